Context: an optimization exercise on an open-source flow, tuned for small area, a short achievable clock period and few clock cycles per item. The choices shown serve that exercise and are no tape-out recipe.
RTL that was checked went through simulation tests only; none was proved equivalent to the original.
The runs stand in the order in which they began. Some may have run side by side, so a run need not build on the results above it, and the first need not be the original design.
The series may have gaps, and a smaller design here may also do less where the tests do not look.
Function not checked in runs 2 to 14, 22, 25, 31 and 32: the RTL went through the layout flow alone.
Power and IR drop assume default switching activity.

==> design.v <==
module lora_rx_decoder (
    input  wire        clk,
    input  wire        rst,           
    input  wire        start,
    input  wire [3:0]  cfg_sf,        
    input  wire [3:0]  cfg_ppm,       
    input  wire [2:0]  cfg_rdd,       
    input  wire        cfg_explicit,  
    input  wire        sym_valid,
    output wire        sym_ready,
    input  wire [15:0] sym_data,
    output wire        out_valid,
    input  wire        out_ready,
    output wire [7:0]  out_data
);
    localparam [63:0] SEED0_N = 64'h6572D100E85C2EFF;
    localparam [63:0] SEED1_N = 64'hE85C2EFFFFFFFFFF;
    localparam [63:0] SEED0_1 = 64'h05121100F8ECFEEF;
    localparam [63:0] SEED1_1 = 64'hF8ECFEEFEFEFEFEF;
    localparam [2:0] S_IDLE  = 3'd0,
                     S_LOAD  = 3'd1,
                     S_DEINT = 3'd2,
                     S_SKIP  = 3'd3,
                     S_OUT   = 3'd4;
    reg  [2:0]  state;
    reg  [3:0]  sf;
    reg  [3:0]  ppm;
    reg  [2:0]  rdd;
    reg         expl;
    reg         header;               
    reg  [11:0] symbuf [0:7];         
    reg  [7:0]  cwbuf  [0:11];        
    reg  [3:0]  idx;                  
    reg  [3:0]  skip_cnt;
    reg  [63:0] wr0, wr1;
    reg         widx;
    function [63:0] lfsr_step(input [63:0] r);
        lfsr_step = {r[39:32] ^ r[31:24] ^ r[23:16] ^ r[7:0], r[63:8]};
    endfunction
    function [15:0] gray16(input [15:0] n);
        gray16 = n ^ (n >> 1);
    endfunction
    wire [3:0] cur_w     = header ? 4'd8 : (4'd4 + {1'b0, rdd});
    wire [2:0] cur_rdd   = header ? 3'd4 : rdd;
    wire [3:0] hdr_skip  = expl ? 4'd5 : 4'd0;
    wire [3:0] ppm_eff   = (cfg_ppm == 4'd0) ? cfg_sf : cfg_ppm;
    wire [3:0]  sh       = sf - ppm;
    wire [16:0] rnd      = (sh == 4'd0) ? 17'd0 : (17'd1 << (sh - 4'd1));
    wire [16:0] sum      = {1'b0, sym_data} + rnd;
    wire [16:0] shifted  = sum >> sh;
    wire [15:0] pmask    = (16'd1 << ppm) - 16'd1;
    wire [15:0] sym_t    = shifted[15:0] & pmask;
    wire [15:0] sym_g    = gray16(sym_t);
    reg [7:0] deint [0:11];
    integer j, k, t, m;
    always @* begin
        for (j = 0; j < 12; j = j + 1) begin
            deint[j] = 8'd0;
            for (k = 0; k < 8; k = k + 1) begin
                m = j - k;
                for (t = 0; t < 8; t = t + 1)
                    if (m < 0) m = m + ppm;
                if (k < cur_w && j < ppm)
                    deint[j][k] = symbuf[k][m];
            end
        end
    end
    wire [7:0] key      = widx ? wr1[7:0] : wr0[7:0];
    wire [7:0] wmask    = (cur_rdd == 3'd4) ? 8'hFF : ((8'd16 << cur_rdd) - 8'd1);
    wire       use_key  = !(header && (idx < hdr_skip));
    wire [7:0] cw_in    = cwbuf[idx];
    wire [7:0] cw       = (use_key ? (cw_in ^ (key & wmask)) : cw_in) & wmask;
    wire b0 = cw[0], b1 = cw[1], b2 = cw[2], b3 = cw[3];
    wire b4 = cw[4], b5 = cw[5], b6 = cw[6], b7 = cw[7];
    wire p0 = b0 ^ b1 ^ b2 ^ b4;
    wire p1 = b1 ^ b2 ^ b3 ^ b5;
    wire p2 = b0 ^ b1 ^ b3 ^ b6;
    wire p3 = b0 ^ b2 ^ b3 ^ b7;
    wire [3:0] s84 = {p3, p2, p1, p0};
    wire [2:0] s74 = {p2, p1, p0};
    reg [3:0] dec_d;
    reg       dec_e, dec_b;
    always @* begin
        dec_d = cw[3:0];
        dec_e = 1'b0;
        dec_b = 1'b0;
        case (cur_rdd)
            3'd1: dec_e = b4 ^ (b0 ^ b1 ^ b2 ^ b3);
            3'd2: dec_e = (b4 ^ (b0 ^ b1 ^ b2)) | (b5 ^ (b1 ^ b2 ^ b3));
            3'd3: begin
                dec_e = (s74 != 3'd0);
                case (s74)
                    3'd5: dec_d = cw[3:0] ^ 4'h1;
                    3'd7: dec_d = cw[3:0] ^ 4'h2;
                    3'd3: dec_d = cw[3:0] ^ 4'h4;
                    3'd6: dec_d = cw[3:0] ^ 4'h8;
                    default: ;
                endcase
            end
            3'd4: begin
                dec_e = (s84 != 4'd0);
                case (s84)
                    4'hD: dec_d = cw[3:0] ^ 4'h1;
                    4'h7: dec_d = cw[3:0] ^ 4'h2;
                    4'hB: dec_d = cw[3:0] ^ 4'h4;
                    4'hE: dec_d = cw[3:0] ^ 4'h8;
                    4'h0, 4'h1, 4'h2, 4'h4, 4'h8: ;
                    default: dec_b = 1'b1;
                endcase
            end
            default: ;
        endcase
    end
    assign out_data  = {2'b00, dec_b, dec_e, dec_d};
    assign out_valid = (state == S_OUT);
    assign sym_ready = (state == S_LOAD);
    integer i;
    always @(posedge clk) begin
        if (rst) begin
            state    <= S_IDLE;
            header   <= 1'b1;
            idx      <= 4'd0;
            skip_cnt <= 4'd0;
            wr0      <= SEED0_N;
            wr1      <= SEED1_N;
            widx     <= 1'b0;
        end else if (start) begin
            sf       <= cfg_sf;
            ppm      <= ppm_eff;
            rdd      <= cfg_rdd;
            expl     <= cfg_explicit;
            header   <= 1'b1;
            idx      <= 4'd0;
            skip_cnt <= 4'd0;
            wr0      <= SEED0_N;
            wr1      <= SEED1_N;
            widx     <= 1'b0;
            state    <= S_LOAD;
        end else begin
            case (state)
                S_LOAD: if (sym_valid) begin
                    symbuf[idx[2:0]] <= sym_g[11:0];
                    if (idx == cur_w - 4'd1) begin
                        idx   <= 4'd0;
                        state <= S_DEINT;
                    end else begin
                        idx <= idx + 4'd1;
                    end
                end
                S_DEINT: begin
                    for (i = 0; i < 12; i = i + 1)
                        cwbuf[i] <= deint[i];
                    state <= (skip_cnt != 4'd0) ? S_SKIP : S_OUT;
                end
                S_SKIP: begin
                    if (widx) wr1 <= lfsr_step(wr1);
                    else      wr0 <= lfsr_step(wr0);
                    widx     <= ~widx;
                    skip_cnt <= skip_cnt - 4'd1;
                    if (skip_cnt == 4'd1)
                        state <= S_OUT;
                end
                S_OUT: if (out_ready) begin
                    if (use_key) begin
                        if (widx) wr1 <= lfsr_step(wr1);
                        else      wr0 <= lfsr_step(wr0);
                        widx <= ~widx;
                    end
                    if (idx == ppm - 4'd1) begin
                        idx   <= 4'd0;
                        state <= S_LOAD;
                        if (header) begin
                            header   <= 1'b0;
                            skip_cnt <= ppm - hdr_skip;
                            widx     <= 1'b0;
                            if (rdd == 3'd1) begin
                                wr0 <= SEED0_1;
                                wr1 <= SEED1_1;
                            end else begin
                                wr0 <= SEED0_N;
                                wr1 <= SEED1_N;
                            end
                        end
                    end else begin
                        idx <= idx + 4'd1;
                    end
                end
                default: ;
            endcase
        end
    end
endmodule
==> run.sh <==
#!/bin/bash
# synth_recipe.tcl (not shown) runs the flow's synth.tcl, then flattens the netlist and writes it again
# the make line also repeats each setting of config.mk as NAME=value (left out here)
make -C /OpenROAD-flow-scripts/flow DESIGN_CONFIG=/design/flow/config.mk WORK_HOME=/design/flow/orfs CLKGATE_MAP_FILE= SYNTH_SCRIPT=/design/flow/synth_recipe.tcl finish
==> config.mk <==
export PLATFORM = sky130hd
export DESIGN_NAME = lora_rx_decoder
export DESIGN_NICKNAME = lora_rx_decoder
export VERILOG_FILES = /design/flow/design.v
export SDC_FILE = /design/flow/constraint.sdc
export NUM_CORES = 4
export LEC_CHECK = 0
export CAP_MARGIN = 20
export CORE_MARGIN = 2
export CORE_UTILIZATION = 40
export SLEW_MARGIN = 20
==> constraint.sdc <==
create_clock -name core_clock -period 9.0 [get_ports {clk}]
set_input_delay 1.8000 -clock core_clock [delete_from_list [all_inputs] [get_ports {clk}]]
set_output_delay 1.8000 -clock core_clock [all_outputs]
set_load 0.01 [all_outputs]
==> metrics.md, run 1 <==
| Metric | Value |
|---|---|
| Status | `timing/DRC/antenna clean` |
| Share of post-route cells with drive strength above 1 | `15.1%` |
| Final wirelength | `roughly 110 mm` |
| Worst Hold Depth | `2` |
| Core area | `approximately 88,000 µm²` |
| Vias | `between 30,000 and 40,000` |
| WHS Endpoint | `wr1[35]$_SDFFE_PP1P_` |
| Final Hold Vio Count | `0` |
| WL/cell | `20.8 µm` |
| Worst R2R Setup Slack | `around 0.44 ns` |
| CP max stage delay | `0.47 ns` |
| Max FO, Critical Path | `11` |
| Final Skew | `around 0.027 ns` |
| Yosys cell types | `roughly 140` |
| Final WS setup | `0.444 ns` |
| DP HPWL | `approximately 84 mm` |
| Yosys top cell area share | `between 10% and 20%` |
| Drt pass-1 iters | `9` |
| Final Cycle Share | `95.1%` |
| Ant diodes | `0` |
| Worst slew pin tran | `1.10 ns` |
| Most common cell in the netlist | `nand2_1` |
| Cell depth of the worst flop-to-flop path | `36` |
| Power density over cell area | `between 200 and 250 nW/µm²` |
| H-tree depth | `2` |
| Fraction of registers with async set/reset | `0%` |
| Post-synth EDFFs | `between 200 and 250` |
| Worst reg2reg startpoint | `ppm[1]$_DFFE_PP_` |
| Largest net degree at the start of global routing | `84` |
| Port bufs | `40` |
| Die H | `302 µm` |
| Crit path launch type | `register` |
| Max_slew headroom | `26.6%` |
| Mapped Area | `between 30,000 and 40,000 µm²` |
| Initial Util | `approximately 40%` |
| Synth Register Bits | `345` |
| Main flop type after synthesis | `edfxtp_1` |
| Total CTS buffers | `37` |
| Largest area contributor in the netlist | `edfxtp_1` |
| Achievable Freq | `between 100 and 150 MHz` |
| Clock Path Buffers | `3` |
| Final Max Slew Viols | `0` |
| Grt ovf | `0` |
| Reg-to-Reg End | `cwbuf[1][3]$_SDFFCE_PN0P_` |
| Worst IR Drop VDD | `~150 µV` |
| Critical Path RT | `around 9.4 ns` |
| Nets | `approximately 4,600` |
| Initial antenna violation count | `0` |
| Setup WS pre-CTS | `between 0.03 and 0.04 ns` |
| Vias/cell | `~6` |
| CTS tree | `done` |
| Iteration-0 DRC Markers | `between 2,000 and 3,000` |
| Largest cells by area after synthesis | `edfxtp_1, ha_1, dfxtp_1` |
| Min-Delay Path Class | `register to register` |
| CP arrival | `between 8 and 9 ns` |
| Syn Area/Cell | `between 8 and 9 µm²` |
| Die footprint | `slightly above 90,000 µm²` |
| Die width | `just over 300 µm` |
| Setup-failing EPs final | `0` |
| Most common cell on crit path | `ha_1` |
| Final non-filler cell total | `~5,500` |
| Gpl congestion | `around 0.96` |
| Post-route ant nets | `0` |
| Clock transition at the registers of the reported paths | `0.06 ns` |
| Vias in the first global route | `approximately 30,000` |
| CP Class | `register to register` |
| Clk sinks | `345` |
| Leakage | `between 15 and 20 nW` |
| CP Capture Type | `register` |
| Synthesis-to-finish area growth | `13.7%` |
| All-layer global routing usage | `between 20% and 30%` |
| YS warnings | `3` |
| # DRC | `0` |
| Post-Synthesis Cells | `between 4,000 and 5,000` |
| Hold-fix buffers, CTS | `0` |
| Final min period | `8.56 ns` |
| Min-Delay Startpoint | `wr1[43]$_SDFFE_PP1P_` |
| Std-Cell Rows | `~110` |
| Post-Place Cells | `5,345` |
| CP max-delay cell | `fa_1` |
| CTS Root Cell | `clkbuf_16` |
| Max-cap viol count | `0` |
| Io pins | `43` |
| Sequential element share of the synthesized area | `25.1%` |
| First-pass GRT wire length | `~180 mm` |
| Clock Latency Late Sink | `~0.57 ns` |
| Most instantiated cells after synthesis | `nand2_1, nor2_1, a21oi_1` |
[sequential cells by signal (all words and copies together) (netlist names)]
register	count
state	3
wr1	64
idx	4
skip_cnt	4
symbuf	96
rdd	3
wr0	64
cwbuf	96
sf	4
header	1
expl	1
ppm	4
widx	1
[area by class of cell]
class | instances | area, µm²
Sequential cell | 345 | 8950
Inverter | 184 | 702
Fill cell | 8603 | 47900
Timing Repair Buffer | 237 | 1960
Tap cell | 1165 | 1460
Multi-Input combinational cell | 3466 | 26100
Clock inverter | 16 | 234
Clock buffer | 50 | 1060
[worst max-delay path: cells and delay by family, from the launching register on]
family	cells	cell delay, ns
DFF	1	0.44
muxes	2	0.49
and+or+nand+nor	10	1.22
xor gates and xnor gates	1	0.14
buffers and inverters	4	0.59
AOI/OAI and AO/OA	11	2.93
adders and majority gates	8	2.56
[layout by cell type (no fill, tap or decap), drive strengths merged, types with 83 or more instances in the layout]
cell    instances
mux2i         171
nor2          309
mux2           92
edfxtp        204
xnor2         188
nand2         461
a21oi         272
ha            245
nand3         128
o21ai         197
xor2          107
and2           83
buf           196
dfxtp         141
inv           178
[repair_timing]
action,CTS,global route
hold endpoints to repair,0,0
setup buffers,0,49
setup endpoints to repair,0,28
resized for setup,0,102
[layer usage]
metal	up-vias	GRT usage (%)	routed length [µm]
li1	15710	-	-
met1	15702	33.9	51800
met2	1118	39.0	51400
met3	218	2.69	7140
met4	0	7.01	3320
met5	-	0	0
[power by group]
group / switching (mW) / internal (mW)
Sequential: 0.0101 / 1.80
Combinational: 2.75 / 1.90
Clock: 0.683 / 0.955
Total: 3.45 / 4.65
[metrics by stage]
stage | setup TNS, ns | hold WS (ns) | total power [mW] | util, % | instance area [µm²]
2_1_floorplan | -39.78 | 0.436 | 5.18 | - | 36400
3_3_place_gp | 0 | 0.447 | 6.24 | 43.4 | 38300
3_5_place_dp | 0 | 0.454 | 6.27 | 43.4 | 38300
4_1_cts | 0 | 0.470 | 7.91 | 44.8 | 39600
5_1_grt | -0.413 | 0.484 | 8.64 | 45.8 | 40500
6_report | 0 | 0.466 | 8.10 | 45.8 | 40500
[how the worst max path moves through the flow]
stage                                start                        end  slack, ns
final                     ppm[1]$_DFFE_PP_  cwbuf[1][3]$_SDFFCE_PN0P_       0.44
after global placement    ppm[1]$_DFFE_PP_  cwbuf[0][5]$_SDFFCE_PN0P_       0.10
after floorplan           ppm[1]$_DFFE_PP_  cwbuf[4][5]$_SDFFCE_PN0P_      -1.90
after global routing      ppm[1]$_DFFE_PP_  cwbuf[5][6]$_SDFFCE_PN0P_       -0.1
after detailed placement  ppm[1]$_DFFE_PP_  cwbuf[0][6]$_SDFFCE_PN0P_       0.03
after CTS                 ppm[1]$_DFFE_PP_  cwbuf[0][6]$_SDFFCE_PN0P_       0.01
[cell families after synthesis]
logic type | count (synthesis) | share of synthesized area, %
adder cells (fa/ha/maj) | 286 | 10.9
buffers and inverters | 381 | 4.57
AO/OA/AOI/OAI | 1173 | 23.4
other | 1 | 0.0105
XOR/XNOR | 299 | 7.72
AND/OR/NAND/NOR | 1430 | 19.7
multiplexers | 275 | 8.62
flip-flops | 345 | 25.1
Testbench counts, summed over its fixed seeds: cycles 13,064, bytes 6,173.
==> run 2, diff against run 1 <==
==> design.v (replaced) <==
module lora_rx_decoder (
    input  wire        clk,
    input  wire        rst,           
    input  wire        start,
    input  wire [3:0]  cfg_sf,        
    input  wire [3:0]  cfg_ppm,       
    input  wire [2:0]  cfg_rdd,       
    input  wire        cfg_explicit,  
    input  wire        sym_valid,
    output wire        sym_ready,
    input  wire [15:0] sym_data,
    output wire        out_valid,
    input  wire        out_ready,
    output wire [7:0]  out_data
);
    reg  [3:0]  sh;                   
    reg  [3:0]  pm1;                  
    reg  [2:0]  rdd;
    reg         expl;
    reg         in_v;
    reg  [11:0] in_q;                 
    reg         in_rb;                
    reg  [11:0] sb [0:7];
    reg  [2:0]  m;                    
    reg  [2:0]  r;                    
    reg         ld_hdr;               
    reg         sb_full;
    reg         first_x;              
    reg  [11:0] cb [0:7];
    reg  [3:0]  j;                    
    reg         cw_v;
    reg         cw_hdr;
    reg         ov;
    reg  [5:0]  od;
    reg  [7:0]  s;
    reg         widx;
    wire [3:0] ppm_eff = (cfg_ppm == 4'd0) ? cfg_sf : cfg_ppm;
    wire take    = cw_v & (~ov | out_ready);
    wire cw_last = (j == pm1);
    wire xfer    = sb_full & (~cw_v | (take & cw_last));
    wire s1_go   = in_v & (~sb_full | xfer);
    wire [2:0] wl1 = ld_hdr ? 3'd7 : (3'd3 + rdd);    
    wire ld_last = (m == wl1);
    assign sym_ready = ~in_v | ~sb_full | ~cw_v;
    wire acc = sym_valid & sym_ready;
    wire [15:0] shq   = sym_data >> sh;
    wire [15:0] shr   = {sym_data[14:0], 1'b0} >> sh;
    wire        rb    = (sh != 4'd0) & shr[0];
    wire [3:0]  ppm   = pm1 + 4'd1;
    wire [11:0] pmask = ~(12'hFFF << ppm);
    wire [11:0] t     = (in_q + {11'd0, in_rb}) & pmask;
    wire [11:0] g     = t ^ (t >> 1);
    wire [11:0] rot   = (g << r) | (g >> (ppm - {1'b0, r}));
    wire [7:0] cw = {cb[7][0], cb[6][0], cb[5][0], cb[4][0],
                     cb[3][0], cb[2][0], cb[1][0], cb[0][0]};
    wire [2:0] cur_rdd = cw_hdr ? 3'd4 : rdd;
    wire use_key = ~(cw_hdr & expl & (j < 4'd5));
    wire [3:0] key = widx ? {s[0], s[1], s[2], s[3]} : {s[4], s[5], s[6], s[7]};
    wire b0 = cw[0], b1 = cw[1], b2 = cw[2], b3 = cw[3];
    wire b4 = cw[4], b5 = cw[5], b6 = cw[6], b7 = cw[7];
    wire p0 = b0 ^ b1 ^ b2 ^ b4;
    wire p1 = b1 ^ b2 ^ b3 ^ b5;
    wire p2 = b0 ^ b1 ^ b3 ^ b6;
    wire p3 = b0 ^ b2 ^ b3 ^ b7;
    wire [3:0] s84 = {p3, p2, p1, p0};
    wire [2:0] s74 = {p2, p1, p0};
    reg [3:0] flip;
    reg       dec_e, dec_b;
    always @* begin
        flip  = 4'd0;
        dec_e = 1'b0;
        dec_b = 1'b0;
        case (cur_rdd)
            3'd1: dec_e = b4 ^ (b0 ^ b1 ^ b2 ^ b3);
            3'd2: dec_e = (b4 ^ (b0 ^ b1 ^ b2)) | (b5 ^ (b1 ^ b2 ^ b3));
            3'd3: begin
                dec_e = (s74 != 3'd0);
                case (s74)
                    3'd5: flip = 4'h1;
                    3'd7: flip = 4'h2;
                    3'd3: flip = 4'h4;
                    3'd6: flip = 4'h8;
                    default: ;
                endcase
            end
            3'd4: begin
                dec_e = (s84 != 4'd0);
                case (s84)
                    4'hD: flip = 4'h1;
                    4'h7: flip = 4'h2;
                    4'hB: flip = 4'h4;
                    4'hE: flip = 4'h8;
                    4'h0, 4'h1, 4'h2, 4'h4, 4'h8: ;
                    default: dec_b = 1'b1;
                endcase
            end
            default: ;
        endcase
    end
    wire [3:0] dec_d = cw[3:0] ^ flip ^ (use_key ? key : 4'd0);
    assign out_valid = ov;
    assign out_data  = {2'b00, od};
    integer i;
    always @(posedge clk) begin
        if (acc) begin
            in_q  <= shq[11:0];
            in_rb <= rb;
        end
        if (s1_go)
            sb[m] <= rot;
        for (i = 0; i < 8; i = i + 1) begin
            if (xfer)
                cb[i] <= sb[i];
            else if (take)
                cb[i] <= {cb[i][11], cb[i][11:1]};
        end
        if (take)
            od <= {dec_b, dec_e, dec_d};
    end
    always @(posedge clk) begin
        if (start) begin
            sh   <= cfg_sf - ppm_eff;
            pm1  <= ppm_eff - 4'd1;
            rdd  <= cfg_rdd;
            expl <= cfg_explicit;
        end
        if (rst | start) begin
            in_v    <= 1'b0;
            m       <= 3'd0;
            r       <= 3'd0;
            ld_hdr  <= 1'b1;
            sb_full <= 1'b0;
            first_x <= 1'b1;
            cw_v    <= 1'b0;
            cw_hdr  <= 1'b1;
            j       <= 4'd0;
            ov      <= 1'b0;
            s       <= 8'hFF;
            widx    <= 1'b0;
        end else begin
            if (acc)
                in_v <= 1'b1;
            else if (s1_go)
                in_v <= 1'b0;
            if (s1_go) begin
                if (ld_last) begin
                    m      <= 3'd0;
                    r      <= 3'd0;
                    ld_hdr <= 1'b0;
                end else begin
                    m <= m + 3'd1;
                    r <= ({1'b0, r} == pm1) ? 3'd0 : r + 3'd1;
                end
            end
            if (s1_go & ld_last)
                sb_full <= 1'b1;
            else if (xfer)
                sb_full <= 1'b0;
            if (xfer) begin
                cw_v    <= 1'b1;
                cw_hdr  <= first_x;
                first_x <= 1'b0;
                j       <= 4'd0;
            end else if (take) begin
                if (cw_last)
                    cw_v <= 1'b0;
                j <= j + 4'd1;
            end
            if (take)
                ov <= 1'b1;
            else if (out_ready)
                ov <= 1'b0;
            if (take & use_key) begin
                if (widx)
                    s <= {s[0] ^ s[2] ^ s[3] ^ s[4], s[7:1]};
                widx <= ~widx;
            end
        end
    end
endmodule
==> metrics.md, run 2 <==
| Metric | Value |
|---|---|
| Initial Util | `40.3% (about the same)` |
| # DRC | `0 (unchanged)` |
| Sequential element share of the synthesized area | `57.2% (was 25.1%)` |
| Die footprint | `33,000 µm² (was 91,400 µm²)` |
| Final min period | `4.41 ns (was 8.56 ns)` |
| Vias | `8,729 (was 32,748)` |
| Largest net degree at the start of global routing | `92 (was 84)` |
| CP max stage delay | `0.80 ns (was 0.47 ns)` |
| Most common cell in the netlist | `nand2_1 (unchanged)` |
| Post-synth EDFFs | `223 (was 204)` |
| Sum of negative setup slack | `0 ns (unchanged)` |
| Crit path launch type | `register (unchanged)` |
| Hold-fix buffers, CTS | `0 (unchanged)` |
| Core Util, Final | `45.1% (was 45.8%)` |
| Drt pass-1 iters | `6 (was 9)` |
| Nets | `1,260 (was 4,589)` |
| Die width | `182 µm (was 302 µm)` |
| Top Family by Delay on Critical Path | `compound AO/OA/AOI/OAI gates (unchanged)` |
| Commonest non-fill, non-tap cell in the layout | `nand2_1 (unchanged)` |
| Final Hold Vio Count | `0 (unchanged)` |
| Worst R2R Setup Slack | `4.59 ns (was 0.44 ns)` |
| Final Power | `2.90 mW (was 8.10 mW)` |
| All-layer global routing usage | `16.5% (was 24.1%)` |
| Worst IR Drop VDD | `136 µV (was 147 µV)` |
| Clock Latency Late Sink | `0.54 ns (was 0.57 ns)` |
| Ant diodes | `0 (unchanged)` |
| Yosys cell types | `87 (was 137)` |
| YS warnings | `2 (was 3)` |
| Leakage | `5.22 nW (was 15.7 nW)` |
| Share of post-route cells with drive strength above 1 | `7.45% (was 15.1%)` |
| Io pins | `43 (unchanged)` |
| Achievable Freq | `227 MHz (was 117 MHz)` |
| CTS Root Cell | `clkbuf_16 (unchanged)` |
| Status | `timing/DRC/antenna clean (unchanged)` |
| Std-Cell Rows | `65 (was 109)` |
| DP HPWL | `18.3 mm (was 84.4 mm)` |
| Total CTS buffers | `27 (was 37)` |
| Critical Path RT | `9.20 ns (was 9.39 ns)` |
| Yosys top cell area share | `53.0% (was 17.2%)` |
| Final non-filler cell total | `1,624 (was 5,463)` |
| Post-Place Cells | `1,577 (was 5,345)` |
| Fraction of registers with async set/reset | `0% (unchanged)` |
| WL/cell | `16.9 µm (was 20.8 µm)` |
| Post-route ant nets | `0 (unchanged)` |
| Cell depth of the worst flop-to-flop path | `11 (was 36)` |
| Synthesis-to-finish area growth | `11.9% (was 13.7%)` |
| Initial antenna violation count | `0 (unchanged)` |
| Post-CTS Setup Inserts | `0 (unchanged)` |
| Most frequent cells in the layout | `nand2_1, edfxtp_1, nor2_1, a21oi_1, xnor2_1 (was nand2_1, nor2_1, a21oi_1, ha_1, edfxtp_1)` |
| Grt ovf | `0 (unchanged)` |
| Max_slew headroom | `20.1% (was 26.6%)` |
| Port bufs | `40 (unchanged)` |
| H-tree depth | `1 (was 2)` |
| Cell Chain, Critical Path | `ha_1 -> xnor2_1 -> inv_1 -> ha_1 -> a21oi_1 -> o21ai_0 -> xnor2_1 -> nand2_1 -> o32ai_1 -> a311oi_1 -> o221ai_1` |
| Mapped Area | `12,600 µm² (was 35,600 µm²)` |
| Worst slew pin tran | `1.19 ns (was 1.10 ns)` |
| Die H | `182 µm (was 302 µm)` |
| Setup-failing EPs final | `0 (unchanged)` |
| Final Max Slew Viols | `0 (unchanged)` |
| RSZ-0062 raised after global routing | `no` |
| Post-CTS Resized | `0 (unchanged)` |
| Buf/Inv on CP | `1 (was 4)` |
| Worst Hold Depth | `2 (unchanged)` |
| Power density over cell area | `205 nW/µm² (was 200 nW/µm²)` |
| Iteration-0 DRC Markers | `739 (was 2,847)` |
| Max FO, Critical Path | `10 (was 11)` |
| CP Capture Type | `register (unchanged)` |
| Syn Area/Cell | `10.7 µm² (was 8.50 µm²)` |
| Clk sinks | `249 (was 345)` |
| CP arrival | `4.61 ns (was 8.94 ns)` |
| Post-Synthesis Cells | `1,180 (was 4,190)` |
| Final Skew | `0.0229 ns (was 0.0268 ns)` |
| Main flop type after synthesis | `edfxtp_1 (unchanged)` |
| Largest area contributor in the netlist | `edfxtp_1 (unchanged)` |
| First-pass GRT wire length | `43.9 mm (was 176 mm)` |
| Final wirelength | `27.5 mm (was 114 mm)` |
| Vias/cell | `5.38 (was 5.99)` |
| Final Cycle Share | `49.0% (was 95.1%)` |
| Largest cells by area after synthesis | `edfxtp_1, nand2_1, dfxtp_1 (was edfxtp_1, ha_1, dfxtp_1)` |
| Synth Register Bits | `249 (was 345)` |
| WHS Endpoint | `first_x$_SDFFE_PP1N_ (was wr1[35]$_SDFFE_PP1P_)` |
| Most instantiated cells after synthesis | `nand2_1, edfxtp_1, nor2_1 (was nand2_1, nor2_1, a21oi_1)` |
| CP max-delay cell | `o221ai_1 (was fa_1)` |
| Vias in the first global route | `8,134 (was 30,599)` |
| Max-cap viol count | `0 (unchanged)` |
| CTS tree | `done (unchanged)` |
| Gpl congestion | `0.919 (was 0.965)` |
| Clock Path Buffers | `3 (unchanged)` |
| Clock transition at the registers of the reported paths | `0.06 ns (about the same)` |
| Min-Delay Startpoint | `first_x$_SDFFE_PP1N_ (was wr1[43]$_SDFFE_PP1P_)` |
| Min-Delay Path Class | `register to register (unchanged)` |
| Reg-to-Reg End | `sb[3][2]$_DFFE_PP_ (was cwbuf[1][3]$_SDFFCE_PN0P_)` |
| Core area | `31,300 µm² (was 88,400 µm²)` |
| Worst reg2reg startpoint | `pm1[1]$_DFFE_PP_ (was ppm[1]$_DFFE_PP_)` |
| CP Class | `register to register (unchanged)` |
-- run 2: cell count changes after synthesis, sizes merged, moves of 145 or more --
cell   delta
nor2    -254
ha      -225
a21oi   -226
o21ai   -170
xnor2   -145
-- run 2: stage by stage --
step,area [µm²],hold slack [ns],worst slack (ns)
after floorplan,12600,0.423,3.81
after global placement,13300,0.432,4.18
after CTS,14100,0.451,4.65
after detailed placement,13300,0.441,4.12
final,14100,0.447,4.59
after global routing,14100,0.469,4.23
-- run 2: how the worst max path moves through the flow --
| stage | from | slack [ns] | endpoint | cells after the start |
|---|---|---|---|---|
| after floorplan | out_ready | 3.81 | cb[0][0]$_DFFE_PP_ | 6 |
| after global placement | out_ready | 4.18 | sb[4][6]$_DFFE_PP_ | 6 |
| after detailed placement | out_ready | 4.12 | sb[7][8]$_DFFE_PP_ | 6 |
| after CTS | pm1[1]$_DFFE_PP_ | 4.65 | sb[6][11]$_DFFE_PP_ | 11 |
| after global routing | pm1[1]$_DFFE_PP_ | 4.23 | sb[0][11]$_DFFE_PP_ | 11 |
| final | pm1[1]$_DFFE_PP_ | 4.59 | sb[3][2]$_DFFE_PP_ | 11 |
-- run 2: worst reg2reg max path: stages (launching register included) --
cell,delay [ns]
edfxtp_1,0.56
ha_1,0.37
xnor2_1,0.44
inv_1,0.18
ha_1,0.37
a21oi_1,0.15
o21ai_0,0.16
xnor2_1,0.59
nand2_1,0.11
o32ai_1,0.27
a311oi_1,0.08
o221ai_1,0.80
-- run 2: logic make-up after synthesis --
family | synth area share, %
adders and majority gates | 2.30
AOI/OAI and AO/OA | 11.2
DFF | 57.2
muxes | 3.12
and+or+nand+nor | 17.8
buffers and inverters | 3.82
xor gates and xnor gates | 4.56
other | 0.0297
-- run 2: power by group --
part	switching, mW	internal, mW	total [mW]
clock network	0.427	0.553	0.980
registers	0.0352	1.33	1.37
logic	0.364	0.188	0.553
-- run 2: metal layers --
metal / up-vias / wire length, µm / track usage, % / share of wire (%)
li1: 4292 / - / - / -
met2: 237 / 13200 / 28.5 / 48
met1: 4151 / 12300 / 22.0 / 45
met5: - / 0 / 0 / 0
met3: 49 / 1360 / 2.43 / 4.9
met4: 0 / 618 / 4.10 / 2.2
-- run 2: layout make-up --
| cell class | instances | area, µm² |
|---|---|---|
| tap | 402 | 503 |
| timing repair buffer | 56 | 528 |
| inverter | 33 | 124 |
| clock buffer | 38 | 717 |
| fill | 2896 | 17200 |
| multi-input combinational | 838 | 4990 |
| sequential | 249 | 7220 |
| clock inverter | 8 | 55.1 |
==> run 3, diff against run 2 <==
--- a/design.v
+++ b/design.v
@@ -15,5 +15,5 @@
 );
     reg  [3:0]  sh;                   
-    reg  [3:0]  pm1;                  
+    reg  [3:0]  ppm;                  
     reg  [2:0]  rdd;
     reg         expl;
@@ -37,21 +37,21 @@
     wire [3:0] ppm_eff = (cfg_ppm == 4'd0) ? cfg_sf : cfg_ppm;
     wire take    = cw_v & (~ov | out_ready);
-    wire cw_last = (j == pm1);
+    wire cw_last = (j == ppm - 4'd1);
     wire xfer    = sb_full & (~cw_v | (take & cw_last));
     wire s1_go   = in_v & (~sb_full | xfer);
     wire [2:0] wl1 = ld_hdr ? 3'd7 : (3'd3 + rdd);    
     wire ld_last = (m == wl1);
-    assign sym_ready = ~in_v | ~sb_full | ~cw_v;
-    wire acc = sym_valid & sym_ready;
+    reg  rdy;
+    assign sym_ready = rdy;
+    wire acc = sym_valid & rdy;
     wire [15:0] shq   = sym_data >> sh;
     wire [15:0] shr   = {sym_data[14:0], 1'b0} >> sh;
     wire        rb    = (sh != 4'd0) & shr[0];
-    wire [3:0]  ppm   = pm1 + 4'd1;
     wire [11:0] pmask = ~(12'hFFF << ppm);
     wire [11:0] t     = (in_q + {11'd0, in_rb}) & pmask;
     wire [11:0] g     = t ^ (t >> 1);
     wire [11:0] rot   = (g << r) | (g >> (ppm - {1'b0, r}));
-    wire [7:0] cw = {cb[7][0], cb[6][0], cb[5][0], cb[4][0],
-                     cb[3][0], cb[2][0], cb[1][0], cb[0][0]};
+    wire [7:0] cw = {cb[7][j], cb[6][j], cb[5][j], cb[4][j],
+                     cb[3][j], cb[2][j], cb[1][j], cb[0][j]};
     wire [2:0] cur_rdd = cw_hdr ? 3'd4 : rdd;
     wire use_key = ~(cw_hdr & expl & (j < 4'd5));
@@ -109,17 +109,21 @@
         if (s1_go)
             sb[m] <= rot;
-        for (i = 0; i < 8; i = i + 1) begin
+        for (i = 0; i < 8; i = i + 1)
             if (xfer)
                 cb[i] <= sb[i];
-            else if (take)
-                cb[i] <= {cb[i][11], cb[i][11:1]};
-        end
         if (take)
             od <= {dec_b, dec_e, dec_d};
     end
+    wire in_v_n    = acc | (in_v & ~s1_go);
+    wire sb_full_n = (s1_go & ld_last) | (sb_full & ~xfer);
+    wire cw_v_n    = xfer | (cw_v & ~(take & cw_last));
     always @(posedge clk) begin
+        if (rst | start)
+            rdy <= ~rst;
+        else
+            rdy <= ~in_v_n | ~sb_full_n | ~cw_v_n;
         if (start) begin
             sh   <= cfg_sf - ppm_eff;
-            pm1  <= ppm_eff - 4'd1;
+            ppm  <= ppm_eff;
             rdd  <= cfg_rdd;
             expl <= cfg_explicit;
@@ -150,5 +154,5 @@
                 end else begin
                     m <= m + 3'd1;
-                    r <= ({1'b0, r} == pm1) ? 3'd0 : r + 3'd1;
+                    r <= ({1'b0, r} == ppm - 4'd1) ? 3'd0 : r + 3'd1;
                 end
             end
==> metrics.md, run 3 <==
| Metric | Value |
|---|---|
| Vias/cell | `5.36 (was 5.38)` |
| Sw Pwr | `0.651 mW (was 0.827 mW)` |
| Clock transition at the registers of the reported paths | `0.06 ns (about the same)` |
| Max-cap viol count | `0 (unchanged)` |
| Fraction of registers with async set/reset | `0% (unchanged)` |
| All-layer global routing usage | `16.0% (was 16.5%)` |
| Final Hold Vio Count | `0 (unchanged)` |
| Post-route ant nets | `0 (unchanged)` |
| Leakage | `4.42 nW (was 5.22 nW)` |
| Post-CTS Resized | `0 (unchanged)` |
| Post-CTS Setup Inserts | `0 (unchanged)` |
| Final Max Slew Viols | `0 (unchanged)` |
| Setup-failing EPs final | `0 (unchanged)` |
| Crit path launch type | `input port (was register)` |
| H-tree depth | `1 (unchanged)` |
| Drt pass-1 iters | `5 (was 6)` |
| Post-synth EDFFs | `223 (unchanged)` |
| Vias | `7,043 (was 8,729)` |
| Die H | `175 µm (was 182 µm)` |
| RSZ-0062 raised after global routing | `no (unchanged)` |
| Final non-filler cell total | `1,315 (was 1,624)` |
| Comb pwr share | `11.5% (was 19.0%)` |
| Clk sinks | `250 (was 249)` |
| Cell Area, Placed | `12,500 µm² (was 13,300 µm²)` |
| Worst slew pin tran | `1.13 ns (was 1.19 ns)` |
| CTS Root Cell | `clkbuf_16 (unchanged)` |
| Max FO, Critical Path | `12 (was 10)` |
| Flop pwr share | `49.9% (was 47.2%)` |
| Share of post-route cells with drive strength above 1 | `12.5% (was 7.45%)` |
| Largest area contributor in the netlist | `edfxtp_1 (unchanged)` |
| Vias in the first global route | `6,976 (was 8,134)` |
| Grt ovf | `0 (unchanged)` |
| Sum of negative setup slack | `0 ns (unchanged)` |
| Die footprint | `30,700 µm² (was 33,000 µm²)` |
| Initial antenna violation count | `0 (unchanged)` |
| Post-Place Cells | `1,267 (was 1,577)` |
| DP HPWL | `16.0 mm (was 18.3 mm)` |
| Main flop type after synthesis | `edfxtp_1 (unchanged)` |
| YS warnings | `2 (unchanged)` |
| Switching share of power | `24.5% (was 28.5%)` |
| Max_slew headroom | `24.5% (was 20.1%)` |
| Int Pwr | `2.01 mW (was 2.08 mW)` |
| Gpl congestion | `0.842 (was 0.919)` |
| CP Capture Type | `register (unchanged)` |
| Ant diodes | `0 (unchanged)` |
| Std-Cell Rows | `62 (was 65)` |
| Io pins | `43 (unchanged)` |
| Total CTS buffers | `26 (was 27)` |
| Port bufs | `40 (unchanged)` |
| Achievable Freq | `233 MHz (was 227 MHz)` |
| Syn Area/Cell | `13.4 µm² (was 10.7 µm²)` |
| Final Skew | `0.0178 ns (was 0.0229 ns)` |
| Smallest hold slack | `0.408 ns (was 0.447 ns)` |
| Clock Path Buffers | `3 (unchanged)` |
| Worst IR Drop VDD | `120 µV (was 136 µV)` |
| Clock Latency Late Sink | `0.54 ns (about the same)` |
| Setup WS pre-CTS | `4.10 ns (was 4.12 ns)` |
| Most common cell in the netlist | `edfxtp_1 (was nand2_1)` |
| Largest cells by area after synthesis | `edfxtp_1, mux4_2, dfxtp_1 (was edfxtp_1, nand2_1, dfxtp_1)` |
| Core area | `28,800 µm² (was 31,300 µm²)` |
| CP Class | `input port to register (was register to register)` |
| First-pass GRT wire length | `38.5 mm (was 43.9 mm)` |
| Nets | `966 (was 1,260)` |
| Non-Filler Cell Area, Final | `13,300 µm² (was 14,100 µm²)` |
| Synth Register Bits | `250 (was 249)` |
| Min-Delay Path Class | `register to register (unchanged)` |
| Post-Synthesis Cells | `875 (was 1,180)` |
| CTS tree | `done (unchanged)` |
| Die width | `175 µm (was 182 µm)` |
| WL/cell | `18.5 µm (was 16.9 µm)` |
| Mapped Area | `11,700 µm² (was 12,600 µm²)` |
| Hold-fix buffers, CTS | `0 (unchanged)` |
| Yosys top cell area share | `57.2% (was 53.0%)` |
| Most frequent cells in the layout | `edfxtp_1, nand2_1, nor2_1, a21oi_1, clkdlybuf4s50_1 (was nand2_1, edfxtp_1, nor2_1, a21oi_1, xnor2_1)` |
| Final wirelength | `24.3 mm (was 27.5 mm)` |
| Final min period | `4.30 ns (was 4.41 ns)` |
| CP arrival | `4.45 ns (was 4.61 ns)` |
| Final WS setup | `4.70 ns (was 4.59 ns)` |
| Sequential element share of the synthesized area | `61.8% (was 57.2%)` |
| Power density over cell area | `200 nW/µm² (was 205 nW/µm²)` |
| Yosys cell types | `77 (was 87)` |
| Status | `timing/DRC/antenna clean (unchanged)` |
| Largest net degree at the start of global routing | `98 (was 92)` |
| # DRC | `0 (unchanged)` |
| Initial Util | `40.7% (was 40.3%)` |
| Iteration-0 DRC Markers | `540 (was 739)` |
| Part of the power in the clock network | `38.6% (was 33.8%)` |
| Commonest non-fill, non-tap cell in the layout | `edfxtp_1 (was nand2_1)` |
| Synthesis-to-finish area growth | `13.8% (was 11.9%)` |
| Critical Path RT | `9.15 ns (was 9.20 ns)` |
| Final Cycle Share | `47.8% (was 49.0%)` |
| Most instantiated cells after synthesis | `edfxtp_1, nand2_1, nor2_1 (was nand2_1, edfxtp_1, nor2_1)` |
==> run 3: path summary, 6_finish.rpt <==
| path | from | endpoint | slack [ns] | cells after the start |
|---|---|---|---|---|
| max | out_ready | sb[5][7]$_DFFE_PP_ | 4.70 | 7 |
| max reg2reg | r[0]$_SDFFE_PP0P_ | sb[2][4]$_DFFE_PP_ | 4.78 | 7 |
| min reg2reg | sb[2][2]$_DFFE_PP_ | cb[2][2]$_DFFE_PP_ | 0.41 | 0 |
| min | sb[2][2]$_DFFE_PP_ | cb[2][2]$_DFFE_PP_ | 0.41 | 0 |
==> run 3: kinds of logic (layout without fill, tap and decap cells) <==
logic type	Yosys count	count (layout)	share of synthesized area, %
and+or+nand+nor	226	226	8.95
xor gates and xnor gates	59	59	4.92
AOI/OAI and AO/OA	171	171	9.98
other	1	2	0.0320
muxes	72	72	9.23
buffers and inverters	74	129	2.63
adders and majority gates	22	22	2.48
DFF	250	250	61.8
==> run 3: per-stage QoR <==
step | power, mW | util [%]
detailed placement | 1.66 | 43.5
finish | 2.66 | 46.3
global placement | 1.65 | 43.5
global route | 2.76 | 46.3
floorplan | 1.54 | -
CTS | 2.69 | 46.3
==> run 3: worst max-delay path: stages <==
cell             delay [ns]
clkdlybuf4s50_1        0.44
nand2b_1               0.11
nand2_1                0.11
o41a_1                 0.49
a21boi_1               0.39
nand2_1                0.28
nor2_1                 0.82
==> run 3: final cells by class <==
class                           instances  area, µm²
Tap cell                              384        480
Inverter                               32        121
Multi-Input combinational cell        552       4200
Clock inverter                         11        126
Timing Repair Buffer                   49        472
Sequential cell                       250       7240
Fill cell                            2531      15400
Clock buffer                           37        692
==> run 3: power by group through the flow <==
stage | Combinational, mW | Sequential (mW) | Clock [mW]
floorplan | 0.208 | 1.33 | 0
global placement | 0.303 | 1.35 | 0
detailed placement | 0.303 | 1.35 | 0
CTS | 0.305 | 1.33 | 1.05
global route | 0.332 | 1.33 | 1.10
finish | 0.306 | 1.33 | 1.03
==> run 3: metal layers <==
layer,GRT usage [%],vias up,wire [µm]
met3,2.46,31,1210
met2,27.8,161,12000
li1,-,3388,-
met1,21.2,3463,10700
met4,3.89,0,418
met5,0,-,0
==> run 4, diff against run 3 <==
--- a/config.mk
+++ b/config.mk
@@ -9,3 +9,4 @@
 export CORE_MARGIN = 2
 export CORE_UTILIZATION = 40
+export SETUP_SLACK_MARGIN = 5
 export SLEW_MARGIN = 20
==> metrics.md, run 4 <==
| Metric | Value |
|---|---|
| Std-Cell Rows | `62 (unchanged)` |
| Io pins | `43 (unchanged)` |
| CP max-delay cell | `nor3_2 (was nor2_1)` |
| Clock Latency Late Sink | `0.52 ns (was 0.54 ns)` |
| Leakage | `4.46 nW (was 4.42 nW)` |
| Cell Chain, Critical Path | `clkdlybuf4s50_1 -> nand2b_4 -> nand2_2 -> o41a_1 -> a21bo_2 -> nor3_2 (was clkdlybuf4s50_1 -> nand2b_1 -> nand2_1 -> o41a_1 -> a21boi_1 -> nand2_1 -> nor2_1)` |
| Die footprint | `30,700 µm² (unchanged)` |
| Cell Area, Placed | `12,500 µm² (about the same)` |
| Drt pass-1 iters | `5 (unchanged)` |
| Largest net degree at the start of global routing | `89 (was 98)` |
| RSZ-0062 raised after global routing | `yes (was no)` |
| Crit path launch type | `input port (unchanged)` |
| Sequential element share of the synthesized area | `61.8% (unchanged)` |
| Final Hold Vio Count | `0 (unchanged)` |
| Vias/cell | `5.33 (was 5.36)` |
| Yosys top cell area share | `57.2% (unchanged)` |
| # DRC | `0 (unchanged)` |
| Vias in the first global route | `6,785 (was 6,976)` |
| Post-Synthesis Cells | `875 (unchanged)` |
| Port bufs | `40 (unchanged)` |
| Main flop type after synthesis | `edfxtp_1 (unchanged)` |
| Iteration-0 DRC Markers | `536 (was 540)` |
| Yosys cell types | `77 (unchanged)` |
| CP arrival | `4.00 ns (was 4.45 ns)` |
| CTS tree | `done (unchanged)` |
| Fraction of registers with async set/reset | `0% (unchanged)` |
| Clk sinks | `250 (unchanged)` |
| Total CTS buffers | `26 (unchanged)` |
| Syn Area/Cell | `13.4 µm² (unchanged)` |
| CP Capture Type | `register (unchanged)` |
| Post-route ant nets | `0 (unchanged)` |
| Mapped Area | `11,700 µm² (unchanged)` |
| Final Cycle Share | `42.9% (was 47.8%)` |
| Final Skew | `0.0147 ns (was 0.0178 ns)` |
| CP Class | `input port to register (unchanged)` |
| Final Max Slew Viols | `0 (unchanged)` |
| Sum of negative setup slack | `0 ns (unchanged)` |
| Most frequent cells in the layout | `edfxtp_1, nand2_1, nor2_1, a21oi_1, clkdlybuf4s50_1 (unchanged)` |
| Most instantiated cells after synthesis | `edfxtp_1, nand2_1, nor2_1 (unchanged)` |
| Synthesis-to-finish area growth | `15.1% (was 13.8%)` |
| Final WS setup | `5.14 ns (was 4.70 ns)` |
| Setup-failing EPs final | `0 (unchanged)` |
| First-pass GRT wire length | `38.5 mm (about the same)` |
| Power density over cell area | `198 nW/µm² (was 200 nW/µm²)` |
| CP max stage delay | `0.71 ns (was 0.82 ns)` |
| CTS Root Cell | `clkbuf_16 (unchanged)` |
| WL/cell | `18.7 µm (was 18.5 µm)` |
| Critical Path RT | `9.14 ns (was 9.15 ns)` |
| Max-cap viol count | `0 (unchanged)` |
| Min-Delay Path Class | `register to register (unchanged)` |
| Final wirelength | `24.6 mm (was 24.3 mm)` |
| Worst IR Drop VDD | `130 µV (was 120 µV)` |
| Grt ovf | `0 (unchanged)` |
| Final min period | `3.86 ns (was 4.30 ns)` |
| Largest cells by area after synthesis | `edfxtp_1, mux4_2, dfxtp_1 (unchanged)` |
| All-layer global routing usage | `16.0% (about the same)` |
| Non-Filler Cell Area, Final | `13,500 µm² (was 13,300 µm²)` |
| Gpl congestion | `0.846 (was 0.842)` |
| Max_slew headroom | `42.2% (was 24.5%)` |
| Die width | `175 µm (unchanged)` |
| Share of post-route cells with drive strength above 1 | `14.7% (was 12.5%)` |
| Synth Register Bits | `250 (unchanged)` |
| Commonest non-fill, non-tap cell in the layout | `edfxtp_1 (unchanged)` |
| Most common cell in the netlist | `edfxtp_1 (unchanged)` |
| Achievable Freq | `259 MHz (was 233 MHz)` |
| Initial Util | `40.7% (unchanged)` |
| Nets | `968 (was 966)` |
| H-tree depth | `1 (unchanged)` |
| Status | `timing/DRC/antenna clean (unchanged)` |
| Largest area contributor in the netlist | `edfxtp_1 (unchanged)` |
| Smallest hold slack | `0.412 ns (was 0.408 ns)` |
| DP HPWL | `16.3 mm (was 16.0 mm)` |
| Post-synth EDFFs | `223 (unchanged)` |
| Worst slew pin tran | `0.861 ns (was 1.13 ns)` |
| Core area | `28,800 µm² (unchanged)` |
| Die H | `175 µm (unchanged)` |
| Vias | `7,016 (was 7,043)` |
| Hold-fix buffers, CTS | `0 (unchanged)` |
| Initial antenna violation count | `0 (unchanged)` |
| Clock Path Buffers | `3 (unchanged)` |
| Ant diodes | `0 (unchanged)` |
| Max FO, Critical Path | `12 (unchanged)` |
| YS warnings | `2 (unchanged)` |
| Final Power | `2.66 mW (about the same)` |
| Setup WS pre-CTS | `4.15 ns (was 4.10 ns)` |
| Clock transition at the registers of the reported paths | `0.06 ns (about the same)` |
-- run 4: cell count changes in the layout (fill, tap and decap cells not counted), moves of 3 or more --
cell,delta
clkbuf_1,-10
clkinv_2,+5
buf_12,+3
dfxtp_1,-3
dfxtp_2,+3
nor2_1,-3
nor2_4,+3
nor3_2,-3
nor3_4,+3
-- run 4: cell families after synthesis --
logic type / Yosys count / share of synthesized area (%)
flip-flops: 250 / 61.8
AND/OR/NAND/NOR: 226 / 8.95
AO/OA/AOI/OAI: 171 / 9.98
buffers and inverters: 74 / 2.63
multiplexers: 72 / 9.23
XOR/XNOR: 59 / 4.92
adder cells (fa/ha/maj): 22 / 2.48
other: 1 / 0.0320
-- run 4: stage by stage --
step	utilization, %	std cells
3_3_place_gp	43.5	1264
3_5_place_dp	43.5	1265
4_1_cts	46.5	1313
5_1_grt	46.8	1316
2_1_floorplan	-	876
6_report	46.8	1316
-- run 4: area by class of cell --
type,instances,area [µm²]
Timing Repair Buffer,51,528
Sequential cell,250,7240
Tap cell,384,480
Fill cell,2571,15300
Clock buffer,27,654
Inverter,32,124
Clock inverter,20,174
Multi-Input combinational cell,552,4280
-- run 4: timing repair --
item	in CTS	in global routing
setup buffers	1	3
resized for setup	6	9
endpoints found under the setup margin	156	104
pin swaps	0	1
gates cloned	0	0
-- run 4: final timing paths --
kind,start,to,slack (ns),cells after the start
setup / recovery,out_ready,sb[2][0]$_DFFE_PP_,5.14,6
hold / removal,sb[7][4]$_DFFE_PP_,cb[7][4]$_DFFE_PP_,0.41,0
setup reg to reg,r[0]$_SDFFE_PP0P_,sb[7][1]$_DFFE_PP_,5.32,7
hold reg to reg,sb[7][4]$_DFFE_PP_,cb[7][4]$_DFFE_PP_,0.41,0
-- run 4: per-layer routing --
| layer | vias up | share of wire [%] | track usage [%] |
|---|---|---|---|
| met5 | - | 0 | 0 |
| li1 | 3388 | - | - |
| met3 | 29 | 4.6 | 2.24 |
| met4 | 0 | 1.3 | 3.13 |
| met2 | 152 | 49 | 27.4 |
| met1 | 3447 | 45 | 21.9 |
-- run 4: report_power, final --
group	total [mW]	switching (mW)	internal, mW
combinational	0.310	0.193	0.117
sequential	1.33	0.0274	1.30
clock	1.03	0.436	0.589
total	2.66	0.656	2.01
-- run 4: critical path: cells and delay by family --
family | cells | cell delay (ns)
AO/OA/AOI/OAI | 2 | 0.84
buffers and inverters | 1 | 0.45
AND/OR/NAND/NOR | 3 | 0.89
==> run 5, diff against run 4 <==
--- a/design.v
+++ b/design.v
@@ -33,8 +33,11 @@
     reg         ov;
     reg  [5:0]  od;
+    reg         bv;
+    reg  [5:0]  bd;
     reg  [7:0]  s;
     reg         widx;
     wire [3:0] ppm_eff = (cfg_ppm == 4'd0) ? cfg_sf : cfg_ppm;
-    wire take    = cw_v & (~ov | out_ready);
+    wire take    = cw_v & ~bv;
+    wire a_free  = ~ov | out_ready;
     wire cw_last = (j == ppm - 4'd1);
     wire xfer    = sb_full & (~cw_v | (take & cw_last));
@@ -112,6 +115,8 @@
             if (xfer)
                 cb[i] <= sb[i];
-        if (take)
-            od <= {dec_b, dec_e, dec_d};
+        if (a_free)
+            od <= bv ? bd : {dec_b, dec_e, dec_d};
+        if (~a_free & take)
+            bd <= {dec_b, dec_e, dec_d};
     end
     wire in_v_n    = acc | (in_v & ~s1_go);
@@ -124,5 +129,5 @@
             rdy <= ~in_v_n | ~sb_full_n | ~cw_v_n;
         if (start) begin
-            sh   <= cfg_sf - ppm_eff;
+            sh   <= (cfg_ppm == 4'd0) ? 4'd0 : cfg_sf - cfg_ppm;
             ppm  <= ppm_eff;
             rdd  <= cfg_rdd;
@@ -140,4 +145,5 @@
             j       <= 4'd0;
             ov      <= 1'b0;
+            bv      <= 1'b0;
             s       <= 8'hFF;
             widx    <= 1'b0;
@@ -171,8 +177,10 @@
                 j <= j + 4'd1;
             end
-            if (take)
-                ov <= 1'b1;
-            else if (out_ready)
-                ov <= 1'b0;
+            if (a_free)
+                ov <= bv | take;
+            if (a_free)
+                bv <= 1'b0;
+            else if (take)
+                bv <= 1'b1;
             if (take & use_key) begin
                 if (widx)
==> flow/run.sh (new file) <==
#!/bin/bash
# Standard layout, with copies of the helper scripts kept for reference.
cp standard.sh standard.sh.txt
cp config.mk config.mk.txt
bash standard.sh > standard.log 2>&1
==> standard.sh (new file) <==
#!/bin/bash
# synth_recipe.tcl (not shown) runs the flow's synth.tcl, then flattens the netlist and writes it again
# the make line also repeats each setting of config.mk as NAME=value (left out here)
make -C /OpenROAD-flow-scripts/flow DESIGN_CONFIG=/design/flow/config.mk WORK_HOME=/design/flow/orfs CLKGATE_MAP_FILE= SYNTH_SCRIPT=/design/flow/synth_recipe.tcl "${@:-finish}"
removed: run.sh
==> metrics.md, run 5 <==
| Metric | Value |
|---|---|
| Die width | `180 µm (was 175 µm)` |
| Vias/cell | `5.38 (was 5.33)` |
| Max FO, Critical Path | `14 (was 12)` |
| Fraction of registers with async set/reset | `0% (unchanged)` |
| Largest area contributor in the netlist | `edfxtp_1 (unchanged)` |
| Final wirelength | `25.7 mm (was 24.6 mm)` |
| Clock Latency Late Sink | `0.53 ns (was 0.52 ns)` |
| CP Class | `register to register (was input port to register)` |
| Yosys top cell area share | `55.7% (was 57.2%)` |
| Final Cycle Share | `42.1% (was 42.9%)` |
| Core area | `30,500 µm² (was 28,800 µm²)` |
| Int Pwr | `2.11 mW (was 2.01 mW)` |
| Drt pass-1 iters | `5 (unchanged)` |
| Post-Synthesis Cells | `941 (was 875)` |
| Crit path launch type | `register (was input port)` |
| Yosys cell types | `88 (was 77)` |
| Sw Pwr | `0.674 mW (was 0.656 mW)` |
| Vias | `7,473 (was 7,016)` |
| H-tree depth | `1 (unchanged)` |
| Cell Area, Placed | `13,100 µm² (was 12,500 µm²)` |
| Final Power | `2.78 mW (was 2.66 mW)` |
| Part of the power in the clock network | `39.4% (was 38.5%)` |
| Most common cell in the netlist | `edfxtp_1 (unchanged)` |
| Vias in the first global route | `7,294 (was 6,785)` |
| DP HPWL | `17.2 mm (was 16.3 mm)` |
| Final Hold Vio Count | `0 (unchanged)` |
| Synth Register Bits | `257 (was 250)` |
| Initial antenna violation count | `0 (unchanged)` |
| Final WS setup | `5.21 ns (was 5.14 ns)` |
| Mapped Area | `12,300 µm² (was 11,700 µm²)` |
| First-pass GRT wire length | `41.0 mm (was 38.5 mm)` |
| Setup WS pre-CTS | `4.93 ns (was 4.15 ns)` |
| Std-Cell Rows | `64 (was 62)` |
| Total CTS buffers | `26 (unchanged)` |
| Largest cells by area after synthesis | `edfxtp_1, dfxtp_1, mux4_2 (was edfxtp_1, mux4_2, dfxtp_1)` |
| Initial Util | `40.5% (was 40.7%)` |
| Port bufs | `40 (unchanged)` |
| Syn Area/Cell | `13.1 µm² (was 13.4 µm²)` |
| Grt ovf | `0 (unchanged)` |
| Clock Path Buffers | `3 (unchanged)` |
| Post-synth EDFFs | `229 (was 223)` |
| Sequential element share of the synthesized area | `60.2% (was 61.8%)` |
| Switching share of power | `24.2% (was 24.6%)` |
| Most frequent cells in the layout | `edfxtp_1, nor2_1, nand2_1, mux2i_1, a21oi_1 (was edfxtp_1, nand2_1, nor2_1, a21oi_1, clkdlybuf4s50_1)` |
| Comb pwr share | `11.3% (was 11.6%)` |
| Share of post-route cells with drive strength above 1 | `13.2% (was 14.7%)` |
| WL/cell | `18.5 µm (was 18.7 µm)` |
| Die H | `180 µm (was 175 µm)` |
| CTS tree | `done (unchanged)` |
| Achievable Freq | `264 MHz (was 259 MHz)` |
| Main flop type after synthesis | `edfxtp_1 (unchanged)` |
| Hold-fix buffers, CTS | `0 (unchanged)` |
| Nets | `1,027 (was 968)` |
| Commonest non-fill, non-tap cell in the layout | `edfxtp_1 (unchanged)` |
| Setup-failing EPs final | `0 (unchanged)` |
| Most instantiated cells after synthesis | `edfxtp_1, nor2_1, nand2_1 (was edfxtp_1, nand2_1, nor2_1)` |
| Final Max Slew Viols | `0 (unchanged)` |
| Post-route ant nets | `0 (unchanged)` |
| RSZ-0062 raised after global routing | `no (was yes)` |
| Non-Filler Cell Area, Final | `14,100 µm² (was 13,500 µm²)` |
| Io pins | `43 (unchanged)` |
| Power density over cell area | `198 nW/µm² (about the same)` |
| Flop pwr share | `49.3% (was 49.9%)` |
| Iteration-0 DRC Markers | `566 (was 536)` |
| CTS Root Cell | `clkbuf_16 (unchanged)` |
| Sum of negative setup slack | `0 ns (unchanged)` |
| Smallest hold slack | `0.415 ns (was 0.412 ns)` |
| CP arrival | `3.88 ns (was 4.00 ns)` |
| Leakage | `4.68 nW (was 4.46 nW)` |
| Worst slew pin tran | `0.950 ns (was 0.861 ns)` |
| Min-Delay Path Class | `register to register (unchanged)` |
| YS warnings | `2 (unchanged)` |
| # DRC | `0 (unchanged)` |
| Clock transition at the registers of the reported paths | `0.06 ns (about the same)` |
| Max-cap viol count | `0 (unchanged)` |
| Worst IR Drop VDD | `117 µV (was 130 µV)` |
| Largest net degree at the start of global routing | `52 (was 89)` |
| Final min period | `3.79 ns (was 3.86 ns)` |
| Max_slew headroom | `36.5% (was 42.2%)` |
| Gpl congestion | `0.841 (was 0.846)` |
| Clk sinks | `257 (was 250)` |
| Final Skew | `0.0140 ns (was 0.0147 ns)` |
| CP Capture Type | `register (unchanged)` |
| Synthesis-to-finish area growth | `13.9% (was 15.1%)` |
| Critical Path RT | `9.09 ns (was 9.14 ns)` |
| Die footprint | `32,300 µm² (was 30,700 µm²)` |
| All-layer global routing usage | `15.8% (was 16.0%)` |
| Ant diodes | `0 (unchanged)` |
| Status | `timing/DRC/antenna clean (unchanged)` |
==> run 5: cell count changes in the layout (fill, tap and decap cells not counted), moves of 5 or more <==
| cell | previous run | this run |
|---|---|---|
| a22o_1 | 5 | 0 |
| buf_4 | 6 | 11 |
| mux2i_1 | 27 | 44 |
| nand2b_1 | 5 | 14 |
| edfxtp_1 | 223 | 229 |
| nand2_1 | 69 | 64 |
| mux2_2 | 17 | 8 |
| dfxtp_1 | 22 | 27 |
| a211oi_1 | 5 | 10 |
| a21oi_1 | 51 | 44 |
| nor2_1 | 62 | 80 |
==> run 5: what timing repair did <==
| item | CTS | global route |
|---|---|---|
| setup buffers | 0 | 1 |
| endpoints found under the setup margin | 72 | 135 |
| gates resized for setup | 3 | 5 |
| cloned | 1 | 1 |
| pin swaps | 0 | 1 |
==> run 5: logic make-up (layout without fill, tap and decap cells) <==
| family | count (synthesis) | after routing | share of synthesized area [%] |
|---|---|---|---|
| muxes | 79 | 79 | 9.28 |
| DFF | 257 | 257 | 60.2 |
| buffers and inverters | 77 | 127 | 2.79 |
| and+or+nand+nor | 265 | 265 | 10.4 |
| adders and majority gates | 20 | 20 | 2.13 |
| xor gates and xnor gates | 61 | 61 | 4.63 |
| other | 1 | 2 | 0.0304 |
| AOI/OAI and AO/OA | 181 | 181 | 10.6 |
==> run 5: power by group through the flow <==
stage                     Sequential [mW]  Combinational (mW)  Clock (mW)
after floorplan                      1.37               0.216           0
after global placement               1.40               0.304           0
after detailed placement             1.40               0.305           0
after CTS                            1.37               0.308        1.12
after global routing                 1.37               0.345        1.17
final                                1.37               0.314        1.09
==> run 5: final timing paths <==
check,start,to,slack [ns],cells past startpoint
min reg2reg,sb[7][4]$_DFFE_PP_,cb[7][4]$_DFFE_PP_,0.42,0
max,r[2]$_SDFFE_PP0P_,sb[6][1]$_DFFE_PP_,5.21,7
min,sb[7][4]$_DFFE_PP_,cb[7][4]$_DFFE_PP_,0.42,0
max reg2reg,r[2]$_SDFFE_PP0P_,sb[6][1]$_DFFE_PP_,5.21,7
==> run 5: final cells by class <==
type	count	area, µm²
fill	2724	16400
sequential	257	7440
multi-input combinational	608	4650
clock buffer	27	654
tap	396	495
timing repair buffer	52	494
clock inverter	18	211
inverter	28	109
timing repair inverter	2	10.0
==> run 5: critical path: stages (launching register included) <==
cell and delay, ns:
dfxtp_1 0.65, inv_1 0.38, ha_1 0.43, a21o_1 0.21
xnor2_1 0.73, nor2_1 0.28, a21oi_1 0.20, nand3_1 0.44
==> run 5: routing by layer <==
metal	GRT usage [%]	part of all wire [%]
met4	4.49	2.0
met1	21.4	45
met3	1.86	4.0
met5	0	0
met2	27.0	49
==> run 5: per-stage QoR <==
step | util (%) | instances
after floorplan | - | 942
after global placement | 43.0 | 1339
after detailed placement | 43.0 | 1339
after CTS | 45.9 | 1385
after global routing | 46.1 | 1388
final | 46.1 | 1388
==> run 6, diff against run 5 <==
--- a/design.v
+++ b/design.v
@@ -33,11 +33,8 @@
     reg         ov;
     reg  [5:0]  od;
-    reg         bv;
-    reg  [5:0]  bd;
     reg  [7:0]  s;
     reg         widx;
     wire [3:0] ppm_eff = (cfg_ppm == 4'd0) ? cfg_sf : cfg_ppm;
-    wire take    = cw_v & ~bv;
-    wire a_free  = ~ov | out_ready;
+    wire take    = cw_v & (~ov | out_ready);
     wire cw_last = (j == ppm - 4'd1);
     wire xfer    = sb_full & (~cw_v | (take & cw_last));
@@ -115,8 +112,6 @@
             if (xfer)
                 cb[i] <= sb[i];
-        if (a_free)
-            od <= bv ? bd : {dec_b, dec_e, dec_d};
-        if (~a_free & take)
-            bd <= {dec_b, dec_e, dec_d};
+        if (take)
+            od <= {dec_b, dec_e, dec_d};
     end
     wire in_v_n    = acc | (in_v & ~s1_go);
@@ -129,5 +124,5 @@
             rdy <= ~in_v_n | ~sb_full_n | ~cw_v_n;
         if (start) begin
-            sh   <= (cfg_ppm == 4'd0) ? 4'd0 : cfg_sf - cfg_ppm;
+            sh   <= cfg_sf - ppm_eff;
             ppm  <= ppm_eff;
             rdd  <= cfg_rdd;
@@ -145,5 +140,4 @@
             j       <= 4'd0;
             ov      <= 1'b0;
-            bv      <= 1'b0;
             s       <= 8'hFF;
             widx    <= 1'b0;
@@ -177,10 +171,8 @@
                 j <= j + 4'd1;
             end
-            if (a_free)
-                ov <= bv | take;
-            if (a_free)
-                bv <= 1'b0;
-            else if (take)
-                bv <= 1'b1;
+            if (take)
+                ov <= 1'b1;
+            else if (out_ready)
+                ov <= 1'b0;
             if (take & use_key) begin
                 if (widx)
==> flow/run.sh (replaced) <==
#!/bin/bash
# Standard layout, with timing repair aimed 6.2 ns below the clock period
# (ORFS SETUP_SLACK_MARGIN), so that the layout achieves a shorter period.
bash standard.sh SETUP_SLACK_MARGIN=6.2 finish > standard.log 2>&1
--- a/config.mk
+++ b/config.mk
@@ -9,4 +9,3 @@
 export CORE_MARGIN = 2
 export CORE_UTILIZATION = 40
-export SETUP_SLACK_MARGIN = 5
 export SLEW_MARGIN = 20
==> metrics.md, run 6 <==
| Metric | Value |
|---|---|
| Status | `timing/DRC/antenna clean (unchanged)` |
| Max_slew headroom | `38.1% (was 36.5%)` |
| Initial antenna violation count | `0 (unchanged)` |
| Largest cells by area after synthesis | `edfxtp_1, mux4_2, dfxtp_1 (was edfxtp_1, dfxtp_1, mux4_2)` |
| Clock Latency Late Sink | `0.55 ns (was 0.53 ns)` |
| Power density over cell area | `179 nW/µm² (was 198 nW/µm²)` |
| Setup-failing EPs final | `0 (unchanged)` |
| Most frequent cells in the layout | `edfxtp_1, buf_4, nand2_1, nor2_1, a21oi_1 (was edfxtp_1, nor2_1, nand2_1, mux2i_1, a21oi_1)` |
| Flop pwr share | `46.6% (was 49.3%)` |
| Core Util, Final | `55.1% (was 46.1%)` |
| CTS Root Cell | `clkbuf_16 (unchanged)` |
| Post-route ant nets | `0 (unchanged)` |
| CP Capture Type | `register (unchanged)` |
| Iteration-0 DRC Markers | `525 (was 566)` |
| Non-Filler Cell Area, Final | `15,900 µm² (was 14,100 µm²)` |
| Vias in the first global route | `7,500 (was 7,294)` |
| Cell Area, Placed | `12,700 µm² (was 13,100 µm²)` |
| Critical Path RT | `9.27 ns (was 9.09 ns)` |
| Sw Pwr | `0.716 mW (was 0.674 mW)` |
| Largest net degree at the start of global routing | `32 (was 52)` |
| Leakage | `5.47 nW (was 4.68 nW)` |
| Worst Hold Depth | `0 (unchanged)` |
| All-layer global routing usage | `18.1% (was 15.8%)` |
| Die H | `175 µm (was 180 µm)` |
| Setup WS pre-CTS | `4.12 ns (was 4.93 ns)` |
| Register Area | `7260 µm² (was 7440 µm²)` |
| Synth Register Bits | `250 (was 257)` |
| Clock transition at the registers of the reported paths | `0.06 ns (about the same)` |
| Main flop type after synthesis | `edfxtp_1 (unchanged)` |
| Gpl congestion | `0.804 (was 0.841)` |
| RSZ-0062 raised after global routing | `yes (was no)` |
| CP arrival | `3.45 ns (was 3.88 ns)` |
| Min-Delay Startpoint | `sb[6][1]$_DFFE_PP_ (was sb[7][4]$_DFFE_PP_)` |
| Comb pwr share | `15.3% (was 11.3%)` |
| Vias | `7,673 (was 7,473)` |
| Largest area contributor in the netlist | `edfxtp_1 (unchanged)` |
| Ant diodes | `0 (unchanged)` |
| Final Hold Vio Count | `0 (unchanged)` |
| Fraction of registers with async set/reset | `0% (unchanged)` |
| Final Cycle Share | `35.4% (was 42.1%)` |
| Most instantiated cells after synthesis | `edfxtp_1, nand2_1, nor2_1 (was edfxtp_1, nor2_1, nand2_1)` |
| # DRC | `0 (unchanged)` |
| Min-Delay Path Class | `register to register (unchanged)` |
| Achievable Freq | `314 MHz (was 264 MHz)` |
| Sum of negative setup slack | `0 ns (unchanged)` |
| Total CTS buffers | `27 (was 26)` |
| Fill count | `2,301 (was 2,724)` |
| DP HPWL | `16.0 mm (was 17.2 mm)` |
| Hold-fix buffers, CTS | `0 (unchanged)` |
| Std-Cell Rows | `62 (was 64)` |
| Post-synth EDFFs | `223 (was 229)` |
| Final wirelength | `28.3 mm (was 25.7 mm)` |
| Multi-input logic area | `5210 µm² (was 4650 µm²)` |
| Grt ovf | `0 (unchanged)` |
| Post-Synthesis Cells | `875 (was 941)` |
| Part of the power in the clock network | `38.1% (was 39.4%)` |
| Vias/cell | `5.36 (was 5.38)` |
| Crit path launch type | `register (unchanged)` |
| Io pins | `43 (unchanged)` |
| Core area | `28,800 µm² (was 30,500 µm²)` |
| Switching share of power | `25.2% (was 24.2%)` |
| Sequential element share of the synthesized area | `61.8% (was 60.2%)` |
| First-pass GRT wire length | `42.8 mm (was 41.0 mm)` |
| Mapped Area | `11,700 µm² (was 12,300 µm²)` |
| Synthesis-to-finish area growth | `35.3% (was 13.9%)` |
| Worst IR Drop VDD | `160 µV (was 117 µV)` |
| Initial Util | `40.7% (was 40.5%)` |
| Die width | `175 µm (was 180 µm)` |
| Clock Path Buffers | `3 (unchanged)` |
| Clk sinks | `250 (was 257)` |
| CTS tree | `done (unchanged)` |
| Int Pwr | `2.13 mW (was 2.11 mW)` |
| Worst reg2reg startpoint | `in_rb$_DFFE_PP_ (was r[2]$_SDFFE_PP0P_)` |
| Port bufs | `40 (unchanged)` |
| H-tree depth | `1 (unchanged)` |
| Yosys top cell area share | `57.2% (was 55.7%)` |
| Cell depth of the worst flop-to-flop path | `10 (was 7)` |
| Commonest non-fill, non-tap cell in the layout | `edfxtp_1 (unchanged)` |
| CP Class | `register to register (unchanged)` |
| Worst slew pin tran | `0.928 ns (was 0.950 ns)` |
| Final Skew | `0.0107 ns (was 0.0140 ns)` |
| Max FO, Critical Path | `8 (was 14)` |
| Final min period | `3.18 ns (was 3.79 ns)` |
| Final Power | `2.84 mW (was 2.78 mW)` |
| Final WS setup | `5.82 ns (was 5.21 ns)` |
| Yosys cell types | `77 (was 88)` |
| Max-cap viol count | `0 (unchanged)` |
| WL/cell | `19.7 µm (was 18.5 µm)` |
| YS warnings | `2 (unchanged)` |
| Share of post-route cells with drive strength above 1 | `36.1% (was 13.2%)` |
| Most common cell in the netlist | `edfxtp_1 (unchanged)` |
| Drt pass-1 iters | `5 (unchanged)` |
| Die footprint | `30,700 µm² (was 32,300 µm²)` |
| Crit path launch | `in_rb$_DFFE_PP_ (was r[2]$_SDFFE_PP0P_)` |
| Syn Area/Cell | `13.4 µm² (was 13.1 µm²)` |
| Final Max Slew Viols | `0 (unchanged)` |
| Nets | `1,084 (was 1,027)` |
-- run 6: layout make-up --
type                       instances  area share, %
sequential                       250           45.8
multi-input combinational        552           32.9
timing repair buffer             161           11.8
clock buffer                      33           4.40
tap                              384           3.03
clock inverter                    15           1.01
inverter                          32          0.876
timing repair inverter             5          0.237
-- run 6: per-layer routing --
| metal | wire length [µm] | global-route usage [%] | share of wire, % | up-vias |
|---|---|---|---|---|
| met5 | 0 | 0.641 | 0 | - |
| met4 | 1050 | 6.49 | 3.7 | 0 |
| met3 | 1090 | 2.57 | 3.9 | 72 |
| met2 | 14500 | 31.4 | 51 | 179 |
| met1 | 11600 | 23.2 | 41 | 3803 |
| li1 | - | - | - | 3619 |
-- run 6: through the flow --
| step | std cells | hold WS, ns |
|---|---|---|
| CTS | 1406 | 0.414 |
| floorplan | 876 | 0.400 |
| detailed placement | 1263 | 0.405 |
| global route | 1432 | 0.418 |
| finish | 1432 | 0.413 |
| global placement | 1263 | 0.401 |
-- run 6: final timing paths --
kind	to	slack [ns]
max	sb[7][11]$_DFFE_PP_	5.82
min	cb[6][1]$_DFFE_PP_	0.41
max reg2reg	sb[7][11]$_DFFE_PP_	5.82
min reg2reg	cb[6][1]$_DFFE_PP_	0.41
-- run 6: worst max-delay path, cell delays in order, from the launching register on --
cell and delay (ns):
edfxtp_1 0.39, ha_4 0.16, ha_4 0.12, nand4_1 0.09
buf_6 0.16, or3_4 0.33, a2bb2o_4 0.20, a32o_2 0.22
a22o_4 0.26, mux4_2 0.51, a211o_4 0.45
-- run 6: kinds of logic (layout without fill, tap and decap cells) --
group | after synthesis | count (layout) | share of synthesized area, %
AOI/OAI and AO/OA | 171 | 171 | 9.98
xor gates and xnor gates | 59 | 59 | 4.92
adders and majority gates | 22 | 22 | 2.48
buffers and inverters | 74 | 246 | 2.63
DFF | 250 | 250 | 61.8
muxes | 72 | 72 | 9.23
other | 1 | 2 | 0.0320
and+or+nand+nor | 226 | 226 | 8.95
-- run 6: power groups by stage --
stage	registers, mW	logic [mW]	clock network (mW)
floorplan	1.33	0.217	0
global placement	1.35	0.306	0
detailed placement	1.35	0.306	0
CTS	1.32	0.383	1.10
global route	1.33	0.466	1.15
finish	1.33	0.435	1.08
-- run 6: repair_timing --
action,CTS,global route
gates resized for setup,201,97
endpoints found under the setup margin,335,326
setup buffers,80,24
pin swaps,47,57
cloned,15,2
==> run 7, diff against run 6 <==
--- a/design.v
+++ b/design.v
@@ -33,8 +33,11 @@
     reg         ov;
     reg  [5:0]  od;
+    reg         bv;
+    reg  [5:0]  bd;
     reg  [7:0]  s;
     reg         widx;
     wire [3:0] ppm_eff = (cfg_ppm == 4'd0) ? cfg_sf : cfg_ppm;
-    wire take    = cw_v & (~ov | out_ready);
+    wire take    = cw_v & ~bv;
+    wire a_free  = ~ov | out_ready;
     wire cw_last = (j == ppm - 4'd1);
     wire xfer    = sb_full & (~cw_v | (take & cw_last));
@@ -112,6 +115,8 @@
             if (xfer)
                 cb[i] <= sb[i];
-        if (take)
-            od <= {dec_b, dec_e, dec_d};
+        if (a_free)
+            od <= bv ? bd : {dec_b, dec_e, dec_d};
+        if (~a_free & take)
+            bd <= {dec_b, dec_e, dec_d};
     end
     wire in_v_n    = acc | (in_v & ~s1_go);
@@ -124,5 +129,5 @@
             rdy <= ~in_v_n | ~sb_full_n | ~cw_v_n;
         if (start) begin
-            sh   <= cfg_sf - ppm_eff;
+            sh   <= (cfg_ppm == 4'd0) ? 4'd0 : cfg_sf - cfg_ppm;
             ppm  <= ppm_eff;
             rdd  <= cfg_rdd;
@@ -140,4 +145,5 @@
             j       <= 4'd0;
             ov      <= 1'b0;
+            bv      <= 1'b0;
             s       <= 8'hFF;
             widx    <= 1'b0;
@@ -171,8 +177,10 @@
                 j <= j + 4'd1;
             end
-            if (take)
-                ov <= 1'b1;
-            else if (out_ready)
-                ov <= 1'b0;
+            if (a_free)
+                ov <= bv | take;
+            if (a_free)
+                bv <= 1'b0;
+            else if (take)
+                bv <= 1'b1;
             if (take & use_key) begin
                 if (widx)
==> metrics.md, run 7 <==
| Metric | Value |
|---|---|
| Max FO, Critical Path | `8 (unchanged)` |
| CP max stage delay | `0.51 ns (about the same)` |
| Iteration-0 DRC Markers | `519 (was 525)` |
| Nets | `1,103 (was 1,084)` |
| Post-Synthesis Cells | `941 (was 875)` |
| YS warnings | `2 (unchanged)` |
| Largest cells by area after synthesis | `edfxtp_1, dfxtp_1, mux4_2 (was edfxtp_1, mux4_2, dfxtp_1)` |
| Clock transition at the registers of the reported paths | `0.06 ns (about the same)` |
| WL/cell | `19.3 µm (was 19.7 µm)` |
| Main flop type after synthesis | `edfxtp_1 (unchanged)` |
| Most frequent cells in the layout | `edfxtp_1, nor2_1, nand2_1, buf_4, mux2i_1 (was edfxtp_1, buf_4, nand2_1, nor2_1, a21oi_1)` |
| CP max-delay cell | `mux4_2 (unchanged)` |
| Core area | `30,500 µm² (was 28,800 µm²)` |
| Power density over cell area | `178 nW/µm² (was 179 nW/µm²)` |
| Commonest non-fill, non-tap cell in the layout | `edfxtp_1 (unchanged)` |
| Leakage | `5.43 nW (was 5.47 nW)` |
| Io pins | `43 (unchanged)` |
| Ant diodes | `0 (unchanged)` |
| Initial Util | `40.5% (was 40.7%)` |
| Grt ovf | `0 (unchanged)` |
| Sequential element share of the synthesized area | `60.2% (was 61.8%)` |
| Drt pass-1 iters | `5 (unchanged)` |
| Final Max Slew Viols | `0 (unchanged)` |
| Core Util, Final | `52.3% (was 55.1%)` |
| Final WS setup | `6.00 ns (was 5.82 ns)` |
| Die footprint | `32,300 µm² (was 30,700 µm²)` |
| Clock Path Buffers | `3 (unchanged)` |
| Post-synth EDFFs | `229 (was 223)` |
| Synthesis-to-finish area growth | `29.2% (was 35.3%)` |
| Clk sinks | `257 (was 250)` |
| Yosys cell types | `88 (was 77)` |
| CP arrival | `3.27 ns (was 3.45 ns)` |
| Cell Chain, Critical Path | `ha_4 -> ha_4 -> inv_4 -> nor3_4 -> o2111a_1 -> nor4_4 -> o22ai_4 -> mux4_2 -> a221o_2 -> buf_12 (was ha_4 -> ha_4 -> nand4_1 -> buf_6 -> or3_4 -> a2bb2o_4 -> a32o_2 -> a22o_4 -> mux4_2 -> a211o_4)` |
| Final wirelength | `28.4 mm (was 28.3 mm)` |
| RSZ-0062 raised after global routing | `yes (unchanged)` |
| Worst IR Drop VDD | `164 µV (was 160 µV)` |
| Critical Path RT | `9.28 ns (was 9.27 ns)` |
| Status | `timing/DRC/antenna clean (unchanged)` |
| Die H | `180 µm (was 175 µm)` |
| Register Area | `7460 µm² (was 7260 µm²)` |
| # DRC | `0 (unchanged)` |
| CP Capture Type | `register (unchanged)` |
| CTS Root Cell | `clkbuf_16 (unchanged)` |
| Setup WS pre-CTS | `5.06 ns (was 4.12 ns)` |
| Fill count | `2,486 (was 2,301)` |
| DP HPWL | `17.0 mm (was 16.0 mm)` |
| Port bufs | `40 (unchanged)` |
| Mapped Area | `12,300 µm² (was 11,700 µm²)` |
| Final Cycle Share | `33.3% (was 35.4%)` |
| Synth Register Bits | `257 (was 250)` |
| Achievable Freq | `334 MHz (was 314 MHz)` |
| Non-Filler Cell Area, Final | `16,000 µm² (was 15,900 µm²)` |
| Sum of negative setup slack | `0 ns (unchanged)` |
| Hold-fix buffers, CTS | `0 (unchanged)` |
| Gpl congestion | `0.862 (was 0.804)` |
| Final Skew | `0.0102 ns (was 0.0107 ns)` |
| H-tree depth | `1 (unchanged)` |
| Syn Area/Cell | `13.1 µm² (was 13.4 µm²)` |
| Final min period | `3.00 ns (was 3.18 ns)` |
| Post-route ant nets | `0 (unchanged)` |
| CP Class | `register to register (unchanged)` |
| Max-cap viol count | `0 (unchanged)` |
| Vias | `8,019 (was 7,673)` |
| Die width | `180 µm (was 175 µm)` |
| Worst R2R Setup Slack | `6.00 ns (was 5.82 ns)` |
| Vias/cell | `5.47 (was 5.36)` |
| Crit path launch type | `register (unchanged)` |
| Largest net degree at the start of global routing | `41 (was 32)` |
| Yosys top cell area share | `55.7% (was 57.2%)` |
| All-layer global routing usage | `16.9% (was 18.1%)` |
| Setup-failing EPs final | `0 (unchanged)` |
| Clock Latency Late Sink | `0.53 ns (was 0.55 ns)` |
| Std-Cell Rows | `64 (was 62)` |
| Final Hold Vio Count | `0 (unchanged)` |
| Most instantiated cells after synthesis | `edfxtp_1, nor2_1, nand2_1 (was edfxtp_1, nand2_1, nor2_1)` |
| CTS tree | `done (unchanged)` |
| Worst slew pin tran | `0.981 ns (was 0.928 ns)` |
| Multi-input logic area | `5610 µm² (was 5210 µm²)` |
| First-pass GRT wire length | `43.7 mm (was 42.8 mm)` |
| Most common cell in the netlist | `edfxtp_1 (unchanged)` |
| Min-Delay Path Class | `register to register (unchanged)` |
| Max_slew headroom | `34.6% (was 38.1%)` |
| Share of post-route cells with drive strength above 1 | `32.5% (was 36.1%)` |
| Cell Area, Placed | `13,200 µm² (was 12,700 µm²)` |
| Vias in the first global route | `7,890 (was 7,500)` |
| Initial antenna violation count | `0 (unchanged)` |
| Largest area contributor in the netlist | `edfxtp_1 (unchanged)` |
| Total CTS buffers | `26 (was 27)` |
| Most common cell on crit path | `ha_4 (unchanged)` |
| Fraction of registers with async set/reset | `0% (unchanged)` |
[run 7: stage by stage]
stage                     instances  power [mW]  hold slack, ns
after floorplan                 942        1.60           0.400
after global placement         1333        1.71           0.400
after detailed placement       1334        1.71           0.405
after CTS                      1445        2.81           0.418
after global routing           1467        2.94           0.422
final                          1467        2.84           0.417
[run 7: cell type report]
cell class	count	share of cell area (%)
clock inverters	18	0.926
flip-flops and latches	257	46.8
repair buffers	130	9.15
multi-input cells	608	35.2
inverters	28	0.737
clock buffers	30	4.17
well taps	396	3.11
[run 7: report_power, final]
group / switching [mW] / internal [mW]
Combinational: 0.244 / 0.193
Sequential: 0.0311 / 1.34
Clock: 0.442 / 0.588
[run 7: worst max-delay path: cells and delay by family, from the launching register on]
| family | cells | cell delay, ns |
|---|---|---|
| adder cells (fa/ha/maj) | 2 | 0.39 |
| flip-flops | 1 | 0.41 |
| AND/OR/NAND/NOR | 2 | 0.38 |
| multiplexers | 1 | 0.51 |
| buffers and inverters | 2 | 0.23 |
| AO/OA/AOI/OAI | 3 | 0.82 |
[run 7: kinds of logic after synthesis]
| logic type | Yosys count | synth area share (%) |
|---|---|---|
| AND/OR/NAND/NOR | 265 | 10.4 |
| other | 1 | 0.0304 |
| flip-flops | 257 | 60.2 |
| multiplexers | 79 | 9.28 |
| adder cells (fa/ha/maj) | 20 | 2.13 |
| AO/OA/AOI/OAI | 181 | 10.6 |
| buffers and inverters | 77 | 2.79 |
| XOR/XNOR | 61 | 4.63 |
[run 7: per-layer routing]
layer	up-vias	wire length [µm]	track usage, %	share of wire (%)
met4	0	671	4.78	2.4
met1	3993	11700	21.8	41
met3	45	1240	2.19	4.4
li1	3780	-	-	-
met5	-	0	0	0
met2	201	14800	30.0	52
[run 7: final timing paths]
kind,startpoint,endpoint,cells past startpoint
setup / recovery,in_rb$_DFFE_PP_,sb[7][5]$_DFFE_PP_,10
hold / removal,sb[4][1]$_DFFE_PP_,cb[4][1]$_DFFE_PP_,0
setup reg to reg,in_rb$_DFFE_PP_,sb[7][5]$_DFFE_PP_,10
hold reg to reg,sb[4][1]$_DFFE_PP_,cb[4][1]$_DFFE_PP_,0
[run 7: what timing repair did]
| item | 4_1_cts | 5_1_grt |
|---|---|---|
| gates cloned | 2 | 1 |
| pin swaps | 44 | 42 |
| hold endpoints to repair | 0 | 0 |
| setup buffers | 61 | 21 |
| setup endpoints to repair | 349 | 242 |
| resized for setup | 178 | 96 |
==> run 8, diff against run 7 <==
--- a/design.v
+++ b/design.v
@@ -15,10 +15,10 @@
 );
     reg  [3:0]  sh;                   
-    reg  [3:0]  ppm;                  
+    reg  [3:0]  sf;                   
+    reg  [3:0]  pm1;                  
     reg  [2:0]  rdd;
     reg         expl;
     reg         in_v;
-    reg  [11:0] in_q;                 
-    reg         in_rb;                
+    reg  [11:0] in_u;                 
     reg  [11:0] sb [0:7];
     reg  [2:0]  m;                    
@@ -40,5 +40,5 @@
     wire take    = cw_v & ~bv;
     wire a_free  = ~ov | out_ready;
-    wire cw_last = (j == ppm - 4'd1);
+    wire cw_last = (j == pm1);
     wire xfer    = sb_full & (~cw_v | (take & cw_last));
     wire s1_go   = in_v & (~sb_full | xfer);
@@ -48,11 +48,21 @@
     assign sym_ready = rdy;
     wire acc = sym_valid & rdy;
-    wire [15:0] shq   = sym_data >> sh;
-    wire [15:0] shr   = {sym_data[14:0], 1'b0} >> sh;
-    wire        rb    = (sh != 4'd0) & shr[0];
-    wire [11:0] pmask = ~(12'hFFF << ppm);
-    wire [11:0] t     = (in_q + {11'd0, in_rb}) & pmask;
-    wire [11:0] g     = t ^ (t >> 1);
-    wire [11:0] rot   = (g << r) | (g >> (ppm - {1'b0, r}));
+    reg  [11:0] cy;
+    integer ci;
+    always @* begin
+        cy[0] = (sh == 4'd1);
+        for (ci = 1; ci < 12; ci = ci + 1)
+            cy[ci] = (sh == ci + 1) | (cy[ci-1] & sym_data[ci-1]);
+    end
+    wire [11:0] u_in = sym_data[11:0] ^ cy;
+    reg  [11:0] gm;
+    always @* for (ci = 0; ci < 12; ci = ci + 1) gm[ci] = (ci + 1 < sf);
+    wire [11:0] G     = in_u ^ ({1'b0, in_u[11:1]} & gm);
+    wire [4:0]  sa    = {1'b0, sh} + 5'd7 - {2'b0, r};
+    wire [18:0] Gx    = {G, 7'd0};
+    wire [18:0] A     = Gx >> sa;
+    wire [11:0] B     = G >> (sf - {1'b0, r});
+    reg  [11:0] rot;
+    always @* for (ci = 0; ci < 12; ci = ci + 1) rot[ci] = (ci < r) ? B[ci] : A[ci];
     wire [7:0] cw = {cb[7][j], cb[6][j], cb[5][j], cb[4][j],
                      cb[3][j], cb[2][j], cb[1][j], cb[0][j]};
@@ -107,6 +117,5 @@
     always @(posedge clk) begin
         if (acc) begin
-            in_q  <= shq[11:0];
-            in_rb <= rb;
+            in_u  <= u_in;
         end
         if (s1_go)
@@ -130,5 +139,6 @@
         if (start) begin
             sh   <= (cfg_ppm == 4'd0) ? 4'd0 : cfg_sf - cfg_ppm;
-            ppm  <= ppm_eff;
+            sf   <= cfg_sf;
+            pm1  <= ppm_eff - 4'd1;
             rdd  <= cfg_rdd;
             expl <= cfg_explicit;
@@ -160,5 +170,5 @@
                 end else begin
                     m <= m + 3'd1;
-                    r <= ({1'b0, r} == ppm - 4'd1) ? 3'd0 : r + 3'd1;
+                    r <= ({1'b0, r} == pm1) ? 3'd0 : r + 3'd1;
                 end
             end
==> flow/run.sh (replaced) <==
#!/bin/bash
bash standard.sh 'SETUP_SLACK_MARGIN=6.2' 'MATCH_CELL_FOOTPRINT=0' 'BUFFER_PORTS_ARGS=-buffer_cell sky130_fd_sc_hd__buf_2' 'CTS_BUF_LIST=sky130_fd_sc_hd__clkbuf_8' finish > standard.log 2>&1
==> metrics.md, run 8 <==
| Metric | Value |
|---|---|
| H-tree depth | `2 (was 1)` |
| # DRC | `0 (unchanged)` |
| Initial Util | `40.5% (about the same)` |
| CP Capture Type | `register (unchanged)` |
| Cell depth of the worst flop-to-flop path | `25 (was 10)` |
| RSZ-0062 raised after global routing | `yes (unchanged)` |
| Die footprint | `31,400 µm² (was 32,300 µm²)` |
| Int Pwr | `2.19 mW (was 2.12 mW)` |
| Port bufs | `36 (was 40)` |
| Worst reg2reg startpoint | `sh[0]$_SDFFCE_PN0P_ (was in_rb$_DFFE_PP_)` |
| Grt ovf | `0 (unchanged)` |
| Core area | `29,600 µm² (was 30,500 µm²)` |
| CTS tree | `done (unchanged)` |
| Post-Place Cells | `1,247 (was 1,334)` |
| Sequential element share of the synthesized area | `62.8% (was 60.2%)` |
| Hold-fix buffers, CTS | `0 (unchanged)` |
| WHS Endpoint | `cb[3][9]$_DFFE_PP_ (was cb[4][1]$_DFFE_PP_)` |
| CP Class | `input port to register (was register to register)` |
| Sum of negative setup slack | `0 ns (unchanged)` |
| Mapped Area | `12,000 µm² (was 12,300 µm²)` |
| Min-Delay Path Class | `register to register (unchanged)` |
| Final Cycle Share | `57.4% (was 33.3%)` |
| Final Max Slew Viols | `0 (unchanged)` |
| Post-Synthesis Cells | `845 (was 941)` |
| Final wirelength | `25.9 mm (was 28.4 mm)` |
| DP HPWL | `16.1 mm (was 17.0 mm)` |
| Critical Path RT | `9.31 ns (was 9.28 ns)` |
| Setup-failing EPs final | `0 (unchanged)` |
| Achievable Freq | `193 MHz (was 334 MHz)` |
| Io pins | `43 (unchanged)` |
| Die H | `177 µm (was 180 µm)` |
| Initial antenna violation count | `0 (unchanged)` |
| Synth Register Bits | `260 (was 257)` |
| Leakage | `5.23 nW (was 5.43 nW)` |
| Most frequent cells in the layout | `edfxtp_1, nand2_1, nor2_1, buf_4, clkbuf_8 (was edfxtp_1, nor2_1, nand2_1, buf_4, mux2i_1)` |
| Final WS setup | `3.83 ns (was 6.00 ns)` |
| Vias in the first global route | `7,211 (was 7,890)` |
| Std-Cell Rows | `63 (was 64)` |
| WL/cell | `18.5 µm (was 19.3 µm)` |
| Setup WS pre-CTS | `3.17 ns (was 5.06 ns)` |
| Clock Path Buffers | `3 (unchanged)` |
| Switching share of power | `28.0% (was 25.3%)` |
| Clk sinks | `260 (was 257)` |
| Sw Pwr | `0.852 mW (was 0.717 mW)` |
| Clock Latency Late Sink | `0.57 ns (was 0.53 ns)` |
| Smallest hold slack | `0.407 ns (was 0.417 ns)` |
| CTS Root Cell | `clkbuf_8 (was clkbuf_16)` |
| Syn Area/Cell | `14.2 µm² (was 13.1 µm²)` |
| Final non-filler cell total | `1,395 (was 1,467)` |
| Drt pass-1 iters | `5 (unchanged)` |
| Power density over cell area | `205 nW/µm² (was 178 nW/µm²)` |
| Worst Hold Depth | `0 (unchanged)` |
| Commonest non-fill, non-tap cell in the layout | `edfxtp_1 (unchanged)` |
| Crit path launch type | `input port (was register)` |
| Final Hold Vio Count | `0 (unchanged)` |
| CP max stage delay | `0.21 ns (was 0.51 ns)` |
| Vias | `7,234 (was 8,019)` |
| Largest area contributor in the netlist | `edfxtp_1 (unchanged)` |
| Flop pwr share | `46.4% (was 48.3%)` |
| First-pass GRT wire length | `40.0 mm (was 43.7 mm)` |
| Max-cap viol count | `0 (unchanged)` |
| Cell Chain, Critical Path | `buf_6 -> ha_4 -> a21o_1 -> ha_2 -> a31o_4 -> ha_4 -> a21o_1 -> ha_2 -> a21o_1 -> ha_2 -> a21o_1 -> ha_2 -> a31o_4 -> ha_4 -> a21o_1 -> ha_2 -> a21o_1 -> ha_2 -> a21o_1 -> ha_2 -> a31o_4 -> ha_4 -> a31oi_4 -> xnor2_2 (was ha_4 -> ha_4 -> inv_4 -> nor3_4 -> o2111a_1 -> nor4_4 -> o22ai_4 -> mux4_2 -> a221o_2 -> buf_12)` |
| Max_slew headroom | `51.4% (was 34.6%)` |
| Final Skew | `0.0212 ns (was 0.0102 ns)` |
| Min-Delay Startpoint | `sb[3][9]$_DFFE_PP_ (was sb[4][1]$_DFFE_PP_)` |
| Worst IR Drop VDD | `121 µV (was 164 µV)` |
| Reg-to-Reg End | `in_u[11]$_DFFE_PP_ (was sb[7][5]$_DFFE_PP_)` |
| CP max-delay cell | `a31o_4 (was mux4_2)` |
| Die width | `177 µm (was 180 µm)` |
| Clock transition at the registers of the reported paths | `0.06 ns (about the same)` |
| YS warnings | `2 (unchanged)` |
| Max FO, Critical Path | `1 (was 8)` |
| Worst R2R Setup Slack | `4.18 ns (was 6.00 ns)` |
| Largest net degree at the start of global routing | `85 (was 41)` |
| Part of the power in the clock network | `32.2% (was 36.3%)` |
| Ant diodes | `0 (unchanged)` |
| Buf/Inv on CP | `1 (was 2)` |
| Gpl congestion | `0.873 (was 0.862)` |
| Share of post-route cells with drive strength above 1 | `33.7% (was 32.5%)` |
| Post-synth EDFFs | `232 (was 229)` |
| Most common cell in the netlist | `edfxtp_1 (unchanged)` |
| Vias/cell | `5.19 (was 5.47)` |
| Comb pwr share | `21.3% (was 15.4%)` |
| Yosys cell types | `69 (was 88)` |
| Iteration-0 DRC Markers | `367 (was 519)` |
| Nets | `1,040 (was 1,103)` |
| Largest cells by area after synthesis | `edfxtp_1, mux4_2, dfxtp_1 (was edfxtp_1, dfxtp_1, mux4_2)` |
| Post-route ant nets | `0 (unchanged)` |
| All-layer global routing usage | `16.6% (was 16.9%)` |
| Final min period | `5.17 ns (was 3.00 ns)` |
| CP arrival | `5.48 ns (was 3.27 ns)` |
| Worst slew pin tran | `0.728 ns (was 0.981 ns)` |
| Yosys top cell area share | `58.2% (was 55.7%)` |
| Top Family by Delay on Critical Path | `compound AO/OA/AOI/OAI gates (unchanged)` |
| Fraction of registers with async set/reset | `0% (unchanged)` |
| Synthesis-to-finish area growth | `24.1% (was 29.2%)` |
| Status | `timing/DRC/antenna clean (unchanged)` |
| Main flop type after synthesis | `edfxtp_1 (unchanged)` |
| Total CTS buffers | `43 (was 26)` |
| Most instantiated cells after synthesis | `edfxtp_1, nand2_1, nor2_1 (was edfxtp_1, nor2_1, nand2_1)` |
==> run 8: changes by cell type after synthesis, moves of 6 or more <==
| cell | previous run | this run |
|---|---|---|
| nor2_1 | 82 | 63 |
| xnor2_1 | 32 | 42 |
| mux2i_1 | 44 | 30 |
| nor3_1 | 18 | 12 |
| a21oi_1 | 44 | 38 |
| and2_1 | 11 | 5 |
| a211oi_1 | 10 | 2 |
| o21ai_0 | 29 | 22 |
| nand3_1 | 20 | 10 |
| buf_2 | 7 | 0 |
| ha_1 | 17 | 33 |
==> run 8: stage by stage <==
stage | power, mW | utilization [%] | cell area (µm²)
final | 3.04 | 50.3 | 14900
after floorplan | 1.73 | - | 12200
after global routing | 3.17 | 50.3 | 14900
after global placement | 1.88 | 43.2 | 12800
after CTS | 2.95 | 48.1 | 14200
after detailed placement | 1.88 | 43.2 | 12800
==> run 8: cell type report <==
class,instances,area [µm²]
clock buffers,47,647
repair buffers,116,981
fillers,2559,14700
well taps,390,488
multi-input cells,523,4900
flip-flops and latches,260,7550
clock inverters,32,186
inverters,27,113
==> run 8: timing repair <==
item                                    in CTS  in global routing
gates cloned                                 2                  1
endpoints found under the setup margin     260                267
pin swaps                                   13                 22
resized for setup                           65                 75
setup buffers                               29                 37
==> run 8: layer usage <==
layer | part of all wire [%] | global-route usage [%] | vias up
li1 | - | - | 3425
met1 | 43 | 21.0 | 3596
met2 | 51 | 28.9 | 159
met3 | 3.5 | 2.94 | 54
met4 | 2.7 | 5.44 | 0
met5 | 0 | 0 | -
==> run 8: worst register-to-register path, delay by kind of cell (launching register included) <==
family | cells | cell delay (ns)
adders and majority gates | 11 | 1.71
and+or+nand+nor | 2 | 0.42
DFF | 1 | 0.56
xor gates and xnor gates | 1 | 0.07
AOI/OAI and AO/OA | 11 | 1.83
==> run 8: kinds of logic (layout without fill, tap and decap cells) <==
kind of cell | count (synthesis) | after routing | share of synthesized area, %
DFF | 260 | 260 | 62.8
and+or+nand+nor | 206 | 206 | 7.91
AOI/OAI and AO/OA | 138 | 138 | 7.75
muxes | 71 | 71 | 9.73
xor gates and xnor gates | 69 | 69 | 5.17
buffers and inverters | 63 | 222 | 2.55
adders and majority gates | 37 | 37 | 4.03
other | 1 | 2 | 0.0313
==> run 8: worst max path at each step <==
stage,depth (start not counted),slack [ns],from,end
floorplan,23,3.42,sym_data[0],in_u[11]$_DFFE_PP_
global route,24,3.72,sym_data[0],in_u[11]$_DFFE_PP_
finish,24,3.83,sym_data[0],in_u[11]$_DFFE_PP_
CTS,24,3.83,sym_data[0],in_u[11]$_DFFE_PP_
global placement,24,3.22,sym_data[0],in_u[11]$_DFFE_PP_
detailed placement,24,3.17,sym_data[0],in_u[11]$_DFFE_PP_
==> run 8: power groups by stage <==
| stage | clock [mW] | sequential (mW) | combinational, mW |
|---|---|---|---|
| 2_1_floorplan | 0 | 1.43 | 0.292 |
| 3_5_place_dp | 0 | 1.44 | 0.441 |
| 3_3_place_gp | 0 | 1.44 | 0.434 |
| 5_1_grt | 1.06 | 1.42 | 0.696 |
| 6_report | 0.981 | 1.41 | 0.649 |
| 4_1_cts | 1.01 | 1.42 | 0.522 |
==> run 9, diff against run 8 <==
==> flow/run.sh (replaced) <==
#!/bin/bash
bash standard.sh 'SETUP_SLACK_MARGIN=6.2' finish > standard.log 2>&1
==> metrics.md, run 9 <==
| Metric | Value |
|---|---|
| CP arrival | `5.51 ns (was 5.48 ns)` |
| Compound-Gate Fraction of Synth Area | `7.75% (unchanged)` |
| Main flop type after synthesis | `edfxtp_1 (unchanged)` |
| Most frequent cells in the layout | `edfxtp_1, nand2_1, nor2_1, buf_4, xnor2_1 (was edfxtp_1, nand2_1, nor2_1, buf_4, clkbuf_8)` |
| Final wirelength | `25.5 mm (was 25.9 mm)` |
| Fill count | `2,454 (was 2,559)` |
| Hold-fix buffers, CTS | `0 (unchanged)` |
| Nets | `1,022 (was 1,040)` |
| Non-Filler Cell Area, Final | `15,100 µm² (was 14,900 µm²)` |
| CP Capture Type | `register (unchanged)` |
| Most instantiated cells after synthesis | `edfxtp_1, nand2_1, nor2_1 (unchanged)` |
| Std-Cell Rows | `63 (unchanged)` |
| Final Cycle Share | `58.0% (was 57.4%)` |
| Drt pass-1 iters | `5 (unchanged)` |
| Vias | `7,125 (was 7,234)` |
| Gpl congestion | `0.861 (was 0.873)` |
| Iteration-0 DRC Markers | `441 (was 367)` |
| Clock Path Buffers | `3 (unchanged)` |
| H-tree depth | `1 (was 2)` |
| WL/cell | `18.7 µm (was 18.5 µm)` |
| Final Power | `3.12 mW (was 3.04 mW)` |
| Xor and xnor area share after synthesis | `5.17% (unchanged)` |
| Share of post-route cells with drive strength above 1 | `30.5% (was 33.7%)` |
| Worst IR Drop VDD | `138 µV (was 121 µV)` |
| Crit path launch | `sym_data[0] (unchanged)` |
| Largest area contributor in the netlist | `edfxtp_1 (unchanged)` |
| Worst slew pin tran | `0.660 ns (was 0.728 ns)` |
| Final Skew | `0.0214 ns (was 0.0212 ns)` |
| Status | `timing/DRC/antenna clean (unchanged)` |
| Min-Delay Startpoint | `sb[4][7]$_DFFE_PP_ (was sb[3][9]$_DFFE_PP_)` |
| Max_slew headroom | `56.0% (was 51.4%)` |
| Vias/cell | `5.23 (was 5.19)` |
| Commonest non-fill, non-tap cell in the layout | `edfxtp_1 (unchanged)` |
| Setup WS pre-CTS | `2.82 ns (was 3.17 ns)` |
| Clock transition at the registers of the reported paths | `0.06 ns (about the same)` |
| Port bufs | `36 (unchanged)` |
| Mapped Area | `12,000 µm² (unchanged)` |
| # DRC | `0 (unchanged)` |
| Yosys top cell area share | `58.2% (unchanged)` |
| RSZ-0062 raised after global routing | `yes (unchanged)` |
| CP Class | `input port to register (unchanged)` |
| Adder-cell share of the synthesized area | `4.03% (unchanged)` |
| Post-synthesis simple-gate area fraction | `7.91% (unchanged)` |
| Die H | `177 µm (unchanged)` |
| Max Used Layer | `met4 (unchanged)` |
| Grt ovf | `0 (unchanged)` |
| Largest net degree at the start of global routing | `86 (was 85)` |
| Smallest hold slack | `0.415 ns (was 0.407 ns)` |
| Metal2 WL | `12.9 mm (was 13.1 mm)` |
| CTS Root Cell | `clkbuf_16 (was clkbuf_8)` |
| YS warnings | `2 (unchanged)` |
| Leakage | `5.18 nW (was 5.23 nW)` |
| Met3 WL | `927 µm (was 913 µm)` |
| Clock Latency Late Sink | `0.54 ns (was 0.57 ns)` |
| Max FO, Critical Path | `1 (unchanged)` |
| Core area | `29,600 µm² (unchanged)` |
| Final Max Slew Viols | `0 (unchanged)` |
| Io pins | `43 (unchanged)` |
| Min-Delay Path Class | `register to register (unchanged)` |
| Worst reg2reg startpoint | `sh[0]$_SDFFCE_PN0P_ (unchanged)` |
| Synthesis-to-finish area growth | `26.2% (was 24.1%)` |
| Yosys cell types | `69 (unchanged)` |
| Fraction of registers with async set/reset | `0% (unchanged)` |
| Main combinational cell family by area after synthesis | `multiplexers (unchanged)` |
| Final min period | `5.22 ns (was 5.17 ns)` |
| Cell Area, Placed | `12,900 µm² (was 12,800 µm²)` |
| Crit path launch type | `input port (unchanged)` |
| Mux share of post-synthesis cell area | `9.73% (unchanged)` |
| Sum of negative setup slack | `0 ns (unchanged)` |
| Final Hold Vio Count | `0 (unchanged)` |
| All-layer global routing usage | `16.5% (was 16.6%)` |
| Power density over cell area | `206 nW/µm² (was 205 nW/µm²)` |
| Post-synth EDFFs | `232 (unchanged)` |
| Most common cell in the netlist | `edfxtp_1 (unchanged)` |
| First-pass GRT wire length | `39.5 mm (was 40.0 mm)` |
| Post-Route M1 WL | `11.0 mm (was 11.1 mm)` |
| Ant diodes | `0 (unchanged)` |
| Critical Path RT | `9.29 ns (was 9.31 ns)` |
| Sequential element share of the synthesized area | `62.8% (unchanged)` |
| Final WS setup | `3.78 ns (was 3.83 ns)` |
| Initial Util | `40.5% (unchanged)` |
| DP HPWL | `16.2 mm (was 16.1 mm)` |
| Setup-failing EPs final | `0 (unchanged)` |
| Achievable Freq | `192 MHz (was 193 MHz)` |
| Total CTS buffers | `27 (was 43)` |
| Vias in the first global route | `7,110 (was 7,211)` |
| Syn Area/Cell | `14.2 µm² (unchanged)` |
| Die footprint | `31,400 µm² (unchanged)` |
| Clk sinks | `260 (unchanged)` |
| CTS tree | `done (unchanged)` |
| Largest cells by area after synthesis | `edfxtp_1, mux4_2, dfxtp_1 (unchanged)` |
| Initial antenna violation count | `0 (unchanged)` |
| Synth Register Bits | `260 (unchanged)` |
| Die width | `177 µm (unchanged)` |
| Max-cap viol count | `0 (unchanged)` |
| Post-route ant nets | `0 (unchanged)` |
| Post-Synthesis Cells | `845 (unchanged)` |
==> run 9: cell counts after synthesis <==
Identical to the previous run, type by type.
==> run 9: metrics by stage <==
stage	util (%)	cells
4_1_cts	50.0	1349
3_5_place_dp	43.7	1245
2_1_floorplan	-	846
3_3_place_gp	43.7	1245
6_report	51.1	1363
5_1_grt	51.1	1363
==> run 9: power breakdown <==
part | leakage [nW] | internal, mW | switching [mW]
clock | 0.403 | 0.612 | 0.452
sequential | 2.36 | 1.39 | 0.0178
combinational | 2.42 | 0.286 | 0.357
total | 5.18 | 2.29 | 0.826
==> run 9: cell families (layout without fill, tap and decap cells) <==
group,after synthesis,after routing
buffers and inverters,63,190
AND/OR/NAND/NOR,206,206
other,1,2
multiplexers,71,71
XOR/XNOR,69,69
adder cells (fa/ha/maj),37,37
AO/OA/AOI/OAI,138,138
flip-flops,260,260
==> run 9: path summary, 6_finish.rpt <==
path | end | slack, ns | cells past startpoint
min reg2reg | cb[4][7]$_DFFE_PP_ | 0.41 | 0
max reg2reg | in_u[11]$_DFFE_PP_ | 4.17 | 25
max | in_u[11]$_DFFE_PP_ | 3.78 | 24
min | cb[4][7]$_DFFE_PP_ | 0.41 | 0
==> run 9: timing repair <==
action                                  in CTS  in global routing
setup buffers                               53                 14
gates resized for setup                    144                 43
endpoints found under the setup margin     293                229
pin swaps                                   33                 26
cloned                                       2                  0
==> run 9: final cells by class <==
type | instances | area (µm²) | share of cell area [%]
Sequential cell | 260 | 7550 | 49.9
Clock buffer | 34 | 702 | 4.64
Clock inverter | 15 | 141 | 0.935
Multi-Input combinational cell | 523 | 4910 | 32.5
Tap cell | 390 | 488 | 3.23
Inverter | 27 | 116 | 0.770
Timing Repair Buffer | 114 | 1210 | 7.99
==> run 9: critical path, cell delays in order <==
cell and delay [ns]:
buf_6 0.10, ha_4 0.14, a21o_1 0.15, ha_2 0.17, a31o_4 0.21, ha_4 0.14, a21o_1 0.15, ha_2 0.16
a21o_1 0.15, ha_2 0.16, a21o_1 0.15, ha_2 0.16, a31o_4 0.21, ha_4 0.14, a21o_1 0.15, ha_2 0.16
a21o_1 0.15, ha_2 0.16, a21o_1 0.15, ha_2 0.17, a31o_4 0.21, ha_4 0.16, a31oi_4 0.14, xnor2_1 0.08
==> run 9: routing by layer <==
layer	vias up	global-route usage [%]
li1	3393	-
met1	3543	21.2
met2	150	28.8
met3	39	2.19
met4	0	5.13
met5	-	0
==> run 10, diff against run 9 <==
--- a/design.v
+++ b/design.v
@@ -48,10 +48,24 @@
     assign sym_ready = rdy;
     wire acc = sym_valid & rdy;
-    reg  [11:0] cy;
+    reg  [11:0] below, pa0, pa1, pa2, pa3, cy;
     integer ci;
     always @* begin
-        cy[0] = (sh == 4'd1);
-        for (ci = 1; ci < 12; ci = ci + 1)
-            cy[ci] = (sh == ci + 1) | (cy[ci-1] & sym_data[ci-1]);
+        for (ci = 0; ci < 12; ci = ci + 1)
+            below[ci] = (ci + 1 < sh);
+        pa0 = sym_data[11:0] | below;
+        for (ci = 0; ci < 12; ci = ci + 1) begin
+            pa1[ci] = (ci >= 1) ? pa0[ci] & pa0[ci-1] : pa0[ci];
+        end
+        for (ci = 0; ci < 12; ci = ci + 1) begin
+            pa2[ci] = (ci >= 2) ? pa1[ci] & pa1[ci-2] : pa1[ci];
+        end
+        for (ci = 0; ci < 12; ci = ci + 1) begin
+            pa3[ci] = (ci >= 4) ? pa2[ci] & pa2[ci-4] : pa2[ci];
+        end
+        for (ci = 0; ci < 12; ci = ci + 1) begin
+            cy[ci] = (sh != 4'd0) & ~below[ci] &
+                     ((ci == 0) ? 1'b1 :
+                      (ci - 1 >= 8) ? pa3[ci-1] & pa3[ci-9] : pa3[ci-1]);
+        end
     end
     wire [11:0] u_in = sym_data[11:0] ^ cy;
==> flow/run.sh (replaced) <==
#!/bin/bash
bash standard.sh 'SETUP_SLACK_MARGIN=6.2' 'MATCH_CELL_FOOTPRINT=0' 'BUFFER_PORTS_ARGS=-buffer_cell sky130_fd_sc_hd__buf_2' 'CTS_BUF_LIST=sky130_fd_sc_hd__clkbuf_8' finish > standard.log 2>&1
==> metrics.md, run 10 <==
| Metric | Value |
|---|---|
| Leakage | `5.39 nW (was 5.18 nW)` |
| First-pass GRT wire length | `41.7 mm (was 39.5 mm)` |
| Worst slew pin tran | `0.763 ns (was 0.660 ns)` |
| Status | `timing/DRC/antenna clean (unchanged)` |
| Critical Path RT | `9.32 ns (was 9.29 ns)` |
| Metal2 WL | `13.4 mm (was 12.9 mm)` |
| Vias | `7,696 (was 7,125)` |
| Max Used Layer | `met4 (unchanged)` |
| Max FO, Critical Path | `6 (was 1)` |
| Vias/cell | `5.26 (was 5.23)` |
| Grt ovf | `0 (unchanged)` |
| Final Hold Vio Count | `0 (unchanged)` |
| DP HPWL | `16.9 mm (was 16.2 mm)` |
| Iteration-0 DRC Markers | `574 (was 441)` |
| Std-Cell Rows | `63 (unchanged)` |
| Max-cap viol count | `0 (unchanged)` |
| RSZ-0062 raised after global routing | `yes (unchanged)` |
| Cell depth of the worst flop-to-flop path | `14 (was 25)` |
| Initial Util | `40.6% (was 40.5%)` |
| Most instantiated cells after synthesis | `edfxtp_1, nand2_1, nor2_1 (unchanged)` |
| Final Cycle Share | `37.7% (was 58.0%)` |
| Crit path launch | `j[0]$_SDFFE_PP0P_ (was sym_data[0])` |
| Non-Filler Cell Area, Final | `15,500 µm² (was 15,100 µm²)` |
| Power density over cell area | `199 nW/µm² (was 206 nW/µm²)` |
| Yosys cell types | `69 (unchanged)` |
| Most frequent cells in the layout | `edfxtp_1, buf_4, nand2_1, nor2_1, clkbuf_8 (was edfxtp_1, nand2_1, nor2_1, buf_4, xnor2_1)` |
| YS warnings | `2 (unchanged)` |
| Final Skew | `0.0178 ns (was 0.0214 ns)` |
| Sequential element share of the synthesized area | `62.3% (was 62.8%)` |
| All-layer global routing usage | `17.3% (was 16.5%)` |
| Setup-failing EPs final | `0 (unchanged)` |
| Reg-to-Reg End | `od[3]$_DFFE_PP_ (was in_u[11]$_DFFE_PP_)` |
| Die footprint | `31,600 µm² (was 31,400 µm²)` |
| Die width | `178 µm (was 177 µm)` |
| Yosys top cell area share | `57.7% (was 58.2%)` |
| CTS Root Cell | `clkbuf_8 (was clkbuf_16)` |
| Main flop type after synthesis | `edfxtp_1 (unchanged)` |
| Fraction of registers with async set/reset | `0% (unchanged)` |
| Drt pass-1 iters | `5 (unchanged)` |
| Setup WS pre-CTS | `4.90 ns (was 2.82 ns)` |
| Io pins | `43 (unchanged)` |
| Die H | `178 µm (was 177 µm)` |
| Crit path launch type | `register (was input port)` |
| Worst R2R Setup Slack | `5.61 ns (was 4.17 ns)` |
| Smallest hold slack | `0.410 ns (was 0.415 ns)` |
| Nets | `1,099 (was 1,022)` |
| CP Class | `register to register (was input port to register)` |
| Final WS setup | `5.61 ns (was 3.78 ns)` |
| Largest cells by area after synthesis | `edfxtp_1, dfxtp_1, mux4_2 (was edfxtp_1, mux4_2, dfxtp_1)` |
| Worst reg2reg startpoint | `j[0]$_SDFFE_PP0P_ (was sh[0]$_SDFFCE_PN0P_)` |
| CP arrival | `3.71 ns (was 5.51 ns)` |
| Sum of negative setup slack | `0 ns (unchanged)` |
| Final wirelength | `26.7 mm (was 25.5 mm)` |
| Commonest non-fill, non-tap cell in the layout | `edfxtp_1 (unchanged)` |
| Achievable Freq | `295 MHz (was 192 MHz)` |
| Post-Synthesis Cells | `891 (was 845)` |
| Clock Latency Late Sink | `0.57 ns (was 0.54 ns)` |
| # DRC | `0 (unchanged)` |
| Met3 WL | `1.01 mm (was 927 µm)` |
| Critical Path End | `od[3]$_DFFE_PP_ (was in_u[11]$_DFFE_PP_)` |
| Worst IR Drop VDD | `130 µV (was 138 µV)` |
| Clock Path Buffers | `3 (unchanged)` |
| Final min period | `3.39 ns (was 5.22 ns)` |
| Final Max Slew Viols | `0 (unchanged)` |
| Mapped Area | `12,100 µm² (was 12,000 µm²)` |
| Post-synth EDFFs | `232 (unchanged)` |
| Synthesis-to-finish area growth | `28.1% (was 26.2%)` |
| Clock transition at the registers of the reported paths | `0.06 ns (about the same)` |
| Clk sinks | `260 (unchanged)` |
| CTS tree | `done (unchanged)` |
| Vias in the first global route | `7,755 (was 7,110)` |
| Port bufs | `36 (unchanged)` |
| Most common cell in the netlist | `edfxtp_1 (unchanged)` |
| Initial antenna violation count | `0 (unchanged)` |
| CP Capture Type | `register (unchanged)` |
| Core Util, Final | `52.0% (was 51.1%)` |
| WL/cell | `18.3 µm (was 18.7 µm)` |
| Largest area contributor in the netlist | `edfxtp_1 (unchanged)` |
| Largest net degree at the start of global routing | `73 (was 86)` |
| Core area | `29,700 µm² (was 29,600 µm²)` |
| H-tree depth | `2 (was 1)` |
| Syn Area/Cell | `13.6 µm² (was 14.2 µm²)` |
| Post-route ant nets | `0 (unchanged)` |
| Min-Delay Path Class | `register to register (unchanged)` |
| Max_slew headroom | `49.1% (was 56.0%)` |
| Share of post-route cells with drive strength above 1 | `36.3% (was 30.5%)` |
| Gpl congestion | `0.895 (was 0.861)` |
| Ant diodes | `0 (unchanged)` |
| Synth Register Bits | `260 (unchanged)` |
| Total CTS buffers | `42 (was 27)` |
| Post-Route M1 WL | `11.4 mm (was 11.0 mm)` |
| Cell Area, Placed | `12,800 µm² (was 12,900 µm²)` |
==> run 10: logic make-up (layout without fill, tap and decap cells) <==
group                    after synthesis  after routing  synth area share, %
adder cells (fa/ha/maj)               26             26                 2.86
AND/OR/NAND/NOR                      218            218                 8.25
XOR/XNOR                              78             78                 5.78
buffers and inverters                 72            252                 2.55
multiplexers                          79             79                 9.73
AO/OA/AOI/OAI                        157            157                 8.48
flip-flops                           260            260                 62.3
other                                  1              2               0.0311
==> run 10: what timing repair did <==
action / 4_1_cts / 5_1_grt
hold buffers: 0 / 0
setup buffers: 67 / 33
pin swaps: 32 / 35
setup endpoints to repair: 251 / 225
resized for setup: 108 / 78
cloned: 1 / 0
==> run 10: cell type report <==
| class | instances | area (µm²) |
|---|---|---|
| Tap cell | 390 | 488 |
| Inverter | 33 | 145 |
| Fill cell | 2447 | 14300 |
| Clock buffer | 42 | 578 |
| Sequential cell | 260 | 7550 |
| Clock inverter | 33 | 223 |
| Timing Repair Buffer | 144 | 1270 |
| Multi-Input combinational cell | 560 | 5210 |
==> run 10: metal layers <==
layer | GRT usage (%) | vias to the layer above
met5 | 0 | -
li1 | - | 3623
met4 | 6.18 | 0
met2 | 30.2 | 178
met3 | 3.15 | 80
met1 | 21.5 | 3815
==> run 10: through the flow <==
step,power (mW),instances
global route,3.22,1462
finish,3.08,1462
global placement,1.88,1286
detailed placement,1.88,1286
floorplan,1.74,892
CTS,3.04,1429
==> run 10: how the worst min path moves through the flow <==
stage,to,depth (start not counted),startpoint
2_1_floorplan,cb[0][0]$_DFFE_PP_,0,sb[0][0]$_DFFE_PP_
3_3_place_gp,cb[4][10]$_DFFE_PP_,0,sb[4][10]$_DFFE_PP_
3_5_place_dp,cb[0][10]$_DFFE_PP_,0,sb[0][10]$_DFFE_PP_
4_1_cts,cb[0][11]$_DFFE_PP_,0,sb[0][11]$_DFFE_PP_
5_1_grt,cb[4][9]$_DFFE_PP_,0,sb[4][9]$_DFFE_PP_
6_report,cb[5][3]$_DFFE_PP_,0,sb[5][3]$_DFFE_PP_
==> run 10: worst max-delay path: stages (launching register included) <==
cell	delay, ns
dfxtp_4	0.38
buf_12	0.14
mux4_2	0.55
mux2i_4	0.25
a21oi_4	0.10
xnor2_2	0.17
buf_6	0.15
xnor2_4	0.19
ha_2	0.20
and2_4	0.14
o211ai_1	0.11
a211oi_2	0.24
a311oi_2	0.08
xnor2_1	0.17
mux2_2	0.27
==> run 10: report_power, final <==
part | switching (mW) | internal [mW] | total, mW
clock network | 0.470 | 0.503 | 0.973
registers | 0.0169 | 1.39 | 1.41
logic | 0.383 | 0.316 | 0.699
==> run 11, diff against run 10 <==
==> flow/run.sh (replaced) <==
#!/bin/bash
bash standard.sh 'SETUP_SLACK_MARGIN=6.2' 'MATCH_CELL_FOOTPRINT=0' 'BUFFER_PORTS_ARGS=-buffer_cell sky130_fd_sc_hd__buf_2' 'CTS_BUF_LIST=sky130_fd_sc_hd__clkbuf_8' 'CORE_UTILIZATION=65' 'PLACE_DENSITY=0.8' finish > standard.log 2>&1
==> metrics.md, run 11 <==
| Metric | Value |
|---|---|
| Status | `timing/DRC/antenna clean (unchanged)` |
| Nets | `1,096 (was 1,099)` |
| CP Class | `register to register (unchanged)` |
| Largest area contributor in the netlist | `edfxtp_1 (unchanged)` |
| Post-route ant nets | `0 (unchanged)` |
| Die H | `140 µm (was 178 µm)` |
| Worst IR Drop VDD | `118 µV (was 130 µV)` |
| Switching share of power | `28.2% (about the same)` |
| Share of post-route cells with drive strength above 1 | `36.5% (was 36.3%)` |
| Final Hold Vio Count | `0 (unchanged)` |
| CTS tree | `done (unchanged)` |
| Most common cell in the netlist | `edfxtp_1 (unchanged)` |
| Critical Path RT | `9.30 ns (was 9.32 ns)` |
| Final Power | `3.07 mW (was 3.08 mW)` |
| Max FO, Critical Path | `13 (was 6)` |
| Total CTS buffers | `40 (was 42)` |
| Post-Place Cells | `1,122 (was 1,286)` |
| Clk sinks | `260 (unchanged)` |
| Fill count | `799 (was 2,447)` |
| Io pins | `43 (unchanged)` |
| # DRC | `0 (unchanged)` |
| Most frequent cells in the layout | `edfxtp_1, buf_4, nand2_1, nor2_1, clkbuf_8 (unchanged)` |
| CP arrival | `3.80 ns (was 3.71 ns)` |
| Clock Latency Late Sink | `0.55 ns (was 0.57 ns)` |
| RSZ-0062 raised after global routing | `yes (unchanged)` |
| Register Area | `7550 µm² (unchanged)` |
| Gpl congestion | `0.885 (was 0.895)` |
| Synthesis-to-finish area growth | `25.8% (was 28.1%)` |
| Ant diodes | `0 (unchanged)` |
| Min-Delay Path Class | `register to register (unchanged)` |
| Comb pwr share | `22.3% (was 22.7%)` |
| Max_slew headroom | `39.5% (was 49.1%)` |
| Power density over cell area | `202 nW/µm² (was 199 nW/µm²)` |
| Vias/cell | `6.41 (was 5.26)` |
| Crit path launch type | `register (unchanged)` |
| Syn Area/Cell | `13.6 µm² (unchanged)` |
| Final wirelength | `30.2 mm (was 26.7 mm)` |
| Setup-failing EPs final | `0 (unchanged)` |
| Part of the power in the clock network | `31.8% (was 31.6%)` |
| Vias in the first global route | `8,110 (was 7,755)` |
| Vias | `8,316 (was 7,696)` |
| Post-Synthesis Cells | `891 (unchanged)` |
| Synth Register Bits | `260 (unchanged)` |
| Main flop type after synthesis | `edfxtp_1 (unchanged)` |
| Drt pass-1 iters | `6 (was 5)` |
| Std-Cell Rows | `49 (was 63)` |
| Achievable Freq | `286 MHz (was 295 MHz)` |
| Clock Path Buffers | `3 (unchanged)` |
| Core area | `18,100 µm² (was 29,700 µm²)` |
| Worst reg2reg startpoint | `j[3]$_SDFFE_PP0P_ (was j[0]$_SDFFE_PP0P_)` |
| Die footprint | `19,700 µm² (was 31,600 µm²)` |
| Final Max Slew Viols | `0 (unchanged)` |
| CTS Root Cell | `clkbuf_8 (unchanged)` |
| Iteration-0 DRC Markers | `918 (was 574)` |
| Final Cycle Share | `38.9% (was 37.7%)` |
| Port bufs | `36 (unchanged)` |
| H-tree depth | `2 (unchanged)` |
| Setup WS pre-CTS | `4.83 ns (was 4.90 ns)` |
| Flop pwr share | `45.9% (was 45.7%)` |
| Leakage | `5.37 nW (was 5.39 nW)` |
| Commonest non-fill, non-tap cell in the layout | `edfxtp_1 (unchanged)` |
| Sum of negative setup slack | `0 ns (unchanged)` |
| All-layer global routing usage | `29.0% (was 17.3%)` |
| Initial Util | `66.8% (was 40.6%)` |
| Final non-filler cell total | `1,298 (was 1,462)` |
| Cell Chain, Critical Path | `inv_1 -> a21oi_2 -> a21oi_2 -> xnor2_2 -> buf_6 -> xnor2_4 -> ha_2 -> and2_4 -> o211ai_1 -> a211oi_2 -> a311oi_1 -> xnor2_1 -> mux2_2 (was buf_12 -> mux4_2 -> mux2i_4 -> a21oi_4 -> xnor2_2 -> buf_6 -> xnor2_4 -> ha_2 -> and2_4 -> o211ai_1 -> a211oi_2 -> a311oi_2 -> xnor2_1 -> mux2_2)` |
| Yosys cell types | `69 (unchanged)` |
| Post-synth EDFFs | `232 (unchanged)` |
| Min-Delay Startpoint | `sb[3][8]$_DFFE_PP_ (was sb[5][3]$_DFFE_PP_)` |
| WL/cell | `23.3 µm (was 18.3 µm)` |
| Fraction of registers with async set/reset | `0% (unchanged)` |
| Largest net degree at the start of global routing | `97 (was 73)` |
| Most instantiated cells after synthesis | `edfxtp_1, nand2_1, nor2_1 (unchanged)` |
| Clock transition at the registers of the reported paths | `0.06 ns (about the same)` |
| Final min period | `3.50 ns (was 3.39 ns)` |
| Grt ovf | `0 (unchanged)` |
| Sequential element share of the synthesized area | `62.3% (unchanged)` |
| Multi-input logic area | `5180 µm² (was 5210 µm²)` |
| First-pass GRT wire length | `43.6 mm (was 41.7 mm)` |
| Mapped Area | `12,100 µm² (unchanged)` |
| Most common cell on crit path | `a21oi_2` |
| CP Capture Type | `register (unchanged)` |
| Sw Pwr | `0.867 mW (was 0.870 mW)` |
| CP max-delay cell | `dfxtp_2 (was mux4_2)` |
| CP max stage delay | `0.63 ns (was 0.55 ns)` |
| DP HPWL | `16.4 mm (was 16.9 mm)` |
| Yosys top cell area share | `57.7% (unchanged)` |
| Largest cells by area after synthesis | `edfxtp_1, dfxtp_1, mux4_2 (unchanged)` |
| Die width | `140 µm (was 178 µm)` |
| Int Pwr | `2.21 mW (about the same)` |
| Hold-fix buffers, CTS | `0 (unchanged)` |
| Crit path launch | `j[3]$_SDFFE_PP0P_ (was j[0]$_SDFFE_PP0P_)` |
| Final WS setup | `5.50 ns (was 5.61 ns)` |
| Max-cap viol count | `0 (unchanged)` |
| Final Skew | `0.0271 ns (was 0.0178 ns)` |
| Initial antenna violation count | `0 (unchanged)` |
| Worst slew pin tran | `0.908 ns (was 0.763 ns)` |
| YS warnings | `2 (unchanged)` |
==> run 11: cell counts after synthesis <==
Identical to the previous run, type by type.
==> run 11: layout make-up <==
cell class | count | share of cell area, %
inverters | 33 | 0.914
clock inverters | 32 | 1.51
well taps | 229 | 1.89
flip-flops and latches | 260 | 49.7
repair buffers | 143 | 8.20
multi-input cells | 560 | 34.1
clock buffers | 41 | 3.71
==> run 11: kinds of logic (layout without fill, tap and decap cells) <==
logic type | Yosys count | in the layout | share of synthesized area (%)
AOI/OAI and AO/OA | 157 | 157 | 8.48
xor gates and xnor gates | 78 | 78 | 5.78
adders and majority gates | 26 | 26 | 2.86
buffers and inverters | 72 | 249 | 2.55
DFF | 260 | 260 | 62.3
muxes | 79 | 79 | 9.73
other | 1 | 2 | 0.0311
and+or+nand+nor | 218 | 218 | 8.25
==> run 11: per-stage QoR <==
step                      area [µm²]  utilization [%]  hold WS (ns)
final                          15200             84.0         0.397
after global routing           15200             84.0         0.405
after CTS                      14700             81.3         0.408
after detailed placement       12600             69.6         0.405
after global placement         12600             69.6         0.400
after floorplan                12300                -         0.400
==> run 11: path summary, 6_finish.rpt <==
check | endpoint | slack (ns) | cells after the start
setup reg to reg | od[3]$_DFFE_PP_ | 5.50 | 13
hold reg to reg | cb[3][8]$_DFFE_PP_ | 0.40 | 0
setup / recovery | od[3]$_DFFE_PP_ | 5.50 | 13
hold / removal | cb[3][8]$_DFFE_PP_ | 0.40 | 0
==> run 11: worst max-delay path, delay by kind of cell (launching register included) <==
kind	cells	cell delay (ns)
compound gates	5	0.82
flops	1	0.63
mux	1	0.27
buf+inv	2	0.60
simple gates	1	0.14
fa+ha+maj	1	0.23
xor+xnor	3	0.54
==> run 11: routing by layer <==
metal | track usage, % | vias up | routed length (µm)
met5 | 0 | - | 0
met4 | 12.5 | 0 | 1250
met3 | 5.16 | 122 | 2260
met2 | 51.1 | 481 | 15900
met1 | 35.5 | 4080 | 10800
li1 | - | 3633 | -
==> run 11: timing repair <==
action / 4_1_cts / 5_1_grt
gates resized for setup: 127 / 58
setup buffers: 69 / 34
pin swaps: 31 / 32
endpoints found under the setup margin: 299 / 164
==> run 11: power groups by stage <==
stage | registers, mW | clock network [mW] | logic [mW]
6_report | 1.41 | 0.976 | 0.686
5_1_grt | 1.41 | 1.03 | 0.719
4_1_cts | 1.41 | 0.981 | 0.607
3_5_place_dp | 1.45 | 0 | 0.434
3_3_place_gp | 1.44 | 0 | 0.427
2_1_floorplan | 1.43 | 0 | 0.309
==> run 12, diff against run 11 <==
--- a/design.v
+++ b/design.v
@@ -31,4 +31,8 @@
     reg         cw_v;
     reg         cw_hdr;
+    reg         q_v;
+    reg  [7:0]  q_cw;
+    reg  [3:0]  q_key;
+    reg         q_hdr;
     reg         ov;
     reg  [5:0]  od;
@@ -38,5 +42,6 @@
     reg         widx;
     wire [3:0] ppm_eff = (cfg_ppm == 4'd0) ? cfg_sf : cfg_ppm;
-    wire take    = cw_v & ~bv;
+    wire q_adv   = q_v & ~bv;
+    wire take    = cw_v & (~q_v | q_adv);
     wire a_free  = ~ov | out_ready;
     wire cw_last = (j == pm1);
@@ -81,9 +86,9 @@
     wire [7:0] cw = {cb[7][j], cb[6][j], cb[5][j], cb[4][j],
                      cb[3][j], cb[2][j], cb[1][j], cb[0][j]};
-    wire [2:0] cur_rdd = cw_hdr ? 3'd4 : rdd;
     wire use_key = ~(cw_hdr & expl & (j < 4'd5));
     wire [3:0] key = widx ? {s[0], s[1], s[2], s[3]} : {s[4], s[5], s[6], s[7]};
-    wire b0 = cw[0], b1 = cw[1], b2 = cw[2], b3 = cw[3];
-    wire b4 = cw[4], b5 = cw[5], b6 = cw[6], b7 = cw[7];
+    wire [2:0] cur_rdd = q_hdr ? 3'd4 : rdd;
+    wire b0 = q_cw[0], b1 = q_cw[1], b2 = q_cw[2], b3 = q_cw[3];
+    wire b4 = q_cw[4], b5 = q_cw[5], b6 = q_cw[6], b7 = q_cw[7];
     wire p0 = b0 ^ b1 ^ b2 ^ b4;
     wire p1 = b1 ^ b2 ^ b3 ^ b5;
@@ -125,5 +130,5 @@
         endcase
     end
-    wire [3:0] dec_d = cw[3:0] ^ flip ^ (use_key ? key : 4'd0);
+    wire [3:0] dec_d = q_cw[3:0] ^ flip ^ q_key;
     assign out_valid = ov;
     assign out_data  = {2'b00, od};
@@ -140,6 +145,11 @@
         if (a_free)
             od <= bv ? bd : {dec_b, dec_e, dec_d};
-        if (~a_free & take)
+        if (~a_free & q_adv)
             bd <= {dec_b, dec_e, dec_d};
+        if (take) begin
+            q_cw  <= cw;
+            q_key <= use_key ? key : 4'd0;
+            q_hdr <= cw_hdr;
+        end
     end
     wire in_v_n    = acc | (in_v & ~s1_go);
@@ -170,4 +180,5 @@
             ov      <= 1'b0;
             bv      <= 1'b0;
+            q_v     <= 1'b0;
             s       <= 8'hFF;
             widx    <= 1'b0;
@@ -202,9 +213,13 @@
             end
             if (a_free)
-                ov <= bv | take;
+                ov <= bv | q_adv;
             if (a_free)
                 bv <= 1'b0;
-            else if (take)
+            else if (q_adv)
                 bv <= 1'b1;
+            if (take)
+                q_v <= 1'b1;
+            else if (q_adv)
+                q_v <= 1'b0;
             if (take & use_key) begin
                 if (widx)
==> flow/run.sh (replaced) <==
#!/bin/bash
bash standard.sh 'SETUP_SLACK_MARGIN=6.2' 'MATCH_CELL_FOOTPRINT=0' 'BUFFER_PORTS_ARGS=-buffer_cell sky130_fd_sc_hd__buf_2' 'CTS_BUF_LIST=sky130_fd_sc_hd__clkbuf_8' finish > standard.log 2>&1
==> metrics.md, run 12 <==
| Metric | Value |
|---|---|
| Clock Latency Late Sink | `0.56 ns (was 0.55 ns)` |
| Final wirelength | `27.2 mm (was 30.2 mm)` |
| Sum of negative setup slack | `0 ns (unchanged)` |
| Sw Pwr | `0.924 mW (was 0.867 mW)` |
| First-pass GRT wire length | `42.3 mm (was 43.6 mm)` |
| Min-Delay Path Class | `register to register (unchanged)` |
| Std-Cell Rows | `64 (was 49)` |
| Sequential element share of the synthesized area | `63.0% (was 62.3%)` |
| Fill count | `2,619 (was 799)` |
| Post-route ant nets | `0 (unchanged)` |
| All-layer global routing usage | `16.5% (was 29.0%)` |
| H-tree depth | `2 (unchanged)` |
| Grt ovf | `0 (unchanged)` |
| Smallest hold slack | `0.404 ns (was 0.397 ns)` |
| Yosys cell types | `77 (was 69)` |
| Die width | `181 µm (was 140 µm)` |
| Clock transition at the registers of the reported paths | `0.06 ns (about the same)` |
| Part of the power in the clock network | `32.8% (was 31.8%)` |
| Switching share of power | `27.7% (was 28.2%)` |
| Achievable Freq | `310 MHz (was 286 MHz)` |
| Max-cap viol count | `0 (unchanged)` |
| Port bufs | `36 (unchanged)` |
| Vias in the first global route | `7,708 (was 8,110)` |
| Worst IR Drop VDD | `104 µV (was 118 µV)` |
| Ant diodes | `0 (unchanged)` |
| Cell depth of the worst flop-to-flop path | `9 (was 13)` |
| Die H | `181 µm (was 140 µm)` |
| Worst Hold Depth | `0 (unchanged)` |
| CTS Root Cell | `clkbuf_8 (unchanged)` |
| Final Hold Vio Count | `0 (unchanged)` |
| Post-Synthesis Cells | `919 (was 891)` |
| Flop pwr share | `44.5% (was 45.9%)` |
| CP Capture Type | `register (unchanged)` |
| Syn Area/Cell | `13.7 µm² (was 13.6 µm²)` |
| Clk sinks | `274 (was 260)` |
| Comb pwr share | `22.7% (was 22.3%)` |
| Drt pass-1 iters | `5 (was 6)` |
| Max FO, Critical Path | `8 (was 13)` |
| Vias/cell | `5.36 (was 6.41)` |
| Worst slew pin tran | `0.722 ns (was 0.908 ns)` |
| Share of post-route cells with drive strength above 1 | `28.8% (was 36.5%)` |
| # DRC | `0 (unchanged)` |
| Final Max Slew Viols | `0 (unchanged)` |
| Clock Path Buffers | `3 (unchanged)` |
| Power density over cell area | `219 nW/µm² (was 202 nW/µm²)` |
| Mapped Area | `12,600 µm² (was 12,100 µm²)` |
| Largest area contributor in the netlist | `edfxtp_1 (unchanged)` |
| YS warnings | `2 (unchanged)` |
| Critical Path RT | `9.24 ns (was 9.30 ns)` |
| Setup-failing EPs final | `0 (unchanged)` |
| Final min period | `3.23 ns (was 3.50 ns)` |
| Initial Util | `40.8% (was 66.8%)` |
| Core area | `30,800 µm² (was 18,100 µm²)` |
| DP HPWL | `17.0 mm (was 16.4 mm)` |
| CP Class | `register to register (unchanged)` |
| Io pins | `43 (unchanged)` |
| Main flop type after synthesis | `edfxtp_1 (unchanged)` |
| Synthesis-to-finish area growth | `21.0% (was 25.8%)` |
| Gpl congestion | `0.900 (was 0.885)` |
| Final Power | `3.33 mW (was 3.07 mW)` |
| Most common cell in the netlist | `edfxtp_1 (unchanged)` |
| Largest net degree at the start of global routing | `59 (was 97)` |
| Int Pwr | `2.41 mW (was 2.21 mW)` |
| Nets | `1,075 (was 1,096)` |
| Largest cells by area after synthesis | `edfxtp_1, mux4_2, dfxtp_1 (was edfxtp_1, dfxtp_1, mux4_2)` |
| Status | `timing/DRC/antenna clean (unchanged)` |
| Synth Register Bits | `274 (was 260)` |
| Initial antenna violation count | `0 (unchanged)` |
| Yosys top cell area share | `58.4% (was 57.7%)` |
| Final Cycle Share | `35.9% (was 38.9%)` |
| WL/cell | `18.8 µm (was 23.3 µm)` |
| Most instantiated cells after synthesis | `edfxtp_1, nor2_1, nand2_1 (was edfxtp_1, nand2_1, nor2_1)` |
| Total CTS buffers | `45 (was 40)` |
| Commonest non-fill, non-tap cell in the layout | `edfxtp_1 (unchanged)` |
| Post-synth EDFFs | `245 (was 232)` |
| Fraction of registers with async set/reset | `0% (unchanged)` |
| Hold-fix buffers, CTS | `0 (unchanged)` |
| RSZ-0062 raised after global routing | `yes (unchanged)` |
| Vias | `7,773 (was 8,316)` |
| Final Skew | `0.0310 ns (was 0.0271 ns)` |
| CTS tree | `done (unchanged)` |
| Die footprint | `32,900 µm² (was 19,700 µm²)` |
| Iteration-0 DRC Markers | `547 (was 918)` |
| Most frequent cells in the layout | `edfxtp_1, nor2_1, nand2_1, clkbuf_8, inv_1 (was edfxtp_1, buf_4, nand2_1, nor2_1, clkbuf_8)` |
| Max_slew headroom | `50.6% (was 39.5%)` |
| CP arrival | `3.47 ns (was 3.80 ns)` |
| Leakage | `5.25 nW (was 5.37 nW)` |
| Crit path launch type | `register (unchanged)` |
==> run 12: changes by cell type in the layout (fill, tap and decap cells not counted), sizes merged, moves of 17 or more <==
cell   before  now
buf       141   96
nand3      11   37
o21ai      36   16
inv        36   54
a21oi      49   32
==> run 12: layout make-up <==
class / count / area [µm²] / share of cell area (%)
timing repair buffer: 96 / 833 / 5.47
sequential: 274 / 7960 / 52.2
clock inverter: 34 / 255 / 1.68
clock buffer: 49 / 674 / 4.43
timing repair inverter: 2 / 12.5 / 0.0821
multi-input combinational: 559 / 4860 / 31.9
tap: 396 / 495 / 3.25
inverter: 39 / 154 / 1.01
==> run 12: layer usage <==
metal | wire, µm | vias up | track usage, %
met5 | 0 | - | 0
li1 | - | 3680 | -
met3 | 1580 | 39 | 2.83
met2 | 13500 | 230 | 28.8
met1 | 11600 | 3824 | 21.3
met4 | 534 | 0 | 4.68
==> run 12: logic make-up (layout without fill, tap and decap cells) <==
group           after synthesis  count (layout)  share of synthesized area (%)
mux                          60              60                           7.85
xor+xnor                     77              77                           5.42
fa+ha+maj                    26              26                           2.74
flops                       274             274                           63.0
buf+inv                      87             220                           2.87
other cells                   1               2                         0.0298
compound gates              149             149                           8.74
simple gates                245             245                           9.31
==> run 12: worst paths after layout <==
path / from / endpoint / slack [ns]
worst min-delay path: sb[3][7]$_DFFE_PP_ / cb[3][7]$_DFFE_PP_ / 0.40
worst max register to register: sh[1]$_SDFFCE_PP0P_ / sb[4][3]$_DFFE_PP_ / 5.77
worst min register to register: sb[3][7]$_DFFE_PP_ / cb[3][7]$_DFFE_PP_ / 0.40
worst max-delay path: sh[1]$_SDFFCE_PP0P_ / sb[4][3]$_DFFE_PP_ / 5.77
==> run 12: what timing repair did <==
action | in CTS | in global routing
setup buffers | 37 | 16
pin swaps | 23 | 15
cloned | 2 | 0
resized for setup | 86 | 26
endpoints found under the setup margin | 290 | 222
==> run 12: metrics by stage <==
stage	instances	util, %	worst slack, ns	instance area, µm²
detailed placement	1311	43.1	4.81	13300
global route	1449	49.4	5.70	15200
floorplan	920	-	6.02	12800
CTS	1433	48.6	5.81	15000
global placement	1311	43.1	4.88	13300
finish	1449	49.4	5.77	15200
==> run 12: power by group through the flow <==
stage / Sequential [mW] / Combinational (mW) / Clock [mW]
floorplan: 1.50 / 0.336 / 0
global route: 1.48 / 0.803 / 1.18
global placement: 1.52 / 0.494 / 0
finish: 1.48 / 0.755 / 1.09
CTS: 1.48 / 0.675 / 1.13
detailed placement: 1.52 / 0.498 / 0
==> run 12: worst max-delay path, stage by stage (launching register included) <==
cell,delay (ns)
edfxtp_1,0.50
ha_4,0.32
ha_4,0.13
inv_2,0.03
fa_2,0.42
xnor2_4,0.29
buf_6,0.15
nor3_4,0.04
or4_4,0.54
a221o_2,0.49
==> run 13, diff against run 12 <==
==> flow/run.sh (replaced) <==
#!/bin/bash
bash standard.sh 'SETUP_SLACK_MARGIN=6.0' 'MATCH_CELL_FOOTPRINT=0' 'BUFFER_PORTS_ARGS=-buffer_cell sky130_fd_sc_hd__buf_2' 'CTS_BUF_LIST=sky130_fd_sc_hd__clkbuf_8' finish > standard.log 2>&1
==> metrics.md, run 13 <==
| Metric | Value |
|---|---|
| Port bufs | `36 (unchanged)` |
| Nets | `1,061 (was 1,075)` |
| Status | `timing/DRC/antenna clean (unchanged)` |
| Worst R2R Setup Slack | `5.90 ns (was 5.77 ns)` |
| CTS tree | `done (unchanged)` |
| Initial antenna violation count | `0 (unchanged)` |
| Max FO, Critical Path | `8 (unchanged)` |
| Most instantiated cells after synthesis | `edfxtp_1, nor2_1, nand2_1 (unchanged)` |
| Final Cycle Share | `34.5% (was 35.9%)` |
| Worst slew pin tran | `0.657 ns (was 0.722 ns)` |
| Power density over cell area | `212 nW/µm² (was 219 nW/µm²)` |
| Critical Path RT | `9.26 ns (was 9.24 ns)` |
| Ant diodes | `0 (unchanged)` |
| Final Hold Vio Count | `0 (unchanged)` |
| Initial Util | `40.8% (unchanged)` |
| Min-Delay Path Class | `register to register (unchanged)` |
| Iteration-0 DRC Markers | `636 (was 547)` |
| Clock Latency Late Sink | `0.56 ns (about the same)` |
| Synth Register Bits | `274 (unchanged)` |
| YS warnings | `2 (unchanged)` |
| Min-Delay Startpoint | `sb[0][0]$_DFFE_PP_ (was sb[3][7]$_DFFE_PP_)` |
| WL/cell | `18.3 µm (was 18.8 µm)` |
| Most frequent cells in the layout | `edfxtp_1, nor2_1, nand2_1, clkbuf_8, xnor2_1 (was edfxtp_1, nor2_1, nand2_1, clkbuf_8, inv_1)` |
| Std-Cell Rows | `64 (unchanged)` |
| H-tree depth | `2 (unchanged)` |
| Clock Path Buffers | `3 (unchanged)` |
| Commonest non-fill, non-tap cell in the layout | `edfxtp_1 (unchanged)` |
| Final min period | `3.10 ns (was 3.23 ns)` |
| CP arrival | `3.37 ns (was 3.47 ns)` |
| Largest area contributor in the netlist | `edfxtp_1 (unchanged)` |
| Io pins | `43 (unchanged)` |
| Worst reg2reg startpoint | `sh[1]$_SDFFCE_PP0P_ (unchanged)` |
| Crit path launch type | `register (unchanged)` |
| Post-Synthesis Cells | `919 (unchanged)` |
| Die width | `181 µm (unchanged)` |
| Die H | `181 µm (unchanged)` |
| Largest net degree at the start of global routing | `71 (was 59)` |
| Mapped Area | `12,600 µm² (unchanged)` |
| Non-Filler Cell Area, Final | `14,800 µm² (was 15,200 µm²)` |
| Core area | `30,800 µm² (unchanged)` |
| All-layer global routing usage | `15.6% (was 16.5%)` |
| Leakage | `5.05 nW (was 5.25 nW)` |
| Final Max Slew Viols | `0 (unchanged)` |
| Gpl congestion | `0.915 (was 0.900)` |
| Yosys top cell area share | `58.4% (unchanged)` |
| Crit path launch | `sh[1]$_SDFFCE_PP0P_ (unchanged)` |
| Most common cell in the netlist | `edfxtp_1 (unchanged)` |
| Max-cap viol count | `0 (unchanged)` |
| Vias | `7,668 (was 7,773)` |
| Fraction of registers with async set/reset | `0% (unchanged)` |
| RSZ-0062 raised after global routing | `yes (unchanged)` |
| Clk sinks | `274 (unchanged)` |
| CTS Root Cell | `clkbuf_8 (unchanged)` |
| Final wirelength | `26.1 mm (was 27.2 mm)` |
| First-pass GRT wire length | `40.0 mm (was 42.3 mm)` |
| Grt ovf | `0 (unchanged)` |
| Drt pass-1 iters | `5 (unchanged)` |
| Die footprint | `32,900 µm² (unchanged)` |
| CP Capture Type | `register (unchanged)` |
| Share of post-route cells with drive strength above 1 | `25.0% (was 28.8%)` |
| Sequential element share of the synthesized area | `63.0% (unchanged)` |
| Synthesis-to-finish area growth | `17.5% (was 21.0%)` |
| Syn Area/Cell | `13.7 µm² (unchanged)` |
| Post-synth EDFFs | `245 (unchanged)` |
| Setup-failing EPs final | `0 (unchanged)` |
| Cell Area, Placed | `13,200 µm² (was 13,300 µm²)` |
| Vias/cell | `5.37 (was 5.36)` |
| Vias in the first global route | `7,308 (was 7,708)` |
| Total CTS buffers | `46 (was 45)` |
| Clock transition at the registers of the reported paths | `0.06 ns (about the same)` |
| CP Class | `register to register (unchanged)` |
| Max_slew headroom | `56.1% (was 50.6%)` |
| Post-route ant nets | `0 (unchanged)` |
| Main flop type after synthesis | `edfxtp_1 (unchanged)` |
| Hold-fix buffers, CTS | `0 (unchanged)` |
| Achievable Freq | `322 MHz (was 310 MHz)` |
| Final Skew | `0.0166 ns (was 0.0310 ns)` |
| Yosys cell types | `77 (unchanged)` |
| Sum of negative setup slack | `0 ns (unchanged)` |
| Worst IR Drop VDD | `124 µV (was 104 µV)` |
| # DRC | `0 (unchanged)` |
| DP HPWL | `16.8 mm (was 17.0 mm)` |
| Largest cells by area after synthesis | `edfxtp_1, mux4_2, dfxtp_1 (unchanged)` |
## run 13: changes by cell type in the layout (fill, tap and decap cells not counted), moves of 3 or more
| cell | delta |
|---|---|
| buf_6 | -13 |
| clkinv_1 | +3 |
| nand2_1 | +6 |
| nand2_2 | -4 |
| nor2_1 | +3 |
| clkinv_2 | +3 |
| a21oi_2 | -5 |
| nor3_1 | +3 |
| a21oi_1 | +5 |
| inv_1 | -8 |
## run 13: final timing paths
kind | cells past startpoint | endpoint
min | 0 | cb[0][0]$_DFFE_PP_
max | 10 | sb[5][3]$_DFFE_PP_
max reg2reg | 10 | sb[5][3]$_DFFE_PP_
min reg2reg | 0 | cb[0][0]$_DFFE_PP_
## run 13: layout make-up
cell class	count	area [µm²]
clock buffer	46	633
clock inverter	31	231
fill	2640	16000
inverter	39	154
multi-input combinational	559	4660
sequential	274	7950
tap	396	495
timing repair buffer	82	656
timing repair inverter	1	5.00
## run 13: power breakdown
group / switching (mW) / leakage (nW) / internal, mW
Combinational: 0.373 / 2.10 / 0.246
Clock: 0.473 / 0.472 / 0.565
Sequential: 0.0183 / 2.48 / 1.46
Total: 0.865 / 5.05 / 2.28
## run 13: critical path: stages, from the launching register on
cell and delay (ns):
edfxtp_1 0.43, ha_4 0.30, ha_4 0.12, inv_2 0.03
fa_2 0.38, xnor2_1 0.15, buf_4 0.17, nand3_2 0.07
o31ai_2 0.08, or4_4 0.54, a221o_2 0.52
## run 13: per-layer routing
metal  vias to the layer above  routed length (µm)  global-route usage, %
li1                       3656                   -                      -
met1                      3776               11600                   21.0
met2                       198               12600                   26.0
met3                        38                1390                   2.79
met4                         0                 478                   4.55
met5                         -                   0                      0
## run 13: stage by stage
| step | worst slack, ns | hold WS (ns) | power (mW) | utilization [%] | std cells |
|---|---|---|---|---|---|
| after floorplan | 6.00 | 0.400 | 1.82 | - | 920 |
| after global placement | 4.81 | 0.400 | 1.98 | 42.8 | 1312 |
| after detailed placement | 4.77 | 0.405 | 1.99 | 42.8 | 1312 |
| after CTS | 5.90 | 0.409 | 3.12 | 47.1 | 1411 |
| after global routing | 5.81 | 0.416 | 3.28 | 48.0 | 1428 |
| final | 5.90 | 0.412 | 3.14 | 48.0 | 1428 |
## run 13: timing repair
action,4_1_cts,5_1_grt
gates resized for setup,49,19
hold endpoints to repair,0,0
pin swaps,15,13
setup buffers,22,16
gates cloned,0,1
endpoints found under the setup margin,265,227
## run 13: cells by family after synthesis
kind of cell	after synthesis	synth area share (%)
other	1	0.0298
DFF	274	63.0
AOI/OAI and AO/OA	149	8.74
xor gates and xnor gates	77	5.42
and+or+nand+nor	245	9.31
buffers and inverters	87	2.87
adders and majority gates	26	2.74
muxes	60	7.85
==> run 14, diff against run 13 <==
--- a/design.v
+++ b/design.v
@@ -37,12 +37,10 @@
     reg         ov;
     reg  [5:0]  od;
-    reg         bv;
-    reg  [5:0]  bd;
     reg  [7:0]  s;
     reg         widx;
     wire [3:0] ppm_eff = (cfg_ppm == 4'd0) ? cfg_sf : cfg_ppm;
-    wire q_adv   = q_v & ~bv;
+    wire a_free  = ~ov | out_ready;
+    wire q_adv   = q_v & a_free;
     wire take    = cw_v & (~q_v | q_adv);
-    wire a_free  = ~ov | out_ready;
     wire cw_last = (j == pm1);
     wire xfer    = sb_full & (~cw_v | (take & cw_last));
@@ -78,8 +76,7 @@
     always @* for (ci = 0; ci < 12; ci = ci + 1) gm[ci] = (ci + 1 < sf);
     wire [11:0] G     = in_u ^ ({1'b0, in_u[11:1]} & gm);
-    wire [4:0]  sa    = {1'b0, sh} + 5'd7 - {2'b0, r};
     wire [18:0] Gx    = {G, 7'd0};
-    wire [18:0] A     = Gx >> sa;
-    wire [11:0] B     = G >> (sf - {1'b0, r});
+    wire [18:0] A     = (Gx >> sh) >> (~r);
+    wire [11:0] B     = (G >> (sf - 4'd7)) >> (~r);
     reg  [11:0] rot;
     always @* for (ci = 0; ci < 12; ci = ci + 1) rot[ci] = (ci < r) ? B[ci] : A[ci];
@@ -143,8 +140,6 @@
             if (xfer)
                 cb[i] <= sb[i];
-        if (a_free)
-            od <= bv ? bd : {dec_b, dec_e, dec_d};
-        if (~a_free & q_adv)
-            bd <= {dec_b, dec_e, dec_d};
+        if (q_adv)
+            od <= {dec_b, dec_e, dec_d};
         if (take) begin
             q_cw  <= cw;
@@ -179,5 +174,4 @@
             j       <= 4'd0;
             ov      <= 1'b0;
-            bv      <= 1'b0;
             q_v     <= 1'b0;
             s       <= 8'hFF;
@@ -213,9 +207,5 @@
             end
             if (a_free)
-                ov <= bv | q_adv;
-            if (a_free)
-                bv <= 1'b0;
-            else if (q_adv)
-                bv <= 1'b1;
+                ov <= q_adv;
             if (take)
                 q_v <= 1'b1;
==> metrics.md, run 14 <==
| Metric | Value |
|---|---|
| Final Power | `2.89 mW (was 3.14 mW)` |
| Port bufs | `36 (unchanged)` |
| Initial antenna violation count | `0 (unchanged)` |
| Worst slew pin tran | `1.08 ns (was 0.657 ns)` |
| Gpl congestion | `0.862 (was 0.915)` |
| Commonest non-fill, non-tap cell in the layout | `edfxtp_1 (unchanged)` |
| Cell Area, Placed | `13,200 µm² (about the same)` |
| Clock Path Buffers | `3 (unchanged)` |
| Fraction of registers with async set/reset | `0% (unchanged)` |
| Vias in the first global route | `8,251 (was 7,308)` |
| Final Skew | `0.0253 ns (was 0.0166 ns)` |
| Non-Filler Cell Area, Final | `15,400 µm² (was 14,800 µm²)` |
| Final Max Slew Viols | `0 (unchanged)` |
| Status | `timing/DRC/antenna clean (unchanged)` |
| Core area | `30,700 µm² (was 30,800 µm²)` |
| Most common cell on crit path | `buf_4 (was ha_4)` |
| Critical Path RT | `9.40 ns (was 9.26 ns)` |
| Max FO, Critical Path | `8 (unchanged)` |
| Synth Register Bits | `267 (was 274)` |
| Vias | `8,242 (was 7,668)` |
| Final WS setup | `5.88 ns (was 5.90 ns)` |
| Min-Delay Startpoint | `sb[3][4]$_DFFE_PP_ (was sb[0][0]$_DFFE_PP_)` |
| All-layer global routing usage | `17.3% (was 15.6%)` |
| Total CTS buffers | `43 (was 46)` |
| Final non-filler cell total | `1,475 (was 1,428)` |
| Sequential element share of the synthesized area | `61.9% (was 63.0%)` |
| Iteration-0 DRC Markers | `649 (was 636)` |
| Leakage | `5.13 nW (was 5.05 nW)` |
| Final Hold Vio Count | `0 (unchanged)` |
| Post-route ant nets | `0 (unchanged)` |
| Synthesis-to-finish area growth | `23.5% (was 17.5%)` |
| Core Util, Final | `50.3% (was 48.0%)` |
| CTS tree | `done (unchanged)` |
| Yosys top cell area share | `57.5% (was 58.4%)` |
| Cell Chain, Critical Path | `buf_6 -> ha_4 -> nand3_2 -> a22oi_2 -> buf_4 -> buf_4 -> a32oi_1 -> o221ai_2 -> a2111oi_1 -> nor2_1 -> a2bb2oi_4 -> buf_12 (was ha_4 -> ha_4 -> inv_2 -> fa_2 -> xnor2_1 -> buf_4 -> nand3_2 -> o31ai_2 -> or4_4 -> a221o_2)` |
| CP max stage delay | `0.50 ns (was 0.54 ns)` |
| Main flop type after synthesis | `edfxtp_1 (unchanged)` |
| Std-Cell Rows | `64 (unchanged)` |
| Final Cycle Share | `34.7% (was 34.5%)` |
| Io pins | `43 (unchanged)` |
| Multi-input logic area | `5270 µm² (was 4660 µm²)` |
| Grt ovf | `0 (unchanged)` |
| Yosys cell types | `77 (unchanged)` |
| WL/cell | `19.5 µm (was 18.3 µm)` |
| Hold-fix buffers, CTS | `0 (unchanged)` |
| Post-synth EDFFs | `239 (was 245)` |
| CP Class | `register to register (unchanged)` |
| Die footprint | `32,700 µm² (was 32,900 µm²)` |
| Worst Hold Depth | `0 (unchanged)` |
| Setup-failing EPs final | `0 (unchanged)` |
| Max-cap viol count | `0 (unchanged)` |
| Setup WS pre-CTS | `4.29 ns (was 4.77 ns)` |
| Min-Delay Path Class | `register to register (unchanged)` |
| Clk sinks | `267 (was 274)` |
| Sum of negative setup slack | `0 ns (unchanged)` |
| Share of post-route cells with drive strength above 1 | `30.6% (was 25.0%)` |
| Initial Util | `40.7% (was 40.8%)` |
| Fill count | `2,626 (was 2,640)` |
| Nets | `1,099 (was 1,061)` |
| CP arrival | `3.52 ns (was 3.37 ns)` |
| Most frequent cells in the layout | `edfxtp_1, nor2_1, buf_4, clkbuf_8, nand2_1 (was edfxtp_1, nor2_1, nand2_1, clkbuf_8, xnor2_1)` |
| Clock transition at the registers of the reported paths | `0.06 ns (about the same)` |
| CTS Root Cell | `clkbuf_8 (unchanged)` |
| Largest area contributor in the netlist | `edfxtp_1 (unchanged)` |
| Achievable Freq | `320 MHz (was 322 MHz)` |
| Die width | `181 µm (about the same)` |
| Post-Synthesis Cells | `947 (was 919)` |
| CP max-delay cell | `edfxtp_1 (was or4_4)` |
| CP Capture Type | `register (unchanged)` |
| Register Area | `7740 µm² (was 7950 µm²)` |
| Largest cells by area after synthesis | `edfxtp_1, mux4_2, dfxtp_1 (unchanged)` |
| Die H | `181 µm (about the same)` |
| Power density over cell area | `187 nW/µm² (was 212 nW/µm²)` |
| Crit path launch | `sf[0]$_DFFE_PP_ (was sh[1]$_SDFFCE_PP0P_)` |
| YS warnings | `2 (unchanged)` |
| Final wirelength | `28.7 mm (was 26.1 mm)` |
| Crit path launch type | `register (unchanged)` |
| DP HPWL | `17.2 mm (was 16.8 mm)` |
| Worst reg2reg startpoint | `sf[0]$_DFFE_PP_ (was sh[1]$_SDFFCE_PP0P_)` |
| Clock Latency Late Sink | `0.55 ns (was 0.56 ns)` |
| H-tree depth | `2 (unchanged)` |
| # DRC | `0 (unchanged)` |
| Mapped Area | `12,500 µm² (was 12,600 µm²)` |
| Most instantiated cells after synthesis | `edfxtp_1, nor2_1, nand2_1 (unchanged)` |
| Ant diodes | `0 (unchanged)` |
| Most common cell in the netlist | `edfxtp_1 (unchanged)` |
| Drt pass-1 iters | `7 (was 5)` |
| Smallest hold slack | `0.409 ns (was 0.412 ns)` |
| Worst IR Drop VDD | `94.9 µV (was 124 µV)` |
| Cell depth of the worst flop-to-flop path | `12 (was 10)` |
| Syn Area/Cell | `13.2 µm² (was 13.7 µm²)` |
| Final min period | `3.12 ns (was 3.10 ns)` |
| Max_slew headroom | `28.0% (was 56.1%)` |
| Vias/cell | `5.59 (was 5.37)` |
| RSZ-0062 raised after global routing | `yes (unchanged)` |
| Post-Place Cells | `1,332 (was 1,312)` |
| Largest net degree at the start of global routing | `69 (was 71)` |
| First-pass GRT wire length | `44.9 mm (was 40.0 mm)` |
run 14: cell count changes after synthesis, sizes merged, moves of 9 or more:
cell / change
a32oi: +10
nand2: -9
nor2b: +12
o21ai: +9
xnor2: -13
run 14: power breakdown:
group	leakage, nW	switching [mW]	internal, mW
combinational	2.26	0.299	0.209
clock	0.461	0.460	0.526
sequential	2.41	0.0135	1.38
run 14: worst max-delay path: cells and delay by family, from the launching register on:
kind	cells	cell delay (ns)
and+or+nand+nor	2	0.28
DFF	1	0.50
AOI/OAI and AO/OA	5	1.36
buffers and inverters	4	0.61
adders and majority gates	1	0.19
run 14: what timing repair did:
| item | in CTS | in global routing |
|---|---|---|
| pin swaps | 28 | 20 |
| setup buffers | 53 | 13 |
| cloned | 2 | 1 |
| resized for setup | 91 | 44 |
| setup endpoints to repair | 305 | 173 |
run 14: worst paths after layout:
check | slack (ns) | to
max | 5.88 | sb[3][4]$_DFFE_PP_
min | 0.41 | cb[3][4]$_DFFE_PP_
max reg2reg | 5.88 | sb[3][4]$_DFFE_PP_
min reg2reg | 0.41 | cb[3][4]$_DFFE_PP_
run 14: kinds of logic after synthesis:
group / after synthesis / share of synthesized area [%]
flops: 267 / 61.9
mux: 51 / 6.82
other cells: 1 / 0.0300
compound gates: 197 / 11.5
simple gates: 256 / 10.3
xor+xnor: 67 / 4.70
fa+ha+maj: 17 / 1.74
buf+inv: 91 / 3.04
run 14: routing by layer:
layer,vias up,global-route usage [%],share of wire (%)
met5,-,0,0
li1,3866,-,-
met3,60,2.80,5.0
met1,4048,22.6,43
met4,0,5.23,2.3
met2,268,29.8,50
run 14: final cells by class:
cell class / instances / share of cell area [%]
Sequential cell: 267 / 50.2
Tap cell: 396 / 3.21
Timing Repair inverter: 2 / 0.0973
Multi-Input combinational cell: 591 / 34.1
Inverter: 33 / 0.852
Clock inverter: 25 / 0.933
Clock buffer: 49 / 4.37
Timing Repair Buffer: 112 / 6.21
==> run 15, diff against run 14 <==
--- a/design.v
+++ b/design.v
@@ -76,7 +76,8 @@
     always @* for (ci = 0; ci < 12; ci = ci + 1) gm[ci] = (ci + 1 < sf);
     wire [11:0] G     = in_u ^ ({1'b0, in_u[11:1]} & gm);
+    wire [4:0]  sa    = {1'b0, sh} + 5'd7 - {2'b0, r};
     wire [18:0] Gx    = {G, 7'd0};
-    wire [18:0] A     = (Gx >> sh) >> (~r);
-    wire [11:0] B     = (G >> (sf - 4'd7)) >> (~r);
+    wire [18:0] A     = Gx >> sa;
+    wire [11:0] B     = G >> (sf - {1'b0, r});
     reg  [11:0] rot;
     always @* for (ci = 0; ci < 12; ci = ci + 1) rot[ci] = (ci < r) ? B[ci] : A[ci];
==> metrics.md, run 15 <==
| Metric | Value |
|---|---|
| Status | `timing/DRC/antenna clean (unchanged)` |
| Mapped Area | `12,200 µm² (was 12,500 µm²)` |
| Iteration-0 DRC Markers | `495 (was 649)` |
| Max-cap viol count | `0 (unchanged)` |
| Total CTS buffers | `43 (unchanged)` |
| Top Family by Delay on Critical Path | `simple AND/OR/NAND/NOR gates (was compound AO/OA/AOI/OAI gates)` |
| CP Capture Type | `register (unchanged)` |
| Grt ovf | `0 (unchanged)` |
| Final Skew | `0.0285 ns (was 0.0253 ns)` |
| Commonest non-fill, non-tap cell in the layout | `edfxtp_1 (unchanged)` |
| Clk sinks | `267 (unchanged)` |
| Post-Synthesis Cells | `884 (was 947)` |
| Yosys cell types | `72 (was 77)` |
| CP max-delay cell | `nor4b_4 (was edfxtp_1)` |
| Most common cell in the netlist | `edfxtp_1 (unchanged)` |
| Synth Register Bits | `267 (unchanged)` |
| Hold-fix buffers, CTS | `0 (unchanged)` |
| Critical Path RT | `9.24 ns (was 9.40 ns)` |
| Post-synth EDFFs | `239 (unchanged)` |
| Max_slew headroom | `38.3% (was 28.0%)` |
| Most frequent cells in the layout | `edfxtp_1, nor2_1, inv_1, nand2_1, buf_4 (was edfxtp_1, nor2_1, buf_4, clkbuf_8, nand2_1)` |
| Ant diodes | `0 (unchanged)` |
| Syn Area/Cell | `13.8 µm² (was 13.2 µm²)` |
| WL/cell | `18.1 µm (was 19.5 µm)` |
| Worst IR Drop VDD | `95.5 µV (was 94.9 µV)` |
| YS warnings | `2 (unchanged)` |
| Metal2 WL | `12.5 mm (was 14.4 mm)` |
| Die footprint | `32,000 µm² (was 32,700 µm²)` |
| Worst slew pin tran | `0.924 ns (was 1.08 ns)` |
| # DRC | `0 (unchanged)` |
| All-layer global routing usage | `16.3% (was 17.3%)` |
| Final Hold Vio Count | `0 (unchanged)` |
| Int Pwr | `2.17 mW (was 2.12 mW)` |
| CTS Root Cell | `clkbuf_8 (unchanged)` |
| Port bufs | `36 (unchanged)` |
| Largest area contributor in the netlist | `edfxtp_1 (unchanged)` |
| Max Used Layer | `met4 (unchanged)` |
| Std-Cell Rows | `63 (was 64)` |
| Smallest hold slack | `0.392 ns (was 0.409 ns)` |
| Final Max Slew Viols | `0 (unchanged)` |
| Gpl congestion | `0.917 (was 0.862)` |
| Met3 WL | `1.07 mm (was 1.43 mm)` |
| Min-Delay Path Class | `register to register (unchanged)` |
| H-tree depth | `2 (unchanged)` |
| Part of the power in the clock network | `31.0% (was 34.1%)` |
| Max FO, Critical Path | `8 (unchanged)` |
| Buf/Inv on CP | `3 (was 4)` |
| Comb pwr share | `21.0% (was 17.6%)` |
| Crit path launch type | `input port (was register)` |
| Switching share of power | `28.2% (was 26.7%)` |
| Achievable Freq | `340 MHz (was 320 MHz)` |
| Clock transition at the registers of the reported paths | `0.06 ns (about the same)` |
| Flop pwr share | `48.0% (was 48.3%)` |
| Nets | `1,040 (was 1,099)` |
| Final min period | `2.94 ns (was 3.12 ns)` |
| Clock Path Buffers | `3 (unchanged)` |
| Initial Util | `40.9% (was 40.7%)` |
| Main flop type after synthesis | `edfxtp_1 (unchanged)` |
| Cell Area, Placed | `12,900 µm² (was 13,200 µm²)` |
| Die width | `179 µm (was 181 µm)` |
| Power density over cell area | `208 nW/µm² (was 187 nW/µm²)` |
| Fill count | `2,598 (was 2,626)` |
| Clock Latency Late Sink | `0.55 ns (about the same)` |
| Most instantiated cells after synthesis | `edfxtp_1, nor2_1, nand2_1 (unchanged)` |
| Io pins | `43 (unchanged)` |
| Cell Chain, Critical Path | `buf_6 -> nand3b_1 -> nand4_1 -> o211ai_1 -> buf_4 -> nand2_8 -> nor4b_4 -> buf_6 (was buf_6 -> ha_4 -> nand3_2 -> a22oi_2 -> buf_4 -> buf_4 -> a32oi_1 -> o221ai_2 -> a2111oi_1 -> nor2_1 -> a2bb2oi_4 -> buf_12)` |
| Leakage | `5.00 nW (was 5.13 nW)` |
| CP Class | `input port to register (was register to register)` |
| Synthesis-to-finish area growth | `18.9% (was 23.5%)` |
| Most common cell on crit path | `buf_6 (was buf_4)` |
| RSZ-0062 raised after global routing | `yes (unchanged)` |
| Post-Route M1 WL | `11.1 mm (was 12.3 mm)` |
| First-pass GRT wire length | `40.0 mm (was 44.9 mm)` |
| Setup-failing EPs final | `0 (unchanged)` |
| Final Cycle Share | `32.6% (was 34.7%)` |
| Share of post-route cells with drive strength above 1 | `24.2% (was 30.6%)` |
| Sum of negative setup slack | `0 ns (unchanged)` |
| DP HPWL | `15.8 mm (was 17.2 mm)` |
| Largest net degree at the start of global routing | `69 (unchanged)` |
| Final wirelength | `25.4 mm (was 28.7 mm)` |
| Sequential element share of the synthesized area | `63.3% (was 61.9%)` |
| Largest cells by area after synthesis | `edfxtp_1, mux4_2, dfxtp_1 (unchanged)` |
| CTS tree | `done (unchanged)` |
| CP arrival | `3.18 ns (was 3.52 ns)` |
| Non-Filler Cell Area, Final | `14,500 µm² (was 15,400 µm²)` |
| Sw Pwr | `0.850 mW (was 0.772 mW)` |
| CP max stage delay | `0.44 ns (was 0.50 ns)` |
| Yosys top cell area share | `58.8% (was 57.5%)` |
| Vias/cell | `5.28 (was 5.59)` |
| Die H | `179 µm (was 181 µm)` |
| Fraction of registers with async set/reset | `0% (unchanged)` |
| Core area | `29,900 µm² (was 30,700 µm²)` |
| Post-route ant nets | `0 (unchanged)` |
| Vias in the first global route | `7,386 (was 8,251)` |
| Drt pass-1 iters | `5 (was 7)` |
| Initial antenna violation count | `0 (unchanged)` |
| Vias | `7,404 (was 8,242)` |
## run 15: worst paths after layout
check,startpoint,endpoint,slack (ns),cells after the start
worst min register to register,sb[0][1]$_DFFE_PP_,cb[0][1]$_DFFE_PP_,0.39,0
worst min-delay path,sb[0][1]$_DFFE_PP_,cb[0][1]$_DFFE_PP_,0.39,0
worst max register to register,r[2]$_SDFFE_PP0P_,sb[4][1]$_DFFE_PP_,6.10,11
worst max-delay path,out_ready,sb[4][11]$_DFFE_PP_,6.06,8
## run 15: layout make-up
cell class | count | area, µm² | area share [%]
repair buffers | 95 | 791 | 5.44
repair inverters | 1 | 7.51 | 0.0517
well taps | 390 | 488 | 3.36
multi-input cells | 530 | 4540 | 31.3
clock buffers | 43 | 592 | 4.07
flip-flops and latches | 267 | 7750 | 53.4
inverters | 43 | 169 | 1.16
clock inverters | 34 | 189 | 1.30
## run 15: routing by layer
metal  vias to the layer above  global-route usage (%)
met5                         -                       0
met3                        72                    2.74
met1                      3604                    20.8
li1                       3536                       -
met2                       192                    28.0
met4                         0                    6.23
## run 15: power groups by stage
stage | registers [mW] | clock network [mW] | logic [mW]
6_report | 1.45 | 0.936 | 0.632
5_1_grt | 1.45 | 1.02 | 0.683
4_1_cts | 1.45 | 0.968 | 0.593
3_5_place_dp | 1.49 | 0 | 0.470
3_3_place_gp | 1.49 | 0 | 0.467
2_1_floorplan | 1.47 | 0 | 0.320
## run 15: metrics by stage
step           power [mW]  utilization (%)  setup WS, ns  std cells
3_5_place_dp         1.96             43.3          4.67       1274
3_3_place_gp         1.95             43.3          4.61       1274
4_1_cts              3.01             47.7          5.96       1386
5_1_grt              3.15             48.6          5.96       1403
2_1_floorplan        1.79                -          4.81        885
6_report             3.02             48.6          6.06       1403
## run 15: cell families after synthesis
kind of cell | Yosys count | synth area share (%)
AO/OA/AOI/OAI | 156 | 8.76
adder cells (fa/ha/maj) | 27 | 2.93
buffers and inverters | 88 | 2.90
flip-flops | 267 | 63.3
XOR/XNOR | 76 | 5.45
AND/OR/NAND/NOR | 204 | 7.94
multiplexers | 65 | 8.66
other | 1 | 0.0307
## run 15: timing repair
item / in CTS / in global routing
cloned: 1 / 1
gates resized for setup: 38 / 26
pin swaps: 16 / 9
hold endpoints to repair: 0 / 0
setup endpoints to repair: 292 / 168
setup buffers: 34 / 16
Testbench counts for the RTL of run 15, summed over its fixed seeds: cycles 8,128, bytes 6,173.
==> run 16, diff against run 15 <==
==> flow/run.sh (replaced) <==
#!/bin/bash
bash standard.sh 'SETUP_SLACK_MARGIN=6.0' 'MATCH_CELL_FOOTPRINT=0' 'BUFFER_PORTS_ARGS=-buffer_cell sky130_fd_sc_hd__buf_2' 'CTS_BUF_LIST=sky130_fd_sc_hd__clkbuf_16' 'CTS_CLUSTER_SIZE=24' 'CTS_CLUSTER_DIAMETER=80' finish > standard.log 2>&1
==> metrics.md, run 16 <==
| Metric | Value |
|---|---|
| Status | `timing/DRC/antenna clean (unchanged)` |
| Core area | `29,900 µm² (unchanged)` |
| Grt ovf | `0 (unchanged)` |
| Achievable Freq | `335 MHz (was 340 MHz)` |
| H-tree depth | `1 (was 2)` |
| Cell Area, Placed | `12,900 µm² (unchanged)` |
| Synthesis-to-finish area growth | `17.5% (was 18.9%)` |
| CP Capture Type | `register (unchanged)` |
| Yosys top cell area share | `58.8% (unchanged)` |
| Final Cycle Share | `33.2% (was 32.6%)` |
| Most instantiated cells after synthesis | `edfxtp_1, nor2_1, nand2_1 (unchanged)` |
| Sequential element share of the synthesized area | `63.3% (unchanged)` |
| CTS tree | `done (unchanged)` |
| Drt pass-1 iters | `5 (unchanged)` |
| Std-Cell Rows | `63 (unchanged)` |
| Clk sinks | `267 (unchanged)` |
| Final Hold Vio Count | `0 (unchanged)` |
| Non-Filler Cell Area, Final | `14,400 µm² (was 14,500 µm²)` |
| Max FO, Critical Path | `6 (was 8)` |
| Largest net degree at the start of global routing | `69 (unchanged)` |
| Final wirelength | `24.7 mm (was 25.4 mm)` |
| Post-route ant nets | `0 (unchanged)` |
| Io pins | `43 (unchanged)` |
| Final Power | `2.87 mW (was 3.02 mW)` |
| Mapped Area | `12,200 µm² (unchanged)` |
| Total CTS buffers | `16 (was 43)` |
| CP arrival | `3.20 ns (was 3.18 ns)` |
| Die H | `179 µm (unchanged)` |
| Max-cap viol count | `0 (unchanged)` |
| Leakage | `4.85 nW (was 5.00 nW)` |
| Clock Path Buffers | `3 (unchanged)` |
| Vias/cell | `5.35 (was 5.28)` |
| GR Util met3 | `2.23% (was 2.74%)` |
| YS warnings | `2 (unchanged)` |
| Sum of negative setup slack | `0 ns (unchanged)` |
| Most common cell in the netlist | `edfxtp_1 (unchanged)` |
| Largest cells by area after synthesis | `edfxtp_1, mux4_2, dfxtp_1 (unchanged)` |
| Vias | `7,240 (was 7,404)` |
| WHS Endpoint | `cb[2][2]$_DFFE_PP_ (was cb[0][1]$_DFFE_PP_)` |
| Main flop type after synthesis | `edfxtp_1 (unchanged)` |
| # DRC | `0 (unchanged)` |
| Syn Area/Cell | `13.8 µm² (unchanged)` |
| Final Skew | `0.0241 ns (was 0.0285 ns)` |
| First-pass GRT wire length | `39.2 mm (was 40.0 mm)` |
| Iteration-0 DRC Markers | `471 (was 495)` |
| CP Class | `input port to register (unchanged)` |
| Most frequent cells in the layout | `edfxtp_1, nor2_1, nand2_1, buf_4, inv_1 (was edfxtp_1, nor2_1, inv_1, nand2_1, buf_4)` |
| Ant diodes | `0 (unchanged)` |
| WL/cell | `18.3 µm (was 18.1 µm)` |
| Clock Latency Late Sink | `0.49 ns (was 0.55 ns)` |
| Met2 usage | `27.1% (was 28.0%)` |
| Share of post-route cells with drive strength above 1 | `23.4% (was 24.2%)` |
| Setup-failing EPs final | `0 (unchanged)` |
| Min-Delay Startpoint | `sb[2][2]$_DFFE_PP_ (was sb[0][1]$_DFFE_PP_)` |
| Synth Register Bits | `267 (unchanged)` |
| Worst Hold Depth | `0 (unchanged)` |
| Reg-to-Reg End | `sb[6][1]$_DFFE_PP_ (was sb[4][1]$_DFFE_PP_)` |
| Worst IR Drop VDD | `161 µV (was 95.5 µV)` |
| Min-Delay Path Class | `register to register (unchanged)` |
| Hold-fix buffers, CTS | `0 (unchanged)` |
| Post-synth EDFFs | `239 (unchanged)` |
| Final Max Slew Viols | `0 (unchanged)` |
| Largest area contributor in the netlist | `edfxtp_1 (unchanged)` |
| Commonest non-fill, non-tap cell in the layout | `edfxtp_1 (unchanged)` |
| Gpl congestion | `0.917 (unchanged)` |
| Die width | `179 µm (unchanged)` |
| Core Util, Final | `48.1% (was 48.6%)` |
| All-layer global routing usage | `15.8% (was 16.3%)` |
| Gr busiest metal | `met2 (unchanged)` |
| Fraction of registers with async set/reset | `0% (unchanged)` |
| Crit path launch type | `input port (unchanged)` |
| Yosys cell types | `72 (unchanged)` |
| Worst reg2reg startpoint | `sh[1]$_SDFFCE_PN0P_ (was r[2]$_SDFFE_PP0P_)` |
| RSZ-0062 raised after global routing | `yes (unchanged)` |
| Initial Util | `40.9% (unchanged)` |
| Final min period | `2.99 ns (was 2.94 ns)` |
| Vias in the first global route | `7,100 (was 7,386)` |
| DP HPWL | `15.8 mm (unchanged)` |
| Port bufs | `36 (unchanged)` |
| Post-Synthesis Cells | `884 (unchanged)` |
| Max_slew headroom | `40.0% (was 38.3%)` |
| M1 GR Usage | `21.1% (was 20.8%)` |
| CTS Root Cell | `clkbuf_16 (was clkbuf_8)` |
| Die footprint | `32,000 µm² (unchanged)` |
| Nets | `1,017 (was 1,040)` |
| Worst slew pin tran | `0.899 ns (was 0.924 ns)` |
| Power density over cell area | `200 nW/µm² (was 208 nW/µm²)` |
| Cell depth of the worst flop-to-flop path | `12 (was 11)` |
| Fill count | `2,557 (was 2,598)` |
| Clock transition at the registers of the reported paths | `0.09 ns (was 0.06 ns)` |
| Worst R2R Setup Slack | `6.10 ns (about the same)` |
| Critical Path RT | `9.22 ns (was 9.24 ns)` |
| Initial antenna violation count | `0 (unchanged)` |
==> run 16: changes by cell type in the layout (fill, tap and decap cells not counted), sizes merged <==
cell	delta
clkinvlp	+1
buf	+3
inv	-11
clkinv	-17
clkbuf	-25
==> run 16: report_power, final <==
part,internal (mW),leakage [nW],switching (mW)
Clock,0.381,0.257,0.390
Sequential,1.43,2.41,0.0174
Combinational,0.264,2.19,0.385
Total,2.07,4.85,0.793
==> run 16: logic make-up after synthesis <==
logic type / count (synthesis) / synth area share [%]
other: 1 / 0.0307
DFF: 267 / 63.3
adders and majority gates: 27 / 2.93
AOI/OAI and AO/OA: 156 / 8.76
xor gates and xnor gates: 76 / 5.45
muxes: 65 / 8.66
buffers and inverters: 88 / 2.90
and+or+nand+nor: 204 / 7.94
==> run 16: area by class of cell <==
type	instances	area [µm²]	share of cell area [%]
Sequential cell	267	7750	54.0
Multi-Input combinational cell	530	4580	31.9
Timing Repair Buffer	99	860	5.99
Tap cell	390	488	3.40
Clock buffer	17	425	2.96
Inverter	43	169	1.18
Clock inverter	7	85.1	0.593
Timing Repair inverter	1	7.51	0.0523
==> run 16: through the flow <==
stage               hold slack [ns]  std cells  worst slack (ns)
floorplan                     0.400        885              4.81
global placement              0.400       1274              4.61
detailed placement            0.405       1274              4.67
CTS                           0.408       1335              6.00
global route                  0.422       1354              5.91
finish                        0.408       1354              6.01
==> run 16: worst max-delay path by stage <==
stage	start	end	slack [ns]
after detailed placement	r[1]$_SDFFE_PP0P_	sb[5][1]$_DFFE_PP_	4.67
after floorplan	out_ready	cb[0][0]$_DFFE_PP_	4.81
after CTS	r[2]$_SDFFE_PP0P_	sb[4][3]$_DFFE_PP_	6.00
after global placement	r[1]$_SDFFE_PP0P_	sb[5][1]$_DFFE_PP_	4.61
final	out_ready	sb[1][11]$_DFFE_PP_	6.01
after global routing	out_ready	sb[1][10]$_DFFE_PP_	5.91
==> run 16: repair_timing <==
item / in CTS / in global routing
cloned: 1 / 2
gates resized for setup: 46 / 24
pin swaps: 15 / 8
setup buffers: 36 / 17
endpoints found under the setup margin: 294 / 205
==> run 16: per-layer routing <==
layer	wire length, µm	part of all wire (%)
met1	10900	44
met2	12200	49
met3	1070	4.3
met4	555	2.2
met5	0	0
==> run 16: critical path, stage by stage <==
cell and delay [ns]:
buf_6 0.07, nand3b_1 0.11, nand4_1 0.11, o211ai_1 0.17
buf_4 0.16, and2_4 0.19, nand2_8 0.09, nor3_4 0.28
clkbuf_16 0.22
==> run 17, diff against run 16 <==
==> flow/run.sh (replaced) <==
#!/bin/bash
bash standard.sh 'SETUP_SLACK_MARGIN=6.0' 'MATCH_CELL_FOOTPRINT=0' 'BUFFER_PORTS_ARGS=-buffer_cell sky130_fd_sc_hd__buf_2' 'CTS_BUF_LIST=sky130_fd_sc_hd__clkbuf_8' 'CTS_CLUSTER_SIZE=16' 'CTS_CLUSTER_DIAMETER=60' finish > standard.log 2>&1
==> metrics.md, run 17 <==
| Metric | Value |
|---|---|
| Cell Chain, Critical Path | `buf_6 -> nand3b_1 -> nand4_1 -> o211ai_1 -> buf_4 -> nand2_8 -> buf_4 -> nor4b_4 -> buf_12 (was buf_6 -> nand3b_1 -> nand4_1 -> o211ai_1 -> buf_4 -> and2_4 -> nand2_8 -> nor3_4 -> clkbuf_16)` |
| First-pass GRT wire length | `39.5 mm (was 39.2 mm)` |
| Cell Area, Placed | `12,900 µm² (unchanged)` |
| Max_slew headroom | `39.6% (was 40.0%)` |
| Vias in the first global route | `7,174 (was 7,100)` |
| Max FO, Critical Path | `12 (was 6)` |
| Yosys top cell area share | `58.8% (unchanged)` |
| Power density over cell area | `196 nW/µm² (was 200 nW/µm²)` |
| Ant diodes | `0 (unchanged)` |
| CP arrival | `3.20 ns (about the same)` |
| Synth Register Bits | `267 (unchanged)` |
| Largest net degree at the start of global routing | `69 (unchanged)` |
| Die H | `179 µm (unchanged)` |
| Sum of negative setup slack | `0 ns (unchanged)` |
| Final non-filler cell total | `1,364 (was 1,354)` |
| Syn Area/Cell | `13.8 µm² (unchanged)` |
| Yosys cell types | `72 (unchanged)` |
| Die footprint | `32,000 µm² (unchanged)` |
| Post-Synthesis Cells | `884 (unchanged)` |
| CTS Root Cell | `clkbuf_8 (was clkbuf_16)` |
| Die width | `179 µm (unchanged)` |
| Comb pwr share | `22.6% (was 22.7%)` |
| Worst IR Drop VDD | `122 µV (was 161 µV)` |
| Final Power | `2.77 mW (was 2.87 mW)` |
| Part of the power in the clock network | `25.2% (was 26.9%)` |
| Final Skew | `0.0386 ns (was 0.0241 ns)` |
| YS warnings | `2 (unchanged)` |
| Switching share of power | `28.9% (was 27.7%)` |
| CP Class | `input port to register (unchanged)` |
| Initial antenna violation count | `0 (unchanged)` |
| H-tree depth | `1 (unchanged)` |
| Std-Cell Rows | `63 (unchanged)` |
| Final Max Slew Viols | `0 (unchanged)` |
| Most common cell on crit path | `buf_4` |
| Drt pass-1 iters | `4 (was 5)` |
| WL/cell | `18.2 µm (was 18.3 µm)` |
| RSZ-0062 raised after global routing | `yes (unchanged)` |
| CP Capture Type | `register (unchanged)` |
| Grt ovf | `0 (unchanged)` |
| Most common cell in the netlist | `edfxtp_1 (unchanged)` |
| Setup-failing EPs final | `0 (unchanged)` |
| Main flop type after synthesis | `edfxtp_1 (unchanged)` |
| Most frequent cells in the layout | `edfxtp_1, nor2_1, nand2_1, inv_1, buf_4 (was edfxtp_1, nor2_1, nand2_1, buf_4, inv_1)` |
| Most instantiated cells after synthesis | `edfxtp_1, nor2_1, nand2_1 (unchanged)` |
| Gpl congestion | `0.917 (unchanged)` |
| Mapped Area | `12,200 µm² (unchanged)` |
| CP max-delay cell | `nor4b_4 (was nor3_4)` |
| Vias | `7,260 (was 7,240)` |
| Sw Pwr | `0.801 mW (was 0.793 mW)` |
| Fill count | `2,600 (was 2,557)` |
| Post-route ant nets | `0 (unchanged)` |
| Io pins | `43 (unchanged)` |
| Flop pwr share | `52.2% (was 50.4%)` |
| Crit path launch type | `input port (unchanged)` |
| Final wirelength | `24.9 mm (was 24.7 mm)` |
| Buf/Inv on CP | `4 (was 3)` |
| All-layer global routing usage | `16.0% (was 15.8%)` |
| Iteration-0 DRC Markers | `466 (was 471)` |
| Largest cells by area after synthesis | `edfxtp_1, mux4_2, dfxtp_1 (unchanged)` |
| Port bufs | `36 (unchanged)` |
| Vias/cell | `5.32 (was 5.35)` |
| Status | `timing/DRC/antenna clean (unchanged)` |
| Int Pwr | `1.97 mW (was 2.07 mW)` |
| Clk sinks | `267 (unchanged)` |
| Hold-fix buffers, CTS | `0 (unchanged)` |
| Nets | `1,017 (unchanged)` |
| Achievable Freq | `342 MHz (was 335 MHz)` |
| Final Cycle Share | `32.5% (was 33.2%)` |
| Commonest non-fill, non-tap cell in the layout | `edfxtp_1 (unchanged)` |
| Sequential element share of the synthesized area | `63.3% (unchanged)` |
| Post-synth EDFFs | `239 (unchanged)` |
| DP HPWL | `15.8 mm (unchanged)` |
| Final WS setup | `6.07 ns (was 6.01 ns)` |
| Top Family by Delay on Critical Path | `buffers and inverters (was simple AND/OR/NAND/NOR gates)` |
| Non-Filler Cell Area, Final | `14,100 µm² (was 14,400 µm²)` |
| Share of post-route cells with drive strength above 1 | `23.0% (was 23.4%)` |
| Initial Util | `40.9% (unchanged)` |
| CTS tree | `done (unchanged)` |
| CP max stage delay | `0.31 ns (was 0.28 ns)` |
| Fraction of registers with async set/reset | `0% (unchanged)` |
| Min-Delay Path Class | `register to register (unchanged)` |
| Worst slew pin tran | `0.904 ns (was 0.899 ns)` |
| Clock Path Buffers | `3 (unchanged)` |
| Setup WS pre-CTS | `4.67 ns (unchanged)` |
| Final min period | `2.93 ns (was 2.99 ns)` |
| Synthesis-to-finish area growth | `15.8% (was 17.5%)` |
| Core area | `29,900 µm² (unchanged)` |
| Critical Path RT | `9.27 ns (was 9.22 ns)` |
| Clock Latency Late Sink | `0.58 ns (was 0.49 ns)` |
| Largest area contributor in the netlist | `edfxtp_1 (unchanged)` |
| Leakage | `4.80 nW (was 4.85 nW)` |
| Total CTS buffers | `23 (was 16)` |
| Clock transition at the registers of the reported paths | `0.09 ns (about the same)` |
| Post-Place Cells | `1,274 (unchanged)` |
| Final Hold Vio Count | `0 (unchanged)` |
| # DRC | `0 (unchanged)` |
| Max-cap viol count | `0 (unchanged)` |
[run 17: timing repair]
action	in CTS	in global routing
gates resized for setup	36	23
pin swaps	13	9
gates cloned	1	1
setup buffers	31	16
setup endpoints to repair	262	191
[run 17: cells by family (layout without fill, tap and decap cells)]
| kind of cell | Yosys count | count (layout) | synth area share [%] |
|---|---|---|---|
| mux | 65 | 65 | 8.66 |
| flops | 267 | 267 | 63.3 |
| simple gates | 204 | 204 | 7.94 |
| other cells | 1 | 2 | 0.0307 |
| xor+xnor | 76 | 76 | 5.45 |
| fa+ha+maj | 27 | 27 | 2.93 |
| buf+inv | 88 | 177 | 2.90 |
| compound gates | 156 | 156 | 8.76 |
[run 17: worst paths after layout]
path,from,end,slack (ns),cells after the start
max,out_ready,sb[2][2]$_DFFE_PP_,6.07,9
min,sb[2][9]$_DFFE_PP_,cb[2][9]$_DFFE_PP_,0.40,0
max reg2reg,sh[1]$_SDFFCE_PN0P_,sb[4][3]$_DFFE_PP_,6.10,11
min reg2reg,sb[2][9]$_DFFE_PP_,cb[2][9]$_DFFE_PP_,0.40,0
[run 17: per-stage QoR]
step           hold WS (ns)  utilization [%]
6_report              0.404             47.3
5_1_grt               0.410             47.3
4_1_cts               0.393             46.5
3_5_place_dp          0.405             43.3
3_3_place_gp          0.400             43.3
2_1_floorplan         0.400                -
[run 17: power groups by stage]
| stage | Combinational [mW] | Clock (mW) | Sequential, mW |
|---|---|---|---|
| after floorplan | 0.320 | 0 | 1.47 |
| after global placement | 0.467 | 0 | 1.49 |
| after detailed placement | 0.470 | 0 | 1.49 |
| after CTS | 0.572 | 0.726 | 1.45 |
| after global routing | 0.677 | 0.768 | 1.45 |
| final | 0.627 | 0.697 | 1.44 |
[run 17: cell type report]
class	instances	area (µm²)	area share, %
sequential	267	7750	54.8
timing repair inverter	1	7.51	0.0531
clock inverter	17	138	0.973
tap	390	488	3.45
inverter	43	165	1.17
clock buffer	24	330	2.34
timing repair buffer	92	749	5.30
multi-input combinational	530	4520	32.0
[run 17: per-layer routing]
layer | vias up | global-route usage (%) | wire [µm]
met3 | 47 | 2.31 | 822
li1 | 3477 | - | -
met5 | - | 0 | 0
met2 | 138 | 27.4 | 12100
met4 | 0 | 5.15 | 724
met1 | 3598 | 21.1 | 11200
==> run 18, diff against run 17 <==
==> flow/run.sh (replaced) <==
#!/bin/bash
bash standard.sh 'SETUP_SLACK_MARGIN=6.0' 'MATCH_CELL_FOOTPRINT=0' 'BUFFER_PORTS_ARGS=-buffer_cell sky130_fd_sc_hd__buf_2' 'CTS_BUF_LIST=sky130_fd_sc_hd__clkbuf_8' 'CTS_CLUSTER_SIZE=20' 'CTS_CLUSTER_DIAMETER=70' finish > standard.log 2>&1
==> metrics.md, run 18 <==
| Metric | Value |
|---|---|
| CP max-delay cell | `nor3b_4 (was nor4b_4)` |
| Comb pwr share | `22.9% (was 22.6%)` |
| Final Power | `2.67 mW (was 2.77 mW)` |
| CTS Root Cell | `clkbuf_8 (unchanged)` |
| Mapped Area | `12,200 µm² (unchanged)` |
| Main flop type after synthesis | `edfxtp_1 (unchanged)` |
| Post-Synthesis Cells | `884 (unchanged)` |
| Non-Filler Cell Area, Final | `14,000 µm² (was 14,100 µm²)` |
| Final Max Slew Viols | `0 (unchanged)` |
| Clock Path Buffers | `3 (unchanged)` |
| Power density over cell area | `190 nW/µm² (was 196 nW/µm²)` |
| Final min period | `2.93 ns (about the same)` |
| Largest cells by area after synthesis | `edfxtp_1, mux4_2, dfxtp_1 (unchanged)` |
| Clock Latency Late Sink | `0.55 ns (was 0.58 ns)` |
| Commonest non-fill, non-tap cell in the layout | `edfxtp_1 (unchanged)` |
| Initial antenna violation count | `0 (unchanged)` |
| Largest net degree at the start of global routing | `69 (unchanged)` |
| DP HPWL | `15.8 mm (unchanged)` |
| Leakage | `4.73 nW (was 4.80 nW)` |
| Worst slew pin tran | `0.904 ns (about the same)` |
| Status | `timing/DRC/antenna clean (unchanged)` |
| Post-route ant nets | `0 (unchanged)` |
| Vias in the first global route | `7,160 (was 7,174)` |
| Io pins | `43 (unchanged)` |
| Core area | `29,900 µm² (unchanged)` |
| Cell Area, Placed | `12,900 µm² (unchanged)` |
| Final Skew | `0.0271 ns (was 0.0386 ns)` |
| CP Class | `input port to register (unchanged)` |
| Vias | `7,193 (was 7,260)` |
| Switching share of power | `29.5% (was 28.9%)` |
| Sum of negative setup slack | `0 ns (unchanged)` |
| Synth Register Bits | `267 (unchanged)` |
| Share of post-route cells with drive strength above 1 | `22.0% (was 23.0%)` |
| Port bufs | `36 (unchanged)` |
| Crit path launch | `out_ready (unchanged)` |
| CP arrival | `3.21 ns (was 3.20 ns)` |
| Setup-failing EPs final | `0 (unchanged)` |
| Die footprint | `32,000 µm² (unchanged)` |
| Final Cycle Share | `32.5% (about the same)` |
| Core Util, Final | `46.9% (was 47.3%)` |
| Int Pwr | `1.88 mW (was 1.97 mW)` |
| Crit path launch type | `input port (unchanged)` |
| First-pass GRT wire length | `39.2 mm (was 39.5 mm)` |
| Most instantiated cells after synthesis | `edfxtp_1, nor2_1, nand2_1 (unchanged)` |
| Post-synth EDFFs | `239 (unchanged)` |
| Achievable Freq | `342 MHz (about the same)` |
| Min-Delay Startpoint | `sb[2][2]$_DFFE_PP_ (was sb[2][9]$_DFFE_PP_)` |
| H-tree depth | `1 (unchanged)` |
| Drt pass-1 iters | `5 (was 4)` |
| YS warnings | `2 (unchanged)` |
| Synthesis-to-finish area growth | `14.6% (was 15.8%)` |
| WL/cell | `18.3 µm (was 18.2 µm)` |
| Die width | `179 µm (unchanged)` |
| Fraction of registers with async set/reset | `0% (unchanged)` |
| CP max stage delay | `0.27 ns (was 0.31 ns)` |
| Clock transition at the registers of the reported paths | `0.12 ns (was 0.09 ns)` |
| Vias/cell | `5.31 (was 5.32)` |
| Initial Util | `40.9% (unchanged)` |
| Max_slew headroom | `39.7% (was 39.6%)` |
| Part of the power in the clock network | `22.9% (was 25.2%)` |
| Most common cell in the netlist | `edfxtp_1 (unchanged)` |
| Syn Area/Cell | `13.8 µm² (unchanged)` |
| Yosys cell types | `72 (unchanged)` |
| Nets | `1,010 (was 1,017)` |
| Std-Cell Rows | `63 (unchanged)` |
| Iteration-0 DRC Markers | `613 (was 466)` |
| Worst IR Drop VDD | `141 µV (was 122 µV)` |
| Worst reg2reg startpoint | `sh[1]$_SDFFCE_PN0P_ (unchanged)` |
| # DRC | `0 (unchanged)` |
| Die H | `179 µm (unchanged)` |
| Most frequent cells in the layout | `edfxtp_1, nor2_1, nand2_1, inv_1, buf_4 (unchanged)` |
| RSZ-0062 raised after global routing | `no (was yes)` |
| Ant diodes | `0 (unchanged)` |
| Final Hold Vio Count | `0 (unchanged)` |
| Cell Chain, Critical Path | `buf_6 -> nand3b_1 -> nand4_1 -> o211ai_1 -> buf_4 -> and2_4 -> nand2_8 -> nor3b_4 -> buf_12 (was buf_6 -> nand3b_1 -> nand4_1 -> o211ai_1 -> buf_4 -> nand2_8 -> buf_4 -> nor4b_4 -> buf_12)` |
| Max FO, Critical Path | `12 (unchanged)` |
| Max-cap viol count | `0 (unchanged)` |
| Min-Delay Path Class | `register to register (unchanged)` |
| Smallest hold slack | `0.405 ns (was 0.404 ns)` |
| Final wirelength | `24.8 mm (was 24.9 mm)` |
| Flop pwr share | `54.2% (was 52.2%)` |
| Sw Pwr | `0.786 mW (was 0.801 mW)` |
| CP Capture Type | `register (unchanged)` |
| Gpl congestion | `0.917 (unchanged)` |
| All-layer global routing usage | `15.9% (was 16.0%)` |
| Largest area contributor in the netlist | `edfxtp_1 (unchanged)` |
| CTS tree | `done (unchanged)` |
| Yosys top cell area share | `58.8% (unchanged)` |
| Total CTS buffers | `19 (was 23)` |
| Grt ovf | `0 (unchanged)` |
| Critical Path RT | `9.28 ns (was 9.27 ns)` |
| Sequential element share of the synthesized area | `63.3% (unchanged)` |
| Clk sinks | `267 (unchanged)` |
[run 18: cell counts after synthesis]
No cell type changed its count.
[run 18: worst paths after layout]
path                        end  slack [ns]  cells past startpoint
max          sb[3][6]$_DFFE_PP_        6.07                      9
min          cb[2][2]$_DFFE_PP_        0.41                      0
max reg2reg  sb[7][6]$_DFFE_PP_        6.09                     10
min reg2reg  cb[2][2]$_DFFE_PP_        0.41                      0
[run 18: layout make-up]
cell class	instances	area [µm²]
multi-input combinational	530	4510
clock buffer	19	262
sequential	267	7750
timing repair inverter	1	7.51
fill	2611	15900
inverter	43	165
clock inverter	15	103
tap	390	488
timing repair buffer	89	717
[run 18: repair_timing]
item / CTS / global route
gates resized for setup: 37 / 23
pin swaps: 15 / 7
setup buffers: 34 / 10
gates cloned: 1 / 1
hold buffers: 0 / 0
endpoints found under the setup margin: 284 / 159
[run 18: power groups by stage]
stage / registers, mW / clock network [mW] / logic (mW)
6_report: 1.44 / 0.611 / 0.611
3_3_place_gp: 1.49 / 0 / 0.467
3_5_place_dp: 1.49 / 0 / 0.470
2_1_floorplan: 1.47 / 0 / 0.320
4_1_cts: 1.45 / 0.634 / 0.574
5_1_grt: 1.45 / 0.675 / 0.659
[run 18: worst max-delay path, delay by kind of cell]
family	cells	cell delay, ns
buffers and inverters	3	0.43
AND/OR/NAND/NOR	5	0.79
AO/OA/AOI/OAI	1	0.17
[run 18: per-stage QoR]
stage / setup WS, ns / std cells
2_1_floorplan: 4.81 / 885
3_3_place_gp: 4.61 / 1274
3_5_place_dp: 4.67 / 1274
4_1_cts: 6.02 / 1343
5_1_grt: 6.00 / 1354
6_report: 6.07 / 1354
[run 18: kinds of logic after synthesis]
logic type                 Yosys count  share of synthesized area, %
AOI/OAI and AO/OA                  156                          8.76
xor gates and xnor gates            76                          5.45
adders and majority gates           27                          2.93
buffers and inverters               88                          2.90
DFF                                267                          63.3
muxes                               65                          8.66
other                                1                        0.0307
and+or+nand+nor                    204                          7.94
[run 18: per-layer routing]
metal  wire length (µm)  track usage (%)  vias up
li1                   -                -     3452
met3                916             2.23       45
met1              11000             20.8     3544
met4                609             4.54        0
met2              12300             27.6      152
met5                  0                0        -
==> run 19, diff against run 18 <==
==> flow/run.sh (replaced) <==
#!/bin/bash
bash standard.sh 'SETUP_SLACK_MARGIN=6.0' 'MATCH_CELL_FOOTPRINT=0' 'BUFFER_PORTS_ARGS=-buffer_cell sky130_fd_sc_hd__buf_2' 'CTS_BUF_LIST=sky130_fd_sc_hd__clkbuf_8' 'CTS_CLUSTER_SIZE=16' 'CTS_CLUSTER_DIAMETER=60' 'ABC_AREA=1' finish > standard.log 2>&1
==> metrics.md, run 19 <==
| Metric | Value |
|---|---|
| Status | `timing/DRC/antenna clean (unchanged)` |
| Gpl congestion | `0.939 (was 0.917)` |
| Synth Register Bits | `267 (unchanged)` |
| Worst reg2reg startpoint | `r[0]$_SDFFE_PP0P_ (was sh[1]$_SDFFCE_PN0P_)` |
| Grt ovf | `0 (unchanged)` |
| Commonest non-fill, non-tap cell in the layout | `edfxtp_1 (unchanged)` |
| Vias | `8,160 (was 7,193)` |
| Worst R2R Setup Slack | `6.19 ns (was 6.09 ns)` |
| Port bufs | `36 (unchanged)` |
| WHS Endpoint | `cb[1][2]$_DFFE_PP_ (was cb[2][2]$_DFFE_PP_)` |
| CP max stage delay | `0.33 ns (was 0.27 ns)` |
| Most common cell in the netlist | `edfxtp_1 (unchanged)` |
| Syn Area/Cell | `10.6 µm² (was 13.8 µm²)` |
| Leakage | `5.24 nW (was 4.73 nW)` |
| Top Family by Delay on Critical Path | `simple AND/OR/NAND/NOR gates (unchanged)` |
| Initial Util | `40.9% (about the same)` |
| Yosys top cell area share | `58.8% (about the same)` |
| All-layer global routing usage | `16.8% (was 15.9%)` |
| Most instantiated cells after synthesis | `edfxtp_1, nand2_1, nor2_1 (was edfxtp_1, nor2_1, nand2_1)` |
| Std-Cell Rows | `63 (unchanged)` |
| Min-Delay Startpoint | `sb[1][2]$_DFFE_PP_ (was sb[2][2]$_DFFE_PP_)` |
| Clock Path Buffers | `3 (unchanged)` |
| Buf/Inv on CP | `3 (unchanged)` |
| Die footprint | `31,900 µm² (was 32,000 µm²)` |
| Final Hold Vio Count | `0 (unchanged)` |
| Die width | `179 µm (about the same)` |
| Worst Hold Depth | `0 (unchanged)` |
| Most frequent cells in the layout | `edfxtp_1, nand2_1, inv_1, nand3_1, nor2_1 (was edfxtp_1, nor2_1, nand2_1, inv_1, buf_4)` |
| Max-cap viol count | `0 (unchanged)` |
| Worst IR Drop VDD | `102 µV (was 141 µV)` |
| Final Power | `2.68 mW (was 2.67 mW)` |
| Post-route ant nets | `0 (unchanged)` |
| Post-synth EDFFs | `239 (unchanged)` |
| Fraction of registers with async set/reset | `0% (unchanged)` |
| Min-Delay Path Class | `register to register (unchanged)` |
| Nets | `1,260 (was 1,010)` |
| Mapped Area | `12,200 µm² (about the same)` |
| Final Max Slew Viols | `0 (unchanged)` |
| Vias in the first global route | `8,056 (was 7,160)` |
| Vias/cell | `5.07 (was 5.31)` |
| Largest net degree at the start of global routing | `62 (was 69)` |
| Setup-failing EPs final | `0 (unchanged)` |
| Critical Path RT | `9.28 ns (about the same)` |
| CP Class | `input port to register (unchanged)` |
| First-pass GRT wire length | `41.7 mm (was 39.2 mm)` |
| Ant diodes | `0 (unchanged)` |
| Cell Chain, Critical Path | `buf_2 -> clkinv_8 -> nand3_4 -> nand2_4 -> nor2_4 -> a21oi_4 -> nand2_2 -> nand2_4 -> or2_4 -> nor2_4 -> buf_12 (was buf_6 -> nand3b_1 -> nand4_1 -> o211ai_1 -> buf_4 -> and2_4 -> nand2_8 -> nor3b_4 -> buf_12)` |
| Final wirelength | `25.8 mm (was 24.8 mm)` |
| CTS Root Cell | `clkbuf_8 (unchanged)` |
| H-tree depth | `1 (unchanged)` |
| Core area | `29,800 µm² (was 29,900 µm²)` |
| Clock transition at the registers of the reported paths | `0.10 ns (was 0.12 ns)` |
| Post-Synthesis Cells | `1,147 (was 884)` |
| Clk sinks | `267 (unchanged)` |
| Max FO, Critical Path | `12 (unchanged)` |
| Power density over cell area | `194 nW/µm² (was 190 nW/µm²)` |
| WL/cell | `16.0 µm (was 18.3 µm)` |
| Achievable Freq | `338 MHz (was 342 MHz)` |
| Sequential element share of the synthesized area | `63.4% (was 63.3%)` |
| Largest cells by area after synthesis | `edfxtp_1, nand2_1, dfxtp_1 (was edfxtp_1, mux4_2, dfxtp_1)` |
| DP HPWL | `17.4 mm (was 15.8 mm)` |
| CTS tree | `done (unchanged)` |
| Total CTS buffers | `24 (was 19)` |
| Final Skew | `0.0352 ns (was 0.0271 ns)` |
| Final Cycle Share | `32.8% (was 32.5%)` |
| Smallest hold slack | `0.415 ns (was 0.405 ns)` |
| Worst slew pin tran | `0.773 ns (was 0.904 ns)` |
| Clock Latency Late Sink | `0.57 ns (was 0.55 ns)` |
| CP arrival | `3.24 ns (was 3.21 ns)` |
| Crit path launch type | `input port (unchanged)` |
| Reg-to-Reg End | `sb[1][2]$_DFFE_PP_ (was sb[7][6]$_DFFE_PP_)` |
| Die H | `179 µm (about the same)` |
| Yosys cell types | `49 (was 72)` |
| RSZ-0062 raised after global routing | `no (unchanged)` |
| Main flop type after synthesis | `edfxtp_1 (unchanged)` |
| Io pins | `43 (unchanged)` |
| Non-Filler Cell Area, Final | `13,800 µm² (was 14,000 µm²)` |
| Core Util, Final | `46.4% (was 46.9%)` |
| Drt pass-1 iters | `5 (unchanged)` |
| Sum of negative setup slack | `0 ns (unchanged)` |
| Iteration-0 DRC Markers | `581 (was 613)` |
| Hold-fix buffers, CTS | `0 (unchanged)` |
| Synthesis-to-finish area growth | `13.3% (was 14.6%)` |
| YS warnings | `2 (unchanged)` |
| Cell Area, Placed | `12,900 µm² (about the same)` |
| Largest area contributor in the netlist | `edfxtp_1 (unchanged)` |
| CP max-delay cell | `or2_4 (was nor3b_4)` |
| Final min period | `2.96 ns (was 2.93 ns)` |
| Cell depth of the worst flop-to-flop path | `12 (was 10)` |
| Share of post-route cells with drive strength above 1 | `13.0% (was 22.0%)` |
| Max_slew headroom | `48.4% (was 39.7%)` |
| # DRC | `0 (unchanged)` |
| CP Capture Type | `register (unchanged)` |
| Initial antenna violation count | `0 (unchanged)` |
==> run 19: changes by cell type after synthesis, moves of 28 or more <==
cell and delta:
nand2_1 +180, nand3_1 +83, inv_1 +62, nor2_1 +53
o21ai_0 +47, mux4_2 -32, mux2i_1 -28
==> run 19: final cells by class <==
class | count | area (µm²)
clock buffers | 24 | 330
fillers | 2781 | 16000
clock inverters | 20 | 156
repair buffers | 59 | 473
inverters | 115 | 462
multi-input cells | 734 | 4160
flip-flops and latches | 267 | 7740
well taps | 390 | 488
==> run 19: worst max-delay path by stage <==
| stage | start | end | slack (ns) | depth (start not counted) |
|---|---|---|---|---|
| final | out_ready | sb[6][8]$_DFFE_PP_ | 6.04 | 11 |
| after global routing | sf[0]$_DFFE_PP_ | sb[4][3]$_DFFE_PP_ | 6.01 | 12 |
| after CTS | out_ready | cb[0][4]$_DFFE_PP_ | 5.99 | 7 |
| after detailed placement | out_ready | cb[4][11]$_DFFE_PP_ | 4.62 | 8 |
| after global placement | out_ready | cb[4][11]$_DFFE_PP_ | 4.67 | 8 |
| after floorplan | out_ready | j[0]$_SDFFE_PP0P_ | 4.82 | 9 |
==> run 19: worst reg2reg max path: cells and delay by family (launching register included) <==
| family | cells | cell delay (ns) |
|---|---|---|
| adders and majority gates | 3 | 0.87 |
| buffers and inverters | 4 | 0.55 |
| and+or+nand+nor | 4 | 0.52 |
| DFF | 1 | 0.56 |
| AOI/OAI and AO/OA | 1 | 0.19 |
==> run 19: kinds of logic (layout without fill, tap and decap cells) <==
group	after synthesis	after routing	synth area share, %
buf+inv	148	218	4.70
fa+ha+maj	26	26	2.85
compound gates	167	167	8.19
xor+xnor	49	49	3.98
other cells	1	2	0.0307
flops	267	267	63.4
simple gates	489	490	16.8
==> run 19: report_power, final <==
group,switching (mW),internal (mW)
combinational,0.349,0.170
sequential,0.0170,1.43
clock,0.420,0.296
total,0.786,1.90
==> run 19: routing by layer <==
metal	global-route usage, %	part of all wire [%]	routed length, µm
met1	20.6	43	11100
met5	0	0	0
met3	1.96	2.9	749
met2	30.7	51	13200
met4	5.39	2.9	739
==> run 19: repair_timing <==
action / 4_1_cts / 5_1_grt
resized for setup: 27 / 11
cloned: 1 / 0
setup buffers: 9 / 8
pin swaps: 8 / 9
setup endpoints to repair: 208 / 189
==> run 19: per-stage QoR <==
step | std cells | worst slack [ns]
after floorplan | 1148 | 4.82
after global placement | 1547 | 4.67
after detailed placement | 1547 | 4.62
after CTS | 1601 | 5.99
after global routing | 1609 | 6.01
final | 1609 | 6.04
==> run 20, diff against run 19 <==
==> flow/run.sh (replaced) <==
#!/bin/bash
bash standard.sh 'SETUP_SLACK_MARGIN=6.2' 'MATCH_CELL_FOOTPRINT=0' 'BUFFER_PORTS_ARGS=-buffer_cell sky130_fd_sc_hd__buf_2' 'CTS_BUF_LIST=sky130_fd_sc_hd__clkbuf_8' 'CTS_CLUSTER_SIZE=16' 'CTS_CLUSTER_DIAMETER=60' 'ABC_AREA=1' finish > standard.log 2>&1
==> metrics.md, run 20 <==
| Metric | Value |
|---|---|
| Int Pwr | `1.92 mW (was 1.90 mW)` |
| CP max stage delay | `0.38 ns (was 0.33 ns)` |
| Post-Synthesis Cells | `1,147 (unchanged)` |
| Vias | `8,305 (was 8,160)` |
| Crit path launch type | `register (was input port)` |
| Clock Latency Late Sink | `0.56 ns (was 0.57 ns)` |
| Yosys top cell area share | `58.8% (unchanged)` |
| RSZ-0062 raised after global routing | `yes (was no)` |
| Post-synth EDFFs | `239 (unchanged)` |
| Core area | `29,800 µm² (unchanged)` |
| Sw Pwr | `0.778 mW (was 0.786 mW)` |
| Port bufs | `36 (unchanged)` |
| Drt pass-1 iters | `5 (unchanged)` |
| Most common cell in the netlist | `edfxtp_1 (unchanged)` |
| Die H | `179 µm (unchanged)` |
| YS warnings | `2 (unchanged)` |
| Sum of negative setup slack | `0 ns (unchanged)` |
| Commonest non-fill, non-tap cell in the layout | `edfxtp_1 (unchanged)` |
| Vias/cell | `5.08 (was 5.07)` |
| Clock transition at the registers of the reported paths | `0.09 ns (was 0.10 ns)` |
| Non-Filler Cell Area, Final | `14,200 µm² (was 13,800 µm²)` |
| Max FO, Critical Path | `1 (was 12)` |
| Achievable Freq | `347 MHz (was 338 MHz)` |
| Max_slew headroom | `50.5% (was 48.4%)` |
| Std-Cell Rows | `63 (unchanged)` |
| Yosys cell types | `49 (unchanged)` |
| Io pins | `43 (unchanged)` |
| Largest net degree at the start of global routing | `61 (was 62)` |
| Syn Area/Cell | `10.6 µm² (unchanged)` |
| Critical Path RT | `7.20 ns (was 9.28 ns)` |
| Final min period | `2.88 ns (was 2.96 ns)` |
| Comb pwr share | `21.9% (was 19.3%)` |
| Clock Path Buffers | `3 (unchanged)` |
| Synth Register Bits | `267 (unchanged)` |
| Worst slew pin tran | `0.742 ns (was 0.773 ns)` |
| CTS tree | `done (unchanged)` |
| Most instantiated cells after synthesis | `edfxtp_1, nand2_1, nor2_1 (unchanged)` |
| Initial Util | `40.9% (unchanged)` |
| Vias in the first global route | `8,103 (was 8,056)` |
| Mapped Area | `12,200 µm² (unchanged)` |
| Most frequent cells in the layout | `edfxtp_1, nand2_1, nor2_1, nand3_1, inv_1 (was edfxtp_1, nand2_1, inv_1, nand3_1, nor2_1)` |
| Total CTS buffers | `22 (was 24)` |
| CP Capture Type | `output pin (was register)` |
| Final Skew | `0.0321 ns (was 0.0352 ns)` |
| Grt ovf | `0 (unchanged)` |
| Final Hold Vio Count | `0 (unchanged)` |
| Setup WS pre-CTS | `4.62 ns (about the same)` |
| Top Family by Delay on Critical Path | `flip-flops (was simple AND/OR/NAND/NOR gates)` |
| Share of post-route cells with drive strength above 1 | `17.5% (was 13.0%)` |
| CP arrival | `1.08 ns (was 3.24 ns)` |
| Synthesis-to-finish area growth | `16.6% (was 13.3%)` |
| Status | `timing/DRC/antenna clean (unchanged)` |
| Nets | `1,295 (was 1,260)` |
| Die width | `179 µm (unchanged)` |
| All-layer global routing usage | `17.1% (was 16.8%)` |
| Cell Chain, Critical Path | `buf_2 (was buf_2 -> clkinv_8 -> nand3_4 -> nand2_4 -> nor2_4 -> a21oi_4 -> nand2_2 -> nand2_4 -> or2_4 -> nor2_4 -> buf_12)` |
| Power density over cell area | `190 nW/µm² (was 194 nW/µm²)` |
| Post-route ant nets | `0 (unchanged)` |
| Worst IR Drop VDD | `90.6 µV (was 102 µV)` |
| Sequential element share of the synthesized area | `63.4% (unchanged)` |
| Leakage | `5.36 nW (was 5.24 nW)` |
| Gpl congestion | `0.924 (was 0.939)` |
| CP max-delay cell | `edfxtp_1 (was or2_4)` |
| CTS Root Cell | `clkbuf_8 (unchanged)` |
| Iteration-0 DRC Markers | `602 (was 581)` |
| CP Class | `register to output pin (was input port to register)` |
| Largest area contributor in the netlist | `edfxtp_1 (unchanged)` |
| Initial antenna violation count | `0 (unchanged)` |
| Part of the power in the clock network | `24.5% (was 26.6%)` |
| # DRC | `0 (unchanged)` |
| Final wirelength | `26.6 mm (was 25.8 mm)` |
| H-tree depth | `1 (unchanged)` |
| Final Max Slew Viols | `0 (unchanged)` |
| Main flop type after synthesis | `edfxtp_1 (unchanged)` |
| Hold-fix buffers, CTS | `0 (unchanged)` |
| Post-Place Cells | `1,547 (unchanged)` |
| Switching share of power | `28.8% (was 29.3%)` |
| Die footprint | `31,900 µm² (unchanged)` |
| Max-cap viol count | `0 (unchanged)` |
| Min-Delay Path Class | `register to register (unchanged)` |
| Setup-failing EPs final | `0 (unchanged)` |
| DP HPWL | `17.4 mm (about the same)` |
| First-pass GRT wire length | `42.4 mm (was 41.7 mm)` |
| WL/cell | `16.3 µm (was 16.0 µm)` |
| Clk sinks | `267 (unchanged)` |
| Final Cycle Share | `32.0% (was 32.8%)` |
| Final non-filler cell total | `1,634 (was 1,609)` |
| Ant diodes | `0 (unchanged)` |
| Largest cells by area after synthesis | `edfxtp_1, nand2_1, dfxtp_1 (unchanged)` |
| Cell Area, Placed | `13,000 µm² (was 12,900 µm²)` |
| Final WS setup | `6.12 ns (was 6.04 ns)` |
| Fraction of registers with async set/reset | `0% (unchanged)` |
| Flop pwr share | `53.6% (was 54.0%)` |
| Buf/Inv on CP | `1 (was 3)` |
==> run 20: final cells by class <==
type / count / area (µm²)
multi-input cells: 735 / 4300
flip-flops and latches: 267 / 7750
clock buffers: 24 / 330
inverters: 115 / 478
clock inverters: 8 / 77.6
repair buffers: 93 / 781
well taps: 390 / 488
repair inverters: 2 / 12.5
fillers: 2718 / 15600
==> run 20: path summary, 6_finish.rpt <==
| kind | start | endpoint | slack [ns] | cells after the start |
|---|---|---|---|---|
| worst max-delay path | od[4]$_DFFE_PP_ | out_data[4] | 6.12 | 1 |
| worst min-delay path | sb[4][5]$_DFFE_PP_ | cb[4][5]$_DFFE_PP_ | 0.40 | 0 |
| worst max register to register | r[2]$_SDFFE_PP0P_ | sb[2][3]$_DFFE_PP_ | 6.24 | 10 |
| worst min register to register | sb[4][5]$_DFFE_PP_ | cb[4][5]$_DFFE_PP_ | 0.40 | 0 |
==> run 20: power groups by stage <==
| stage | registers, mW | clock network [mW] | logic, mW |
|---|---|---|---|
| finish | 1.45 | 0.663 | 0.591 |
| global placement | 1.48 | 0 | 0.440 |
| detailed placement | 1.48 | 0 | 0.446 |
| CTS | 1.45 | 0.685 | 0.552 |
| global route | 1.45 | 0.728 | 0.650 |
| floorplan | 1.47 | 0 | 0.298 |
==> run 20: repair_timing <==
| item | CTS | global route |
|---|---|---|
| gates resized for setup | 50 | 26 |
| pin swaps | 19 | 12 |
| endpoints found under the setup margin | 311 | 184 |
| setup buffers | 28 | 22 |
| gates cloned | 4 | 1 |
==> run 20: through the flow <==
step	power, mW	util (%)	hold WS (ns)
global route	2.83	47.7	0.405
floorplan	1.77	-	0.400
detailed placement	1.93	43.5	0.405
global placement	1.92	43.5	0.401
finish	2.70	47.7	0.400
CTS	2.69	46.7	0.397
==> run 20: cell families (layout without fill, tap and decap cells) <==
group,after synthesis,in the layout,share of synthesized area (%)
other,1,2,0.0307
AOI/OAI and AO/OA,167,167,8.19
DFF,267,267,63.4
adders and majority gates,26,26,2.85
and+or+nand+nor,489,491,16.8
xor gates and xnor gates,49,49,3.98
buffers and inverters,148,242,4.70
==> run 20: layer usage <==
layer	GRT usage [%]	wire (µm)	up-vias
met5	0	0	-
met4	5.15	669	0
met3	2.00	1070	45
met2	31.5	13600	186
met1	20.9	11300	3945
li1	-	-	4129
==> run 21, diff against run 20 <==
==> flow/run.sh (replaced) <==
#!/bin/bash
bash standard.sh 'SETUP_SLACK_MARGIN=6.0' 'MATCH_CELL_FOOTPRINT=0' 'BUFFER_PORTS_ARGS=-buffer_cell sky130_fd_sc_hd__buf_2' 'CTS_BUF_LIST=sky130_fd_sc_hd__clkbuf_16 sky130_fd_sc_hd__clkbuf_8 sky130_fd_sc_hd__clkbuf_4' 'CTS_CLUSTER_SIZE=16' 'CTS_CLUSTER_DIAMETER=60' 'ABC_AREA=1' finish > standard.log 2>&1
==> metrics.md, run 21 <==
| Metric | Value |
|---|---|
| Vias | `8,291 (was 8,305)` |
| Initial antenna violation count | `0 (unchanged)` |
| Port bufs | `36 (unchanged)` |
| Post-Synthesis Cells | `1,147 (unchanged)` |
| YS warnings | `2 (unchanged)` |
| Max_slew headroom | `47.2% (was 50.5%)` |
| Max FO, Critical Path | `7 (was 1)` |
| Nets | `1,269 (was 1,295)` |
| Drt pass-1 iters | `5 (unchanged)` |
| Clock Latency Late Sink | `0.54 ns (was 0.56 ns)` |
| Final Power | `3.01 mW (was 2.70 mW)` |
| Synthesis-to-finish area growth | `16.5% (was 16.6%)` |
| Min-Delay Path Class | `register to register (unchanged)` |
| Final Hold Vio Count | `0 (unchanged)` |
| RSZ-0062 raised after global routing | `no (was yes)` |
| CP arrival | `3.21 ns (was 1.08 ns)` |
| Total CTS buffers | `24 (was 22)` |
| Main flop type after synthesis | `edfxtp_1 (unchanged)` |
| Clock transition at the registers of the reported paths | `0.07 ns (was 0.09 ns)` |
| Most instantiated cells after synthesis | `edfxtp_1, nand2_1, nor2_1 (unchanged)` |
| WL/cell | `16.2 µm (was 16.3 µm)` |
| Main combinational cell family by area after synthesis | `simple AND/OR/NAND/NOR gates (unchanged)` |
| Xor and xnor area share after synthesis | `3.98% (unchanged)` |
| CP Class | `input port to register (was register to output pin)` |
| Final Cycle Share | `32.8% (was 32.0%)` |
| Vias/cell | `5.12 (was 5.08)` |
| Synth Register Bits | `267 (unchanged)` |
| Status | `timing/DRC/antenna clean (unchanged)` |
| Die width | `179 µm (unchanged)` |
| Worst IR Drop VDD | `162 µV (was 90.6 µV)` |
| DP HPWL | `17.4 mm (about the same)` |
| Final Max Slew Viols | `0 (unchanged)` |
| Core area | `29,800 µm² (unchanged)` |
| Hold-fix buffers, CTS | `0 (unchanged)` |
| Post-Place Cells | `1,547 (unchanged)` |
| Final min period | `2.96 ns (was 2.88 ns)` |
| Post-route ant nets | `0 (unchanged)` |
| Sum of negative setup slack | `0 ns (unchanged)` |
| Largest net degree at the start of global routing | `62 (was 61)` |
| Most frequent cells in the layout | `edfxtp_1, nand2_1, nand3_1, inv_1, nor2_1 (was edfxtp_1, nand2_1, nor2_1, nand3_1, inv_1)` |
| Sequential element share of the synthesized area | `63.4% (unchanged)` |
| # DRC | `0 (unchanged)` |
| Die footprint | `31,900 µm² (unchanged)` |
| Setup-failing EPs final | `0 (unchanged)` |
| Share of post-route cells with drive strength above 1 | `14.7% (was 17.5%)` |
| Yosys top cell area share | `58.8% (unchanged)` |
| Leakage | `5.39 nW (was 5.36 nW)` |
| Post-synthesis simple-gate area fraction | `16.8% (unchanged)` |
| Std-Cell Rows | `63 (unchanged)` |
| Commonest non-fill, non-tap cell in the layout | `edfxtp_1 (unchanged)` |
| Syn Area/Cell | `10.6 µm² (unchanged)` |
| Vias in the first global route | `8,102 (was 8,103)` |
| Die H | `179 µm (unchanged)` |
| Critical Path RT | `9.26 ns (was 7.20 ns)` |
| Largest area contributor in the netlist | `edfxtp_1 (unchanged)` |
| Gpl congestion | `0.939 (was 0.924)` |
| Adder-cell share of the synthesized area | `2.85% (unchanged)` |
| Grt ovf | `0 (unchanged)` |
| Yosys cell types | `49 (unchanged)` |
| All-layer global routing usage | `16.9% (was 17.1%)` |
| Initial Util | `40.9% (unchanged)` |
| Worst slew pin tran | `0.791 ns (was 0.742 ns)` |
| Power density over cell area | `212 nW/µm² (was 190 nW/µm²)` |
| Achievable Freq | `338 MHz (was 347 MHz)` |
| Post-synth EDFFs | `239 (unchanged)` |
| H-tree depth | `1 (unchanged)` |
| Crit path launch type | `input port (was register)` |
| Iteration-0 DRC Markers | `565 (was 602)` |
| Largest cells by area after synthesis | `edfxtp_1, nand2_1, dfxtp_1 (unchanged)` |
| CP Capture Type | `register (was output pin)` |
| Ant diodes | `0 (unchanged)` |
| Io pins | `43 (unchanged)` |
| Mapped Area | `12,200 µm² (unchanged)` |
| Most common cell in the netlist | `edfxtp_1 (unchanged)` |
| CTS tree | `done (unchanged)` |
| Final wirelength | `26.2 mm (was 26.6 mm)` |
| Compound-Gate Fraction of Synth Area | `8.19% (unchanged)` |
| Max-cap viol count | `0 (unchanged)` |
| First-pass GRT wire length | `41.9 mm (was 42.4 mm)` |
| Clock Path Buffers | `3 (unchanged)` |
| Clk sinks | `267 (unchanged)` |
| Final Skew | `0.0160 ns (was 0.0321 ns)` |
| Final non-filler cell total | `1,618 (was 1,634)` |
| CTS Root Cell | `clkbuf_16 (was clkbuf_8)` |
| Mux share of post-synthesis cell area | `0% (unchanged)` |
| Fraction of registers with async set/reset | `0% (unchanged)` |
[run 21: worst paths after layout]
check	endpoint	start	slack, ns	cells after the start
setup / recovery	sb[4][3]$_DFFE_PP_	out_ready	6.04	11
hold / removal	cb[5][11]$_DFFE_PP_	sb[5][11]$_DFFE_PP_	0.42	0
setup reg to reg	sb[7][8]$_DFFE_PP_	sh[2]$_SDFFCE_PN0P_	6.12	10
hold reg to reg	cb[5][11]$_DFFE_PP_	sb[5][11]$_DFFE_PP_	0.42	0
[run 21: final cells by class]
type,count,area (µm²)
Sequential cell,267,7740
Timing Repair inverter,1,5.00
Tap cell,390,488
Clock inverter,10,126
Inverter,115,463
Fill cell,2720,15600
Clock buffer,34,676
Multi-Input combinational cell,734,4170
Timing Repair Buffer,67,538
[run 21: kinds of logic (layout without fill, tap and decap cells)]
kind of cell / Yosys count / after routing
compound gates: 167 / 167
xor+xnor: 49 / 49
fa+ha+maj: 26 / 26
buf+inv: 148 / 227
flops: 267 / 267
other cells: 1 / 2
simple gates: 489 / 490
[run 21: critical path: stages]
cell	delay [ns]
buf_2	0.14
clkinv_8	0.06
nand3_4	0.07
nand2_4	0.09
nor2_4	0.11
a21oi_4	0.07
nand2_2	0.09
nand2_4	0.10
or2_4	0.31
nor2_4	0.18
clkbuf_16	0.19
[run 21: layer usage]
layer	share of wire, %	GRT usage, %	vias up	routed length (µm)
li1	-	-	4090	-
met1	42	20.7	3966	11000
met2	51	30.7	186	13400
met3	3.5	1.81	49	923
met4	3.1	5.93	0	820
met5	0	0	-	0
[run 21: per-stage QoR]
| stage | hold slack [ns] | util, % | setup slack [ns] | instance area (µm²) |
|---|---|---|---|---|
| 2_1_floorplan | 0.400 | - | 4.82 | 12400 |
| 3_3_place_gp | 0.400 | 43.4 | 4.67 | 12900 |
| 3_5_place_dp | 0.405 | 43.4 | 4.62 | 12900 |
| 4_1_cts | 0.416 | 47.0 | 6.01 | 14000 |
| 5_1_grt | 0.423 | 47.7 | 5.98 | 14200 |
| 6_report | 0.416 | 47.7 | 6.04 | 14200 |
[run 21: timing repair]
action	CTS	global route
gates cloned	1	2
setup buffers	11	13
pin swaps	7	13
gates resized for setup	26	15
endpoints found under the setup margin	250	211
[run 21: power breakdown]
| part | switching (mW) | total (mW) | leakage (nW) | internal [mW] |
|---|---|---|---|---|
| sequential | 0.0168 | 1.45 | 2.40 | 1.43 |
| combinational | 0.355 | 0.530 | 2.59 | 0.175 |
| clock | 0.460 | 1.03 | 0.400 | 0.568 |
==> run 22, diff against run 21 <==
--- a/design.v
+++ b/design.v
@@ -32,6 +32,7 @@
     reg         cw_hdr;
     reg         q_v;
-    reg  [7:0]  q_cw;
-    reg  [3:0]  q_key;
+    reg  [3:0]  q_d;
+    reg  [3:0]  q_syn;
+    reg         q_par;
     reg         q_hdr;
     reg         ov;
@@ -86,13 +87,12 @@
     wire use_key = ~(cw_hdr & expl & (j < 4'd5));
     wire [3:0] key = widx ? {s[0], s[1], s[2], s[3]} : {s[4], s[5], s[6], s[7]};
+    wire b0 = cw[0], b1 = cw[1], b2 = cw[2], b3 = cw[3];
+    wire b4 = cw[4], b5 = cw[5], b6 = cw[6], b7 = cw[7];
+    wire [3:0] syn = {b0 ^ b2 ^ b3 ^ b7, b0 ^ b1 ^ b3 ^ b6,
+                      b1 ^ b2 ^ b3 ^ b5, b0 ^ b1 ^ b2 ^ b4};
     wire [2:0] cur_rdd = q_hdr ? 3'd4 : rdd;
-    wire b0 = q_cw[0], b1 = q_cw[1], b2 = q_cw[2], b3 = q_cw[3];
-    wire b4 = q_cw[4], b5 = q_cw[5], b6 = q_cw[6], b7 = q_cw[7];
-    wire p0 = b0 ^ b1 ^ b2 ^ b4;
-    wire p1 = b1 ^ b2 ^ b3 ^ b5;
-    wire p2 = b0 ^ b1 ^ b3 ^ b6;
-    wire p3 = b0 ^ b2 ^ b3 ^ b7;
-    wire [3:0] s84 = {p3, p2, p1, p0};
-    wire [2:0] s74 = {p2, p1, p0};
+    wire p0 = q_syn[0], p1 = q_syn[1];
+    wire [3:0] s84 = q_syn;
+    wire [2:0] s74 = q_syn[2:0];
     reg [3:0] flip;
     reg       dec_e, dec_b;
@@ -102,6 +102,6 @@
         dec_b = 1'b0;
         case (cur_rdd)
-            3'd1: dec_e = b4 ^ (b0 ^ b1 ^ b2 ^ b3);
-            3'd2: dec_e = (b4 ^ (b0 ^ b1 ^ b2)) | (b5 ^ (b1 ^ b2 ^ b3));
+            3'd1: dec_e = q_par;                
+            3'd2: dec_e = p0 | p1;              
             3'd3: begin
                 dec_e = (s74 != 3'd0);
@@ -128,5 +128,5 @@
         endcase
     end
-    wire [3:0] dec_d = q_cw[3:0] ^ flip ^ q_key;
+    wire [3:0] dec_d = q_d ^ flip;
     assign out_valid = ov;
     assign out_data  = {2'b00, od};
@@ -144,6 +144,7 @@
             od <= {dec_b, dec_e, dec_d};
         if (take) begin
-            q_cw  <= cw;
-            q_key <= use_key ? key : 4'd0;
+            q_d   <= cw[3:0] ^ (use_key ? key : 4'd0);
+            q_syn <= syn;
+            q_par <= syn[0] ^ b3;
             q_hdr <= cw_hdr;
         end
==> flow/run.sh (replaced) <==
#!/bin/bash
bash standard.sh 'SETUP_SLACK_MARGIN=6.2' 'MATCH_CELL_FOOTPRINT=0' 'BUFFER_PORTS_ARGS=-buffer_cell sky130_fd_sc_hd__buf_2' 'CTS_BUF_LIST=sky130_fd_sc_hd__clkbuf_8' 'CTS_CLUSTER_SIZE=16' 'CTS_CLUSTER_DIAMETER=60' 'ABC_AREA=1' finish > standard.log 2>&1
==> metrics.md, run 22 <==
| Metric | Value |
|---|---|
| Final Cycle Share | `33.1% (was 32.8%)` |
| CP arrival | `3.30 ns (was 3.21 ns)` |
| Yosys cell types | `49 (unchanged)` |
| Power density over cell area | `187 nW/µm² (was 212 nW/µm²)` |
| Vias/cell | `5.00 (was 5.12)` |
| YS warnings | `2 (unchanged)` |
| Synth Register Bits | `269 (was 267)` |
| # DRC | `0 (unchanged)` |
| All-layer global routing usage | `16.8% (was 16.9%)` |
| Port bufs | `36 (unchanged)` |
| Most common cell on crit path | `nand2_4` |
| Cell Chain, Critical Path | `buf_8 -> inv_8 -> nand3_4 -> nand2_8 -> clkinv_8 -> nand4_1 -> nand2_2 -> clkinv_4 -> nand2_4 -> nand2_4 -> or2_4 -> buf_12 -> nor2_4 -> clkbuf_16 (was buf_2 -> clkinv_8 -> nand3_4 -> nand2_4 -> nor2_4 -> a21oi_4 -> nand2_2 -> nand2_4 -> or2_4 -> nor2_4 -> clkbuf_16)` |
| Final min period | `2.98 ns (was 2.96 ns)` |
| RSZ-0062 raised after global routing | `yes (was no)` |
| Non-Filler Cell Area, Final | `15,200 µm² (was 14,200 µm²)` |
| Most instantiated cells after synthesis | `nand2_1, edfxtp_1, inv_1 (was edfxtp_1, nand2_1, nor2_1)` |
| Max_slew headroom | `50.1% (was 47.2%)` |
| Leakage | `6.00 nW (was 5.39 nW)` |
| Clock Latency Late Sink | `0.60 ns (was 0.54 ns)` |
| Mapped Area | `12,500 µm² (was 12,200 µm²)` |
| Post-synth EDFFs | `236 (was 239)` |
| H-tree depth | `1 (unchanged)` |
| Main flop type after synthesis | `edfxtp_1 (unchanged)` |
| Final Skew | `0.0558 ns (was 0.0160 ns)` |
| Synthesis-to-finish area growth | `21.4% (was 16.5%)` |
| Yosys top cell area share | `56.7% (was 58.8%)` |
| Post-route ant nets | `0 (unchanged)` |
| Final Max Slew Viols | `0 (unchanged)` |
| Initial Util | `40.8% (was 40.9%)` |
| Achievable Freq | `336 MHz (was 338 MHz)` |
| Worst R2R Setup Slack | `6.14 ns (was 6.12 ns)` |
| Worst slew pin tran | `0.748 ns (was 0.791 ns)` |
| CP Capture Type | `register (unchanged)` |
| WL/cell | `16.4 µm (was 16.2 µm)` |
| Sequential element share of the synthesized area | `62.0% (was 63.4%)` |
| Io pins | `43 (unchanged)` |
| Largest cells by area after synthesis | `edfxtp_1, nand2_1, dfxtp_1 (unchanged)` |
| Post-Synthesis Cells | `1,245 (was 1,147)` |
| Commonest non-fill, non-tap cell in the layout | `nand2_1 (was edfxtp_1)` |
| Fraction of registers with async set/reset | `0% (unchanged)` |
| Clock transition at the registers of the reported paths | `0.09 ns (was 0.07 ns)` |
| Drt pass-1 iters | `5 (unchanged)` |
| Clock Path Buffers | `3 (unchanged)` |
| Sw Pwr | `0.844 mW (was 0.833 mW)` |
| First-pass GRT wire length | `43.5 mm (was 41.9 mm)` |
| Vias | `8,836 (was 8,291)` |
| Total CTS buffers | `25 (was 24)` |
| Worst Hold Depth | `0 (unchanged)` |
| Die H | `181 µm (was 179 µm)` |
| Reg-to-Reg End | `sb[6][5]$_DFFE_PP_ (was sb[7][8]$_DFFE_PP_)` |
| Syn Area/Cell | `10.0 µm² (was 10.6 µm²)` |
| Final non-filler cell total | `1,767 (was 1,618)` |
| Post-Place Cells | `1,646 (was 1,547)` |
| Hold-fix buffers, CTS | `0 (unchanged)` |
| Largest area contributor in the netlist | `edfxtp_1 (unchanged)` |
| Worst reg2reg startpoint | `sh[1]$_SDFFCE_PP0P_ (was sh[2]$_SDFFCE_PN0P_)` |
| Nets | `1,407 (was 1,269)` |
| Crit path launch type | `input port (unchanged)` |
| Die width | `181 µm (was 179 µm)` |
| Grt ovf | `0 (unchanged)` |
| Top Family by Delay on Critical Path | `simple AND/OR/NAND/NOR gates (unchanged)` |
| Most common cell in the netlist | `nand2_1 (was edfxtp_1)` |
| Final wirelength | `29.0 mm (was 26.2 mm)` |
| Vias in the first global route | `8,384 (was 8,102)` |
| Max FO, Critical Path | `6 (was 7)` |
| Worst IR Drop VDD | `128 µV (was 162 µV)` |
| Iteration-0 DRC Markers | `599 (was 565)` |
| Int Pwr | `2.00 mW (was 2.18 mW)` |
| Clk sinks | `269 (was 267)` |
| Flop pwr share | `51.2% (was 48.2%)` |
| Sum of negative setup slack | `0 ns (unchanged)` |
| Share of post-route cells with drive strength above 1 | `20.8% (was 14.7%)` |
| DP HPWL | `17.7 mm (was 17.4 mm)` |
| Gpl congestion | `0.864 (was 0.939)` |
| CP max-delay cell | `or2_4 (unchanged)` |
| CP max stage delay | `0.28 ns (was 0.31 ns)` |
| WHS Endpoint | `cb[6][0]$_DFFE_PP_ (was cb[5][11]$_DFFE_PP_)` |
| Cell depth of the worst flop-to-flop path | `11 (was 10)` |
| CP Class | `input port to register (unchanged)` |
| Final Hold Vio Count | `0 (unchanged)` |
| Buf/Inv on CP | `6 (was 3)` |
| Min-Delay Path Class | `register to register (unchanged)` |
| Min-Delay Startpoint | `sb[6][0]$_DFFE_PP_ (was sb[5][11]$_DFFE_PP_)` |
| Initial antenna violation count | `0 (unchanged)` |
| Most frequent cells in the layout | `nand2_1, edfxtp_1, inv_1, nand3_1, nor2_1 (was edfxtp_1, nand2_1, nand3_1, inv_1, nor2_1)` |
| Ant diodes | `0 (unchanged)` |
| Critical Path RT | `9.32 ns (was 9.26 ns)` |
| Max-cap viol count | `0 (unchanged)` |
| Status | `timing/DRC/antenna clean (unchanged)` |
| Largest net degree at the start of global routing | `74 (was 62)` |
| Die footprint | `32,700 µm² (was 31,900 µm²)` |
| Part of the power in the clock network | `27.3% (was 34.2%)` |
| Setup-failing EPs final | `0 (unchanged)` |
| CTS Root Cell | `clkbuf_8 (was clkbuf_16)` |
| Cell Area, Placed | `13,200 µm² (was 12,900 µm²)` |
| CTS tree | `done (unchanged)` |
| Switching share of power | `29.7% (was 27.7%)` |
| Comb pwr share | `21.5% (was 17.6%)` |
| Core area | `30,700 µm² (was 29,800 µm²)` |
| Std-Cell Rows | `64 (was 63)` |
## run 22: cell count changes in the layout (fill, tap and decap cells not counted), moves of 13 or more
cell	change
buf_12	+13
nand2_1	+116
nand3_1	-25
o21ai_0	-18
o21ai_1	+17
clkbuf_16	-16
clkbuf_8	+28
nor2_1	-28
buf_4	+13
buf_6	+15
## run 22: through the flow
step,utilization (%),worst slack [ns],hold slack (ns),total power [mW]
after floorplan,-,4.75,0.400,1.76
after global routing,49.5,6.02,0.398,2.96
after detailed placement,43.1,4.11,0.405,1.92
after CTS,47.2,6.05,0.389,2.80
final,49.5,6.02,0.391,2.84
after global placement,43.1,4.20,0.400,1.91
## run 22: timing repair
item,in CTS,in global routing
pin swaps,21,31
setup buffers,32,28
gates cloned,4,11
endpoints found under the setup margin,317,250
resized for setup,75,50
## run 22: worst max path at each step
stage | to | cells past startpoint | startpoint
after floorplan | j[0]$_SDFFE_PP0N_ | 11 | out_ready
after global placement | cb[1][6]$_DFFE_PP_ | 10 | out_ready
after detailed placement | cb[1][7]$_DFFE_PP_ | 10 | out_ready
after CTS | out_data[1] | 1 | od[1]$_DFFE_PP_
after global routing | sb[4][3]$_DFFE_PP_ | 14 | out_ready
final | sb[4][1]$_DFFE_PP_ | 14 | out_ready
## run 22: power groups by stage
stage / sequential (mW) / clock (mW) / combinational, mW
floorplan: 1.48 / 0 / 0.281
global placement: 1.49 / 0 / 0.425
detailed placement: 1.49 / 0 / 0.436
CTS: 1.45 / 0.793 / 0.549
global route: 1.45 / 0.842 / 0.662
finish: 1.45 / 0.776 / 0.611
## run 22: cells by family after synthesis
kind of cell / count (synthesis) / synth area share [%]
flip-flops: 269 / 62.0
multiplexers: 1 / 0.0801
AO/OA/AOI/OAI: 144 / 6.45
XOR/XNOR: 49 / 3.43
other: 1 / 0.0300
AND/OR/NAND/NOR: 587 / 19.8
buffers and inverters: 172 / 5.89
adder cells (fa/ha/maj): 22 / 2.38
## run 22: area by class of cell
cell class / instances / area [µm²]
fillers: 2779 / 15500
clock inverters: 18 / 160
repair inverters: 1 / 8.76
repair buffers: 114 / 1260
flip-flops and latches: 269 / 7760
clock buffers: 28 / 385
inverters: 135 / 583
multi-input cells: 806 / 4510
well taps: 396 / 495
## run 22: routing by layer
metal | vias to the layer above | global-route usage [%] | wire [µm]
met4 | 0 | 5.65 | 828
met1 | 4211 | 20.8 | 12100
met2 | 200 | 29.9 | 14900
met3 | 50 | 2.38 | 1150
li1 | 4375 | - | -
met5 | - | 0 | 0
==> run 23, diff against run 22 <==
--- a/design.v
+++ b/design.v
@@ -32,7 +32,6 @@
     reg         cw_hdr;
     reg         q_v;
-    reg  [3:0]  q_d;
-    reg  [3:0]  q_syn;
-    reg         q_par;
+    reg  [7:0]  q_cw;
+    reg  [3:0]  q_key;
     reg         q_hdr;
     reg         ov;
@@ -87,12 +86,13 @@
     wire use_key = ~(cw_hdr & expl & (j < 4'd5));
     wire [3:0] key = widx ? {s[0], s[1], s[2], s[3]} : {s[4], s[5], s[6], s[7]};
-    wire b0 = cw[0], b1 = cw[1], b2 = cw[2], b3 = cw[3];
-    wire b4 = cw[4], b5 = cw[5], b6 = cw[6], b7 = cw[7];
-    wire [3:0] syn = {b0 ^ b2 ^ b3 ^ b7, b0 ^ b1 ^ b3 ^ b6,
-                      b1 ^ b2 ^ b3 ^ b5, b0 ^ b1 ^ b2 ^ b4};
     wire [2:0] cur_rdd = q_hdr ? 3'd4 : rdd;
-    wire p0 = q_syn[0], p1 = q_syn[1];
-    wire [3:0] s84 = q_syn;
-    wire [2:0] s74 = q_syn[2:0];
+    wire b0 = q_cw[0], b1 = q_cw[1], b2 = q_cw[2], b3 = q_cw[3];
+    wire b4 = q_cw[4], b5 = q_cw[5], b6 = q_cw[6], b7 = q_cw[7];
+    wire p0 = b0 ^ b1 ^ b2 ^ b4;
+    wire p1 = b1 ^ b2 ^ b3 ^ b5;
+    wire p2 = b0 ^ b1 ^ b3 ^ b6;
+    wire p3 = b0 ^ b2 ^ b3 ^ b7;
+    wire [3:0] s84 = {p3, p2, p1, p0};
+    wire [2:0] s74 = {p2, p1, p0};
     reg [3:0] flip;
     reg       dec_e, dec_b;
@@ -102,6 +102,6 @@
         dec_b = 1'b0;
         case (cur_rdd)
-            3'd1: dec_e = q_par;                
-            3'd2: dec_e = p0 | p1;              
+            3'd1: dec_e = b4 ^ (b0 ^ b1 ^ b2 ^ b3);
+            3'd2: dec_e = (b4 ^ (b0 ^ b1 ^ b2)) | (b5 ^ (b1 ^ b2 ^ b3));
             3'd3: begin
                 dec_e = (s74 != 3'd0);
@@ -128,5 +128,5 @@
         endcase
     end
-    wire [3:0] dec_d = q_d ^ flip;
+    wire [3:0] dec_d = q_cw[3:0] ^ flip ^ q_key;
     assign out_valid = ov;
     assign out_data  = {2'b00, od};
@@ -144,7 +144,6 @@
             od <= {dec_b, dec_e, dec_d};
         if (take) begin
-            q_d   <= cw[3:0] ^ (use_key ? key : 4'd0);
-            q_syn <= syn;
-            q_par <= syn[0] ^ b3;
+            q_cw  <= cw;
+            q_key <= use_key ? key : 4'd0;
             q_hdr <= cw_hdr;
         end
==> flow/run.sh (replaced) <==
#!/bin/bash
# The standard layout (standard.sh: standard synthesis and ORFS flow) with:
#  - resizing not tied to the cell footprint;
#  - the port buffers made with buf_2 cells.
bash standard.sh SETUP_SLACK_MARGIN=6.2 MATCH_CELL_FOOTPRINT=0 \
    'BUFFER_PORTS_ARGS=-buffer_cell sky130_fd_sc_hd__buf_2' finish > standard.log 2>&1
--- a/config.mk
+++ b/config.mk
@@ -6,6 +6,11 @@
 export NUM_CORES = 4
 export LEC_CHECK = 0
+export ABC_AREA = 1
 export CAP_MARGIN = 20
 export CORE_MARGIN = 2
 export CORE_UTILIZATION = 40
+export CTS_BUF_LIST = sky130_fd_sc_hd__clkbuf_8
+export CTS_CLUSTER_DIAMETER = 60
+export CTS_CLUSTER_SIZE = 16
+export SETUP_SLACK_MARGIN = 5
 export SLEW_MARGIN = 20
==> metrics.md, run 23 <==
| Metric | Value |
|---|---|
| Status | `timing/DRC/antenna clean (unchanged)` |
| Leakage | `5.36 nW (was 6.00 nW)` |
| H-tree depth | `1 (unchanged)` |
| Yosys cell types | `49 (unchanged)` |
| Setup-failing EPs final | `0 (unchanged)` |
| Reg-to-Reg End | `sb[2][3]$_DFFE_PP_ (was sb[6][5]$_DFFE_PP_)` |
| Clock transition at the registers of the reported paths | `0.09 ns (about the same)` |
| First-pass GRT wire length | `42.4 mm (was 43.5 mm)` |
| Part of the power in the clock network | `24.5% (was 27.3%)` |
| WHS Endpoint | `cb[4][5]$_DFFE_PP_ (was cb[6][0]$_DFFE_PP_)` |
| Worst slew pin tran | `0.742 ns (was 0.748 ns)` |
| Synthesis-to-finish area growth | `16.6% (was 21.4%)` |
| Nets | `1,295 (was 1,407)` |
| Most instantiated cells after synthesis | `edfxtp_1, nand2_1, nor2_1 (was nand2_1, edfxtp_1, inv_1)` |
| Most common cell in the netlist | `edfxtp_1 (was nand2_1)` |
| Post-synth EDFFs | `239 (was 236)` |
| Min-Delay Path Class | `register to register (unchanged)` |
| Comb pwr share | `21.9% (was 21.5%)` |
| Ant diodes | `0 (unchanged)` |
| Port bufs | `36 (unchanged)` |
| Buf/Inv on CP | `1 (was 6)` |
| Crit path launch type | `register (was input port)` |
| Register Area | `7750 µm² (was 7760 µm²)` |
| Max_slew headroom | `50.5% (was 50.1%)` |
| Syn Area/Cell | `10.6 µm² (was 10.0 µm²)` |
| Vias in the first global route | `8,103 (was 8,384)` |
| CP arrival | `1.08 ns (was 3.30 ns)` |
| Fill count | `2,718 (was 2,779)` |
| Synth Register Bits | `267 (was 269)` |
| Switching share of power | `28.8% (was 29.7%)` |
| Drt pass-1 iters | `5 (unchanged)` |
| CP Capture Type | `output pin (was register)` |
| Worst reg2reg startpoint | `r[2]$_SDFFE_PP0P_ (was sh[1]$_SDFFCE_PP0P_)` |
| Largest area contributor in the netlist | `edfxtp_1 (unchanged)` |
| All-layer global routing usage | `17.1% (was 16.8%)` |
| Max FO, Critical Path | `1 (was 6)` |
| Iteration-0 DRC Markers | `602 (was 599)` |
| Sum of negative setup slack | `0 ns (unchanged)` |
| Critical Path RT | `7.20 ns (was 9.32 ns)` |
| Final min period | `2.88 ns (was 2.98 ns)` |
| Flop pwr share | `53.6% (was 51.2%)` |
| Final Max Slew Viols | `0 (unchanged)` |
| CTS tree | `done (unchanged)` |
| Final Skew | `0.0321 ns (was 0.0558 ns)` |
| Most frequent cells in the layout | `edfxtp_1, nand2_1, nor2_1, nand3_1, inv_1 (was nand2_1, edfxtp_1, inv_1, nand3_1, nor2_1)` |
| RSZ-0062 raised after global routing | `yes (unchanged)` |
| CP Class | `register to output pin (was input port to register)` |
| Yosys top cell area share | `58.8% (was 56.7%)` |
| Final Hold Vio Count | `0 (unchanged)` |
| Io pins | `43 (unchanged)` |
| Achievable Freq | `347 MHz (was 336 MHz)` |
| Die width | `179 µm (was 181 µm)` |
| YS warnings | `2 (unchanged)` |
| Die H | `179 µm (was 181 µm)` |
| WL/cell | `16.3 µm (was 16.4 µm)` |
| Post-Synthesis Cells | `1,147 (was 1,245)` |
| Share of post-route cells with drive strength above 1 | `17.5% (was 20.8%)` |
| Max-cap viol count | `0 (unchanged)` |
| Final Cycle Share | `32.0% (was 33.1%)` |
| Main flop type after synthesis | `edfxtp_1 (unchanged)` |
| Worst R2R Setup Slack | `6.24 ns (was 6.14 ns)` |
| DP HPWL | `17.4 mm (was 17.7 mm)` |
| # DRC | `0 (unchanged)` |
| Core area | `29,800 µm² (was 30,700 µm²)` |
| Post-Place Cells | `1,547 (was 1,646)` |
| Total CTS buffers | `22 (was 25)` |
| Final non-filler cell total | `1,634 (was 1,767)` |
| Initial Util | `40.9% (was 40.8%)` |
| Post-route ant nets | `0 (unchanged)` |
| Std-Cell Rows | `63 (was 64)` |
| Sw Pwr | `0.778 mW (was 0.844 mW)` |
| Die footprint | `31,900 µm² (was 32,700 µm²)` |
| Cell depth of the worst flop-to-flop path | `10 (was 11)` |
| Largest net degree at the start of global routing | `61 (was 74)` |
| Vias | `8,305 (was 8,836)` |
| Largest cells by area after synthesis | `edfxtp_1, nand2_1, dfxtp_1 (unchanged)` |
| Power density over cell area | `190 nW/µm² (was 187 nW/µm²)` |
| Fraction of registers with async set/reset | `0% (unchanged)` |
| CP max stage delay | `0.38 ns (was 0.28 ns)` |
| Sequential element share of the synthesized area | `63.4% (was 62.0%)` |
| Mapped Area | `12,200 µm² (was 12,500 µm²)` |
| Min-Delay Startpoint | `sb[4][5]$_DFFE_PP_ (was sb[6][0]$_DFFE_PP_)` |
| Hold-fix buffers, CTS | `0 (unchanged)` |
| CP max-delay cell | `edfxtp_1 (was or2_4)` |
| Cell Chain, Critical Path | `buf_2 (was buf_8 -> inv_8 -> nand3_4 -> nand2_8 -> clkinv_8 -> nand4_1 -> nand2_2 -> clkinv_4 -> nand2_4 -> nand2_4 -> or2_4 -> buf_12 -> nor2_4 -> clkbuf_16)` |
| Gpl congestion | `0.924 (was 0.864)` |
| CTS Root Cell | `clkbuf_8 (unchanged)` |
| Multi-input logic area | `4300 µm² (was 4510 µm²)` |
| Worst Hold Depth | `0 (unchanged)` |
| Int Pwr | `1.92 mW (was 2.00 mW)` |
| Clk sinks | `267 (was 269)` |
| Initial antenna violation count | `0 (unchanged)` |
| Final wirelength | `26.6 mm (was 29.0 mm)` |
| Worst IR Drop VDD | `90.6 µV (was 128 µV)` |
| Grt ovf | `0 (unchanged)` |
| Vias/cell | `5.08 (was 5.00)` |
| Clock Latency Late Sink | `0.56 ns (was 0.60 ns)` |
| Commonest non-fill, non-tap cell in the layout | `edfxtp_1 (was nand2_1)` |
| Clock Path Buffers | `3 (unchanged)` |
| Top Family by Delay on Critical Path | `flip-flops (was simple AND/OR/NAND/NOR gates)` |
run 23: cell count changes after synthesis, moves of 11 or more:
cell / delta
nand2_1: -126
nor2_1: +26
nand3_1: +19
inv_1: -15
o21ai_1: -13
o221ai_1: +12
o22ai_1: +11
run 23: worst max-delay path by stage:
stage                    start                  to  slack, ns  depth (start not counted)
2_1_floorplan        out_ready   j[0]$_SDFFE_PP0P_       4.82                          9
4_1_cts        od[4]$_DFFE_PP_         out_data[4]       6.07                          1
3_5_place_dp         out_ready  cb[4][9]$_DFFE_PP_       4.62                          8
6_report       od[4]$_DFFE_PP_         out_data[4]       6.12                          1
5_1_grt        od[4]$_DFFE_PP_         out_data[4]       6.04                          1
3_3_place_gp         out_ready  cb[4][9]$_DFFE_PP_       4.65                          8
run 23: logic make-up (layout without fill, tap and decap cells):
kind of cell / after synthesis / in the layout / synth area share [%]
AO/OA/AOI/OAI: 167 / 167 / 8.19
XOR/XNOR: 49 / 49 / 3.98
adder cells (fa/ha/maj): 26 / 26 / 2.85
buffers and inverters: 148 / 242 / 4.70
flip-flops: 267 / 267 / 63.4
other: 1 / 2 / 0.0307
AND/OR/NAND/NOR: 489 / 491 / 16.8
run 23: area by class of cell:
class / instances / share of cell area (%)
Tap cell: 390 / 3.43
Sequential cell: 267 / 54.5
Clock buffer: 24 / 2.32
Timing Repair inverter: 2 / 0.0880
Multi-Input combinational cell: 735 / 30.3
Clock inverter: 8 / 0.546
Inverter: 115 / 3.36
Timing Repair Buffer: 93 / 5.49
run 23: timing repair:
| action | CTS | global route |
|---|---|---|
| setup buffers | 28 | 22 |
| endpoints found under the setup margin | 311 | 184 |
| gates cloned | 4 | 1 |
| gates resized for setup | 50 | 26 |
| pin swaps | 19 | 12 |
run 23: layer usage:
metal  vias up  global-route usage (%)  routed length (µm)
met5         -                       0                   0
met3        45                    2.00                1070
met4         0                    5.15                 669
met2       186                    31.5               13600
met1      3945                    20.9               11300
li1       4129                       -                   -
run 23: power groups by stage:
stage	clock, mW	sequential, mW	combinational (mW)
after floorplan	0	1.47	0.298
after global placement	0	1.48	0.440
after detailed placement	0	1.48	0.446
after CTS	0.685	1.45	0.552
after global routing	0.728	1.45	0.650
final	0.663	1.45	0.591
run 23: stage by stage:
step | cell area, µm² | worst slack, ns | hold WS [ns] | utilization, % | total power, mW
3_5_place_dp | 13000 | 4.62 | 0.405 | 43.5 | 1.93
4_1_cts | 13900 | 6.07 | 0.397 | 46.7 | 2.69
2_1_floorplan | 12400 | 4.82 | 0.400 | - | 1.77
5_1_grt | 14200 | 6.04 | 0.405 | 47.7 | 2.83
6_report | 14200 | 6.12 | 0.400 | 47.7 | 2.70
3_3_place_gp | 13000 | 4.65 | 0.401 | 43.5 | 1.92
Testbench counts for the RTL of run 23, summed over its fixed seeds: cycles 8,128, bytes 6,173.
==> run 24, diff against run 23 <==
==> flow/run.sh (replaced) <==
#!/bin/bash
bash standard.sh 'SETUP_SLACK_MARGIN=6.2' 'MATCH_CELL_FOOTPRINT=0' 'BUFFER_PORTS_ARGS=-buffer_cell sky130_fd_sc_hd__buf_2' 'CTS_BUF_LIST=sky130_fd_sc_hd__clkbuf_8' 'CTS_CLUSTER_SIZE=16' 'CTS_CLUSTER_DIAMETER=60' 'ABC_AREA=1' 'TNS_END_PERCENT=10' finish > standard.log 2>&1
==> config.mk (replaced) <==
export PLATFORM = sky130hd
export DESIGN_NAME = lora_rx_decoder
export DESIGN_NICKNAME = lora_rx_decoder
export VERILOG_FILES = /design/flow/design.v
export SDC_FILE = /design/flow/constraint.sdc
export NUM_CORES = 4
export LEC_CHECK = 0
export CAP_MARGIN = 20
export CORE_MARGIN = 2
export CORE_UTILIZATION = 40
export SLEW_MARGIN = 20
==> metrics.md, run 24 <==
| Metric | Value |
|---|---|
| Yosys cell types | `49 (unchanged)` |
| Final Skew | `0.0210 ns (was 0.0321 ns)` |
| Port bufs | `36 (unchanged)` |
| Final non-filler cell total | `1,615 (was 1,634)` |
| Compound-Gate Fraction of Synth Area | `8.19% (unchanged)` |
| Share of post-route cells with drive strength above 1 | `14.3% (was 17.5%)` |
| Most instantiated cells after synthesis | `edfxtp_1, nand2_1, nor2_1 (unchanged)` |
| Hold-fix buffers, CTS | `0 (unchanged)` |
| Fill count | `2,744 (was 2,718)` |
| Largest net degree at the start of global routing | `53 (was 61)` |
| Commonest non-fill, non-tap cell in the layout | `edfxtp_1 (unchanged)` |
| Sw Pwr | `0.828 mW (was 0.778 mW)` |
| Buf/Inv on CP | `3 (was 1)` |
| Max FO, Critical Path | `9 (was 1)` |
| Clock transition at the registers of the reported paths | `0.10 ns (was 0.09 ns)` |
| Final Max Slew Viols | `0 (unchanged)` |
| Part of the power in the clock network | `25.2% (was 24.5%)` |
| YS warnings | `2 (unchanged)` |
| Int Pwr | `1.90 mW (was 1.92 mW)` |
| Cell Chain, Critical Path | `buf_4 -> clkinv_8 -> nand3_4 -> nand2_4 -> nor2_4 -> a21oi_4 -> nand2_2 -> nand2_4 -> or2_4 -> nor2_4 -> buf_6 (was buf_2)` |
| Clock Latency Late Sink | `0.56 ns (about the same)` |
| Status | `timing/DRC/antenna clean (unchanged)` |
| Switching share of power | `30.4% (was 28.8%)` |
| Post-synthesis simple-gate area fraction | `16.8% (unchanged)` |
| First-pass GRT wire length | `42.1 mm (was 42.4 mm)` |
| Final Hold Vio Count | `0 (unchanged)` |
| CP Class | `input port to register (was register to output pin)` |
| Top Family by Delay on Critical Path | `simple AND/OR/NAND/NOR gates (was flip-flops)` |
| Mux share of post-synthesis cell area | `0% (unchanged)` |
| Final WS setup | `6.06 ns (was 6.12 ns)` |
| Clock Path Buffers | `3 (unchanged)` |
| Ant diodes | `0 (unchanged)` |
| Core area | `29,800 µm² (unchanged)` |
| Std-Cell Rows | `63 (unchanged)` |
| Post-Place Cells | `1,548 (was 1,547)` |
| Largest area contributor in the netlist | `edfxtp_1 (unchanged)` |
| Synth Register Bits | `267 (unchanged)` |
| CP max-delay cell | `or2_4 (was edfxtp_1)` |
| Power density over cell area | `196 nW/µm² (was 190 nW/µm²)` |
| Leakage | `5.28 nW (was 5.36 nW)` |
| Syn Area/Cell | `10.6 µm² (unchanged)` |
| Iteration-0 DRC Markers | `583 (was 602)` |
| Sum of negative setup slack | `0 ns (unchanged)` |
| Io pins | `43 (unchanged)` |
| Crit path launch type | `input port (was register)` |
| Gpl congestion | `0.919 (was 0.924)` |
| Final Cycle Share | `32.7% (was 32.0%)` |
| # DRC | `0 (unchanged)` |
| Comb pwr share | `21.6% (was 21.9%)` |
| Final wirelength | `27.0 mm (was 26.6 mm)` |
| Initial Util | `40.9% (unchanged)` |
| Achievable Freq | `340 MHz (was 347 MHz)` |
| Die H | `179 µm (unchanged)` |
| Xor and xnor area share after synthesis | `3.98% (unchanged)` |
| CP Capture Type | `register (was output pin)` |
| Min-Delay Path Class | `register to register (unchanged)` |
| CTS Root Cell | `clkbuf_8 (unchanged)` |
| Smallest hold slack | `0.418 ns (was 0.400 ns)` |
| Post-synth EDFFs | `239 (unchanged)` |
| Setup WS pre-CTS | `4.89 ns (was 4.62 ns)` |
| CP arrival | `3.21 ns (was 1.08 ns)` |
| Post-route ant nets | `0 (unchanged)` |
| Total CTS buffers | `24 (was 22)` |
| Die width | `179 µm (unchanged)` |
| Mapped Area | `12,200 µm² (unchanged)` |
| Initial antenna violation count | `0 (unchanged)` |
| RSZ-0062 raised after global routing | `yes (unchanged)` |
| Vias/cell | `5.11 (was 5.08)` |
| Most common cell in the netlist | `edfxtp_1 (unchanged)` |
| Critical Path RT | `9.27 ns (was 7.20 ns)` |
| WL/cell | `16.7 µm (was 16.3 µm)` |
| Main combinational cell family by area after synthesis | `simple AND/OR/NAND/NOR gates (unchanged)` |
| All-layer global routing usage | `17.2% (was 17.1%)` |
| Synthesis-to-finish area growth | `14.2% (was 16.6%)` |
| Clk sinks | `267 (unchanged)` |
| Grt ovf | `0 (unchanged)` |
| CTS tree | `done (unchanged)` |
| Worst IR Drop VDD | `133 µV (was 90.6 µV)` |
| Largest cells by area after synthesis | `edfxtp_1, nand2_1, dfxtp_1 (unchanged)` |
| CP max stage delay | `0.33 ns (was 0.38 ns)` |
| Final Power | `2.72 mW (was 2.70 mW)` |
| Drt pass-1 iters | `5 (unchanged)` |
| Main flop type after synthesis | `edfxtp_1 (unchanged)` |
| Nets | `1,271 (was 1,295)` |
| Final min period | `2.94 ns (was 2.88 ns)` |
| Die footprint | `31,900 µm² (unchanged)` |
| Max_slew headroom | `40.2% (was 50.5%)` |
| Worst slew pin tran | `0.894 ns (was 0.742 ns)` |
| DP HPWL | `17.5 mm (was 17.4 mm)` |
| Vias | `8,260 (was 8,305)` |
| H-tree depth | `1 (unchanged)` |
| Setup-failing EPs final | `0 (unchanged)` |
| Adder-cell share of the synthesized area | `2.85% (unchanged)` |
| Flop pwr share | `53.2% (was 53.6%)` |
| Vias in the first global route | `7,913 (was 8,103)` |
| Yosys top cell area share | `58.8% (unchanged)` |
| Sequential element share of the synthesized area | `63.4% (unchanged)` |
| Max-cap viol count | `0 (unchanged)` |
| Post-Synthesis Cells | `1,147 (unchanged)` |
| Most frequent cells in the layout | `edfxtp_1, nand2_1, inv_1, nand3_1, nor2_1 (was edfxtp_1, nand2_1, nor2_1, nand3_1, inv_1)` |
| Fraction of registers with async set/reset | `0% (unchanged)` |
## run 24: cell types whose count changed in the layout (fill, tap and decap cells not counted), sizes merged
| cell | before | now |
|---|---|---|
| clkinv | 2 | 7 |
| clkbuf | 25 | 26 |
| bufinv | 1 | 0 |
| buf | 92 | 70 |
| clkinvlp | 10 | 6 |
| nor2 | 117 | 115 |
| inv | 112 | 116 |
## run 24: layout make-up
| class | count | area (µm²) | share of cell area, % |
|---|---|---|---|
| clock buffers | 25 | 344 | 2.47 |
| clock inverters | 14 | 98.8 | 0.710 |
| inverters | 115 | 464 | 3.33 |
| multi-input cells | 733 | 4170 | 30.0 |
| flip-flops and latches | 267 | 7740 | 55.6 |
| well taps | 390 | 488 | 3.50 |
| repair buffers | 71 | 616 | 4.42 |
## run 24: power by group through the flow
stage	logic (mW)	clock network (mW)	registers [mW]
3_3_place_gp	0.466	0	1.48
5_1_grt	0.643	0.755	1.45
4_1_cts	0.569	0.713	1.45
6_report	0.588	0.686	1.45
3_5_place_dp	0.470	0	1.48
2_1_floorplan	0.295	0	1.47
## run 24: through the flow
| step | cell area (µm²) | util [%] |
|---|---|---|
| floorplan | 12200 | - |
| global placement | 12800 | 43.0 |
| detailed placement | 12800 | 43.1 |
| CTS | 13700 | 45.9 |
| global route | 13900 | 46.7 |
| finish | 13900 | 46.7 |
## run 24: final timing paths
| kind | startpoint | to | slack (ns) | cells past startpoint |
|---|---|---|---|---|
| setup / recovery | out_ready | sb[4][1]$_DFFE_PP_ | 6.06 | 11 |
| hold / removal | sb[0][1]$_DFFE_PP_ | cb[0][1]$_DFFE_PP_ | 0.42 | 0 |
| setup reg to reg | sh[1]$_SDFFCE_PN0P_ | sb[2][0]$_DFFE_PP_ | 6.19 | 12 |
| hold reg to reg | sb[0][1]$_DFFE_PP_ | cb[0][1]$_DFFE_PP_ | 0.42 | 0 |
## run 24: kinds of logic (layout without fill, tap and decap cells)
kind of cell	count (synthesis)	count (layout)
flops	267	267
fa+ha+maj	26	26
simple gates	489	489
compound gates	167	167
other cells	1	2
xor+xnor	49	49
buf+inv	148	225
## run 24: repair_timing
item / CTS / global route
resized for setup: 52 / 22
setup buffers: 18 / 9
endpoints found under the setup margin: 268 / 265
pin swaps: 9 / 9
gates cloned: 0 / 1
## run 24: metal layers
layer  GRT usage [%]  part of all wire (%)  vias to the layer above
li1                -                     -                     4089
met5               0                     0                        -
met2            29.7                    49                      195
met3            2.69                   5.0                       38
met1            22.4                    44                     3938
met4            4.74                   1.9                        0
==> run 25, diff against run 24 <==
--- a/design.v
+++ b/design.v
@@ -76,8 +76,7 @@
     always @* for (ci = 0; ci < 12; ci = ci + 1) gm[ci] = (ci + 1 < sf);
     wire [11:0] G     = in_u ^ ({1'b0, in_u[11:1]} & gm);
-    wire [4:0]  sa    = {1'b0, sh} + 5'd7 - {2'b0, r};
     wire [18:0] Gx    = {G, 7'd0};
-    wire [18:0] A     = Gx >> sa;
-    wire [11:0] B     = G >> (sf - {1'b0, r});
+    wire [18:0] A     = (Gx >> sh) >> (~r);
+    wire [11:0] B     = (G >> (sf - 4'd7)) >> (~r);
     reg  [11:0] rot;
     always @* for (ci = 0; ci < 12; ci = ci + 1) rot[ci] = (ci < r) ? B[ci] : A[ci];
==> flow/run.sh (replaced) <==
#!/bin/bash
bash standard.sh 'SETUP_SLACK_MARGIN=6.2' 'MATCH_CELL_FOOTPRINT=0' 'BUFFER_PORTS_ARGS=-buffer_cell sky130_fd_sc_hd__buf_2' 'CTS_BUF_LIST=sky130_fd_sc_hd__clkbuf_8' 'CTS_CLUSTER_SIZE=16' 'CTS_CLUSTER_DIAMETER=60' 'ABC_AREA=1' finish > standard.log 2>&1
==> metrics.md, run 25 <==
| Metric | Value |
|---|---|
| Status | `timing/DRC/antenna clean (unchanged)` |
| Sum of negative setup slack | `0 ns (unchanged)` |
| Part of the power in the clock network | `29.6% (was 25.2%)` |
| CTS tree | `done (unchanged)` |
| First-pass GRT wire length | `47.1 mm (was 42.1 mm)` |
| Setup-failing EPs final | `0 (unchanged)` |
| WL/cell | `18.1 µm (was 16.7 µm)` |
| Crit path launch type | `input port (unchanged)` |
| Std-Cell Rows | `64 (was 63)` |
| Max-cap viol count | `0 (unchanged)` |
| Final Cycle Share | `32.5% (was 32.7%)` |
| Int Pwr | `1.83 mW (was 1.90 mW)` |
| Main flop type after synthesis | `edfxtp_1 (unchanged)` |
| Core area | `30,600 µm² (was 29,800 µm²)` |
| Gr busiest metal | `met2 (unchanged)` |
| Gpl congestion | `0.906 (was 0.919)` |
| CP Capture Type | `register (unchanged)` |
| Final Hold Vio Count | `0 (unchanged)` |
| CP arrival | `3.20 ns (was 3.21 ns)` |
| Largest net degree at the start of global routing | `53 (unchanged)` |
| Comb pwr share | `14.8% (was 21.6%)` |
| Grt ovf | `0 (unchanged)` |
| Vias/cell | `5.38 (was 5.11)` |
| Most instantiated cells after synthesis | `edfxtp_1, nand2_1, nand3_1 (was edfxtp_1, nand2_1, nor2_1)` |
| DP HPWL | `18.8 mm (was 17.5 mm)` |
| Fraction of registers with async set/reset | `0% (unchanged)` |
| Sw Pwr | `0.690 mW (was 0.828 mW)` |
| Final Max Slew Viols | `0 (unchanged)` |
| Worst slew pin tran | `0.818 ns (was 0.894 ns)` |
| Post-synth EDFFs | `239 (unchanged)` |
| Io pins | `43 (unchanged)` |
| Yosys top cell area share | `57.7% (was 58.8%)` |
| Die width | `180 µm (was 179 µm)` |
| Final Skew | `0.0425 ns (was 0.0210 ns)` |
| Power density over cell area | `171 nW/µm² (was 196 nW/µm²)` |
| Vias | `9,127 (was 8,260)` |
| Final min period | `2.92 ns (was 2.94 ns)` |
| Achievable Freq | `342 MHz (was 340 MHz)` |
| Clock transition at the registers of the reported paths | `0.10 ns (about the same)` |
| Initial Util | `40.7% (was 40.9%)` |
| Yosys cell types | `52 (was 49)` |
| Port bufs | `36 (unchanged)` |
| Hold-fix buffers, CTS | `0 (unchanged)` |
| Nets | `1,339 (was 1,271)` |
| Min-Delay Path Class | `register to register (unchanged)` |
| Most frequent cells in the layout | `edfxtp_1, nand2_1, nand3_1, nor2_1, inv_1 (was edfxtp_1, nand2_1, inv_1, nand3_1, nor2_1)` |
| Clock Path Buffers | `3 (unchanged)` |
| YS warnings | `2 (unchanged)` |
| CP Class | `input port to register (unchanged)` |
| Met2 usage | `31.9% (was 29.7%)` |
| Leakage | `5.58 nW (was 5.28 nW)` |
| Final wirelength | `30.6 mm (was 27.0 mm)` |
| Cell Area, Placed | `13,200 µm² (was 12,800 µm²)` |
| Ant diodes | `0 (unchanged)` |
| Vias in the first global route | `8,661 (was 7,913)` |
| Non-Filler Cell Area, Final | `14,700 µm² (was 13,900 µm²)` |
| Max FO, Critical Path | `6 (was 9)` |
| M1 GR Usage | `23.6% (was 22.4%)` |
| Syn Area/Cell | `10.3 µm² (was 10.6 µm²)` |
| Post-Synthesis Cells | `1,203 (was 1,147)` |
| Largest area contributor in the netlist | `edfxtp_1 (unchanged)` |
| All-layer global routing usage | `18.2% (was 17.2%)` |
| Max_slew headroom | `45.3% (was 40.2%)` |
| Largest cells by area after synthesis | `edfxtp_1, nand3_1, nand2_1 (was edfxtp_1, nand2_1, dfxtp_1)` |
| Worst IR Drop VDD | `109 µV (was 133 µV)` |
| Clock Latency Late Sink | `0.57 ns (was 0.56 ns)` |
| Synth Register Bits | `267 (unchanged)` |
| Clk sinks | `267 (unchanged)` |
| Share of post-route cells with drive strength above 1 | `19.1% (was 14.3%)` |
| Iteration-0 DRC Markers | `765 (was 583)` |
| Initial antenna violation count | `0 (unchanged)` |
| Commonest non-fill, non-tap cell in the layout | `edfxtp_1 (unchanged)` |
| Switching share of power | `27.4% (was 30.4%)` |
| H-tree depth | `1 (unchanged)` |
| Die footprint | `32,500 µm² (was 31,900 µm²)` |
| Smallest hold slack | `0.401 ns (was 0.418 ns)` |
| # DRC | `0 (unchanged)` |
| Synthesis-to-finish area growth | `18.3% (was 14.2%)` |
| CTS Root Cell | `clkbuf_8 (unchanged)` |
| Flop pwr share | `55.6% (was 53.2%)` |
| Fill count | `2,781 (was 2,744)` |
| Mapped Area | `12,400 µm² (was 12,200 µm²)` |
| Total CTS buffers | `24 (unchanged)` |
| Die H | `180 µm (was 179 µm)` |
| Sequential element share of the synthesized area | `62.2% (was 63.4%)` |
| RSZ-0062 raised after global routing | `yes (unchanged)` |
| Most common cell in the netlist | `edfxtp_1 (unchanged)` |
| Critical Path RT | `9.28 ns (was 9.27 ns)` |
| GR Util met3 | `2.41% (was 2.69%)` |
| Drt pass-1 iters | `5 (unchanged)` |
| Post-route ant nets | `0 (unchanged)` |
-- run 25: changes by cell type in the layout (fill, tap and decap cells not counted), moves of 9 or more --
cell	before	now
nand3_1	102	160
nand2_1	233	202
buf_4	22	41
ha_1	21	12
nand2_2	6	25
inv_1	105	82
nand3_2	1	17
o21ai_0	71	62
nand4_1	10	19
-- run 25: logic make-up after synthesis --
group | count (synthesis) | synth area share [%]
flops | 267 | 62.2
fa+ha+maj | 16 | 1.67
other cells | 1 | 0.0301
xor+xnor | 46 | 3.24
compound gates | 153 | 7.52
buf+inv | 150 | 5.05
simple gates | 570 | 20.3
-- run 25: final cells by class --
cell class              instances  area, µm²  area share, %
clock inverters                12        148           1.00
inverters                     105        465           3.16
repair buffers                103       1010           6.87
clock buffers                  25        344           2.34
well taps                     396        495           3.37
repair inverters                2       10.0         0.0680
flip-flops and latches        267       7740           52.6
multi-input cells             787       4500           30.6
-- run 25: layer usage --
metal  vias to the layer above  routed length [µm]
met5                         -                   0
met4                         0                 686
met3                        51                1670
met2                       250               15400
met1                      4416               12900
li1                       4410                   -
-- run 25: final timing paths --
check | end | slack, ns | from | cells past startpoint
hold / removal | cb[3][0]$_DFFE_PP_ | 0.40 | sb[3][0]$_DFFE_PP_ | 0
hold reg to reg | cb[3][0]$_DFFE_PP_ | 0.40 | sb[3][0]$_DFFE_PP_ | 0
setup reg to reg | sb[1][5]$_DFFE_PP_ | 6.26 | sf[0]$_DFFE_PP_ | 18
setup / recovery | sb[6][0]$_DFFE_PP_ | 6.08 | out_ready | 13
-- run 25: stage by stage --
| step | cells | util (%) | power (mW) | worst slack (ns) |
|---|---|---|---|---|
| floorplan | 1204 | - | 1.63 | 4.66 |
| CTS | 1665 | 46.6 | 2.50 | 6.04 |
| finish | 1697 | 48.1 | 2.52 | 6.08 |
| global placement | 1597 | 43.0 | 1.73 | 4.79 |
| detailed placement | 1597 | 43.0 | 1.74 | 4.73 |
| global route | 1697 | 48.1 | 2.62 | 6.03 |
-- run 25: repair_timing --
action	CTS	global route
gates resized for setup	45	54
hold endpoints to repair	0	0
setup buffers	24	29
gates cloned	7	3
pin swaps	13	25
setup endpoints to repair	310	188
-- run 25: power groups by stage --
| stage | Clock (mW) | Sequential [mW] | Combinational [mW] |
|---|---|---|---|
| after global placement | 0 | 1.44 | 0.298 |
| after detailed placement | 0 | 1.44 | 0.302 |
| after floorplan | 0 | 1.42 | 0.219 |
| after global routing | 0.807 | 1.40 | 0.412 |
| after CTS | 0.763 | 1.40 | 0.333 |
| final | 0.745 | 1.40 | 0.374 |
-- run 25: critical path, cell delays in order --
cell       delay, ns
buf_8           0.08
inv_8           0.03
nand3_4         0.07
nand2_8         0.07
clkinv_8        0.05
nand4_1         0.09
nand2_2         0.11
inv_2           0.05
nand2_4         0.09
nand2_8         0.07
or2_4           0.30
nor2_4          0.19
clkbuf_16       0.18
==> run 26, diff against run 25 <==
--- a/design.v
+++ b/design.v
@@ -76,7 +76,8 @@
     always @* for (ci = 0; ci < 12; ci = ci + 1) gm[ci] = (ci + 1 < sf);
     wire [11:0] G     = in_u ^ ({1'b0, in_u[11:1]} & gm);
+    wire [4:0]  sa    = {1'b0, sh} + 5'd7 - {2'b0, r};
     wire [18:0] Gx    = {G, 7'd0};
-    wire [18:0] A     = (Gx >> sh) >> (~r);
-    wire [11:0] B     = (G >> (sf - 4'd7)) >> (~r);
+    wire [18:0] A     = Gx >> sa;
+    wire [11:0] B     = G >> (sf - {1'b0, r});
     reg  [11:0] rot;
     always @* for (ci = 0; ci < 12; ci = ci + 1) rot[ci] = (ci < r) ? B[ci] : A[ci];
==> flow/run.sh (replaced) <==
#!/bin/bash
bash standard.sh 'SETUP_SLACK_MARGIN=6.2' 'MATCH_CELL_FOOTPRINT=0' 'BUFFER_PORTS_ARGS=-buffer_cell sky130_fd_sc_hd__buf_2' 'CTS_BUF_LIST=sky130_fd_sc_hd__clkbuf_8' 'CTS_CLUSTER_SIZE=16' 'CTS_CLUSTER_DIAMETER=60' 'ABC_AREA=1' 'CORE_UTILIZATION=55' finish > standard.log 2>&1
==> metrics.md, run 26 <==
| Metric | Value |
|---|---|
| Syn Area/Cell | `10.6 µm² (was 10.3 µm²)` |
| Iteration-0 DRC Markers | `725 (was 765)` |
| CP Class | `register to output pin (was input port to register)` |
| Non-Filler Cell Area, Final | `14,200 µm² (was 14,700 µm²)` |
| Grt ovf | `0 (unchanged)` |
| Achievable Freq | `349 MHz (was 342 MHz)` |
| Setup WS pre-CTS | `4.54 ns (was 4.73 ns)` |
| Worst IR Drop VDD | `156 µV (was 109 µV)` |
| CP Capture Type | `output pin (was register)` |
| Share of post-route cells with drive strength above 1 | `18.1% (was 19.1%)` |
| Main flop type after synthesis | `edfxtp_1 (unchanged)` |
| Final Skew | `0.0369 ns (was 0.0425 ns)` |
| Min-Delay Path Class | `register to register (unchanged)` |
| Critical Path RT | `7.20 ns (was 9.28 ns)` |
| Largest net degree at the start of global routing | `62 (was 53)` |
| Synthesis-to-finish area growth | `16.7% (was 18.3%)` |
| Post-Synthesis Cells | `1,147 (was 1,203)` |
| Max-cap viol count | `0 (unchanged)` |
| Cell Area, Placed | `12,800 µm² (was 13,200 µm²)` |
| Clk sinks | `267 (unchanged)` |
| Met3 WL | `1.46 mm (was 1.67 mm)` |
| Most frequent cells in the layout | `edfxtp_1, nand2_1, inv_1, nand3_1, nor2_1 (was edfxtp_1, nand2_1, nand3_1, nor2_1, inv_1)` |
| Setup-failing EPs final | `0 (unchanged)` |
| Post-synth EDFFs | `239 (unchanged)` |
| Sequential element share of the synthesized area | `63.4% (was 62.2%)` |
| Core area | `21,800 µm² (was 30,600 µm²)` |
| # DRC | `0 (unchanged)` |
| Most instantiated cells after synthesis | `edfxtp_1, nand2_1, nor2_1 (was edfxtp_1, nand2_1, nand3_1)` |
| CP arrival | `1.07 ns (was 3.20 ns)` |
| CP max-delay cell | `edfxtp_1 (was or2_4)` |
| Worst slew pin tran | `0.694 ns (was 0.818 ns)` |
| Cell Chain, Critical Path | `buf_2 (was buf_8 -> inv_8 -> nand3_4 -> nand2_8 -> clkinv_8 -> nand4_1 -> nand2_2 -> inv_2 -> nand2_4 -> nand2_8 -> or2_4 -> nor2_4 -> clkbuf_16)` |
| Final WS setup | `6.13 ns (was 6.08 ns)` |
| Crit path launch type | `register (was input port)` |
| Vias in the first global route | `7,897 (was 8,661)` |
| Die H | `153 µm (was 180 µm)` |
| Initial antenna violation count | `0 (unchanged)` |
| Gpl congestion | `0.930 (was 0.906)` |
| Largest cells by area after synthesis | `edfxtp_1, nand2_1, dfxtp_1 (was edfxtp_1, nand3_1, nand2_1)` |
| Final Max Slew Viols | `0 (unchanged)` |
| RSZ-0062 raised after global routing | `yes (unchanged)` |
| CTS tree | `done (unchanged)` |
| WL/cell | `18.0 µm (was 18.1 µm)` |
| Yosys top cell area share | `58.8% (was 57.7%)` |
| Yosys cell types | `49 (was 52)` |
| DP HPWL | `17.4 mm (was 18.8 mm)` |
| Sum of negative setup slack | `0 ns (unchanged)` |
| Max Used Layer | `met4 (unchanged)` |
| Final Hold Vio Count | `0 (unchanged)` |
| Final Power | `2.76 mW (was 2.52 mW)` |
| Die width | `153 µm (was 180 µm)` |
| Commonest non-fill, non-tap cell in the layout | `edfxtp_1 (unchanged)` |
| Fraction of registers with async set/reset | `0% (unchanged)` |
| Clock Path Buffers | `3 (unchanged)` |
| Max FO, Critical Path | `1 (was 6)` |
| Metal2 WL | `13.3 mm (was 15.4 mm)` |
| CTS Root Cell | `clkbuf_8 (unchanged)` |
| Ant diodes | `0 (unchanged)` |
| Buf/Inv on CP | `1 (was 5)` |
| Final wirelength | `27.8 mm (was 30.6 mm)` |
| Most common cell in the netlist | `edfxtp_1 (unchanged)` |
| Io pins | `43 (unchanged)` |
| Clock Latency Late Sink | `0.55 ns (was 0.57 ns)` |
| YS warnings | `2 (unchanged)` |
| Nets | `1,310 (was 1,339)` |
| Post-route ant nets | `0 (unchanged)` |
| Port bufs | `36 (unchanged)` |
| CP max stage delay | `0.37 ns (was 0.30 ns)` |
| Max_slew headroom | `53.7% (was 45.3%)` |
| All-layer global routing usage | `23.3% (was 18.2%)` |
| Post-Route M1 WL | `12.5 mm (was 12.9 mm)` |
| Synth Register Bits | `267 (unchanged)` |
| Vias/cell | `5.47 (was 5.38)` |
| Top Family by Delay on Critical Path | `flip-flops (was simple AND/OR/NAND/NOR gates)` |
| Largest area contributor in the netlist | `edfxtp_1 (unchanged)` |
| Status | `timing/DRC/antenna clean (unchanged)` |
| Std-Cell Rows | `54 (was 64)` |
| Clock transition at the registers of the reported paths | `0.09 ns (was 0.10 ns)` |
| Total CTS buffers | `23 (was 24)` |
| First-pass GRT wire length | `42.4 mm (was 47.1 mm)` |
| Drt pass-1 iters | `5 (unchanged)` |
| Power density over cell area | `194 nW/µm² (was 171 nW/µm²)` |
| H-tree depth | `1 (unchanged)` |
| Final min period | `2.87 ns (was 2.92 ns)` |
| Final Cycle Share | `31.8% (was 32.5%)` |
| Die footprint | `23,400 µm² (was 32,500 µm²)` |
| Initial Util | `55.9% (was 40.7%)` |
| Mapped Area | `12,200 µm² (was 12,400 µm²)` |
| Leakage | `5.45 nW (was 5.58 nW)` |
| Vias | `8,439 (was 9,127)` |
## run 26: power breakdown
group | switching, mW | total, mW | internal (mW)
Sequential | 0.0170 | 1.45 | 1.43
Clock | 0.400 | 0.676 | 0.276
Combinational | 0.399 | 0.631 | 0.231
Total | 0.816 | 2.76 | 1.94
## run 26: worst paths after layout
check,from,to,slack [ns],cells past startpoint
worst min register to register,sb[5][11]$_DFFE_PP_,cb[5][11]$_DFFE_PP_,0.40,0
worst max-delay path,od[2]$_DFFE_PP_,out_data[2],6.13,1
worst max register to register,r[2]$_SDFFE_PP0P_,sb[1][1]$_DFFE_PP_,6.24,12
worst min-delay path,sb[5][11]$_DFFE_PP_,cb[5][11]$_DFFE_PP_,0.40,0
## run 26: worst register-to-register path, delay by kind of cell, from the launching register on
kind	cells	cell delay, ns
xor gates and xnor gates	1	0.24
buffers and inverters	3	0.47
AOI/OAI and AO/OA	2	0.31
adders and majority gates	1	0.41
and+or+nand+nor	5	0.64
DFF	1	0.41
## run 26: routing by layer
layer  up-vias  track usage [%]
met1      4009             33.1
met4         0             5.64
met3        37             2.41
met2       234             39.1
met5         -                0
li1       4159                -
## run 26: through the flow
step           std cells  hold WS [ns]  util [%]
2_1_floorplan       1148         0.400         -
3_3_place_gp        1437         0.400      58.8
3_5_place_dp        1437         0.405      58.8
4_1_cts             1506         0.411      63.4
5_1_grt             1544         0.416      65.2
6_report            1544         0.403      65.2
## run 26: layout make-up
class                           count  area [µm²]
Sequential cell                   267        7750
Timing Repair inverter              1        7.51
Timing Repair Buffer              108         902
Clock buffer                       23         317
Tap cell                          280         350
Fill cell                        1781        7590
Multi-Input combinational cell    735        4300
Clock inverter                     15         118
Inverter                          115         480
## run 26: cell families (layout without fill, tap and decap cells)
logic type               Yosys count  count (layout)  share of synthesized area [%]
adder cells (fa/ha/maj)           26              26                           2.85
AND/OR/NAND/NOR                  489             490                           16.8
other                              1               2                         0.0307
buffers and inverters            148             262                           4.70
AO/OA/AOI/OAI                    167             167                           8.19
XOR/XNOR                          49              50                           3.98
flip-flops                       267             267                           63.4
## run 26: what timing repair did
action / 4_1_cts / 5_1_grt
hold buffers: 0 / 0
setup buffers: 28 / 36
gates cloned: 3 / 2
resized for setup: 55 / 20
pin swaps: 22 / 19
endpoints found under the setup margin: 302 / 169
hold endpoints to repair: 0 / 0
Testbench counts for the RTL of run 26, summed over its fixed seeds: cycles 8,128, bytes 6,173.
==> run 27, diff against run 26 <==
==> flow/run.sh (replaced) <==
#!/bin/bash
bash standard.sh 'SETUP_SLACK_MARGIN=6.2' 'MATCH_CELL_FOOTPRINT=0' 'BUFFER_PORTS_ARGS=-buffer_cell sky130_fd_sc_hd__buf_2' 'CTS_BUF_LIST=sky130_fd_sc_hd__clkbuf_8' 'CTS_CLUSTER_SIZE=16' 'CTS_CLUSTER_DIAMETER=60' 'ABC_AREA=1' 'CAP_MARGIN=10' 'SLEW_MARGIN=10' finish > standard.log 2>&1
==> metrics.md, run 27 <==
| Metric | Value |
|---|---|
| Status | `timing/DRC/antenna clean (unchanged)` |
| Most common cell in the netlist | `edfxtp_1 (unchanged)` |
| Synthesis-to-finish area growth | `16.6% (was 16.7%)` |
| WHS Endpoint | `cb[4][5]$_DFFE_PP_ (was cb[5][11]$_DFFE_PP_)` |
| Achievable Freq | `347 MHz (was 349 MHz)` |
| Largest net degree at the start of global routing | `61 (was 62)` |
| CP Capture Type | `output pin (unchanged)` |
| Worst IR Drop VDD | `90.6 µV (was 156 µV)` |
| Share of post-route cells with drive strength above 1 | `17.5% (was 18.1%)` |
| Min-Delay Path Class | `register to register (unchanged)` |
| Mapped Area | `12,200 µm² (unchanged)` |
| Worst reg2reg startpoint | `r[2]$_SDFFE_PP0P_ (unchanged)` |
| Clock Path Buffers | `3 (unchanged)` |
| Commonest non-fill, non-tap cell in the layout | `edfxtp_1 (unchanged)` |
| Sum of negative setup slack | `0 ns (unchanged)` |
| Die width | `179 µm (was 153 µm)` |
| CTS tree | `done (unchanged)` |
| Gpl congestion | `0.924 (was 0.930)` |
| CP Class | `register to output pin (unchanged)` |
| Io pins | `43 (unchanged)` |
| Clock Latency Late Sink | `0.56 ns (was 0.55 ns)` |
| DP HPWL | `17.4 mm (about the same)` |
| Most frequent cells in the layout | `edfxtp_1, nand2_1, nor2_1, nand3_1, inv_1 (was edfxtp_1, nand2_1, inv_1, nand3_1, nor2_1)` |
| Max FO, Critical Path | `1 (unchanged)` |
| Vias | `8,305 (was 8,439)` |
| All-layer global routing usage | `17.1% (was 23.3%)` |
| Iteration-0 DRC Markers | `602 (was 725)` |
| Die H | `179 µm (was 153 µm)` |
| Top Family by Delay on Critical Path | `flip-flops (unchanged)` |
| Smallest hold slack | `0.400 ns (was 0.403 ns)` |
| Fill count | `2,718 (was 1,781)` |
| Min-Delay Startpoint | `sb[4][5]$_DFFE_PP_ (was sb[5][11]$_DFFE_PP_)` |
| Final Hold Vio Count | `0 (unchanged)` |
| Hold-fix buffers, CTS | `0 (unchanged)` |
| Nets | `1,295 (was 1,310)` |
| Die footprint | `31,900 µm² (was 23,400 µm²)` |
| Leakage | `5.36 nW (was 5.45 nW)` |
| Crit path launch type | `register (unchanged)` |
| Critical Path RT | `7.20 ns (about the same)` |
| Worst R2R Setup Slack | `6.24 ns (about the same)` |
| Syn Area/Cell | `10.6 µm² (unchanged)` |
| Total CTS buffers | `22 (was 23)` |
| Post-Synthesis Cells | `1,147 (unchanged)` |
| Post-route ant nets | `0 (unchanged)` |
| First-pass GRT wire length | `42.4 mm (about the same)` |
| Vias in the first global route | `8,103 (was 7,897)` |
| # DRC | `0 (unchanged)` |
| Yosys top cell area share | `58.8% (unchanged)` |
| H-tree depth | `1 (unchanged)` |
| Worst Hold Depth | `0 (unchanged)` |
| Final Skew | `0.0321 ns (was 0.0369 ns)` |
| Cell Chain, Critical Path | `buf_2 (unchanged)` |
| CP max-delay cell | `edfxtp_1 (unchanged)` |
| Synth Register Bits | `267 (unchanged)` |
| Reg-to-Reg End | `sb[2][3]$_DFFE_PP_ (was sb[1][1]$_DFFE_PP_)` |
| Grt ovf | `0 (unchanged)` |
| Core area | `29,800 µm² (was 21,800 µm²)` |
| Initial Util | `40.9% (was 55.9%)` |
| Final Cycle Share | `32.0% (was 31.8%)` |
| Max_slew headroom | `50.5% (was 53.7%)` |
| Yosys cell types | `49 (unchanged)` |
| Main flop type after synthesis | `edfxtp_1 (unchanged)` |
| Std-Cell Rows | `63 (was 54)` |
| CP arrival | `1.08 ns (was 1.07 ns)` |
| Fraction of registers with async set/reset | `0% (unchanged)` |
| Largest area contributor in the netlist | `edfxtp_1 (unchanged)` |
| WL/cell | `16.3 µm (was 18.0 µm)` |
| Largest cells by area after synthesis | `edfxtp_1, nand2_1, dfxtp_1 (unchanged)` |
| Vias/cell | `5.08 (was 5.47)` |
| Worst slew pin tran | `0.742 ns (was 0.694 ns)` |
| Drt pass-1 iters | `5 (unchanged)` |
| Final Max Slew Viols | `0 (unchanged)` |
| Sequential element share of the synthesized area | `63.4% (unchanged)` |
| Power density over cell area | `190 nW/µm² (was 194 nW/µm²)` |
| Ant diodes | `0 (unchanged)` |
| CP max stage delay | `0.38 ns (was 0.37 ns)` |
| Initial antenna violation count | `0 (unchanged)` |
| Clock transition at the registers of the reported paths | `0.09 ns (about the same)` |
| Buf/Inv on CP | `1 (unchanged)` |
| Final wirelength | `26.6 mm (was 27.8 mm)` |
| Cell depth of the worst flop-to-flop path | `10 (was 12)` |
| Setup-failing EPs final | `0 (unchanged)` |
| Clk sinks | `267 (unchanged)` |
| RSZ-0062 raised after global routing | `yes (unchanged)` |
| Final min period | `2.88 ns (was 2.87 ns)` |
| Max-cap viol count | `0 (unchanged)` |
| YS warnings | `2 (unchanged)` |
| Post-synth EDFFs | `239 (unchanged)` |
| Port bufs | `36 (unchanged)` |
| CTS Root Cell | `clkbuf_8 (unchanged)` |
| Most instantiated cells after synthesis | `edfxtp_1, nand2_1, nor2_1 (unchanged)` |
## run 27: cell counts after synthesis
No cell type changed its count.
## run 27: repair_timing
action                     in CTS  in global routing
pin swaps                      19                 12
setup buffers                  28                 22
gates cloned                    4                  1
setup endpoints to repair     311                184
gates resized for setup        50                 26
## run 27: metrics by stage
stage               instances  total power, mW  util (%)  setup WS [ns]  cell area [µm²]
global route             1634             2.83      47.7           6.04            14200
floorplan                1148             1.77         -           4.82            12400
global placement         1547             1.92      43.5           4.65            13000
detailed placement       1547             1.93      43.5           4.62            13000
CTS                      1611             2.69      46.7           6.07            13900
finish                   1634             2.70      47.7           6.12            14200
## run 27: final cells by class
| class | instances | area, µm² | share of cell area, % |
|---|---|---|---|
| Sequential cell | 267 | 7750 | 54.5 |
| Multi-Input combinational cell | 735 | 4300 | 30.3 |
| Timing Repair Buffer | 93 | 781 | 5.49 |
| Tap cell | 390 | 488 | 3.43 |
| Inverter | 115 | 478 | 3.36 |
| Clock buffer | 24 | 330 | 2.32 |
| Clock inverter | 8 | 77.6 | 0.546 |
| Timing Repair inverter | 2 | 12.5 | 0.0880 |
## run 27: cell families after synthesis
family / Yosys count / synth area share [%]
compound gates: 167 / 8.19
xor+xnor: 49 / 3.98
fa+ha+maj: 26 / 2.85
buf+inv: 148 / 4.70
flops: 267 / 63.4
other cells: 1 / 0.0307
simple gates: 489 / 16.8
## run 27: worst max-delay path by stage
| stage | start | end | slack (ns) | depth (start not counted) |
|---|---|---|---|---|
| after floorplan | out_ready | j[0]$_SDFFE_PP0P_ | 4.82 | 9 |
| after global placement | out_ready | cb[4][9]$_DFFE_PP_ | 4.65 | 8 |
| after detailed placement | out_ready | cb[4][9]$_DFFE_PP_ | 4.62 | 8 |
| after CTS | od[4]$_DFFE_PP_ | out_data[4] | 6.07 | 1 |
| after global routing | od[4]$_DFFE_PP_ | out_data[4] | 6.04 | 1 |
| final | od[4]$_DFFE_PP_ | out_data[4] | 6.12 | 1 |
## run 27: layer usage
metal | GRT usage, % | share of wire [%]
met2 | 31.5 | 51
met5 | 0 | 0
met4 | 5.15 | 2.5
met1 | 20.9 | 42
met3 | 2.00 | 4.0
## run 27: where the power goes
group	internal (mW)	total (mW)	switching, mW
logic	0.213	0.591	0.378
registers	1.43	1.45	0.0152
clock network	0.278	0.663	0.385
==> run 28, diff against run 27 <==
--- a/design.v
+++ b/design.v
@@ -42,7 +42,10 @@
     wire a_free  = ~ov | out_ready;
     wire q_adv   = q_v & a_free;
-    wire take    = cw_v & (~q_v | q_adv);
+    wire qfree   = ~q_v | q_adv;
+    wire take    = cw_v & qfree;
     wire cw_last = (j == pm1);
     wire xfer    = sb_full & (~cw_v | (take & cw_last));
+    wire take0   = sb_full & ~cw_v & qfree;
+    wire tk      = take | take0;
     wire s1_go   = in_v & (~sb_full | xfer);
     wire [2:0] wl1 = ld_hdr ? 3'd7 : (3'd3 + rdd);    
@@ -84,5 +87,9 @@
     wire [7:0] cw = {cb[7][j], cb[6][j], cb[5][j], cb[4][j],
                      cb[3][j], cb[2][j], cb[1][j], cb[0][j]};
-    wire use_key = ~(cw_hdr & expl & (j < 4'd5));
+    wire [7:0] cw0 = {sb[7][0], sb[6][0], sb[5][0], sb[4][0],
+                      sb[3][0], sb[2][0], sb[1][0], sb[0][0]};
+    wire [7:0] cw_in  = take0 ? cw0 : cw;
+    wire       hdr_in = take0 ? first_x : cw_hdr;
+    wire use_key = ~(hdr_in & expl & (take0 | (j < 4'd5)));
     wire [3:0] key = widx ? {s[0], s[1], s[2], s[3]} : {s[4], s[5], s[6], s[7]};
     wire [2:0] cur_rdd = q_hdr ? 3'd4 : rdd;
@@ -143,13 +150,13 @@
         if (q_adv)
             od <= {dec_b, dec_e, dec_d};
-        if (take) begin
-            q_cw  <= cw;
+        if (tk) begin
+            q_cw  <= cw_in;
             q_key <= use_key ? key : 4'd0;
-            q_hdr <= cw_hdr;
+            q_hdr <= hdr_in;
         end
     end
     wire in_v_n    = acc | (in_v & ~s1_go);
     wire sb_full_n = (s1_go & ld_last) | (sb_full & ~xfer);
-    wire cw_v_n    = xfer | (cw_v & ~(take & cw_last));
+    wire cw_v_n    = xfer ? ~(take0 & (pm1 == 4'd0)) : (cw_v & ~(take & cw_last));
     always @(posedge clk) begin
         if (rst | start)
@@ -198,8 +205,8 @@
                 sb_full <= 1'b0;
             if (xfer) begin
-                cw_v    <= 1'b1;
+                cw_v    <= ~(take0 & (pm1 == 4'd0));
                 cw_hdr  <= first_x;
                 first_x <= 1'b0;
-                j       <= 4'd0;
+                j       <= take0 ? 4'd1 : 4'd0;
             end else if (take) begin
                 if (cw_last)
@@ -209,9 +216,9 @@
             if (a_free)
                 ov <= q_adv;
-            if (take)
+            if (tk)
                 q_v <= 1'b1;
             else if (q_adv)
                 q_v <= 1'b0;
-            if (take & use_key) begin
+            if (tk & use_key) begin
                 if (widx)
                     s <= {s[0] ^ s[2] ^ s[3] ^ s[4], s[7:1]};
==> flow/run.sh (replaced) <==
#!/bin/bash
bash standard.sh 'SETUP_SLACK_MARGIN=6.0' 'MATCH_CELL_FOOTPRINT=0' 'BUFFER_PORTS_ARGS=-buffer_cell sky130_fd_sc_hd__buf_2' 'CTS_BUF_LIST=sky130_fd_sc_hd__clkbuf_8' 'CTS_CLUSTER_SIZE=16' 'CTS_CLUSTER_DIAMETER=60' 'ABC_AREA=1' finish > standard.log 2>&1
==> metrics.md, run 28 <==
| Metric | Value |
|---|---|
| Final non-filler cell total | `1,617 (was 1,634)` |
| Clock Path Buffers | `3 (unchanged)` |
| Final Max Slew Viols | `0 (unchanged)` |
| First-pass GRT wire length | `43.4 mm (was 42.4 mm)` |
| Drt pass-1 iters | `5 (unchanged)` |
| Crit path launch | `r[1]$_SDFFE_PP0P_ (was od[4]$_DFFE_PP_)` |
| Synth Register Bits | `267 (unchanged)` |
| Ant diodes | `0 (unchanged)` |
| Synthesis-to-finish area growth | `12.8% (was 16.6%)` |
| Final Cycle Share | `32.5% (was 32.0%)` |
| Initial antenna violation count | `0 (unchanged)` |
| Adder-cell share of the synthesized area | `2.72% (was 2.85%)` |
| Smallest hold slack | `0.397 ns (was 0.400 ns)` |
| Mux share of post-synthesis cell area | `0% (unchanged)` |
| Final Power | `2.71 mW (was 2.70 mW)` |
| Die width | `179 µm (about the same)` |
| Most frequent cells in the layout | `edfxtp_1, nand2_1, nand3_1, nor2_1, inv_1 (was edfxtp_1, nand2_1, nor2_1, nand3_1, inv_1)` |
| Syn Area/Cell | `10.6 µm² (about the same)` |
| Reg-to-Reg End | `sb[1][2]$_DFFE_PP_ (was sb[2][3]$_DFFE_PP_)` |
| Setup WS pre-CTS | `4.64 ns (was 4.62 ns)` |
| Setup-failing EPs final | `0 (unchanged)` |
| # DRC | `0 (unchanged)` |
| Iteration-0 DRC Markers | `501 (was 602)` |
| Io pins | `43 (unchanged)` |
| Post-synth EDFFs | `239 (unchanged)` |
| Final Skew | `0.0440 ns (was 0.0321 ns)` |
| Sum of negative setup slack | `0 ns (unchanged)` |
| Commonest non-fill, non-tap cell in the layout | `edfxtp_1 (unchanged)` |
| Worst R2R Setup Slack | `6.07 ns (was 6.24 ns)` |
| Critical Path End | `sb[1][2]$_DFFE_PP_ (was out_data[4])` |
| Non-Filler Cell Area, Final | `13,900 µm² (was 14,200 µm²)` |
| Clk sinks | `267 (unchanged)` |
| CTS tree | `done (unchanged)` |
| Post-synthesis simple-gate area fraction | `16.9% (was 16.8%)` |
| Cell Area, Placed | `13,000 µm² (about the same)` |
| Sequential element share of the synthesized area | `62.8% (was 63.4%)` |
| Clock Latency Late Sink | `0.58 ns (was 0.56 ns)` |
| YS warnings | `2 (unchanged)` |
| Vias | `8,303 (was 8,305)` |
| Grt ovf | `0 (unchanged)` |
| CP arrival | `3.33 ns (was 1.08 ns)` |
| Final Hold Vio Count | `0 (unchanged)` |
| Achievable Freq | `342 MHz (was 347 MHz)` |
| Compound-Gate Fraction of Synth Area | `8.60% (was 8.19%)` |
| CP Capture Type | `register (was output pin)` |
| Vias/cell | `5.13 (was 5.08)` |
| Cell depth of the worst flop-to-flop path | `11 (was 10)` |
| Std-Cell Rows | `64 (was 63)` |
| Crit path launch type | `register (unchanged)` |
| Post-route ant nets | `0 (unchanged)` |
| Nets | `1,265 (was 1,295)` |
| H-tree depth | `1 (unchanged)` |
| Main combinational cell family by area after synthesis | `simple AND/OR/NAND/NOR gates (unchanged)` |
| Vias in the first global route | `8,276 (was 8,103)` |
| Worst IR Drop VDD | `96.3 µV (was 90.6 µV)` |
| Post-Place Cells | `1,563 (was 1,547)` |
| Final WS setup | `6.07 ns (was 6.12 ns)` |
| Core Util, Final | `45.7% (was 47.7%)` |
| All-layer global routing usage | `16.8% (was 17.1%)` |
| Most common cell in the netlist | `edfxtp_1 (unchanged)` |
| WL/cell | `16.8 µm (was 16.3 µm)` |
| Post-Synthesis Cells | `1,163 (was 1,147)` |
| Worst reg2reg startpoint | `r[1]$_SDFFE_PP0P_ (was r[2]$_SDFFE_PP0P_)` |
| Most instantiated cells after synthesis | `edfxtp_1, nand2_1, nor2_1 (unchanged)` |
| DP HPWL | `17.9 mm (was 17.4 mm)` |
| Share of post-route cells with drive strength above 1 | `12.7% (was 17.5%)` |
| Initial Util | `40.5% (was 40.9%)` |
| Mapped Area | `12,300 µm² (was 12,200 µm²)` |
| Critical Path RT | `9.40 ns (was 7.20 ns)` |
| RSZ-0062 raised after global routing | `no (was yes)` |
| Main flop type after synthesis | `edfxtp_1 (unchanged)` |
| Total CTS buffers | `24 (was 22)` |
| Fraction of registers with async set/reset | `0% (unchanged)` |
| CP Class | `register to register (was register to output pin)` |
| Core area | `30,400 µm² (was 29,800 µm²)` |
| Yosys top cell area share | `58.3% (was 58.8%)` |
| Leakage | `5.21 nW (was 5.36 nW)` |
| Port bufs | `36 (unchanged)` |
| Max FO, Critical Path | `8 (was 1)` |
| Largest area contributor in the netlist | `edfxtp_1 (unchanged)` |
| Final min period | `2.93 ns (was 2.88 ns)` |
| Worst slew pin tran | `1.05 ns (was 0.742 ns)` |
| Largest cells by area after synthesis | `edfxtp_1, nand2_1, nand3_1 (was edfxtp_1, nand2_1, dfxtp_1)` |
| Largest net degree at the start of global routing | `68 (was 61)` |
| Power density over cell area | `195 nW/µm² (was 190 nW/µm²)` |
| Min-Delay Path Class | `register to register (unchanged)` |
| Gpl congestion | `0.882 (was 0.924)` |
| Final wirelength | `27.1 mm (was 26.6 mm)` |
| Die H | `179 µm (about the same)` |
| Xor and xnor area share after synthesis | `4.01% (was 3.98%)` |
| Yosys cell types | `51 (was 49)` |
| Die footprint | `32,200 µm² (was 31,900 µm²)` |
| Clock transition at the registers of the reported paths | `0.09 ns (about the same)` |
| Status | `timing/DRC/antenna clean (unchanged)` |
| Max-cap viol count | `0 (unchanged)` |
| CTS Root Cell | `clkbuf_8 (unchanged)` |
| Max_slew headroom | `29.7% (was 50.5%)` |
run 28: area by class of cell:
cell class	instances	area [µm²]
Clock buffer	24	330
Clock inverter	16	138
Fill cell	2818	16500
Inverter	114	473
Multi-Input combinational cell	744	4280
Sequential cell	267	7740
Tap cell	396	495
Timing Repair Buffer	55	433
Timing Repair inverter	1	7.51
run 28: routing by layer:
layer / routed length, µm / global-route usage (%) / up-vias
met1: 11700 / 21.8 / 3946
met5: 0 / 0 / -
li1: - / - / 4120
met2: 13500 / 29.7 / 193
met4: 741 / 4.85 / 0
met3: 1210 / 1.99 / 44
run 28: timing repair:
| action | CTS | global route |
|---|---|---|
| resized for setup | 28 | 19 |
| setup endpoints to repair | 228 | 241 |
| hold buffers | 0 | 0 |
| setup buffers | 9 | 4 |
| pin swaps | 7 | 6 |
| cloned | 1 | 0 |
run 28: cell families (layout without fill, tap and decap cells):
family	count (synthesis)	after routing
AND/OR/NAND/NOR	483	483
adder cells (fa/ha/maj)	25	25
XOR/XNOR	53	53
flip-flops	267	267
other	1	2
buffers and inverters	153	210
AO/OA/AOI/OAI	181	181
run 28: report_power, final:
| part | total (mW) | leakage [nW] | switching [mW] | internal, mW |
|---|---|---|---|---|
| combinational | 0.554 | 2.55 | 0.379 | 0.175 |
| sequential | 1.45 | 2.41 | 0.0173 | 1.43 |
| clock | 0.708 | 0.251 | 0.417 | 0.291 |
| total | 2.71 | 5.21 | 0.813 | 1.90 |
run 28: how the worst min path moves through the flow:
stage | start | to | depth (start not counted)
global route | sb[3][1]$_DFFE_PP_ | cb[3][1]$_DFFE_PN_ | 0
finish | sb[3][1]$_DFFE_PP_ | cb[3][1]$_DFFE_PN_ | 0
CTS | sb[3][1]$_DFFE_PP_ | cb[3][1]$_DFFE_PN_ | 0
detailed placement | sb[0][6]$_DFFE_PP_ | cb[0][6]$_DFFE_PN_ | 0
global placement | sb[2][3]$_DFFE_PP_ | cb[2][3]$_DFFE_PN_ | 0
floorplan | sb[0][10]$_DFFE_PP_ | cb[0][10]$_DFFE_PN_ | 0
run 28: critical path, stage by stage (launching register included):
cell,delay (ns)
dfxtp_4,0.39
inv_1,0.12
ha_1,0.31
ha_2,0.21
inv_1,0.07
fa_2,0.62
clkinvlp_4,0.21
nor3_1,0.32
a21o_1,0.17
inv_1,0.06
a21oi_4,0.14
buf_12,0.16
Testbench counts for the RTL of run 28, summed over its fixed seeds: cycles 7,995, bytes 6,173.
==> run 29, diff against run 28 <==
==> flow/run.sh (replaced) <==
#!/bin/bash
bash standard.sh 'SETUP_SLACK_MARGIN=6.2' 'MATCH_CELL_FOOTPRINT=0' 'BUFFER_PORTS_ARGS=-buffer_cell sky130_fd_sc_hd__buf_2' 'CTS_BUF_LIST=sky130_fd_sc_hd__clkbuf_8' 'CTS_CLUSTER_SIZE=16' 'CTS_CLUSTER_DIAMETER=60' 'ABC_AREA=1' finish > standard.log 2>&1
==> metrics.md, run 29 <==
| Metric | Value |
|---|---|
| Status | `timing/DRC/antenna clean (unchanged)` |
| Largest net degree at the start of global routing | `54 (was 68)` |
| Final Max Slew Viols | `0 (unchanged)` |
| Largest area contributor in the netlist | `edfxtp_1 (unchanged)` |
| Final Hold Vio Count | `0 (unchanged)` |
| H-tree depth | `1 (unchanged)` |
| CP max stage delay | `0.38 ns (was 0.62 ns)` |
| Final Skew | `0.0239 ns (was 0.0440 ns)` |
| Core Util, Final | `48.1% (was 45.7%)` |
| CTS Root Cell | `clkbuf_8 (unchanged)` |
| Post-synth EDFFs | `239 (unchanged)` |
| Ant diodes | `0 (unchanged)` |
| Die footprint | `32,200 µm² (unchanged)` |
| Most instantiated cells after synthesis | `edfxtp_1, nand2_1, nor2_1 (unchanged)` |
| Critical Path RT | `7.20 ns (was 9.40 ns)` |
| Initial Util | `40.5% (unchanged)` |
| Die H | `179 µm (unchanged)` |
| Achievable Freq | `345 MHz (was 342 MHz)` |
| Post-Synthesis Cells | `1,163 (unchanged)` |
| Grt ovf | `0 (unchanged)` |
| Port bufs | `36 (unchanged)` |
| Final wirelength | `29.2 mm (was 27.1 mm)` |
| Total CTS buffers | `23 (was 24)` |
| Part of the power in the clock network | `25.0% (was 26.1%)` |
| Vias | `8,626 (was 8,303)` |
| Initial antenna violation count | `0 (unchanged)` |
| Std-Cell Rows | `64 (unchanged)` |
| Final Cycle Share | `32.3% (was 32.5%)` |
| CTS tree | `done (unchanged)` |
| # DRC | `0 (unchanged)` |
| Syn Area/Cell | `10.6 µm² (unchanged)` |
| Mapped Area | `12,300 µm² (unchanged)` |
| Buf/Inv on CP | `1 (was 5)` |
| WL/cell | `17.5 µm (was 16.8 µm)` |
| Max FO, Critical Path | `1 (was 8)` |
| Yosys top cell area share | `58.3% (unchanged)` |
| Commonest non-fill, non-tap cell in the layout | `edfxtp_1 (unchanged)` |
| First-pass GRT wire length | `46.0 mm (was 43.4 mm)` |
| Final min period | `2.90 ns (was 2.93 ns)` |
| Nets | `1,308 (was 1,265)` |
| Gpl congestion | `0.875 (was 0.882)` |
| YS warnings | `2 (unchanged)` |
| Flop pwr share | `51.0% (was 53.5%)` |
| Leakage | `5.53 nW (was 5.21 nW)` |
| CP Class | `register to output pin (was register to register)` |
| Max-cap viol count | `0 (unchanged)` |
| Setup WS pre-CTS | `4.56 ns (was 4.64 ns)` |
| Hold-fix buffers, CTS | `0 (unchanged)` |
| Largest cells by area after synthesis | `edfxtp_1, nand2_1, nand3_1 (unchanged)` |
| Share of post-route cells with drive strength above 1 | `18.2% (was 12.7%)` |
| Io pins | `43 (unchanged)` |
| Cell Chain, Critical Path | `buf_2 (was inv_1 -> ha_1 -> ha_2 -> inv_1 -> fa_2 -> clkinvlp_4 -> nor3_1 -> a21o_1 -> inv_1 -> a21oi_4 -> buf_12)` |
| Vias/cell | `5.19 (was 5.13)` |
| Most frequent cells in the layout | `edfxtp_1, nand2_1, nor2_1, inv_1, nand3_1 (was edfxtp_1, nand2_1, nand3_1, nor2_1, inv_1)` |
| Fraction of registers with async set/reset | `0% (unchanged)` |
| Max_slew headroom | `32.0% (was 29.7%)` |
| Clock Latency Late Sink | `0.57 ns (was 0.58 ns)` |
| Most common cell in the netlist | `edfxtp_1 (unchanged)` |
| Yosys cell types | `51 (unchanged)` |
| Power density over cell area | `194 nW/µm² (was 195 nW/µm²)` |
| Synth Register Bits | `267 (unchanged)` |
| CP max-delay cell | `edfxtp_1 (was fa_2)` |
| Crit path launch type | `register (unchanged)` |
| Drt pass-1 iters | `5 (unchanged)` |
| Sw Pwr | `0.867 mW (was 0.813 mW)` |
| Final non-filler cell total | `1,662 (was 1,617)` |
| Clock transition at the registers of the reported paths | `0.10 ns (was 0.09 ns)` |
| All-layer global routing usage | `18.0% (was 16.8%)` |
| Post-Place Cells | `1,563 (unchanged)` |
| Int Pwr | `1.98 mW (was 1.90 mW)` |
| Clock Path Buffers | `3 (unchanged)` |
| Sum of negative setup slack | `0 ns (unchanged)` |
| Clk sinks | `267 (unchanged)` |
| CP arrival | `1.10 ns (was 3.33 ns)` |
| Min-Delay Path Class | `register to register (unchanged)` |
| Worst IR Drop VDD | `129 µV (was 96.3 µV)` |
| Synthesis-to-finish area growth | `18.9% (was 12.8%)` |
| Die width | `179 µm (unchanged)` |
| Comb pwr share | `24.0% (was 20.4%)` |
| Post-route ant nets | `0 (unchanged)` |
| Sequential element share of the synthesized area | `62.8% (unchanged)` |
| Smallest hold slack | `0.411 ns (was 0.397 ns)` |
| Setup-failing EPs final | `0 (unchanged)` |
| RSZ-0062 raised after global routing | `yes (was no)` |
| Worst slew pin tran | `1.02 ns (was 1.05 ns)` |
| Iteration-0 DRC Markers | `719 (was 501)` |
| CP Capture Type | `output pin (was register)` |
| Top Family by Delay on Critical Path | `flip-flops (was adder cells)` |
| Switching share of power | `30.5% (was 30.0%)` |
| DP HPWL | `18.4 mm (was 17.9 mm)` |
| Main flop type after synthesis | `edfxtp_1 (unchanged)` |
| Final WS setup | `6.10 ns (was 6.07 ns)` |
| Vias in the first global route | `8,602 (was 8,276)` |
| Core area | `30,400 µm² (unchanged)` |
-- run 29: final cells by class --
type	instances	area, µm²
inverters	114	487
clock inverters	17	135
well taps	396	495
flip-flops and latches	267	7750
fillers	2784	15800
repair inverters	2	12.5
multi-input cells	744	4450
repair buffers	98	987
clock buffers	24	330
-- run 29: through the flow --
| stage | power, mW | instance area, µm² |
|---|---|---|
| final | 2.84 | 14700 |
| after global routing | 2.98 | 14700 |
| after floorplan | 1.78 | 12500 |
| after CTS | 2.75 | 14200 |
| after detailed placement | 1.95 | 13100 |
| after global placement | 1.94 | 13100 |
-- run 29: kinds of logic after synthesis --
logic type / after synthesis / share of synthesized area (%)
AOI/OAI and AO/OA: 181 / 8.60
xor gates and xnor gates: 53 / 4.01
adders and majority gates: 25 / 2.72
buffers and inverters: 153 / 4.90
DFF: 267 / 62.8
other: 1 / 0.0304
and+or+nand+nor: 483 / 16.9
-- run 29: what timing repair did --
action,in CTS,in global routing
setup endpoints to repair,336,201
resized for setup,60,48
pin swaps,20,21
setup buffers,25,25
cloned,7,1
-- run 29: worst paths after layout --
check	from	slack, ns	cells past startpoint	to
setup / recovery	od[3]$_DFFE_PP_	6.10	1	out_data[3]
hold / removal	sb[5][11]$_DFFE_PP_	0.41	0	cb[5][11]$_DFFE_PN_
setup reg to reg	sh[1]$_SDFFCE_PN0P_	6.14	13	sb[7][1]$_DFFE_PP_
hold reg to reg	sb[5][11]$_DFFE_PP_	0.41	0	cb[5][11]$_DFFE_PN_
-- run 29: power by group through the flow --
stage	registers [mW]	logic, mW	clock network, mW
2_1_floorplan	1.47	0.304	0
3_5_place_dp	1.49	0.463	0
4_1_cts	1.45	0.567	0.728
6_report	1.45	0.682	0.710
3_3_place_gp	1.48	0.458	0
5_1_grt	1.45	0.746	0.778
-- run 29: per-layer routing --
metal	wire length, µm	vias to the layer above	GRT usage (%)
met5	0	-	0
met4	684	0	4.94
met3	1380	53	2.19
met2	14700	213	32.0
met1	12400	4157	23.2
li1	-	4203	-
==> run 30, diff against run 29 <==
==> flow/run.sh (replaced) <==
#!/bin/bash
# The standard layout (standard.sh: standard synthesis and ORFS flow) with:
#  - resizing not tied to the cell footprint;
#  - the port buffers made with buf_2 cells.
bash standard.sh SETUP_SLACK_MARGIN=6.0 MATCH_CELL_FOOTPRINT=0 \
    'BUFFER_PORTS_ARGS=-buffer_cell sky130_fd_sc_hd__buf_2' finish > standard.log 2>&1
--- a/config.mk
+++ b/config.mk
@@ -6,6 +6,11 @@
 export NUM_CORES = 4
 export LEC_CHECK = 0
+export ABC_AREA = 1
 export CAP_MARGIN = 20
 export CORE_MARGIN = 2
 export CORE_UTILIZATION = 40
+export CTS_BUF_LIST = sky130_fd_sc_hd__clkbuf_8
+export CTS_CLUSTER_DIAMETER = 60
+export CTS_CLUSTER_SIZE = 16
+export SETUP_SLACK_MARGIN = 5
 export SLEW_MARGIN = 20
==> metrics.md, run 30 <==
| Metric | Value |
|---|---|
| Worst slew pin tran | `1.05 ns (was 1.02 ns)` |
| Post-Place Cells | `1,563 (unchanged)` |
| Sequential element share of the synthesized area | `62.8% (unchanged)` |
| Cell depth of the worst flop-to-flop path | `11 (was 13)` |
| Clock transition at the registers of the reported paths | `0.09 ns (was 0.10 ns)` |
| Final Skew | `0.0440 ns (was 0.0239 ns)` |
| Commonest non-fill, non-tap cell in the layout | `edfxtp_1 (unchanged)` |
| Iteration-0 DRC Markers | `501 (was 719)` |
| Worst IR Drop VDD | `96.3 µV (was 129 µV)` |
| CTS Root Cell | `clkbuf_8 (unchanged)` |
| Status | `timing/DRC/antenna clean (unchanged)` |
| Synthesis-to-finish area growth | `12.8% (was 18.9%)` |
| Final Power | `2.71 mW (was 2.84 mW)` |
| Io pins | `43 (unchanged)` |
| CP Capture Type | `register (was output pin)` |
| Drt pass-1 iters | `5 (unchanged)` |
| WL/cell | `16.8 µm (was 17.5 µm)` |
| GR Util met3 | `1.99% (was 2.19%)` |
| Core area | `30,400 µm² (unchanged)` |
| Gr busiest metal | `met2 (unchanged)` |
| Largest cells by area after synthesis | `edfxtp_1, nand2_1, nand3_1 (unchanged)` |
| Share of post-route cells with drive strength above 1 | `12.7% (was 18.2%)` |
| Final non-filler cell total | `1,617 (was 1,662)` |
| Mapped Area | `12,300 µm² (unchanged)` |
| Clk sinks | `267 (unchanged)` |
| Hold-fix buffers, CTS | `0 (unchanged)` |
| Most common cell in the netlist | `edfxtp_1 (unchanged)` |
| DP HPWL | `17.9 mm (was 18.4 mm)` |
| Critical Path RT | `9.40 ns (was 7.20 ns)` |
| Final Max Slew Viols | `0 (unchanged)` |
| Leakage | `5.21 nW (was 5.53 nW)` |
| Ant diodes | `0 (unchanged)` |
| Main flop type after synthesis | `edfxtp_1 (unchanged)` |
| Max_slew headroom | `29.7% (was 32.0%)` |
| First-pass GRT wire length | `43.4 mm (was 46.0 mm)` |
| Initial antenna violation count | `0 (unchanged)` |
| RSZ-0062 raised after global routing | `no (was yes)` |
| CP Class | `register to register (was register to output pin)` |
| Clock Latency Late Sink | `0.58 ns (was 0.57 ns)` |
| Total CTS buffers | `24 (was 23)` |
| Post-route ant nets | `0 (unchanged)` |
| CTS tree | `done (unchanged)` |
| YS warnings | `2 (unchanged)` |
| Vias | `8,303 (was 8,626)` |
| Power density over cell area | `195 nW/µm² (was 194 nW/µm²)` |
| Post-Synthesis Cells | `1,163 (unchanged)` |
| Nets | `1,265 (was 1,308)` |
| # DRC | `0 (unchanged)` |
| Die width | `179 µm (unchanged)` |
| Syn Area/Cell | `10.6 µm² (unchanged)` |
| Final Hold Vio Count | `0 (unchanged)` |
| Max-cap viol count | `0 (unchanged)` |
| Met2 usage | `29.7% (was 32.0%)` |
| Grt ovf | `0 (unchanged)` |
| Gpl congestion | `0.882 (was 0.875)` |
| Worst Hold Depth | `0 (unchanged)` |
| Final Cycle Share | `32.5% (was 32.3%)` |
| Final wirelength | `27.1 mm (was 29.2 mm)` |
| Largest net degree at the start of global routing | `68 (was 54)` |
| Crit path launch type | `register (unchanged)` |
| Most frequent cells in the layout | `edfxtp_1, nand2_1, nand3_1, nor2_1, inv_1 (was edfxtp_1, nand2_1, nor2_1, inv_1, nand3_1)` |
| CP arrival | `3.33 ns (was 1.10 ns)` |
| Achievable Freq | `342 MHz (was 345 MHz)` |
| All-layer global routing usage | `16.8% (was 18.0%)` |
| Synth Register Bits | `267 (unchanged)` |
| Port bufs | `36 (unchanged)` |
| Yosys cell types | `51 (unchanged)` |
| Max FO, Critical Path | `8 (was 1)` |
| Setup-failing EPs final | `0 (unchanged)` |
| Vias/cell | `5.13 (was 5.19)` |
| Final min period | `2.93 ns (was 2.90 ns)` |
| Die footprint | `32,200 µm² (unchanged)` |
| Std-Cell Rows | `64 (unchanged)` |
| Post-synth EDFFs | `239 (unchanged)` |
| Min-Delay Path Class | `register to register (unchanged)` |
| Yosys top cell area share | `58.3% (unchanged)` |
| M1 GR Usage | `21.8% (was 23.2%)` |
| Vias in the first global route | `8,276 (was 8,602)` |
| Clock Path Buffers | `3 (unchanged)` |
| Sum of negative setup slack | `0 ns (unchanged)` |
| Die H | `179 µm (unchanged)` |
| Fraction of registers with async set/reset | `0% (unchanged)` |
| H-tree depth | `1 (unchanged)` |
| Most instantiated cells after synthesis | `edfxtp_1, nand2_1, nor2_1 (unchanged)` |
| Largest area contributor in the netlist | `edfxtp_1 (unchanged)` |
| Initial Util | `40.5% (unchanged)` |
-- run 30: cell counts after synthesis --
Identical to the previous run, type by type.
-- run 30: through the flow --
step | setup slack [ns] | cell area (µm²) | hold slack [ns] | util (%)
floorplan | 4.92 | 12500 | 0.400 | -
global placement | 4.67 | 13000 | 0.400 | 42.9
detailed placement | 4.64 | 13000 | 0.405 | 42.9
CTS | 5.81 | 13800 | 0.401 | 45.3
global route | 6.00 | 13900 | 0.413 | 45.7
finish | 6.07 | 13900 | 0.397 | 45.7
-- run 30: worst max-delay path, stage by stage, from the launching register on --
cell and delay [ns]:
dfxtp_4 0.39, inv_1 0.12, ha_1 0.31, ha_2 0.21, inv_1 0.07, fa_2 0.62
clkinvlp_4 0.21, nor3_1 0.32, a21o_1 0.17, inv_1 0.06, a21oi_4 0.14, buf_12 0.16
-- run 30: layout make-up --
cell class	instances	area (µm²)
repair buffers	55	433
clock buffers	24	330
repair inverters	1	7.51
multi-input cells	744	4280
flip-flops and latches	267	7740
clock inverters	16	138
fillers	2818	16500
inverters	114	473
well taps	396	495
-- run 30: repair_timing --
item                                    4_1_cts  5_1_grt
endpoints found under the setup margin      228      241
gates resized for setup                      28       19
cloned                                        1        0
pin swaps                                     7        6
setup buffers                                 9        4
-- run 30: final timing paths --
kind / from / endpoint / slack (ns)
worst max-delay path: r[1]$_SDFFE_PP0P_ / sb[1][2]$_DFFE_PP_ / 6.07
worst min-delay path: sb[3][1]$_DFFE_PP_ / cb[3][1]$_DFFE_PN_ / 0.40
worst max register to register: r[1]$_SDFFE_PP0P_ / sb[1][2]$_DFFE_PP_ / 6.07
worst min register to register: sb[3][1]$_DFFE_PP_ / cb[3][1]$_DFFE_PN_ / 0.40
-- run 30: cells by family (layout without fill, tap and decap cells) --
family,after synthesis,in the layout,share of synthesized area [%]
fa+ha+maj,25,25,2.72
buf+inv,153,210,4.90
compound gates,181,181,8.60
simple gates,483,483,16.9
flops,267,267,62.8
other cells,1,2,0.0304
xor+xnor,53,53,4.01
-- run 30: routing by layer --
metal	wire length [µm]	vias to the layer above	share of wire, %
li1	-	4120	-
met1	11700	3946	43
met2	13500	193	50
met3	1210	44	4.5
met4	741	0	2.7
met5	0	-	0
-- run 30: power breakdown --
group / internal [mW] / total (mW) / leakage [nW] / switching (mW)
sequential: 1.43 / 1.45 / 2.41 / 0.0173
clock: 0.291 / 0.708 / 0.251 / 0.417
combinational: 0.175 / 0.554 / 2.55 / 0.379
==> run 31, diff against run 30 <==
--- a/design.v
+++ b/design.v
@@ -48,5 +48,5 @@
     wire take0   = sb_full & ~cw_v & qfree;
     wire tk      = take | take0;
-    wire s1_go   = in_v & (~sb_full | xfer);
+    wire s1_go   = in_v & (~sb_full | ~cw_v);
     wire [2:0] wl1 = ld_hdr ? 3'd7 : (3'd3 + rdd);    
     wire ld_last = (m == wl1);
==> flow/run.sh (replaced) <==
#!/bin/bash
bash standard.sh 'SETUP_SLACK_MARGIN=6.0' 'MATCH_CELL_FOOTPRINT=0' 'BUFFER_PORTS_ARGS=-buffer_cell sky130_fd_sc_hd__buf_2' 'CTS_BUF_LIST=sky130_fd_sc_hd__clkbuf_8' 'CTS_CLUSTER_SIZE=16' 'CTS_CLUSTER_DIAMETER=60' 'ABC_AREA=1' finish > standard.log 2>&1
==> config.mk (replaced) <==
export PLATFORM = sky130hd
export DESIGN_NAME = lora_rx_decoder
export DESIGN_NICKNAME = lora_rx_decoder
export VERILOG_FILES = /design/flow/design.v
export SDC_FILE = /design/flow/constraint.sdc
export NUM_CORES = 4
export LEC_CHECK = 0
export CAP_MARGIN = 20
export CORE_MARGIN = 2
export CORE_UTILIZATION = 40
export SLEW_MARGIN = 20
==> metrics.md, run 31 <==
| Metric | Value |
|---|---|
| Post-synth EDFFs | `239 (unchanged)` |
| YS warnings | `2 (unchanged)` |
| RSZ-0062 raised after global routing | `no (unchanged)` |
| Core Util, Final | `45.6% (was 45.7%)` |
| Max Used Layer | `met4 (unchanged)` |
| Post-Synthesis Cells | `1,166 (was 1,163)` |
| Commonest non-fill, non-tap cell in the layout | `edfxtp_1 (unchanged)` |
| Critical Path RT | `9.23 ns (was 9.40 ns)` |
| Fraction of registers with async set/reset | `0% (unchanged)` |
| Synth Register Bits | `267 (unchanged)` |
| Worst slew pin tran | `1.06 ns (was 1.05 ns)` |
| Largest cells by area after synthesis | `edfxtp_1, nand2_1, dfxtp_1 (was edfxtp_1, nand2_1, nand3_1)` |
| Most instantiated cells after synthesis | `edfxtp_1, nand2_1, nor2_1 (unchanged)` |
| Synthesis-to-finish area growth | `13.1% (was 12.8%)` |
| Main flop type after synthesis | `edfxtp_1 (unchanged)` |
| Clock Latency Late Sink | `0.57 ns (was 0.58 ns)` |
| Die width | `179 µm (about the same)` |
| Initial antenna violation count | `0 (unchanged)` |
| Gpl congestion | `0.901 (was 0.882)` |
| Max FO, Critical Path | `49 (was 8)` |
| Largest net degree at the start of global routing | `52 (was 68)` |
| Nets | `1,294 (was 1,265)` |
| Die H | `179 µm (about the same)` |
| Vias in the first global route | `8,091 (was 8,276)` |
| Syn Area/Cell | `10.5 µm² (was 10.6 µm²)` |
| Sum of negative setup slack | `0 ns (unchanged)` |
| Final WS setup | `6.09 ns (was 6.07 ns)` |
| CTS tree | `done (unchanged)` |
| Final Cycle Share | `32.3% (was 32.5%)` |
| Final Power | `2.69 mW (was 2.71 mW)` |
| Die footprint | `32,100 µm² (was 32,200 µm²)` |
| Power density over cell area | `194 nW/µm² (was 195 nW/µm²)` |
| CP Class | `input port to register (was register to register)` |
| Mapped Area | `12,300 µm² (about the same)` |
| CP arrival | `3.14 ns (was 3.33 ns)` |
| Status | `timing/DRC/antenna clean (unchanged)` |
| Core area | `30,400 µm² (unchanged)` |
| Vias/cell | `5.12 (was 5.13)` |
| Drt pass-1 iters | `5 (unchanged)` |
| Crit path launch type | `input port (was register)` |
| Yosys cell types | `48 (was 51)` |
| Achievable Freq | `344 MHz (was 342 MHz)` |
| Share of post-route cells with drive strength above 1 | `14.0% (was 12.7%)` |
| Iteration-0 DRC Markers | `533 (was 501)` |
| DP HPWL | `18.2 mm (was 17.9 mm)` |
| Met3 WL | `1.25 mm (was 1.21 mm)` |
| Smallest hold slack | `0.394 ns (was 0.397 ns)` |
| Final Max Slew Viols | `0 (unchanged)` |
| CTS Root Cell | `clkbuf_8 (unchanged)` |
| Largest area contributor in the netlist | `edfxtp_1 (unchanged)` |
| Grt ovf | `0 (unchanged)` |
| Clk sinks | `267 (unchanged)` |
| Most common cell in the netlist | `edfxtp_1 (unchanged)` |
| Final Skew | `0.0500 ns (was 0.0440 ns)` |
| WL/cell | `16.4 µm (was 16.8 µm)` |
| Final Hold Vio Count | `0 (unchanged)` |
| Final min period | `2.91 ns (was 2.93 ns)` |
| Leakage | `5.26 nW (was 5.21 nW)` |
| Post-route ant nets | `0 (unchanged)` |
| Max_slew headroom | `29.2% (was 29.7%)` |
| Worst IR Drop VDD | `118 µV (was 96.3 µV)` |
| Port bufs | `36 (unchanged)` |
| # DRC | `0 (unchanged)` |
| CP Capture Type | `register (unchanged)` |
| Post-Route M1 WL | `11.7 mm (about the same)` |
| Clock Path Buffers | `3 (unchanged)` |
| Setup-failing EPs final | `0 (unchanged)` |
| First-pass GRT wire length | `42.9 mm (was 43.4 mm)` |
| Initial Util | `40.4% (was 40.5%)` |
| Hold-fix buffers, CTS | `0 (unchanged)` |
| Sequential element share of the synthesized area | `63.0% (was 62.8%)` |
| Clock transition at the registers of the reported paths | `0.10 ns (was 0.09 ns)` |
| H-tree depth | `1 (unchanged)` |
| Final wirelength | `27.0 mm (was 27.1 mm)` |
| Io pins | `43 (unchanged)` |
| Fill count | `2,857 (was 2,818)` |
| Min-Delay Path Class | `register to register (unchanged)` |
| Metal2 WL | `13.1 mm (was 13.5 mm)` |
| Ant diodes | `0 (unchanged)` |
| All-layer global routing usage | `17.1% (was 16.8%)` |
| Std-Cell Rows | `64 (unchanged)` |
| Yosys top cell area share | `58.4% (was 58.3%)` |
| Total CTS buffers | `23 (was 24)` |
| Setup WS pre-CTS | `4.58 ns (was 4.64 ns)` |
| Vias | `8,436 (was 8,303)` |
| Max-cap viol count | `0 (unchanged)` |
| Most frequent cells in the layout | `edfxtp_1, nand2_1, nor2_1, inv_1, nand3_1 (was edfxtp_1, nand2_1, nand3_1, nor2_1, inv_1)` |
run 31: cell count changes in the layout (fill, tap and decap cells not counted), moves of 3 or more:
cell | previous run | this run
buf_4 | 10 | 33
nor2_2 | 3 | 8
a211oi_1 | 3 | 6
xor2_1 | 32 | 24
clkinvlp_4 | 5 | 10
nand2_1 | 203 | 213
a21oi_1 | 41 | 47
nor2_4 | 12 | 3
nor4_1 | 0 | 3
nor2_1 | 108 | 114
nand3_1 | 111 | 99
nand4_1 | 10 | 14
buf_12 | 8 | 4
run 31: critical path, cell delays in order:
cell and delay, ns:
buf_2 0.20, clkinv_16 0.07, nand3_4 0.09, nand2_4 0.09
nor2_1 0.09, nand2_1 0.06, nand2_1 0.13, nand2_4 0.16
clkinvlp_4 0.15, buf_12 0.26
run 31: power breakdown:
part	internal, mW	total [mW]	switching (mW)
clock	0.253	0.660	0.408
sequential	1.43	1.45	0.0159
combinational	0.200	0.579	0.379
run 31: cell families after synthesis:
| group | after synthesis | share of synthesized area [%] |
|---|---|---|
| AND/OR/NAND/NOR | 486 | 16.9 |
| flip-flops | 267 | 63.0 |
| buffers and inverters | 150 | 4.71 |
| XOR/XNOR | 46 | 3.62 |
| other | 1 | 0.0305 |
| adder cells (fa/ha/maj) | 25 | 2.73 |
| AO/OA/AOI/OAI | 191 | 9.06 |
run 31: through the flow:
step / instances / instance area, µm²
floorplan: 1167 / 12400
CTS: 1629 / 13700
global route: 1647 / 13900
global placement: 1572 / 13000
finish: 1647 / 13900
detailed placement: 1573 / 13000
run 31: metal layers:
layer / global-route usage, % / vias to the layer above
met5: 0 / -
met2: 29.9 / 227
met4: 6.18 / 0
met1: 21.5 / 3954
met3: 2.71 / 63
li1: - / 4192
run 31: path summary, 6_finish.rpt:
| kind | start | endpoint | slack (ns) | cells past startpoint |
|---|---|---|---|---|
| max | out_ready | cb[4][8]$_DFFE_PN_ | 6.09 | 10 |
| min | sb[3][3]$_DFFE_PP_ | cb[3][3]$_DFFE_PN_ | 0.39 | 0 |
| max reg2reg | sh[1]$_SDFFCE_PN0P_ | sb[1][5]$_DFFE_PP_ | 6.14 | 12 |
| min reg2reg | sb[3][3]$_DFFE_PP_ | cb[3][3]$_DFFE_PN_ | 0.39 | 0 |
run 31: timing repair:
item	CTS	global route
pin swaps	6	2
gates resized for setup	37	15
cloned	3	0
setup endpoints to repair	227	199
setup buffers	13	18
run 31: area by class of cell:
cell class | instances | area (µm²) | share of cell area (%)
clock buffer | 23 | 317 | 2.28
multi-input combinational | 750 | 4190 | 30.2
clock inverter | 17 | 108 | 0.775
inverter | 117 | 493 | 3.55
tap | 396 | 495 | 3.57
sequential | 267 | 7750 | 55.8
timing repair buffer | 74 | 519 | 3.74
timing repair inverter | 3 | 22.5 | 0.162
==> run 32, diff against run 31 <==
==> flow/run.sh (replaced) <==
#!/bin/bash
bash standard.sh 'SETUP_SLACK_MARGIN=6.2' 'MATCH_CELL_FOOTPRINT=0' 'BUFFER_PORTS_ARGS=-buffer_cell sky130_fd_sc_hd__buf_2' 'CTS_BUF_LIST=sky130_fd_sc_hd__clkbuf_8' 'CTS_CLUSTER_SIZE=16' 'CTS_CLUSTER_DIAMETER=60' 'ABC_AREA=1' finish > standard.log 2>&1
==> metrics.md, run 32 <==
| Metric | Value |
|---|---|
| Synth Register Bits | `267 (unchanged)` |
| Initial antenna violation count | `0 (unchanged)` |
| Final Hold Vio Count | `0 (unchanged)` |
| YS warnings | `2 (unchanged)` |
| Post-synth EDFFs | `239 (unchanged)` |
| Switching share of power | `29.6% (was 29.8%)` |
| Most instantiated cells after synthesis | `edfxtp_1, nand2_1, nor2_1 (unchanged)` |
| All-layer global routing usage | `17.7% (was 17.1%)` |
| Final min period | `2.88 ns (was 2.91 ns)` |
| Final Skew | `0.0317 ns (was 0.0500 ns)` |
| CP Depth | `1 (was 10)` |
| CP Capture Type | `output pin (was register)` |
| RSZ-0062 raised after global routing | `yes (was no)` |
| Part of the power in the clock network | `25.8% (was 24.5%)` |
| Multi-input logic area | `4350 µm² (was 4190 µm²)` |
| Clock transition at the registers of the reported paths | `0.09 ns (was 0.10 ns)` |
| CTS Root Cell | `clkbuf_8 (unchanged)` |
| Clock Latency Late Sink | `0.57 ns (about the same)` |
| Max-cap viol count | `0 (unchanged)` |
| Iteration-0 DRC Markers | `735 (was 533)` |
| Critical Path RT | `7.20 ns (was 9.23 ns)` |
| Achievable Freq | `347 MHz (was 344 MHz)` |
| Sw Pwr | `0.848 mW (was 0.803 mW)` |
| Clock Path Buffers | `3 (unchanged)` |
| Final Power | `2.87 mW (was 2.69 mW)` |
| Post-route ant nets | `0 (unchanged)` |
| Max_slew headroom | `49.6% (was 29.2%)` |
| Std-Cell Rows | `64 (unchanged)` |
| Syn Area/Cell | `10.5 µm² (unchanged)` |
| Vias/cell | `5.29 (was 5.12)` |
| Yosys top cell area share | `58.4% (unchanged)` |
| # DRC | `0 (unchanged)` |
| Min-Delay Path Class | `register to register (unchanged)` |
| Status | `timing/DRC/antenna clean (unchanged)` |
| Core area | `30,400 µm² (unchanged)` |
| Final Cycle Share | `32.0% (was 32.3%)` |
| Main flop type after synthesis | `edfxtp_1 (unchanged)` |
| Leakage | `5.42 nW (was 5.26 nW)` |
| Sequential element share of the synthesized area | `63.0% (unchanged)` |
| Final wirelength | `28.8 mm (was 27.0 mm)` |
| Yosys cell types | `48 (unchanged)` |
| Top Family by Delay on Critical Path | `flip-flops (was buffers and inverters)` |
| Mapped Area | `12,300 µm² (unchanged)` |
| Cell depth of the worst flop-to-flop path | `11 (was 12)` |
| H-tree depth | `1 (unchanged)` |
| Comb pwr share | `23.6% (was 21.5%)` |
| Clk sinks | `267 (unchanged)` |
| Share of post-route cells with drive strength above 1 | `18.9% (was 14.0%)` |
| Ant diodes | `0 (unchanged)` |
| Register Area | `7750 µm² (about the same)` |
| Total CTS buffers | `23 (unchanged)` |
| Worst slew pin tran | `0.756 ns (was 1.06 ns)` |
| Post-Synthesis Cells | `1,166 (unchanged)` |
| Final Max Slew Viols | `0 (unchanged)` |
| Largest cells by area after synthesis | `edfxtp_1, nand2_1, dfxtp_1 (unchanged)` |
| Io pins | `43 (unchanged)` |
| Largest net degree at the start of global routing | `51 (was 52)` |
| Most frequent cells in the layout | `edfxtp_1, nand2_1, nor2_1, nand3_1, inv_1 (was edfxtp_1, nand2_1, nor2_1, inv_1, nand3_1)` |
| Drt pass-1 iters | `7 (was 5)` |
| Fill count | `2,797 (was 2,857)` |
| Buf/Inv on CP | `1 (was 4)` |
| First-pass GRT wire length | `43.8 mm (was 42.9 mm)` |
| CP arrival | `1.08 ns (was 3.14 ns)` |
| DP HPWL | `18.2 mm (about the same)` |
| Worst IR Drop VDD | `90.8 µV (was 118 µV)` |
| Int Pwr | `2.02 mW (was 1.89 mW)` |
| Smallest hold slack | `0.399 ns (was 0.394 ns)` |
| Die width | `179 µm (unchanged)` |
| WL/cell | `17.2 µm (was 16.4 µm)` |
| Power density over cell area | `198 nW/µm² (was 194 nW/µm²)` |
| CP max-delay cell | `edfxtp_1 (was buf_12)` |
| Vias | `8,825 (was 8,436)` |
| Grt ovf | `0 (unchanged)` |
| Synthesis-to-finish area growth | `17.6% (was 13.1%)` |
| Setup-failing EPs final | `0 (unchanged)` |
| Fraction of registers with async set/reset | `0% (unchanged)` |
| Initial Util | `40.4% (unchanged)` |
| CTS tree | `done (unchanged)` |
| Most common cell in the netlist | `edfxtp_1 (unchanged)` |
| Gpl congestion | `0.875 (was 0.901)` |
| Nets | `1,320 (was 1,294)` |
| Commonest non-fill, non-tap cell in the layout | `edfxtp_1 (unchanged)` |
| CP max stage delay | `0.37 ns (was 0.26 ns)` |
| Die H | `179 µm (unchanged)` |
| CP Class | `register to output pin (was input port to register)` |
| Die footprint | `32,100 µm² (unchanged)` |
| Sum of negative setup slack | `0 ns (unchanged)` |
| Largest area contributor in the netlist | `edfxtp_1 (unchanged)` |
| Vias in the first global route | `8,226 (was 8,091)` |
| Crit path launch type | `register (was input port)` |
| Flop pwr share | `50.6% (was 53.9%)` |
| Worst Hold Depth | `0 (unchanged)` |
| Port bufs | `36 (unchanged)` |
| Cell Chain, Critical Path | `buf_2 (was buf_2 -> clkinv_16 -> nand3_4 -> nand2_4 -> nor2_1 -> nand2_1 -> nand2_1 -> nand2_4 -> clkinvlp_4 -> buf_12)` |
| Max FO, Critical Path | `1 (was 49)` |
[run 32: cell count changes in the layout (fill, tap and decap cells not counted), sizes merged]
cell	before	now
buf	74	94
bufinv	0	3
clkbuf	23	26
clkinv	10	9
clkinvlp	10	16
inv	117	107
[run 32: through the flow]
stage / std cells / instance area (µm²) / utilization, % / setup WS [ns]
after global placement: 1573 / 13000 / 42.7 / 4.55
final: 1668 / 14400 / 47.5 / 6.12
after global routing: 1668 / 14400 / 47.5 / 6.05
after floorplan: 1167 / 12400 / - / 4.92
after detailed placement: 1573 / 13000 / 42.7 / 4.51
after CTS: 1640 / 14100 / 46.2 / 6.07
[run 32: cells by family (layout without fill, tap and decap cells)]
family	after synthesis	count (layout)	share of synthesized area, %
AO/OA/AOI/OAI	191	191	9.06
XOR/XNOR	46	46	3.62
adder cells (fa/ha/maj)	25	25	2.73
buffers and inverters	150	255	4.71
flip-flops	267	267	63.0
other	1	2	0.0305
AND/OR/NAND/NOR	486	486	16.9
[run 32: worst paths after layout]
path                       start            endpoint  slack, ns
max              od[2]$_DFFE_PP_         out_data[2]       6.12
max reg2reg  sh[1]$_SDFFCE_PN0P_  sb[1][5]$_DFFE_PP_       6.24
min           sb[1][6]$_DFFE_PP_  cb[1][6]$_DFFE_PN_       0.40
min reg2reg   sb[1][6]$_DFFE_PP_  cb[1][6]$_DFFE_PN_       0.40
[run 32: final cells by class]
type | instances | area share (%)
Timing Repair inverter | 6 | 0.277
Sequential cell | 267 | 53.7
Clock buffer | 23 | 2.19
Inverter | 117 | 3.59
Tap cell | 396 | 3.43
Timing Repair Buffer | 97 | 5.62
Multi-Input combinational cell | 750 | 30.1
Clock inverter | 12 | 1.13
[run 32: power by group through the flow]
stage	Combinational [mW]	Clock (mW)	Sequential [mW]
floorplan	0.301	0	1.47
global placement	0.459	0	1.48
detailed placement	0.468	0	1.48
CTS	0.599	0.760	1.45
global route	0.737	0.805	1.45
finish	0.676	0.740	1.45
[run 32: per-layer routing]
layer / global-route usage [%] / up-vias / wire length, µm
li1: - / 4237 / -
met4: 4.77 / 0 / 797
met3: 2.16 / 55 / 1560
met1: 23.5 / 4261 / 12300
met5: 0 / - / 0
met2: 30.5 / 272 / 14100
[run 32: repair_timing]
item,in CTS,in global routing
hold buffers,0,0
resized for setup,68,43
setup endpoints to repair,249,195
cloned,7,2
pin swaps,12,22
setup buffers,25,26
==> run 33, diff against run 32 <==
--- a/design.v
+++ b/design.v
@@ -45,8 +45,8 @@
     wire take    = cw_v & qfree;
     wire cw_last = (j == pm1);
-    wire xfer    = sb_full & (~cw_v | (take & cw_last));
-    wire take0   = sb_full & ~cw_v & qfree;
+    wire xfer    = sb_full & ~cw_v;
+    wire take0   = xfer & qfree;
     wire tk      = take | take0;
-    wire s1_go   = in_v & (~sb_full | ~cw_v);
+    wire s1_go   = in_v & (~sb_full | xfer);
     wire [2:0] wl1 = ld_hdr ? 3'd7 : (3'd3 + rdd);    
     wire ld_last = (m == wl1);
==> flow/run.sh (replaced) <==
#!/bin/bash
bash standard.sh 'SETUP_SLACK_MARGIN=6.0' 'MATCH_CELL_FOOTPRINT=0' 'BUFFER_PORTS_ARGS=-buffer_cell sky130_fd_sc_hd__buf_2' 'CTS_BUF_LIST=sky130_fd_sc_hd__clkbuf_8' 'CTS_CLUSTER_SIZE=16' 'CTS_CLUSTER_DIAMETER=60' 'ABC_AREA=1' finish > standard.log 2>&1
==> metrics.md, run 33 <==
| Metric | Value |
|---|---|
| Status | `timing/DRC/antenna clean (unchanged)` |
| Drt pass-1 iters | `7 (unchanged)` |
| Setup-failing EPs final | `0 (unchanged)` |
| Post-Synthesis Cells | `1,169 (was 1,166)` |
| Core area | `30,500 µm² (was 30,400 µm²)` |
| Synthesis-to-finish area growth | `11.6% (was 17.6%)` |
| Final Skew | `0.0362 ns (was 0.0317 ns)` |
| Fraction of registers with async set/reset | `0% (unchanged)` |
| Final min period | `2.92 ns (was 2.88 ns)` |
| H-tree depth | `1 (unchanged)` |
| Commonest non-fill, non-tap cell in the layout | `edfxtp_1 (unchanged)` |
| Iteration-0 DRC Markers | `625 (was 735)` |
| Syn Area/Cell | `10.6 µm² (was 10.5 µm²)` |
| Io pins | `43 (unchanged)` |
| Max_slew headroom | `30.0% (was 49.6%)` |
| Nets | `1,278 (was 1,320)` |
| Worst IR Drop VDD | `102 µV (was 90.8 µV)` |
| Mapped Area | `12,300 µm² (about the same)` |
| Final WS setup | `6.08 ns (was 6.12 ns)` |
| Max FO, Critical Path | `4 (was 1)` |
| Final Max Slew Viols | `0 (unchanged)` |
| CTS tree | `done (unchanged)` |
| Cell Chain, Critical Path | `buf_2 (unchanged)` |
| Post-route ant nets | `0 (unchanged)` |
| Final Hold Vio Count | `0 (unchanged)` |
| Clock transition at the registers of the reported paths | `0.09 ns (about the same)` |
| Total CTS buffers | `25 (was 23)` |
| Share of post-route cells with drive strength above 1 | `13.1% (was 18.9%)` |
| Top Family by Delay on Critical Path | `flip-flops (unchanged)` |
| DP HPWL | `18.4 mm (was 18.2 mm)` |
| Crit path launch type | `register (unchanged)` |
| CP Class | `register to output pin (unchanged)` |
| Final Cycle Share | `32.5% (was 32.0%)` |
| Post-synthesis simple-gate area fraction | `17.3% (was 16.9%)` |
| Sum of negative setup slack | `0 ns (unchanged)` |
| Mux share of post-synthesis cell area | `0% (unchanged)` |
| Die footprint | `32,300 µm² (was 32,100 µm²)` |
| # DRC | `0 (unchanged)` |
| Setup WS pre-CTS | `4.84 ns (was 4.51 ns)` |
| Achievable Freq | `342 MHz (was 347 MHz)` |
| Port bufs | `36 (unchanged)` |
| Ant diodes | `0 (unchanged)` |
| Xor and xnor area share after synthesis | `3.80% (was 3.62%)` |
| Sequential element share of the synthesized area | `62.7% (was 63.0%)` |
| Post-synth EDFFs | `239 (unchanged)` |
| Most common cell in the netlist | `edfxtp_1 (unchanged)` |
| First-pass GRT wire length | `43.5 mm (was 43.8 mm)` |
| YS warnings | `2 (unchanged)` |
| Std-Cell Rows | `64 (unchanged)` |
| Clock Path Buffers | `3 (unchanged)` |
| CP max stage delay | `0.39 ns (was 0.37 ns)` |
| Min-Delay Path Class | `register to register (unchanged)` |
| Yosys top cell area share | `58.1% (was 58.4%)` |
| Compound-Gate Fraction of Synth Area | `8.57% (was 9.06%)` |
| Vias in the first global route | `8,347 (was 8,226)` |
| Multi-input logic area | `4180 µm² (was 4350 µm²)` |
| Final wirelength | `27.0 mm (was 28.8 mm)` |
| Largest cells by area after synthesis | `edfxtp_1, nand2_1, nand3_1 (was edfxtp_1, nand2_1, dfxtp_1)` |
| Clk sinks | `267 (unchanged)` |
| CTS Root Cell | `clkbuf_8 (unchanged)` |
| Most frequent cells in the layout | `edfxtp_1, nand2_1, nand3_1, inv_1, nor2_1 (was edfxtp_1, nand2_1, nor2_1, nand3_1, inv_1)` |
| Gpl congestion | `0.859 (was 0.875)` |
| Vias/cell | `5.11 (was 5.29)` |
| CP Capture Type | `output pin (unchanged)` |
| RSZ-0062 raised after global routing | `no (was yes)` |
| All-layer global routing usage | `16.8% (was 17.7%)` |
| Fill count | `2,824 (was 2,797)` |
| Yosys cell types | `53 (was 48)` |
| Leakage | `5.21 nW (was 5.42 nW)` |
| Hold-fix buffers, CTS | `0 (unchanged)` |
| Power density over cell area | `197 nW/µm² (was 198 nW/µm²)` |
| Grt ovf | `0 (unchanged)` |
| Initial Util | `40.5% (was 40.4%)` |
| Largest net degree at the start of global routing | `54 (was 51)` |
| WL/cell | `16.5 µm (was 17.2 µm)` |
| Buf/Inv on CP | `1 (unchanged)` |
| Main flop type after synthesis | `edfxtp_1 (unchanged)` |
| Clock Latency Late Sink | `0.58 ns (was 0.57 ns)` |
| Die width | `180 µm (was 179 µm)` |
| Initial antenna violation count | `0 (unchanged)` |
| Critical Path RT | `7.20 ns (about the same)` |
| Adder-cell share of the synthesized area | `2.72% (was 2.73%)` |
| Most instantiated cells after synthesis | `edfxtp_1, nand2_1, nand3_1 (was edfxtp_1, nand2_1, nor2_1)` |
| Max-cap viol count | `0 (unchanged)` |
| Vias | `8,349 (was 8,825)` |
| Largest area contributor in the netlist | `edfxtp_1 (unchanged)` |
| CP arrival | `1.12 ns (was 1.08 ns)` |
| Die H | `180 µm (was 179 µm)` |
| CP max-delay cell | `dfxtp_1 (was edfxtp_1)` |
| Register Area | `7740 µm² (was 7750 µm²)` |
| Synth Register Bits | `267 (unchanged)` |
| Worst slew pin tran | `1.05 ns (was 0.756 ns)` |
| Main combinational cell family by area after synthesis | `simple AND/OR/NAND/NOR gates (unchanged)` |
==> run 33: cell types whose count changed after synthesis, sizes merged, moves of 5 or more <==
cell	change
buf	+8
clkinv	-5
nor2	-6
o21ai	-6
nand3	+18
xor2	+8
==> run 33: cell type report <==
class / count / area share, %
flip-flops and latches: 267 / 56.2
clock inverters: 20 / 1.09
clock buffers: 26 / 2.60
multi-input cells: 750 / 30.3
well taps: 396 / 3.60
repair buffers: 62 / 3.00
repair inverters: 1 / 0.0363
inverters: 113 / 3.20
==> run 33: cells by family after synthesis <==
group / count (synthesis)
and+or+nand+nor: 493
DFF: 267
AOI/OAI and AO/OA: 179
buffers and inverters: 153
xor gates and xnor gates: 51
adders and majority gates: 25
other: 1
==> run 33: per-layer routing <==
metal | wire length (µm) | up-vias | GRT usage (%)
met5 | 0 | - | 0
li1 | - | 4149 | -
met4 | 624 | 0 | 4.75
met3 | 1250 | 46 | 2.21
met1 | 11500 | 3975 | 21.0
met2 | 13600 | 179 | 30.4
==> run 33: metrics by stage <==
step	hold WS (ns)	utilization, %	power (mW)	instances	instance area (µm²)
after floorplan	0.400	-	1.77	1170	12400
after global placement	0.400	42.5	1.92	1573	13000
after detailed placement	0.405	42.5	1.92	1573	13000
after CTS	0.398	44.8	2.72	1629	13700
after global routing	0.405	45.2	2.85	1635	13800
final	0.405	45.2	2.72	1635	13800
==> run 33: path summary, 6_finish.rpt <==
check / start / endpoint / slack, ns / depth (start not counted)
worst min-delay path: sb[3][2]$_DFFE_PP_ / cb[3][2]$_DFFE_PP_ / 0.41 / 0
worst max-delay path: ov$_SDFFE_PP0P_ / out_valid / 6.08 / 1
worst min register to register: sb[3][2]$_DFFE_PP_ / cb[3][2]$_DFFE_PP_ / 0.41 / 0
worst max register to register: r[1]$_SDFFE_PP0P_ / sb[2][8]$_DFFE_PP_ / 6.15 / 12
==> run 33: where the power goes <==
part / switching (mW) / internal [mW]
clock: 0.437 / 0.291
combinational: 0.364 / 0.179
sequential: 0.0178 / 1.43
==> run 33: repair_timing <==
item | in CTS | in global routing
hold endpoints to repair | 0 | 0
setup buffers | 9 | 6
endpoints found under the setup margin | 96 | 89
pin swaps | 5 | 4
gates cloned | 1 | 0
gates resized for setup | 18 | 14
Testbench counts for the RTL of run 33, summed over its fixed seeds: cycles 7,995, bytes 6,173.
==> run 34, diff against run 33 <==
==> flow/run.sh (replaced) <==
#!/bin/bash
bash standard.sh 'SETUP_SLACK_MARGIN=5.8' 'MATCH_CELL_FOOTPRINT=0' 'BUFFER_PORTS_ARGS=-buffer_cell sky130_fd_sc_hd__buf_2' 'CTS_BUF_LIST=sky130_fd_sc_hd__clkbuf_8' 'CTS_CLUSTER_SIZE=16' 'CTS_CLUSTER_DIAMETER=60' 'ABC_AREA=1' finish > standard.log 2>&1
==> metrics.md, run 34 <==
| Metric | Value |
|---|---|
| Status | `timing/DRC/antenna clean (unchanged)` |
| Sequential element share of the synthesized area | `62.7% (unchanged)` |
| Core area | `30,500 µm² (unchanged)` |
| # DRC | `0 (unchanged)` |
| CP Capture Type | `register (was output pin)` |
| Most common cell in the netlist | `edfxtp_1 (unchanged)` |
| RSZ-0062 raised after global routing | `yes (was no)` |
| Mapped Area | `12,300 µm² (unchanged)` |
| Commonest non-fill, non-tap cell in the layout | `edfxtp_1 (unchanged)` |
| CTS Root Cell | `clkbuf_8 (unchanged)` |
| First-pass GRT wire length | `43.6 mm (was 43.5 mm)` |
| Final min period | `3.01 ns (was 2.92 ns)` |
| Final Max Slew Viols | `0 (unchanged)` |
| Largest cells by area after synthesis | `edfxtp_1, nand2_1, nand3_1 (unchanged)` |
| WL/cell | `17.0 µm (was 16.5 µm)` |
| Clock transition at the registers of the reported paths | `0.10 ns (was 0.09 ns)` |
| Yosys cell types | `53 (unchanged)` |
| Post-Synthesis Cells | `1,169 (unchanged)` |
| Max_slew headroom | `26.6% (was 30.0%)` |
| Leakage | `5.16 nW (was 5.21 nW)` |
| Vias in the first global route | `8,157 (was 8,347)` |
| Iteration-0 DRC Markers | `760 (was 625)` |
| Final Hold Vio Count | `0 (unchanged)` |
| Max FO, Critical Path | `14 (was 4)` |
| Final Cycle Share | `33.5% (was 32.5%)` |
| Post-route ant nets | `0 (unchanged)` |
| Port bufs | `36 (unchanged)` |
| Clock Path Buffers | `3 (unchanged)` |
| Post-Place Cells | `1,572 (was 1,573)` |
| Nets | `1,263 (was 1,278)` |
| Largest net degree at the start of global routing | `64 (was 54)` |
| Gpl congestion | `0.844 (was 0.859)` |
| Yosys top cell area share | `58.1% (unchanged)` |
| All-layer global routing usage | `17.0% (was 16.8%)` |
| Die width | `180 µm (unchanged)` |
| Vias | `8,321 (was 8,349)` |
| Hold-fix buffers, CTS | `0 (unchanged)` |
| Largest area contributor in the netlist | `edfxtp_1 (unchanged)` |
| CP max-delay cell | `dfxtp_2 (was dfxtp_1)` |
| Synth Register Bits | `267 (unchanged)` |
| H-tree depth | `1 (unchanged)` |
| Max-cap viol count | `0 (unchanged)` |
| Std-Cell Rows | `64 (unchanged)` |
| Total CTS buffers | `26 (was 25)` |
| Cell Area, Placed | `12,900 µm² (was 13,000 µm²)` |
| Io pins | `43 (unchanged)` |
| CP max stage delay | `0.45 ns (was 0.39 ns)` |
| Die H | `180 µm (unchanged)` |
| Most instantiated cells after synthesis | `edfxtp_1, nand2_1, nand3_1 (unchanged)` |
| Min-Delay Path Class | `register to register (unchanged)` |
| Achievable Freq | `332 MHz (was 342 MHz)` |
| Final non-filler cell total | `1,620 (was 1,635)` |
| Final Skew | `0.0306 ns (was 0.0362 ns)` |
| Setup-failing EPs final | `0 (unchanged)` |
| Power density over cell area | `200 nW/µm² (was 197 nW/µm²)` |
| Sum of negative setup slack | `0 ns (unchanged)` |
| Ant diodes | `0 (unchanged)` |
| Syn Area/Cell | `10.6 µm² (unchanged)` |
| Drt pass-1 iters | `9 (was 7)` |
| Main flop type after synthesis | `edfxtp_1 (unchanged)` |
| CP arrival | `3.37 ns (was 1.12 ns)` |
| Worst slew pin tran | `1.10 ns (was 1.05 ns)` |
| Clk sinks | `267 (unchanged)` |
| Non-Filler Cell Area, Final | `13,600 µm² (was 13,800 µm²)` |
| Die footprint | `32,300 µm² (unchanged)` |
| Setup WS pre-CTS | `4.94 ns (was 4.84 ns)` |
| Grt ovf | `0 (unchanged)` |
| Final wirelength | `27.6 mm (was 27.0 mm)` |
| Smallest hold slack | `0.409 ns (was 0.405 ns)` |
| DP HPWL | `18.6 mm (was 18.4 mm)` |
| CP Class | `register to register (was register to output pin)` |
| Most frequent cells in the layout | `edfxtp_1, nand2_1, nand3_1, nor2_1, inv_1 (was edfxtp_1, nand2_1, nand3_1, inv_1, nor2_1)` |
| Final Power | `2.73 mW (was 2.72 mW)` |
| YS warnings | `2 (unchanged)` |
| Share of post-route cells with drive strength above 1 | `11.8% (was 13.1%)` |
| Synthesis-to-finish area growth | `10.2% (was 11.6%)` |
| Clock Latency Late Sink | `0.58 ns (about the same)` |
| Critical Path RT | `9.36 ns (was 7.20 ns)` |
| Worst IR Drop VDD | `108 µV (was 102 µV)` |
| Initial antenna violation count | `0 (unchanged)` |
| Cell Chain, Critical Path | `inv_1 -> ha_1 -> ha_2 -> inv_1 -> fa_2 -> xor2_4 -> inv_2 -> nor2_4 -> nand3_1 -> nand2_1 -> nand2_1 -> a21oi_4 (was buf_2)` |
| Initial Util | `40.5% (unchanged)` |
| Vias/cell | `5.14 (was 5.11)` |
| Post-synth EDFFs | `239 (unchanged)` |
| Final WS setup | `5.99 ns (was 6.08 ns)` |
| CTS tree | `done (unchanged)` |
| Fraction of registers with async set/reset | `0% (unchanged)` |
| Crit path launch type | `register (unchanged)` |
| Core Util, Final | `44.6% (was 45.2%)` |
[run 34: critical path, delay by kind of cell, from the launching register on]
kind	cells	cell delay [ns]
fa+ha+maj	3	0.86
flops	1	0.45
xor+xnor	1	0.27
simple gates	4	0.51
compound gates	1	0.30
buf+inv	3	0.41
[run 34: cell families (layout without fill, tap and decap cells)]
family	after synthesis	in the layout	share of synthesized area, %
adders and majority gates	25	25	2.72
AOI/OAI and AO/OA	179	179	8.57
other	1	2	0.0304
buffers and inverters	153	207	4.93
xor gates and xnor gates	51	51	3.80
and+or+nand+nor	493	493	17.3
DFF	267	267	62.7
[run 34: power breakdown]
part	total (mW)	switching [mW]	internal, mW	leakage (nW)
logic	0.487	0.352	0.134	2.45
registers	1.45	0.0182	1.43	2.41
clock network	0.791	0.451	0.339	0.304
total	2.73	0.822	1.91	5.16
[run 34: area by class of cell]
class	instances	area (µm²)
Clock buffer	28	385
Sequential cell	267	7740
Clock inverter	19	176
Inverter	113	430
Tap cell	396	495
Multi-Input combinational cell	750	4120
Fill cell	2897	16900
Timing Repair Buffer	47	263
[run 34: final timing paths]
path	from	end	slack, ns	depth (start not counted)
max	r[1]$_SDFFE_PP0P_	sb[5][0]$_DFFE_PP_	5.99	12
min	sb[5][3]$_DFFE_PP_	cb[5][3]$_DFFE_PP_	0.41	0
max reg2reg	r[1]$_SDFFE_PP0P_	sb[5][0]$_DFFE_PP_	5.99	12
min reg2reg	sb[5][3]$_DFFE_PP_	cb[5][3]$_DFFE_PP_	0.41	0
[run 34: routing by layer]
metal  vias to the layer above  global-route usage, %  routed length (µm)
li1                       4128                      -                   -
met4                         0                   5.63                 871
met3                        56                   2.15                 908
met1                      3995                   21.7               12200
met2                       142                   29.8               13500
met5                         -                      0                   0
[run 34: repair_timing]
item | in CTS | in global routing
pin swaps | 0 | 1
setup endpoints to repair | 96 | 88
resized for setup | 14 | 7
setup buffers | 1 | 0
==> run 35, diff against run 34 <==
==> flow/run.sh (replaced) <==
#!/bin/bash
# The standard layout (standard.sh: standard synthesis and ORFS flow) with:
#  - resizing not tied to the cell footprint;
#  - the port buffers made with buf_2 cells.
bash standard.sh SETUP_SLACK_MARGIN=6.0 MATCH_CELL_FOOTPRINT=0 \
    'BUFFER_PORTS_ARGS=-buffer_cell sky130_fd_sc_hd__buf_2' finish > standard.log 2>&1
--- a/config.mk
+++ b/config.mk
@@ -6,6 +6,11 @@
 export NUM_CORES = 4
 export LEC_CHECK = 0
+export ABC_AREA = 1
 export CAP_MARGIN = 20
 export CORE_MARGIN = 2
 export CORE_UTILIZATION = 40
+export CTS_BUF_LIST = sky130_fd_sc_hd__clkbuf_8
+export CTS_CLUSTER_DIAMETER = 60
+export CTS_CLUSTER_SIZE = 16
+export SETUP_SLACK_MARGIN = 5
 export SLEW_MARGIN = 20
==> metrics.md, run 35 <==
| Metric | Value |
|---|---|
| Vias | `8,349 (was 8,321)` |
| Part of the power in the clock network | `26.8% (was 29.0%)` |
| Worst Hold Depth | `0 (unchanged)` |
| First-pass GRT wire length | `43.5 mm (was 43.6 mm)` |
| Largest net degree at the start of global routing | `54 (was 64)` |
| Std-Cell Rows | `64 (unchanged)` |
| Smallest hold slack | `0.405 ns (was 0.409 ns)` |
| Clk sinks | `267 (unchanged)` |
| Share of post-route cells with drive strength above 1 | `13.1% (was 11.8%)` |
| CTS tree | `done (unchanged)` |
| Grt ovf | `0 (unchanged)` |
| Commonest non-fill, non-tap cell in the layout | `edfxtp_1 (unchanged)` |
| Max FO, Critical Path | `4 (was 14)` |
| Final min period | `2.92 ns (was 3.01 ns)` |
| Switching share of power | `30.1% (about the same)` |
| Achievable Freq | `342 MHz (was 332 MHz)` |
| Post-synth EDFFs | `239 (unchanged)` |
| Reg-to-Reg End | `sb[2][8]$_DFFE_PP_ (was sb[5][0]$_DFFE_PP_)` |
| Buf/Inv on CP | `1 (was 3)` |
| Die H | `180 µm (unchanged)` |
| Worst slew pin tran | `1.05 ns (was 1.10 ns)` |
| Most frequent cells in the layout | `edfxtp_1, nand2_1, nand3_1, inv_1, nor2_1 (was edfxtp_1, nand2_1, nand3_1, nor2_1, inv_1)` |
| Status | `timing/DRC/antenna clean (unchanged)` |
| Initial antenna violation count | `0 (unchanged)` |
| # DRC | `0 (unchanged)` |
| Critical Path End | `out_valid (was sb[5][0]$_DFFE_PP_)` |
| Clock Path Buffers | `3 (unchanged)` |
| Comb pwr share | `20.0% (was 17.8%)` |
| Port bufs | `36 (unchanged)` |
| Critical Path RT | `7.20 ns (was 9.36 ns)` |
| Sum of negative setup slack | `0 ns (unchanged)` |
| Crit path launch type | `register (unchanged)` |
| Core Util, Final | `45.2% (was 44.6%)` |
| Int Pwr | `1.90 mW (was 1.91 mW)` |
| Power density over cell area | `197 nW/µm² (was 200 nW/µm²)` |
| Core area | `30,500 µm² (unchanged)` |
| Hold-fix buffers, CTS | `0 (unchanged)` |
| Setup-failing EPs final | `0 (unchanged)` |
| Drt pass-1 iters | `7 (was 9)` |
| RSZ-0062 raised after global routing | `no (was yes)` |
| Most instantiated cells after synthesis | `edfxtp_1, nand2_1, nand3_1 (unchanged)` |
| CTS Root Cell | `clkbuf_8 (unchanged)` |
| All-layer global routing usage | `16.8% (was 17.0%)` |
| Final Power | `2.72 mW (was 2.73 mW)` |
| Non-Filler Cell Area, Final | `13,800 µm² (was 13,600 µm²)` |
| Setup WS pre-CTS | `4.84 ns (was 4.94 ns)` |
| Cell Area, Placed | `13,000 µm² (was 12,900 µm²)` |
| Initial Util | `40.5% (unchanged)` |
| Total CTS buffers | `25 (was 26)` |
| CP max stage delay | `0.39 ns (was 0.45 ns)` |
| Final Max Slew Viols | `0 (unchanged)` |
| Final non-filler cell total | `1,635 (was 1,620)` |
| Sw Pwr | `0.819 mW (was 0.822 mW)` |
| Clock Latency Late Sink | `0.58 ns (about the same)` |
| Cell Chain, Critical Path | `buf_2 (was inv_1 -> ha_1 -> ha_2 -> inv_1 -> fa_2 -> xor2_4 -> inv_2 -> nor2_4 -> nand3_1 -> nand2_1 -> nand2_1 -> a21oi_4)` |
| CP Capture Type | `output pin (was register)` |
| Final Skew | `0.0362 ns (was 0.0306 ns)` |
| Vias in the first global route | `8,347 (was 8,157)` |
| Leakage | `5.21 nW (was 5.16 nW)` |
| CP Depth | `1 (was 12)` |
| CP max-delay cell | `dfxtp_1 (was dfxtp_2)` |
| DP HPWL | `18.4 mm (was 18.6 mm)` |
| Vias/cell | `5.11 (was 5.14)` |
| Worst reg2reg startpoint | `r[1]$_SDFFE_PP0P_ (unchanged)` |
| Final wirelength | `27.0 mm (was 27.6 mm)` |
| Fraction of registers with async set/reset | `0% (unchanged)` |
| Post-Place Cells | `1,573 (was 1,572)` |
| CP Class | `register to output pin (was register to register)` |
| Largest area contributor in the netlist | `edfxtp_1 (unchanged)` |
| Gpl congestion | `0.859 (was 0.844)` |
| Crit path launch | `ov$_SDFFE_PP0P_ (was r[1]$_SDFFE_PP0P_)` |
| Die width | `180 µm (unchanged)` |
| H-tree depth | `1 (unchanged)` |
| Worst IR Drop VDD | `102 µV (was 108 µV)` |
| Max-cap viol count | `0 (unchanged)` |
| Io pins | `43 (unchanged)` |
| Synthesis-to-finish area growth | `11.6% (was 10.2%)` |
| Mapped Area | `12,300 µm² (unchanged)` |
| Main flop type after synthesis | `edfxtp_1 (unchanged)` |
| Yosys top cell area share | `58.1% (unchanged)` |
| Flop pwr share | `53.3% (was 53.2%)` |
| Sequential element share of the synthesized area | `62.7% (unchanged)` |
| Post-Synthesis Cells | `1,169 (unchanged)` |
| Cell depth of the worst flop-to-flop path | `12 (unchanged)` |
| Nets | `1,278 (was 1,263)` |
| CP arrival | `1.12 ns (was 3.37 ns)` |
| Iteration-0 DRC Markers | `625 (was 760)` |
| Most common cell in the netlist | `edfxtp_1 (unchanged)` |
| WL/cell | `16.5 µm (was 17.0 µm)` |
| Die footprint | `32,300 µm² (unchanged)` |
| Synth Register Bits | `267 (unchanged)` |
| Top Family by Delay on Critical Path | `flip-flops (was adder cells)` |
| YS warnings | `2 (unchanged)` |
| Largest cells by area after synthesis | `edfxtp_1, nand2_1, nand3_1 (unchanged)` |
| Final Hold Vio Count | `0 (unchanged)` |
| Syn Area/Cell | `10.6 µm² (unchanged)` |
| Min-Delay Path Class | `register to register (unchanged)` |
| Yosys cell types | `53 (unchanged)` |
| Ant diodes | `0 (unchanged)` |
| Clock transition at the registers of the reported paths | `0.09 ns (was 0.10 ns)` |
| Post-route ant nets | `0 (unchanged)` |
| Final WS setup | `6.08 ns (was 5.99 ns)` |
| Final Cycle Share | `32.5% (was 33.5%)` |
| Worst R2R Setup Slack | `6.15 ns (was 5.99 ns)` |
| Max_slew headroom | `30.0% (was 26.6%)` |
-- run 35: cell counts after synthesis --
Identical to the previous run, type by type.
-- run 35: power by group through the flow --
| stage | Combinational [mW] | Sequential (mW) | Clock, mW |
|---|---|---|---|
| finish | 0.543 | 1.45 | 0.728 |
| CTS | 0.520 | 1.45 | 0.750 |
| global placement | 0.437 | 1.48 | 0 |
| floorplan | 0.297 | 1.47 | 0 |
| global route | 0.597 | 1.45 | 0.801 |
| detailed placement | 0.443 | 1.48 | 0 |
-- run 35: what timing repair did --
item / CTS / global route
pin swaps: 5 / 4
endpoints found under the setup margin: 96 / 89
setup buffers: 9 / 6
gates cloned: 1 / 0
gates resized for setup: 18 / 14
-- run 35: logic make-up (layout without fill, tap and decap cells) --
family          count (synthesis)  in the layout  share of synthesized area, %
fa+ha+maj                      25             25                          2.72
simple gates                  493            493                          17.3
flops                         267            267                          62.7
compound gates                179            179                          8.57
other cells                     1              2                        0.0304
buf+inv                       153            222                          4.93
xor+xnor                       51             51                          3.80
-- run 35: worst reg2reg max path: cells and delay by family (launching register included) --
kind	cells	cell delay, ns
adder cells (fa/ha/maj)	3	1.13
AND/OR/NAND/NOR	4	0.35
buffers and inverters	5	0.68
flip-flops	1	0.39
-- run 35: cell type report --
cell class | count | area [µm²]
clock buffer | 26 | 358
clock inverter | 20 | 150
fill | 2824 | 16700
inverter | 113 | 440
multi-input combinational | 750 | 4180
sequential | 267 | 7740
tap | 396 | 495
timing repair buffer | 62 | 413
timing repair inverter | 1 | 5.00
-- run 35: how the worst min path moves through the flow --
stage	startpoint	endpoint	slack (ns)
after detailed placement	sb[0][11]$_DFFE_PP_	cb[0][11]$_DFFE_PP_	0.40
after CTS	sb[3][2]$_DFFE_PP_	cb[3][2]$_DFFE_PP_	0.40
after global placement	sb[5][4]$_DFFE_PP_	cb[5][4]$_DFFE_PP_	0.40
after floorplan	sb[0][10]$_DFFE_PP_	cb[0][10]$_DFFE_PP_	0.40
final	sb[3][2]$_DFFE_PP_	cb[3][2]$_DFFE_PP_	0.41
after global routing	sb[1][2]$_DFFE_PP_	cb[1][2]$_DFFE_PP_	0.40
-- run 35: routing by layer --
layer,part of all wire [%],GRT usage [%]
met1,43,21.0
met2,51,30.4
met3,4.6,2.21
met4,2.3,4.75
met5,0,0
==> run 36, diff against run 35 <==
==> flow/run.sh (replaced) <==
#!/bin/bash
bash standard.sh 'SETUP_SLACK_MARGIN=6.1' 'MATCH_CELL_FOOTPRINT=0' 'BUFFER_PORTS_ARGS=-buffer_cell sky130_fd_sc_hd__buf_1' 'CTS_BUF_LIST=sky130_fd_sc_hd__clkbuf_8' 'CTS_CLUSTER_SIZE=16' 'CTS_CLUSTER_DIAMETER=60' 'ABC_AREA=1' finish > standard.log 2>&1
==> config.mk (replaced) <==
export PLATFORM = sky130hd
export DESIGN_NAME = lora_rx_decoder
export DESIGN_NICKNAME = lora_rx_decoder
export VERILOG_FILES = /design/flow/design.v
export SDC_FILE = /design/flow/constraint.sdc
export NUM_CORES = 4
export LEC_CHECK = 0
export CAP_MARGIN = 20
export CORE_MARGIN = 2
export CORE_UTILIZATION = 40
export SLEW_MARGIN = 20
==> metrics.md, run 36 <==
| Metric | Value |
|---|---|
| Final Skew | `0.0434 ns (was 0.0362 ns)` |
| Clock transition at the registers of the reported paths | `0.09 ns (about the same)` |
| Die H | `180 µm (unchanged)` |
| Final Hold Vio Count | `0 (unchanged)` |
| Mapped Area | `12,300 µm² (unchanged)` |
| RSZ-0062 raised after global routing | `yes (was no)` |
| All-layer global routing usage | `16.9% (was 16.8%)` |
| Post-synthesis simple-gate area fraction | `17.3% (unchanged)` |
| Vias/cell | `5.17 (was 5.11)` |
| Post-Synthesis Cells | `1,169 (unchanged)` |
| Synth Register Bits | `267 (unchanged)` |
| Io pins | `43 (unchanged)` |
| Share of post-route cells with drive strength above 1 | `10.8% (was 13.1%)` |
| Fraction of registers with async set/reset | `0% (unchanged)` |
| Final Power | `2.71 mW (was 2.72 mW)` |
| Vias | `8,422 (was 8,349)` |
| Xor and xnor area share after synthesis | `3.80% (unchanged)` |
| # DRC | `0 (unchanged)` |
| Top Family by Delay on Critical Path | `flip-flops (unchanged)` |
| Final WS setup | `6.08 ns (about the same)` |
| Initial Util | `40.5% (unchanged)` |
| Int Pwr | `1.90 mW (about the same)` |
| Core Util, Final | `45.1% (was 45.2%)` |
| Comb pwr share | `20.4% (was 20.0%)` |
| Drt pass-1 iters | `5 (was 7)` |
| Sum of negative setup slack | `0 ns (unchanged)` |
| Power density over cell area | `197 nW/µm² (about the same)` |
| Total CTS buffers | `24 (was 25)` |
| Compound-Gate Fraction of Synth Area | `8.57% (unchanged)` |
| Switching share of power | `29.7% (was 30.1%)` |
| Main combinational cell family by area after synthesis | `simple AND/OR/NAND/NOR gates (unchanged)` |
| Yosys cell types | `53 (unchanged)` |
| H-tree depth | `1 (unchanged)` |
| Adder-cell share of the synthesized area | `2.72% (unchanged)` |
| Post-route ant nets | `0 (unchanged)` |
| Post-synth EDFFs | `239 (unchanged)` |
| Flop pwr share | `53.4% (was 53.3%)` |
| CP arrival | `1.12 ns (about the same)` |
| Setup WS pre-CTS | `4.86 ns (was 4.84 ns)` |
| Sequential element share of the synthesized area | `62.7% (unchanged)` |
| Most common cell in the netlist | `edfxtp_1 (unchanged)` |
| WL/cell | `16.7 µm (was 16.5 µm)` |
| Crit path launch type | `register (unchanged)` |
| Largest net degree at the start of global routing | `68 (was 54)` |
| Grt ovf | `0 (unchanged)` |
| Most instantiated cells after synthesis | `edfxtp_1, nand2_1, nand3_1 (unchanged)` |
| Vias in the first global route | `8,309 (was 8,347)` |
| Mux share of post-synthesis cell area | `0% (unchanged)` |
| Port bufs | `36 (unchanged)` |
| First-pass GRT wire length | `43.7 mm (was 43.5 mm)` |
| CP Capture Type | `output pin (unchanged)` |
| Crit path launch | `od[5]$_SDFFCE_PP0P_ (was ov$_SDFFE_PP0P_)` |
| Final wirelength | `27.2 mm (was 27.0 mm)` |
| Die footprint | `32,300 µm² (unchanged)` |
| CTS tree | `done (unchanged)` |
| Largest cells by area after synthesis | `edfxtp_1, nand2_1, nand3_1 (unchanged)` |
| Sw Pwr | `0.804 mW (was 0.819 mW)` |
| Clock Latency Late Sink | `0.57 ns (was 0.58 ns)` |
| Status | `timing/DRC/antenna clean (unchanged)` |
| CP Class | `register to output pin (unchanged)` |
| Initial antenna violation count | `0 (unchanged)` |
| Max_slew headroom | `26.5% (was 30.0%)` |
| DP HPWL | `18.3 mm (was 18.4 mm)` |
| Hold-fix buffers, CTS | `0 (unchanged)` |
| Syn Area/Cell | `10.6 µm² (unchanged)` |
| Final Cycle Share | `32.5% (about the same)` |
| Worst slew pin tran | `1.10 ns (was 1.05 ns)` |
| Part of the power in the clock network | `26.2% (was 26.8%)` |
| Final min period | `2.92 ns (about the same)` |
| Commonest non-fill, non-tap cell in the layout | `edfxtp_1 (unchanged)` |
| Buf/Inv on CP | `1 (unchanged)` |
| Die width | `180 µm (unchanged)` |
| Setup-failing EPs final | `0 (unchanged)` |
| Worst R2R Setup Slack | `6.19 ns (was 6.15 ns)` |
| Critical Path RT | `7.20 ns (about the same)` |
| Clk sinks | `267 (unchanged)` |
| Iteration-0 DRC Markers | `752 (was 625)` |
| CP max-delay cell | `edfxtp_1 (was dfxtp_1)` |
| Ant diodes | `0 (unchanged)` |
| Yosys top cell area share | `58.1% (unchanged)` |
| Leakage | `5.14 nW (was 5.21 nW)` |
| Synthesis-to-finish area growth | `11.5% (was 11.6%)` |
| Main flop type after synthesis | `edfxtp_1 (unchanged)` |
| Most frequent cells in the layout | `edfxtp_1, nand2_1, nand3_1, nor2_1, inv_1 (was edfxtp_1, nand2_1, nand3_1, inv_1, nor2_1)` |
| CP max stage delay | `0.41 ns (was 0.39 ns)` |
| Cell Chain, Critical Path | `clkbuf_2 (was buf_2)` |
| Max-cap viol count | `0 (unchanged)` |
| Final Max Slew Viols | `0 (unchanged)` |
| Gpl congestion | `0.855 (was 0.859)` |
| Max FO, Critical Path | `1 (was 4)` |
| Core area | `30,500 µm² (unchanged)` |
| Clock Path Buffers | `3 (unchanged)` |
| Achievable Freq | `342 MHz (about the same)` |
| YS warnings | `2 (unchanged)` |
| CTS Root Cell | `clkbuf_8 (unchanged)` |
| Nets | `1,274 (was 1,278)` |
| Worst reg2reg startpoint | `r[2]$_SDFFE_PP0P_ (was r[1]$_SDFFE_PP0P_)` |
| Worst IR Drop VDD | `101 µV (was 102 µV)` |
| Largest area contributor in the netlist | `edfxtp_1 (unchanged)` |
| Std-Cell Rows | `64 (unchanged)` |
| Min-Delay Startpoint | `sb[3][2]$_DFFE_PP_ (unchanged)` |
| Min-Delay Path Class | `register to register (unchanged)` |
-- run 36: final cells by class --
class                           instances  area [µm²]
Fill cell                            2870       16700
Tap cell                              396         495
Clock inverter                         20         148
Timing Repair Buffer                   60         369
Inverter                              113         443
Multi-Input combinational cell        750        4230
Clock buffer                           24         330
Sequential cell                       267        7750
-- run 36: kinds of logic (layout without fill, tap and decap cells) --
logic type	count (synthesis)	after routing
buffers and inverters	153	217
AND/OR/NAND/NOR	493	493
XOR/XNOR	51	51
AO/OA/AOI/OAI	179	179
flip-flops	267	267
other	1	2
adder cells (fa/ha/maj)	25	25
-- run 36: power groups by stage --
stage          clock network, mW  logic [mW]  registers [mW]
2_1_floorplan                  0       0.297            1.47
3_3_place_gp                   0       0.440            1.48
3_5_place_dp                   0       0.447            1.48
4_1_cts                    0.734       0.529            1.45
5_1_grt                    0.785       0.613            1.45
6_report                   0.709       0.552            1.45
-- run 36: timing repair --
item / 4_1_cts / 5_1_grt
setup endpoints to repair: 104 / 97
pin swaps: 7 / 4
setup buffers: 9 / 6
gates resized for setup: 40 / 12
hold endpoints to repair: 0 / 0
-- run 36: path summary, 6_finish.rpt --
| kind | to | cells after the start |
|---|---|---|
| max | out_data[5] | 1 |
| max reg2reg | sb[3][2]$_DFFE_PP_ | 11 |
| min reg2reg | cb[3][2]$_DFFE_PP_ | 0 |
| min | cb[3][2]$_DFFE_PP_ | 0 |
-- run 36: stage by stage --
| stage | std cells | hold WS, ns | instance area, µm² |
|---|---|---|---|
| final | 1630 | 0.397 | 13800 |
| after global routing | 1630 | 0.400 | 13800 |
| after CTS | 1623 | 0.379 | 13600 |
| after detailed placement | 1570 | 0.405 | 12900 |
| after global placement | 1570 | 0.400 | 12900 |
| after floorplan | 1170 | 0.400 | 12400 |
-- run 36: routing by layer --
metal | track usage [%] | vias up | share of wire [%]
met1 | 22.1 | 4052 | 44
li1 | - | 4155 | -
met5 | 0 | - | 0
met3 | 2.05 | 44 | 3.4
met2 | 29.5 | 171 | 50
met4 | 5.04 | 0 | 2.8
==> run 37, diff against run 36 <==
==> flow/run.sh (replaced) <==
#!/bin/bash
bash standard.sh 'SETUP_SLACK_MARGIN=6.0' 'MATCH_CELL_FOOTPRINT=0' 'BUFFER_PORTS_ARGS=-buffer_cell sky130_fd_sc_hd__buf_2' 'CTS_BUF_LIST=sky130_fd_sc_hd__clkbuf_8' 'CTS_CLUSTER_SIZE=16' 'CTS_CLUSTER_DIAMETER=60' 'ABC_AREA=1' 'PLACE_DENSITY=0.7' finish > standard.log 2>&1
==> metrics.md, run 37 <==
| Metric | Value |
|---|---|
| Cell Area, Placed | `12,900 µm² (about the same)` |
| Synthesis-to-finish area growth | `9.97% (was 11.5%)` |
| Clock Path Buffers | `3 (unchanged)` |
| Worst slew pin tran | `1.01 ns (was 1.10 ns)` |
| Max-cap viol count | `0 (unchanged)` |
| WHS Endpoint | `cb[3][2]$_DFFE_PP_ (unchanged)` |
| CP arrival | `3.29 ns (was 1.12 ns)` |
| Die width | `180 µm (unchanged)` |
| Final wirelength | `27.0 mm (was 27.2 mm)` |
| Total CTS buffers | `22 (was 24)` |
| Hold-fix buffers, CTS | `0 (unchanged)` |
| Min-Delay Path Class | `register to register (unchanged)` |
| Max FO, Critical Path | `12 (was 1)` |
| Core area | `30,500 µm² (unchanged)` |
| Main flop type after synthesis | `edfxtp_1 (unchanged)` |
| CP Class | `input port to register (was register to output pin)` |
| Post-route ant nets | `0 (unchanged)` |
| Final min period | `2.87 ns (was 2.92 ns)` |
| Vias in the first global route | `8,177 (was 8,309)` |
| Power density over cell area | `192 nW/µm² (was 197 nW/µm²)` |
| Synth Register Bits | `267 (unchanged)` |
| Yosys cell types | `53 (unchanged)` |
| Final Max Slew Viols | `0 (unchanged)` |
| Mux share of post-synthesis cell area | `0% (unchanged)` |
| Initial antenna violation count | `0 (unchanged)` |
| Most instantiated cells after synthesis | `edfxtp_1, nand2_1, nand3_1 (unchanged)` |
| Max_slew headroom | `32.2% (was 26.5%)` |
| RSZ-0062 raised after global routing | `no (was yes)` |
| Drt pass-1 iters | `5 (unchanged)` |
| Gpl congestion | `0.894 (was 0.855)` |
| Port bufs | `36 (unchanged)` |
| Critical Path RT | `9.41 ns (was 7.20 ns)` |
| Reg-to-Reg End | `sb[6][0]$_DFFE_PP_ (was sb[3][2]$_DFFE_PP_)` |
| Most frequent cells in the layout | `edfxtp_1, nand2_1, nand3_1, nor2_1, inv_1 (unchanged)` |
| Mapped Area | `12,300 µm² (unchanged)` |
| Min-Delay Startpoint | `sb[3][2]$_DFFE_PP_ (unchanged)` |
| First-pass GRT wire length | `42.4 mm (was 43.7 mm)` |
| Yosys top cell area share | `58.1% (unchanged)` |
| Leakage | `5.11 nW (was 5.14 nW)` |
| Share of post-route cells with drive strength above 1 | `12.0% (was 10.8%)` |
| DP HPWL | `18.4 mm (was 18.3 mm)` |
| Cell depth of the worst flop-to-flop path | `12 (was 11)` |
| Setup-failing EPs final | `0 (unchanged)` |
| Grt ovf | `0 (unchanged)` |
| Vias/cell | `5.22 (was 5.17)` |
| Status | `timing/DRC/antenna clean (unchanged)` |
| Syn Area/Cell | `10.6 µm² (unchanged)` |
| Nets | `1,266 (was 1,274)` |
| Main combinational cell family by area after synthesis | `simple AND/OR/NAND/NOR gates (unchanged)` |
| Post-synthesis simple-gate area fraction | `17.3% (unchanged)` |
| Die footprint | `32,300 µm² (unchanged)` |
| Crit path launch type | `input port (was register)` |
| Sum of negative setup slack | `0 ns (unchanged)` |
| Clock Latency Late Sink | `0.55 ns (was 0.57 ns)` |
| Largest cells by area after synthesis | `edfxtp_1, nand2_1, nand3_1 (unchanged)` |
| Largest area contributor in the netlist | `edfxtp_1 (unchanged)` |
| Worst Hold Depth | `0 (unchanged)` |
| Iteration-0 DRC Markers | `622 (was 752)` |
| Clk sinks | `267 (unchanged)` |
| CTS tree | `done (unchanged)` |
| Adder-cell share of the synthesized area | `2.72% (unchanged)` |
| Initial Util | `40.5% (unchanged)` |
| Worst IR Drop VDD | `134 µV (was 101 µV)` |
| Xor and xnor area share after synthesis | `3.80% (unchanged)` |
| Commonest non-fill, non-tap cell in the layout | `edfxtp_1 (unchanged)` |
| Clock transition at the registers of the reported paths | `0.10 ns (was 0.09 ns)` |
| Final Skew | `0.0174 ns (was 0.0434 ns)` |
| Worst R2R Setup Slack | `6.13 ns (was 6.19 ns)` |
| Achievable Freq | `348 MHz (was 342 MHz)` |
| Largest net degree at the start of global routing | `91 (was 68)` |
| Post-Synthesis Cells | `1,169 (unchanged)` |
| Compound-Gate Fraction of Synth Area | `8.57% (unchanged)` |
| Non-Filler Cell Area, Final | `13,600 µm² (was 13,800 µm²)` |
| All-layer global routing usage | `16.4% (was 16.9%)` |
| Final Hold Vio Count | `0 (unchanged)` |
| CP Capture Type | `register (was output pin)` |
| WL/cell | `16.7 µm (about the same)` |
| Most common cell in the netlist | `edfxtp_1 (unchanged)` |
| Std-Cell Rows | `64 (unchanged)` |
| Io pins | `43 (unchanged)` |
| Post-synth EDFFs | `239 (unchanged)` |
| Worst reg2reg startpoint | `r[1]$_SDFFE_PP0P_ (was r[2]$_SDFFE_PP0P_)` |
| Sequential element share of the synthesized area | `62.7% (unchanged)` |
| Fraction of registers with async set/reset | `0% (unchanged)` |
| H-tree depth | `1 (unchanged)` |
| YS warnings | `2 (unchanged)` |
| CTS Root Cell | `clkbuf_8 (unchanged)` |
| Final Cycle Share | `31.9% (was 32.5%)` |
| # DRC | `0 (unchanged)` |
| Ant diodes | `0 (unchanged)` |
| Vias | `8,446 (was 8,422)` |
| Die H | `180 µm (unchanged)` |
==> run 37: cell count changes in the layout (fill, tap and decap cells not counted), sizes merged <==
cell	previous run	this run
clkbuf	31	22
clkinv	7	4
inv	122	120
buf	53	54
bufinv	1	0
clkinvlp	3	4
==> run 37: timing repair <==
item                                    CTS  global route
resized for setup                        17            16
setup buffers                             4             5
hold endpoints to repair                  0             0
endpoints found under the setup margin  108            80
pin swaps                                 2             4
==> run 37: area by class of cell <==
cell class | instances | area (µm²)
well taps | 396 | 495
clock buffers | 22 | 303
clock inverters | 15 | 83.8
fillers | 2810 | 16900
inverters | 113 | 440
repair buffers | 54 | 344
multi-input cells | 750 | 4170
flip-flops and latches | 267 | 7740
==> run 37: power breakdown <==
group          leakage, nW  internal (mW)  switching, mW
Clock                0.225          0.237          0.392
Sequential            2.41           1.43         0.0165
Combinational         2.48          0.166          0.367
==> run 37: how the worst max path moves through the flow <==
stage,startpoint,endpoint,depth (start not counted)
after floorplan,cfg_ppm[2],pm1[2]$_DFFE_PP_,6
after global placement,start,r[2]$_SDFFE_PP0P_,4
after detailed placement,start,r[2]$_SDFFE_PP0P_,4
after CTS,r[1]$_SDFFE_PP0P_,sb[4][0]$_DFFE_PP_,12
after global routing,r[2]$_SDFFE_PP0P_,sb[2][9]$_DFFE_PP_,9
final,out_ready,s[2]$_SDFFE_PP1P_,13
==> run 37: cell families after synthesis <==
logic type	after synthesis
other cells	1
compound gates	179
fa+ha+maj	25
xor+xnor	51
flops	267
simple gates	493
buf+inv	153
==> run 37: critical path, stage by stage <==
cell      delay, ns
buf_2          0.10
inv_1          0.07
nand3_1        0.15
nand2_4        0.26
inv_4          0.14
nand2_2        0.08
o21ai_1        0.06
nand2_1        0.09
nand2_2        0.10
nor2_4         0.16
inv_2          0.11
nand2_1        0.07
o211ai_1       0.07
==> run 37: stage by stage <==
stage | cells | utilization (%) | power, mW | setup WS (ns) | hold WS, ns
6_report | 1617 | 44.5 | 2.61 | 6.13 | 0.412
5_1_grt | 1617 | 44.5 | 2.73 | 5.97 | 0.417
4_1_cts | 1611 | 44.1 | 2.59 | 5.97 | 0.421
3_5_place_dp | 1570 | 42.4 | 1.93 | 4.89 | 0.405
3_3_place_gp | 1570 | 42.4 | 1.92 | 4.93 | 0.400
2_1_floorplan | 1170 | - | 1.77 | 5.95 | 0.400
==> run 37: metal layers <==
metal	GRT usage, %	wire [µm]	vias up
met5	0	0	-
met4	6.76	1010	0
met3	2.45	1410	67
met2	28.1	13300	254
met1	20.8	11300	3999
li1	-	-	4126
==> run 38, diff against run 37 <==
==> flow/run.sh (replaced) <==
#!/bin/bash
# The standard layout (standard.sh: standard synthesis and ORFS flow) with:
#  - resizing not tied to the cell footprint;
#  - the port buffers made with buf_2 cells.
bash standard.sh SETUP_SLACK_MARGIN=6.0 MATCH_CELL_FOOTPRINT=0 \
    'BUFFER_PORTS_ARGS=-buffer_cell sky130_fd_sc_hd__buf_2' finish > standard.log 2>&1
--- a/config.mk
+++ b/config.mk
@@ -6,6 +6,12 @@
 export NUM_CORES = 4
 export LEC_CHECK = 0
+export ABC_AREA = 1
 export CAP_MARGIN = 20
 export CORE_MARGIN = 2
 export CORE_UTILIZATION = 40
+export CTS_BUF_LIST = sky130_fd_sc_hd__clkbuf_8
+export CTS_CLUSTER_DIAMETER = 60
+export CTS_CLUSTER_SIZE = 16
+export PLACE_DENSITY = 0.7
+export SETUP_SLACK_MARGIN = 5
 export SLEW_MARGIN = 20
==> metrics.md, run 38 <==
| Metric | Value |
|---|---|
| Min-Delay Path Class | `register to register (unchanged)` |
| Power density over cell area | `192 nW/µm² (unchanged)` |
| Worst slew pin tran | `1.01 ns (unchanged)` |
| Worst reg2reg startpoint | `r[1]$_SDFFE_PP0P_ (unchanged)` |
| Sum of negative setup slack | `0 ns (unchanged)` |
| Post-synth EDFFs | `239 (unchanged)` |
| Crit path launch | `out_ready (unchanged)` |
| CP arrival | `3.29 ns (about the same)` |
| Status | `timing/DRC/antenna clean (unchanged)` |
| Cell Area, Placed | `12,900 µm² (unchanged)` |
| Max FO, Critical Path | `12 (unchanged)` |
| Clock Latency Late Sink | `0.55 ns (about the same)` |
| Hold-fix buffers, CTS | `0 (unchanged)` |
| Post-route ant nets | `0 (unchanged)` |
| Final min period | `2.87 ns (unchanged)` |
| DP HPWL | `18.4 mm (unchanged)` |
| Core area | `30,500 µm² (unchanged)` |
| First-pass GRT wire length | `42.4 mm (unchanged)` |
| Vias | `8,446 (unchanged)` |
| Fraction of registers with async set/reset | `0% (unchanged)` |
| Total CTS buffers | `22 (unchanged)` |
| Vias/cell | `5.22 (unchanged)` |
| Final Cycle Share | `31.9% (unchanged)` |
| Die width | `180 µm (unchanged)` |
| Max_slew headroom | `32.2% (unchanged)` |
| Clock Path Buffers | `3 (unchanged)` |
| CTS Root Cell | `clkbuf_8 (unchanged)` |
| Fill count | `2,810 (unchanged)` |
| Switching share of power | `29.7% (unchanged)` |
| Setup-failing EPs final | `0 (unchanged)` |
| Post-Synthesis Cells | `1,169 (unchanged)` |
| Syn Area/Cell | `10.6 µm² (unchanged)` |
| Sequential element share of the synthesized area | `62.7% (unchanged)` |
| Achievable Freq | `348 MHz (unchanged)` |
| RSZ-0062 raised after global routing | `no (unchanged)` |
| CP max stage delay | `0.26 ns (about the same)` |
| Flop pwr share | `55.5% (about the same)` |
| CTS tree | `done (unchanged)` |
| Initial antenna violation count | `0 (unchanged)` |
| CP Capture Type | `register (unchanged)` |
| Gpl congestion | `0.894 (unchanged)` |
| All-layer global routing usage | `16.4% (unchanged)` |
| Part of the power in the clock network | `24.1% (about the same)` |
| Critical Path RT | `9.41 ns (about the same)` |
| Initial Util | `40.5% (unchanged)` |
| Leakage | `5.11 nW (unchanged)` |
| Port bufs | `36 (unchanged)` |
| Final Skew | `0.0174 ns (unchanged)` |
| Iteration-0 DRC Markers | `622 (unchanged)` |
| Int Pwr | `1.83 mW (unchanged)` |
| Io pins | `43 (unchanged)` |
| Largest net degree at the start of global routing | `91 (unchanged)` |
| Comb pwr share | `20.4% (about the same)` |
| Std-Cell Rows | `64 (unchanged)` |
| Sw Pwr | `0.775 mW (unchanged)` |
| Yosys top cell area share | `58.1% (unchanged)` |
| Ant diodes | `0 (unchanged)` |
| Final Hold Vio Count | `0 (unchanged)` |
| # DRC | `0 (unchanged)` |
| Mapped Area | `12,300 µm² (unchanged)` |
| Largest cells by area after synthesis | `edfxtp_1, nand2_1, nand3_1 (unchanged)` |
| Worst IR Drop VDD | `134 µV (unchanged)` |
| Synthesis-to-finish area growth | `9.97% (unchanged)` |
| CP max-delay cell | `nand2_4 (unchanged)` |
| CP Class | `input port to register (unchanged)` |
| Nets | `1,266 (unchanged)` |
| Yosys cell types | `53 (unchanged)` |
| Most instantiated cells after synthesis | `edfxtp_1, nand2_1, nand3_1 (unchanged)` |
| Cell Chain, Critical Path | `buf_2 -> inv_1 -> nand3_1 -> nand2_4 -> inv_4 -> nand2_2 -> o21ai_1 -> nand2_1 -> nand2_2 -> nor2_4 -> inv_2 -> nand2_1 -> o211ai_1 (unchanged)` |
| Vias in the first global route | `8,177 (unchanged)` |
| Final wirelength | `27.0 mm (unchanged)` |
| Clk sinks | `267 (unchanged)` |
| Crit path launch type | `input port (unchanged)` |
| Smallest hold slack | `0.412 ns (unchanged)` |
| Most common cell in the netlist | `edfxtp_1 (unchanged)` |
| Clock transition at the registers of the reported paths | `0.10 ns (about the same)` |
| Non-Filler Cell Area, Final | `13,600 µm² (unchanged)` |
| YS warnings | `2 (unchanged)` |
| Min-Delay Startpoint | `sb[3][2]$_DFFE_PP_ (unchanged)` |
| Main flop type after synthesis | `edfxtp_1 (unchanged)` |
| Die H | `180 µm (unchanged)` |
| Die footprint | `32,300 µm² (unchanged)` |
| Commonest non-fill, non-tap cell in the layout | `edfxtp_1 (unchanged)` |
| Max-cap viol count | `0 (unchanged)` |
| Largest area contributor in the netlist | `edfxtp_1 (unchanged)` |
| Grt ovf | `0 (unchanged)` |
| Synth Register Bits | `267 (unchanged)` |
| Most frequent cells in the layout | `edfxtp_1, nand2_1, nand3_1, nor2_1, inv_1 (unchanged)` |
| Core Util, Final | `44.5% (unchanged)` |
| Final Max Slew Viols | `0 (unchanged)` |
| WL/cell | `16.7 µm (unchanged)` |
| Share of post-route cells with drive strength above 1 | `12.0% (unchanged)` |
| H-tree depth | `1 (unchanged)` |
| Drt pass-1 iters | `5 (unchanged)` |
## run 38: cell counts in the layout (fill, tap and decap cells not counted)
Identical to the previous run, type by type.
## run 38: path summary, 6_finish.rpt
| kind | endpoint | slack [ns] | cells past startpoint |
|---|---|---|---|
| worst max-delay path | s[2]$_SDFFE_PP1P_ | 6.13 | 13 |
| worst min-delay path | cb[3][2]$_DFFE_PP_ | 0.41 | 0 |
| worst min register to register | cb[3][2]$_DFFE_PP_ | 0.41 | 0 |
| worst max register to register | sb[6][0]$_DFFE_PP_ | 6.13 | 12 |
## run 38: worst max-delay path, delay by kind of cell
kind	cells	cell delay, ns
compound gates	2	0.13
simple gates	7	0.91
buf+inv	4	0.42
## run 38: metrics by stage
| stage | setup WS (ns) | cells | power (mW) |
|---|---|---|---|
| floorplan | 5.95 | 1170 | 1.77 |
| global placement | 4.93 | 1570 | 1.92 |
| detailed placement | 4.89 | 1570 | 1.93 |
| CTS | 5.97 | 1611 | 2.59 |
| global route | 5.97 | 1617 | 2.73 |
| finish | 6.13 | 1617 | 2.61 |
## run 38: power groups by stage
| stage | Clock, mW | Combinational, mW | Sequential (mW) |
|---|---|---|---|
| after floorplan | 0 | 0.297 | 1.47 |
| after global placement | 0 | 0.439 | 1.48 |
| after detailed placement | 0 | 0.448 | 1.48 |
| after CTS | 0.645 | 0.493 | 1.45 |
| after global routing | 0.692 | 0.584 | 1.45 |
| final | 0.629 | 0.533 | 1.45 |
## run 38: final cells by class
| class | count | area [µm²] | share of cell area [%] |
|---|---|---|---|
| timing repair buffer | 54 | 344 | 2.53 |
| tap | 396 | 495 | 3.65 |
| multi-input combinational | 750 | 4170 | 30.7 |
| clock buffer | 22 | 303 | 2.23 |
| clock inverter | 15 | 83.8 | 0.617 |
| sequential | 267 | 7740 | 57.0 |
| inverter | 113 | 440 | 3.24 |
## run 38: what timing repair did
| action | 4_1_cts | 5_1_grt |
|---|---|---|
| resized for setup | 17 | 16 |
| setup endpoints to repair | 108 | 80 |
| setup buffers | 4 | 5 |
| pin swaps | 2 | 4 |
## run 38: cells by family after synthesis
group | share of synthesized area, %
compound gates | 8.57
xor+xnor | 3.80
fa+ha+maj | 2.72
buf+inv | 4.93
flops | 62.7
other cells | 0.0304
simple gates | 17.3
## run 38: metal layers
metal  global-route usage, %  part of all wire, %
met4                    6.76                  3.7
met5                       0                    0
met1                    20.8                   42
met3                    2.45                  5.2
met2                    28.1                   49

separate check: timing with driven ports:
No port has a modelled driver above. Below, the same layouts with a new extraction and two added sets of constraints. Step 1: set_driving_cell puts a clkbuf_16 on clk and a buf_2 on each other input, an assumption about the parent block. Step 2 also shifts input and output timing later by t, the mid clock arrival at the registers, as if the neighbouring blocks saw the same clock. Three values: no drivers, after step 1, after step 2; two values: the first two.
| run | t (ns) | slack for setup (ns) | worst setup path after step 2 | slew at the worst register clock pin (ns) | worst slew at a driven data input, ns |
|---|---|---|---|---|---|
| run 1 | 0.623 | 0.444 / 0.444 / 0.444 | register to register | 0.07 / 0.07 | 0.05 |
| run 2 | 0.578 | 4.586 / 4.586 / 4.145 | input to register | 0.07 / 0.07 | 0.03 |
| run 3 | 0.577 | 4.702 / 4.724 / 4.146 | input to register | 0.06 / 0.06 | 0.03 |
| run 4 | 0.568 | 5.140 / 5.168 / 4.600 | input to register | 0.06 / 0.06 | 0.03 |
| run 5 | 0.575 | 5.208 / 5.208 / 5.131 | input to register | 0.06 / 0.06 | 0.03 |
| run 6 | 0.597 | 5.818 / 5.818 / 5.439 | input to register | 0.06 / 0.06 | 0.05 |
| run 7 | 0.573 | 6.005 / 6.005 / 5.712 | input to register | 0.06 / 0.06 | 0.04 |
| run 8 | 0.597 | 3.832 / 3.837 / 3.240 | input to register | 0.06 / 0.06 | 0.05 |
| run 9 | 0.578 | 3.780 / 3.793 / 3.215 | input to register | 0.06 / 0.06 | 0.05 |
| run 10 | 0.609 | 5.606 / 5.606 / 5.606 | register to register | 0.06 / 0.06 | 0.05 |
| run 11 | 0.579 | 5.500 / 5.500 / 5.500 | register to register | 0.07 / 0.07 | 0.04 |
| run 12 | 0.585 | 5.770 / 5.770 / 5.731 | input to register | 0.07 / 0.07 | 0.04 |
| run 13 | 0.597 | 5.896 / 5.896 / 5.741 | input to register | 0.06 / 0.06 | 0.03 |
| run 14 | 0.583 | 5.878 / 5.878 / 5.536 | input to register | 0.06 / 0.06 | 0.03 |
| run 15 | 0.585 | 6.062 / 6.068 / 5.483 | input to register | 0.06 / 0.06 | 0.04 |
| run 16 | 0.532 | 6.014 / 6.024 / 5.492 | input to register | 0.09 / 0.09 | 0.04 |
| run 17 | 0.605 | 6.073 / 6.065 / 5.472 | input to register | 0.10 / 0.10 | 0.04 |
| run 18 | 0.587 | 6.075 / 6.080 / 5.494 | input to register | 0.12 / 0.12 | 0.04 |
| run 19 | 0.603 | 6.044 / 6.054 / 5.451 | input to register | 0.10 / 0.10 | 0.05 |
| run 20 | 0.587 | 6.121 / 6.075 / 5.583 | input to register | 0.10 / 0.10 | 0.06 |
| run 21 | 0.579 | 6.044 / 6.030 / 5.479 | input to register | 0.07 / 0.07 | 0.05 |
| run 22 | 0.614 | 6.021 / 6.015 / 5.401 | input to register | 0.10 / 0.10 | 0.06 |
| run 23 | 0.587 | 6.121 / 6.075 / 5.583 | input to register | 0.10 / 0.10 | 0.06 |
| run 24 | 0.599 | 6.056 / 6.063 / 5.472 | input to register | 0.10 / 0.10 | 0.05 |
| run 25 | 0.591 | 6.078 / 6.066 / 5.475 | input to register | 0.10 / 0.10 | 0.05 |
| run 26 | 0.578 | 6.135 / 6.089 / 5.662 | input to register | 0.10 / 0.10 | 0.05 |
| run 27 | 0.587 | 6.121 / 6.075 / 5.583 | input to register | 0.10 / 0.10 | 0.06 |
| run 28 | 0.605 | 6.072 / 6.044 / 5.497 | input to register | 0.10 / 0.10 | 0.04 |
| run 29 | 0.607 | 6.097 / 6.053 / 5.552 | input to register | 0.11 / 0.11 | 0.06 |
| run 30 | 0.605 | 6.072 / 6.044 / 5.497 | input to register | 0.10 / 0.10 | 0.04 |
| run 31 | 0.585 | 6.094 / 6.083 / 5.526 | input to register | 0.10 / 0.10 | 0.04 |
| run 32 | 0.602 | 6.122 / 6.077 / 5.685 | input to register | 0.10 / 0.10 | 0.04 |
| run 33 | 0.607 | 6.075 / 6.033 / 5.624 | input to register | 0.10 / 0.10 | 0.03 |
| run 34 | 0.611 | 5.989 / 5.989 / 5.478 | input to register | 0.10 / 0.10 | 0.03 |
| run 35 | 0.607 | 6.075 / 6.033 / 5.624 | input to register | 0.10 / 0.10 | 0.03 |
| run 36 | 0.595 | 6.076 / 6.032 / 5.644 | input to register | 0.10 / 0.10 | 0.04 |
| run 37 | 0.594 | 6.127 / 6.079 / 5.563 | input to register | 0.11 / 0.11 | 0.04 |
| run 38 | 0.594 | 6.127 / 6.079 / 5.563 | input to register | 0.11 / 0.11 | 0.04 |
After both steps setup and hold are still met in every run listed. For run 22, which loses most, drivers alone change the setup slack by -0.006 ns; drivers and shift together by -0.620 ns.
